This design comes from an exercise in tuning for small area, a short achievable clock period and few clock cycles per item on the open sky130 flow, not from production work. RTL that was checked went through simulation tests only; none was proved equivalent to the original. Runs are listed by start time; runs that overlapped did not see each other's results, and the first one shown may already differ from the original design. Not every run is shown, and edits may drop behaviour that the tests do not exercise. Function not checked in runs 1, 3, 7 to 10 and 15 to 19: the RTL went through the layout flow alone.

==> design.v <==
module pfx_add #(parameter W = 8) (
    input  wire [W-1:0] a,
    input  wire [W-1:0] b,
    input  wire         ci,
    output wire [W-1:0] s,
    output wire         co
);
    localparam L = $clog2(W);
    wire [W-1:0] p0 = a ^ b;
    wire [W*(L+1)-1:0] g, p;
    assign g[W-1:0] = {a[W-1:1] & b[W-1:1], (a[0] & b[0]) | (p0[0] & ci)};
    assign p[W-1:0] = p0;
    genvar l, i;
    generate for (l = 0; l < L; l = l + 1) begin : lv
        for (i = 0; i < W; i = i + 1) begin : bt
            if (((i >> l) & 1) == 1) begin : comb
                localparam integer J = ((i >> l) << l) - 1;
                assign g[W*(l+1)+i] = g[W*l+i] | (p[W*l+i] & g[W*l+J]);
                assign p[W*(l+1)+i] = p[W*l+i] & p[W*l+J];
            end else begin : pass
                assign g[W*(l+1)+i] = g[W*l+i];
                assign p[W*(l+1)+i] = p[W*l+i];
            end
        end
    end endgenerate
    wire [W-1:0] gg = g[W*L +: W];
    assign s  = p0 ^ {gg[W-2:0], ci};
    assign co = gg[W-1];
endmodule
module pfx_gt #(parameter W = 8) (
    input  wire [W-1:0] a,
    input  wire [W-1:0] b,
    output wire         gt
);
    localparam L = $clog2(W);
    localparam N = 1 << L;
    wire [N-1:0] g0 = {{(N-W){1'b0}}, a & ~b};
    wire [N-1:0] e0 = {{(N-W){1'b1}}, ~(a ^ b)};
    wire [2*N-2:0] g, e;      
    assign g[2*N-2:N-1] = g0;
    assign e[2*N-2:N-1] = e0;
    genvar i;
    generate for (i = 0; i < N - 1; i = i + 1) begin : nd
        assign g[i] = g[2*i+2] | (e[2*i+2] & g[2*i+1]);
        assign e[i] = e[2*i+2] & e[2*i+1];
    end endgenerate
    assign gt = g[0];
endmodule
module lzc27 (
    input  wire [26:0] x,
    output wire [4:0]  lz
);
    wire [31:0] v = {x, 5'b11111};       
    wire [15:0] z1;
    wire [15:0] c1;
    genvar i;
    generate for (i = 0; i < 16; i = i + 1) begin : l1
        assign z1[i] = ~(v[2*i+1] | v[2*i]);
        assign c1[i] = ~v[2*i+1];
    end endgenerate
    wire [7:0] z2;
    wire [15:0] c2;
    generate for (i = 0; i < 8; i = i + 1) begin : l2
        assign z2[i] = z1[2*i+1] & z1[2*i];
        assign c2[2*i+1 -: 2] = z1[2*i+1] ? {1'b1, c1[2*i]} : {1'b0, c1[2*i+1]};
    end endgenerate
    wire [3:0] z3;
    wire [11:0] c3;
    generate for (i = 0; i < 4; i = i + 1) begin : l3
        assign z3[i] = z2[2*i+1] & z2[2*i];
        assign c3[3*i+2 -: 3] = z2[2*i+1] ? {1'b1, c2[4*i+1 -: 2]} : {1'b0, c2[4*i+3 -: 2]};
    end endgenerate
    wire [1:0] z4;
    wire [7:0] c4;
    generate for (i = 0; i < 2; i = i + 1) begin : l4
        assign z4[i] = z3[2*i+1] & z3[2*i];
        assign c4[4*i+3 -: 4] = z3[2*i+1] ? {1'b1, c3[6*i+2 -: 3]} : {1'b0, c3[6*i+5 -: 3]};
    end endgenerate
    assign lz = z4[1] ? {1'b1, c4[3:0]} : {1'b0, c4[7:4]};
endmodule
module fp_norm_round (
    input  wire [27:0] s,
    input  wire [4:0]  lz,
    input  wire [7:0]  f,
    input  wire        sign,
    input  wire        zsign,
    output wire [31:0] y
);
    wire [7:0]  fm1  = f - 8'd1;
    wire        capd = {3'b000, lz} > fm1;
    wire [4:0]  sh   = capd ? fm1[4:0] : lz;      
    wire [26:0] t    = s[26:0] << sh;
    wire [7:0]  fsh  = f - {3'b000, sh};
    wire [7:0]  fp1  = f + 8'd1;
    wire        ovf1 = s[27];
    wire [23:0] mant = ovf1 ? s[27:4] : t[26:3];
    wire        g    = ovf1 ? s[3] : t[2];
    wire        st   = ovf1 ? (|s[2:0]) : (|t[1:0]);
    wire [7:0]  ef   = ovf1 ? fp1 : (fsh & {8{t[26]}});
    wire        rnd  = g & (st | mant[0]);
    wire [23:0] minc = {1'b0, mant[22:0]} + 24'd1;
    wire [7:0]  efi  = ef + 8'd1;
    wire [30:0] r    = ~rnd     ? {ef, mant[22:0]} :
                       minc[23] ? {efi, 23'd0} : {ef, minc[22:0]};
    wire big  = ovf1 & (f == 8'd254);
    wire zero = ~ovf1 & (lz == 5'd27) & ~s[26];
    assign y = zero ? {zsign, 31'd0} :
               big  ? {sign, 8'hFF, 23'd0} :
                      {sign, r};
endmodule
module fp_sum_round (
    input  wire [27:0] s,
    input  wire [7:0]  f,
    input  wire        sign,
    output wire [31:0] y
);
    wire        ovf1 = s[27];
    wire [23:0] mant = ovf1 ? s[27:4] : s[26:3];
    wire        g    = ovf1 ? s[3] : s[2];
    wire        st   = ovf1 ? (|s[2:0]) : (|s[1:0]);
    wire [7:0]  ef   = ovf1 ? f + 8'd1 : (f & {8{s[26]}});
    wire        rnd  = g & (st | mant[0]);
    wire [23:0] minc = {1'b0, mant[22:0]} + 24'd1;
    wire [7:0]  efi  = ef + 8'd1;
    wire [30:0] r    = ~rnd     ? {ef, mant[22:0]} :
                       minc[23] ? {efi, 23'd0} : {ef, minc[22:0]};
    wire big  = ovf1 & (f == 8'd254);
    wire zero = ~ovf1 & (s[26:0] == 27'd0);
    assign y = zero ? {sign, 31'd0} :
               big  ? {sign, 8'hFF, 23'd0} :
                      {sign, r};
endmodule
module fp_mul_round (
    input  wire [47:0] ra,
    input  wire [47:0] rb,
    input  wire [9:0]  eab,
    input  wire        uf,           
    input  wire [4:0]  lsb,          
    input  wire        st22,
    output wire [8:0]  e9,
    output wire [22:0] f,
    output wire        zero,
    output wire        ovf
);
    wire [47:0] p;
    wire        pco;
    pfx_add #(.W(48)) u_cpa (.a(ra), .b(rb), .ci(1'b0), .s(p), .co(pco));
    wire [25:0] n = p[47:22];
    wire [26:0] thu = ~({27{1'b1}} << lsb);      
    wire [26:0] oh  = thu ^ {1'b0, thu[26:1]};   
    wire [26:0] ohl = thu ^ {thu[25:0], 1'b1};   
    wire [25:0] m   = uf ? thu[25:0] : {24'd0, n[25], 1'b1};
    wire g_n  = n[25] ? n[1] : n[0];
    wire l_n  = n[25] ? n[2] : n[1];
    wire s_n  = n[25] & n[0];
    wire g_u  = |(n & oh[25:0]);
    wire l_u  = |(n & ohl[25:0]);
    wire s_u  = |(n & thu[26:1]);
    wire g    = uf ? g_u : g_n;
    wire l    = uf ? l_u : l_n;
    wire st   = st22 | (uf ? s_u : s_n);
    wire rnd  = g & (l | st);
    wire [25:0] nm = n | m;
    wire [26:0] ni = {1'b0, nm} + 27'd1;
    wire [26:0] r  = (rnd ? ni : {1'b0, nm}) & ~{1'b0, m};
    wire [9:0] e0 = eab + 10'd64;
    wire [9:0] e1 = eab + 10'd65;
    wire [9:0] e2 = eab + 10'd66;
    wire [9:0] ee = r[26] ? e2 : r[25] ? e1 : e0;
    assign f    = r[26] ? 23'd0 : r[25] ? r[24:2] : r[23:1];
    assign zero = ~(r[26] | r[25] | r[24]);
    assign e9   = zero ? 9'd0 : ee[8:0];
    wire o0 = ~eab[9] & (eab >= 10'd255);
    wire o1 = ~eab[9] & (eab >= 10'd254);
    wire o2 = ~eab[9] & (eab >= 10'd253);
    assign ovf  = r[26] ? o2 : r[25] ? o1 : o0;
endmodule
module mul24_tree (
    input  wire [23:0] x,
    input  wire [12:0] one,
    input  wire [12:0] two,
    input  wire [12:0] neg,
    output wire [47:0] ra,
    output wire [47:0] rb
);
    wire pp1;
    wire pp2;
    wire pp3;
    wire pp4;
    wire pp5;
    wire pp6;
    wire pp7;
    wire pp8;
    wire pp9;
    wire pp10;
    wire pp11;
    wire pp12;
    wire pp13;
    wire pp14;
    wire pp15;
    wire pp16;
    wire pp17;
    wire pp18;
    wire pp19;
    wire pp20;
    wire pp21;
    wire pp22;
    wire pp23;
    wire pp24;
    wire pp25;
    wire ns26;
    wire pp27;
    wire pp28;
    wire pp29;
    wire pp30;
    wire pp31;
    wire pp32;
    wire pp33;
    wire pp34;
    wire pp35;
    wire pp36;
    wire pp37;
    wire pp38;
    wire pp39;
    wire pp40;
    wire pp41;
    wire pp42;
    wire pp43;
    wire pp44;
    wire pp45;
    wire pp46;
    wire pp47;
    wire pp48;
    wire pp49;
    wire pp50;
    wire pp51;
    wire ns52;
    wire pp53;
    wire pp54;
    wire pp55;
    wire pp56;
    wire pp57;
    wire pp58;
    wire pp59;
    wire pp60;
    wire pp61;
    wire pp62;
    wire pp63;
    wire pp64;
    wire pp65;
    wire pp66;
    wire pp67;
    wire pp68;
    wire pp69;
    wire pp70;
    wire pp71;
    wire pp72;
    wire pp73;
    wire pp74;
    wire pp75;
    wire pp76;
    wire pp77;
    wire ns78;
    wire pp79;
    wire pp80;
    wire pp81;
    wire pp82;
    wire pp83;
    wire pp84;
    wire pp85;
    wire pp86;
    wire pp87;
    wire pp88;
    wire pp89;
    wire pp90;
    wire pp91;
    wire pp92;
    wire pp93;
    wire pp94;
    wire pp95;
    wire pp96;
    wire pp97;
    wire pp98;
    wire pp99;
    wire pp100;
    wire pp101;
    wire pp102;
    wire pp103;
    wire ns104;
    wire pp105;
    wire pp106;
    wire pp107;
    wire pp108;
    wire pp109;
    wire pp110;
    wire pp111;
    wire pp112;
    wire pp113;
    wire pp114;
    wire pp115;
    wire pp116;
    wire pp117;
    wire pp118;
    wire pp119;
    wire pp120;
    wire pp121;
    wire pp122;
    wire pp123;
    wire pp124;
    wire pp125;
    wire pp126;
    wire pp127;
    wire pp128;
    wire pp129;
    wire ns130;
    wire pp131;
    wire pp132;
    wire pp133;
    wire pp134;
    wire pp135;
    wire pp136;
    wire pp137;
    wire pp138;
    wire pp139;
    wire pp140;
    wire pp141;
    wire pp142;
    wire pp143;
    wire pp144;
    wire pp145;
    wire pp146;
    wire pp147;
    wire pp148;
    wire pp149;
    wire pp150;
    wire pp151;
    wire pp152;
    wire pp153;
    wire pp154;
    wire pp155;
    wire ns156;
    wire pp157;
    wire pp158;
    wire pp159;
    wire pp160;
    wire pp161;
    wire pp162;
    wire pp163;
    wire pp164;
    wire pp165;
    wire pp166;
    wire pp167;
    wire pp168;
    wire pp169;
    wire pp170;
    wire pp171;
    wire pp172;
    wire pp173;
    wire pp174;
    wire pp175;
    wire pp176;
    wire pp177;
    wire pp178;
    wire pp179;
    wire pp180;
    wire pp181;
    wire ns182;
    wire pp183;
    wire pp184;
    wire pp185;
    wire pp186;
    wire pp187;
    wire pp188;
    wire pp189;
    wire pp190;
    wire pp191;
    wire pp192;
    wire pp193;
    wire pp194;
    wire pp195;
    wire pp196;
    wire pp197;
    wire pp198;
    wire pp199;
    wire pp200;
    wire pp201;
    wire pp202;
    wire pp203;
    wire pp204;
    wire pp205;
    wire pp206;
    wire pp207;
    wire ns208;
    wire pp209;
    wire pp210;
    wire pp211;
    wire pp212;
    wire pp213;
    wire pp214;
    wire pp215;
    wire pp216;
    wire pp217;
    wire pp218;
    wire pp219;
    wire pp220;
    wire pp221;
    wire pp222;
    wire pp223;
    wire pp224;
    wire pp225;
    wire pp226;
    wire pp227;
    wire pp228;
    wire pp229;
    wire pp230;
    wire pp231;
    wire pp232;
    wire pp233;
    wire ns234;
    wire pp235;
    wire pp236;
    wire pp237;
    wire pp238;
    wire pp239;
    wire pp240;
    wire pp241;
    wire pp242;
    wire pp243;
    wire pp244;
    wire pp245;
    wire pp246;
    wire pp247;
    wire pp248;
    wire pp249;
    wire pp250;
    wire pp251;
    wire pp252;
    wire pp253;
    wire pp254;
    wire pp255;
    wire pp256;
    wire pp257;
    wire pp258;
    wire pp259;
    wire ns260;
    wire pp261;
    wire pp262;
    wire pp263;
    wire pp264;
    wire pp265;
    wire pp266;
    wire pp267;
    wire pp268;
    wire pp269;
    wire pp270;
    wire pp271;
    wire pp272;
    wire pp273;
    wire pp274;
    wire pp275;
    wire pp276;
    wire pp277;
    wire pp278;
    wire pp279;
    wire pp280;
    wire pp281;
    wire pp282;
    wire pp283;
    wire pp284;
    wire pp285;
    wire ns286;
    wire pp287;
    wire pp288;
    wire pp289;
    wire pp290;
    wire pp291;
    wire pp292;
    wire pp293;
    wire pp294;
    wire pp295;
    wire pp296;
    wire pp297;
    wire pp298;
    wire pp299;
    wire pp300;
    wire pp301;
    wire pp302;
    wire pp303;
    wire pp304;
    wire pp305;
    wire pp306;
    wire pp307;
    wire pp308;
    wire pp309;
    wire pp310;
    wire pp311;
    wire ns312;
    wire pp313;
    wire pp314;
    wire pp315;
    wire pp316;
    wire pp317;
    wire pp318;
    wire pp319;
    wire pp320;
    wire pp321;
    wire pp322;
    wire pp323;
    wire pp324;
    wire pp325;
    wire pp326;
    wire pp327;
    wire pp328;
    wire pp329;
    wire pp330;
    wire pp331;
    wire pp332;
    wire pp333;
    wire pp334;
    wire pp335;
    wire pp336;
    wire ci337;
    wire ci338;
    wire ci339;
    wire ci340;
    wire ci341;
    wire ci342;
    wire ci343;
    wire ci344;
    wire ci345;
    wire ci346;
    wire ci347;
    wire ci348;
    wire s349;
    wire c350;
    wire s351;
    wire c352;
    wire s353;
    wire c354;
    wire s355;
    wire c356;
    wire s357;
    wire c358;
    wire s359;
    wire c360;
    wire s361;
    wire c362;
    wire s363;
    wire c364;
    wire s365;
    wire c366;
    wire s367;
    wire c368;
    wire s369;
    wire c370;
    wire s371;
    wire c372;
    wire s373;
    wire c374;
    wire s375;
    wire c376;
    wire s377;
    wire c378;
    wire s379;
    wire c380;
    wire s381;
    wire c382;
    wire s383;
    wire c384;
    wire s385;
    wire c386;
    wire s387;
    wire c388;
    wire s389;
    wire c390;
    wire s391;
    wire c392;
    wire s393;
    wire c394;
    wire s395;
    wire c396;
    wire s397;
    wire c398;
    wire s399;
    wire c400;
    wire s401;
    wire c402;
    wire s403;
    wire c404;
    wire s405;
    wire c406;
    wire s407;
    wire c408;
    wire s409;
    wire c410;
    wire s411;
    wire c412;
    wire s413;
    wire c414;
    wire s415;
    wire c416;
    wire s417;
    wire c418;
    wire s419;
    wire c420;
    wire s421;
    wire c422;
    wire s423;
    wire c424;
    wire s425;
    wire c426;
    wire s427;
    wire c428;
    wire s429;
    wire c430;
    wire s431;
    wire c432;
    wire s433;
    wire c434;
    wire s435;
    wire c436;
    wire s437;
    wire c438;
    wire s439;
    wire c440;
    wire s441;
    wire c442;
    wire s443;
    wire c444;
    wire s445;
    wire c446;
    wire s447;
    wire c448;
    wire s449;
    wire c450;
    wire s451;
    wire c452;
    wire s453;
    wire c454;
    wire s455;
    wire c456;
    wire s457;
    wire c458;
    wire s459;
    wire c460;
    wire s461;
    wire c462;
    wire s463;
    wire c464;
    wire s465;
    wire c466;
    wire s467;
    wire c468;
    wire s469;
    wire c470;
    wire s471;
    wire c472;
    wire s473;
    wire c474;
    wire s475;
    wire c476;
    wire s477;
    wire c478;
    wire s479;
    wire c480;
    wire s481;
    wire c482;
    wire s483;
    wire c484;
    wire s485;
    wire c486;
    wire s487;
    wire c488;
    wire s489;
    wire c490;
    wire s491;
    wire c492;
    wire s493;
    wire c494;
    wire s495;
    wire c496;
    wire s497;
    wire c498;
    wire s499;
    wire c500;
    wire s501;
    wire c502;
    wire s503;
    wire c504;
    wire s505;
    wire c506;
    wire s507;
    wire c508;
    wire s509;
    wire c510;
    wire s511;
    wire c512;
    wire s513;
    wire c514;
    wire s515;
    wire c516;
    wire s517;
    wire c518;
    wire s519;
    wire c520;
    wire s521;
    wire c522;
    wire s523;
    wire c524;
    wire s525;
    wire c526;
    wire s527;
    wire c528;
    wire s529;
    wire c530;
    wire s531;
    wire c532;
    wire s533;
    wire c534;
    wire s535;
    wire c536;
    wire s537;
    wire c538;
    wire s539;
    wire c540;
    wire s541;
    wire c542;
    wire s543;
    wire c544;
    wire s545;
    wire c546;
    wire s547;
    wire c548;
    wire s549;
    wire c550;
    wire s551;
    wire c552;
    wire s553;
    wire c554;
    wire s555;
    wire c556;
    wire s557;
    wire c558;
    wire s559;
    wire c560;
    wire s561;
    wire c562;
    wire s563;
    wire c564;
    wire s565;
    wire c566;
    wire s567;
    wire c568;
    wire s569;
    wire c570;
    wire s571;
    wire c572;
    wire s573;
    wire c574;
    wire s575;
    wire c576;
    wire s577;
    wire c578;
    wire s579;
    wire c580;
    wire s581;
    wire c582;
    wire s583;
    wire c584;
    wire s585;
    wire c586;
    wire s587;
    wire c588;
    wire s589;
    wire c590;
    wire s591;
    wire c592;
    wire s593;
    wire c594;
    wire s595;
    wire c596;
    wire s597;
    wire c598;
    wire s599;
    wire c600;
    wire s601;
    wire c602;
    wire s603;
    wire c604;
    wire s605;
    wire c606;
    wire s607;
    wire c608;
    wire s609;
    wire c610;
    wire s611;
    wire c612;
    wire s613;
    wire c614;
    wire s615;
    wire c616;
    wire s617;
    wire c618;
    wire s619;
    wire c620;
    wire s621;
    wire c622;
    wire s623;
    wire c624;
    wire s625;
    wire c626;
    wire s627;
    wire c628;
    wire s629;
    wire c630;
    wire s631;
    wire c632;
    wire s633;
    wire c634;
    wire s635;
    wire c636;
    wire s637;
    wire c638;
    wire s639;
    wire c640;
    wire s641;
    wire c642;
    wire s643;
    wire c644;
    wire s645;
    wire c646;
    wire s647;
    wire c648;
    wire s649;
    wire c650;
    wire s651;
    wire c652;
    wire s653;
    wire c654;
    wire s655;
    wire c656;
    wire s657;
    wire c658;
    wire s659;
    wire c660;
    wire s661;
    wire c662;
    wire s663;
    wire c664;
    wire s665;
    wire c666;
    wire s667;
    wire c668;
    wire s669;
    wire c670;
    wire s671;
    wire c672;
    wire s673;
    wire c674;
    wire s675;
    wire c676;
    wire s677;
    wire c678;
    wire s679;
    wire c680;
    wire s681;
    wire c682;
    wire s683;
    wire c684;
    wire s685;
    wire c686;
    wire s687;
    wire c688;
    wire s689;
    wire c690;
    wire s691;
    wire c692;
    wire s693;
    wire c694;
    wire s695;
    wire c696;
    wire s697;
    wire c698;
    wire s699;
    wire c700;
    wire s701;
    wire c702;
    wire s703;
    wire c704;
    wire s705;
    wire c706;
    wire s707;
    wire c708;
    wire s709;
    wire c710;
    wire s711;
    wire c712;
    wire s713;
    wire c714;
    wire s715;
    wire c716;
    wire s717;
    wire c718;
    wire s719;
    wire c720;
    wire s721;
    wire c722;
    wire s723;
    wire c724;
    wire s725;
    wire c726;
    wire s727;
    wire c728;
    wire s729;
    wire c730;
    wire s731;
    wire c732;
    wire s733;
    wire c734;
    wire s735;
    wire c736;
    wire s737;
    wire c738;
    wire s739;
    wire c740;
    wire s741;
    wire c742;
    wire s743;
    wire c744;
    wire s745;
    wire c746;
    wire s747;
    wire c748;
    wire s749;
    wire c750;
    wire s751;
    wire c752;
    wire s753;
    wire c754;
    wire s755;
    wire c756;
    wire s757;
    wire c758;
    wire s759;
    wire c760;
    wire s761;
    wire c762;
    wire s763;
    wire c764;
    wire s765;
    wire c766;
    wire s767;
    wire c768;
    wire s769;
    wire c770;
    wire s771;
    wire c772;
    wire s773;
    wire c774;
    wire s775;
    wire c776;
    wire s777;
    wire c778;
    wire s779;
    wire c780;
    wire s781;
    wire c782;
    wire s783;
    wire c784;
    wire s785;
    wire c786;
    wire s787;
    wire c788;
    wire s789;
    wire c790;
    wire s791;
    wire c792;
    wire s793;
    wire c794;
    wire s795;
    wire c796;
    wire s797;
    wire c798;
    wire s799;
    wire c800;
    wire s801;
    wire c802;
    wire s803;
    wire c804;
    wire s805;
    wire c806;
    wire s807;
    wire c808;
    wire s809;
    wire c810;
    wire s811;
    wire c812;
    wire s813;
    wire c814;
    wire s815;
    wire c816;
    wire s817;
    wire c818;
    wire s819;
    wire c820;
    wire s821;
    wire c822;
    wire s823;
    wire c824;
    wire s825;
    wire c826;
    wire s827;
    wire c828;
    wire s829;
    wire c830;
    wire s831;
    wire c832;
    wire s833;
    wire c834;
    wire s835;
    wire c836;
    wire s837;
    wire c838;
    wire s839;
    wire c840;
    wire s841;
    wire c842;
    wire s843;
    wire c844;
    wire s845;
    wire c846;
    wire s847;
    wire c848;
    wire s849;
    wire c850;
    wire s851;
    wire c852;
    wire s853;
    wire c854;
    wire s855;
    wire c856;
    wire s857;
    wire c858;
    wire s859;
    wire c860;
    wire s861;
    wire c862;
    wire s863;
    wire c864;
    wire s865;
    wire c866;
    wire s867;
    wire c868;
    wire s869;
    wire c870;
    wire s871;
    wire c872;
    wire s873;
    wire c874;
    wire s875;
    wire c876;
    wire s877;
    wire c878;
    wire s879;
    wire c880;
    wire s881;
    wire c882;
    wire s883;
    wire c884;
    wire s885;
    wire c886;
    wire s887;
    wire c888;
    wire s889;
    wire c890;
    wire s891;
    wire c892;
    wire s893;
    wire c894;
    wire s895;
    wire c896;
    wire s897;
    wire c898;
    wire s899;
    wire c900;
    wire s901;
    wire c902;
    wire s903;
    wire c904;
    wire s905;
    wire c906;
    wire s907;
    wire c908;
    wire s909;
    wire c910;
    wire s911;
    wire c912;
    wire s913;
    wire c914;
    wire s915;
    wire c916;
    wire s917;
    wire c918;
    wire s919;
    wire c920;
    assign pp1 = ((one[0] & x[0])) ^ neg[0];
    assign pp2 = ((one[0] & x[1]) | (two[0] & x[0])) ^ neg[0];
    assign pp3 = ((one[0] & x[2]) | (two[0] & x[1])) ^ neg[0];
    assign pp4 = ((one[0] & x[3]) | (two[0] & x[2])) ^ neg[0];
    assign pp5 = ((one[0] & x[4]) | (two[0] & x[3])) ^ neg[0];
    assign pp6 = ((one[0] & x[5]) | (two[0] & x[4])) ^ neg[0];
    assign pp7 = ((one[0] & x[6]) | (two[0] & x[5])) ^ neg[0];
    assign pp8 = ((one[0] & x[7]) | (two[0] & x[6])) ^ neg[0];
    assign pp9 = ((one[0] & x[8]) | (two[0] & x[7])) ^ neg[0];
    assign pp10 = ((one[0] & x[9]) | (two[0] & x[8])) ^ neg[0];
    assign pp11 = ((one[0] & x[10]) | (two[0] & x[9])) ^ neg[0];
    assign pp12 = ((one[0] & x[11]) | (two[0] & x[10])) ^ neg[0];
    assign pp13 = ((one[0] & x[12]) | (two[0] & x[11])) ^ neg[0];
    assign pp14 = ((one[0] & x[13]) | (two[0] & x[12])) ^ neg[0];
    assign pp15 = ((one[0] & x[14]) | (two[0] & x[13])) ^ neg[0];
    assign pp16 = ((one[0] & x[15]) | (two[0] & x[14])) ^ neg[0];
    assign pp17 = ((one[0] & x[16]) | (two[0] & x[15])) ^ neg[0];
    assign pp18 = ((one[0] & x[17]) | (two[0] & x[16])) ^ neg[0];
    assign pp19 = ((one[0] & x[18]) | (two[0] & x[17])) ^ neg[0];
    assign pp20 = ((one[0] & x[19]) | (two[0] & x[18])) ^ neg[0];
    assign pp21 = ((one[0] & x[20]) | (two[0] & x[19])) ^ neg[0];
    assign pp22 = ((one[0] & x[21]) | (two[0] & x[20])) ^ neg[0];
    assign pp23 = ((one[0] & x[22]) | (two[0] & x[21])) ^ neg[0];
    assign pp24 = ((one[0] & x[23]) | (two[0] & x[22])) ^ neg[0];
    assign pp25 = ((two[0] & x[23])) ^ neg[0];
    assign ns26 = ~neg[0];
    assign pp27 = ((one[1] & x[0])) ^ neg[1];
    assign pp28 = ((one[1] & x[1]) | (two[1] & x[0])) ^ neg[1];
    assign pp29 = ((one[1] & x[2]) | (two[1] & x[1])) ^ neg[1];
    assign pp30 = ((one[1] & x[3]) | (two[1] & x[2])) ^ neg[1];
    assign pp31 = ((one[1] & x[4]) | (two[1] & x[3])) ^ neg[1];
    assign pp32 = ((one[1] & x[5]) | (two[1] & x[4])) ^ neg[1];
    assign pp33 = ((one[1] & x[6]) | (two[1] & x[5])) ^ neg[1];
    assign pp34 = ((one[1] & x[7]) | (two[1] & x[6])) ^ neg[1];
    assign pp35 = ((one[1] & x[8]) | (two[1] & x[7])) ^ neg[1];
    assign pp36 = ((one[1] & x[9]) | (two[1] & x[8])) ^ neg[1];
    assign pp37 = ((one[1] & x[10]) | (two[1] & x[9])) ^ neg[1];
    assign pp38 = ((one[1] & x[11]) | (two[1] & x[10])) ^ neg[1];
    assign pp39 = ((one[1] & x[12]) | (two[1] & x[11])) ^ neg[1];
    assign pp40 = ((one[1] & x[13]) | (two[1] & x[12])) ^ neg[1];
    assign pp41 = ((one[1] & x[14]) | (two[1] & x[13])) ^ neg[1];
    assign pp42 = ((one[1] & x[15]) | (two[1] & x[14])) ^ neg[1];
    assign pp43 = ((one[1] & x[16]) | (two[1] & x[15])) ^ neg[1];
    assign pp44 = ((one[1] & x[17]) | (two[1] & x[16])) ^ neg[1];
    assign pp45 = ((one[1] & x[18]) | (two[1] & x[17])) ^ neg[1];
    assign pp46 = ((one[1] & x[19]) | (two[1] & x[18])) ^ neg[1];
    assign pp47 = ((one[1] & x[20]) | (two[1] & x[19])) ^ neg[1];
    assign pp48 = ((one[1] & x[21]) | (two[1] & x[20])) ^ neg[1];
    assign pp49 = ((one[1] & x[22]) | (two[1] & x[21])) ^ neg[1];
    assign pp50 = ((one[1] & x[23]) | (two[1] & x[22])) ^ neg[1];
    assign pp51 = ((two[1] & x[23])) ^ neg[1];
    assign ns52 = ~neg[1];
    assign pp53 = ((one[2] & x[0])) ^ neg[2];
    assign pp54 = ((one[2] & x[1]) | (two[2] & x[0])) ^ neg[2];
    assign pp55 = ((one[2] & x[2]) | (two[2] & x[1])) ^ neg[2];
    assign pp56 = ((one[2] & x[3]) | (two[2] & x[2])) ^ neg[2];
    assign pp57 = ((one[2] & x[4]) | (two[2] & x[3])) ^ neg[2];
    assign pp58 = ((one[2] & x[5]) | (two[2] & x[4])) ^ neg[2];
    assign pp59 = ((one[2] & x[6]) | (two[2] & x[5])) ^ neg[2];
    assign pp60 = ((one[2] & x[7]) | (two[2] & x[6])) ^ neg[2];
    assign pp61 = ((one[2] & x[8]) | (two[2] & x[7])) ^ neg[2];
    assign pp62 = ((one[2] & x[9]) | (two[2] & x[8])) ^ neg[2];
    assign pp63 = ((one[2] & x[10]) | (two[2] & x[9])) ^ neg[2];
    assign pp64 = ((one[2] & x[11]) | (two[2] & x[10])) ^ neg[2];
    assign pp65 = ((one[2] & x[12]) | (two[2] & x[11])) ^ neg[2];
    assign pp66 = ((one[2] & x[13]) | (two[2] & x[12])) ^ neg[2];
    assign pp67 = ((one[2] & x[14]) | (two[2] & x[13])) ^ neg[2];
    assign pp68 = ((one[2] & x[15]) | (two[2] & x[14])) ^ neg[2];
    assign pp69 = ((one[2] & x[16]) | (two[2] & x[15])) ^ neg[2];
    assign pp70 = ((one[2] & x[17]) | (two[2] & x[16])) ^ neg[2];
    assign pp71 = ((one[2] & x[18]) | (two[2] & x[17])) ^ neg[2];
    assign pp72 = ((one[2] & x[19]) | (two[2] & x[18])) ^ neg[2];
    assign pp73 = ((one[2] & x[20]) | (two[2] & x[19])) ^ neg[2];
    assign pp74 = ((one[2] & x[21]) | (two[2] & x[20])) ^ neg[2];
    assign pp75 = ((one[2] & x[22]) | (two[2] & x[21])) ^ neg[2];
    assign pp76 = ((one[2] & x[23]) | (two[2] & x[22])) ^ neg[2];
    assign pp77 = ((two[2] & x[23])) ^ neg[2];
    assign ns78 = ~neg[2];
    assign pp79 = ((one[3] & x[0])) ^ neg[3];
    assign pp80 = ((one[3] & x[1]) | (two[3] & x[0])) ^ neg[3];
    assign pp81 = ((one[3] & x[2]) | (two[3] & x[1])) ^ neg[3];
    assign pp82 = ((one[3] & x[3]) | (two[3] & x[2])) ^ neg[3];
    assign pp83 = ((one[3] & x[4]) | (two[3] & x[3])) ^ neg[3];
    assign pp84 = ((one[3] & x[5]) | (two[3] & x[4])) ^ neg[3];
    assign pp85 = ((one[3] & x[6]) | (two[3] & x[5])) ^ neg[3];
    assign pp86 = ((one[3] & x[7]) | (two[3] & x[6])) ^ neg[3];
    assign pp87 = ((one[3] & x[8]) | (two[3] & x[7])) ^ neg[3];
    assign pp88 = ((one[3] & x[9]) | (two[3] & x[8])) ^ neg[3];
    assign pp89 = ((one[3] & x[10]) | (two[3] & x[9])) ^ neg[3];
    assign pp90 = ((one[3] & x[11]) | (two[3] & x[10])) ^ neg[3];
    assign pp91 = ((one[3] & x[12]) | (two[3] & x[11])) ^ neg[3];
    assign pp92 = ((one[3] & x[13]) | (two[3] & x[12])) ^ neg[3];
    assign pp93 = ((one[3] & x[14]) | (two[3] & x[13])) ^ neg[3];
    assign pp94 = ((one[3] & x[15]) | (two[3] & x[14])) ^ neg[3];
    assign pp95 = ((one[3] & x[16]) | (two[3] & x[15])) ^ neg[3];
    assign pp96 = ((one[3] & x[17]) | (two[3] & x[16])) ^ neg[3];
    assign pp97 = ((one[3] & x[18]) | (two[3] & x[17])) ^ neg[3];
    assign pp98 = ((one[3] & x[19]) | (two[3] & x[18])) ^ neg[3];
    assign pp99 = ((one[3] & x[20]) | (two[3] & x[19])) ^ neg[3];
    assign pp100 = ((one[3] & x[21]) | (two[3] & x[20])) ^ neg[3];
    assign pp101 = ((one[3] & x[22]) | (two[3] & x[21])) ^ neg[3];
    assign pp102 = ((one[3] & x[23]) | (two[3] & x[22])) ^ neg[3];
    assign pp103 = ((two[3] & x[23])) ^ neg[3];
    assign ns104 = ~neg[3];
    assign pp105 = ((one[4] & x[0])) ^ neg[4];
    assign pp106 = ((one[4] & x[1]) | (two[4] & x[0])) ^ neg[4];
    assign pp107 = ((one[4] & x[2]) | (two[4] & x[1])) ^ neg[4];
    assign pp108 = ((one[4] & x[3]) | (two[4] & x[2])) ^ neg[4];
    assign pp109 = ((one[4] & x[4]) | (two[4] & x[3])) ^ neg[4];
    assign pp110 = ((one[4] & x[5]) | (two[4] & x[4])) ^ neg[4];
    assign pp111 = ((one[4] & x[6]) | (two[4] & x[5])) ^ neg[4];
    assign pp112 = ((one[4] & x[7]) | (two[4] & x[6])) ^ neg[4];
    assign pp113 = ((one[4] & x[8]) | (two[4] & x[7])) ^ neg[4];
    assign pp114 = ((one[4] & x[9]) | (two[4] & x[8])) ^ neg[4];
    assign pp115 = ((one[4] & x[10]) | (two[4] & x[9])) ^ neg[4];
    assign pp116 = ((one[4] & x[11]) | (two[4] & x[10])) ^ neg[4];
    assign pp117 = ((one[4] & x[12]) | (two[4] & x[11])) ^ neg[4];
    assign pp118 = ((one[4] & x[13]) | (two[4] & x[12])) ^ neg[4];
    assign pp119 = ((one[4] & x[14]) | (two[4] & x[13])) ^ neg[4];
    assign pp120 = ((one[4] & x[15]) | (two[4] & x[14])) ^ neg[4];
    assign pp121 = ((one[4] & x[16]) | (two[4] & x[15])) ^ neg[4];
    assign pp122 = ((one[4] & x[17]) | (two[4] & x[16])) ^ neg[4];
    assign pp123 = ((one[4] & x[18]) | (two[4] & x[17])) ^ neg[4];
    assign pp124 = ((one[4] & x[19]) | (two[4] & x[18])) ^ neg[4];
    assign pp125 = ((one[4] & x[20]) | (two[4] & x[19])) ^ neg[4];
    assign pp126 = ((one[4] & x[21]) | (two[4] & x[20])) ^ neg[4];
    assign pp127 = ((one[4] & x[22]) | (two[4] & x[21])) ^ neg[4];
    assign pp128 = ((one[4] & x[23]) | (two[4] & x[22])) ^ neg[4];
    assign pp129 = ((two[4] & x[23])) ^ neg[4];
    assign ns130 = ~neg[4];
    assign pp131 = ((one[5] & x[0])) ^ neg[5];
    assign pp132 = ((one[5] & x[1]) | (two[5] & x[0])) ^ neg[5];
    assign pp133 = ((one[5] & x[2]) | (two[5] & x[1])) ^ neg[5];
    assign pp134 = ((one[5] & x[3]) | (two[5] & x[2])) ^ neg[5];
    assign pp135 = ((one[5] & x[4]) | (two[5] & x[3])) ^ neg[5];
    assign pp136 = ((one[5] & x[5]) | (two[5] & x[4])) ^ neg[5];
    assign pp137 = ((one[5] & x[6]) | (two[5] & x[5])) ^ neg[5];
    assign pp138 = ((one[5] & x[7]) | (two[5] & x[6])) ^ neg[5];
    assign pp139 = ((one[5] & x[8]) | (two[5] & x[7])) ^ neg[5];
    assign pp140 = ((one[5] & x[9]) | (two[5] & x[8])) ^ neg[5];
    assign pp141 = ((one[5] & x[10]) | (two[5] & x[9])) ^ neg[5];
    assign pp142 = ((one[5] & x[11]) | (two[5] & x[10])) ^ neg[5];
    assign pp143 = ((one[5] & x[12]) | (two[5] & x[11])) ^ neg[5];
    assign pp144 = ((one[5] & x[13]) | (two[5] & x[12])) ^ neg[5];
    assign pp145 = ((one[5] & x[14]) | (two[5] & x[13])) ^ neg[5];
    assign pp146 = ((one[5] & x[15]) | (two[5] & x[14])) ^ neg[5];
    assign pp147 = ((one[5] & x[16]) | (two[5] & x[15])) ^ neg[5];
    assign pp148 = ((one[5] & x[17]) | (two[5] & x[16])) ^ neg[5];
    assign pp149 = ((one[5] & x[18]) | (two[5] & x[17])) ^ neg[5];
    assign pp150 = ((one[5] & x[19]) | (two[5] & x[18])) ^ neg[5];
    assign pp151 = ((one[5] & x[20]) | (two[5] & x[19])) ^ neg[5];
    assign pp152 = ((one[5] & x[21]) | (two[5] & x[20])) ^ neg[5];
    assign pp153 = ((one[5] & x[22]) | (two[5] & x[21])) ^ neg[5];
    assign pp154 = ((one[5] & x[23]) | (two[5] & x[22])) ^ neg[5];
    assign pp155 = ((two[5] & x[23])) ^ neg[5];
    assign ns156 = ~neg[5];
    assign pp157 = ((one[6] & x[0])) ^ neg[6];
    assign pp158 = ((one[6] & x[1]) | (two[6] & x[0])) ^ neg[6];
    assign pp159 = ((one[6] & x[2]) | (two[6] & x[1])) ^ neg[6];
    assign pp160 = ((one[6] & x[3]) | (two[6] & x[2])) ^ neg[6];
    assign pp161 = ((one[6] & x[4]) | (two[6] & x[3])) ^ neg[6];
    assign pp162 = ((one[6] & x[5]) | (two[6] & x[4])) ^ neg[6];
    assign pp163 = ((one[6] & x[6]) | (two[6] & x[5])) ^ neg[6];
    assign pp164 = ((one[6] & x[7]) | (two[6] & x[6])) ^ neg[6];
    assign pp165 = ((one[6] & x[8]) | (two[6] & x[7])) ^ neg[6];
    assign pp166 = ((one[6] & x[9]) | (two[6] & x[8])) ^ neg[6];
    assign pp167 = ((one[6] & x[10]) | (two[6] & x[9])) ^ neg[6];
    assign pp168 = ((one[6] & x[11]) | (two[6] & x[10])) ^ neg[6];
    assign pp169 = ((one[6] & x[12]) | (two[6] & x[11])) ^ neg[6];
    assign pp170 = ((one[6] & x[13]) | (two[6] & x[12])) ^ neg[6];
    assign pp171 = ((one[6] & x[14]) | (two[6] & x[13])) ^ neg[6];
    assign pp172 = ((one[6] & x[15]) | (two[6] & x[14])) ^ neg[6];
    assign pp173 = ((one[6] & x[16]) | (two[6] & x[15])) ^ neg[6];
    assign pp174 = ((one[6] & x[17]) | (two[6] & x[16])) ^ neg[6];
    assign pp175 = ((one[6] & x[18]) | (two[6] & x[17])) ^ neg[6];
    assign pp176 = ((one[6] & x[19]) | (two[6] & x[18])) ^ neg[6];
    assign pp177 = ((one[6] & x[20]) | (two[6] & x[19])) ^ neg[6];
    assign pp178 = ((one[6] & x[21]) | (two[6] & x[20])) ^ neg[6];
    assign pp179 = ((one[6] & x[22]) | (two[6] & x[21])) ^ neg[6];
    assign pp180 = ((one[6] & x[23]) | (two[6] & x[22])) ^ neg[6];
    assign pp181 = ((two[6] & x[23])) ^ neg[6];
    assign ns182 = ~neg[6];
    assign pp183 = ((one[7] & x[0])) ^ neg[7];
    assign pp184 = ((one[7] & x[1]) | (two[7] & x[0])) ^ neg[7];
    assign pp185 = ((one[7] & x[2]) | (two[7] & x[1])) ^ neg[7];
    assign pp186 = ((one[7] & x[3]) | (two[7] & x[2])) ^ neg[7];
    assign pp187 = ((one[7] & x[4]) | (two[7] & x[3])) ^ neg[7];
    assign pp188 = ((one[7] & x[5]) | (two[7] & x[4])) ^ neg[7];
    assign pp189 = ((one[7] & x[6]) | (two[7] & x[5])) ^ neg[7];
    assign pp190 = ((one[7] & x[7]) | (two[7] & x[6])) ^ neg[7];
    assign pp191 = ((one[7] & x[8]) | (two[7] & x[7])) ^ neg[7];
    assign pp192 = ((one[7] & x[9]) | (two[7] & x[8])) ^ neg[7];
    assign pp193 = ((one[7] & x[10]) | (two[7] & x[9])) ^ neg[7];
    assign pp194 = ((one[7] & x[11]) | (two[7] & x[10])) ^ neg[7];
    assign pp195 = ((one[7] & x[12]) | (two[7] & x[11])) ^ neg[7];
    assign pp196 = ((one[7] & x[13]) | (two[7] & x[12])) ^ neg[7];
    assign pp197 = ((one[7] & x[14]) | (two[7] & x[13])) ^ neg[7];
    assign pp198 = ((one[7] & x[15]) | (two[7] & x[14])) ^ neg[7];
    assign pp199 = ((one[7] & x[16]) | (two[7] & x[15])) ^ neg[7];
    assign pp200 = ((one[7] & x[17]) | (two[7] & x[16])) ^ neg[7];
    assign pp201 = ((one[7] & x[18]) | (two[7] & x[17])) ^ neg[7];
    assign pp202 = ((one[7] & x[19]) | (two[7] & x[18])) ^ neg[7];
    assign pp203 = ((one[7] & x[20]) | (two[7] & x[19])) ^ neg[7];
    assign pp204 = ((one[7] & x[21]) | (two[7] & x[20])) ^ neg[7];
    assign pp205 = ((one[7] & x[22]) | (two[7] & x[21])) ^ neg[7];
    assign pp206 = ((one[7] & x[23]) | (two[7] & x[22])) ^ neg[7];
    assign pp207 = ((two[7] & x[23])) ^ neg[7];
    assign ns208 = ~neg[7];
    assign pp209 = ((one[8] & x[0])) ^ neg[8];
    assign pp210 = ((one[8] & x[1]) | (two[8] & x[0])) ^ neg[8];
    assign pp211 = ((one[8] & x[2]) | (two[8] & x[1])) ^ neg[8];
    assign pp212 = ((one[8] & x[3]) | (two[8] & x[2])) ^ neg[8];
    assign pp213 = ((one[8] & x[4]) | (two[8] & x[3])) ^ neg[8];
    assign pp214 = ((one[8] & x[5]) | (two[8] & x[4])) ^ neg[8];
    assign pp215 = ((one[8] & x[6]) | (two[8] & x[5])) ^ neg[8];
    assign pp216 = ((one[8] & x[7]) | (two[8] & x[6])) ^ neg[8];
    assign pp217 = ((one[8] & x[8]) | (two[8] & x[7])) ^ neg[8];
    assign pp218 = ((one[8] & x[9]) | (two[8] & x[8])) ^ neg[8];
    assign pp219 = ((one[8] & x[10]) | (two[8] & x[9])) ^ neg[8];
    assign pp220 = ((one[8] & x[11]) | (two[8] & x[10])) ^ neg[8];
    assign pp221 = ((one[8] & x[12]) | (two[8] & x[11])) ^ neg[8];
    assign pp222 = ((one[8] & x[13]) | (two[8] & x[12])) ^ neg[8];
    assign pp223 = ((one[8] & x[14]) | (two[8] & x[13])) ^ neg[8];
    assign pp224 = ((one[8] & x[15]) | (two[8] & x[14])) ^ neg[8];
    assign pp225 = ((one[8] & x[16]) | (two[8] & x[15])) ^ neg[8];
    assign pp226 = ((one[8] & x[17]) | (two[8] & x[16])) ^ neg[8];
    assign pp227 = ((one[8] & x[18]) | (two[8] & x[17])) ^ neg[8];
    assign pp228 = ((one[8] & x[19]) | (two[8] & x[18])) ^ neg[8];
    assign pp229 = ((one[8] & x[20]) | (two[8] & x[19])) ^ neg[8];
    assign pp230 = ((one[8] & x[21]) | (two[8] & x[20])) ^ neg[8];
    assign pp231 = ((one[8] & x[22]) | (two[8] & x[21])) ^ neg[8];
    assign pp232 = ((one[8] & x[23]) | (two[8] & x[22])) ^ neg[8];
    assign pp233 = ((two[8] & x[23])) ^ neg[8];
    assign ns234 = ~neg[8];
    assign pp235 = ((one[9] & x[0])) ^ neg[9];
    assign pp236 = ((one[9] & x[1]) | (two[9] & x[0])) ^ neg[9];
    assign pp237 = ((one[9] & x[2]) | (two[9] & x[1])) ^ neg[9];
    assign pp238 = ((one[9] & x[3]) | (two[9] & x[2])) ^ neg[9];
    assign pp239 = ((one[9] & x[4]) | (two[9] & x[3])) ^ neg[9];
    assign pp240 = ((one[9] & x[5]) | (two[9] & x[4])) ^ neg[9];
    assign pp241 = ((one[9] & x[6]) | (two[9] & x[5])) ^ neg[9];
    assign pp242 = ((one[9] & x[7]) | (two[9] & x[6])) ^ neg[9];
    assign pp243 = ((one[9] & x[8]) | (two[9] & x[7])) ^ neg[9];
    assign pp244 = ((one[9] & x[9]) | (two[9] & x[8])) ^ neg[9];
    assign pp245 = ((one[9] & x[10]) | (two[9] & x[9])) ^ neg[9];
    assign pp246 = ((one[9] & x[11]) | (two[9] & x[10])) ^ neg[9];
    assign pp247 = ((one[9] & x[12]) | (two[9] & x[11])) ^ neg[9];
    assign pp248 = ((one[9] & x[13]) | (two[9] & x[12])) ^ neg[9];
    assign pp249 = ((one[9] & x[14]) | (two[9] & x[13])) ^ neg[9];
    assign pp250 = ((one[9] & x[15]) | (two[9] & x[14])) ^ neg[9];
    assign pp251 = ((one[9] & x[16]) | (two[9] & x[15])) ^ neg[9];
    assign pp252 = ((one[9] & x[17]) | (two[9] & x[16])) ^ neg[9];
    assign pp253 = ((one[9] & x[18]) | (two[9] & x[17])) ^ neg[9];
    assign pp254 = ((one[9] & x[19]) | (two[9] & x[18])) ^ neg[9];
    assign pp255 = ((one[9] & x[20]) | (two[9] & x[19])) ^ neg[9];
    assign pp256 = ((one[9] & x[21]) | (two[9] & x[20])) ^ neg[9];
    assign pp257 = ((one[9] & x[22]) | (two[9] & x[21])) ^ neg[9];
    assign pp258 = ((one[9] & x[23]) | (two[9] & x[22])) ^ neg[9];
    assign pp259 = ((two[9] & x[23])) ^ neg[9];
    assign ns260 = ~neg[9];
    assign pp261 = ((one[10] & x[0])) ^ neg[10];
    assign pp262 = ((one[10] & x[1]) | (two[10] & x[0])) ^ neg[10];
    assign pp263 = ((one[10] & x[2]) | (two[10] & x[1])) ^ neg[10];
    assign pp264 = ((one[10] & x[3]) | (two[10] & x[2])) ^ neg[10];
    assign pp265 = ((one[10] & x[4]) | (two[10] & x[3])) ^ neg[10];
    assign pp266 = ((one[10] & x[5]) | (two[10] & x[4])) ^ neg[10];
    assign pp267 = ((one[10] & x[6]) | (two[10] & x[5])) ^ neg[10];
    assign pp268 = ((one[10] & x[7]) | (two[10] & x[6])) ^ neg[10];
    assign pp269 = ((one[10] & x[8]) | (two[10] & x[7])) ^ neg[10];
    assign pp270 = ((one[10] & x[9]) | (two[10] & x[8])) ^ neg[10];
    assign pp271 = ((one[10] & x[10]) | (two[10] & x[9])) ^ neg[10];
    assign pp272 = ((one[10] & x[11]) | (two[10] & x[10])) ^ neg[10];
    assign pp273 = ((one[10] & x[12]) | (two[10] & x[11])) ^ neg[10];
    assign pp274 = ((one[10] & x[13]) | (two[10] & x[12])) ^ neg[10];
    assign pp275 = ((one[10] & x[14]) | (two[10] & x[13])) ^ neg[10];
    assign pp276 = ((one[10] & x[15]) | (two[10] & x[14])) ^ neg[10];
    assign pp277 = ((one[10] & x[16]) | (two[10] & x[15])) ^ neg[10];
    assign pp278 = ((one[10] & x[17]) | (two[10] & x[16])) ^ neg[10];
    assign pp279 = ((one[10] & x[18]) | (two[10] & x[17])) ^ neg[10];
    assign pp280 = ((one[10] & x[19]) | (two[10] & x[18])) ^ neg[10];
    assign pp281 = ((one[10] & x[20]) | (two[10] & x[19])) ^ neg[10];
    assign pp282 = ((one[10] & x[21]) | (two[10] & x[20])) ^ neg[10];
    assign pp283 = ((one[10] & x[22]) | (two[10] & x[21])) ^ neg[10];
    assign pp284 = ((one[10] & x[23]) | (two[10] & x[22])) ^ neg[10];
    assign pp285 = ((two[10] & x[23])) ^ neg[10];
    assign ns286 = ~neg[10];
    assign pp287 = ((one[11] & x[0])) ^ neg[11];
    assign pp288 = ((one[11] & x[1]) | (two[11] & x[0])) ^ neg[11];
    assign pp289 = ((one[11] & x[2]) | (two[11] & x[1])) ^ neg[11];
    assign pp290 = ((one[11] & x[3]) | (two[11] & x[2])) ^ neg[11];
    assign pp291 = ((one[11] & x[4]) | (two[11] & x[3])) ^ neg[11];
    assign pp292 = ((one[11] & x[5]) | (two[11] & x[4])) ^ neg[11];
    assign pp293 = ((one[11] & x[6]) | (two[11] & x[5])) ^ neg[11];
    assign pp294 = ((one[11] & x[7]) | (two[11] & x[6])) ^ neg[11];
    assign pp295 = ((one[11] & x[8]) | (two[11] & x[7])) ^ neg[11];
    assign pp296 = ((one[11] & x[9]) | (two[11] & x[8])) ^ neg[11];
    assign pp297 = ((one[11] & x[10]) | (two[11] & x[9])) ^ neg[11];
    assign pp298 = ((one[11] & x[11]) | (two[11] & x[10])) ^ neg[11];
    assign pp299 = ((one[11] & x[12]) | (two[11] & x[11])) ^ neg[11];
    assign pp300 = ((one[11] & x[13]) | (two[11] & x[12])) ^ neg[11];
    assign pp301 = ((one[11] & x[14]) | (two[11] & x[13])) ^ neg[11];
    assign pp302 = ((one[11] & x[15]) | (two[11] & x[14])) ^ neg[11];
    assign pp303 = ((one[11] & x[16]) | (two[11] & x[15])) ^ neg[11];
    assign pp304 = ((one[11] & x[17]) | (two[11] & x[16])) ^ neg[11];
    assign pp305 = ((one[11] & x[18]) | (two[11] & x[17])) ^ neg[11];
    assign pp306 = ((one[11] & x[19]) | (two[11] & x[18])) ^ neg[11];
    assign pp307 = ((one[11] & x[20]) | (two[11] & x[19])) ^ neg[11];
    assign pp308 = ((one[11] & x[21]) | (two[11] & x[20])) ^ neg[11];
    assign pp309 = ((one[11] & x[22]) | (two[11] & x[21])) ^ neg[11];
    assign pp310 = ((one[11] & x[23]) | (two[11] & x[22])) ^ neg[11];
    assign pp311 = ((two[11] & x[23])) ^ neg[11];
    assign ns312 = ~neg[11];
    assign pp313 = one[12] & x[0];
    assign pp314 = one[12] & x[1];
    assign pp315 = one[12] & x[2];
    assign pp316 = one[12] & x[3];
    assign pp317 = one[12] & x[4];
    assign pp318 = one[12] & x[5];
    assign pp319 = one[12] & x[6];
    assign pp320 = one[12] & x[7];
    assign pp321 = one[12] & x[8];
    assign pp322 = one[12] & x[9];
    assign pp323 = one[12] & x[10];
    assign pp324 = one[12] & x[11];
    assign pp325 = one[12] & x[12];
    assign pp326 = one[12] & x[13];
    assign pp327 = one[12] & x[14];
    assign pp328 = one[12] & x[15];
    assign pp329 = one[12] & x[16];
    assign pp330 = one[12] & x[17];
    assign pp331 = one[12] & x[18];
    assign pp332 = one[12] & x[19];
    assign pp333 = one[12] & x[20];
    assign pp334 = one[12] & x[21];
    assign pp335 = one[12] & x[22];
    assign pp336 = one[12] & x[23];
    assign ci337 = ~ns26;
    assign ci338 = ~ns26;
    assign ci339 = ~pp317;
    assign ci340 = ~pp319;
    assign ci341 = ~pp321;
    assign ci342 = ~pp323;
    assign ci343 = ~pp325;
    assign ci344 = ~pp327;
    assign ci345 = ~pp329;
    assign ci346 = ~pp331;
    assign ci347 = ~pp333;
    assign ci348 = ~pp335;
    assign s349 = neg[8] ^ pp113;
    assign c350 = neg[8] & pp113;
    assign s351 = pp114 ^ pp138;
    assign c352 = pp114 & pp138;
    fa u_fa354 (.a(neg[9]), .b(pp115), .ci(pp139), .s(s353), .co(c354));
    assign s355 = pp163 ^ pp187;
    assign c356 = pp163 & pp187;
    fa u_fa358 (.a(pp116), .b(pp140), .ci(pp164), .s(s357), .co(c358));
    assign s359 = pp188 ^ pp20;
    assign c360 = pp188 & pp20;
    fa u_fa362 (.a(neg[10]), .b(pp117), .ci(pp141), .s(s361), .co(c362));
    fa u_fa364 (.a(pp165), .b(pp189), .ci(pp21), .s(s363), .co(c364));
    assign s365 = pp213 ^ pp237;
    assign c366 = pp213 & pp237;
    fa u_fa368 (.a(pp118), .b(pp142), .ci(pp166), .s(s367), .co(c368));
    fa u_fa370 (.a(pp190), .b(pp214), .ci(pp22), .s(s369), .co(c370));
    assign s371 = pp238 ^ pp262;
    assign c372 = pp238 & pp262;
    fa u_fa374 (.a(neg[11]), .b(pp119), .ci(pp143), .s(s373), .co(c374));
    fa u_fa376 (.a(pp167), .b(pp191), .ci(pp215), .s(s375), .co(c376));
    fa u_fa378 (.a(pp23), .b(pp239), .ci(pp263), .s(s377), .co(c378));
    assign s379 = pp287 ^ pp47;
    assign c380 = pp287 & pp47;
    fa u_fa382 (.a(pp120), .b(pp144), .ci(pp168), .s(s381), .co(c382));
    fa u_fa384 (.a(pp192), .b(pp216), .ci(pp24), .s(s383), .co(c384));
    fa u_fa386 (.a(pp240), .b(pp264), .ci(pp288), .s(s385), .co(c386));
    assign s387 = pp48 ^ pp72;
    assign c388 = pp48 & pp72;
    fa u_fa390 (.a(pp313), .b(pp121), .ci(pp145), .s(s389), .co(c390));
    fa u_fa392 (.a(pp169), .b(pp193), .ci(pp217), .s(s391), .co(c392));
    fa u_fa394 (.a(pp241), .b(pp25), .ci(pp265), .s(s393), .co(c394));
    fa u_fa396 (.a(pp289), .b(pp49), .ci(pp73), .s(s395), .co(c396));
    fa u_fa398 (.a(ci337), .b(pp314), .ci(pp122), .s(s397), .co(c398));
    fa u_fa400 (.a(pp146), .b(pp170), .ci(pp194), .s(s399), .co(c400));
    fa u_fa402 (.a(pp218), .b(pp242), .ci(pp266), .s(s401), .co(c402));
    fa u_fa404 (.a(pp290), .b(pp50), .ci(pp74), .s(s403), .co(c404));
    fa u_fa406 (.a(ci338), .b(pp315), .ci(pp123), .s(s405), .co(c406));
    fa u_fa408 (.a(pp147), .b(pp171), .ci(pp195), .s(s407), .co(c408));
    fa u_fa410 (.a(pp219), .b(pp243), .ci(pp267), .s(s409), .co(c410));
    fa u_fa412 (.a(pp291), .b(pp51), .ci(pp75), .s(s411), .co(c412));
    fa u_fa414 (.a(ns26), .b(ns52), .ci(pp316), .s(s413), .co(c414));
    fa u_fa416 (.a(pp100), .b(pp124), .ci(pp148), .s(s415), .co(c416));
    fa u_fa418 (.a(pp172), .b(pp196), .ci(pp220), .s(s417), .co(c418));
    fa u_fa420 (.a(pp244), .b(pp268), .ci(pp292), .s(s419), .co(c420));
    fa u_fa422 (.a(ci339), .b(pp101), .ci(pp125), .s(s421), .co(c422));
    fa u_fa424 (.a(pp149), .b(pp173), .ci(pp197), .s(s423), .co(c424));
    fa u_fa426 (.a(pp221), .b(pp245), .ci(pp269), .s(s425), .co(c426));
    fa u_fa428 (.a(ns78), .b(pp317), .ci(pp318), .s(s427), .co(c428));
    fa u_fa430 (.a(pp102), .b(pp126), .ci(pp150), .s(s429), .co(c430));
    fa u_fa432 (.a(pp174), .b(pp198), .ci(pp222), .s(s431), .co(c432));
    fa u_fa434 (.a(ci340), .b(pp103), .ci(pp127), .s(s433), .co(c434));
    fa u_fa436 (.a(pp151), .b(pp175), .ci(pp199), .s(s435), .co(c436));
    fa u_fa438 (.a(ns104), .b(pp319), .ci(pp320), .s(s437), .co(c438));
    fa u_fa440 (.a(pp128), .b(pp152), .ci(pp176), .s(s439), .co(c440));
    fa u_fa442 (.a(ci341), .b(pp129), .ci(pp153), .s(s441), .co(c442));
    fa u_fa444 (.a(ns130), .b(pp321), .ci(pp322), .s(s443), .co(c444));
    assign s445 = neg[5] ^ pp107;
    assign c446 = neg[5] & pp107;
    assign s447 = pp108 ^ pp12;
    assign c448 = pp108 & pp12;
    fa u_fa450 (.a(neg[6]), .b(pp109), .ci(pp13), .s(s449), .co(c450));
    assign s451 = pp133 ^ pp157;
    assign c452 = pp133 & pp157;
    fa u_fa454 (.a(pp110), .b(pp134), .ci(pp14), .s(s453), .co(c454));
    assign s455 = pp158 ^ pp38;
    assign c456 = pp158 & pp38;
    fa u_fa458 (.a(neg[7]), .b(pp111), .ci(pp135), .s(s457), .co(c458));
    fa u_fa460 (.a(pp15), .b(pp159), .ci(pp183), .s(s459), .co(c460));
    assign s461 = pp39 ^ pp63;
    assign c462 = pp39 & pp63;
    fa u_fa464 (.a(pp112), .b(pp136), .ci(pp16), .s(s463), .co(c464));
    fa u_fa466 (.a(pp160), .b(pp184), .ci(pp40), .s(s465), .co(c466));
    assign s467 = pp64 ^ pp88;
    assign c468 = pp64 & pp88;
    fa u_fa470 (.a(pp137), .b(pp161), .ci(pp17), .s(s469), .co(c470));
    fa u_fa472 (.a(pp185), .b(pp209), .ci(pp41), .s(s471), .co(c472));
    fa u_fa474 (.a(pp65), .b(pp89), .ci(s349), .s(s473), .co(c474));
    fa u_fa476 (.a(pp162), .b(pp18), .ci(pp186), .s(s475), .co(c476));
    fa u_fa478 (.a(pp210), .b(pp42), .ci(pp66), .s(s477), .co(c478));
    fa u_fa480 (.a(pp90), .b(c350), .ci(s351), .s(s479), .co(c480));
    fa u_fa482 (.a(pp19), .b(pp211), .ci(pp235), .s(s481), .co(c482));
    fa u_fa484 (.a(pp43), .b(pp67), .ci(pp91), .s(s483), .co(c484));
    fa u_fa486 (.a(c352), .b(s355), .ci(s353), .s(s485), .co(c486));
    fa u_fa488 (.a(pp212), .b(pp236), .ci(pp44), .s(s487), .co(c488));
    fa u_fa490 (.a(pp68), .b(pp92), .ci(c356), .s(s489), .co(c490));
    fa u_fa492 (.a(s359), .b(c354), .ci(s357), .s(s491), .co(c492));
    fa u_fa494 (.a(pp261), .b(pp45), .ci(pp69), .s(s493), .co(c494));
    fa u_fa496 (.a(pp93), .b(c360), .ci(s365), .s(s495), .co(c496));
    fa u_fa498 (.a(c358), .b(s361), .ci(s363), .s(s497), .co(c498));
    fa u_fa500 (.a(pp46), .b(pp70), .ci(pp94), .s(s499), .co(c500));
    fa u_fa502 (.a(c366), .b(s371), .ci(c362), .s(s501), .co(c502));
    fa u_fa504 (.a(c364), .b(s367), .ci(s369), .s(s503), .co(c504));
    fa u_fa506 (.a(pp71), .b(pp95), .ci(c372), .s(s505), .co(c506));
    fa u_fa508 (.a(s379), .b(c368), .ci(c370), .s(s507), .co(c508));
    fa u_fa510 (.a(s373), .b(s375), .ci(s377), .s(s509), .co(c510));
    fa u_fa512 (.a(pp96), .b(c380), .ci(s387), .s(s511), .co(c512));
    fa u_fa514 (.a(c374), .b(c376), .ci(c378), .s(s513), .co(c514));
    fa u_fa516 (.a(s381), .b(s383), .ci(s385), .s(s515), .co(c516));
    fa u_fa518 (.a(pp97), .b(c388), .ci(c382), .s(s517), .co(c518));
    fa u_fa520 (.a(c384), .b(c386), .ci(s389), .s(s519), .co(c520));
    fa u_fa522 (.a(s391), .b(s393), .ci(s395), .s(s521), .co(c522));
    fa u_fa524 (.a(pp98), .b(c390), .ci(c392), .s(s523), .co(c524));
    fa u_fa526 (.a(c394), .b(c396), .ci(s397), .s(s525), .co(c526));
    fa u_fa528 (.a(s399), .b(s401), .ci(s403), .s(s527), .co(c528));
    fa u_fa530 (.a(pp99), .b(c398), .ci(c400), .s(s529), .co(c530));
    fa u_fa532 (.a(c402), .b(c404), .ci(s405), .s(s531), .co(c532));
    fa u_fa534 (.a(s407), .b(s409), .ci(s411), .s(s533), .co(c534));
    fa u_fa536 (.a(pp76), .b(s413), .ci(c406), .s(s535), .co(c536));
    fa u_fa538 (.a(c408), .b(c410), .ci(c412), .s(s537), .co(c538));
    fa u_fa540 (.a(s415), .b(s417), .ci(s419), .s(s539), .co(c540));
    fa u_fa542 (.a(pp293), .b(pp77), .ci(c414), .s(s541), .co(c542));
    fa u_fa544 (.a(c416), .b(c418), .ci(c420), .s(s543), .co(c544));
    fa u_fa546 (.a(s421), .b(s423), .ci(s425), .s(s545), .co(c546));
    fa u_fa548 (.a(pp246), .b(pp270), .ci(pp294), .s(s547), .co(c548));
    fa u_fa550 (.a(s427), .b(c422), .ci(c424), .s(s549), .co(c550));
    fa u_fa552 (.a(c426), .b(s429), .ci(s431), .s(s551), .co(c552));
    fa u_fa554 (.a(pp223), .b(pp247), .ci(pp271), .s(s553), .co(c554));
    fa u_fa556 (.a(pp295), .b(c428), .ci(c430), .s(s555), .co(c556));
    fa u_fa558 (.a(c432), .b(s433), .ci(s435), .s(s557), .co(c558));
    fa u_fa560 (.a(pp200), .b(pp224), .ci(pp248), .s(s559), .co(c560));
    fa u_fa562 (.a(pp272), .b(pp296), .ci(s437), .s(s561), .co(c562));
    fa u_fa564 (.a(c434), .b(c436), .ci(s439), .s(s563), .co(c564));
    fa u_fa566 (.a(pp177), .b(pp201), .ci(pp225), .s(s565), .co(c566));
    fa u_fa568 (.a(pp249), .b(pp273), .ci(pp297), .s(s567), .co(c568));
    fa u_fa570 (.a(c438), .b(c440), .ci(s441), .s(s569), .co(c570));
    fa u_fa572 (.a(pp154), .b(pp178), .ci(pp202), .s(s571), .co(c572));
    fa u_fa574 (.a(pp226), .b(pp250), .ci(pp274), .s(s573), .co(c574));
    fa u_fa576 (.a(pp298), .b(s443), .ci(c442), .s(s575), .co(c576));
    fa u_fa578 (.a(ci342), .b(pp155), .ci(pp179), .s(s577), .co(c578));
    fa u_fa580 (.a(pp203), .b(pp227), .ci(pp251), .s(s579), .co(c580));
    fa u_fa582 (.a(pp275), .b(pp299), .ci(c444), .s(s581), .co(c582));
    fa u_fa584 (.a(ns156), .b(pp323), .ci(pp324), .s(s583), .co(c584));
    fa u_fa586 (.a(pp180), .b(pp204), .ci(pp228), .s(s585), .co(c586));
    fa u_fa588 (.a(pp252), .b(pp276), .ci(pp300), .s(s587), .co(c588));
    fa u_fa590 (.a(ci343), .b(pp181), .ci(pp205), .s(s589), .co(c590));
    fa u_fa592 (.a(pp229), .b(pp253), .ci(pp277), .s(s591), .co(c592));
    fa u_fa594 (.a(ns182), .b(pp325), .ci(pp326), .s(s593), .co(c594));
    fa u_fa596 (.a(pp206), .b(pp230), .ci(pp254), .s(s595), .co(c596));
    fa u_fa598 (.a(ci344), .b(pp207), .ci(pp231), .s(s597), .co(c598));
    fa u_fa600 (.a(ns208), .b(pp327), .ci(pp328), .s(s599), .co(c600));
    assign s601 = neg[3] ^ pp31;
    assign c602 = neg[3] & pp31;
    assign s603 = pp32 ^ pp56;
    assign c604 = pp32 & pp56;
    fa u_fa606 (.a(neg[4]), .b(pp105), .ci(pp33), .s(s605), .co(c606));
    assign s607 = pp57 ^ pp81;
    assign c608 = pp57 & pp81;
    fa u_fa610 (.a(pp10), .b(pp106), .ci(pp34), .s(s609), .co(c610));
    assign s611 = pp58 ^ pp82;
    assign c612 = pp58 & pp82;
    fa u_fa614 (.a(pp11), .b(pp131), .ci(pp35), .s(s613), .co(c614));
    fa u_fa616 (.a(pp59), .b(pp83), .ci(s445), .s(s615), .co(c616));
    fa u_fa618 (.a(pp132), .b(pp36), .ci(pp60), .s(s617), .co(c618));
    fa u_fa620 (.a(pp84), .b(c446), .ci(s447), .s(s619), .co(c620));
    fa u_fa622 (.a(pp37), .b(pp61), .ci(pp85), .s(s621), .co(c622));
    fa u_fa624 (.a(c448), .b(s451), .ci(s449), .s(s623), .co(c624));
    fa u_fa626 (.a(pp62), .b(pp86), .ci(c452), .s(s625), .co(c626));
    fa u_fa628 (.a(s455), .b(c450), .ci(s453), .s(s627), .co(c628));
    fa u_fa630 (.a(pp87), .b(c456), .ci(s461), .s(s629), .co(c630));
    fa u_fa632 (.a(c454), .b(s457), .ci(s459), .s(s631), .co(c632));
    fa u_fa634 (.a(c462), .b(s467), .ci(c458), .s(s633), .co(c634));
    fa u_fa636 (.a(c460), .b(s463), .ci(s465), .s(s635), .co(c636));
    fa u_fa638 (.a(c468), .b(c464), .ci(c466), .s(s637), .co(c638));
    fa u_fa640 (.a(s469), .b(s471), .ci(s473), .s(s639), .co(c640));
    fa u_fa642 (.a(c470), .b(c472), .ci(s475), .s(s641), .co(c642));
    fa u_fa644 (.a(s477), .b(c474), .ci(s479), .s(s643), .co(c644));
    fa u_fa646 (.a(c476), .b(c478), .ci(s481), .s(s645), .co(c646));
    fa u_fa648 (.a(s483), .b(c480), .ci(s485), .s(s647), .co(c648));
    fa u_fa650 (.a(c482), .b(c484), .ci(s487), .s(s649), .co(c650));
    fa u_fa652 (.a(s489), .b(c486), .ci(s491), .s(s651), .co(c652));
    fa u_fa654 (.a(c488), .b(s493), .ci(c490), .s(s653), .co(c654));
    fa u_fa656 (.a(s495), .b(c492), .ci(s497), .s(s655), .co(c656));
    fa u_fa658 (.a(c494), .b(s499), .ci(c496), .s(s657), .co(c658));
    fa u_fa660 (.a(s501), .b(c498), .ci(s503), .s(s659), .co(c660));
    fa u_fa662 (.a(c500), .b(s505), .ci(c502), .s(s661), .co(c662));
    fa u_fa664 (.a(c504), .b(s507), .ci(s509), .s(s663), .co(c664));
    fa u_fa666 (.a(c506), .b(s511), .ci(c508), .s(s665), .co(c666));
    fa u_fa668 (.a(c510), .b(s513), .ci(s515), .s(s667), .co(c668));
    fa u_fa670 (.a(c512), .b(c514), .ci(s517), .s(s669), .co(c670));
    fa u_fa672 (.a(c516), .b(s519), .ci(s521), .s(s671), .co(c672));
    fa u_fa674 (.a(c518), .b(c520), .ci(c522), .s(s673), .co(c674));
    fa u_fa676 (.a(s523), .b(s525), .ci(s527), .s(s675), .co(c676));
    fa u_fa678 (.a(c524), .b(c526), .ci(c528), .s(s677), .co(c678));
    fa u_fa680 (.a(s529), .b(s531), .ci(s533), .s(s679), .co(c680));
    fa u_fa682 (.a(c530), .b(c532), .ci(s535), .s(s681), .co(c682));
    fa u_fa684 (.a(c534), .b(s537), .ci(s539), .s(s683), .co(c684));
    fa u_fa686 (.a(s541), .b(c536), .ci(c538), .s(s685), .co(c686));
    fa u_fa688 (.a(c540), .b(s543), .ci(s545), .s(s687), .co(c688));
    fa u_fa690 (.a(c542), .b(s547), .ci(c544), .s(s689), .co(c690));
    fa u_fa692 (.a(c546), .b(s549), .ci(s551), .s(s691), .co(c692));
    fa u_fa694 (.a(c548), .b(s553), .ci(c550), .s(s693), .co(c694));
    fa u_fa696 (.a(s555), .b(c552), .ci(s557), .s(s695), .co(c696));
    fa u_fa698 (.a(c554), .b(s559), .ci(s561), .s(s697), .co(c698));
    fa u_fa700 (.a(c556), .b(c558), .ci(s563), .s(s699), .co(c700));
    fa u_fa702 (.a(c560), .b(s565), .ci(s567), .s(s701), .co(c702));
    fa u_fa704 (.a(c562), .b(c564), .ci(s569), .s(s703), .co(c704));
    fa u_fa706 (.a(c566), .b(c568), .ci(s571), .s(s705), .co(c706));
    fa u_fa708 (.a(s573), .b(s575), .ci(c570), .s(s707), .co(c708));
    fa u_fa710 (.a(c572), .b(c574), .ci(s577), .s(s709), .co(c710));
    fa u_fa712 (.a(s579), .b(s581), .ci(c576), .s(s711), .co(c712));
    fa u_fa714 (.a(s583), .b(c578), .ci(c580), .s(s713), .co(c714));
    fa u_fa716 (.a(c582), .b(s585), .ci(s587), .s(s715), .co(c716));
    fa u_fa718 (.a(pp301), .b(c584), .ci(c586), .s(s717), .co(c718));
    fa u_fa720 (.a(c588), .b(s589), .ci(s591), .s(s719), .co(c720));
    fa u_fa722 (.a(pp278), .b(pp302), .ci(s593), .s(s721), .co(c722));
    fa u_fa724 (.a(c590), .b(c592), .ci(s595), .s(s723), .co(c724));
    fa u_fa726 (.a(pp255), .b(pp279), .ci(pp303), .s(s725), .co(c726));
    fa u_fa728 (.a(c594), .b(c596), .ci(s597), .s(s727), .co(c728));
    fa u_fa730 (.a(pp232), .b(pp256), .ci(pp280), .s(s729), .co(c730));
    fa u_fa732 (.a(pp304), .b(s599), .ci(c598), .s(s731), .co(c732));
    fa u_fa734 (.a(ci345), .b(pp233), .ci(pp257), .s(s733), .co(c734));
    fa u_fa736 (.a(pp281), .b(pp305), .ci(c600), .s(s735), .co(c736));
    fa u_fa738 (.a(ns234), .b(pp329), .ci(pp330), .s(s737), .co(c738));
    fa u_fa740 (.a(pp258), .b(pp282), .ci(pp306), .s(s739), .co(c740));
    fa u_fa742 (.a(ci346), .b(pp259), .ci(pp283), .s(s741), .co(c742));
    fa u_fa744 (.a(ns260), .b(pp331), .ci(pp332), .s(s743), .co(c744));
    assign s745 = neg[2] ^ pp29;
    assign c746 = neg[2] & pp29;
    assign s747 = pp30 ^ pp54;
    assign c748 = pp30 & pp54;
    fa u_fa750 (.a(pp55), .b(pp7), .ci(pp79), .s(s749), .co(c750));
    fa u_fa752 (.a(pp8), .b(pp80), .ci(c602), .s(s751), .co(c752));
    fa u_fa754 (.a(pp9), .b(c604), .ci(s607), .s(s753), .co(c754));
    fa u_fa756 (.a(c608), .b(s611), .ci(c606), .s(s755), .co(c756));
    fa u_fa758 (.a(c612), .b(c610), .ci(s613), .s(s757), .co(c758));
    fa u_fa760 (.a(c614), .b(s617), .ci(c616), .s(s759), .co(c760));
    fa u_fa762 (.a(c618), .b(s621), .ci(c620), .s(s761), .co(c762));
    fa u_fa764 (.a(c622), .b(s625), .ci(c624), .s(s763), .co(c764));
    fa u_fa766 (.a(c626), .b(s629), .ci(c628), .s(s765), .co(c766));
    fa u_fa768 (.a(c630), .b(s633), .ci(c632), .s(s767), .co(c768));
    fa u_fa770 (.a(c634), .b(c636), .ci(s637), .s(s769), .co(c770));
    fa u_fa772 (.a(c638), .b(s641), .ci(c640), .s(s771), .co(c772));
    fa u_fa774 (.a(c642), .b(s645), .ci(c644), .s(s773), .co(c774));
    fa u_fa776 (.a(c646), .b(s649), .ci(c648), .s(s775), .co(c776));
    fa u_fa778 (.a(c650), .b(s653), .ci(c652), .s(s777), .co(c778));
    fa u_fa780 (.a(c654), .b(s657), .ci(c656), .s(s779), .co(c780));
    fa u_fa782 (.a(c658), .b(s661), .ci(c660), .s(s781), .co(c782));
    fa u_fa784 (.a(c662), .b(s665), .ci(c664), .s(s783), .co(c784));
    fa u_fa786 (.a(c666), .b(s669), .ci(c668), .s(s785), .co(c786));
    fa u_fa788 (.a(c670), .b(c672), .ci(s673), .s(s787), .co(c788));
    fa u_fa790 (.a(c674), .b(s677), .ci(c676), .s(s789), .co(c790));
    fa u_fa792 (.a(c678), .b(s681), .ci(c680), .s(s791), .co(c792));
    fa u_fa794 (.a(c682), .b(s685), .ci(c684), .s(s793), .co(c794));
    fa u_fa796 (.a(c686), .b(s689), .ci(c688), .s(s795), .co(c796));
    fa u_fa798 (.a(c690), .b(s693), .ci(c692), .s(s797), .co(c798));
    fa u_fa800 (.a(s697), .b(c694), .ci(c696), .s(s799), .co(c800));
    fa u_fa802 (.a(s701), .b(c698), .ci(c700), .s(s801), .co(c802));
    fa u_fa804 (.a(c702), .b(s705), .ci(c704), .s(s803), .co(c804));
    fa u_fa806 (.a(c706), .b(s709), .ci(s711), .s(s805), .co(c806));
    fa u_fa808 (.a(c710), .b(s713), .ci(s715), .s(s807), .co(c808));
    fa u_fa810 (.a(c714), .b(s717), .ci(c716), .s(s809), .co(c810));
    fa u_fa812 (.a(s721), .b(c718), .ci(c720), .s(s811), .co(c812));
    fa u_fa814 (.a(s725), .b(c722), .ci(c724), .s(s813), .co(c814));
    fa u_fa816 (.a(c726), .b(s729), .ci(s731), .s(s815), .co(c816));
    fa u_fa818 (.a(c730), .b(s733), .ci(s735), .s(s817), .co(c818));
    fa u_fa820 (.a(s737), .b(c734), .ci(c736), .s(s819), .co(c820));
    fa u_fa822 (.a(pp307), .b(c738), .ci(c740), .s(s821), .co(c822));
    fa u_fa824 (.a(pp284), .b(pp308), .ci(s743), .s(s823), .co(c824));
    fa u_fa826 (.a(ci347), .b(pp285), .ci(pp309), .s(s825), .co(c826));
    fa u_fa828 (.a(ns286), .b(pp333), .ci(pp334), .s(s827), .co(c828));
    assign s829 = neg[1] ^ pp27;
    assign c830 = neg[1] & pp27;
    assign s831 = pp28 ^ pp4;
    assign c832 = pp28 & pp4;
    fa u_fa834 (.a(pp5), .b(pp53), .ci(s745), .s(s833), .co(c834));
    fa u_fa836 (.a(pp6), .b(c746), .ci(s747), .s(s835), .co(c836));
    fa u_fa838 (.a(c748), .b(s601), .ci(s749), .s(s837), .co(c838));
    fa u_fa840 (.a(s603), .b(c750), .ci(s751), .s(s839), .co(c840));
    fa u_fa842 (.a(s605), .b(c752), .ci(s753), .s(s841), .co(c842));
    fa u_fa844 (.a(s609), .b(c754), .ci(s755), .s(s843), .co(c844));
    fa u_fa846 (.a(s615), .b(c756), .ci(s757), .s(s845), .co(c846));
    fa u_fa848 (.a(s619), .b(c758), .ci(s759), .s(s847), .co(c848));
    fa u_fa850 (.a(s623), .b(c760), .ci(s761), .s(s849), .co(c850));
    fa u_fa852 (.a(s627), .b(c762), .ci(s763), .s(s851), .co(c852));
    fa u_fa854 (.a(s631), .b(c764), .ci(s765), .s(s853), .co(c854));
    fa u_fa856 (.a(s635), .b(c766), .ci(s767), .s(s855), .co(c856));
    fa u_fa858 (.a(s639), .b(c768), .ci(s769), .s(s857), .co(c858));
    fa u_fa860 (.a(s643), .b(c770), .ci(s771), .s(s859), .co(c860));
    fa u_fa862 (.a(s647), .b(c772), .ci(s773), .s(s861), .co(c862));
    fa u_fa864 (.a(s651), .b(c774), .ci(s775), .s(s863), .co(c864));
    fa u_fa866 (.a(s655), .b(c776), .ci(s777), .s(s865), .co(c866));
    fa u_fa868 (.a(s659), .b(c778), .ci(s779), .s(s867), .co(c868));
    fa u_fa870 (.a(s663), .b(c780), .ci(s781), .s(s869), .co(c870));
    fa u_fa872 (.a(s667), .b(c782), .ci(s783), .s(s871), .co(c872));
    fa u_fa874 (.a(s671), .b(c784), .ci(s785), .s(s873), .co(c874));
    fa u_fa876 (.a(s675), .b(c786), .ci(s787), .s(s875), .co(c876));
    fa u_fa878 (.a(s679), .b(c788), .ci(s789), .s(s877), .co(c878));
    fa u_fa880 (.a(s683), .b(c790), .ci(s791), .s(s879), .co(c880));
    fa u_fa882 (.a(s687), .b(c792), .ci(s793), .s(s881), .co(c882));
    fa u_fa884 (.a(s691), .b(c794), .ci(s795), .s(s883), .co(c884));
    fa u_fa886 (.a(s695), .b(c796), .ci(s797), .s(s885), .co(c886));
    fa u_fa888 (.a(s699), .b(c798), .ci(s799), .s(s887), .co(c888));
    fa u_fa890 (.a(s703), .b(s801), .ci(c800), .s(s889), .co(c890));
    fa u_fa892 (.a(s707), .b(c802), .ci(s803), .s(s891), .co(c892));
    fa u_fa894 (.a(c708), .b(s805), .ci(c804), .s(s893), .co(c894));
    fa u_fa896 (.a(c712), .b(s807), .ci(c806), .s(s895), .co(c896));
    fa u_fa898 (.a(s719), .b(s809), .ci(c808), .s(s897), .co(c898));
    fa u_fa900 (.a(s723), .b(c810), .ci(s811), .s(s899), .co(c900));
    fa u_fa902 (.a(s727), .b(c812), .ci(s813), .s(s901), .co(c902));
    fa u_fa904 (.a(c728), .b(s815), .ci(c814), .s(s903), .co(c904));
    fa u_fa906 (.a(c732), .b(s817), .ci(c816), .s(s905), .co(c906));
    fa u_fa908 (.a(s739), .b(c818), .ci(s819), .s(s907), .co(c908));
    fa u_fa910 (.a(s741), .b(s821), .ci(c820), .s(s909), .co(c910));
    fa u_fa912 (.a(c742), .b(s823), .ci(c822), .s(s911), .co(c912));
    fa u_fa914 (.a(c744), .b(s825), .ci(c824), .s(s913), .co(c914));
    fa u_fa916 (.a(pp310), .b(s827), .ci(c826), .s(s915), .co(c916));
    fa u_fa918 (.a(ci348), .b(pp311), .ci(c828), .s(s917), .co(c918));
    fa u_fa920 (.a(ns312), .b(pp335), .ci(pp336), .s(s919), .co(c920));
    assign ra = {s919, s917, s915, s913, s911, c908, s907, s905, c902, c900, c898, s897, s895, c892, c890, c888, c886, c884, c882, c880, c878, c876, c874, c872, c870, c868, c866, c864, c862, c860, c858, c856, c854, c852, c850, c848, c846, c844, c842, c840, c838, c836, c834, c832, c830, pp3, pp2, neg[0]};
    assign rb = {c918, c916, c914, c912, c910, s909, c906, c904, s903, s901, s899, c896, c894, s893, s891, s889, s887, s885, s883, s881, s879, s877, s875, s873, s871, s869, s867, s865, s863, s861, s859, s857, s855, s853, s851, s849, s847, s845, s843, s841, s839, s837, s835, s833, s831, s829, 1'b0, pp1};
endmodule
module booth24_enc (
    input  wire [23:0] y,
    output wire [12:0] one,
    output wire [12:0] two,
    output wire [12:0] neg
);
    wire [26:0] yy = {2'b00, y, 1'b0};
    genvar j;
    generate for (j = 0; j < 13; j = j + 1) begin : g
        wire b0 = yy[2*j];
        wire b1 = yy[2*j+1];
        wire b2 = yy[2*j+2];
        assign one[j] = b1 ^ b0;
        assign two[j] = (b2 & ~b1 & ~b0) | (~b2 & b1 & b0);
        assign neg[j] = b2 & ~(b1 & b0);
    end endgenerate
endmodule
module fa (input wire a, input wire b, input wire ci, output wire s, output wire co);
    assign s  = a ^ b ^ ci;
    assign co = (a & b) | (ci & (a ^ b));
endmodule
module fp_padd_front (
    input  wire        a_s, input wire [8:0] a_e, input wire [22:0] a_f,
    input  wire        a_i, input wire       a_n,
    input  wire        b_s, input wire [8:0] b_e, input wire [22:0] b_f,
    input  wire        b_i, input wire       b_n,
    input  wire        sub,
    output wire [26:0] mx_al,
    output wire [26:0] mz_al,
    output wire        eff_sub,
    output wire [7:0]  fr,
    output wire        sign,
    output wire        zsign,
    output wire        nan,
    output wire        inf,
    output wire        inf_s
);
    wire bs = b_s ^ sub;
    wire gt;
    pfx_gt #(.W(32)) u_cmp (.a({b_e, b_f}), .b({a_e, a_f}), .gt(gt));
    wire [9:0] dab = {1'b0, a_e} - {1'b0, b_e};
    wire [9:0] dba = {1'b0, b_e} - {1'b0, a_e};
    wire [9:0] loa = 10'd65 - {1'b0, a_e};
    wire [9:0] lob = 10'd65 - {1'b0, b_e};
    wire a_lo = a_e < 9'd65;             
    wire b_lo = b_e < 9'd65;
    wire [4:0] s_dab = dab[9:5] != 0 ? 5'd31 : dab[4:0];
    wire [4:0] s_dba = dba[9:5] != 0 ? 5'd31 : dba[4:0];
    wire [4:0] s_loa = loa[9:5] != 0 ? 5'd31 : loa[4:0];
    wire [4:0] s_lob = lob[9:5] != 0 ? 5'd31 : lob[4:0];
    wire [4:0] shx = gt ? (b_lo ? s_lob : 5'd0) : (a_lo ? s_loa : 5'd0);
    wire [4:0] shz = gt ? (b_lo ? s_loa : s_dba) : (a_lo ? s_lob : s_dab);
    wire [26:0] ma = {a_e != 9'd0, a_f, 3'b000};
    wire [26:0] mb = {b_e != 9'd0, b_f, 3'b000};
    wire [26:0] mx = gt ? mb : ma;
    wire [26:0] mz = gt ? ma : mb;
    assign mx_al = mx >> shx;
    wire [26:0] mz_sh = mz >> shz;
    wire        mz_st = |(mz & ~({27{1'b1}} << shz));
    assign mz_al = {mz_sh[26:1], mz_sh[0] | mz_st};
    wire [8:0] ex = gt ? b_e : a_e;
    wire       xlo = gt ? b_lo : a_lo;
    wire [8:0] exm = ex - 9'd64;
    assign fr      = xlo ? 8'd1 : exm[7:0];
    assign sign    = gt ? bs : a_s;
    assign eff_sub = a_s ^ bs;
    assign zsign   = a_s & bs;
    assign nan     = a_n | b_n | (a_i & b_i & (a_s != bs));
    assign inf     = a_i | b_i;
    assign inf_s   = a_i ? a_s : bs;
endmodule
module fp_pair_front (
    input  wire [31:0] u,
    input  wire [31:0] t,
    output wire [26:0] mx,
    output wire [26:0] mz_al,
    output wire [7:0]  fr,
    output wire        x_is_u
);
    wire gt;
    pfx_gt #(.W(31)) u_cmp (.a(t[30:0]), .b(u[30:0]), .gt(gt));
    wire       u_nz = u[30:23] != 8'h00;
    wire       t_nz = t[30:23] != 8'h00;
    wire [7:0] eu = {u[30:24], u[23] | ~u_nz};
    wire [7:0] et = {t[30:24], t[23] | ~t_nz};
    wire [8:0] dut = {1'b0, eu} - {1'b0, et};
    wire [8:0] dtu = {1'b0, et} - {1'b0, eu};
    wire [4:0] s_ut = dut[8:5] != 0 ? 5'd31 : dut[4:0];
    wire [4:0] s_tu = dtu[8:5] != 0 ? 5'd31 : dtu[4:0];
    wire [4:0] d = gt ? s_tu : s_ut;
    wire [26:0] mu = {u_nz, u[22:0], 3'b000};
    wire [26:0] mt = {t_nz, t[22:0], 3'b000};
    assign mx = gt ? mt : mu;
    wire [26:0] mz = gt ? mu : mt;
    wire [26:0] mz_sh = mz >> d;
    wire        mz_st = |(mz & ~({27{1'b1}} << d));
    assign mz_al  = {mz_sh[26:1], mz_sh[0] | mz_st};
    assign fr     = gt ? et : eu;
    assign x_is_u = ~gt;
endmodule
module fft_butterfly (
    input  wire        clk,
    input  wire        rst,
    input  wire        in_valid,
    output wire        in_ready,
    input  wire [31:0] ur,
    input  wire [31:0] ui,
    input  wire [31:0] vr,
    input  wire [31:0] vi,
    input  wire [31:0] wr,
    input  wire [31:0] wi,
    output reg         out_valid,
    output reg  [31:0] our,
    output reg  [31:0] oui,
    output reg  [31:0] ovr,
    output reg  [31:0] ovi
);
    localparam [31:0] QNAN = 32'h7FC00000;
    integer k;
    genvar gi;
    reg         rdy;
    reg         s0_valid;
    reg  [31:0] s0_ur, s0_ui;
    reg  [3:0]  s0_s;
    reg  [35:0] s0_e;
    reg  [95:0] s0_m;
    reg  [3:0]  s0_sub;
    assign in_ready = rdy;
    wire [127:0] op_in = {vi, vr, wi, wr};
    wire [3:0]   sub_in, op_ez, op_done, op_shift;
    generate for (gi = 0; gi < 4; gi = gi + 1) begin : g_op
        wire [31:0] x = op_in[32*gi +: 32];
        assign op_ez[gi]    = x[30:23] == 8'h00;
        assign sub_in[gi]   = op_ez[gi] & (x[22:0] != 23'd0);
        assign op_done[gi]  = ~s0_sub[gi] | s0_m[24*gi+23] | s0_m[24*gi+22];
        assign op_shift[gi] = ~s0_m[24*gi+23] & s0_sub[gi];
    end endgenerate
    always @(posedge clk) begin
        for (k = 0; k < 4; k = k + 1) begin
            if (rdy) begin
                s0_s[k]          <= op_in[32*k+31];
                s0_e[9*k +: 9]   <= op_ez[k] ? 9'd1 : {1'b0, op_in[32*k+23 +: 8]};
                s0_m[24*k +: 24] <= {~op_ez[k], op_in[32*k +: 23]};
                s0_sub[k]        <= sub_in[k];
            end else if (op_shift[k]) begin
                s0_e[9*k +: 9]   <= s0_e[9*k +: 9] - 9'd1;
                s0_m[24*k +: 24] <= {s0_m[24*k +: 23], 1'b0};
            end
        end
        if (rst) begin
            rdy      <= 1'b1;
            s0_valid <= 1'b0;
        end else if (rdy) begin
            rdy      <= ~(in_valid & (|sub_in));
            s0_valid <= in_valid;
        end else begin
            rdy      <= &op_done;
        end
        if (rdy) begin
            s0_ur <= ur;
            s0_ui <= ui;
        end
    end
    wire [3:0]  op_z, op_i, op_n;
    wire [19:0] op_tz;
    generate for (gi = 0; gi < 4; gi = gi + 1) begin : g_cls
        wire [23:0] m = s0_m[24*gi +: 24];
        wire is255 = s0_e[9*gi +: 9] == 9'd255;
        assign op_z[gi] = ~m[23];
        assign op_i[gi] = is255 & (m[22:0] == 23'd0);
        assign op_n[gi] = is255 & (m[22:0] != 23'd0);
        reg [4:0] tz;
        integer j;
        always @* begin
            tz = 5'd23;
            for (j = 22; j >= 0; j = j - 1)
                if (m[j]) tz = j[4:0];
        end
        assign op_tz[5*gi +: 5] = tz;
    end endgenerate
    wire [12:0] one_r, two_r, neg_r, one_i, two_i, neg_i;
    booth24_enc u_enc_r (.y(s0_m[23:0]),  .one(one_r), .two(two_r), .neg(neg_r));
    booth24_enc u_enc_i (.y(s0_m[47:24]), .one(one_i), .two(two_i), .neg(neg_i));
    wire [191:0] a_ra, a_rb;
    wire [39:0]  a_eab;
    wire [19:0]  a_lsb;
    wire [3:0]   a_uf, a_st22, a_s, a_n, a_i, a_z;
    generate for (gi = 0; gi < 4; gi = gi + 1) begin : g_pa
        localparam integer WI = (gi == 0 || gi == 2) ? 0 : 1;
        localparam integer VI = (gi == 0 || gi == 3) ? 2 : 3;
        wire [8:0] ew = s0_e[9*WI +: 9];
        wire [8:0] ev = s0_e[9*VI +: 9];
        mul24_tree u_tree (
            .x(s0_m[24*VI +: 24]),
            .one(WI == 0 ? one_r : one_i),
            .two(WI == 0 ? two_r : two_i),
            .neg(WI == 0 ? neg_r : neg_i),
            .ra(a_ra[48*gi +: 48]), .rb(a_rb[48*gi +: 48]));
        wire [9:0] eab = {ew[8], ew} + {ev[8], ev} - 10'd127;
        wire [9:0] l2  = 10'd2 - eab;
        wire [5:0] tzs = {1'b0, op_tz[5*WI +: 5]} + {1'b0, op_tz[5*VI +: 5]};
        wire nan  = op_n[WI] | op_n[VI] | (op_i[WI] & op_z[VI]) | (op_z[WI] & op_i[VI]);
        wire inf  = (op_i[WI] | op_i[VI]) & ~nan;
        assign a_eab[10*gi +: 10] = eab;
        assign a_uf[gi]   = eab[9] | (eab == 10'd0);
        assign a_lsb[5*gi +: 5] = (l2[9:5] != 0 || l2[4:0] > 5'd27) ? 5'd27 : l2[4:0];
        assign a_st22[gi] = tzs < 6'd22;
        assign a_s[gi]    = s0_s[WI] ^ s0_s[VI];
        assign a_n[gi]    = nan;
        assign a_i[gi]    = inf;
        assign a_z[gi]    = (op_z[WI] | op_z[VI]) & ~nan & ~inf;
    end endgenerate
    reg          s1_valid;
    reg  [191:0] s1_ra, s1_rb;
    reg  [39:0]  s1_eab;
    reg  [19:0]  s1_lsb;
    reg  [3:0]   s1_uf, s1_st22, s1_s, s1_n, s1_i, s1_z;
    reg  [31:0]  s1_ur, s1_ui;
    always @(posedge clk) begin
        s1_valid <= ~rst & s0_valid & rdy;
        s1_ra    <= a_ra;
        s1_rb    <= a_rb;
        s1_eab   <= a_eab;
        s1_lsb   <= a_lsb;
        s1_uf    <= a_uf;
        s1_st22  <= a_st22;
        s1_s     <= a_s;
        s1_n     <= a_n;
        s1_i     <= a_i;
        s1_z     <= a_z;
        s1_ur    <= s0_ur;
        s1_ui    <= s0_ui;
    end
    wire [35:0] b_e;
    wire [91:0] b_f;
    wire [3:0]  b_i;
    generate for (gi = 0; gi < 4; gi = gi + 1) begin : g_pb
        wire zr, ovf;
        fp_mul_round u_rnd (
            .ra(s1_ra[48*gi +: 48]), .rb(s1_rb[48*gi +: 48]), .eab(s1_eab[10*gi +: 10]),
            .uf(s1_uf[gi]), .lsb(s1_lsb[5*gi +: 5]), .st22(s1_st22[gi]),
            .e9(b_e[9*gi +: 9]), .f(b_f[23*gi +: 23]), .zero(zr), .ovf(ovf));
        assign b_i[gi] = s1_i[gi] | (~s1_n[gi] & ~s1_z[gi] & ovf);
    end endgenerate
    reg         s2_valid;
    reg  [3:0]  s2_s, s2_i, s2_n;
    reg  [35:0] s2_e;
    reg  [91:0] s2_f;
    reg  [31:0] s2_ur, s2_ui;
    always @(posedge clk) begin
        s2_valid <= ~rst & s1_valid;
        s2_s     <= s1_s;
        for (k = 0; k < 4; k = k + 1) begin
            s2_e[9*k +: 9]   <= s1_z[k] ? 9'd0 : b_e[9*k +: 9];
            s2_f[23*k +: 23] <= s1_z[k] ? 23'd0 : b_f[23*k +: 23];
        end
        s2_n     <= s1_n;
        s2_i     <= b_i;
        s2_ur    <= s1_ur;
        s2_ui    <= s1_ui;
    end
    wire [53:0] c_mx, c_mz;
    wire [15:0] c_fr;
    wire [1:0]  c_es, c_sign, c_zsign, c_nan, c_inf, c_infs;
    generate for (gi = 0; gi < 2; gi = gi + 1) begin : g_pc
        localparam integer A = (gi == 0) ? 0 : 2;
        localparam integer B = (gi == 0) ? 1 : 3;
        fp_padd_front u_add (
            .a_s(s2_s[A]), .a_e(s2_e[9*A +: 9]), .a_f(s2_f[23*A +: 23]),
            .a_i(s2_i[A]), .a_n(s2_n[A]),
            .b_s(s2_s[B]), .b_e(s2_e[9*B +: 9]), .b_f(s2_f[23*B +: 23]),
            .b_i(s2_i[B]), .b_n(s2_n[B]),
            .sub(gi == 0 ? 1'b1 : 1'b0),
            .mx_al(c_mx[27*gi +: 27]), .mz_al(c_mz[27*gi +: 27]), .eff_sub(c_es[gi]),
            .fr(c_fr[8*gi +: 8]), .sign(c_sign[gi]),
            .zsign(c_zsign[gi]), .nan(c_nan[gi]), .inf(c_inf[gi]), .inf_s(c_infs[gi]));
    end endgenerate
    reg         s3_valid;
    reg  [53:0] s3_mx, s3_mz;
    reg  [15:0] s3_fr;
    reg  [1:0]  s3_es, s3_sign, s3_zsign, s3_nan, s3_inf, s3_infs;
    reg  [31:0] s3_ur, s3_ui;
    always @(posedge clk) begin
        s3_valid <= ~rst & s2_valid;
        s3_mx    <= c_mx;
        s3_mz    <= c_mz;
        s3_es    <= c_es;
        s3_fr    <= c_fr;
        s3_sign  <= c_sign;
        s3_zsign <= c_zsign;
        s3_nan   <= c_nan;
        s3_inf   <= c_inf;
        s3_infs  <= c_infs;
        s3_ur    <= s2_ur;
        s3_ui    <= s2_ui;
    end
    wire [55:0] c2_sum;
    wire [9:0]  c2_lz;
    generate for (gi = 0; gi < 2; gi = gi + 1) begin : g_pc2
        wire [26:0] b = s3_mz[27*gi +: 27] ^ {27{s3_es[gi]}};
        wire        co;
        wire [26:0] sm;
        pfx_add #(.W(27)) u_add (.a(s3_mx[27*gi +: 27]), .b(b), .ci(s3_es[gi]), .s(sm), .co(co));
        assign c2_sum[28*gi +: 28] = {co & ~s3_es[gi], sm};
        lzc27 u_lzc (.x(sm), .lz(c2_lz[5*gi +: 5]));
    end endgenerate
    reg         s4_valid;
    reg  [55:0] s4_sum;
    reg  [9:0]  s4_lz;
    reg  [15:0] s4_fr;
    reg  [1:0]  s4_sign, s4_zsign, s4_nan, s4_inf, s4_infs;
    reg  [31:0] s4_ur, s4_ui;
    always @(posedge clk) begin
        s4_valid <= ~rst & s3_valid;
        s4_sum   <= c2_sum;
        s4_lz    <= c2_lz;
        s4_fr    <= s3_fr;
        s4_sign  <= s3_sign;
        s4_zsign <= s3_zsign;
        s4_nan   <= s3_nan;
        s4_inf   <= s3_inf;
        s4_infs  <= s3_infs;
        s4_ur    <= s3_ur;
        s4_ui    <= s3_ui;
    end
    wire [63:0] d_t;
    generate for (gi = 0; gi < 2; gi = gi + 1) begin : g_pd
        wire [31:0] y;
        fp_norm_round u_rnd (.s(s4_sum[28*gi +: 28]), .lz(s4_lz[5*gi +: 5]), .f(s4_fr[8*gi +: 8]),
                             .sign(s4_sign[gi]), .zsign(s4_zsign[gi]), .y(y));
        assign d_t[32*gi +: 32] = s4_nan[gi] ? QNAN :
                                  s4_inf[gi] ? {s4_infs[gi], 8'hFF, 23'd0} : y;
    end endgenerate
    reg         s5_valid;
    reg  [63:0] s5_t;
    reg  [31:0] s5_ur, s5_ui;
    always @(posedge clk) begin
        s5_valid <= ~rst & s4_valid;
        s5_t     <= d_t;
        s5_ur    <= s4_ur;
        s5_ui    <= s4_ui;
    end
    wire [53:0] e_mx, e_mz;
    wire [15:0] e_fr;
    wire [1:0]  e_xu, e_su, e_st, e_an, e_ai, e_ais, e_dn, e_di, e_dis;
    generate for (gi = 0; gi < 2; gi = gi + 1) begin : g_pe
        wire [31:0] u = (gi == 0) ? s5_ur : s5_ui;
        wire [31:0] t = s5_t[32*gi +: 32];
        fp_pair_front u_front (.u(u), .t(t), .mx(e_mx[27*gi +: 27]), .mz_al(e_mz[27*gi +: 27]),
                               .fr(e_fr[8*gi +: 8]), .x_is_u(e_xu[gi]));
        wire u255 = u[30:23] == 8'hFF;
        wire t255 = t[30:23] == 8'hFF;
        wire nu = u255 & (u[22:0] != 23'd0);
        wire nt = t255 & (t[22:0] != 23'd0);
        wire iu = u255 & (u[22:0] == 23'd0);
        wire it = t255 & (t[22:0] == 23'd0);
        assign e_su[gi]  = u[31];
        assign e_st[gi]  = t[31];
        assign e_an[gi]  = nu | nt | (iu & it & (u[31] != t[31]));
        assign e_ai[gi]  = iu | it;
        assign e_ais[gi] = iu ? u[31] : t[31];
        assign e_dn[gi]  = nu | nt | (iu & it & (u[31] == t[31]));
        assign e_di[gi]  = iu | it;
        assign e_dis[gi] = iu ? u[31] : ~t[31];
    end endgenerate
    reg         s6_valid;
    reg  [53:0] s6_mx, s6_mz;
    reg  [15:0] s6_fr;
    reg  [1:0]  s6_xu, s6_su, s6_st, s6_an, s6_ai, s6_ais, s6_dn, s6_di, s6_dis;
    always @(posedge clk) begin
        s6_valid <= ~rst & s5_valid;
        s6_mx    <= e_mx;
        s6_mz    <= e_mz;
        s6_fr    <= e_fr;
        s6_xu    <= e_xu;
        s6_su    <= e_su;
        s6_st    <= e_st;
        s6_an    <= e_an;
        s6_ai    <= e_ai;
        s6_ais   <= e_ais;
        s6_dn    <= e_dn;
        s6_di    <= e_di;
        s6_dis   <= e_dis;
    end
    wire [55:0] e2_sum;
    wire [53:0] e2_dif;
    wire [9:0]  e2_lz;
    generate for (gi = 0; gi < 2; gi = gi + 1) begin : g_pe2
        wire [26:0] mx = s6_mx[27*gi +: 27];
        wire [26:0] mz = s6_mz[27*gi +: 27];
        wire [26:0] sm, df;
        wire        cs, cd;
        pfx_add #(.W(27)) u_sum (.a(mx), .b(mz),  .ci(1'b0), .s(sm), .co(cs));
        pfx_add #(.W(27)) u_dif (.a(mx), .b(~mz), .ci(1'b1), .s(df), .co(cd));
        assign e2_sum[28*gi +: 28] = {cs, sm};
        assign e2_dif[27*gi +: 27] = df;
        lzc27 u_lzc (.x(df), .lz(e2_lz[5*gi +: 5]));
    end endgenerate
    reg         s7_valid;
    reg  [55:0] s7_sum;
    reg  [53:0] s7_dif;
    reg  [9:0]  s7_lz;
    reg  [15:0] s7_fr;
    reg  [1:0]  s7_xu, s7_su, s7_st, s7_an, s7_ai, s7_ais, s7_dn, s7_di, s7_dis;
    always @(posedge clk) begin
        s7_valid <= ~rst & s6_valid;
        s7_sum   <= e2_sum;
        s7_dif   <= e2_dif;
        s7_lz    <= e2_lz;
        s7_fr    <= s6_fr;
        s7_xu    <= s6_xu;
        s7_su    <= s6_su;
        s7_st    <= s6_st;
        s7_an    <= s6_an;
        s7_ai    <= s6_ai;
        s7_ais   <= s6_ais;
        s7_dn    <= s6_dn;
        s7_di    <= s6_di;
        s7_dis   <= s6_dis;
    end
    wire [63:0] f_add, f_sub;
    generate for (gi = 0; gi < 2; gi = gi + 1) begin : g_pf
        wire [31:0] ys, yd;
        wire        su = s7_su[gi];
        fp_sum_round  u_ps (.s(s7_sum[28*gi +: 28]), .f(s7_fr[8*gi +: 8]), .sign(su), .y(ys));
        fp_norm_round u_pd (.s({1'b0, s7_dif[27*gi +: 27]}), .lz(s7_lz[5*gi +: 5]), .f(s7_fr[8*gi +: 8]),
                            .sign(s7_xu[gi] ? su : ~su), .zsign(1'b0), .y(yd));
        wire eq = su == s7_st[gi];
        wire [31:0] ya = eq ? ys : yd;      
        wire [31:0] yb = eq ? yd : ys;      
        assign f_add[32*gi +: 32] = s7_an[gi] ? QNAN : s7_ai[gi] ? {s7_ais[gi], 8'hFF, 23'd0} : ya;
        assign f_sub[32*gi +: 32] = s7_dn[gi] ? QNAN : s7_di[gi] ? {s7_dis[gi], 8'hFF, 23'd0} : yb;
    end endgenerate
    always @(posedge clk) begin
        out_valid <= ~rst & s7_valid;
        our <= f_add[31:0];
        oui <= f_add[63:32];
        ovr <= f_sub[31:0];
        ovi <= f_sub[63:32];
    end
endmodule
==> run.sh <==
#!/bin/bash
# synth_recipe.tcl (not shown) runs the flow's synth.tcl, then flattens the netlist and writes it again
# the make line also repeats each setting of config.mk as NAME=value (left out here)
make -C /OpenROAD-flow-scripts/flow DESIGN_CONFIG=/design/flow/config.mk WORK_HOME=/design/flow/orfs CLKGATE_MAP_FILE= SYNTH_SCRIPT=/design/flow/synth_recipe.tcl finish
==> config.mk <==
export PLATFORM = sky130hd
export DESIGN_NAME = fft_butterfly
export DESIGN_NICKNAME = fft_butterfly
export VERILOG_FILES = /design/flow/design.v
export SDC_FILE = /design/flow/constraint.sdc
export NUM_CORES = 8
export LEC_CHECK = 0
export CAP_MARGIN = 20
export CORE_MARGIN = 2
export CORE_UTILIZATION = 40
export SETUP_SLACK_MARGIN = 0.5
export SLEW_MARGIN = 20
==> constraint.sdc <==
create_clock -name core_clock -period 20.0 [get_ports {clk}]
set_input_delay 4.0000 -clock core_clock [delete_from_list [all_inputs] [get_ports {clk}]]
set_output_delay 4.0000 -clock core_clock [all_outputs]
set_load 0.01 [all_outputs]
==> results of run 1 <==
## sequential cells by signal, indices dropped and copies added, names as in the netlist, 36 cells and up
signal	cells
s6_mz	54
s2_f	92
s6_mx	48
s0_m	96
s4_sum	56
s1_rb	188
s7_dif	54
s5_t	64
s3_mz	54
s1_eab	40
s7_sum	54
s0_e	36
s3_mx	54
s2_e	36
s1_ra	190
## layout make-up
type                    count  area [um2]  area share, %
multi-input cells       13400      108000           62.7
flip-flops and latches   1840       38900           22.6
well taps                5197        6500           3.78
clock buffers             262        5760           3.35
repair buffers            631        5560           3.23
inverters                1475        5540           3.23
clock inverters           128        1810           1.06
diodes                     37        92.6         0.0539
## cell usage after synthesis (135+ instances only)
cell         n  area [um2]
a211oi_1   174        1310
a21o_1     157        1180
a21oi_1    910        4550
a22oi_1    989        7420
a31oi_1    147         920
and2_1     141         882
buf_1      176         661
clkbuf_1  1014        3810
dfxtp_1   1636       32800
edfxtp_1   204        6130
fa_1      1092       21900
ha_1       806       10100
inv_1     1446        5430
mux2_2     221        2490
mux2i_1    528        5290
nand2_1   1442        5410
nand2b_1   165        1030
nand3_1    341        1710
nor2_1    1304        4890
nor2b_1    242        1510
nor3_1     337        1690
nor4_1     146         913
o211ai_1   135        1010
o21ai_0    732        3660
xnor2_1    937        8210
xor2_1     823        7210
## final timing paths
kind	endpoint	from	slack (ps)	cells past startpoint
min reg2reg	s4_inf[0]	s3_inf[0]	270	0
min	s4_inf[0]	s3_inf[0]	270	0
max	s2_f[58]	s1_rb[103]	11410	26
max reg2reg	s2_f[58]	s1_rb[103]	11410	26
## per-layer routing
metal	track usage, %	vias up	share of wire [%]
met5	0	-	0.041
met4	17.7	26	7.3
met3	5.85	1416	8.7
met2	42.9	6389	44
met1	34.8	64800	40
li1	-	61300	-
## through the flow
stage	utilization, %	worst slack, ps	area [um2]
global route	44.2	10550	172000
finish	44.2	11410	172000
CTS	44.1	11330	172000
detailed placement	42.2	11330	164000
global placement	42.2	11370	164000
floorplan	-	13540	156000
## cells by family (layout without fill, tap and decap cells)
| family | Yosys count | count (layout) | share of synthesized area, % |
|---|---|---|---|
| adders and majority gates | 1908 | 1908 | 20.5 |
| buffers and inverters | 2736 | 2496 | 6.66 |
| and+or+nand+nor | 4757 | 4757 | 14.5 |
| DFF | 1840 | 1840 | 24.9 |
| xor gates and xnor gates | 1760 | 1760 | 9.86 |
| AOI/OAI and AO/OA | 4188 | 4188 | 17.9 |
| other | 0 | 37 | 0 |
| muxes | 800 | 800 | 5.70 |
==> summary.md, run 1 <==
| Metric | Value |
|---|---|
| Post-synthesis cell area | 156000 um2 |
| Crit start category | flop |
| Wire length of the first global-routing pass | 843000 um |
| Initial antenna violation count | 32 |
| Worst path bufs/invs | 1 |
| Seq cells post-synth | 1840 |
| Seq/Total Area, Yosys | about a quarter |
| Via count | 134000 |
| Root Driver | clkbuf_16 |
| All-Layer GR Usage | between 20 and 30% |
| IO Count | approximately 330 |
| Hold Path Class | reg2reg |
| DR DRC count | 0 |
| CTS Buf Count | about 210 |
| Synth unique cells | approximately 130 |
| Worst-path clk slew | ~60 ps |
| Mapped Avg Cell Area | approximately 8.7 um2 |
| Final hold violations | 0 |
| Hold Buf Count CTS | 0 |
| Most frequent cells in the layout | dfxtp_1, inv_1, nand2_1 |
| Die H | 629 um |
| Gate Count Post-Synth | roughly 18000 |
| Setup Skew | roughly 150 ps |
| Slowest cell delay on critical path | between 500 and 600 ps |
| Total gr overflow | 0 |
| Resized cells post-CTS | 0 |
| EDFF count, synth | between 200 and 250 |
| Final setup viols | 0 |
| Clock sink count | 1840 |
| # H-tree levels | 4 |
| Vias in the first global route | approximately 130k |
| Post-CTS setup buffers | 0 |
| Relative slew slack | between 10% and 20% |
| Die width | approximately 630 um |
| WL final | around 560000 um |
| DP HPWL | 405000 um |
| Outcome | timing/DRC/antenna clean |
| Yosys Warn Count | 1 |
| Async SR Flop Fraction | 0% |
| Clk Latency, worst-skew pair | 990 ps |
| Critical Path Fanout Max | 19 |
| GPL Wtd Cong | approximately 1 |
| Count of antenna-violating nets left after detailed routing | 0 |
| Final min period | between 8000 and 9000 ps |
| Hold slack | between 200 and 300 ps |
| TNS Setup | 0 ps |
| Crit path max-delay family | compound AO/OA/AOI/OAI gates |
| Drt wl/cell | ~25 um |
| Cell row count | about 230 |
| PortBufs | 324 |
| Placed Instances | 22600 |
| CP max stage cell | a2111oi_2 |
| Core area | 389000 um2 |
| CP required | ~21000 ps |
| Most common cell after layout, fill and taps aside | dfxtp_1 |
| CTS tree | done |
| Die area | just under 400000 um2 |
| Fmax | 116 MHz |
| Unrepaired setup endpoints after global routing | no |
| Largest net degree at the start of global routing | 90 |
| Crit. End Element | flop |
| Synth Flop Type | dfxtp_1 |
| Actual slew at the worst max-slew pin | roughly 1200 ps |
| Final nets | about 20000 |
| Max Slew Vio Count | 0 |
| Syn Nets | around 20000 |
| Critical path type | reg2reg |
| Max-Cap Viols | 0 |
| Fin cells | 23000 |
| Fill cells | around 38000 |
| Tcrit/Tclk final | 42.9% |
| Worst endpoint data arrival time | about 9400 ps |
| Bufs on Longest Clock Path | 4 |
| Initial drt markers | between 10000 and 15000 |
| Via density per instance | approximately 5.8 |
| Effective utilization at floorplan | between 40% and 50% |
| First drt pass iteration count | 9 |
| Share of cells above drive strength 1 | between 7 and 8% |
| Area grow syn2layout | 9.96% |
Power of run 1 is not shown: the default activity estimate is doubtful for this run.
==> inputs of run 2 (changes only) <==
--- a/design.v
+++ b/design.v
@@ -1,11 +1,10 @@
-module pfx_add #(parameter W = 8) (
+module pfx_add #(parameter W = 8, parameter L = 3) (
     input  wire [W-1:0] a,
     input  wire [W-1:0] b,
     input  wire         ci,
     output wire [W-1:0] s,
     output wire         co
 );
-    localparam L = $clog2(W);
     wire [W-1:0] p0 = a ^ b;
     wire [W*(L+1)-1:0] g, p;
     assign g[W-1:0] = {a[W-1:1] & b[W-1:1], (a[0] & b[0]) | (p0[0] & ci)};
@@ -27,12 +26,11 @@
     assign s  = p0 ^ {gg[W-2:0], ci};
     assign co = gg[W-1];
 endmodule
-module pfx_gt #(parameter W = 8) (
+module pfx_gt #(parameter W = 8, parameter L = 3) (
     input  wire [W-1:0] a,
     input  wire [W-1:0] b,
     output wire         gt
 );
-    localparam L = $clog2(W);
     localparam N = 1 << L;
     wire [N-1:0] g0 = {{(N-W){1'b0}}, a & ~b};
     wire [N-1:0] e0 = {{(N-W){1'b1}}, ~(a ^ b)};
@@ -80,33 +78,43 @@
 endmodule
 module fp_norm_round (
     input  wire [27:0] s,
-    input  wire [4:0]  lz,
+    input  wire [4:0]  sh,
+    input  wire        zero,
     input  wire [7:0]  f,
     input  wire        sign,
     input  wire        zsign,
     output wire [31:0] y
 );
-    wire [7:0]  fm1  = f - 8'd1;
-    wire        capd = {3'b000, lz} > fm1;
-    wire [4:0]  sh   = capd ? fm1[4:0] : lz;      
+    wire        ovf1 = s[27];
+    wire        sh1  = sh == 5'd1;
+    wire        near = ~ovf1 & (sh[4:1] != 4'd0);
     wire [26:0] t    = s[26:0] << sh;
     wire [7:0]  fsh  = f - {3'b000, sh};
+    wire [30:0] rn   = {fsh & {8{t[26]}}, t[25:3]};
+    wire [23:0] mant = ovf1 ? s[27:4] : sh1 ? s[25:2] : s[26:3];
+    wire        g    = ovf1 ? s[3] : sh1 ? s[1] : s[2];
+    wire        st   = ovf1 ? (|s[2:0]) : sh1 ? s[0] : (|s[1:0]);
     wire [7:0]  fp1  = f + 8'd1;
-    wire        ovf1 = s[27];
-    wire [23:0] mant = ovf1 ? s[27:4] : t[26:3];
-    wire        g    = ovf1 ? s[3] : t[2];
-    wire        st   = ovf1 ? (|s[2:0]) : (|t[1:0]);
-    wire [7:0]  ef   = ovf1 ? fp1 : (fsh & {8{t[26]}});
+    wire [7:0]  fm1  = f - 8'd1;
+    wire [7:0]  ef   = ovf1 ? fp1 : sh1 ? (fm1 & {8{s[25]}}) : (f & {8{s[26]}});
     wire        rnd  = g & (st | mant[0]);
     wire [23:0] minc = {1'b0, mant[22:0]} + 24'd1;
     wire [7:0]  efi  = ef + 8'd1;
-    wire [30:0] r    = ~rnd     ? {ef, mant[22:0]} :
+    wire [30:0] rf   = ~rnd     ? {ef, mant[22:0]} :
                        minc[23] ? {efi, 23'd0} : {ef, minc[22:0]};
     wire big  = ovf1 & (f == 8'd254);
-    wire zero = ~ovf1 & (lz == 5'd27) & ~s[26];
     assign y = zero ? {zsign, 31'd0} :
                big  ? {sign, 8'hFF, 23'd0} :
-                      {sign, r};
+               near ? {sign, rn} : {sign, rf};
+endmodule
+module lzc27s (
+    input  wire [26:0] x,
+    input  wire [7:0]  f,
+    output wire [4:0]  sh
+);
+    wire [31:0] one = 32'd1 << (8'd27 - f);
+    wire [26:0] stop = (f > 8'd27 || f == 8'd0) ? 27'd0 : one[26:0];
+    lzc27 u_lzc (.x(x | stop), .lz(sh));
 endmodule
 module fp_sum_round (
     input  wire [27:0] s,
@@ -130,50 +138,56 @@
                big  ? {sign, 8'hFF, 23'd0} :
                       {sign, r};
 endmodule
+module cpa48_hi (
+    input  wire [35:0] a,
+    input  wire [35:0] b,
+    input  wire        c12,
+    output wire [25:0] n
+);
+    wire c22;
+    pfx_gt #(.W(11), .L(4)) u_lo (.a({a[9:0], c12}), .b({~b[9:0], 1'b0}), .gt(c22));
+    wire [25:0] s0, s1;
+    wire c0, c1;
+    pfx_add #(.W(26), .L(5)) u_h0 (.a(a[35:10]), .b(b[35:10]), .ci(1'b0), .s(s0), .co(c0));
+    pfx_add #(.W(26), .L(5)) u_h1 (.a(a[35:10]), .b(b[35:10]), .ci(1'b1), .s(s1), .co(c1));
+    assign n = c22 ? s1 : s0;
+endmodule
 module fp_mul_round (
-    input  wire [47:0] ra,
-    input  wire [47:0] rb,
+    input  wire [25:0] n,
     input  wire [9:0]  eab,
-    input  wire        uf,           
-    input  wire [4:0]  lsb,          
-    input  wire        st22,
+    input  wire        st,
     output wire [8:0]  e9,
+    output wire        h,
     output wire [22:0] f,
-    output wire        zero,
     output wire        ovf
 );
-    wire [47:0] p;
-    wire        pco;
-    pfx_add #(.W(48)) u_cpa (.a(ra), .b(rb), .ci(1'b0), .s(p), .co(pco));
-    wire [25:0] n = p[47:22];
-    wire [26:0] thu = ~({27{1'b1}} << lsb);      
-    wire [26:0] oh  = thu ^ {1'b0, thu[26:1]};   
-    wire [26:0] ohl = thu ^ {thu[25:0], 1'b1};   
-    wire [25:0] m   = uf ? thu[25:0] : {24'd0, n[25], 1'b1};
-    wire g_n  = n[25] ? n[1] : n[0];
-    wire l_n  = n[25] ? n[2] : n[1];
-    wire s_n  = n[25] & n[0];
-    wire g_u  = |(n & oh[25:0]);
-    wire l_u  = |(n & ohl[25:0]);
-    wire s_u  = |(n & thu[26:1]);
-    wire g    = uf ? g_u : g_n;
-    wire l    = uf ? l_u : l_n;
-    wire st   = st22 | (uf ? s_u : s_n);
-    wire rnd  = g & (l | st);
-    wire [25:0] nm = n | m;
-    wire [26:0] ni = {1'b0, nm} + 27'd1;
-    wire [26:0] r  = (rnd ? ni : {1'b0, nm}) & ~{1'b0, m};
-    wire [9:0] e0 = eab + 10'd64;
-    wire [9:0] e1 = eab + 10'd65;
-    wire [9:0] e2 = eab + 10'd66;
-    wire [9:0] ee = r[26] ? e2 : r[25] ? e1 : e0;
-    assign f    = r[26] ? 23'd0 : r[25] ? r[24:2] : r[23:1];
-    assign zero = ~(r[26] | r[25] | r[24]);
-    assign e9   = zero ? 9'd0 : ee[8:0];
+    wire [23:0] v  = n[25:2];
+    wire [24:0] vi = {1'b0, v} + 25'd1;
+    wire        b1 = n[1];
+    wire        b0 = n[0];
+    wire        p47 = n[25];
+    wire        rnd1 = b1 & (b0 | st | v[0]);
+    wire [22:0] f1 = ~rnd1 ? v[22:0] : vi[24] ? 23'd0 : vi[22:0];
+    wire        c1 = rnd1 & vi[24];
+    wire        rnd0 = b0 & (st | b1);
+    wire [24:0] m0 = ~rnd0 ? {1'b0, v[22:0], b1} :
+                     b1    ? {vi[23:0], 1'b0} : {1'b0, v[22:0], 1'b1};
+    wire        c0 = m0[24];
+    assign h = p47 | m0[24] | m0[23];
+    wire [22:0] fn = p47 ? f1 : c0 ? 23'd0 : m0[22:0];
+    wire        in1 = p47 ? ~c1 : c0;     
+    wire        in2 = p47 & c1;           
+    wire        zero = ~p47 & ~(|m0);
+    wire [9:0]  e0 = eab + 10'd64;
+    wire [9:0]  e1 = eab + 10'd65;
+    wire [9:0]  e2 = eab + 10'd66;
+    wire [9:0]  ee = in2 ? e2 : in1 ? e1 : e0;
+    assign f  = fn;
+    assign e9 = zero ? 9'd0 : ee[8:0];
     wire o0 = ~eab[9] & (eab >= 10'd255);
     wire o1 = ~eab[9] & (eab >= 10'd254);
     wire o2 = ~eab[9] & (eab >= 10'd253);
-    assign ovf  = r[26] ? o2 : r[25] ? o1 : o0;
+    assign ovf = ~zero & (in2 ? o2 : in1 ? o1 : o0);
 endmodule
 module mul24_tree (
     input  wire [23:0] x,
@@ -1783,10 +1797,19 @@
     assign s  = a ^ b ^ ci;
     assign co = (a & b) | (ci & (a ^ b));
 endmodule
+module shr27s (
+    input  wire [26:0] x,
+    input  wire [4:0]  sh,
+    output wire [26:0] y
+);
+    wire [26:0] xs = x >> sh;
+    wire        st = |(x & ~({27{1'b1}} << sh));
+    assign y = {xs[26:1], xs[0] | st};
+endmodule
 module fp_padd_front (
-    input  wire        a_s, input wire [8:0] a_e, input wire [22:0] a_f,
+    input  wire        a_s, input wire [8:0] a_e, input wire a_h, input wire [22:0] a_f,
     input  wire        a_i, input wire       a_n,
-    input  wire        b_s, input wire [8:0] b_e, input wire [22:0] b_f,
+    input  wire        b_s, input wire [8:0] b_e, input wire b_h, input wire [22:0] b_f,
     input  wire        b_i, input wire       b_n,
     input  wire        sub,
     output wire [26:0] mx_al,
@@ -1800,32 +1823,22 @@
     output wire        inf_s
 );
     wire bs = b_s ^ sub;
-    wire gt;
-    pfx_gt #(.W(32)) u_cmp (.a({b_e, b_f}), .b({a_e, a_f}), .gt(gt));
-    wire [9:0] dab = {1'b0, a_e} - {1'b0, b_e};
-    wire [9:0] dba = {1'b0, b_e} - {1'b0, a_e};
-    wire [9:0] loa = 10'd65 - {1'b0, a_e};
-    wire [9:0] lob = 10'd65 - {1'b0, b_e};
-    wire a_lo = a_e < 9'd65;             
-    wire b_lo = b_e < 9'd65;
-    wire [4:0] s_dab = dab[9:5] != 0 ? 5'd31 : dab[4:0];
-    wire [4:0] s_dba = dba[9:5] != 0 ? 5'd31 : dba[4:0];
-    wire [4:0] s_loa = loa[9:5] != 0 ? 5'd31 : loa[4:0];
-    wire [4:0] s_lob = lob[9:5] != 0 ? 5'd31 : lob[4:0];
-    wire [4:0] shx = gt ? (b_lo ? s_lob : 5'd0) : (a_lo ? s_loa : 5'd0);
-    wire [4:0] shz = gt ? (b_lo ? s_loa : s_dba) : (a_lo ? s_lob : s_dab);
-    wire [26:0] ma = {a_e != 9'd0, a_f, 3'b000};
-    wire [26:0] mb = {b_e != 9'd0, b_f, 3'b000};
-    wire [26:0] mx = gt ? mb : ma;
-    wire [26:0] mz = gt ? ma : mb;
-    assign mx_al = mx >> shx;
-    wire [26:0] mz_sh = mz >> shz;
-    wire        mz_st = |(mz & ~({27{1'b1}} << shz));
-    assign mz_al = {mz_sh[26:1], mz_sh[0] | mz_st};
-    wire [8:0] ex = gt ? b_e : a_e;
-    wire       xlo = gt ? b_lo : a_lo;
-    wire [8:0] exm = ex - 9'd64;
-    assign fr      = xlo ? 8'd1 : exm[7:0];
+    wire gt;                             
+    pfx_gt #(.W(33), .L(6)) u_cmp (.a({b_e, b_h, b_f}), .b({a_e, a_h, a_f}), .gt(gt));
+    wire [9:0] dab, dba;
+    wire       cab, cba;
+    pfx_add #(.W(10), .L(4)) u_dab (.a({1'b0, a_e}), .b(~{1'b0, b_e}), .ci(1'b1), .s(dab), .co(cab));
+    pfx_add #(.W(10), .L(4)) u_dba (.a({1'b0, b_e}), .b(~{1'b0, a_e}), .ci(1'b1), .s(dba), .co(cba));
+    wire       ge  = ~dab[9];            
+    wire [4:0] s_ab = dab[9:5] != 0 ? 5'd31 : dab[4:0];
+    wire [4:0] s_ba = dba[9:5] != 0 ? 5'd31 : dba[4:0];
+    wire [26:0] ma_al, mb_al;
+    shr27s u_sa (.x({a_h, a_f, 3'b000}), .sh(s_ba & {5{~ge}}), .y(ma_al));
+    shr27s u_sb (.x({b_h, b_f, 3'b000}), .sh(s_ab & {5{ge}}),  .y(mb_al));
+    assign mx_al = gt ? mb_al : ma_al;
+    assign mz_al = gt ? ma_al : mb_al;
+    wire [8:0] exm = (ge ? a_e : b_e) - 9'd64;
+    assign fr      = exm[7:0];
     assign sign    = gt ? bs : a_s;
     assign eff_sub = a_s ^ bs;
     assign zsign   = a_s & bs;
@@ -1841,25 +1854,25 @@
     output wire [7:0]  fr,
     output wire        x_is_u
 );
-    wire gt;
-    pfx_gt #(.W(31)) u_cmp (.a(t[30:0]), .b(u[30:0]), .gt(gt));
+    wire gt;                             
+    pfx_gt #(.W(31), .L(5)) u_cmp (.a(t[30:0]), .b(u[30:0]), .gt(gt));
     wire       u_nz = u[30:23] != 8'h00;
     wire       t_nz = t[30:23] != 8'h00;
     wire [7:0] eu = {u[30:24], u[23] | ~u_nz};
     wire [7:0] et = {t[30:24], t[23] | ~t_nz};
-    wire [8:0] dut = {1'b0, eu} - {1'b0, et};
-    wire [8:0] dtu = {1'b0, et} - {1'b0, eu};
+    wire [8:0] dut, dtu;
+    wire       cut, ctu;
+    pfx_add #(.W(9), .L(4)) u_dut (.a({1'b0, eu}), .b(~{1'b0, et}), .ci(1'b1), .s(dut), .co(cut));
+    pfx_add #(.W(9), .L(4)) u_dtu (.a({1'b0, et}), .b(~{1'b0, eu}), .ci(1'b1), .s(dtu), .co(ctu));
+    wire       ge  = ~dut[8];            
     wire [4:0] s_ut = dut[8:5] != 0 ? 5'd31 : dut[4:0];
     wire [4:0] s_tu = dtu[8:5] != 0 ? 5'd31 : dtu[4:0];
-    wire [4:0] d = gt ? s_tu : s_ut;
-    wire [26:0] mu = {u_nz, u[22:0], 3'b000};
-    wire [26:0] mt = {t_nz, t[22:0], 3'b000};
-    assign mx = gt ? mt : mu;
-    wire [26:0] mz = gt ? mu : mt;
-    wire [26:0] mz_sh = mz >> d;
-    wire        mz_st = |(mz & ~({27{1'b1}} << d));
-    assign mz_al  = {mz_sh[26:1], mz_sh[0] | mz_st};
-    assign fr     = gt ? et : eu;
+    wire [26:0] mu_al, mt_al;
+    shr27s u_su (.x({u_nz, u[22:0], 3'b000}), .sh(s_tu & {5{~ge}}), .y(mu_al));
+    shr27s u_st (.x({t_nz, t[22:0], 3'b000}), .sh(s_ut & {5{ge}}),  .y(mt_al));
+    assign mx     = gt ? mt_al : mu_al;
+    assign mz_al  = gt ? mu_al : mt_al;
+    assign fr     = ge ? eu : et;
     assign x_is_u = ~gt;
 endmodule
 module fft_butterfly (
@@ -1888,24 +1901,24 @@
     reg  [3:0]  s0_s;
     reg  [35:0] s0_e;
     reg  [95:0] s0_m;
-    reg  [3:0]  s0_sub;
+    wire        front_idle;              
     assign in_ready = rdy;
     wire [127:0] op_in = {vi, vr, wi, wr};
-    wire [3:0]   sub_in, op_ez, op_done, op_shift;
+    wire [3:0]   small_in, op_ez, op_shift;
     generate for (gi = 0; gi < 4; gi = gi + 1) begin : g_op
         wire [31:0] x = op_in[32*gi +: 32];
+        wire [23:0] m = s0_m[24*gi +: 24];
         assign op_ez[gi]    = x[30:23] == 8'h00;
-        assign sub_in[gi]   = op_ez[gi] & (x[22:0] != 23'd0);
-        assign op_done[gi]  = ~s0_sub[gi] | s0_m[24*gi+23] | s0_m[24*gi+22];
-        assign op_shift[gi] = ~s0_m[24*gi+23] & s0_sub[gi];
+        assign small_in[gi] = ~x[30] & ~x[29] & (x[28:0] != 29'd0);
+        assign op_shift[gi] = ~m[23] & (m[22:0] != 23'd0);
     end endgenerate
+    wire s0_ok = ~(|op_shift);
     always @(posedge clk) begin
         for (k = 0; k < 4; k = k + 1) begin
             if (rdy) begin
                 s0_s[k]          <= op_in[32*k+31];
-                s0_e[9*k +: 9]   <= op_ez[k] ? 9'd1 : {1'b0, op_in[32*k+23 +: 8]};
+                s0_e[9*k +: 9]   <= {1'b0, op_in[32*k+24 +: 7], op_in[32*k+23] | op_ez[k]};
                 s0_m[24*k +: 24] <= {~op_ez[k], op_in[32*k +: 23]};
-                s0_sub[k]        <= sub_in[k];
             end else if (op_shift[k]) begin
                 s0_e[9*k +: 9]   <= s0_e[9*k +: 9] - 9'd1;
                 s0_m[24*k +: 24] <= {s0_m[24*k +: 23], 1'b0};
@@ -1915,40 +1928,40 @@
             rdy      <= 1'b1;
             s0_valid <= 1'b0;
         end else if (rdy) begin
-            rdy      <= ~(in_valid & (|sub_in));
+            rdy      <= ~(|small_in);
             s0_valid <= in_valid;
         end else begin
-            rdy      <= &op_done;
+            rdy      <= front_idle;
+            s0_valid <= s0_valid & ~s0_ok;
         end
         if (rdy) begin
-            s0_ur <= ur;
-            s0_ui <= ui;
+            s0_ur   <= ur;
+            s0_ui   <= ui;
         end
     end
     wire [3:0]  op_z, op_i, op_n;
-    wire [19:0] op_tz;
+    wire [95:0] op_tz;
     generate for (gi = 0; gi < 4; gi = gi + 1) begin : g_cls
         wire [23:0] m = s0_m[24*gi +: 24];
         wire is255 = s0_e[9*gi +: 9] == 9'd255;
         assign op_z[gi] = ~m[23];
         assign op_i[gi] = is255 & (m[22:0] == 23'd0);
         assign op_n[gi] = is255 & (m[22:0] != 23'd0);
-        reg [4:0] tz;
-        integer j;
-        always @* begin
-            tz = 5'd23;
-            for (j = 22; j >= 0; j = j - 1)
-                if (m[j]) tz = j[4:0];
+        wire [23:0] z;
+        assign z[0] = 1'b1;
+        genvar j;
+        for (j = 1; j < 24; j = j + 1) begin : g_z
+            assign z[j] = ~(|m[j-1:0]);
         end
-        assign op_tz[5*gi +: 5] = tz;
+        assign op_tz[24*gi +: 24] = z;
     end endgenerate
     wire [12:0] one_r, two_r, neg_r, one_i, two_i, neg_i;
     booth24_enc u_enc_r (.y(s0_m[23:0]),  .one(one_r), .two(two_r), .neg(neg_r));
     booth24_enc u_enc_i (.y(s0_m[47:24]), .one(one_i), .two(two_i), .neg(neg_i));
     wire [191:0] a_ra, a_rb;
+    wire [3:0]   a_c12;
     wire [39:0]  a_eab;
-    wire [19:0]  a_lsb;
-    wire [3:0]   a_uf, a_st22, a_s, a_n, a_i, a_z;
+    wire [3:0]   a_st22, a_s, a_n, a_i;
     generate for (gi = 0; gi < 4; gi = gi + 1) begin : g_pa
         localparam integer WI = (gi == 0 || gi == 2) ? 0 : 1;
         localparam integer VI = (gi == 0 || gi == 3) ? 2 : 3;
@@ -1960,68 +1973,107 @@
             .two(WI == 0 ? two_r : two_i),
             .neg(WI == 0 ? neg_r : neg_i),
             .ra(a_ra[48*gi +: 48]), .rb(a_rb[48*gi +: 48]));
+        pfx_gt #(.W(12), .L(4)) u_c12 (.a(a_ra[48*gi +: 12]), .b(~a_rb[48*gi +: 12]), .gt(a_c12[gi]));
         wire [9:0] eab = {ew[8], ew} + {ev[8], ev} - 10'd127;
-        wire [9:0] l2  = 10'd2 - eab;
-        wire [5:0] tzs = {1'b0, op_tz[5*WI +: 5]} + {1'b0, op_tz[5*VI +: 5]};
+        wire [23:0] zw = op_tz[24*WI +: 24];
+        wire [23:0] zv = op_tz[24*VI +: 24];
+        wire [22:0] zz;
+        genvar j2;
+        for (j2 = 0; j2 <= 22; j2 = j2 + 1) begin : g_zz
+            assign zz[j2] = zw[j2] & zv[22-j2];
+        end
         wire nan  = op_n[WI] | op_n[VI] | (op_i[WI] & op_z[VI]) | (op_z[WI] & op_i[VI]);
         wire inf  = (op_i[WI] | op_i[VI]) & ~nan;
         assign a_eab[10*gi +: 10] = eab;
-        assign a_uf[gi]   = eab[9] | (eab == 10'd0);
-        assign a_lsb[5*gi +: 5] = (l2[9:5] != 0 || l2[4:0] > 5'd27) ? 5'd27 : l2[4:0];
-        assign a_st22[gi] = tzs < 6'd22;
+        assign a_st22[gi] = ~(|zz);
         assign a_s[gi]    = s0_s[WI] ^ s0_s[VI];
         assign a_n[gi]    = nan;
         assign a_i[gi]    = inf;
-        assign a_z[gi]    = (op_z[WI] | op_z[VI]) & ~nan & ~inf;
     end endgenerate
     reg          s1_valid;
-    reg  [191:0] s1_ra, s1_rb;
+    reg  [143:0] s1_ra, s1_rb;
+    reg  [3:0]   s1_c12;
     reg  [39:0]  s1_eab;
-    reg  [19:0]  s1_lsb;
-    reg  [3:0]   s1_uf, s1_st22, s1_s, s1_n, s1_i, s1_z;
+    reg  [3:0]   s1_st22, s1_s, s1_n, s1_i;
     reg  [31:0]  s1_ur, s1_ui;
     always @(posedge clk) begin
-        s1_valid <= ~rst & s0_valid & rdy;
-        s1_ra    <= a_ra;
-        s1_rb    <= a_rb;
+        s1_valid <= ~rst & s0_valid & s0_ok;
+        s1_c12   <= a_c12;
+        for (k = 0; k < 4; k = k + 1) begin
+            s1_ra[36*k +: 36] <= a_ra[48*k+12 +: 36];
+            s1_rb[36*k +: 36] <= a_rb[48*k+12 +: 36];
+        end
         s1_eab   <= a_eab;
-        s1_lsb   <= a_lsb;
-        s1_uf    <= a_uf;
         s1_st22  <= a_st22;
         s1_s     <= a_s;
         s1_n     <= a_n;
         s1_i     <= a_i;
-        s1_z     <= a_z;
         s1_ur    <= s0_ur;
         s1_ui    <= s0_ui;
     end
+    wire [103:0] p_n;
+    generate for (gi = 0; gi < 4; gi = gi + 1) begin : g_pp
+        cpa48_hi u_cpa (.a(s1_ra[36*gi +: 36]), .b(s1_rb[36*gi +: 36]), .c12(s1_c12[gi]),
+                        .n(p_n[26*gi +: 26]));
+    end endgenerate
+    reg          sp_valid;
+    reg  [103:0] sp_n;
+    reg  [39:0]  sp_eab;
+    reg  [3:0]   sp_st, sp_s, sp_n_, sp_i;
+    reg  [31:0]  sp_ur, sp_ui;
+    wire [3:0]   sp_need;
+    generate for (gi = 0; gi < 4; gi = gi + 1) begin : g_sn
+        wire [9:0] e = sp_eab[10*gi +: 10];
+        assign sp_need[gi] = ~sp_i[gi] & ~sp_n_[gi] & (sp_n[26*gi +: 26] != 26'd0) &
+                             (e[9] | (e == 10'd0));
+    end endgenerate
+    wire sp_hold = sp_valid & (|sp_need);
+    assign front_idle = ~s0_valid & ~s1_valid & ~sp_hold;
+    always @(posedge clk) begin
+        sp_valid <= ~rst & (s1_valid | sp_hold);
+        if (sp_hold) begin
+            for (k = 0; k < 4; k = k + 1)
+                if (sp_need[k]) begin
+                    sp_n[26*k +: 26]  <= {1'b0, sp_n[26*k+1 +: 25]};
+                    sp_st[k]          <= sp_st[k] | sp_n[26*k];
+                    sp_eab[10*k +: 10] <= sp_eab[10*k +: 10] + 10'd1;
+                end
+        end else begin
+            sp_n    <= p_n;
+            sp_eab  <= s1_eab;
+            sp_st   <= s1_st22;
+            sp_s    <= s1_s;
+            sp_n_   <= s1_n;
+            sp_i    <= s1_i;
+            sp_ur   <= s1_ur;
+            sp_ui   <= s1_ui;
+        end
+    end
     wire [35:0] b_e;
     wire [91:0] b_f;
-    wire [3:0]  b_i;
+    wire [3:0]  b_h, b_i;
     generate for (gi = 0; gi < 4; gi = gi + 1) begin : g_pb
-        wire zr, ovf;
+        wire ovf;
         fp_mul_round u_rnd (
-            .ra(s1_ra[48*gi +: 48]), .rb(s1_rb[48*gi +: 48]), .eab(s1_eab[10*gi +: 10]),
-            .uf(s1_uf[gi]), .lsb(s1_lsb[5*gi +: 5]), .st22(s1_st22[gi]),
-            .e9(b_e[9*gi +: 9]), .f(b_f[23*gi +: 23]), .zero(zr), .ovf(ovf));
-        assign b_i[gi] = s1_i[gi] | (~s1_n[gi] & ~s1_z[gi] & ovf);
+            .n(sp_n[26*gi +: 26]), .eab(sp_eab[10*gi +: 10]), .st(sp_st[gi]),
+            .e9(b_e[9*gi +: 9]), .h(b_h[gi]), .f(b_f[23*gi +: 23]), .ovf(ovf));
+        assign b_i[gi] = sp_i[gi] | (~sp_n_[gi] & ovf);
     end endgenerate
     reg         s2_valid;
-    reg  [3:0]  s2_s, s2_i, s2_n;
+    reg  [3:0]  s2_s, s2_h, s2_i, s2_n;
     reg  [35:0] s2_e;
     reg  [91:0] s2_f;
     reg  [31:0] s2_ur, s2_ui;
     always @(posedge clk) begin
-        s2_valid <= ~rst & s1_valid;
-        s2_s     <= s1_s;
-        for (k = 0; k < 4; k = k + 1) begin
-            s2_e[9*k +: 9]   <= s1_z[k] ? 9'd0 : b_e[9*k +: 9];
-            s2_f[23*k +: 23] <= s1_z[k] ? 23'd0 : b_f[23*k +: 23];
-        end
-        s2_n     <= s1_n;
+        s2_valid <= ~rst & sp_valid & ~(|sp_need);
+        s2_s     <= sp_s;
+        s2_e     <= b_e;
+        s2_h     <= b_h;
+        s2_f     <= b_f;
+        s2_n     <= sp_n_;
         s2_i     <= b_i;
-        s2_ur    <= s1_ur;
-        s2_ui    <= s1_ui;
+        s2_ur    <= sp_ur;
+        s2_ui    <= sp_ui;
     end
     wire [53:0] c_mx, c_mz;
     wire [15:0] c_fr;
@@ -2030,9 +2082,9 @@
         localparam integer A = (gi == 0) ? 0 : 2;
         localparam integer B = (gi == 0) ? 1 : 3;
         fp_padd_front u_add (
-            .a_s(s2_s[A]), .a_e(s2_e[9*A +: 9]), .a_f(s2_f[23*A +: 23]),
+            .a_s(s2_s[A]), .a_e(s2_e[9*A +: 9]), .a_h(s2_h[A]), .a_f(s2_f[23*A +: 23]),
             .a_i(s2_i[A]), .a_n(s2_n[A]),
-            .b_s(s2_s[B]), .b_e(s2_e[9*B +: 9]), .b_f(s2_f[23*B +: 23]),
+            .b_s(s2_s[B]), .b_e(s2_e[9*B +: 9]), .b_h(s2_h[B]), .b_f(s2_f[23*B +: 23]),
             .b_i(s2_i[B]), .b_n(s2_n[B]),
             .sub(gi == 0 ? 1'b1 : 1'b0),
             .mx_al(c_mx[27*gi +: 27]), .mz_al(c_mz[27*gi +: 27]), .eff_sub(c_es[gi]),
@@ -2060,17 +2112,20 @@
     end
     wire [55:0] c2_sum;
     wire [9:0]  c2_lz;
+    wire [1:0]  c2_zero;
     generate for (gi = 0; gi < 2; gi = gi + 1) begin : g_pc2
         wire [26:0] b = s3_mz[27*gi +: 27] ^ {27{s3_es[gi]}};
         wire        co;
         wire [26:0] sm;
-        pfx_add #(.W(27)) u_add (.a(s3_mx[27*gi +: 27]), .b(b), .ci(s3_es[gi]), .s(sm), .co(co));
+        pfx_add #(.W(27), .L(5)) u_add (.a(s3_mx[27*gi +: 27]), .b(b), .ci(s3_es[gi]), .s(sm), .co(co));
         assign c2_sum[28*gi +: 28] = {co & ~s3_es[gi], sm};
-        lzc27 u_lzc (.x(sm), .lz(c2_lz[5*gi +: 5]));
+        assign c2_zero[gi] = ~(co & ~s3_es[gi]) & (sm == 27'd0);
+        lzc27s u_lzc (.x(sm), .f(s3_fr[8*gi +: 8]), .sh(c2_lz[5*gi +: 5]));
     end endgenerate
     reg         s4_valid;
     reg  [55:0] s4_sum;
     reg  [9:0]  s4_lz;
+    reg  [1:0]  s4_zero;
     reg  [15:0] s4_fr;
     reg  [1:0]  s4_sign, s4_zsign, s4_nan, s4_inf, s4_infs;
     reg  [31:0] s4_ur, s4_ui;
@@ -2078,6 +2133,7 @@
         s4_valid <= ~rst & s3_valid;
         s4_sum   <= c2_sum;
         s4_lz    <= c2_lz;
+        s4_zero  <= c2_zero;
         s4_fr    <= s3_fr;
         s4_sign  <= s3_sign;
         s4_zsign <= s3_zsign;
@@ -2090,7 +2146,8 @@
     wire [63:0] d_t;
     generate for (gi = 0; gi < 2; gi = gi + 1) begin : g_pd
         wire [31:0] y;
-        fp_norm_round u_rnd (.s(s4_sum[28*gi +: 28]), .lz(s4_lz[5*gi +: 5]), .f(s4_fr[8*gi +: 8]),
+        fp_norm_round u_rnd (.s(s4_sum[28*gi +: 28]), .sh(s4_lz[5*gi +: 5]), .zero(s4_zero[gi]),
+                             .f(s4_fr[8*gi +: 8]),
                              .sign(s4_sign[gi]), .zsign(s4_zsign[gi]), .y(y));
         assign d_t[32*gi +: 32] = s4_nan[gi] ? QNAN :
                                   s4_inf[gi] ? {s4_infs[gi], 8'hFF, 23'd0} : y;
@@ -2149,21 +2206,24 @@
     wire [55:0] e2_sum;
     wire [53:0] e2_dif;
     wire [9:0]  e2_lz;
+    wire [1:0]  e2_zero;
     generate for (gi = 0; gi < 2; gi = gi + 1) begin : g_pe2
         wire [26:0] mx = s6_mx[27*gi +: 27];
         wire [26:0] mz = s6_mz[27*gi +: 27];
         wire [26:0] sm, df;
         wire        cs, cd;
-        pfx_add #(.W(27)) u_sum (.a(mx), .b(mz),  .ci(1'b0), .s(sm), .co(cs));
-        pfx_add #(.W(27)) u_dif (.a(mx), .b(~mz), .ci(1'b1), .s(df), .co(cd));
+        pfx_add #(.W(27), .L(5)) u_sum (.a(mx), .b(mz),  .ci(1'b0), .s(sm), .co(cs));
+        pfx_add #(.W(27), .L(5)) u_dif (.a(mx), .b(~mz), .ci(1'b1), .s(df), .co(cd));
         assign e2_sum[28*gi +: 28] = {cs, sm};
         assign e2_dif[27*gi +: 27] = df;
-        lzc27 u_lzc (.x(df), .lz(e2_lz[5*gi +: 5]));
+        assign e2_zero[gi] = df == 27'd0;
+        lzc27s u_lzc (.x(df), .f(s6_fr[8*gi +: 8]), .sh(e2_lz[5*gi +: 5]));
     end endgenerate
     reg         s7_valid;
     reg  [55:0] s7_sum;
     reg  [53:0] s7_dif;
     reg  [9:0]  s7_lz;
+    reg  [1:0]  s7_zero;
     reg  [15:0] s7_fr;
     reg  [1:0]  s7_xu, s7_su, s7_st, s7_an, s7_ai, s7_ais, s7_dn, s7_di, s7_dis;
     always @(posedge clk) begin
@@ -2171,6 +2231,7 @@
         s7_sum   <= e2_sum;
         s7_dif   <= e2_dif;
         s7_lz    <= e2_lz;
+        s7_zero  <= e2_zero;
         s7_fr    <= s6_fr;
         s7_xu    <= s6_xu;
         s7_su    <= s6_su;
@@ -2187,7 +2248,8 @@
         wire [31:0] ys, yd;
         wire        su = s7_su[gi];
         fp_sum_round  u_ps (.s(s7_sum[28*gi +: 28]), .f(s7_fr[8*gi +: 8]), .sign(su), .y(ys));
-        fp_norm_round u_pd (.s({1'b0, s7_dif[27*gi +: 27]}), .lz(s7_lz[5*gi +: 5]), .f(s7_fr[8*gi +: 8]),
+        fp_norm_round u_pd (.s({1'b0, s7_dif[27*gi +: 27]}), .sh(s7_lz[5*gi +: 5]), .zero(s7_zero[gi]),
+                            .f(s7_fr[8*gi +: 8]),
                             .sign(s7_xu[gi] ? su : ~su), .zsign(1'b0), .y(yd));
         wire eq = su == s7_st[gi];
         wire [31:0] ya = eq ? ys : yd;      
==> summary.md, run 2 <==
| Metric | Value |
|---|---|
| Via density per instance | 5.85 |
| Synth Flop Type | dfxtp_1 |
| Top flop regs | s1_ra x144, s1_rb x144, sp_n x104 |
| Synth unique cells | approximately 110 |
| Cell taking the most area after synthesis | dfxtp_1 |
| Vias in the first global route | 135000 |
| Drt wl/cell | ~24 um |
| Slowest cell delay on critical path | between 800 and 900 ps |
| Die H | roughly 640 um |
| Critical Path, Cell by Cell | clkdlybuf4s50_1 > nor4_4 > nand4_1 > nor3_2 > nor3_1 > nor4_1 > a211o_1 |
| Worst-path clk slew | about 60 ps |
| Mapped Avg Cell Area | around 9 um2 |
| Core area | approximately 410000 um2 |
| Relative slew slack | approximately a fifth |
| Fmax | 157 MHz |
| Outcome | timing/DRC/antenna clean |
| Final min period | 6370 ps |
| Post-synthesis cell area | around 160000 um2 |
| Via count | around 140k |
| Register Area | approximately 43000 um2 |
| CTS tree | done |
| Area grow syn2layout | 9.59% |
| Max-Cap Viols | 0 |
| TNS Setup | 0 ps |
| Yosys Warn Count | 1 |
| Critical path type | in2reg |
| Largest net degree at the start of global routing | between 80 and 90 |
| GPL Wtd Cong | ~0.95 |
| Dominant cells by area after synthesis | dfxtp_1, fa_1, edfxtp_1, ha_1, xnor2_1 |
| Gate Count Post-Synth | 18600 |
| Fill cells | between 30000 and 40000 |
| Hold Path Class | reg2reg |
| Critical Path Fanout Max | 2 |
| CP max stage cell | nor4_4 |
| Effective utilization at floorplan | between 40% and 50% |
| CTS Buf Count | roughly 230 |
| Top-count cell post-synth | nand2_1 |
| First drt pass iteration count | 7 |
| # H-tree levels | 4 |
| Setup Skew | 138 ps |
| Count of antenna-violating nets left after detailed routing | 0 |
| CP required | roughly 21000 ps |
| All-Layer GR Usage | 26.4% |
| Crit start category | input pin |
| Root Driver | clkbuf_16 |
| Clock sink count | just under 2000 |
| Bufs on Longest Clock Path | 4 |
| Simple-gate share of the synthesized area | around 13% |
| Die width | between 600 and 700 um |
| DR DRC count | 0 |
| Hold Buf Count CTS | 0 |
| Seq cells post-synth | between 1500 and 2000 |
| Final nets | around 20000 |
| Max Slew Vio Count | 0 |
| Resized cells post-CTS | 0 |
| Reg-to-reg slack, setup | 13770 ps |
| Synth top area share | 19.0% |
| Final hold violations | 0 |
| Seq/Total Area, Yosys | between 20% and 30% |
| Worst path bufs/invs | 1 |
| Die area | a little over 400000 um2 |
| Most frequent cells in the layout | nand2_1, dfxtp_1, inv_1 |
| Share of cells above drive strength 1 | 6.35% |
| Cell row count | around 230 |
| Largest family of logic cells by synthesized area | adder cells |
| Actual slew at the worst max-slew pin | around 1200 ps |
| PortBufs | 324 |
| Adder-cell share of the synthesized area | about 20% |
| Wire length of the first global-routing pass | between 800000 and 900000 um |
| Crit path max-delay family | simple AND/OR/NAND/NOR gates |
| Initial antenna violation count | 12 |
| Top cells by count, synth | nand2_1, dfxtp_1, inv_1, nor2_1, clkbuf_1 |
| Most common cell after layout, fill and taps aside | nand2_1 |
| Initial drt markers | roughly 13000 |
| Area of the multi-input gates | 109000 um2 |
| Xor and xnor area share after synthesis | about a tenth |
| Complex-gate fraction of the synthesized area | between 15 and 20% |
| DP HPWL | between 300000 and 400000 um |
| Syn Nets | about 21000 |
| IO Count | roughly 330 |
| Clk Latency, worst-skew pair | 1030 ps |
| Final setup viols | 0 |
| Post-CTS setup buffers | 0 |
| Total gr overflow | 0 |
| Crit. End Element | flop |
| Tcrit/Tclk final | 31.9% |
| Unrepaired setup endpoints after global routing | no |
| Mux cell area share after synthesis | 5.35% |
| EDFF count, synth | 420 |
| WL final | 565000 um |
| Worst endpoint data arrival time | between 7000 and 8000 ps |
| Async SR Flop Fraction | 0% |
[run 2: final timing paths]
check        startpoint   endpoint  depth (start not counted)
max              wi[22]        rdy                          7
min           s3_ur[29]  s4_ur[29]                          0
max reg2reg    s2_e[18]  s3_mz[27]                         23
min reg2reg   s3_ur[29]  s4_ur[29]                          0
[run 2: cell families after synthesis]
logic type      Yosys count
compound gates         4367
xor+xnor               1871
fa+ha+maj              1896
buf+inv                2942
flops                  1961
mux                     809
simple gates           4707
[run 2: cell type report]
cell class | count | area share (%)
clock inverters | 122 | 0.741
flip-flops and latches | 1961 | 24.4
well taps | 5428 | 3.81
repair buffers | 645 | 3.17
multi-input cells | 13700 | 61.1
diodes | 4 | 0.00561
clock buffers | 303 | 3.62
inverters | 1530 | 3.22
[run 2: layer usage]
| layer | wire length (um) | share of wire [%] | global-route usage [%] | vias up |
|---|---|---|---|---|
| met3 | 45400 | 8.0 | 4.46 | 1529 |
| met2 | 257000 | 45 | 42.8 | 6427 |
| met4 | 32900 | 5.8 | 13.3 | 12 |
| met5 | 79 | 0.014 | 0 | - |
| met1 | 230000 | 41 | 33.9 | 67100 |
| li1 | - | - | - | 63200 |
[run 2: through the flow]
| stage | instances | util (%) | hold slack [ps] | setup WS (ps) | instance area, um2 |
|---|---|---|---|---|---|
| floorplan | 18600 | - | 310 | 14160 | 163000 |
| global placement | 23200 | 42.0 | 310 | 12530 | 171000 |
| detailed placement | 23200 | 42.0 | 312 | 12560 | 171000 |
| CTS | 23600 | 43.9 | 303 | 13560 | 178000 |
| global route | 23600 | 44.0 | 309 | 13390 | 178000 |
| finish | 23600 | 44.0 | 298 | 13630 | 178000 |
Testbench counts for the RTL of run 2, summed over its fixed seeds: cycles 32,080, items 32,000.
Power of run 2 is not shown: default switching activity piles up to over one toggle a cycle in this logic, so the estimate is an artifact.
==> inputs of run 3 (changes only) <==
--- a/design.v
+++ b/design.v
@@ -1832,11 +1832,15 @@
     wire       ge  = ~dab[9];            
     wire [4:0] s_ab = dab[9:5] != 0 ? 5'd31 : dab[4:0];
     wire [4:0] s_ba = dba[9:5] != 0 ? 5'd31 : dba[4:0];
-    wire [26:0] ma_al, mb_al;
-    shr27s u_sa (.x({a_h, a_f, 3'b000}), .sh(s_ba & {5{~ge}}), .y(ma_al));
-    shr27s u_sb (.x({b_h, b_f, 3'b000}), .sh(s_ab & {5{ge}}),  .y(mb_al));
-    assign mx_al = gt ? mb_al : ma_al;
-    assign mz_al = gt ? ma_al : mb_al;
+    wire [26:0] ma = {a_h, a_f, 3'b000};
+    wire [26:0] mb = {b_h, b_f, 3'b000};
+    wire [26:0] mxe = ge ? ma : mb;
+    wire [26:0] mze = ge ? mb : ma;
+    wire [26:0] mze_al;
+    shr27s u_sh (.x(mze), .sh(ge ? s_ab : s_ba), .y(mze_al));
+    wire        swb = ge & gt;
+    assign mx_al = swb ? mze_al : mxe;
+    assign mz_al = swb ? mxe : mze_al;
     wire [8:0] exm = (ge ? a_e : b_e) - 9'd64;
     assign fr      = exm[7:0];
     assign sign    = gt ? bs : a_s;
@@ -1867,11 +1871,15 @@
     wire       ge  = ~dut[8];            
     wire [4:0] s_ut = dut[8:5] != 0 ? 5'd31 : dut[4:0];
     wire [4:0] s_tu = dtu[8:5] != 0 ? 5'd31 : dtu[4:0];
-    wire [26:0] mu_al, mt_al;
-    shr27s u_su (.x({u_nz, u[22:0], 3'b000}), .sh(s_tu & {5{~ge}}), .y(mu_al));
-    shr27s u_st (.x({t_nz, t[22:0], 3'b000}), .sh(s_ut & {5{ge}}),  .y(mt_al));
-    assign mx     = gt ? mt_al : mu_al;
-    assign mz_al  = gt ? mu_al : mt_al;
+    wire [26:0] mu = {u_nz, u[22:0], 3'b000};
+    wire [26:0] mt = {t_nz, t[22:0], 3'b000};
+    wire [26:0] mxe = ge ? mu : mt;
+    wire [26:0] mze = ge ? mt : mu;
+    wire [26:0] mze_al;
+    shr27s u_sh (.x(mze), .sh(ge ? s_ut : s_tu), .y(mze_al));
+    wire        swb = ge & gt;
+    assign mx     = swb ? mze_al : mxe;
+    assign mz_al  = swb ? mxe : mze_al;
     assign fr     = ge ? eu : et;
     assign x_is_u = ~gt;
 endmodule
==> summary.md, run 3 <==
| Metric | Value |
|---|---|
| Outcome | timing/DRC/antenna clean |
| IO Count | around 330 |
| Hold Buf Count CTS | 0 |
| Area of the multi-input gates | ~110000 um2 |
| Drt wl/cell | between 20 and 25 um |
| Gate Count Post-Synth | about 18000 |
| Critical path type | reg2reg |
| Cell row count | ~230 |
| Area grow syn2layout | 9.50% |
| EDFF count, synth | 420 |
| DP HPWL | between 300000 and 400000 um |
| Vias in the first global route | approximately 130k |
| Hold Path Class | reg2reg |
| Reg2Reg Depth | 17 |
| Fill cells | about 39000 |
| Clk Latency, worst-skew pair | about 960 ps |
| Root Driver | clkbuf_16 |
| Slowest cell delay on critical path | slightly below 900 ps |
| Post-CTS setup buffers | 0 |
| Critical Path, Cell by Cell | nor4_1 > nand2_1 > nand2b_1 > ha_1 > fa_1 > nor2b_1 > o21bai_1 > nand3_1 > nand2_1 > buf_4 > a21o_1 > nand2_1 > mux2i_1 > a221oi_1 > a2111oi_0 > o2111ai_1 > and2_1 |
| CP max stage cell | a2111oi_0 |
| Crit start category | flop |
| Count of antenna-violating nets left after detailed routing | 0 |
| Final setup viols | 0 |
| Via count | between 100k and 150k |
| Tcrit/Tclk final | a little over a third |
| WL final | ~560000 um |
| Core area | 399000 um2 |
| Final hold violations | 0 |
| Unrepaired setup endpoints after global routing | no |
| CP startpoint | s5_t[24] |
| Crit. End Element | flop |
| Share of cells above drive strength 1 | under 10% |
| Clock sink count | just under 2000 |
| Synth top area share | a little under 20% |
| Top flop regs | s1_ra x144, s1_rb x144, sp_n x104 |
| CTS Buf Count | 225 |
| GPL Wtd Cong | around 1 |
| Top cells by count, synth | dfxtp_1, inv_1, nand2_1, clkbuf_1, fa_1 |
| Yosys Warn Count | 1 |
| # H-tree levels | 4 |
| CP required | between 20000 and 25000 ps |
| TNS Setup | 0 ps |
| Initial antenna violation count | 10 |
| Cell taking the most area after synthesis | dfxtp_1 |
| Reg-to-reg startpoint | s5_t[24] |
| Final nets | ~20000 |
| Via density per instance | between 5 and 6 |
| Register Area | ~43000 um2 |
| Effective utilization at floorplan | approximately 40% |
| Reg2reg end | s6_mx[0] |
| Placed Instances | between 20000 and 25000 |
| All-Layer GR Usage | 26.8% |
| Min-Delay Path Depth | 0 |
| WHS Endpoint | s4_ur[27] |
| Die H | roughly 640 um |
| Worst endpoint data arrival time | just under 8000 ps |
| Fin cells | between 20000 and 25000 |
| CP most frequent cell | nand2_1 |
| Resized cells post-CTS | 0 |
| Critical Path Fanout Max | 31 |
| Met2 usage | a little over two fifths |
| Dominant cells by area after synthesis | dfxtp_1, fa_1, edfxtp_1, ha_1, xnor2_1 |
| Setup Skew | between 90 and 100 ps |
| Wire length of the first global-routing pass | around 840000 um |
| Largest net degree at the start of global routing | around 100 |
| Cell Area, Placed | about 170000 um2 |
| Post-synthesis cell area | between 150000 and 200000 um2 |
| Die width | roughly 640 um |
| Seq/Total Area, Yosys | 27.2% |
| First drt pass iteration count | 10 |
| Relative slew slack | ~21% |
| Initial drt markers | around 14000 |
| Async SR Flop Fraction | 0% |
| Syn Nets | 20100 |
| Global Route met1 Usage | about a third |
| Seq cells post-synth | about 2000 |
| Max-Cap Viols | 0 |
| DR DRC count | 0 |
| Worst-path clk slew | ~60 ps |
| Bufs on Longest Clock Path | 4 |
| Max Slew Vio Count | 0 |
| PortBufs | approximately 320 |
| Mapped Avg Cell Area | about 8.8 um2 |
| Fmax | ~140 MHz |
| Synth Flop Type | dfxtp_1 |
| Final min period | 7060 ps |
| CTS tree | done |
| Total gr overflow | 0 |
| Most frequent cells in the layout | dfxtp_1, inv_1, nand2_1 |
| Most common cell after layout, fill and taps aside | dfxtp_1 |
| Actual slew at the worst max-slew pin | 1180 ps |
| GR peak layer | met2 |
| Met3 GRT Util | under 10% |
| Top-count cell post-synth | dfxtp_1 |
| Die area | between 400000 and 500000 um2 |
| Reg-to-reg slack, setup | about 13000 ps |
| HP Start | s3_ur[27] |
| Synth unique cells | 95 |
| Fin area | 175000 um2 |
[run 3: cell types whose count changed after synthesis, sizes merged, moves of 35 or more]
| cell | change |
|---|---|
| buf | -39 |
| a22o | +35 |
| nand2 | -109 |
| a221oi | -42 |
| o22ai | -72 |
| mux2i | -218 |
| nor2 | -174 |
| nand3 | -43 |
| and3 | +44 |
[run 3: worst max path at each step]
stage | endpoint | slack (ps) | depth (start not counted)
floorplan | in_ready | 14160 | 0
global placement | s3_mx[0] | 13130 | 21
detailed placement | s3_mx[0] | 13230 | 21
CTS | s3_mx[0] | 13200 | 21
global route | s3_mz[0] | 12620 | 21
finish | s6_mx[0] | 12940 | 17
[run 3: worst max-delay path, delay by kind of cell (launching register included)]
kind / cells / cell delay (ps)
AND/OR/NAND/NOR: 8 / 3000
AO/OA/AOI/OAI: 5 / 2350
buffers and inverters: 1 / 450
adder cells (fa/ha/maj): 2 / 400
flip-flops: 1 / 380
multiplexers: 1 / 330
[run 3: layer usage]
layer  up-vias  part of all wire (%)
met1     65600                    40
met5         -                 0.011
met3      1608                   8.5
met2      6697                    45
met4        10                   6.4
li1      61400                     -
[run 3: cell families after synthesis]
logic type / Yosys count / share of synthesized area (%)
flip-flops: 1961 / 27.2
multiplexers: 619 / 4.41
AO/OA/AOI/OAI: 4318 / 17.9
XOR/XNOR: 1841 / 10.1
AND/OR/NAND/NOR: 4472 / 13.2
buffers and inverters: 2941 / 6.93
adder cells (fa/ha/maj): 1899 / 20.2
[run 3: final cells by class]
| type | instances | share of cell area [%] |
|---|---|---|
| flip-flops and latches | 1961 | 24.9 |
| diodes | 4 | 0.00572 |
| multi-input cells | 13100 | 60.6 |
| inverters | 1541 | 3.31 |
| well taps | 5265 | 3.77 |
| clock inverters | 113 | 0.677 |
| repair buffers | 626 | 3.15 |
| clock buffers | 306 | 3.68 |
[run 3: per-stage QoR]
| stage | util [%] | setup WS [ps] | hold slack (ps) |
|---|---|---|---|
| after floorplan | - | 14160 | 310 |
| after global placement | 42.0 | 13130 | 311 |
| after detailed placement | 42.0 | 13230 | 312 |
| after CTS | 43.9 | 13200 | 318 |
| after global routing | 43.9 | 12620 | 323 |
| final | 43.9 | 12940 | 309 |
Power of run 3 is left out for the same reason.
==> inputs of run 4 (changes only) <==
--- a/design.v
+++ b/design.v
@@ -1806,6 +1806,46 @@
     wire        st = |(x & ~({27{1'b1}} << sh));
     assign y = {xs[26:1], xs[0] | st};
 endmodule
+module shr27k (
+    input  wire [26:0] x,
+    input  wire [4:0]  sh,
+    input  wire        kill,
+    output wire [26:0] y
+);
+    wire [26:0] xs;
+    shr27s u_sh (.x(x), .sh(sh), .y(xs));
+    assign y = kill ? {26'd0, |x} : xs;
+endmodule
+module sub_cla #(parameter W = 8) (
+    input  wire [W-1:0] a,
+    input  wire [W-1:0] b,
+    output wire [W-1:0] d,
+    output wire         ge
+);
+    wire [W-1:0] g = a & ~b;             
+    wire [W-1:0] t = a | ~b;             
+    reg  [W:0]   c;
+    reg          term;
+    integer i, j, k;
+    always @* begin
+        c[0] = 1'b1;
+        for (i = 1; i <= W; i = i + 1) begin
+            c[i] = 1'b0;
+            for (j = i - 1; j >= 0; j = j - 1) begin
+                term = g[j];
+                for (k = j + 1; k < i; k = k + 1)
+                    term = term & t[k];
+                c[i] = c[i] | term;
+            end
+            term = 1'b1;
+            for (k = 0; k < i; k = k + 1)
+                term = term & t[k];
+            c[i] = c[i] | term;
+        end
+    end
+    assign d  = a ^ ~b ^ c[W-1:0];
+    assign ge = c[W];
+endmodule
 module fp_padd_front (
     input  wire        a_s, input wire [8:0] a_e, input wire a_h, input wire [22:0] a_f,
     input  wire        a_i, input wire       a_n,
@@ -1825,22 +1865,17 @@
     wire bs = b_s ^ sub;
     wire gt;                             
     pfx_gt #(.W(33), .L(6)) u_cmp (.a({b_e, b_h, b_f}), .b({a_e, a_h, a_f}), .gt(gt));
-    wire [9:0] dab, dba;
-    wire       cab, cba;
-    pfx_add #(.W(10), .L(4)) u_dab (.a({1'b0, a_e}), .b(~{1'b0, b_e}), .ci(1'b1), .s(dab), .co(cab));
-    pfx_add #(.W(10), .L(4)) u_dba (.a({1'b0, b_e}), .b(~{1'b0, a_e}), .ci(1'b1), .s(dba), .co(cba));
-    wire       ge  = ~dab[9];            
-    wire [4:0] s_ab = dab[9:5] != 0 ? 5'd31 : dab[4:0];
-    wire [4:0] s_ba = dba[9:5] != 0 ? 5'd31 : dba[4:0];
-    wire [26:0] ma = {a_h, a_f, 3'b000};
-    wire [26:0] mb = {b_h, b_f, 3'b000};
-    wire [26:0] mxe = ge ? ma : mb;
-    wire [26:0] mze = ge ? mb : ma;
-    wire [26:0] mze_al;
-    shr27s u_sh (.x(mze), .sh(ge ? s_ab : s_ba), .y(mze_al));
-    wire        swb = ge & gt;
-    assign mx_al = swb ? mze_al : mxe;
-    assign mz_al = swb ? mxe : mze_al;
+    wire [8:0] dab, dba;
+    wire       ge, geb;                  
+    sub_cla #(.W(9)) u_dab (.a(a_e), .b(b_e), .d(dab), .ge(ge));
+    sub_cla #(.W(9)) u_dba (.a(b_e), .b(a_e), .d(dba), .ge(geb));
+    wire [26:0] ma_al, mb_al;
+    shr27k u_sa (.x({a_h, a_f, 3'b000}), .sh(dba[4:0] & {5{~ge}}),
+                 .kill(~ge & (dba[8:5] != 4'd0)), .y(ma_al));
+    shr27k u_sb (.x({b_h, b_f, 3'b000}), .sh(dab[4:0] & {5{ge}}),
+                 .kill(ge & (dab[8:5] != 4'd0)), .y(mb_al));
+    assign mx_al = gt ? mb_al : ma_al;
+    assign mz_al = gt ? ma_al : mb_al;
     wire [8:0] exm = (ge ? a_e : b_e) - 9'd64;
     assign fr      = exm[7:0];
     assign sign    = gt ? bs : a_s;
@@ -1864,22 +1899,17 @@
     wire       t_nz = t[30:23] != 8'h00;
     wire [7:0] eu = {u[30:24], u[23] | ~u_nz};
     wire [7:0] et = {t[30:24], t[23] | ~t_nz};
-    wire [8:0] dut, dtu;
-    wire       cut, ctu;
-    pfx_add #(.W(9), .L(4)) u_dut (.a({1'b0, eu}), .b(~{1'b0, et}), .ci(1'b1), .s(dut), .co(cut));
-    pfx_add #(.W(9), .L(4)) u_dtu (.a({1'b0, et}), .b(~{1'b0, eu}), .ci(1'b1), .s(dtu), .co(ctu));
-    wire       ge  = ~dut[8];            
-    wire [4:0] s_ut = dut[8:5] != 0 ? 5'd31 : dut[4:0];
-    wire [4:0] s_tu = dtu[8:5] != 0 ? 5'd31 : dtu[4:0];
-    wire [26:0] mu = {u_nz, u[22:0], 3'b000};
-    wire [26:0] mt = {t_nz, t[22:0], 3'b000};
-    wire [26:0] mxe = ge ? mu : mt;
-    wire [26:0] mze = ge ? mt : mu;
-    wire [26:0] mze_al;
-    shr27s u_sh (.x(mze), .sh(ge ? s_ut : s_tu), .y(mze_al));
-    wire        swb = ge & gt;
-    assign mx     = swb ? mze_al : mxe;
-    assign mz_al  = swb ? mxe : mze_al;
+    wire [7:0] dut, dtu;
+    wire       ge, get;                  
+    sub_cla #(.W(8)) u_dut (.a(eu), .b(et), .d(dut), .ge(ge));
+    sub_cla #(.W(8)) u_dtu (.a(et), .b(eu), .d(dtu), .ge(get));
+    wire [26:0] mu_al, mt_al;
+    shr27k u_su (.x({u_nz, u[22:0], 3'b000}), .sh(dtu[4:0] & {5{~ge}}),
+                 .kill(~ge & (dtu[7:5] != 3'd0)), .y(mu_al));
+    shr27k u_st (.x({t_nz, t[22:0], 3'b000}), .sh(dut[4:0] & {5{ge}}),
+                 .kill(ge & (dut[7:5] != 3'd0)), .y(mt_al));
+    assign mx     = gt ? mt_al : mu_al;
+    assign mz_al  = gt ? mu_al : mt_al;
     assign fr     = ge ? eu : et;
     assign x_is_u = ~gt;
 endmodule
==> summary.md, run 4 <==
| Metric | Value |
|---|---|
| Cell Area, Placed | approximately 170000 um2 |
| Die width | around 650 um |
| Count of antenna-violating nets left after detailed routing | 0 |
| Crit start category | flop |
| Most common cell after layout, fill and taps aside | nand2_1 |
| Hold Path Class | reg2reg |
| Met2 Wirelength | around 260000 um |
| Dominant cells by area after synthesis | dfxtp_1, fa_1, edfxtp_1, ha_1, xnor2_1 |
| Syn Nets | 21000 |
| Most frequent cells in the layout | nand2_1, inv_1, dfxtp_1 |
| Final hold violations | 0 |
| Drt wl/cell | roughly 24 um |
| Top-count cell post-synth | nand2_1 |
| GPL Wtd Cong | 0.951 |
| DP HPWL | just over 400000 um |
| Tcrit/Tclk final | approximately a third |
| Outcome | timing/DRC/antenna clean |
| Die H | between 600 and 700 um |
| Resized cells post-CTS | 0 |
| DR top layer | met5 |
| CTS Buf Count | about 230 |
| Root Driver | clkbuf_16 |
| All-Layer GR Usage | between 20% and 30% |
| Actual slew at the worst max-slew pin | ~1200 ps |
| Critical Path Fanout Max | 4 |
| Initial drt markers | between 10000 and 15000 |
| Slowest cell delay on critical path | ~950 ps |
| Worst path bufs/invs | 1 |
| Worst-path clk slew | around 60 ps |
| CTS tree | done |
| PortBufs | around 320 |
| Top flop regs | s1_ra x144, s1_rb x144, sp_n x104 |
| Fmax | ~160 MHz |
| Share of cells above drive strength 1 | 6.85% |
| Final nets | a little over 20000 |
| Initial antenna violation count | 24 |
| Final min period | ~6400 ps |
| TNS Setup | 0 ps |
| Hold Buf Count CTS | 0 |
| Fin util | about 44% |
| Reg-to-reg slack, setup | between 10000 and 15000 ps |
| Synth top area share | about a fifth |
| Yosys Warn Count | 3 |
| Largest net degree at the start of global routing | about 130 |
| Synth Flop Type | dfxtp_1 |
| Effective utilization at floorplan | approximately two fifths |
| CP max stage cell | clkdlybuf4s50_1 |
| Critical Path, Cell by Cell | clkdlybuf4s50_1 |
| CP required | between 15000 and 20000 ps |
| Mapped Avg Cell Area | around 8.7 um2 |
| Reg2Reg Depth | 13 |
| Hold slack | approximately 280 ps |
| Relative slew slack | 19.9% |
| EDFF count, synth | 420 |
| Seq/Total Area, Yosys | 26.2% |
| Setup Skew | 126 ps |
| Critical path type | reg2out |
| Top cells by count, synth | nand2_1, inv_1, dfxtp_1, nor2_1, clkbuf_1 |
| Via count | ~140k |
| Worst endpoint data arrival time | around 2400 ps |
| IO Count | between 300 and 400 |
| Seq cells post-synth | between 1500 and 2000 |
| Final setup viols | 0 |
| Synth unique cells | 111 |
| Vias in the first global route | between 100k and 150k |
| Wire length of the first global-routing pass | just under 900000 um |
| Reg-to-reg startpoint | s0_m[25] |
| Metal3 WL | a little under 50000 um |
| Bufs on Longest Clock Path | 4 |
| Max Slew Vio Count | 0 |
| Met1 wire length | about 230000 um |
| # H-tree levels | 4 |
| Clock sink count | about 2000 |
| Cell taking the most area after synthesis | dfxtp_1 |
| Crit. End Element | output port |
| DR DRC count | 0 |
| Via density per instance | 5.88 |
| Async SR Flop Fraction | 0% |
| Gate Count Post-Synth | about 19000 |
| HP Start | s3_ur[7] |
| Crit path max-delay family | buffers and inverters |
| First drt pass iteration count | 6 |
| Total gr overflow | 0 |
| Post-synthesis cell area | about 170000 um2 |
| Max-Cap Viols | 0 |
| Area grow syn2layout | 9.42% |
| WHS Endpoint | s4_ur[7] |
| Fin area | between 150000 and 200000 um2 |
| Clk Latency, worst-skew pair | approximately 1000 ps |
| Core area | about 410000 um2 |
| Reg2reg end | s1_rb[49] |
| Min-Delay Path Depth | 0 |
| Die area | roughly 420000 um2 |
| Unrepaired setup endpoints after global routing | no |
| WL final | ~580000 um |
| Post-CTS setup buffers | 0 |
| Cell row count | between 200 and 250 |
==> run 4: cell count changes after synthesis, sizes merged, moves of 63 or more <==
cell   delta
nand3    +98
o22ai    +70
nand2   +142
xnor2    +63
nor2    +116
mux2i   +151
buf      +87
==> run 4: through the flow <==
step,setup slack (ps),cells
after floorplan,14160,18900
after global placement,12480,23600
after detailed placement,12410,23600
after CTS,13390,24100
after global routing,13520,24100
final,13610,24100
==> run 4: cell families after synthesis <==
| group | Yosys count | share of synthesized area (%) |
|---|---|---|
| compound gates | 4574 | 18.4 |
| mux | 810 | 5.52 |
| buf+inv | 3022 | 6.94 |
| simple gates | 4770 | 13.5 |
| flops | 1961 | 26.2 |
| xor+xnor | 1921 | 10.2 |
| fa+ha+maj | 1885 | 19.2 |
==> run 4: area by class of cell <==
class / count / area [um2]
Multi-Input combinational cell: 14000 / 111000
Sequential cell: 1961 / 43500
Clock buffer: 303 / 6420
Tap cell: 5474 / 6850
Timing Repair Buffer: 657 / 5740
Inverter: 1590 / 5980
Antenna cell: 7 / 17.5
Clock inverter: 120 / 1430
Fill cell: 40400 / 231000
==> run 4: worst max path at each step <==
stage	to	cells after the start	from
after floorplan	in_ready	0	rdy
after global placement	rdy	7	wi[20]
after detailed placement	rdy	7	wi[20]
after CTS	rdy	7	wi[20]
after global routing	in_ready	1	rdy
final	in_ready	1	rdy
==> run 4: metal layers <==
metal	track usage, %	vias up
met5	0	-
met4	14.5	18
met3	4.93	1661
met2	43.0	6788
met1	33.8	68400
li1	-	64700
Testbench counts for the RTL of run 4, summed over its fixed seeds: cycles 32,080, items 32,000.
Power of run 4 is left out for the same reason.
==> inputs of run 5 (changes only) <==
==> design.v: back to that of run 2 <==
==> flow/run.sh (new file) <==
#!/bin/bash
# The standard layout, with every port buffered by a buf_4 instead of the
# flow's default port buffer (a delay cell).  The make run's full output goes
# to flow_make.log in the folder this runs in.
set -euo pipefail
export BUFFER_PORTS_ARGS="-buffer_cell sky130_fd_sc_hd__buf_4"
bash standard.sh > flow_make.log 2>&1
==> standard.sh (new file) <==
#!/bin/bash
# synth_recipe.tcl (not shown) runs the flow's synth.tcl, then flattens the netlist and writes it again
# the make line also repeats each setting of config.mk as NAME=value (left out here)
make -C /OpenROAD-flow-scripts/flow DESIGN_CONFIG=/design/flow/config.mk WORK_HOME=/design/flow/orfs CLKGATE_MAP_FILE= SYNTH_SCRIPT=/design/flow/synth_recipe.tcl "${@:-finish}"
removed: run.sh
==> summary.md, run 5 <==
| Metric | Value |
|---|---|
| Outcome | timing/DRC/antenna clean |
| Final setup viols | 0 |
| Wire length of the first global-routing pass | 856000 um |
| Via density per instance | between 5 and 6 |
| Fin area | 178000 um2 |
| GPL Wtd Cong | 0.965 |
| Gate Count Post-Synth | 18600 |
| CTS Buf Count | around 230 |
| Relative slew slack | between 10% and 20% |
| Top-count cell post-synth | nand2_1 |
| First drt pass iteration count | 7 |
| Dominant cells by area after synthesis | dfxtp_1, fa_1, edfxtp_1, ha_1, xnor2_1 |
| WL final | approximately 570000 um |
| Max-Cap Viols | 0 |
| IO Count | 325 |
| Drt wl/cell | between 20 and 25 um |
| Cell Area, Placed | 170000 um2 |
| Critical Path Fanout Max | 34 |
| Max Slew Vio Count | 0 |
| CTS tree | done |
| PortBufs | 324 |
| Reg-to-reg startpoint | s2_e[18] |
| Yosys Warn Count | 1 |
| Resized cells post-CTS | 0 |
| Clk Latency, worst-skew pair | between 900 and 1000 ps |
| Mapped Avg Cell Area | between 8 and 9 um2 |
| # H-tree levels | 4 |
| Unrepaired setup endpoints after global routing | no |
| Final min period | 6230 ps |
| Die area | 412000 um2 |
| Async SR Flop Fraction | 0% |
| Crit. End Element | flop |
| Hold Buf Count CTS | 0 |
| DR DRC count | 0 |
| Core area | between 400000 and 500000 um2 |
| Die H | between 600 and 700 um |
| Setup Skew | around 110 ps |
| Worst-path clk slew | approximately 60 ps |
| Top flop regs | s1_ra x144, s1_rb x144, sp_n x104 |
| Reg2Reg Depth | 22 |
| TNS Setup | 0 ps |
| Synth unique cells | about 110 |
| Largest net degree at the start of global routing | between 100 and 150 |
| Total gr overflow | 0 |
| Critical path type | reg2reg |
| Top cells by count, synth | nand2_1, dfxtp_1, inv_1, nor2_1, clkbuf_1 |
| Area of the multi-input gates | about 110000 um2 |
| Register Area | ~43000 um2 |
| Hold slack | between 200 and 300 ps |
| CP max stage cell | a2111oi_0 |
| Post-synthesis cell area | roughly 160000 um2 |
| Final hold violations | 0 |
| All-Layer GR Usage | 26.5% |
| Reg2reg end | s3_mx[27] |
| Final nets | just over 20000 |
| Post-CTS setup buffers | 0 |
| Crit start category | flop |
| Bufs on Longest Clock Path | 4 |
| Cell row count | roughly 230 |
| Critical Path, Cell by Cell | inv_1 > ha_1 > inv_1 > fa_1 > a21o_1 > a21o_1 > a21o_1 > a21o_1 > a21o_1 > a21o_1 > fa_1 > or3_1 > nor4b_1 > mux2_2 > nand2b_1 > buf_4 > a21oi_1 > a211o_1 > nor4_1 > nand2_1 > a2111oi_0 > mux2i_1 |
| Actual slew at the worst max-slew pin | about 1200 ps |
| Vias in the first global route | ~140k |
| Area grow syn2layout | 9.16% |
| Hold Path Class | reg2reg |
| Initial drt markers | around 14000 |
| CP required | 20820 ps |
| Tcrit/Tclk final | a little under a third |
| Seq/Total Area, Yosys | between 20% and 30% |
| Share of cells above drive strength 1 | approximately 8.2% |
| Reg-to-reg slack, setup | between 10000 and 15000 ps |
| Worst setup endpoint | s3_mx[27] |
| Count of antenna-violating nets left after detailed routing | 0 |
| Synth top area share | about a fifth |
| Fill cells | 39900 |
| Fmax | between 150 and 200 MHz |
| Worst endpoint data arrival time | between 7000 and 8000 ps |
| Initial antenna violation count | 15 |
| Syn Nets | about 21000 |
| Clock sink count | roughly 2000 |
| Root Driver | clkbuf_16 |
| Die width | 642 um |
| Cell taking the most area after synthesis | dfxtp_1 |
| CP most frequent cell | a21o_1 |
| Most frequent cells in the layout | nand2_1, dfxtp_1, inv_1 |
| Synth Flop Type | dfxtp_1 |
| Via count | between 100k and 150k |
| DP HPWL | 397000 um |
| CP startpoint | s2_e[18] |
| EDFF count, synth | 420 |
| Most common cell after layout, fill and taps aside | nand2_1 |
| Seq cells post-synth | slightly below 2000 |
| Effective utilization at floorplan | roughly 40% |
| Slowest cell delay on critical path | roughly 740 ps |
==> run 5: worst min path at each step <==
stage	start	to	cells past startpoint
3_5_place_dp	s2_ur[10]	s3_ur[10]	0
5_1_grt	s3_ui[17]	s4_ui[17]	0
3_3_place_gp	s4_ur[7]	s5_ur[7]	0
2_1_floorplan	s2_ui[0]	s3_ui[0]	0
4_1_cts	s4_ui[6]	s5_ui[6]	0
6_report	s4_ui[6]	s5_ui[6]	0
==> run 5: final cells by class <==
| cell class | count | share of cell area, % |
|---|---|---|
| multi-input cells | 13700 | 61.3 |
| inverters | 1530 | 3.24 |
| clock buffers | 290 | 3.52 |
| clock inverters | 132 | 0.930 |
| repair buffers | 643 | 2.72 |
| flip-flops and latches | 1961 | 24.5 |
| well taps | 5428 | 3.82 |
| diodes | 10 | 0.0141 |
==> run 5: per-layer routing <==
layer / vias to the layer above / wire length [um] / track usage (%)
li1: 63100 / - / -
met1: 67000 / 229000 / 34.0
met2: 6652 / 255000 / 42.3
met3: 1610 / 45300 / 4.57
met4: 8 / 35600 / 14.4
met5: - / 58 / 0
==> run 5: critical path: cells and delay by family (launching register included) <==
family	cells	cell delay, ps
AO/OA/AOI/OAI	9	2430
adder cells (fa/ha/maj)	3	940
buffers and inverters	3	490
flip-flops	1	330
multiplexers	2	530
AND/OR/NAND/NOR	5	1340
==> run 5: stage by stage <==
stage / utilization [%] / instances / worst slack (ps)
after floorplan: - / 18600 / 14160
after global placement: 41.8 / 23200 / 13040
after detailed placement: 41.8 / 23200 / 13240
after CTS: 43.8 / 23600 / 13870
after global routing: 43.8 / 23600 / 13400
final: 43.8 / 23600 / 13770
==> run 5: cells by family after synthesis <==
family,synth area share [%]
simple gates,13.5
compound gates,17.8
buf+inv,6.81
flops,26.7
fa+ha+maj,19.8
xor+xnor,10.1
mux,5.35
Testbench counts for the RTL of run 5, summed over its fixed seeds: cycles 32,080, items 32,000.
Power of run 5 is left out for the same reason.
==> inputs of run 6 (changes only) <==
==> design.v: back to that of run 4 <==
==> summary.md, run 6 <==
| Metric | Value |
|---|---|
| Outcome | timing/DRC/antenna clean |
| Actual slew at the worst max-slew pin | between 1000 and 1500 ps |
| EDFF count, synth | between 400 and 500 |
| Hold Buf Count CTS | 0 |
| Yosys Warn Count | 3 |
| Final nets | around 20000 |
| Most common cell after layout, fill and taps aside | nand2_1 |
| Syn Nets | 21000 |
| Critical path type | in2reg |
| Seq cells post-synth | 1961 |
| CP required | roughly 21000 ps |
| WL final | a little under 600000 um |
| PortBufs | approximately 320 |
| Clock sink count | around 2000 |
| Max-Cap Viols | 0 |
| Post-CTS setup buffers | 0 |
| Area grow syn2layout | 8.97% |
| Synth Flop Type | dfxtp_1 |
| Setup Skew | 119 ps |
| Crit start category | input pin |
| # H-tree levels | 4 |
| Async SR Flop Fraction | 0% |
| CTS Buf Count | around 230 |
| Synth unique cells | between 100 and 150 |
| Worst endpoint data arrival time | about 7000 ps |
| Wire length of the first global-routing pass | between 800000 and 900000 um |
| Bufs on Longest Clock Path | 4 |
| CTS tree | done |
| Core area | ~410000 um2 |
| Die width | between 600 and 700 um |
| Final hold violations | 0 |
| Initial drt markers | 14000 |
| DP HPWL | roughly 410000 um |
| Gate Count Post-Synth | around 19000 |
| Effective utilization at floorplan | about two fifths |
| Initial antenna violation count | 18 |
| Relative slew slack | between 10% and 20% |
| Resized cells post-CTS | 0 |
| GPL Wtd Cong | 0.939 |
| Final min period | roughly 6000 ps |
| First drt pass iteration count | 8 |
| Hold Path Class | reg2reg |
| Share of cells above drive strength 1 | just under 9% |
| Cell taking the most area after synthesis | dfxtp_1 |
| TNS Setup | 0 ps |
| Dominant cells by area after synthesis | dfxtp_1, fa_1, edfxtp_1, ha_1, xnor2_1 |
| Final setup viols | 0 |
| Most frequent cells in the layout | nand2_1, inv_1, dfxtp_1 |
| Via density per instance | 5.89 |
| Total gr overflow | 0 |
| Clk Latency, worst-skew pair | 1010 ps |
| Crit. End Element | flop |
| IO Count | between 300 and 400 |
| Top-count cell post-synth | nand2_1 |
| Seq/Total Area, Yosys | a little over a quarter |
| DR DRC count | 0 |
| Die H | 648 um |
| Root Driver | clkbuf_16 |
| Synth top area share | a little under a fifth |
| Tcrit/Tclk final | between 30% and 40% |
| Largest net degree at the start of global routing | roughly 130 |
| Vias in the first global route | 138000 |
| Hold slack | 279 ps |
| Via count | approximately 140k |
| Count of antenna-violating nets left after detailed routing | 0 |
| All-Layer GR Usage | between 20% and 30% |
| Top flop regs | s1_ra x144, s1_rb x144, sp_n x104 |
| Top cells by count, synth | nand2_1, inv_1, dfxtp_1, nor2_1, clkbuf_1 |
| Fmax | about 170 MHz |
| Max Slew Vio Count | 0 |
| Worst-path clk slew | 60 ps |
| Cell row count | ~240 |
| Unrepaired setup endpoints after global routing | no |
| Post-synthesis cell area | about 170000 um2 |
| Die area | 419000 um2 |
| Mapped Avg Cell Area | about 9 um2 |
| Drt wl/cell | ~24 um |
| Critical Path Fanout Max | 2 |
run 6: changes by cell type after synthesis, sizes merged, moves of 35 or more:
cell    change
xnor2      +42
buf        +48
mux2       +38
nor2       -58
o211ai     +44
o21ai      +59
inv        +59
a21oi      +35
mux2i      -67
nand3      +55
run 6: final cells by class:
type	instances	area, um2
fillers	40700	232000
flip-flops and latches	1961	43500
clock inverters	115	1210
diodes	4	10.0
clock buffers	313	6590
inverters	1590	5980
multi-input cells	14000	111000
well taps	5474	6850
repair buffers	674	5060
run 6: path summary, 6_finish.rpt:
path	from	slack, ps	cells after the start	end
setup / recovery	wi[20]	13990	8	rdy
hold / removal	s2_ur[27]	280	0	s3_ur[27]
setup reg to reg	s0_m[2]	14410	12	s1_rb[13]
hold reg to reg	s2_ur[27]	280	0	s3_ur[27]
run 6: per-layer routing:
layer	track usage, %	wire length, um	vias up
li1	-	-	64800
met2	43.2	262000	6820
met3	4.87	49700	1735
met1	33.8	233000	68400
met5	0	148	-
met4	14.9	37400	22
run 6: critical path, cell delays in order:
cell	delay, ps
buf_4	190
nor4_2	680
buf_4	320
nand4_1	670
nor3_1	460
nor3_1	90
nor4_1	290
a211o_1	140
run 6: logic make-up after synthesis:
kind of cell	count (synthesis)	share of synthesized area, %
simple gates	4770	13.5
fa+ha+maj	1885	19.2
flops	1961	26.2
compound gates	4574	18.4
buf+inv	3022	6.94
xor+xnor	1921	10.2
mux	810	5.52
run 6: metrics by stage:
stage	setup slack, ps	cell area [um2]	utilization [%]	cells
2_1_floorplan	14160	166000	-	18900
3_3_place_gp	13010	173000	41.8	23700
3_5_place_dp	13020	173000	41.8	23700
4_1_cts	14010	181000	43.7	24100
5_1_grt	13850	181000	43.7	24100
6_report	13990	181000	43.7	24100
Testbench counts for the RTL of run 6, summed over its fixed seeds: cycles 32,080, items 32,000.
Power of run 6 is left out for the same reason.
==> inputs of run 7 (changes only) <==
--- a/design.v
+++ b/design.v
@@ -146,10 +146,31 @@
 );
     wire c22;
     pfx_gt #(.W(11), .L(4)) u_lo (.a({a[9:0], c12}), .b({~b[9:0], 1'b0}), .gt(c22));
-    wire [25:0] s0, s1;
-    wire c0, c1;
-    pfx_add #(.W(26), .L(5)) u_h0 (.a(a[35:10]), .b(b[35:10]), .ci(1'b0), .s(s0), .co(c0));
-    pfx_add #(.W(26), .L(5)) u_h1 (.a(a[35:10]), .b(b[35:10]), .ci(1'b1), .s(s1), .co(c1));
+    localparam W = 26;
+    localparam L = 5;
+    wire [W-1:0] ah = a[35:10];
+    wire [W-1:0] bh = b[35:10];
+    wire [W-1:0] p0 = ah ^ bh;
+    wire [W*(L+1)-1:0] g, p;
+    assign g[W-1:0] = ah & bh;
+    assign p[W-1:0] = p0;
+    genvar l, i;
+    generate for (l = 0; l < L; l = l + 1) begin : lv
+        for (i = 0; i < W; i = i + 1) begin : bt
+            if (((i >> l) & 1) == 1) begin : comb
+                localparam integer J = ((i >> l) << l) - 1;
+                assign g[W*(l+1)+i] = g[W*l+i] | (p[W*l+i] & g[W*l+J]);
+                assign p[W*(l+1)+i] = p[W*l+i] & p[W*l+J];
+            end else begin : pass
+                assign g[W*(l+1)+i] = g[W*l+i];
+                assign p[W*(l+1)+i] = p[W*l+i];
+            end
+        end
+    end endgenerate
+    wire [W-1:0] gg = g[W*L +: W];
+    wire [W-1:0] pp = p[W*L +: W];
+    wire [W-1:0] s0 = p0 ^ {gg[W-2:0], 1'b0};
+    wire [W-1:0] s1 = p0 ^ {gg[W-2:0] | pp[W-2:0], 1'b1};
     assign n = c22 ? s1 : s0;
 endmodule
 module fp_mul_round (
@@ -1803,7 +1824,14 @@
     output wire [26:0] y
 );
     wire [26:0] xs = x >> sh;
-    wire        st = |(x & ~({27{1'b1}} << sh));
+    wire [26:0] xr;
+    genvar i;
+    generate for (i = 0; i < 27; i = i + 1) begin : rv
+        assign xr[i] = x[26-i];
+    end endgenerate
+    wire [4:0] tz;
+    lzc27 u_tz (.x(xr), .lz(tz));
+    wire       st = (tz != 5'd27) & (sh > tz);
     assign y = {xs[26:1], xs[0] | st};
 endmodule
 module shr27k (
@@ -1887,7 +1915,9 @@
 endmodule
 module fp_pair_front (
     input  wire [31:0] u,
+    input  wire        u_nz,             
     input  wire [31:0] t,
+    input  wire        t_nz,
     output wire [26:0] mx,
     output wire [26:0] mz_al,
     output wire [7:0]  fr,
@@ -1895,8 +1925,6 @@
 );
     wire gt;                             
     pfx_gt #(.W(31), .L(5)) u_cmp (.a(t[30:0]), .b(u[30:0]), .gt(gt));
-    wire       u_nz = u[30:23] != 8'h00;
-    wire       t_nz = t[30:23] != 8'h00;
     wire [7:0] eu = {u[30:24], u[23] | ~u_nz};
     wire [7:0] et = {t[30:24], t[23] | ~t_nz};
     wire [7:0] dut, dtu;
@@ -1933,7 +1961,8 @@
     localparam [31:0] QNAN = 32'h7FC00000;
     integer k;
     genvar gi;
-    reg         rdy;
+    reg         rdy;                     
+    reg         slow;                    
     reg         s0_valid;
     reg  [31:0] s0_ur, s0_ui;
     reg  [3:0]  s0_s;
@@ -1953,7 +1982,7 @@
     wire s0_ok = ~(|op_shift);
     always @(posedge clk) begin
         for (k = 0; k < 4; k = k + 1) begin
-            if (rdy) begin
+            if (~slow) begin
                 s0_s[k]          <= op_in[32*k+31];
                 s0_e[9*k +: 9]   <= {1'b0, op_in[32*k+24 +: 7], op_in[32*k+23] | op_ez[k]};
                 s0_m[24*k +: 24] <= {~op_ez[k], op_in[32*k +: 23]};
@@ -1964,15 +1993,18 @@
         end
         if (rst) begin
             rdy      <= 1'b1;
+            slow     <= 1'b0;
             s0_valid <= 1'b0;
-        end else if (rdy) begin
+        end else if (~slow) begin
             rdy      <= ~(|small_in);
+            slow     <= |small_in;
             s0_valid <= in_valid;
         end else begin
             rdy      <= front_idle;
+            slow     <= ~front_idle;
             s0_valid <= s0_valid & ~s0_ok;
         end
-        if (rdy) begin
+        if (~slow) begin
             s0_ur   <= ur;
             s0_ui   <= ui;
         end
@@ -2080,12 +2112,12 @@
             sp_n    <= p_n;
             sp_eab  <= s1_eab;
             sp_st   <= s1_st22;
-            sp_s    <= s1_s;
-            sp_n_   <= s1_n;
-            sp_i    <= s1_i;
-            sp_ur   <= s1_ur;
-            sp_ui   <= s1_ui;
         end
+        sp_s    <= s1_s;
+        sp_n_   <= s1_n;
+        sp_i    <= s1_i;
+        sp_ur   <= s1_ur;
+        sp_ui   <= s1_ui;
     end
     wire [35:0] b_e;
     wire [91:0] b_f;
@@ -2193,9 +2225,12 @@
     reg         s5_valid;
     reg  [63:0] s5_t;
     reg  [31:0] s5_ur, s5_ui;
+    reg  [1:0]  s5_tnz, s5_unz;
     always @(posedge clk) begin
         s5_valid <= ~rst & s4_valid;
         s5_t     <= d_t;
+        s5_tnz   <= {d_t[62:55] != 8'h00, d_t[30:23] != 8'h00};
+        s5_unz   <= {s4_ui[30:23] != 8'h00, s4_ur[30:23] != 8'h00};
         s5_ur    <= s4_ur;
         s5_ui    <= s4_ui;
     end
@@ -2205,7 +2240,7 @@
     generate for (gi = 0; gi < 2; gi = gi + 1) begin : g_pe
         wire [31:0] u = (gi == 0) ? s5_ur : s5_ui;
         wire [31:0] t = s5_t[32*gi +: 32];
-        fp_pair_front u_front (.u(u), .t(t), .mx(e_mx[27*gi +: 27]), .mz_al(e_mz[27*gi +: 27]),
+        fp_pair_front u_front (.u(u), .u_nz(s5_unz[gi]), .t(t), .t_nz(s5_tnz[gi]), .mx(e_mx[27*gi +: 27]), .mz_al(e_mz[27*gi +: 27]),
                                .fr(e_fr[8*gi +: 8]), .x_is_u(e_xu[gi]));
         wire u255 = u[30:23] == 8'hFF;
         wire t255 = t[30:23] == 8'hFF;
==> summary.md, run 7 <==
| Metric | Value |
|---|---|
| Outcome | timing/DRC/antenna clean |
| Seq cells post-synth | 1966 |
| Fill cells | about 40000 |
| Count of antenna-violating nets left after detailed routing | 0 |
| # H-tree levels | 4 |
| PnR worst setup slack | 13970 ps |
| Hold Path Class | reg2reg |
| Vias in the first global route | about 140k |
| Worst-path clk slew | 60 ps |
| Crit start category | flop |
| TNS Setup | 0 ps |
| EDFF count, synth | around 340 |
| IO Count | roughly 330 |
| Largest net degree at the start of global routing | 101 |
| Worst endpoint data arrival time | 6780 ps |
| Critical Path, Cell by Cell | ha_2 > nand2b_2 > buf_4 > clkinv_1 > buf_4 > xnor2_1 > fa_1 > inv_1 > fa_1 > inv_1 > fa_1 > inv_1 > fa_1 > inv_1 > fa_1 |
| Via density per instance | 5.91 |
| WL final | 583000 um |
| Drt wl/cell | 24.2 um |
| Max Slew Vio Count | 0 |
| Dpl ws | ~14000 ps |
| Critical path type | reg2reg |
| CP most frequent cell | fa_1 |
| Clk Latency, worst-skew pair | around 1000 ps |
| Synth top area share | slightly below 20% |
| Most common cell after layout, fill and taps aside | dfxtp_1 |
| Hold Buf Count CTS | 0 |
| HP Start | s6_xu[0] |
| Clock sink count | between 1500 and 2000 |
| Critical Path Fanout Max | 30 |
| Slowest cell delay on critical path | between 1000 and 1500 ps |
| Dominant cells by area after synthesis | dfxtp_1, fa_1, edfxtp_1, ha_1, xnor2_1 |
| GPL Wtd Cong | a little under 1 |
| Max-Cap Viols | 0 |
| Synth Flop Type | dfxtp_1 |
| Final nets | between 20000 and 25000 |
| Top cells by count, synth | dfxtp_1, nand2_1, inv_1, clkbuf_1, nor2_1 |
| Cell taking the most area after synthesis | dfxtp_1 |
| Resized cells post-CTS | 0 |
| Share of cells above drive strength 1 | 8.28% |
| Relative slew slack | between 15 and 20% |
| Tcrit/Tclk final | between 30% and 40% |
| Initial drt markers | ~15000 |
| Final min period | 6030 ps |
| Seq/Total Area, Yosys | roughly a quarter |
| Post-CTS setup buffers | 0 |
| Mapped Avg Cell Area | between 8 and 9 um2 |
| Actual slew at the worst max-slew pin | roughly 1300 ps |
| Synth unique cells | ~110 |
| Total gr overflow | 0 |
| Syn Nets | approximately 21000 |
| Final hold violations | 0 |
| Fmax | ~170 MHz |
| Top flop regs | s1_ra x144, s1_rb x144, sp_n x104 |
| Crit. End Element | flop |
| Most frequent cells in the layout | dfxtp_1, nand2_1, inv_1 |
| CP startpoint | s0_m[31] |
| Die H | approximately 640 um |
| Initial antenna violation count | 18 |
| DP HPWL | about 410000 um |
| Effective utilization at floorplan | between 40 and 50% |
| Post-synthesis cell area | 164000 um2 |
| Die width | 645 um |
| Yosys Warn Count | 3 |
| Reg-to-reg slack, setup | between 10000 and 15000 ps |
| Wire length of the first global-routing pass | between 800000 and 900000 um |
| Root Driver | clkbuf_16 |
| First drt pass iteration count | 7 |
| Unrepaired setup endpoints after global routing | no |
| DR DRC count | 0 |
| Bufs on Longest Clock Path | 4 |
| Area grow syn2layout | 9.17% |
| Cell row count | about 240 |
| PortBufs | ~320 |
| Die area | slightly above 400000 um2 |
| CTS tree | done |
| Final setup viols | 0 |
| Core area | 409000 um2 |
| Setup Skew | 125 ps |
| Top-count cell post-synth | dfxtp_1 |
| CP max stage cell | clkinv_1 |
| CP required | 20750 ps |
| All-Layer GR Usage | 27.1% |
| Via count | around 140k |
| Async SR Flop Fraction | 0% |
| Reg-to-reg startpoint | s0_m[31] |
| CTS Buf Count | 227 |
| Gate Count Post-Synth | roughly 19000 |
## run 7: cell count changes after synthesis, sizes merged, moves of 21 or more
cell | before | now
xnor2 | 1057 | 993
nor3 | 296 | 358
mux2 | 249 | 215
dfxtp | 1541 | 1622
xor2 | 864 | 898
nand2 | 1619 | 1596
o21ai | 847 | 826
a21oi | 909 | 932
buf | 276 | 202
edfxtp | 420 | 344
mux2i | 503 | 472
ha | 776 | 812
and3 | 120 | 144
clkbuf | 1156 | 1232
## run 7: through the flow
stage | cells | utilization [%] | instance area, um2 | hold slack, ps
after floorplan | 19000 | - | 164000 | 310
after global placement | 23600 | 41.8 | 171000 | 310
after detailed placement | 23600 | 41.8 | 171000 | 312
after CTS | 24000 | 43.8 | 179000 | 279
after global routing | 24100 | 43.8 | 179000 | 289
final | 24100 | 43.8 | 179000 | 301
## run 7: path summary, 6_finish.rpt
path	cells after the start	end
max reg2reg	15	s1_rb[119]
max	15	s1_rb[119]
min	0	s7_xu[0]
min reg2reg	0	s7_xu[0]
## run 7: cell type report
class                   count  area, um2  share of cell area, %
diodes                     15       37.5                 0.0209
clock buffers             308       6530                   3.65
clock inverters           115       1540                  0.859
inverters                1616       6070                   3.39
multi-input cells       14000     111000                   61.7
flip-flops and latches   1966      42800                   23.9
well taps                5451       6820                   3.81
repair buffers            638       4790                   2.67
## run 7: kinds of logic (layout without fill, tap and decap cells)
kind of cell               after synthesis  after routing  synth area share, %
adders and majority gates             1900           1900                 19.5
xor gates and xnor gates              1891           1891                 10.1
DFF                                   1966           1966                 26.1
other                                    0             15                    0
AOI/OAI and AO/OA                     4562           4562                 18.5
and+or+nand+nor                       4874           4874                 14.0
buffers and inverters                 3050           2677                 7.02
muxes                                  726            726                 4.89
## run 7: critical path: cells and delay by family, from the launching register on
kind                       cells  cell delay [ps]
xor gates and xnor gates       1              200
DFF                            1              540
and+or+nand+nor                1              100
buffers and inverters          7             2500
adders and majority gates      6             2500
## run 7: metal layers
metal  share of wire [%]  wire, um  vias up  track usage (%)
met1                  40    233000    69000             34.5
met5              0.0045        26        -           0.0231
met2                  45    261000     6954             43.2
met4                 6.6     38300        4             15.4
li1                    -         -    64600                -
met3                 8.7     50400     1571             4.99
Power of run 7 is left out for the same reason.
==> inputs of run 8 (changes only) <==
--- a/config.mk
+++ b/config.mk
@@ -7,6 +7,6 @@
 export LEC_CHECK = 0
 export CAP_MARGIN = 20
 export CORE_MARGIN = 2
-export CORE_UTILIZATION = 40
+export CORE_UTILIZATION = 55
 export SETUP_SLACK_MARGIN = 0.5
 export SLEW_MARGIN = 20
==> summary.md, run 8 <==
| Metric | Value |
|---|---|
| Outcome | timing/DRC/antenna clean |
| Die area | 303000 um2 |
| Final setup viols | 0 |
| Core area | 297000 um2 |
| Max Slew Vio Count | 0 |
| IO Count | ~330 |
| Register Area | 42800 um2 |
| Root Driver | clkbuf_16 |
| Bufs on Longest Clock Path | 4 |
| Setup Skew | ~95 ps |
| CTS Buf Count | roughly 220 |
| GPL Wtd Cong | 0.958 |
| CTS tree | done |
| Seq/Total Area, Yosys | between 20% and 30% |
| EDFF count, synth | between 300 and 400 |
| CP max stage cell | dfxtp_1 |
| Final hold violations | 0 |
| Gate Count Post-Synth | approximately 19000 |
| Seq cells post-synth | approximately 2000 |
| Top cells by count, synth | dfxtp_1, nand2_1, inv_1, clkbuf_1, nor2_1 |
| Tcrit/Tclk final | approximately 28% |
| Async SR Flop Fraction | 0% |
| Cell taking the most area after synthesis | dfxtp_1 |
| Dominant cells by area after synthesis | dfxtp_1, fa_1, edfxtp_1, ha_1, xnor2_1 |
| All-Layer GR Usage | a little over a third |
| Clk Latency, worst-skew pair | 970 ps |
| Crit. End Element | output port |
| Most common cell after layout, fill and taps aside | dfxtp_1 |
| Effective utilization at floorplan | a little under three fifths |
| Vias in the first global route | roughly 140k |
| Critical Path Fanout Max | 1 |
| Worst-path clk slew | around 60 ps |
| Hold Buf Count CTS | 0 |
| Top flop regs | s1_ra x144, s1_rb x144, sp_n x104 |
| Slowest cell delay on critical path | around 520 ps |
| Via count | around 140k |
| TNS Setup | 0 ps |
| Unrepaired setup endpoints after global routing | no |
| DR DRC count | 0 |
| Die H | 550 um |
| Hold Path Class | reg2reg |
| Synth Flop Type | dfxtp_1 |
| Share of cells above drive strength 1 | 8.12% |
| Final nets | 20500 |
| Yosys Warn Count | 3 |
| PortBufs | ~320 |
| Initial drt markers | about 15000 |
| Syn Nets | 21100 |
| Top-count cell post-synth | dfxtp_1 |
| Post-synthesis cell area | 164000 um2 |
| Cell row count | 200 |
| Synth top area share | 19.8% |
| Resized cells post-CTS | 0 |
| Drt wl/cell | 25.0 um |
| Post-CTS setup buffers | 0 |
| Critical Path, Cell by Cell | buf_4 |
| Die width | roughly 550 um |
| Final min period | around 5600 ps |
| Max-Cap Viols | 0 |
| DP HPWL | between 300000 and 400000 um |
| Crit start category | flop |
| Most frequent cells in the layout | dfxtp_1, nand2_1, inv_1 |
| Total gr overflow | 0 |
| Area grow syn2layout | 7.79% |
| Worst endpoint data arrival time | roughly 1600 ps |
| Count of antenna-violating nets left after detailed routing | 0 |
| Critical path type | reg2out |
| Relative slew slack | ~22% |
| Mapped Avg Cell Area | a little under 9 um2 |
| Area of the multi-input gates | about 110000 um2 |
| First drt pass iteration count | 10 |
| # H-tree levels | 4 |
| Largest net degree at the start of global routing | a little over 90 |
| Fmax | roughly 180 MHz |
| Clock sink count | ~2000 |
| Wire length of the first global-routing pass | roughly 850000 um |
| Worst path bufs/invs | 1 |
| Crit path max-delay family | flip-flops |
| Via density per instance | 6.25 |
| Actual slew at the worst max-slew pin | approximately 1200 ps |
| Synth unique cells | around 110 |
| Fill cells | about 27000 |
| CP required | about 16000 ps |
| Initial antenna violation count | 15 |
| WL final | around 560000 um |
==> run 8: cell counts after synthesis <==
No cell type changed its count.
==> run 8: cell families (layout without fill, tap and decap cells) <==
family	Yosys count	count (layout)	share of synthesized area [%]
buffers and inverters	3050	2649	7.02
xor gates and xnor gates	1891	1891	10.1
adders and majority gates	1900	1900	19.5
AOI/OAI and AO/OA	4562	4562	18.5
DFF	1966	1966	26.1
and+or+nand+nor	4874	4874	14.0
other	0	6	0
muxes	726	726	4.89
==> run 8: final timing paths <==
| path | cells after the start | slack (ps) | endpoint | start |
|---|---|---|---|---|
| worst max register to register | 11 | 14390 | sp_n[81] | sp_eab[36] |
| worst min register to register | 0 | 310 | s4_ui[20] | s3_ui[20] |
| worst min-delay path | 0 | 310 | s4_ui[20] | s3_ui[20] |
| worst max-delay path | 1 | 14380 | in_ready | rdy |
==> run 8: layer usage <==
metal  share of wire, %  global-route usage [%]  vias up
met2                 44                    56.5     7203
met3                9.0                    6.65     1615
li1                   -                       -    64600
met5              0.041                   0.375        -
met1                 41                    47.6    67200
met4                6.3                    19.8       12
==> run 8: area by class of cell <==
cell class              count  share of cell area [%]
diodes                      6                 0.00848
clock buffers             289                    3.48
clock inverters           119                   0.926
inverters                1616                    3.43
multi-input cells       14000                    62.5
flip-flops and latches   1966                    24.2
well taps                3939                    2.78
repair buffers            625                    2.67
==> run 8: stage by stage <==
step	cells	instance area, um2	hold slack, ps	worst slack [ps]	utilization (%)
floorplan	19000	164000	310	14870	-
global placement	22100	169000	310	14010	56.9
detailed placement	22100	169000	312	14060	56.9
CTS	22500	177000	306	14310	59.6
global route	22500	177000	312	13900	59.6
finish	22500	177000	312	14380	59.6
Power of run 8 is left out for the same reason.
==> inputs of run 9 (changes only) <==
--- a/design.v
+++ b/design.v
@@ -1897,11 +1897,13 @@
     wire       ge, geb;                  
     sub_cla #(.W(9)) u_dab (.a(a_e), .b(b_e), .d(dab), .ge(ge));
     sub_cla #(.W(9)) u_dba (.a(b_e), .b(a_e), .d(dba), .ge(geb));
-    wire [26:0] ma_al, mb_al;
-    shr27k u_sa (.x({a_h, a_f, 3'b000}), .sh(dba[4:0] & {5{~ge}}),
-                 .kill(~ge & (dba[8:5] != 4'd0)), .y(ma_al));
-    shr27k u_sb (.x({b_h, b_f, 3'b000}), .sh(dab[4:0] & {5{ge}}),
-                 .kill(ge & (dab[8:5] != 4'd0)), .y(mb_al));
+    wire [26:0] ma = {a_h, a_f, 3'b000};
+    wire [26:0] mb = {b_h, b_f, 3'b000};
+    wire [26:0] ma_sh, mb_sh;
+    shr27k u_sa (.x(ma), .sh(dba[4:0]), .kill(dba[8:5] != 4'd0), .y(ma_sh));
+    shr27k u_sb (.x(mb), .sh(dab[4:0]), .kill(dab[8:5] != 4'd0), .y(mb_sh));
+    wire [26:0] ma_al = ge  ? ma : ma_sh;
+    wire [26:0] mb_al = geb ? mb : mb_sh;
     assign mx_al = gt ? mb_al : ma_al;
     assign mz_al = gt ? ma_al : mb_al;
     wire [8:0] exm = (ge ? a_e : b_e) - 9'd64;
@@ -1931,11 +1933,13 @@
     wire       ge, get;                  
     sub_cla #(.W(8)) u_dut (.a(eu), .b(et), .d(dut), .ge(ge));
     sub_cla #(.W(8)) u_dtu (.a(et), .b(eu), .d(dtu), .ge(get));
-    wire [26:0] mu_al, mt_al;
-    shr27k u_su (.x({u_nz, u[22:0], 3'b000}), .sh(dtu[4:0] & {5{~ge}}),
-                 .kill(~ge & (dtu[7:5] != 3'd0)), .y(mu_al));
-    shr27k u_st (.x({t_nz, t[22:0], 3'b000}), .sh(dut[4:0] & {5{ge}}),
-                 .kill(ge & (dut[7:5] != 3'd0)), .y(mt_al));
+    wire [26:0] mu = {u_nz, u[22:0], 3'b000};
+    wire [26:0] mt = {t_nz, t[22:0], 3'b000};
+    wire [26:0] mu_sh, mt_sh;
+    shr27k u_su (.x(mu), .sh(dtu[4:0]), .kill(dtu[7:5] != 3'd0), .y(mu_sh));
+    shr27k u_st (.x(mt), .sh(dut[4:0]), .kill(dut[7:5] != 3'd0), .y(mt_sh));
+    wire [26:0] mu_al = ge  ? mu : mu_sh;
+    wire [26:0] mt_al = get ? mt : mt_sh;
     assign mx     = gt ? mt_al : mu_al;
     assign mz_al  = gt ? mu_al : mt_al;
     assign fr     = ge ? eu : et;
@@ -2031,7 +2035,7 @@
     wire [191:0] a_ra, a_rb;
     wire [3:0]   a_c12;
     wire [39:0]  a_eab;
-    wire [3:0]   a_st22, a_s, a_n, a_i;
+    wire [3:0]   a_st22, a_s, a_n, a_i, a_fz;
     generate for (gi = 0; gi < 4; gi = gi + 1) begin : g_pa
         localparam integer WI = (gi == 0 || gi == 2) ? 0 : 1;
         localparam integer VI = (gi == 0 || gi == 3) ? 2 : 3;
@@ -2057,6 +2061,8 @@
         assign a_eab[10*gi +: 10] = eab;
         assign a_st22[gi] = ~(|zz);
         assign a_s[gi]    = s0_s[WI] ^ s0_s[VI];
+        assign a_fz[gi]   = op_z[WI] | op_z[VI] | op_i[WI] | op_i[VI] | op_n[WI] | op_n[VI] |
+                            ($signed(eab) < -10'sd25);
         assign a_n[gi]    = nan;
         assign a_i[gi]    = inf;
     end endgenerate
@@ -2064,7 +2070,7 @@
     reg  [143:0] s1_ra, s1_rb;
     reg  [3:0]   s1_c12;
     reg  [39:0]  s1_eab;
-    reg  [3:0]   s1_st22, s1_s, s1_n, s1_i;
+    reg  [3:0]   s1_st22, s1_s, s1_n, s1_i, s1_fz;
     reg  [31:0]  s1_ur, s1_ui;
     always @(posedge clk) begin
         s1_valid <= ~rst & s0_valid & s0_ok;
@@ -2076,6 +2082,7 @@
         s1_eab   <= a_eab;
         s1_st22  <= a_st22;
         s1_s     <= a_s;
+        s1_fz    <= a_fz;
         s1_n     <= a_n;
         s1_i     <= a_i;
         s1_ur    <= s0_ur;
@@ -2091,16 +2098,23 @@
     reg  [39:0]  sp_eab;
     reg  [3:0]   sp_st, sp_s, sp_n_, sp_i;
     reg  [31:0]  sp_ur, sp_ui;
-    wire [3:0]   sp_need;
+    reg          sp_hold;
+    wire [3:0]   sp_need, sp_more, ld_need;
+    wire [39:0]  ld_eab;
+    wire [103:0] ld_n;
     generate for (gi = 0; gi < 4; gi = gi + 1) begin : g_sn
-        wire [9:0] e = sp_eab[10*gi +: 10];
-        assign sp_need[gi] = ~sp_i[gi] & ~sp_n_[gi] & (sp_n[26*gi +: 26] != 26'd0) &
-                             (e[9] | (e == 10'd0));
+        wire [9:0] e  = sp_eab[10*gi +: 10];
+        wire [9:0] el = s1_eab[10*gi +: 10];
+        assign sp_need[gi] = e[9] | (e == 10'd0);
+        assign sp_more[gi] = e[9];                     
+        assign ld_eab[10*gi +: 10] = s1_fz[gi] ? 10'd1 : el;
+        assign ld_need[gi] = ~s1_fz[gi] & (el[9] | (el == 10'd0));
+        assign ld_n[26*gi +: 26] = s1_fz[gi] ? 26'd0 : p_n[26*gi +: 26];
     end endgenerate
-    wire sp_hold = sp_valid & (|sp_need);
     assign front_idle = ~s0_valid & ~s1_valid & ~sp_hold;
     always @(posedge clk) begin
         sp_valid <= ~rst & (s1_valid | sp_hold);
+        sp_hold  <= ~rst & (sp_hold ? (|sp_more) : (s1_valid & (|ld_need)));
         if (sp_hold) begin
             for (k = 0; k < 4; k = k + 1)
                 if (sp_need[k]) begin
@@ -2109,8 +2123,8 @@
                     sp_eab[10*k +: 10] <= sp_eab[10*k +: 10] + 10'd1;
                 end
         end else begin
-            sp_n    <= p_n;
-            sp_eab  <= s1_eab;
+            sp_n    <= ld_n;
+            sp_eab  <= ld_eab;
             sp_st   <= s1_st22;
         end
         sp_s    <= s1_s;
@@ -2135,7 +2149,7 @@
     reg  [91:0] s2_f;
     reg  [31:0] s2_ur, s2_ui;
     always @(posedge clk) begin
-        s2_valid <= ~rst & sp_valid & ~(|sp_need);
+        s2_valid <= ~rst & sp_valid & ~sp_hold;
         s2_s     <= sp_s;
         s2_e     <= b_e;
         s2_h     <= b_h;
==> summary.md, run 9 <==
| Metric | Value |
|---|---|
| Post-synthesis cell area | about 160000 um2 |
| Final min period | about 5900 ps |
| Max Slew Vio Count | 0 |
| Register Area | between 40000 and 50000 um2 |
| Gate Count Post-Synth | 18600 |
| Drt wl/cell | 24.4 um |
| CP startpoint | s0_m[11] |
| Clk Latency, worst-skew pair | roughly 930 ps |
| Crit start category | flop |
| Synth Flop Type | dfxtp_1 |
| PortBufs | 324 |
| Resized cells post-CTS | 0 |
| Via density per instance | between 6 and 7 |
| Fmax | ~170 MHz |
| Critical path type | reg2reg |
| Clock sink count | 1971 |
| Area of the multi-input gates | roughly 110000 um2 |
| CTS Buf Count | 214 |
| Effective utilization at floorplan | roughly 55% |
| Crit. End Element | flop |
| All-Layer GR Usage | 35.1% |
| Most frequent cells in the layout | dfxtp_1, inv_1, nand2_1 |
| Relative slew slack | roughly 17% |
| WL final | between 500000 and 600000 um |
| Unrepaired setup endpoints after global routing | no |
| Outcome | timing/DRC/antenna clean |
| Final hold violations | 0 |
| Hold Buf Count CTS | 0 |
| Worst-path clk slew | around 70 ps |
| Fill cells | 26600 |
| # H-tree levels | 4 |
| Bufs on Longest Clock Path | 4 |
| Yosys Warn Count | 3 |
| Cell row count | 200 |
| CP most frequent cell | fa_1 |
| Max-Cap Viols | 0 |
| Reg-to-reg slack, setup | about 14000 ps |
| Hold Path Class | reg2reg |
| Initial antenna violation count | 12 |
| Post-CTS setup buffers | 0 |
| Wire length of the first global-routing pass | approximately 820000 um |
| Synth unique cells | approximately 110 |
| Actual slew at the worst max-slew pin | between 1000 and 1500 ps |
| Root Driver | clkbuf_16 |
| Seq cells post-synth | a little under 2000 |
| Worst setup endpoint | s1_rb[88] |
| Syn Nets | 20700 |
| Critical Path Fanout Max | 34 |
| Async SR Flop Fraction | 0% |
| Largest net degree at the start of global routing | between 100 and 150 |
| Total gr overflow | 0 |
| First drt pass iteration count | 9 |
| Final nets | between 20000 and 25000 |
| Top cells by count, synth | dfxtp_1, inv_1, nand2_1, nor2_1, clkbuf_1 |
| Reg2reg end | s1_rb[88] |
| Area grow syn2layout | 7.77% |
| Mapped Avg Cell Area | a little under 9 um2 |
| DP HPWL | 386000 um |
| Top-count cell post-synth | dfxtp_1 |
| Reg2Reg Depth | 13 |
| DR DRC count | 0 |
| CTS tree | done |
| Via count | between 100k and 150k |
| CP max stage cell | nor2b_1 |
| GPL Wtd Cong | between 0.9 and 1 |
| TNS Setup | 0 ps |
| Synth top area share | between 10% and 20% |
| Seq/Total Area, Yosys | 26.3% |
| Critical Path, Cell by Cell | ha_1 > nor2b_1 > inv_2 > buf_4 > xnor2_1 > fa_1 > fa_1 > inv_1 > fa_1 > fa_1 > inv_1 > fa_1 > inv_1 |
| Core area | a little under 300000 um2 |
| Slowest cell delay on critical path | between 800 and 900 ps |
| Top flop regs | s1_ra x144, s1_rb x144, sp_n x104 |
| Vias in the first global route | about 130k |
| Tcrit/Tclk final | around 29% |
| Reg-to-reg startpoint | s0_m[11] |
| CP required | approximately 21000 ps |
| Share of cells above drive strength 1 | 8.31% |
| Die H | 549 um |
| EDFF count, synth | about 340 |
| Dominant cells by area after synthesis | dfxtp_1, fa_1, edfxtp_1, ha_1, xnor2_1 |
| Final setup viols | 0 |
| Count of antenna-violating nets left after detailed routing | 0 |
| Die area | between 300000 and 400000 um2 |
| IO Count | between 300 and 400 |
| Initial drt markers | about 15000 |
| Die width | approximately 550 um |
| Most common cell after layout, fill and taps aside | dfxtp_1 |
| Cell taking the most area after synthesis | dfxtp_1 |
| Setup Skew | approximately 70 ps |
| HP Start | s1_ur[25] |
| Worst endpoint data arrival time | 6720 ps |
## run 9: area by class of cell
cell class,instances,area share [%]
Multi-Input combinational cell,13600,62.3
Sequential cell,1971,24.4
Inverter,1641,3.50
Clock buffer,272,3.36
Tap cell,3939,2.80
Timing Repair Buffer,634,2.74
Clock inverter,129,0.855
Antenna cell,12,0.0171
## run 9: routing by layer
layer  wire length, um  global-route usage [%]  up-vias
met3             46300                    6.36     1331
met5                75                  0.0633        -
met2            244000                    56.1     6312
li1                  -                       -    63200
met4             28900                    16.2       10
met1            223000                    46.3    65500
## run 9: through the flow
step / worst slack [ps] / utilization (%) / area, um2 / hold slack [ps] / std cells
after floorplan: 14570 / - / 163000 / 310 / 18600
after global placement: 13300 / 56.9 / 168000 / 310 / 21800
after detailed placement: 13350 / 56.9 / 168000 / 312 / 21800
after CTS: 14190 / 59.4 / 176000 / 280 / 22200
after global routing: 13850 / 59.4 / 176000 / 297 / 22200
final: 14110 / 59.4 / 176000 / 284 / 22200
## run 9: kinds of logic after synthesis
logic type                 Yosys count  synth area share (%)
AOI/OAI and AO/OA                 4398                  18.0
xor gates and xnor gates          1909                  10.2
adders and majority gates         1902                  19.6
buffers and inverters             3059                  7.07
DFF                               1971                  26.3
muxes                              852                  5.77
and+or+nand+nor                   4553                  13.1
## run 9: worst min path at each step
stage,end,depth (start not counted),slack [ps]
finish,sp_ur[25],0,280
global route,s3_ur[30],0,300
CTS,sp_ur[25],0,280
floorplan,s2_s[0],0,310
detailed placement,s5_ur[12],0,310
global placement,sp_ui[2],0,310
## run 9: worst max-delay path: cells and delay by family, from the launching register on
| kind | cells | cell delay (ps) |
|---|---|---|
| adders and majority gates | 6 | 2850 |
| DFF | 1 | 630 |
| xor gates and xnor gates | 1 | 320 |
| buffers and inverters | 5 | 1100 |
| and+or+nand+nor | 1 | 810 |
Power of run 9 is left out for the same reason.
==> inputs of run 10 (changes only) <==
--- a/config.mk
+++ b/config.mk
@@ -7,6 +7,7 @@
 export LEC_CHECK = 0
 export CAP_MARGIN = 20
 export CORE_MARGIN = 2
-export CORE_UTILIZATION = 55
+export CORE_UTILIZATION = 65
+export PLACE_DENSITY = 0.72
 export SETUP_SLACK_MARGIN = 0.5
 export SLEW_MARGIN = 20
==> summary.md, run 10 <==
| Metric | Value |
|---|---|
| Wire length of the first global-routing pass | about 790000 um |
| Cell row count | about 180 |
| Placed Instances | 21200 |
| Critical Path Fanout Max | 2 |
| Fin cells | approximately 22000 |
| Via count | about 140k |
| Most common cell after layout, fill and taps aside | dfxtp_1 |
| Bufs on Longest Clock Path | 3 |
| Async SR Flop Fraction | 0% |
| IO Count | 325 |
| Root Driver | clkbuf_16 |
| All-Layer GR Usage | 39.4% |
| Setup Skew | approximately 100 ps |
| CP required | 20720 ps |
| Share of cells above drive strength 1 | under 10% |
| Die area | about 260000 um2 |
| Vias in the first global route | ~130k |
| Largest net degree at the start of global routing | 80 |
| Via density per instance | around 6.5 |
| Actual slew at the worst max-slew pin | 1210 ps |
| Worst-path clk slew | 60 ps |
| Most frequent cells in the layout | dfxtp_1, inv_1, nand2_1 |
| Synth Flop Type | dfxtp_1 |
| # H-tree levels | 4 |
| Crit. End Element | flop |
| Outcome | timing/DRC/antenna clean |
| Gate Count Post-Synth | approximately 19000 |
| TNS Setup | 0 ps |
| Seq cells post-synth | ~2000 |
| Relative slew slack | between 10% and 20% |
| Hold Buf Count CTS | 0 |
| Worst endpoint data arrival time | ~6500 ps |
| Post-CTS setup buffers | 0 |
| Syn Nets | roughly 21000 |
| Final setup viols | 0 |
| PortBufs | around 320 |
| Drt wl/cell | roughly 24 um |
| Count of antenna-violating nets left after detailed routing | 0 |
| Mapped Avg Cell Area | just under 9 um2 |
| Total gr overflow | 0 |
| Clk Latency, worst-skew pair | 900 ps |
| Max Slew Vio Count | 0 |
| Post-synthesis cell area | around 160000 um2 |
| WL final | just over 500000 um |
| Unrepaired setup endpoints after global routing | no |
| Yosys Warn Count | 3 |
| Final min period | between 5000 and 6000 ps |
| Max-Cap Viols | 0 |
| Cell taking the most area after synthesis | dfxtp_1 |
| Die H | 505 um |
| Clock sink count | 1971 |
| Final nets | between 20000 and 25000 |
| Final hold violations | 0 |
| Dominant cells by area after synthesis | dfxtp_1, fa_1, edfxtp_1, ha_1, xnor2_1 |
| Effective utilization at floorplan | between 60% and 70% |
| Die width | roughly 500 um |
| Core area | between 200000 and 250000 um2 |
| DP HPWL | around 370000 um |
| Area grow syn2layout | 7.32% |
| Critical path type | in2reg |
| CTS tree | done |
| Initial drt markers | between 15000 and 20000 |
| CTS Buf Count | 205 |
| Top cells by count, synth | dfxtp_1, inv_1, nand2_1, nor2_1, clkbuf_1 |
| GPL Wtd Cong | slightly below 1 |
| Seq/Total Area, Yosys | a little over a quarter |
| Synth top area share | 19.9% |
| Tcrit/Tclk final | between 20 and 30% |
| EDFF count, synth | roughly 340 |
| Synth unique cells | 105 |
| Top flop regs | s1_ra x144, s1_rb x144, sp_n x104 |
| Hold Path Class | reg2reg |
| First drt pass iteration count | 10 |
| Crit start category | input pin |
| DR DRC count | 0 |
| Top-count cell post-synth | dfxtp_1 |
| Resized cells post-CTS | 0 |
| Initial antenna violation count | 15 |
| Fmax | 174 MHz |
## run 10: changes by cell type in the layout (fill, tap and decap cells not counted), moves of 6 or more
cell	previous run	this run
clkbuf_8	15	23
buf_4	629	635
inv_6	20	11
clkinv_1	34	21
bufinv_16	21	27
clkbuf_16	223	217
## run 10: final timing paths
| check | to | slack (ps) | from | depth (start not counted) |
|---|---|---|---|---|
| worst max-delay path | slow | 14260 | wr[18] | 8 |
| worst min register to register | sp_n_[1] | 270 | s1_n[1] | 0 |
| worst min-delay path | sp_n_[1] | 270 | s1_n[1] | 0 |
| worst max register to register | s1_rb[87] | 14390 | s0_m[1] | 14 |
## run 10: per-layer routing
metal  track usage (%)  up-vias  part of all wire, %
li1                  -    63200                    -
met1              50.4    66200                   38
met2              61.6     8147                   44
met3              8.94     1913                   11
met4              22.2        6                  6.7
met5                 0        -                0.013
## run 10: kinds of logic after synthesis
logic type	share of synthesized area [%]
muxes	5.77
xor gates and xnor gates	10.2
adders and majority gates	19.6
DFF	26.3
buffers and inverters	7.07
and+or+nand+nor	13.1
AOI/OAI and AO/OA	18.0
## run 10: layout make-up
type	count	area, um2
fill	20100	73900
tap	3330	4170
timing repair buffer	636	4790
inverter	1641	6160
antenna	12	30.0
sequential	1971	42900
clock buffer	275	5880
multi-input combinational	13600	110000
clock inverter	113	1640
## run 10: critical path, stage by stage
cell and delay, ps:
buf_4 110, nor4_1 360, nand2_1 440, nor3_1 760
nor3_1 90, or4_1 490, o21ai_0 130, inv_1 70
## run 10: through the flow
stage,cell area (um2),setup slack [ps],utilization [%],hold slack [ps]
after floorplan,163000,14570,-,310
after detailed placement,168000,13410,67.3,312
after CTS,175000,14280,70.3,258
after global routing,175000,14210,70.3,280
final,175000,14260,70.3,274
after global placement,168000,13470,67.3,310
Power of run 10 is left out for the same reason.
==> inputs of run 11 (changes only) <==
--- a/design.v
+++ b/design.v
@@ -2029,9 +2029,11 @@
         end
         assign op_tz[24*gi +: 24] = z;
     end endgenerate
-    wire [12:0] one_r, two_r, neg_r, one_i, two_i, neg_i;
-    booth24_enc u_enc_r (.y(s0_m[23:0]),  .one(one_r), .two(two_r), .neg(neg_r));
-    booth24_enc u_enc_i (.y(s0_m[47:24]), .one(one_i), .two(two_i), .neg(neg_i));
+    wire [51:0] b_one, b_two, b_neg;
+    generate for (gi = 0; gi < 4; gi = gi + 1) begin : g_enc
+        booth24_enc u_enc (.y(s0_m[24*gi +: 24]), .one(b_one[13*gi +: 13]),
+                           .two(b_two[13*gi +: 13]), .neg(b_neg[13*gi +: 13]));
+    end endgenerate
     wire [191:0] a_ra, a_rb;
     wire [3:0]   a_c12;
     wire [39:0]  a_eab;
@@ -2041,11 +2043,13 @@
         localparam integer VI = (gi == 0 || gi == 3) ? 2 : 3;
         wire [8:0] ew = s0_e[9*WI +: 9];
         wire [8:0] ev = s0_e[9*VI +: 9];
+        localparam integer EI = (gi == 0) ? 0 : (gi == 1) ? 1 : (gi == 2) ? 3 : 2;
+        localparam integer XI = (gi == 0) ? 2 : (gi == 1) ? 3 : (gi == 2) ? 0 : 1;
         mul24_tree u_tree (
-            .x(s0_m[24*VI +: 24]),
-            .one(WI == 0 ? one_r : one_i),
-            .two(WI == 0 ? two_r : two_i),
-            .neg(WI == 0 ? neg_r : neg_i),
+            .x(s0_m[24*XI +: 24]),
+            .one(b_one[13*EI +: 13]),
+            .two(b_two[13*EI +: 13]),
+            .neg(b_neg[13*EI +: 13]),
             .ra(a_ra[48*gi +: 48]), .rb(a_rb[48*gi +: 48]));
         pfx_gt #(.W(12), .L(4)) u_c12 (.a(a_ra[48*gi +: 12]), .b(~a_rb[48*gi +: 12]), .gt(a_c12[gi]));
         wire [9:0] eab = {ew[8], ew} + {ev[8], ev} - 10'd127;
--- a/config.mk
+++ b/config.mk
@@ -7,7 +7,6 @@
 export LEC_CHECK = 0
 export CAP_MARGIN = 20
 export CORE_MARGIN = 2
-export CORE_UTILIZATION = 65
-export PLACE_DENSITY = 0.72
+export CORE_UTILIZATION = 55
 export SETUP_SLACK_MARGIN = 0.5
 export SLEW_MARGIN = 20
==> summary.md, run 11 <==
| Metric | Value |
|---|---|
| Post-synthesis cell area | 165000 um2 |
| Die area | roughly 300000 um2 |
| Top flop regs | s1_ra x144, s1_rb x144, sp_n x104 |
| Tcrit/Tclk final | 28.1% |
| EDFF count, synth | about 340 |
| Mapped Avg Cell Area | 8.74 um2 |
| Top cells by count, synth | dfxtp_1, inv_1, nand2_1, nor2_1, clkbuf_1 |
| Worst path bufs/invs | 1 |
| Initial antenna violation count | 14 |
| Resized cells post-CTS | 0 |
| CP required | ~16000 ps |
| Worst-path clk slew | ~60 ps |
| Reg-to-reg startpoint | s0_m[84] |
| Reg-to-reg slack, setup | about 15000 ps |
| Max-Cap Viols | 0 |
| TNS Setup | 0 ps |
| Dominant cells by area after synthesis | dfxtp_1, fa_1, ha_1, edfxtp_1, xor2_1 |
| Critical Path Fanout Max | 1 |
| Share of cells above drive strength 1 | under 10% |
| Final setup viols | 0 |
| WHS Endpoint | s2_ui[11] |
| Synth top area share | 19.8% |
| Seq/Total Area, Yosys | between 20% and 30% |
| Area grow syn2layout | 8.09% |
| Fin area | 178000 um2 |
| Actual slew at the worst max-slew pin | between 1000 and 1500 ps |
| Hold Path Class | reg2reg |
| Crit path max-delay family | flip-flops |
| Vias in the first global route | 134000 |
| Count of antenna-violating nets left after detailed routing | 0 |
| Reg2Reg Depth | 13 |
| Syn Nets | 20900 |
| Yosys Warn Count | 3 |
| Clk Latency, worst-skew pair | around 910 ps |
| Crit start category | flop |
| Setup Skew | between 70 and 80 ps |
| Final min period | between 5000 and 6000 ps |
| Critical Path, Cell by Cell | buf_4 |
| Core area | roughly 300000 um2 |
| Cell taking the most area after synthesis | dfxtp_1 |
| Outcome | timing/DRC/antenna clean |
| Slowest cell delay on critical path | between 500 and 600 ps |
| Seq cells post-synth | slightly below 2000 |
| Initial drt markers | between 15000 and 20000 |
| IO Count | about 330 |
| Cell Area, Placed | about 170000 um2 |
| GPL Wtd Cong | ~1 |
| Critical path type | reg2out |
| CTS Buf Count | 216 |
| Fin util | 59.8% |
| # H-tree levels | 4 |
| Total gr overflow | 0 |
| Largest net degree at the start of global routing | about 120 |
| CTS tree | done |
| Final hold violations | 0 |
| DP HPWL | between 300000 and 400000 um |
| Async SR Flop Fraction | 0% |
| Post-CTS setup buffers | 0 |
| All-Layer GR Usage | a little over a third |
| Most common cell after layout, fill and taps aside | dfxtp_1 |
| Via count | between 100k and 150k |
| Clock sink count | approximately 2000 |
| Gate Count Post-Synth | about 19000 |
| Max Slew Vio Count | 0 |
| Worst endpoint data arrival time | approximately 1600 ps |
| Die width | around 550 um |
| Cell row count | 200 |
| First drt pass iteration count | 9 |
| Hold slack | between 200 and 300 ps |
| Effective utilization at floorplan | 55.3% |
| Fill cells | 26700 |
| Drt wl/cell | 24.4 um |
| PortBufs | ~320 |
| Die H | around 550 um |
| Root Driver | clkbuf_16 |
| Unrepaired setup endpoints after global routing | no |
| Wire length of the first global-routing pass | roughly 830000 um |
| WL final | between 500000 and 600000 um |
| Top-count cell post-synth | dfxtp_1 |
| HP Start | sp_ui[11] |
| Crit. End Element | output port |
| Via density per instance | between 6 and 7 |
| Min-Delay Path Depth | 0 |
| Fmax | 178 MHz |
| DR DRC count | 0 |
| Final nets | 20400 |
| Reg2reg end | s1_rb[88] |
| Relative slew slack | between 10% and 20% |
| Hold Buf Count CTS | 0 |
| Synth Flop Type | dfxtp_1 |
| Most frequent cells in the layout | dfxtp_1, inv_1, nand2_1 |
| Bufs on Longest Clock Path | 4 |
| Synth unique cells | roughly 110 |
| CP max stage cell | dfxtp_1 |
[run 11: kinds of logic (layout without fill, tap and decap cells)]
kind of cell	after synthesis	count (layout)	synth area share, %
DFF	1971	1971	26.1
xor gates and xnor gates	1895	1895	10.1
muxes	871	871	5.92
other	0	17	0
and+or+nand+nor	4620	4620	13.2
buffers and inverters	3051	2730	6.99
adders and majority gates	1924	1924	19.6
AOI/OAI and AO/OA	4492	4492	18.2
[run 11: routing by layer]
metal  GRT usage [%]  wire [um]  vias up
li1                -          -    64100
met1            48.5     232000    67000
met2            54.2     240000     6804
met3            6.22      48500     1318
met4            16.0      27600        6
met5               0         41        -
[run 11: final cells by class]
type,instances,area (um2),area share (%)
Clock inverter,117,1430,0.806
Clock buffer,282,6050,3.40
Sequential cell,1971,42900,24.1
Multi-Input combinational cell,13800,111000,62.5
Inverter,1640,6160,3.46
Antenna cell,17,42.5,0.0239
Tap cell,3939,4930,2.77
Timing Repair Buffer,691,5240,2.95
[run 11: how the worst max path moves through the flow]
stage	from	to	slack, ps	cells past startpoint
6_report	ovr[14]	ovr[14]	14380	1
5_1_grt	ovr[14]	ovr[14]	14370	1
4_1_cts	ovr[14]	ovr[14]	14320	1
3_5_place_dp	vr[26]	slow	14170	7
3_3_place_gp	wr[26]	slow	14220	7
2_1_floorplan	wi[26]	slow	14890	6
[run 11: per-stage QoR]
step | std cells | worst slack (ps)
after floorplan | 18800 | 14890
after global placement | 22000 | 14220
after detailed placement | 22000 | 14170
after CTS | 22400 | 14320
after global routing | 22500 | 14370
final | 22500 | 14380
Testbench counts for the RTL of run 11, summed over its fixed seeds: cycles 32,080, items 32,000.
Power of run 11 is left out for the same reason.
==> inputs of run 12 (changes only) <==
--- a/config.mk
+++ b/config.mk
@@ -5,8 +5,8 @@
 export SDC_FILE = /design/flow/constraint.sdc
 export NUM_CORES = 8
 export LEC_CHECK = 0
-export CAP_MARGIN = 20
+export CAP_MARGIN = 0
 export CORE_MARGIN = 2
 export CORE_UTILIZATION = 55
 export SETUP_SLACK_MARGIN = 0.5
-export SLEW_MARGIN = 20
+export SLEW_MARGIN = 0
==> summary.md, run 12 <==
| Metric | Value |
|---|---|
| Outcome | timing/DRC/antenna clean |
| DP HPWL | 399000 um |
| GPL Wtd Cong | about 1 |
| Async SR Flop Fraction | 0% |
| Area grow syn2layout | 8.14% |
| Largest net degree at the start of global routing | approximately 120 |
| PnR worst setup slack | roughly 14000 ps |
| Share of cells above drive strength 1 | about 8.8% |
| Hold Path Class | reg2reg |
| Dpl ws | about 14000 ps |
| Critical Path, Cell by Cell | buf_4 |
| Actual slew at the worst max-slew pin | ~1300 ps |
| Final nets | 20400 |
| Die area | 304000 um2 |
| Synth unique cells | about 110 |
| Gate Count Post-Synth | approximately 19000 |
| CP max stage cell | dfxtp_1 |
| Reg2Reg Depth | 13 |
| Root Driver | clkbuf_16 |
| Seq/Total Area, Yosys | between 20% and 30% |
| Via count | approximately 140k |
| Effective utilization at floorplan | 55.3% |
| Clk Latency, worst-skew pair | between 900 and 1000 ps |
| Crit. End Element | output port |
| Worst endpoint data arrival time | about 1700 ps |
| TNS Setup | 0 ps |
| WL final | 549000 um |
| All-Layer GR Usage | approximately a third |
| Yosys Warn Count | 3 |
| Initial antenna violation count | 20 |
| Resized cells post-CTS | 0 |
| Setup Skew | ~66 ps |
| Syn Nets | 20900 |
| CTS Buf Count | 220 |
| Crit path max-delay family | flip-flops |
| Tcrit/Tclk final | approximately 28% |
| Top flop regs | s1_ra x144, s1_rb x144, sp_n x104 |
| Top cells by count, synth | dfxtp_1, inv_1, nand2_1, nor2_1, clkbuf_1 |
| PortBufs | about 320 |
| Via density per instance | between 6 and 7 |
| Drt wl/cell | between 20 and 25 um |
| Initial drt markers | between 15000 and 20000 |
| Slowest cell delay on critical path | about 550 ps |
| Count of antenna-violating nets left after detailed routing | 0 |
| Dominant cells by area after synthesis | dfxtp_1, fa_1, ha_1, edfxtp_1, xor2_1 |
| Cell taking the most area after synthesis | dfxtp_1 |
| Die H | roughly 550 um |
| Hold Buf Count CTS | 0 |
| Wire length of the first global-routing pass | 833000 um |
| CP startpoint | ovr[14] |
| CTS tree | done |
| Bufs on Longest Clock Path | 4 |
| Max-Cap Viols | 0 |
| First drt pass iteration count | 8 |
| Area of the multi-input gates | between 100000 and 150000 um2 |
| Synth Flop Type | dfxtp_1 |
| Crit start category | flop |
| Most common cell after layout, fill and taps aside | dfxtp_1 |
| Min-Delay Path Depth | 0 |
| Total gr overflow | 0 |
| Most frequent cells in the layout | dfxtp_1, inv_1, nand2_1 |
| DR DRC count | 0 |
| Register Area | 42900 um2 |
| Worst path bufs/invs | 1 |
| Crit path depth | 1 |
| EDFF count, synth | roughly 340 |
| Mapped Avg Cell Area | approximately 8.7 um2 |
| Seq cells post-synth | ~2000 |
| Post-CTS setup buffers | 0 |
| Core area | between 200000 and 300000 um2 |
| CP required | between 15000 and 20000 ps |
| HP Start | sp_ui[11] |
| Post-synthesis cell area | around 160000 um2 |
| Top-count cell post-synth | dfxtp_1 |
| Clock sink count | ~2000 |
| Final min period | 5670 ps |
| Final hold violations | 0 |
| Synth top area share | approximately a fifth |
| Fill cells | about 27000 |
| Fmax | around 180 MHz |
| Cell row count | 200 |
| Final setup viols | 0 |
| Reg-to-reg startpoint | s0_m[84] |
| Relative slew slack | roughly a tenth |
| Critical path type | reg2out |
| Critical Path Fanout Max | 1 |
| Vias in the first global route | about 130k |
| Max Slew Vio Count | 0 |
| # H-tree levels | 4 |
| Unrepaired setup endpoints after global routing | no |
| Worst-path clk slew | around 60 ps |
| IO Count | between 300 and 400 |
| Die width | between 500 and 600 um |
## run 12: cell counts after synthesis
Identical to the previous run, type by type.
## run 12: logic make-up after synthesis
family | share of synthesized area [%]
flops | 26.1
xor+xnor | 10.1
buf+inv | 6.99
simple gates | 13.2
mux | 5.92
compound gates | 18.2
fa+ha+maj | 19.6
## run 12: final timing paths
kind         slack, ps        end
max              14330    ovr[14]
min                270  s2_ui[11]
max reg2reg      14610  s1_rb[88]
min reg2reg        270  s2_ui[11]
## run 12: worst register-to-register path: cells and delay by family (launching register included)
kind / cells / cell delay, ps
buffers and inverters: 5 / 1020
xor gates and xnor gates: 1 / 350
and+or+nand+nor: 1 / 420
adders and majority gates: 6 / 2780
DFF: 1 / 690
## run 12: cell type report
type	instances	share of cell area (%)
flip-flops and latches	1971	24.1
well taps	3939	2.77
clock inverters	126	0.796
repair buffers	689	2.91
inverters	1640	3.46
multi-input cells	13800	62.4
clock buffers	281	3.51
diodes	21	0.0295
## run 12: through the flow
step	cells	hold WS (ps)	instance area [um2]	util, %
6_report	22500	271	178000	59.9
5_1_grt	22500	263	178000	59.9
4_1_cts	22400	262	178000	59.8
3_5_place_dp	22000	312	170000	57.3
3_3_place_gp	22000	310	170000	57.3
2_1_floorplan	18800	310	165000	-
## run 12: layer usage
layer | vias up | track usage, % | wire (um)
met5 | - | 0 | 73
met4 | 10 | 15.7 | 27800
met3 | 1397 | 6.15 | 48800
met2 | 6869 | 54.3 | 239000
met1 | 67200 | 48.6 | 233000
li1 | 64100 | - | -
Power of run 12 is left out for the same reason.
==> inputs of run 13 (changes only) <==
--- a/config.mk
+++ b/config.mk
@@ -5,8 +5,9 @@
 export SDC_FILE = /design/flow/constraint.sdc
 export NUM_CORES = 8
 export LEC_CHECK = 0
-export CAP_MARGIN = 0
+export CAP_MARGIN = 20
 export CORE_MARGIN = 2
-export CORE_UTILIZATION = 55
+export CORE_UTILIZATION = 65
+export PLACE_DENSITY = 0.72
 export SETUP_SLACK_MARGIN = 0.5
-export SLEW_MARGIN = 0
+export SLEW_MARGIN = 20
==> summary.md, run 13 <==
| Metric | Value |
|---|---|
| DR DRC count | 0 |
| Outcome | timing/DRC/antenna clean |
| Mapped Avg Cell Area | around 9 um2 |
| GPL Wtd Cong | between 1 and 1.5 |
| Adder-cell share of the synthesized area | 19.6% |
| Reg2reg end | s1_rb[15] |
| Seq cells post-synth | 1971 |
| Die area | approximately 260000 um2 |
| Cell taking the most area after synthesis | dfxtp_1 |
| Bufs on Longest Clock Path | 4 |
| Actual slew at the worst max-slew pin | 1280 ps |
| Post-CTS setup buffers | 0 |
| Worst endpoint data arrival time | ~1600 ps |
| Total gr overflow | 0 |
| Slowest cell delay on critical path | 520 ps |
| Effective utilization at floorplan | 65.4% |
| Cell row count | 184 |
| Most common cell after layout, fill and taps aside | dfxtp_1 |
| EDFF count, synth | 344 |
| Largest net degree at the start of global routing | 90 |
| DP HPWL | about 380000 um |
| Mux cell area share after synthesis | between 5 and 6% |
| Critical Path Fanout Max | 1 |
| HP Start | sp_ui[0] |
| Unrepaired setup endpoints after global routing | no |
| Top cells by count, synth | dfxtp_1, inv_1, nand2_1, nor2_1, clkbuf_1 |
| First drt pass iteration count | 7 |
| Die H | 507 um |
| Reg2Reg Depth | 13 |
| Crit path max-delay family | flip-flops |
| All-Layer GR Usage | about two fifths |
| Top flop regs | s1_ra x144, s1_rb x144, sp_n x104 |
| Complex-gate fraction of the synthesized area | between 15 and 20% |
| CP required | approximately 16000 ps |
| Critical Path, Cell by Cell | buf_4 |
| Vias in the first global route | between 100k and 150k |
| Worst-path clk slew | 70 ps |
| Syn Nets | 20900 |
| Reg-to-reg slack, setup | around 15000 ps |
| Root Driver | clkbuf_16 |
| Async SR Flop Fraction | 0% |
| Gate Count Post-Synth | between 15000 and 20000 |
| Top-count cell post-synth | dfxtp_1 |
| PortBufs | roughly 320 |
| Final setup viols | 0 |
| IO Count | about 330 |
| Count of antenna-violating nets left after detailed routing | 0 |
| TNS Setup | 0 ps |
| Max-Cap Viols | 0 |
| Yosys Warn Count | 3 |
| Resized cells post-CTS | 0 |
| Worst path bufs/invs | 1 |
| CP max stage cell | dfxtp_1 |
| Drt wl/cell | 24.2 um |
| Share of cells above drive strength 1 | under 10% |
| Xor and xnor area share after synthesis | between 10% and 20% |
| Die width | around 500 um |
| Seq/Total Area, Yosys | approximately a quarter |
| Clock sink count | ~2000 |
| Most frequent cells in the layout | dfxtp_1, inv_1, nand2_1 |
| Setup Skew | about 120 ps |
| Synth unique cells | between 100 and 150 |
| Post-synthesis cell area | between 150000 and 200000 um2 |
| Tcrit/Tclk final | between 20 and 30% |
| Hold Path Class | reg2reg |
| WL final | 528000 um |
| Hold Buf Count CTS | 0 |
| Area grow syn2layout | 7.42% |
| Fmax | ~180 MHz |
| # H-tree levels | 4 |
| Synth Flop Type | dfxtp_1 |
| Simple-gate share of the synthesized area | between 10% and 20% |
| Final hold violations | 0 |
| WHS Endpoint | s2_ui[0] |
| Largest family of logic cells by synthesized area | adder cells |
| Fin util | 70.2% |
| CTS Buf Count | 213 |
| Final nets | a little over 20000 |
| Synth top area share | about 20% |
| Wire length of the first global-routing pass | ~800000 um |
| Reg-to-reg startpoint | s0_m[19] |
| Relative slew slack | between 10% and 20% |
| Crit. End Element | output port |
| CTS tree | done |
| Crit start category | flop |
| Min-Delay Path Depth | 0 |
| Clk Latency, worst-skew pair | 950 ps |
| Via count | about 140k |
| Core area | 252000 um2 |
| Via density per instance | 6.48 |
| Max Slew Vio Count | 0 |
| Initial drt markers | 17800 |
| Critical path type | reg2out |
| Initial antenna violation count | 16 |
| Final min period | ~5600 ps |
| Dominant cells by area after synthesis | dfxtp_1, fa_1, ha_1, edfxtp_1, xor2_1 |
run 13: logic make-up after synthesis:
group | Yosys count
adders and majority gates | 1924
buffers and inverters | 3051
and+or+nand+nor | 4620
muxes | 871
DFF | 1971
xor gates and xnor gates | 1895
AOI/OAI and AO/OA | 4492
run 13: area by class of cell:
cell class | count | area [um2]
clock buffers | 267 | 5830
flip-flops and latches | 1971 | 42900
clock inverters | 123 | 1420
multi-input cells | 13800 | 111000
diodes | 6 | 15.0
repair buffers | 693 | 5220
fillers | 20100 | 74900
inverters | 1640 | 6160
well taps | 3348 | 4190
run 13: metal layers:
layer  wire (um)  vias to the layer above  GRT usage, %
li1            -                    64100             -
met1      207000                    67100          53.4
met2      230000                     8559          60.6
met3       56800                     1934          8.08
met4       34800                        8          22.3
met5          75                        -        0.0370
run 13: how the worst max path moves through the flow:
stage          startpoint     end  slack, ps  cells past startpoint
4_1_cts            our[9]  our[9]      14360                      1
3_3_place_gp        vi[4]    slow      14000                      8
6_report           our[9]  our[9]      14410                      1
3_5_place_dp        vi[4]    slow      14020                      8
2_1_floorplan      wi[26]    slow      14890                      6
5_1_grt            our[9]  our[9]      14400                      1
run 13: stage by stage:
step	instance area (um2)	cells	setup slack (ps)	hold slack, ps
final	177000	21900	14410	225
after global routing	177000	21800	14400	213
after CTS	177000	21800	14360	216
after detailed placement	169000	21500	14020	312
after global placement	169000	21500	14000	310
after floorplan	165000	18800	14890	310
Power of run 13 is left out for the same reason.
==> inputs of run 14 (changes only) <==
--- a/design.v
+++ b/design.v
@@ -1899,13 +1899,14 @@
     sub_cla #(.W(9)) u_dba (.a(b_e), .b(a_e), .d(dba), .ge(geb));
     wire [26:0] ma = {a_h, a_f, 3'b000};
     wire [26:0] mb = {b_h, b_f, 3'b000};
-    wire [26:0] ma_sh, mb_sh;
-    shr27k u_sa (.x(ma), .sh(dba[4:0]), .kill(dba[8:5] != 4'd0), .y(ma_sh));
-    shr27k u_sb (.x(mb), .sh(dab[4:0]), .kill(dab[8:5] != 4'd0), .y(mb_sh));
-    wire [26:0] ma_al = ge  ? ma : ma_sh;
-    wire [26:0] mb_al = geb ? mb : mb_sh;
-    assign mx_al = gt ? mb_al : ma_al;
-    assign mz_al = gt ? ma_al : mb_al;
+    wire [26:0] mxe = ge ? ma : mb;
+    wire [26:0] mze = ge ? mb : ma;
+    wire [26:0] mze_al;
+    shr27k u_sh (.x(mze), .sh(ge ? dab[4:0] : dba[4:0]),
+                 .kill(ge ? (dab[8:5] != 4'd0) : (dba[8:5] != 4'd0)), .y(mze_al));
+    wire        swb = ge & gt;
+    assign mx_al = swb ? mze_al : mxe;
+    assign mz_al = swb ? mxe : mze_al;
     wire [8:0] exm = (ge ? a_e : b_e) - 9'd64;
     assign fr      = exm[7:0];
     assign sign    = gt ? bs : a_s;
--- a/config.mk
+++ b/config.mk
@@ -7,7 +7,6 @@
 export LEC_CHECK = 0
 export CAP_MARGIN = 20
 export CORE_MARGIN = 2
-export CORE_UTILIZATION = 65
-export PLACE_DENSITY = 0.72
+export CORE_UTILIZATION = 55
 export SETUP_SLACK_MARGIN = 0.5
 export SLEW_MARGIN = 20
==> summary.md, run 14 <==
| Metric | Value |
|---|---|
| Reg-to-reg slack, setup | 14580 ps |
| HP Start | s3_ur[19] |
| Final hold violations | 0 |
| Crit path depth | 1 |
| Crit start category | flop |
| DP HPWL | 396000 um |
| Critical Path, Cell by Cell | buf_4 |
| IO Count | 325 |
| Cell row count | between 150 and 200 |
| Share of cells above drive strength 1 | 9.05% |
| Met1 wire length | 223000 um |
| Slowest cell delay on critical path | 380 ps |
| Drt wl/cell | 25.1 um |
| Clk Latency, worst-skew pair | 950 ps |
| Worst-path clk slew | around 70 ps |
| Most common cell after layout, fill and taps aside | dfxtp_1 |
| PortBufs | roughly 320 |
| Worst endpoint data arrival time | roughly 1400 ps |
| WHS Endpoint | s4_ur[19] |
| Unrepaired setup endpoints after global routing | no |
| Via density per instance | ~6.2 |
| Bufs on Longest Clock Path | 4 |
| Reg-to-reg startpoint | s0_m[47] |
| Core area | a little under 300000 um2 |
| First drt pass iteration count | 10 |
| Count of antenna-violating nets left after detailed routing | 0 |
| Synth Flop Type | dfxtp_1 |
| CTS tree | done |
| Total gr overflow | 0 |
| Max Slew Vio Count | 0 |
| Mapped Avg Cell Area | about 8.9 um2 |
| Root Driver | clkbuf_16 |
| Hold slack | around 320 ps |
| Outcome | timing/DRC/antenna clean |
| Die width | 548 um |
| Seq/Total Area, Yosys | about a quarter |
| Gate Count Post-Synth | 18300 |
| Fin area | 176000 um2 |
| Vias in the first global route | 132000 |
| Synth unique cells | 109 |
| Initial antenna violation count | 24 |
| All-Layer GR Usage | a little over a third |
| Via count | 137000 |
| Largest net degree at the start of global routing | 83 |
| Crit path max-delay family | flip-flops |
| Fin cells | around 22000 |
| Cell taking the most area after synthesis | dfxtp_1 |
| Final setup viols | 0 |
| Placed Instances | about 22000 |
| Cell Area, Placed | 168000 um2 |
| Setup Skew | 74.3 ps |
| WL final | 550000 um |
| Synth top area share | around 20% |
| Syn Nets | slightly above 20000 |
| TNS Setup | 0 ps |
| Critical Path Fanout Max | 1 |
| Met2 Wirelength | 247000 um |
| Most frequent cells in the layout | dfxtp_1, inv_1, nand2_1 |
| Top flop regs | s1_ra x144, s1_rb x144, sp_n x104 |
| Fmax | 184 MHz |
| Async SR Flop Fraction | 0% |
| Reg2Reg Depth | 10 |
| Resized cells post-CTS | 0 |
| Die H | 548 um |
| # H-tree levels | 4 |
| Min-Delay Path Depth | 0 |
| Relative slew slack | approximately 14% |
| Die area | about 300000 um2 |
| Effective utilization at floorplan | 55.3% |
| Yosys Warn Count | 3 |
| DR top layer | met5 |
| Worst path bufs/invs | 1 |
| Final nets | 19900 |
| Metal3 WL | between 40000 and 50000 um |
| Top cells by count, synth | dfxtp_1, inv_1, nand2_1, nor2_1, clkbuf_1 |
| Seq cells post-synth | a little under 2000 |
| CTS Buf Count | ~220 |
| CP max stage cell | dfxtp_1 |
| Hold Path Class | reg2reg |
| Wire length of the first global-routing pass | just over 800000 um |
| Post-CTS setup buffers | 0 |
| Hold Buf Count CTS | 0 |
| GPL Wtd Cong | approximately 1 |
| Reg2reg end | s1_rb[53] |
| Initial drt markers | around 14000 |
| Crit. End Element | output port |
| Critical path type | reg2out |
| Clock sink count | ~2000 |
| Dominant cells by area after synthesis | dfxtp_1, fa_1, edfxtp_1, ha_1, xor2_1 |
| EDFF count, synth | roughly 340 |
| Top-count cell post-synth | dfxtp_1 |
| Max-Cap Viols | 0 |
| Tcrit/Tclk final | ~27% |
| DR DRC count | 0 |
| Post-synthesis cell area | ~160000 um2 |
| CP required | between 15000 and 20000 ps |
| Actual slew at the worst max-slew pin | between 1000 and 1500 ps |
| Final min period | 5430 ps |
| Area grow syn2layout | 8.06% |
==> run 14: cells by family after synthesis <==
group                    Yosys count  share of synthesized area (%)
AND/OR/NAND/NOR                 4379                           12.7
adder cells (fa/ha/maj)         1914                           19.8
flip-flops                      1971                           26.4
buffers and inverters           2992                           6.95
XOR/XNOR                        1892                           10.2
multiplexers                     800                           5.96
AO/OA/AOI/OAI                   4348                           18.0
==> run 14: per-layer routing <==
metal / vias to the layer above / GRT usage, %
met2: 6844 / 56.4
met4: 12 / 18.9
met5: - / 0
li1: 62500 / -
met1: 65600 / 46.9
met3: 1605 / 5.96
==> run 14: metrics by stage <==
step	utilization [%]	worst slack [ps]
CTS	59.7	14490
global placement	57.2	14000
floorplan	-	14610
finish	59.7	14570
global route	59.7	14350
detailed placement	57.2	13950
==> run 14: layout make-up <==
type | count | area, um2
fill | 26300 | 118000
multi-input combinational | 13300 | 109000
sequential | 1971 | 42900
inverter | 1616 | 6070
clock buffer | 278 | 6030
timing repair buffer | 677 | 5100
tap | 3919 | 4900
clock inverter | 124 | 1400
antenna | 21 | 52.6
==> run 14: how the worst max path moves through the flow <==
stage	startpoint	to	slack, ps
floorplan	vr[26]	slow	14610
global route	s0_m[47]	s1_rb[48]	14350
global placement	vi[4]	slow	14000
CTS	oui[30]	oui[30]	14490
finish	ovi[23]	ovi[23]	14570
detailed placement	vi[4]	slow	13950
Testbench counts for the RTL of run 14, summed over its fixed seeds: cycles 32,080, items 32,000.
Power of run 14 is left out for the same reason.
==> inputs of run 15 (changes only) <==
--- a/design.v
+++ b/design.v
@@ -1976,13 +1976,16 @@
     wire        front_idle;              
     assign in_ready = rdy;
     wire [127:0] op_in = {vi, vr, wi, wr};
-    wire [3:0]   small_in, op_ez, op_shift;
+    wire [3:0]   small_in, sub_in, op_ez, op_shift;
+    reg  [3:0]   s0_sub;                 
+    reg  [3:0]   s0_zh;                  
     generate for (gi = 0; gi < 4; gi = gi + 1) begin : g_op
         wire [31:0] x = op_in[32*gi +: 32];
         wire [23:0] m = s0_m[24*gi +: 24];
         assign op_ez[gi]    = x[30:23] == 8'h00;
         assign small_in[gi] = ~x[30] & ~x[29] & (x[28:0] != 29'd0);
-        assign op_shift[gi] = ~m[23] & (m[22:0] != 23'd0);
+        assign sub_in[gi]   = op_ez[gi] & (x[28:0] != 29'd0);
+        assign op_shift[gi] = s0_zh[gi] & s0_sub[gi];
     end endgenerate
     wire s0_ok = ~(|op_shift);
     always @(posedge clk) begin
@@ -1991,7 +1994,10 @@
                 s0_s[k]          <= op_in[32*k+31];
                 s0_e[9*k +: 9]   <= {1'b0, op_in[32*k+24 +: 7], op_in[32*k+23] | op_ez[k]};
                 s0_m[24*k +: 24] <= {~op_ez[k], op_in[32*k +: 23]};
+                s0_zh[k]         <= op_ez[k];
+                s0_sub[k]        <= sub_in[k];
             end else if (op_shift[k]) begin
+                s0_zh[k]         <= ~s0_m[24*k+22];
                 s0_e[9*k +: 9]   <= s0_e[9*k +: 9] - 9'd1;
                 s0_m[24*k +: 24] <= {s0_m[24*k +: 23], 1'b0};
             end
@@ -2019,7 +2025,7 @@
     generate for (gi = 0; gi < 4; gi = gi + 1) begin : g_cls
         wire [23:0] m = s0_m[24*gi +: 24];
         wire is255 = s0_e[9*gi +: 9] == 9'd255;
-        assign op_z[gi] = ~m[23];
+        assign op_z[gi] = s0_zh[gi];
         assign op_i[gi] = is255 & (m[22:0] == 23'd0);
         assign op_n[gi] = is255 & (m[22:0] != 23'd0);
         wire [23:0] z;
==> summary.md, run 15 <==
| Metric | Value |
|---|---|
| Post-CTS setup buffers | 0 |
| Via count | ~140k |
| Final setup viols | 0 |
| EDFF count, synth | between 300 and 400 |
| Root Driver | clkbuf_16 |
| Initial antenna violation count | 16 |
| Gate Count Post-Synth | ~18000 |
| Fmax | approximately 180 MHz |
| Critical Path Fanout Max | 33 |
| Worst-path clk slew | 60 ps |
| Synth Flop Type | dfxtp_1 |
| IO Count | ~330 |
| Async SR Flop Fraction | 0% |
| Final hold violations | 0 |
| Total gr overflow | 0 |
| Seq cells post-synth | slightly below 2000 |
| Share of cells above drive strength 1 | around 9.0% |
| Dpl ws | approximately 14000 ps |
| Placed Instances | between 20000 and 25000 |
| Via density per instance | between 6 and 7 |
| Max-Cap Viols | 0 |
| Area grow syn2layout | 8.03% |
| Register Area | 43200 um2 |
| Top-count cell post-synth | dfxtp_1 |
| Cell taking the most area after synthesis | dfxtp_1 |
| Crit. End Element | flop |
| CTS Buf Count | about 220 |
| CP required | around 21000 ps |
| Yosys Warn Count | 3 |
| Unrepaired setup endpoints after global routing | no |
| Largest net degree at the start of global routing | just over 80 |
| Die width | around 550 um |
| Resized cells post-CTS | 0 |
| Mapped Avg Cell Area | 8.85 um2 |
| Max Slew Vio Count | 0 |
| Core area | 296000 um2 |
| Effective utilization at floorplan | between 50% and 60% |
| Clock sink count | a little under 2000 |
| Crit start category | flop |
| Clk Latency, worst-skew pair | 940 ps |
| DR DRC count | 0 |
| Final min period | about 5700 ps |
| TNS Setup | 0 ps |
| Hold Buf Count CTS | 0 |
| DP HPWL | between 300000 and 400000 um |
| GPL Wtd Cong | a little under 1 |
| PnR worst setup slack | about 14000 ps |
| Count of antenna-violating nets left after detailed routing | 0 |
| Syn Nets | about 20000 |
| Most frequent cells in the layout | dfxtp_1, inv_1, nand2_1 |
| Initial drt markers | ~14000 |
| Die area | about 300000 um2 |
| Most common cell after layout, fill and taps aside | dfxtp_1 |
| Bufs on Longest Clock Path | 4 |
| Fill cells | 26600 |
| PortBufs | between 300 and 400 |
| Post-synthesis cell area | roughly 160000 um2 |
| All-Layer GR Usage | 34.7% |
| Die H | between 500 and 600 um |
| Actual slew at the worst max-slew pin | approximately 1200 ps |
| Hold Path Class | reg2reg |
| Synth unique cells | between 100 and 150 |
| # H-tree levels | 4 |
| Area of the multi-input gates | around 110000 um2 |
| Critical path type | reg2reg |
| Cell row count | 200 |
| Setup Skew | roughly 85 ps |
| Tcrit/Tclk final | 28.4% |
| Outcome | timing/DRC/antenna clean |
| Vias in the first global route | about 130k |
| First drt pass iteration count | 8 |
| Top flop regs | s1_ra x144, s1_rb x144, sp_n x104 |
| CTS tree | done |
| Drt wl/cell | ~24 um |
| Dominant cells by area after synthesis | dfxtp_1, fa_1, edfxtp_1, ha_1, xor2_1 |
| Synth top area share | between 10% and 20% |
| Top cells by count, synth | dfxtp_1, inv_1, nand2_1, nor2_1, a22oi_1 |
| WL final | ~540000 um |
| Worst endpoint data arrival time | approximately 6500 ps |
| Wire length of the first global-routing pass | 818000 um |
| Relative slew slack | between 10% and 20% |
| Fin cells | about 22000 |
| Seq/Total Area, Yosys | a little over a quarter |
| Final nets | between 20000 and 25000 |
run 15: cell types whose count changed after synthesis, sizes merged, moves of 22 or more:
cell    previous run  this run
a21o             173       150
nand3            388       363
a22oi           1082      1117
mux2i            439       461
clkbuf          1120      1089
o22ai            124       156
a21oi            823       934
a22o             199       135
o211ai           116        91
mux2             253       203
nor2            1133      1195
nand2           1409      1446
run 15: logic make-up (layout without fill, tap and decap cells):
kind of cell | after synthesis | count (layout) | share of synthesized area (%)
compound gates | 4447 | 4447 | 18.2
xor+xnor | 1901 | 1901 | 10.2
fa+ha+maj | 1914 | 1914 | 19.7
buf+inv | 2975 | 2709 | 6.91
flops | 1979 | 1979 | 26.4
mux | 770 | 770 | 5.68
other cells | 0 | 5 | 0
simple gates | 4504 | 4504 | 13.0
run 15: layout make-up:
| cell class | count | area share [%] |
|---|---|---|
| Sequential cell | 1979 | 24.4 |
| Antenna cell | 5 | 0.00708 |
| Multi-Input combinational cell | 13500 | 62.1 |
| Clock buffer | 277 | 3.44 |
| Clock inverter | 118 | 0.809 |
| Inverter | 1623 | 3.45 |
| Timing Repair Buffer | 691 | 2.94 |
| Tap cell | 3939 | 2.79 |
run 15: layer usage:
layer | wire length, um | track usage (%) | share of wire, % | vias to the layer above
met5 | 50 | 0 | 0.0093 | -
met4 | 26900 | 16.3 | 5.0 | 8
met3 | 47500 | 6.12 | 8.9 | 1331
met2 | 236000 | 53.6 | 44 | 6713
met1 | 226000 | 47.2 | 42 | 66000
li1 | - | - | - | 63200
run 15: worst paths after layout:
kind / start / to / slack [ps] / depth (start not counted)
max: s0_m[18] / s1_rb[17] / 14310 / 14
min: s1_n[2] / sp_n_[2] / 270 / 0
max reg2reg: s0_m[18] / s1_rb[17] / 14310 / 14
min reg2reg: s1_n[2] / sp_n_[2] / 270 / 0
run 15: through the flow:
step	hold WS (ps)	cell area [um2]	util (%)
floorplan	310	164000	-
global placement	310	169000	57.1
detailed placement	312	169000	57.1
CTS	256	177000	59.6
global route	274	177000	59.6
finish	271	177000	59.6
run 15: critical path, stage by stage (launching register included):
cell and delay, ps:
edfxtp_1 350, buf_4 300, ha_1 270, nor2b_1 680
clkinv_1 750, buf_4 450, xnor2_1 240, fa_1 470
fa_1 560, inv_1 60, fa_1 420, inv_1 90
fa_1 380, inv_1 90, fa_1 390
Power of run 15 is left out for the same reason.
==> inputs of run 16 (changes only) <==
--- a/design.v
+++ b/design.v
@@ -1936,13 +1936,14 @@
     sub_cla #(.W(8)) u_dtu (.a(et), .b(eu), .d(dtu), .ge(get));
     wire [26:0] mu = {u_nz, u[22:0], 3'b000};
     wire [26:0] mt = {t_nz, t[22:0], 3'b000};
-    wire [26:0] mu_sh, mt_sh;
-    shr27k u_su (.x(mu), .sh(dtu[4:0]), .kill(dtu[7:5] != 3'd0), .y(mu_sh));
-    shr27k u_st (.x(mt), .sh(dut[4:0]), .kill(dut[7:5] != 3'd0), .y(mt_sh));
-    wire [26:0] mu_al = ge  ? mu : mu_sh;
-    wire [26:0] mt_al = get ? mt : mt_sh;
-    assign mx     = gt ? mt_al : mu_al;
-    assign mz_al  = gt ? mu_al : mt_al;
+    wire [26:0] mxe = ge ? mu : mt;
+    wire [26:0] mze = ge ? mt : mu;
+    wire [26:0] mze_al;
+    shr27k u_sh (.x(mze), .sh(ge ? dut[4:0] : dtu[4:0]),
+                 .kill(ge ? (dut[7:5] != 3'd0) : (dtu[7:5] != 3'd0)), .y(mze_al));
+    wire        swb = ge & gt;
+    assign mx     = swb ? mze_al : mxe;
+    assign mz_al  = swb ? mxe : mze_al;
     assign fr     = ge ? eu : et;
     assign x_is_u = ~gt;
 endmodule
==> summary.md, run 16 <==
| Metric | Value |
|---|---|
| Outcome | timing/DRC/antenna clean |
| Cell row count | about 200 |
| Actual slew at the worst max-slew pin | roughly 1300 ps |
| Resized cells post-CTS | 0 |
| Via count | ~130k |
| Gate Count Post-Synth | between 15000 and 20000 |
| Effective utilization at floorplan | a little under three fifths |
| Clk Latency, worst-skew pair | about 940 ps |
| Relative slew slack | between 10% and 20% |
| Async SR Flop Fraction | 0% |
| Die H | ~550 um |
| Min-Delay Path Depth | 0 |
| Reg-to-reg startpoint | s2_e[9] |
| Hold Buf Count CTS | 0 |
| Worst-path clk slew | 60 ps |
| Total gr overflow | 0 |
| WL final | ~520000 um |
| Wire length of the first global-routing pass | about 800000 um |
| Worst endpoint data arrival time | 1630 ps |
| Core area | 291000 um2 |
| CP max stage cell | dfxtp_1 |
| Final hold violations | 0 |
| Yosys Warn Count | 3 |
| CP required | around 16000 ps |
| Root Driver | clkbuf_16 |
| Vias in the first global route | 131000 |
| Worst path bufs/invs | 1 |
| Top cells by count, synth | dfxtp_1, inv_1, nand2_1, nor2_1, a22oi_1 |
| PnR worst setup slack | 14370 ps |
| Die area | slightly below 300000 um2 |
| Most common cell after layout, fill and taps aside | dfxtp_1 |
| GPL Wtd Cong | 0.969 |
| Dominant cells by area after synthesis | dfxtp_1, fa_1, edfxtp_1, ha_1, xor2_1 |
| PortBufs | 324 |
| TNS Setup | 0 ps |
| Crit start category | flop |
| Tcrit/Tclk final | around 28% |
| Reg2Reg Depth | 20 |
| Share of cells above drive strength 1 | under 10% |
| Reg-to-reg slack, setup | ~14000 ps |
| Dpl ws | ~14000 ps |
| Largest net degree at the start of global routing | 86 |
| Crit. End Element | output port |
| Fin area | 174000 um2 |
| DP HPWL | approximately 380000 um |
| Drt wl/cell | between 20 and 25 um |
| Fmax | between 150 and 200 MHz |
| Area grow syn2layout | 7.97% |
| Via density per instance | 6.16 |
| Initial antenna violation count | 9 |
| Count of antenna-violating nets left after detailed routing | 0 |
| Final setup viols | 0 |
| Crit path max-delay family | flip-flops |
| EDFF count, synth | ~350 |
| Critical Path Fanout Max | 1 |
| Top flop regs | s1_ra x144, s1_rb x144, sp_n x104 |
| Cell taking the most area after synthesis | dfxtp_1 |
| Synth unique cells | 123 |
| Final min period | 5630 ps |
| Synth Flop Type | dfxtp_1 |
| Setup Skew | just under 90 ps |
| Most frequent cells in the layout | dfxtp_1, inv_1, nand2_1 |
| IO Count | around 330 |
| CTS tree | done |
| Cell Area, Placed | 167000 um2 |
| Final nets | 19800 |
| Clock sink count | about 2000 |
| Die width | roughly 550 um |
| Slowest cell delay on critical path | 510 ps |
| Seq/Total Area, Yosys | 26.7% |
| Post-synthesis cell area | 161000 um2 |
| Mapped Avg Cell Area | a little under 9 um2 |
| Critical path type | reg2out |
| Max Slew Vio Count | 0 |
| Hold Path Class | reg2reg |
| CTS Buf Count | ~220 |
| Seq cells post-synth | just under 2000 |
| Unrepaired setup endpoints after global routing | no |
| DR DRC count | 0 |
| Bufs on Longest Clock Path | 4 |
| Critical Path, Cell by Cell | buf_4 |
| Post-CTS setup buffers | 0 |
| HP Start | s1_n[1] |
| Syn Nets | ~20000 |
| Initial drt markers | ~14000 |
| # H-tree levels | 4 |
| All-Layer GR Usage | between 30 and 40% |
| First drt pass iteration count | 8 |
| Synth top area share | 20.2% |
| Max-Cap Viols | 0 |
| Top-count cell post-synth | dfxtp_1 |
| Reg2reg end | s3_mz[0] |
| WHS Endpoint | sp_n_[1] |
-- run 16: cell count changes in the layout (fill, tap and decap cells not counted), sizes merged, moves of 29 or more --
cell and delta:
xor2 +39, nor2 -79, a22o -56, nand3 +40
inv -33, o22ai -37, a21o +29, nand2 +47
a21oi -150, o21ai +37, mux2i -75, xnor2 -35
-- run 16: stage by stage --
step / instances / hold slack, ps / utilization, %
after floorplan: 18100 / 310 / -
after global placement: 21400 / 310 / 57.2
after detailed placement: 21400 / 312 / 57.2
after CTS: 21800 / 289 / 59.8
after global routing: 21800 / 289 / 59.8
final: 21800 / 298 / 59.8
-- run 16: per-layer routing --
metal | up-vias | wire, um | GRT usage (%)
met1 | 64500 | 218000 | 45.9
met3 | 1320 | 45000 | 6.11
met2 | 6451 | 231000 | 53.3
met5 | - | 67 | 0
met4 | 10 | 29600 | 17.0
li1 | 61900 | - | -
-- run 16: layout make-up --
cell class | instances | area, um2
clock inverters | 124 | 1340
fillers | 26100 | 117000
inverters | 1593 | 5980
flip-flops and latches | 1979 | 43200
repair buffers | 674 | 5080
diodes | 2 | 5.00
well taps | 3900 | 4880
multi-input cells | 13200 | 108000
clock buffers | 281 | 6170
-- run 16: cells by family (layout without fill, tap and decap cells) --
family	count (synthesis)	in the layout	synth area share, %
buffers and inverters	2918	2672	6.91
muxes	705	705	5.57
AOI/OAI and AO/OA	4213	4213	17.4
other	0	2	0
adders and majority gates	1900	1900	19.8
and+or+nand+nor	4491	4491	13.2
DFF	1979	1979	26.7
xor gates and xnor gates	1905	1905	10.4
-- run 16: worst max-delay path by stage --
| stage | from | to | cells after the start |
|---|---|---|---|
| floorplan | wi[11] | slow | 7 |
| global placement | vi[26] | slow | 7 |
| detailed placement | vi[26] | slow | 7 |
| CTS | oui[31] | oui[31] | 1 |
| global route | s2_e[10] | s3_mz[0] | 20 |
| finish | oui[31] | oui[31] | 1 |
Power of run 16 is left out for the same reason.
==> inputs of run 17 (changes only) <==
--- a/design.v
+++ b/design.v
@@ -1899,14 +1899,13 @@
     sub_cla #(.W(9)) u_dba (.a(b_e), .b(a_e), .d(dba), .ge(geb));
     wire [26:0] ma = {a_h, a_f, 3'b000};
     wire [26:0] mb = {b_h, b_f, 3'b000};
-    wire [26:0] mxe = ge ? ma : mb;
-    wire [26:0] mze = ge ? mb : ma;
-    wire [26:0] mze_al;
-    shr27k u_sh (.x(mze), .sh(ge ? dab[4:0] : dba[4:0]),
-                 .kill(ge ? (dab[8:5] != 4'd0) : (dba[8:5] != 4'd0)), .y(mze_al));
-    wire        swb = ge & gt;
-    assign mx_al = swb ? mze_al : mxe;
-    assign mz_al = swb ? mxe : mze_al;
+    wire [26:0] ma_sh, mb_sh;
+    shr27k u_sa (.x(ma), .sh(dba[4:0]), .kill(dba[8:5] != 4'd0), .y(ma_sh));
+    shr27k u_sb (.x(mb), .sh(dab[4:0]), .kill(dab[8:5] != 4'd0), .y(mb_sh));
+    wire [26:0] ma_al = ge  ? ma : ma_sh;
+    wire [26:0] mb_al = geb ? mb : mb_sh;
+    assign mx_al = gt ? mb_al : ma_al;
+    assign mz_al = gt ? ma_al : mb_al;
     wire [8:0] exm = (ge ? a_e : b_e) - 9'd64;
     assign fr      = exm[7:0];
     assign sign    = gt ? bs : a_s;
==> summary.md, run 17 <==
| Metric | Value |
|---|---|
| Worst-path clk slew | about 70 ps |
| Die area | ~300000 um2 |
| Die H | approximately 550 um |
| Cell Area, Placed | 168000 um2 |
| Crit start category | flop |
| Post-synthesis cell area | about 160000 um2 |
| Largest family of logic cells by synthesized area | adder cells |
| Worst endpoint data arrival time | ~7000 ps |
| Tcrit/Tclk final | between 30% and 40% |
| Final hold violations | 0 |
| Relative slew slack | between 10% and 20% |
| Xor and xnor area share after synthesis | between 10% and 20% |
| Fin cells | 22100 |
| # H-tree levels | 4 |
| IO Count | between 300 and 400 |
| Critical Path, Cell by Cell | nand2b_1 > ha_1 > or4b_4 > nand3_2 > a21o_2 > buf_4 > mux2_4 > xnor2_4 > inv_2 > ha_1 > o21a_1 > o21ai_0 > nand2b_1 > a21oi_1 > a31oi_1 > o22a_1 > nor3_1 > nor2_1 |
| DP HPWL | 389000 um |
| Most frequent cells in the layout | dfxtp_1, inv_1, nand2_1 |
| Hold Path Class | reg2reg |
| Die width | 548 um |
| Via density per instance | 6.17 |
| Synth top area share | 20.0% |
| Most common cell after layout, fill and taps aside | dfxtp_1 |
| Placed Instances | ~22000 |
| Unrepaired setup endpoints after global routing | no |
| Effective utilization at floorplan | a little under three fifths |
| Top cells by count, synth | dfxtp_1, inv_1, nand2_1, nor2_1, a22oi_1 |
| Area grow syn2layout | 8.18% |
| Largest net degree at the start of global routing | 84 |
| Final setup viols | 0 |
| CTS Buf Count | roughly 220 |
| EDFF count, synth | roughly 350 |
| Fin area | between 150000 and 200000 um2 |
| CP required | around 21000 ps |
| Crit. End Element | flop |
| DR DRC count | 0 |
| Critical Path Fanout Max | 45 |
| Setup Skew | 80.2 ps |
| Mux cell area share after synthesis | 5.60% |
| Clk Latency, worst-skew pair | ~940 ps |
| Actual slew at the worst max-slew pin | between 1000 and 1500 ps |
| Top flop regs | s1_ra x144, s1_rb x144, sp_n x104 |
| CTS tree | done |
| Final min period | 6090 ps |
| Total gr overflow | 0 |
| Max-Cap Viols | 0 |
| Cell row count | 199 |
| Syn Nets | between 20000 and 25000 |
| Max Slew Vio Count | 0 |
| Top-count cell post-synth | dfxtp_1 |
| Share of cells above drive strength 1 | around 8.6% |
| PnR worst setup slack | around 14000 ps |
| GPL Wtd Cong | approximately 0.98 |
| Core area | 294000 um2 |
| Crit path max-delay family | simple AND/OR/NAND/NOR gates |
| Seq/Total Area, Yosys | between 20% and 30% |
| Root Driver | clkbuf_16 |
| Adder-cell share of the synthesized area | 19.7% |
| Synth unique cells | approximately 120 |
| Via count | about 140k |
| Initial drt markers | 13700 |
| Vias in the first global route | approximately 130k |
| Count of antenna-violating nets left after detailed routing | 0 |
| Worst path bufs/invs | 2 |
| Drt wl/cell | 24.5 um |
| Cell taking the most area after synthesis | dfxtp_1 |
| Initial antenna violation count | 9 |
| TNS Setup | 0 ps |
| Async SR Flop Fraction | 0% |
| PortBufs | between 300 and 400 |
| Fmax | around 160 MHz |
| Hold Buf Count CTS | 0 |
| Post-CTS setup buffers | 0 |
| Critical path type | reg2reg |
| Slowest cell delay on critical path | a little over 700 ps |
| Yosys Warn Count | 3 |
| Final nets | just over 20000 |
| Seq cells post-synth | 1979 |
| Gate Count Post-Synth | 18500 |
| Bufs on Longest Clock Path | 4 |
| CP max stage cell | a21o_2 |
| Dpl ws | around 14000 ps |
| Resized cells post-CTS | 0 |
| Synth Flop Type | dfxtp_1 |
| First drt pass iteration count | 7 |
| Complex-gate fraction of the synthesized area | approximately 18% |
| Simple-gate share of the synthesized area | between 10% and 20% |
| WL final | roughly 540000 um |
| Clock sink count | around 2000 |
| Outcome | timing/DRC/antenna clean |
| Mapped Avg Cell Area | about 8.8 um2 |
| Wire length of the first global-routing pass | roughly 820000 um |
| Dominant cells by area after synthesis | dfxtp_1, fa_1, edfxtp_1, ha_1, xor2_1 |
| All-Layer GR Usage | between 30% and 40% |
-- run 17: cell count changes after synthesis, sizes merged, moves of 29 or more --
cell and change:
mux2i +163, nor2 +55, a21o -38, nand3 -37, buf -29, clkbuf +52
a22o +81, a21oi +116, mux4 -66, o21ai -35, a22oi +57, xnor2 +43
-- run 17: logic make-up after synthesis --
logic type	count (synthesis)
DFF	1979
and+or+nand+nor	4543
buffers and inverters	2953
AOI/OAI and AO/OA	4332
adders and majority gates	1910
muxes	807
xor gates and xnor gates	1933
-- run 17: final cells by class --
| cell class | instances | area (um2) |
|---|---|---|
| multi-input combinational | 13500 | 109000 |
| antenna | 9 | 22.5 |
| clock buffer | 276 | 5980 |
| inverter | 1606 | 6030 |
| sequential | 1979 | 43200 |
| tap | 3919 | 4900 |
| clock inverter | 125 | 1590 |
| timing repair buffer | 684 | 5150 |
| fill | 26300 | 118000 |
-- run 17: metrics by stage --
stage | hold slack [ps] | util, %
after detailed placement | 312 | 57.3
after floorplan | 310 | -
after global placement | 310 | 57.3
after CTS | 269 | 59.8
final | 284 | 59.9
after global routing | 285 | 59.9
-- run 17: worst paths after layout --
path              startpoint       end  slack [ps]  depth (start not counted)
hold reg to reg     s0_ui[7]  s1_ui[7]         280                          0
setup / recovery   s5_unz[0]  s6_mx[0]       13910                         18
setup reg to reg   s5_unz[0]  s6_mx[0]       13910                         18
hold / removal      s0_ui[7]  s1_ui[7]         280                          0
-- run 17: per-layer routing --
metal,GRT usage (%),vias up,wire [um]
met5,0,-,14
met4,18.1,2,32500
met3,5.02,1460,42800
met2,56.0,6472,245000
met1,46.6,65600,222000
li1,-,62900,-
Power of run 17 is left out for the same reason.
==> inputs of run 18 (changes only) <==
--- a/config.mk
+++ b/config.mk
@@ -7,6 +7,7 @@
 export LEC_CHECK = 0
 export CAP_MARGIN = 20
 export CORE_MARGIN = 2
-export CORE_UTILIZATION = 55
+export CORE_UTILIZATION = 65
+export PLACE_DENSITY = 0.72
 export SETUP_SLACK_MARGIN = 0.5
 export SLEW_MARGIN = 20
==> summary.md, run 18 <==
| Metric | Value |
|---|---|
| Outcome | timing/DRC/antenna clean |
| CP startpoint | wi[4] |
| Worst-path clk slew | approximately 70 ps |
| All-Layer GR Usage | between 30 and 40% |
| Top flop regs | s1_ra x144, s1_rb x144, sp_n x104 |
| # H-tree levels | 4 |
| Critical Path Fanout Max | 2 |
| Cell row count | 183 |
| Unrepaired setup endpoints after global routing | no |
| Core area | about 250000 um2 |
| Async SR Flop Fraction | 0% |
| Total gr overflow | 0 |
| Crit path max-delay family | compound AO/OA/AOI/OAI gates |
| CTS tree | done |
| Synth top area share | about a fifth |
| Hold Buf Count CTS | 0 |
| Die area | 254000 um2 |
| Crit. End Element | flop |
| GPL Wtd Cong | between 1 and 1.5 |
| Xor and xnor area share after synthesis | between 10% and 20% |
| Via density per instance | roughly 6.5 |
| Most frequent cells in the layout | dfxtp_1, inv_1, nand2_1 |
| Bufs on Longest Clock Path | 3 |
| EDFF count, synth | around 350 |
| Synth unique cells | between 100 and 150 |
| Root Driver | clkbuf_16 |
| Count of antenna-violating nets left after detailed routing | 0 |
| Post-CTS setup buffers | 0 |
| Drt wl/cell | ~24 um |
| HP Start | sp_ui[8] |
| Wire length of the first global-routing pass | just under 800000 um |
| Effective utilization at floorplan | 65.4% |
| Hold Path Class | reg2reg |
| TNS Setup | 0 ps |
| Setup Skew | 46.1 ps |
| Max Slew Vio Count | 0 |
| Largest family of logic cells by synthesized area | adder cells |
| CTS Buf Count | approximately 200 |
| Cell taking the most area after synthesis | dfxtp_1 |
| Final min period | around 6100 ps |
| Seq/Total Area, Yosys | 26.5% |
| Complex-gate fraction of the synthesized area | between 15 and 20% |
| WL final | ~520000 um |
| Gate Count Post-Synth | about 18000 |
| Initial drt markers | 16400 |
| Top-count cell post-synth | dfxtp_1 |
| Final nets | around 20000 |
| Fmax | 163 MHz |
| Worst endpoint data arrival time | slightly below 7000 ps |
| First drt pass iteration count | 9 |
| Tcrit/Tclk final | a little under a third |
| Syn Nets | just over 20000 |
| Final hold violations | 0 |
| Adder-cell share of the synthesized area | slightly below 20% |
| Mux cell area share after synthesis | 5.60% |
| Seq cells post-synth | 1979 |
| Slowest cell delay on critical path | 1220 ps |
| Fill cells | approximately 20000 |
| Die width | 504 um |
| Dominant cells by area after synthesis | dfxtp_1, fa_1, edfxtp_1, ha_1, xor2_1 |
| Most common cell after layout, fill and taps aside | dfxtp_1 |
| Yosys Warn Count | 3 |
| Mapped Avg Cell Area | just under 9 um2 |
| CP required | a little over 20000 ps |
| PortBufs | around 320 |
| Resized cells post-CTS | 0 |
| Reg-to-reg startpoint | s0_m[61] |
| DP HPWL | approximately 370000 um |
| Post-synthesis cell area | ~160000 um2 |
| Vias in the first global route | ~130k |
| DR DRC count | 0 |
| Initial antenna violation count | 22 |
| Clock sink count | 1979 |
| Simple-gate share of the synthesized area | 13.1% |
| Max-Cap Viols | 0 |
| Largest net degree at the start of global routing | 81 |
| Die H | just over 500 um |
| Share of cells above drive strength 1 | 8.43% |
| Top cells by count, synth | dfxtp_1, inv_1, nand2_1, nor2_1, a22oi_1 |
| Worst path bufs/invs | 2 |
| Area grow syn2layout | 7.46% |
| Critical path type | in2reg |
| Relative slew slack | ~16% |
| Via count | approximately 140k |
| Synth Flop Type | dfxtp_1 |
| Crit start category | input pin |
| Final setup viols | 0 |
| Critical Path, Cell by Cell | buf_4 > nor4_1 > nand4_1 > o31ai_1 > nand2_1 > o32ai_1 > inv_1 |
| CP max stage cell | o31ai_1 |
| Clk Latency, worst-skew pair | just under 900 ps |
| Actual slew at the worst max-slew pin | around 1300 ps |
| IO Count | 325 |
-- run 18: cell counts after synthesis --
No cell type changed its count.
-- run 18: path summary, 6_finish.rpt --
kind,to,slack (ps),depth (start not counted)
max,slow,13870,7
min,s2_ui[8],310,0
max reg2reg,s1_rb[124],14350,12
min reg2reg,s2_ui[8],310,0
-- run 18: final cells by class --
cell class	count	area [um2]	share of cell area, %
Inverter	1606	6030	3.45
Clock inverter	106	1460	0.836
Multi-Input combinational cell	13500	109000	62.4
Timing Repair Buffer	669	5060	2.89
Tap cell	3330	4170	2.38
Sequential cell	1979	43200	24.7
Clock buffer	273	5840	3.34
Antenna cell	10	25.0	0.0143
-- run 18: kinds of logic after synthesis --
| family | after synthesis |
|---|---|
| buffers and inverters | 2953 |
| and+or+nand+nor | 4543 |
| xor gates and xnor gates | 1933 |
| DFF | 1979 |
| adders and majority gates | 1910 |
| AOI/OAI and AO/OA | 4332 |
| muxes | 807 |
-- run 18: per-layer routing --
metal	up-vias	track usage, %	share of wire (%)
met5	-	0	0.038
met4	22	24.5	7.1
met3	1928	8.24	10
met2	8224	61.9	45
met1	65900	50.4	38
li1	62900	-	-
-- run 18: metrics by stage --
step | setup WS (ps) | cell area (um2) | hold slack [ps] | std cells | utilization (%)
global placement | 13120 | 167000 | 310 | 21100 | 67.3
floorplan | 14800 | 163000 | 310 | 18500 | -
CTS | 14070 | 175000 | 303 | 21500 | 70.2
global route | 14030 | 175000 | 307 | 21500 | 70.3
finish | 13870 | 175000 | 309 | 21500 | 70.3
detailed placement | 13150 | 167000 | 312 | 21100 | 67.3
-- run 18: worst reg2reg max path, cell delays in order (launching register included) --
cell,delay (ps)
edfxtp_1,320
buf_4,480
nor2b_1,1060
inv_2,720
xnor2_1,530
fa_1,490
fa_1,540
inv_1,50
fa_1,350
inv_1,70
fa_1,400
inv_1,80
fa_1,400
Power of run 18 is left out for the same reason.
==> inputs of run 19 (changes only) <==
--- a/design.v
+++ b/design.v
@@ -1899,13 +1899,14 @@
     sub_cla #(.W(9)) u_dba (.a(b_e), .b(a_e), .d(dba), .ge(geb));
     wire [26:0] ma = {a_h, a_f, 3'b000};
     wire [26:0] mb = {b_h, b_f, 3'b000};
-    wire [26:0] ma_sh, mb_sh;
-    shr27k u_sa (.x(ma), .sh(dba[4:0]), .kill(dba[8:5] != 4'd0), .y(ma_sh));
-    shr27k u_sb (.x(mb), .sh(dab[4:0]), .kill(dab[8:5] != 4'd0), .y(mb_sh));
-    wire [26:0] ma_al = ge  ? ma : ma_sh;
-    wire [26:0] mb_al = geb ? mb : mb_sh;
-    assign mx_al = gt ? mb_al : ma_al;
-    assign mz_al = gt ? ma_al : mb_al;
+    wire [26:0] mxe = ge ? ma : mb;
+    wire [26:0] mze = ge ? mb : ma;
+    wire [26:0] mze_al;
+    shr27k u_sh (.x(mze), .sh(ge ? dab[4:0] : dba[4:0]),
+                 .kill(ge ? (dab[8:5] != 4'd0) : (dba[8:5] != 4'd0)), .y(mze_al));
+    wire        swb = ge & gt;
+    assign mx_al = swb ? mze_al : mxe;
+    assign mz_al = swb ? mxe : mze_al;
     wire [8:0] exm = (ge ? a_e : b_e) - 9'd64;
     assign fr      = exm[7:0];
     assign sign    = gt ? bs : a_s;
@@ -1935,14 +1936,13 @@
     sub_cla #(.W(8)) u_dtu (.a(et), .b(eu), .d(dtu), .ge(get));
     wire [26:0] mu = {u_nz, u[22:0], 3'b000};
     wire [26:0] mt = {t_nz, t[22:0], 3'b000};
-    wire [26:0] mxe = ge ? mu : mt;
-    wire [26:0] mze = ge ? mt : mu;
-    wire [26:0] mze_al;
-    shr27k u_sh (.x(mze), .sh(ge ? dut[4:0] : dtu[4:0]),
-                 .kill(ge ? (dut[7:5] != 3'd0) : (dtu[7:5] != 3'd0)), .y(mze_al));
-    wire        swb = ge & gt;
-    assign mx     = swb ? mze_al : mxe;
-    assign mz_al  = swb ? mxe : mze_al;
+    wire [26:0] mu_sh, mt_sh;
+    shr27k u_su (.x(mu), .sh(dtu[4:0]), .kill(dtu[7:5] != 3'd0), .y(mu_sh));
+    shr27k u_st (.x(mt), .sh(dut[4:0]), .kill(dut[7:5] != 3'd0), .y(mt_sh));
+    wire [26:0] mu_al = ge  ? mu : mu_sh;
+    wire [26:0] mt_al = get ? mt : mt_sh;
+    assign mx     = gt ? mt_al : mu_al;
+    assign mz_al  = gt ? mu_al : mt_al;
     assign fr     = ge ? eu : et;
     assign x_is_u = ~gt;
 endmodule
==> flow/run.sh (replaced) <==
#!/bin/bash
# The standard layout, with every port buffered by a buf_4 instead of the
# flow's default port buffer (a delay cell), and the flip-flops that drive the
# output ports given drive 4 after placement (flow/upsize_io.tcl).  The make
# run's full output goes to flow_make.log in the folder this runs in.
set -euo pipefail
export BUFFER_PORTS_ARGS="-buffer_cell sky130_fd_sc_hd__buf_4"
export POST_RESIZE_TCL="$PWD/flow/upsize_io.tcl"
bash standard.sh > flow_make.log 2>&1
==> flow/upsize_io.tcl (new file) <==
# Give the flip-flops that drive output ports (through their port buffer)
# a stronger drive.
set n 0
set block [ord::get_db_block]
foreach bt [$block getBTerms] {
  if {[$bt getIoType] ne "OUTPUT"} { continue }
  set net [$bt getNet]
  if {$net eq "NULL"} { continue }
  foreach it [$net getITerms] {
    if {![$it isOutputSignal]} { continue }
    set buf [$it getInst]
    if {![string match "*buf*" [[$buf getMaster] getName]]} { continue }
    foreach bi [$buf getITerms] {
      if {![$bi isInputSignal]} { continue }
      set n2 [$bi getNet]
      if {$n2 eq "NULL"} { continue }
      foreach d [$n2 getITerms] {
        if {![$d isOutputSignal]} { continue }
        set ff [$d getInst]
        if {[[$ff getMaster] getName] eq "sky130_fd_sc_hd__dfxtp_1"} {
          replace_cell [$ff getName] sky130_fd_sc_hd__dfxtp_4
          incr n
        }
      }
    }
  }
}
puts "upsize_io: resized $n output flip-flops"
--- a/config.mk
+++ b/config.mk
@@ -7,7 +7,6 @@
 export LEC_CHECK = 0
 export CAP_MARGIN = 20
 export CORE_MARGIN = 2
-export CORE_UTILIZATION = 65
-export PLACE_DENSITY = 0.72
+export CORE_UTILIZATION = 55
 export SETUP_SLACK_MARGIN = 0.5
 export SLEW_MARGIN = 20
==> summary.md, run 19 <==
| Metric | Value |
|---|---|
| Final setup viols | 0 |
| Relative slew slack | between 20% and 30% |
| Async SR Flop Fraction | 0% |
| Crit path max-delay family | adder cells |
| Slowest cell delay on critical path | 750 ps |
| Final hold violations | 0 |
| Vias in the first global route | 133000 |
| Die width | between 500 and 600 um |
| Dominant cells by area after synthesis | dfxtp_1, fa_1, edfxtp_1, ha_1, xor2_1 |
| Area of the multi-input gates | about 110000 um2 |
| Initial drt markers | 14700 |
| PnR worst setup slack | 14350 ps |
| EDFF count, synth | between 300 and 400 |
| Hold slack | approximately 250 ps |
| Core area | roughly 300000 um2 |
| Max-Cap Viols | 0 |
| DP HPWL | between 300000 and 400000 um |
| Adder-cell share of the synthesized area | between 10% and 20% |
| Gate Count Post-Synth | 18500 |
| All-Layer GR Usage | 34.7% |
| # H-tree levels | 4 |
| Via density per instance | around 6.2 |
| Met2 usage | between 50% and 60% |
| Bufs on Longest Clock Path | 4 |
| Crit. End Element | flop |
| Outcome | timing/DRC/antenna clean |
| Cell taking the most area after synthesis | dfxtp_1 |
| Yosys Warn Count | 3 |
| Critical Path, Cell by Cell | buf_4 > ha_1 > nor2b_1 > clkinv_1 > buf_4 > xnor2_1 > fa_1 > fa_1 > fa_1 > fa_1 > inv_1 > fa_1 |
| Post-CTS setup buffers | 0 |
| Largest family of logic cells by synthesized area | adder cells |
| Worst-path clk slew | ~60 ps |
| DR DRC count | 0 |
| Synth top area share | between 10% and 20% |
| PortBufs | between 300 and 400 |
| CTS tree | done |
| Complex-gate fraction of the synthesized area | approximately 18% |
| Initial antenna violation count | 15 |
| TNS Setup | 0 ps |
| CTS Buf Count | between 200 and 250 |
| Actual slew at the worst max-slew pin | approximately 1200 ps |
| Fin util | around 60% |
| Syn Nets | slightly above 20000 |
| Dpl ws | 13970 ps |
| Mapped Avg Cell Area | between 8 and 9 um2 |
| Seq/Total Area, Yosys | 26.4% |
| Worst endpoint data arrival time | about 6500 ps |
| CP most frequent cell | fa_1 |
| WL final | 538000 um |
| Critical path type | reg2reg |
| Total gr overflow | 0 |
| Fmax | about 180 MHz |
| Synth Flop Type | dfxtp_1 |
| Post-synthesis cell area | 164000 um2 |
| Effective utilization at floorplan | between 50% and 60% |
| Mux cell area share after synthesis | ~5.7% |
| Hold Path Class | reg2reg |
| Final nets | 20200 |
| Drt wl/cell | roughly 24 um |
| Clk Latency, worst-skew pair | 940 ps |
| GR peak layer | met2 |
| GPL Wtd Cong | a little under 1 |
| Worst path bufs/invs | 4 |
| Root Driver | clkbuf_16 |
| CP required | roughly 21000 ps |
| Max Slew Vio Count | 0 |
| Cell row count | 200 |
| Most common cell after layout, fill and taps aside | inv_1 |
| Top-count cell post-synth | dfxtp_1 |
| Wire length of the first global-routing pass | between 800000 and 900000 um |
| Xor and xnor area share after synthesis | about 10% |
| Global Route met1 Usage | 47.3% |
| IO Count | approximately 330 |
| Setup Skew | around 75 ps |
| Count of antenna-violating nets left after detailed routing | 0 |
| First drt pass iteration count | 9 |
| Die area | a little over 300000 um2 |
| Resized cells post-CTS | 0 |
| Top cells by count, synth | dfxtp_1, inv_1, nand2_1, nor2_1, a22oi_1 |
| Hold Buf Count CTS | 0 |
| Largest net degree at the start of global routing | 83 |
| Unrepaired setup endpoints after global routing | no |
| Fill cells | 26500 |
| Simple-gate share of the synthesized area | a little over an eighth |
| Critical Path Fanout Max | 33 |
| Top flop regs | s1_ra x144, s1_rb x144, sp_n x104 |
| CP max stage cell | clkinv_1 |
| Area grow syn2layout | 8.34% |
| Most frequent cells in the layout | inv_1, dfxtp_1, nand2_1 |
| Crit start category | flop |
| Synth unique cells | about 120 |
| Tcrit/Tclk final | between 20% and 30% |
| Clock sink count | roughly 2000 |
| Met3 GRT Util | between 5 and 6% |
| Register Area | around 44000 um2 |
| Die H | between 500 and 600 um |
| Share of cells above drive strength 1 | about a tenth |
| Seq cells post-synth | around 2000 |
| Via count | about 140k |
| Final min period | ~5700 ps |
run 19: cell count changes after synthesis, sizes merged, moves of 31 or more:
cell	delta
nand2	-59
a211oi	+31
mux4	+43
mux2i	-88
a21oi	+34
a22oi	-38
run 19: metal layers:
| metal | vias to the layer above | routed length (um) | share of wire [%] |
|---|---|---|---|
| li1 | 63200 | - | - |
| met1 | 65700 | 226000 | 42 |
| met2 | 6693 | 238000 | 44 |
| met3 | 1267 | 47900 | 8.9 |
| met4 | 4 | 26500 | 4.9 |
| met5 | - | 25 | 0.0046 |
run 19: logic make-up after synthesis:
logic type,Yosys count
XOR/XNOR,1901
adder cells (fa/ha/maj),1914
flip-flops,1979
AO/OA/AOI/OAI,4447
multiplexers,770
AND/OR/NAND/NOR,4504
buffers and inverters,2975
run 19: metrics by stage:
stage / instances / area [um2]
after global routing: 22200 / 177000
after global placement: 21800 / 169000
after detailed placement: 21800 / 170000
after CTS: 22200 / 177000
final: 22200 / 177000
after floorplan: 18500 / 164000
run 19: worst paths after layout:
| path | from | to | slack (ps) | cells past startpoint |
|---|---|---|---|---|
| worst min register to register | s1_n[3] | sp_n_[3] | 250 | 0 |
| worst max register to register | s0_m[18] | s1_rb[14] | 14350 | 12 |
| worst max-delay path | s0_m[18] | s1_rb[14] | 14350 | 12 |
| worst min-delay path | s1_n[3] | sp_n_[3] | 250 | 0 |
run 19: area by class of cell:
cell class,instances,share of cell area (%)
clock buffers,278,3.42
inverters,1623,3.44
diodes,3,0.00424
well taps,3939,2.78
flip-flops and latches,1979,24.6
repair buffers,691,2.93
multi-input cells,13500,62.0
clock inverters,127,0.827
Power of run 19 is left out for the same reason.
==> inputs of run 20 (changes only) <==
--- a/design.v
+++ b/design.v
@@ -1976,16 +1976,13 @@
     wire        front_idle;              
     assign in_ready = rdy;
     wire [127:0] op_in = {vi, vr, wi, wr};
-    wire [3:0]   small_in, sub_in, op_ez, op_shift;
-    reg  [3:0]   s0_sub;                 
-    reg  [3:0]   s0_zh;                  
+    wire [3:0]   small_in, op_ez, op_shift;
     generate for (gi = 0; gi < 4; gi = gi + 1) begin : g_op
         wire [31:0] x = op_in[32*gi +: 32];
         wire [23:0] m = s0_m[24*gi +: 24];
         assign op_ez[gi]    = x[30:23] == 8'h00;
         assign small_in[gi] = ~x[30] & ~x[29] & (x[28:0] != 29'd0);
-        assign sub_in[gi]   = op_ez[gi] & (x[28:0] != 29'd0);
-        assign op_shift[gi] = s0_zh[gi] & s0_sub[gi];
+        assign op_shift[gi] = ~m[23] & (m[22:0] != 23'd0);
     end endgenerate
     wire s0_ok = ~(|op_shift);
     always @(posedge clk) begin
@@ -1994,10 +1991,7 @@
                 s0_s[k]          <= op_in[32*k+31];
                 s0_e[9*k +: 9]   <= {1'b0, op_in[32*k+24 +: 7], op_in[32*k+23] | op_ez[k]};
                 s0_m[24*k +: 24] <= {~op_ez[k], op_in[32*k +: 23]};
-                s0_zh[k]         <= op_ez[k];
-                s0_sub[k]        <= sub_in[k];
             end else if (op_shift[k]) begin
-                s0_zh[k]         <= ~s0_m[24*k+22];
                 s0_e[9*k +: 9]   <= s0_e[9*k +: 9] - 9'd1;
                 s0_m[24*k +: 24] <= {s0_m[24*k +: 23], 1'b0};
             end
@@ -2025,7 +2019,7 @@
     generate for (gi = 0; gi < 4; gi = gi + 1) begin : g_cls
         wire [23:0] m = s0_m[24*gi +: 24];
         wire is255 = s0_e[9*gi +: 9] == 9'd255;
-        assign op_z[gi] = s0_zh[gi];
+        assign op_z[gi] = ~m[23];
         assign op_i[gi] = is255 & (m[22:0] == 23'd0);
         assign op_n[gi] = is255 & (m[22:0] != 23'd0);
         wire [23:0] z;
==> summary.md, run 20 <==
| Metric | Value |
|---|---|
| Yosys Warn Count | 3 |
| TNS Setup | 0 ps |
| Synth unique cells | between 100 and 150 |
| Post-CTS setup buffers | 0 |
| Final nets | between 15000 and 20000 |
| Initial drt markers | ~15000 |
| Wire length of the first global-routing pass | ~830000 um |
| EDFF count, synth | 344 |
| Post-synthesis cell area | around 160000 um2 |
| Drt wl/cell | around 25 um |
| Synth top area share | between 20% and 30% |
| Top-count cell post-synth | dfxtp_1 |
| Clk Latency, worst-skew pair | 950 ps |
| CP required | around 21000 ps |
| Cell row count | about 200 |
| Worst endpoint data arrival time | ~6300 ps |
| Setup Skew | 70.8 ps |
| Unrepaired setup endpoints after global routing | no |
| Reg-to-reg slack, setup | 14540 ps |
| Largest net degree at the start of global routing | 83 |
| CP startpoint | s0_m[47] |
| Die area | roughly 300000 um2 |
| Total gr overflow | 0 |
| Final setup viols | 0 |
| Reg2Reg Depth | 10 |
| Max Slew Vio Count | 0 |
| Final hold violations | 0 |
| CTS Buf Count | ~220 |
| Cell taking the most area after synthesis | dfxtp_1 |
| Crit start category | flop |
| Initial antenna violation count | 19 |
| Syn Nets | roughly 20000 |
| PortBufs | 324 |
| Seq/Total Area, Yosys | a little over a quarter |
| Most frequent cells in the layout | inv_1, dfxtp_1, nand2_1 |
| Via count | around 140k |
| Tcrit/Tclk final | a little over a quarter |
| Clock sink count | 1971 |
| Worst-path clk slew | ~70 ps |
| WL final | 552000 um |
| Crit. End Element | flop |
| Outcome | timing/DRC/antenna clean |
| Via density per instance | slightly above 6 |
| Fin util | roughly three fifths |
| Worst setup endpoint | s1_rb[49] |
| Relative slew slack | between 10% and 20% |
| Synth Flop Type | dfxtp_1 |
| Bufs on Longest Clock Path | 4 |
| IO Count | 325 |
| DP HPWL | ~400000 um |
| Async SR Flop Fraction | 0% |
| Mapped Avg Cell Area | about 8.9 um2 |
| Critical Path Fanout Max | 36 |
| Cell Area, Placed | roughly 170000 um2 |
| Effective utilization at floorplan | 55.3% |
| All-Layer GR Usage | between 30% and 40% |
| Fmax | approximately 180 MHz |
| Count of antenna-violating nets left after detailed routing | 0 |
| Reg2reg end | s1_rb[49] |
| Share of cells above drive strength 1 | 9.68% |
| Die width | roughly 550 um |
| DR DRC count | 0 |
| Top cells by count, synth | dfxtp_1, inv_1, nand2_1, nor2_1, clkbuf_1 |
| CTS tree | done |
| Hold Buf Count CTS | 0 |
| Area grow syn2layout | 8.33% |
| Vias in the first global route | between 100k and 150k |
| Hold Path Class | reg2reg |
| Top flop regs | s1_ra x144, s1_rb x144, sp_n x104 |
| Area of the multi-input gates | ~110000 um2 |
| Dominant cells by area after synthesis | dfxtp_1, fa_1, edfxtp_1, ha_1, xor2_1 |
| Fin area | between 150000 and 200000 um2 |
| Seq cells post-synth | 1971 |
| Max-Cap Viols | 0 |
| Most common cell after layout, fill and taps aside | inv_1 |
| Die H | 548 um |
| Core area | around 290000 um2 |
| GPL Wtd Cong | between 0.9 and 1 |
| Gate Count Post-Synth | between 15000 and 20000 |
| Root Driver | clkbuf_16 |
| Critical path type | reg2reg |
| Reg-to-reg startpoint | s0_m[47] |
| Final min period | 5460 ps |
| # H-tree levels | 4 |
| Resized cells post-CTS | 0 |
| First drt pass iteration count | 9 |
| Fill cells | about 26000 |
| Register Area | 43400 um2 |
| Actual slew at the worst max-slew pin | about 1200 ps |
## run 20: stage by stage
stage               std cells  hold slack, ps  setup slack, ps
finish                  21900             320            14540
global route            21900             323            14370
CTS                     21900             321            14550
detailed placement      21500             312            13970
global placement        21500             310            14000
floorplan               18300             310            14610
## run 20: worst max-delay path, cell delays in order (launching register included)
cell	delay, ps
edfxtp_1	860
buf_4	610
inv_1	200
nor2_4	890
xor2_1	240
fa_1	470
fa_1	460
fa_1	520
fa_1	540
inv_1	50
fa_1	470
## run 20: cell families (layout without fill, tap and decap cells)
group	Yosys count	after routing	synth area share (%)
AOI/OAI and AO/OA	4348	4348	18.0
DFF	1971	1971	26.4
adders and majority gates	1914	1914	19.8
and+or+nand+nor	4379	4379	12.7
muxes	800	800	5.96
buffers and inverters	2992	2692	6.95
xor gates and xnor gates	1892	1892	10.2
other	0	19	0
## run 20: area by class of cell
class | count | area share, %
diodes | 19 | 0.0270
clock buffers | 294 | 3.50
clock inverters | 105 | 0.694
inverters | 1616 | 3.45
multi-input cells | 13300 | 62.0
flip-flops and latches | 1971 | 24.7
well taps | 3919 | 2.79
repair buffers | 677 | 2.90
## run 20: how the worst min path moves through the flow
stage                     startpoint  slack [ps]         to  cells after the start
after floorplan              sp_s[0]         310    s2_s[0]                      0
after global placement       s1_s[1]         310    sp_s[1]                      0
after detailed placement   sp_ui[22]         310  s2_ui[22]                      0
after CTS                  s2_ui[11]         320  s3_ui[11]                      0
after global routing       s2_ui[11]         320  s3_ui[11]                      0
final                      s2_ui[11]         320  s3_ui[11]                      0
## run 20: per-layer routing
metal / vias to the layer above / routed length [um] / track usage (%)
met1: 65600 / 224000 / 47.0
met4: 10 / 32400 / 18.7
met5: - / 104 / 0.142
met3: 1602 / 46600 / 5.92
li1: 62500 / - / -
met2: 6807 / 249000 / 56.6
Testbench counts for the RTL of run 20, summed over its fixed seeds: cycles 32,080, items 32,000.
Power of run 20 is left out for the same reason.
==> inputs of run 21 (changes only) <==
--- a/design.v
+++ b/design.v
@@ -1976,13 +1976,16 @@
     wire        front_idle;              
     assign in_ready = rdy;
     wire [127:0] op_in = {vi, vr, wi, wr};
-    wire [3:0]   small_in, op_ez, op_shift;
+    wire [3:0]   small_in, sub_in, op_ez, op_shift;
+    reg  [3:0]   s0_sub;                 
+    reg  [3:0]   s0_zh;                  
     generate for (gi = 0; gi < 4; gi = gi + 1) begin : g_op
         wire [31:0] x = op_in[32*gi +: 32];
         wire [23:0] m = s0_m[24*gi +: 24];
         assign op_ez[gi]    = x[30:23] == 8'h00;
         assign small_in[gi] = ~x[30] & ~x[29] & (x[28:0] != 29'd0);
-        assign op_shift[gi] = ~m[23] & (m[22:0] != 23'd0);
+        assign sub_in[gi]   = op_ez[gi] & (x[28:0] != 29'd0);
+        assign op_shift[gi] = s0_zh[gi] & s0_sub[gi];
     end endgenerate
     wire s0_ok = ~(|op_shift);
     always @(posedge clk) begin
@@ -1991,7 +1994,10 @@
                 s0_s[k]          <= op_in[32*k+31];
                 s0_e[9*k +: 9]   <= {1'b0, op_in[32*k+24 +: 7], op_in[32*k+23] | op_ez[k]};
                 s0_m[24*k +: 24] <= {~op_ez[k], op_in[32*k +: 23]};
+                s0_zh[k]         <= op_ez[k];
+                s0_sub[k]        <= sub_in[k];
             end else if (op_shift[k]) begin
+                s0_zh[k]         <= ~s0_m[24*k+22];
                 s0_e[9*k +: 9]   <= s0_e[9*k +: 9] - 9'd1;
                 s0_m[24*k +: 24] <= {s0_m[24*k +: 23], 1'b0};
             end
@@ -2019,7 +2025,7 @@
     generate for (gi = 0; gi < 4; gi = gi + 1) begin : g_cls
         wire [23:0] m = s0_m[24*gi +: 24];
         wire is255 = s0_e[9*gi +: 9] == 9'd255;
-        assign op_z[gi] = ~m[23];
+        assign op_z[gi] = s0_zh[gi];
         assign op_i[gi] = is255 & (m[22:0] == 23'd0);
         assign op_n[gi] = is255 & (m[22:0] != 23'd0);
         wire [23:0] z;
@@ -2030,11 +2036,19 @@
         end
         assign op_tz[24*gi +: 24] = z;
     end endgenerate
-    wire [51:0] b_one, b_two, b_neg;
-    generate for (gi = 0; gi < 4; gi = gi + 1) begin : g_enc
-        booth24_enc u_enc (.y(s0_m[24*gi +: 24]), .one(b_one[13*gi +: 13]),
-                           .two(b_two[13*gi +: 13]), .neg(b_neg[13*gi +: 13]));
+    reg  [25:0] s0_one, s0_two, s0_neg;
+    wire [25:0] n_one, n_two, n_neg;
+    generate for (gi = 0; gi < 2; gi = gi + 1) begin : g_enc
+        wire [23:0] m_next = ~slow        ? {~op_ez[gi], op_in[32*gi +: 23]} :
+                             op_shift[gi] ? {s0_m[24*gi +: 23], 1'b0} : s0_m[24*gi +: 24];
+        booth24_enc u_enc (.y(m_next), .one(n_one[13*gi +: 13]),
+                           .two(n_two[13*gi +: 13]), .neg(n_neg[13*gi +: 13]));
     end endgenerate
+    always @(posedge clk) begin
+        s0_one <= n_one;
+        s0_two <= n_two;
+        s0_neg <= n_neg;
+    end
     wire [191:0] a_ra, a_rb;
     wire [3:0]   a_c12;
     wire [39:0]  a_eab;
@@ -2044,13 +2058,11 @@
         localparam integer VI = (gi == 0 || gi == 3) ? 2 : 3;
         wire [8:0] ew = s0_e[9*WI +: 9];
         wire [8:0] ev = s0_e[9*VI +: 9];
-        localparam integer EI = (gi == 0) ? 0 : (gi == 1) ? 1 : (gi == 2) ? 3 : 2;
-        localparam integer XI = (gi == 0) ? 2 : (gi == 1) ? 3 : (gi == 2) ? 0 : 1;
         mul24_tree u_tree (
-            .x(s0_m[24*XI +: 24]),
-            .one(b_one[13*EI +: 13]),
-            .two(b_two[13*EI +: 13]),
-            .neg(b_neg[13*EI +: 13]),
+            .x(s0_m[24*VI +: 24]),
+            .one(s0_one[13*WI +: 13]),
+            .two(s0_two[13*WI +: 13]),
+            .neg(s0_neg[13*WI +: 13]),
             .ra(a_ra[48*gi +: 48]), .rb(a_rb[48*gi +: 48]));
         pfx_gt #(.W(12), .L(4)) u_c12 (.a(a_ra[48*gi +: 12]), .b(~a_rb[48*gi +: 12]), .gt(a_c12[gi]));
         wire [9:0] eab = {ew[8], ew} + {ev[8], ev} - 10'd127;
==> flow/run.sh (replaced) <==
#!/bin/bash
# The standard layout, with every port buffered by a buf_4 instead of the
# flow's default port buffer (a delay cell).  The make run's full output goes
# to flow_make.log in the folder this runs in.
set -euo pipefail
export BUFFER_PORTS_ARGS="-buffer_cell sky130_fd_sc_hd__buf_4"
bash standard.sh > flow_make.log 2>&1
removed: flow/upsize_io.tcl
==> summary.md, run 21 <==
| Metric | Value |
|---|---|
| Tcrit/Tclk final | between 20 and 30% |
| Top-count cell post-synth | dfxtp_1 |
| Dominant cells by area after synthesis | dfxtp_1, fa_1, ha_1, edfxtp_1, xnor2_1 |
| Crit start category | flop |
| Max-Cap Viols | 0 |
| Crit path depth | 1 |
| Drt wl/cell | 25.0 um |
| Cell Area, Placed | 168000 um2 |
| Yosys Warn Count | 3 |
| Clk Latency, worst-skew pair | ~940 ps |
| Area grow syn2layout | 7.48% |
| Most common cell after layout, fill and taps aside | dfxtp_1 |
| Reg-to-reg startpoint | s2_e[27] |
| Share of cells above drive strength 1 | 8.40% |
| CP required | ~16000 ps |
| Async SR Flop Fraction | 0% |
| Reg2reg end | s3_mx[27] |
| Min-Delay Path Depth | 0 |
| Initial drt markers | 14900 |
| Final hold violations | 0 |
| HP Start | sp_s[1] |
| Die width | between 500 and 600 um |
| DR DRC count | 0 |
| Seq cells post-synth | between 2000 and 2500 |
| Top flop regs | s1_ra x144, s1_rb x144, sp_n x104 |
| GPL Wtd Cong | between 0.9 and 1 |
| Die H | ~550 um |
| Gate Count Post-Synth | approximately 18000 |
| Hold Path Class | reg2reg |
| Count of antenna-violating nets left after detailed routing | 0 |
| Top cells by count, synth | dfxtp_1, inv_1, nand2_1, a22oi_1, clkbuf_1 |
| Hold Buf Count CTS | 0 |
| Synth top area share | approximately a fifth |
| Reg2Reg Depth | 23 |
| Via count | 136000 |
| # H-tree levels | 4 |
| CP max stage cell | dfxtp_1 |
| Die area | a little over 300000 um2 |
| Actual slew at the worst max-slew pin | 1300 ps |
| Final nets | roughly 20000 |
| Most frequent cells in the layout | dfxtp_1, inv_1, nand2_1 |
| Mapped Avg Cell Area | between 8 and 9 um2 |
| Post-synthesis cell area | about 160000 um2 |
| Fill cells | 26700 |
| CTS Buf Count | around 230 |
| Critical path type | reg2out |
| Cell row count | 200 |
| Unrepaired setup endpoints after global routing | no |
| Via density per instance | 6.21 |
| Bufs on Longest Clock Path | 4 |
| Slowest cell delay on critical path | between 300 and 400 ps |
| Initial antenna violation count | 17 |
| Critical Path Fanout Max | 1 |
| Reg-to-reg slack, setup | 14640 ps |
| Vias in the first global route | roughly 130k |
| Crit. End Element | output port |
| Cell taking the most area after synthesis | dfxtp_1 |
| CTS tree | done |
| Worst endpoint data arrival time | between 1000 and 1500 ps |
| Max Slew Vio Count | 0 |
| Crit path max-delay family | flip-flops |
| DP HPWL | just under 400000 um |
| Total gr overflow | 0 |
| Syn Nets | a little over 20000 |
| Synth Flop Type | dfxtp_1 |
| PortBufs | 324 |
| IO Count | between 300 and 400 |
| Relative slew slack | between 10% and 20% |
| Synth unique cells | 121 |
| All-Layer GR Usage | between 30% and 40% |
| Clock sink count | approximately 2000 |
| Outcome | timing/DRC/antenna clean |
| WL final | between 500000 and 600000 um |
| Fmax | 184 MHz |
| Fin area | roughly 180000 um2 |
| Wire length of the first global-routing pass | roughly 830000 um |
| Largest net degree at the start of global routing | ~100 |
| Core area | approximately 300000 um2 |
| EDFF count, synth | 304 |
| Final min period | 5440 ps |
| First drt pass iteration count | 7 |
| Final setup viols | 0 |
| Post-CTS setup buffers | 0 |
| Setup Skew | about 66 ps |
| WHS Endpoint | s2_s[1] |
| Critical Path, Cell by Cell | buf_4 |
| Worst path bufs/invs | 1 |
| Resized cells post-CTS | 0 |
| Seq/Total Area, Yosys | 26.9% |
| Effective utilization at floorplan | roughly 55% |
| TNS Setup | 0 ps |
| Worst-path clk slew | about 60 ps |
| Root Driver | clkbuf_16 |
[run 21: cell count changes after synthesis, moves of 42 or more]
| cell | before | now |
|---|---|---|
| a21oi_1 | 823 | 940 |
| dfxtp_1 | 1627 | 1743 |
| xnor2_1 | 912 | 1026 |
| mux2_2 | 252 | 160 |
| a22o_1 | 199 | 121 |
| a22oi_1 | 1082 | 1153 |
| o21ai_0 | 659 | 727 |
| a211oi_1 | 223 | 163 |
| nor2b_1 | 205 | 147 |
| a31oi_1 | 172 | 116 |
| buf_1 | 227 | 183 |
| o21ai_1 | 79 | 35 |
| mux2i_1 | 439 | 481 |
[run 21: per-layer routing]
layer | global-route usage, % | up-vias | wire length (um)
li1 | - | 62400 | -
met1 | 48.5 | 65700 | 230000
met2 | 54.9 | 6883 | 241000
met3 | 7.53 | 1437 | 53800
met4 | 13.7 | 6 | 24200
met5 | 0.111 | - | 34
[run 21: worst max path at each step]
stage | slack, ps | from | end
after detailed placement | 14000 | wr[22] | slow
after floorplan | 14800 | vi[26] | s0_m[95]
after global routing | 14250 | s2_e[27] | s3_mx[27]
after global placement | 13890 | wr[22] | slow
after CTS | 14470 | our[20] | our[20]
final | 14560 | our[20] | our[20]
[run 21: cells by family (layout without fill, tap and decap cells)]
group / Yosys count / after routing / synth area share (%)
buffers and inverters: 2987 / 2607 / 6.94
other: 0 / 7 / 0
muxes: 752 / 752 / 5.58
adders and majority gates: 1892 / 1892 / 19.5
DFF: 2047 / 2047 / 26.9
and+or+nand+nor: 4372 / 4372 / 12.6
xor gates and xnor gates: 1989 / 1989 / 10.7
AOI/OAI and AO/OA: 4357 / 4357 / 17.8
[run 21: area by class of cell]
type | count | area, um2 | area share, %
tap | 3939 | 4930 | 2.80
clock inverter | 136 | 1470 | 0.836
sequential | 2047 | 44200 | 25.1
inverter | 1590 | 5970 | 3.40
multi-input combinational | 13400 | 108000 | 61.7
timing repair buffer | 595 | 4470 | 2.54
clock buffer | 286 | 6240 | 3.55
antenna | 7 | 17.5 | 0.00997
[run 21: metrics by stage]
stage / instances / setup slack (ps) / hold slack, ps / util, %
floorplan: 18400 / 14800 / 310 / -
global route: 22000 / 14250 / 303 / 59.3
detailed placement: 21500 / 14000 / 312 / 56.7
CTS: 22000 / 14470 / 293 / 59.3
global placement: 21500 / 13890 / 310 / 56.7
finish: 22000 / 14560 / 292 / 59.3
Testbench counts for the RTL of run 21, summed over its fixed seeds: cycles 32,080, items 32,000.
Power of run 21 is left out for the same reason.
==> inputs of run 22 (changes only) <==
--- a/config.mk
+++ b/config.mk
@@ -7,6 +7,7 @@
 export LEC_CHECK = 0
 export CAP_MARGIN = 20
 export CORE_MARGIN = 2
-export CORE_UTILIZATION = 55
+export CORE_UTILIZATION = 65
+export PLACE_DENSITY = 0.72
 export SETUP_SLACK_MARGIN = 0.5
 export SLEW_MARGIN = 20
==> summary.md, run 22 <==
| Metric | Value |
|---|---|
| Outcome | timing/DRC/antenna clean |
| Unrepaired setup endpoints after global routing | no |
| Largest family of logic cells by synthesized area | adder cells |
| WL final | between 500000 and 600000 um |
| Critical Path Fanout Max | 1 |
| Effective utilization at floorplan | 65.2% |
| Hold Path Class | reg2reg |
| Total gr overflow | 0 |
| Core area | about 250000 um2 |
| Crit start category | flop |
| Max Slew Vio Count | 0 |
| Most frequent cells in the layout | dfxtp_1, inv_1, nand2_1 |
| Gate Count Post-Synth | 18400 |
| Final nets | approximately 20000 |
| Top flop regs | s1_ra x144, s1_rb x144, sp_n x104 |
| Dpl ws | ~14000 ps |
| Mapped Avg Cell Area | around 8.9 um2 |
| Top-count cell post-synth | dfxtp_1 |
| Worst endpoint data arrival time | 1490 ps |
| Crit. End Element | output port |
| Synth top area share | between 20% and 30% |
| Wire length of the first global-routing pass | about 800000 um |
| Synth Flop Type | dfxtp_1 |
| Actual slew at the worst max-slew pin | 1170 ps |
| # H-tree levels | 4 |
| Bufs on Longest Clock Path | 3 |
| TNS Setup | 0 ps |
| Adder-cell share of the synthesized area | 19.5% |
| Fin cells | 21400 |
| CTS tree | done |
| Initial drt markers | ~18000 |
| DR DRC count | 0 |
| Die H | slightly above 500 um |
| Async SR Flop Fraction | 0% |
| Global Route met1 Usage | roughly 51% |
| Count of antenna-violating nets left after detailed routing | 0 |
| Top cells by count, synth | dfxtp_1, inv_1, nand2_1, a22oi_1, clkbuf_1 |
| EDFF count, synth | 304 |
| Final hold violations | 0 |
| Final setup viols | 0 |
| Synth unique cells | between 100 and 150 |
| Root Driver | clkbuf_16 |
| Syn Nets | roughly 20000 |
| Setup Skew | ~91 ps |
| All-Layer GR Usage | between 30 and 40% |
| Resized cells post-CTS | 0 |
| Drt wl/cell | roughly 24 um |
| Die width | just over 500 um |
| Initial antenna violation count | 15 |
| Share of cells above drive strength 1 | between 8 and 9% |
| Via density per instance | around 6.5 |
| Mux cell area share after synthesis | ~5.6% |
| PnR worst setup slack | about 15000 ps |
| Vias in the first global route | 136000 |
| IO Count | 325 |
| Clk Latency, worst-skew pair | 910 ps |
| Die area | about 260000 um2 |
| Met3 GRT Util | between 10% and 20% |
| DP HPWL | ~360000 um |
| Critical path type | reg2out |
| Placed Instances | approximately 21000 |
| Yosys Warn Count | 3 |
| Met2 usage | about three fifths |
| Clock sink count | roughly 2000 |
| Cell taking the most area after synthesis | dfxtp_1 |
| Seq cells post-synth | approximately 2000 |
| PortBufs | 324 |
| GPL Wtd Cong | approximately 1 |
| Post-synthesis cell area | roughly 160000 um2 |
| CP max stage cell | dfxtp_1 |
| Complex-gate fraction of the synthesized area | 17.8% |
| Seq/Total Area, Yosys | a little over a quarter |
| Via count | between 100k and 150k |
| Hold slack | between 200 and 300 ps |
| Relative slew slack | 21.5% |
| Tcrit/Tclk final | 27.5% |
| Fmax | 182 MHz |
| Xor and xnor area share after synthesis | between 10% and 20% |
| Dominant cells by area after synthesis | dfxtp_1, fa_1, ha_1, edfxtp_1, xnor2_1 |
| Area grow syn2layout | 6.92% |
| Largest net degree at the start of global routing | around 100 |
| Reg-to-reg slack, setup | roughly 15000 ps |
| First drt pass iteration count | 8 |
| Most common cell after layout, fill and taps aside | dfxtp_1 |
| CP required | 16000 ps |
| Worst-path clk slew | around 70 ps |
| CTS Buf Count | ~210 |
| Max-Cap Viols | 0 |
| Hold Buf Count CTS | 0 |
| Final min period | around 5500 ps |
| Slowest cell delay on critical path | roughly 420 ps |
| Crit path max-delay family | flip-flops |
| Simple-gate share of the synthesized area | about an eighth |
| Worst path bufs/invs | 1 |
| GR peak layer | met2 |
| Critical Path, Cell by Cell | buf_4 |
| Post-CTS setup buffers | 0 |
| Cell row count | approximately 180 |
## run 22: metrics by stage
stage | utilization, % | area (um2)
after global placement | 66.7 | 167000
after floorplan | - | 163000
after CTS | 69.7 | 175000
after detailed placement | 66.7 | 167000
final | 69.7 | 175000
after global routing | 69.7 | 175000
## run 22: per-layer routing
layer,vias to the layer above,wire (um)
li1,62400,-
met1,65900,200000
met2,8588,228000
met3,1981,61000
met4,12,30300
met5,-,64
## run 22: kinds of logic (layout without fill, tap and decap cells)
family | after synthesis | after routing
compound gates | 4357 | 4357
mux | 752 | 752
other cells | 0 | 9
flops | 2047 | 2047
xor+xnor | 1989 | 1989
buf+inv | 2987 | 2590
simple gates | 4372 | 4372
fa+ha+maj | 1892 | 1892
## run 22: final timing paths
kind              cells past startpoint       from         to
hold / removal                        0  s1_ui[20]  sp_ui[20]
setup / recovery                      1    ovr[29]    ovr[29]
hold reg to reg                       0  s1_ui[20]  sp_ui[20]
setup reg to reg                     23   s2_e[27]  s3_mx[27]
## run 22: cell type report
| cell class | instances | area, um2 |
|---|---|---|
| Antenna cell | 9 | 22.5 |
| Clock buffer | 278 | 6000 |
| Clock inverter | 117 | 1510 |
| Fill cell | 20300 | 75900 |
| Inverter | 1590 | 5970 |
| Multi-Input combinational cell | 13400 | 108000 |
| Sequential cell | 2047 | 44200 |
| Tap cell | 3348 | 4190 |
| Timing Repair Buffer | 605 | 4540 |
Power of run 22 is left out for the same reason.

## port drivers added, routing unchanged
No port has a modelled driver above. Below, the same layouts with a new extraction and two added sets of constraints. Step 1: set_driving_cell puts a clkbuf_16 on clk and a buf_2 on each other input, an assumption about the parent block. Step 2 adds t to the input delays and takes it off the output delays; t is the mean of the earliest and latest rising clock arrival at the registers after step 1. Input paths then give back, and output paths get back, about the clock's delay inside the block. a / b / c = ideal ports / drivers / drivers and shift; a / b = the first two.
run | t (ns) | slack for setup (ns) | latest minus earliest clock arrival (ns) | cell pins on the clock port's net
run 1 | 1.034 | 11.414 / 11.414 / 11.414 | 0.157 / 0.158 | 1
run 2 | 1.072 | 13.627 / 13.722 / 12.649 | 0.143 / 0.143 | 1
run 3 | 1.027 | 12.941 / 12.941 / 12.941 | 0.103 / 0.104 | 1
run 4 | 1.066 | 13.612 / 13.499 / 12.648 | 0.128 / 0.128 | 1
run 5 | 1.055 | 13.773 / 13.773 / 13.167 | 0.112 / 0.112 | 1
run 6 | 1.067 | 13.988 / 14.060 / 13.013 | 0.134 / 0.134 | 1
run 7 | 1.061 | 13.969 / 13.969 / 13.461 | 0.149 / 0.149 | 1
run 8 | 1.047 | 14.382 / 14.262 / 14.018 | 0.096 / 0.096 | 1
run 9 | 1.013 | 14.107 / 14.107 / 13.323 | 0.090 / 0.090 | 1
run 10 | 0.948 | 14.261 / 14.341 / 13.393 | 0.105 / 0.106 | 1
run 11 | 1.000 | 14.378 / 14.263 / 14.161 | 0.106 / 0.105 | 1
run 12 | 1.012 | 14.334 / 14.223 / 14.188 | 0.087 / 0.087 | 1
run 13 | 1.000 | 14.408 / 14.298 / 13.945 | 0.118 / 0.118 | 1
run 14 | 1.022 | 14.574 / 14.463 / 14.019 | 0.081 / 0.081 | 1
run 15 | 1.009 | 14.314 / 14.314 / 14.012 | 0.100 / 0.100 | 1
run 16 | 1.002 | 14.367 / 14.259 / 14.088 | 0.092 / 0.091 | 1
run 17 | 1.002 | 13.910 / 13.910 / 13.572 | 0.102 / 0.101 | 1
run 18 | 0.980 | 13.869 / 13.954 / 12.974 | 0.047 / 0.046 | 1
run 19 | 1.019 | 14.346 / 14.346 / 13.920 | 0.082 / 0.083 | 1
run 20 | 1.027 | 14.539 / 14.487 / 13.952 | 0.085 / 0.084 | 1
run 21 | 1.023 | 14.558 / 14.448 / 14.040 | 0.081 / 0.080 | 1
run 22 | 0.987 | 14.507 / 14.391 / 14.009 | 0.099 / 0.099 | 1
After both steps every run listed still meets setup and hold. The setup slack of run 2, which loses most, moves by +0.095 ns with the drivers and by -0.978 ns with both steps.
